What follows belongs to an exercise in optimizing a design on an open flow for small area, a short achievable clock period and few clock cycles; a production flow would make more cautious choices. At most, simulation tests tie the RTL to the original design; equivalence was not proved. Order is by start time. A run may have started before the one above it ended, and the first run may already hold edits. Some runs may be left out. An edit can pass the tests and still lose a function that they never use. Function not checked in runs 5 to 8, 19 to 21, 23, 25 to 27, 31, 33, 36, 41 and 42: the RTL went through the layout flow alone. Power is estimated from default activity; no workload was simulated.

**run.sh**
```bash
#!/bin/bash
# synth_recipe.tcl (not shown) runs the flow's synth.tcl, then flattens the netlist and writes it again
# the make line also repeats each setting of config.mk as NAME=value (left out here)
make -C /OpenROAD-flow-scripts/flow DESIGN_CONFIG=/design/flow/config.mk WORK_HOME=/design/flow/orfs CLKGATE_MAP_FILE= SYNTH_SCRIPT=/design/flow/synth_recipe.tcl finish
```
**config.mk**
```make
export PLATFORM = sky130hd
export DESIGN_NAME = frame_codec
export DESIGN_NICKNAME = frame_codec
export VERILOG_FILES = /design/flow/design.v
export SDC_FILE = /design/flow/constraint.sdc
export NUM_CORES = 4
export LEC_CHECK = 0
export CAP_MARGIN = 20
export CORE_MARGIN = 2
export CORE_UTILIZATION = 40
export SLEW_MARGIN = 20
```
**constraint.sdc**
```tcl
create_clock -name core_clock -period 6.0 [get_ports {clk}]
set_input_delay 1.2000 -clock core_clock [delete_from_list [all_inputs] [get_ports {clk}]]
set_output_delay 1.2000 -clock core_clock [all_outputs]
set_load 0.01 [all_outputs]
```
**design.v**
```verilog
module frame_codec (
    input  wire        clk,
    input  wire        rst,           
    input  wire        enc_start,
    input  wire        enc_abort,
    input  wire        enc_ext,
    input  wire        enc_dir,       
    input  wire [7:0]  enc_nt,
    input  wire [7:0]  enc_id,
    input  wire [7:0]  enc_attr,
    input  wire [7:0]  enc_opcode,
    input  wire [15:0] enc_pl_len,
    output wire [15:0] pl_addr,       
    input  wire [7:0]  pl_rdata,
    output wire        tx_valid,      
    output wire [7:0]  tx_data,
    input  wire        tx_ready,
    output wire [1:0]  enc_st,
    output reg  [1:0]  enc_err,
    output reg  [2:0]  enc_cause,
    output reg  [15:0] enc_check,
    input  wire        dec_start,
    input  wire        dec_abort,
    input  wire        dec_dir,
    input  wire        rx_valid,      
    input  wire [7:0]  rx_data,
    output wire        rx_ready,
    output wire        dpl_we,        
    output wire [15:0] dpl_waddr,
    output wire [7:0]  dpl_wdata,
    output wire [1:0]  dec_st,
    output reg  [1:0]  dec_err,
    output reg  [2:0]  dec_cause,
    output reg  [7:0]  dec_nt,
    output reg         dec_ext,
    output reg  [7:0]  dec_id,
    output reg  [7:0]  dec_attr,
    output reg  [7:0]  dec_opcode,
    output reg  [15:0] dec_pl_len,
    output reg  [15:0] dec_check
);
    localparam [7:0] FRAME_START = 8'h10, FRAME_END = 8'h16, EXT_MARK = 8'h90;
    function automatic [15:0] crc_step(input [15:0] crc, input [7:0] b);
        integer i;
        reg [15:0] c;
        begin
            c = crc ^ {b, 8'h00};
            for (i = 0; i < 8; i = i + 1)
                c = c[15] ? ((c << 1) ^ 16'h1021) : (c << 1);
            crc_step = c;
        end
    endfunction
    function automatic [16:0] legacy_len(input dir, input [7:0] opc);
        begin
            case ({dir, opc})
                {1'b0, 8'h3F}: legacy_len = {1'b1, 16'd4};    
                {1'b1, 8'h3F}: legacy_len = {1'b1, 16'd3};    
                {1'b1, 8'h21}: legacy_len = {1'b1, 16'd1};    
                default:       legacy_len = {1'b0, 16'd0};
            endcase
        end
    endfunction
    localparam [2:0] E_IDLE = 3'd0, E_DONE = 3'd1, E_FAULT = 3'd2, E_CHECK = 3'd3,
                     E_NEXT = 3'd4, E_PL_WAIT = 3'd5, E_PUSH = 3'd6;
    reg [2:0]  e_state;
    reg        e_ext, e_dir;
    reg [7:0]  e_nt, e_id, e_attr, e_opcode;
    reg [15:0] e_pl_len;
    reg [3:0]  e_idx;         
    reg [15:0] e_cnt;         
    reg [7:0]  e_byte;        
    reg        e_guard;       
    reg        e_last;        
    reg [7:0]  e_sum;
    reg [15:0] e_crc;
    localparam [3:0] P_START = 4'd0, P_NT = 4'd1, P_MARK = 4'd2, P_ID = 4'd3, P_ATTR = 4'd4,
                     P_LENLO = 4'd5, P_LENHI = 4'd6, P_OPC = 4'd7, P_PAY = 4'd8,
                     P_CHK1 = 4'd9;
    wire [16:0] e_tab     = legacy_len(e_dir, e_opcode);
    wire [15:0] e_xlen    = e_pl_len + 16'd1;
    wire [7:0]  e_ck8     = 8'hFF - e_sum;
    assign enc_st   = (e_state == E_IDLE) ? 2'd0 :
                      (e_state == E_DONE) ? 2'd2 :
                      (e_state == E_FAULT) ? 2'd3 : 2'd1;
    assign pl_addr  = e_cnt;
    assign tx_valid = (e_state == E_PUSH);
    assign tx_data  = e_byte;
    always @(posedge clk) begin
        if (rst) begin
            e_state   <= E_IDLE;
            enc_err   <= 2'd0;
            enc_cause <= 3'd0;
            enc_check <= 16'd0;
            e_cnt     <= 16'd0;
        end else if (enc_abort) begin
            e_state   <= E_IDLE;
            enc_err   <= 2'd0;
            enc_cause <= 3'd0;
        end else begin
            case (e_state)
                E_IDLE, E_DONE, E_FAULT: begin
                    if (enc_start) begin
                        e_ext     <= enc_ext;
                        e_dir     <= enc_dir;
                        e_nt      <= enc_nt;
                        e_id      <= enc_id;
                        e_attr    <= enc_attr;
                        e_opcode  <= enc_opcode;
                        e_pl_len  <= enc_pl_len;
                        enc_err   <= 2'd0;
                        enc_cause <= 3'd0;
                        e_state   <= E_CHECK;
                    end
                end
                E_CHECK: begin
                    if (!e_ext && e_opcode == EXT_MARK) begin
                        enc_err <= 2'd1; enc_cause <= 3'd1; e_state <= E_FAULT;
                    end else if (!e_ext && !e_tab[16]) begin
                        enc_err <= 2'd1; enc_cause <= 3'd2; e_state <= E_FAULT;
                    end else if ((!e_ext && e_pl_len != e_tab[15:0]) || (e_ext && e_pl_len == 16'hFFFF)) begin
                        enc_err <= 2'd1; enc_cause <= 3'd3; e_state <= E_FAULT;
                    end else begin
                        e_idx   <= P_START;
                        e_cnt   <= 16'd0;
                        e_sum   <= 8'd0;
                        e_crc   <= 16'd0;
                        e_state <= E_NEXT;
                    end
                end
                E_NEXT: begin
                    e_guard <= 1'b1;
                    e_last  <= 1'b0;
                    e_state <= E_PUSH;
                    case (e_idx)
                        P_START: begin e_byte <= FRAME_START; e_guard <= 1'b0; end
                        P_NT:    e_byte <= e_nt;
                        P_MARK:  e_byte <= e_ext ? EXT_MARK : e_opcode;
                        P_ID:    e_byte <= e_id;
                        P_ATTR:  e_byte <= e_attr;
                        P_LENLO: e_byte <= e_xlen[7:0];
                        P_LENHI: e_byte <= e_xlen[15:8];
                        P_OPC:   e_byte <= e_opcode;
                        P_PAY:   e_state <= E_PL_WAIT;         
                        P_CHK1: begin
                            e_byte  <= e_ext ? e_crc[15:8] : e_ck8;
                            e_guard <= 1'b0;
                        end
                        default: begin    
                            e_byte  <= e_ext ? e_crc[7:0] : FRAME_END;
                            e_guard <= 1'b0;
                            e_last  <= 1'b1;
                        end
                    endcase
                end
                E_PL_WAIT: begin
                    e_byte  <= pl_rdata;
                    e_state <= E_PUSH;
                end
                E_PUSH: begin
                    if (tx_ready) begin
                        if (e_guard) begin
                            e_sum <= e_sum + e_byte;
                            e_crc <= crc_step(e_crc, e_byte);
                        end
                        e_state <= E_NEXT;
                        if (e_last) begin
                            enc_check <= e_ext ? e_crc : {8'd0, e_ck8};
                            e_state   <= E_DONE;
                        end else if (e_idx == P_PAY) begin
                            e_cnt <= e_cnt + 16'd1;
                            if (e_cnt + 16'd1 == e_pl_len) e_idx <= P_CHK1;
                        end else if (e_idx == P_MARK && !e_ext) begin
                            e_idx <= (e_pl_len == 16'd0) ? P_CHK1 : P_PAY;
                        end else if (e_idx == P_OPC) begin
                            e_idx <= (e_pl_len == 16'd0) ? P_CHK1 : P_PAY;
                        end else begin
                            e_idx <= e_idx + 4'd1;
                        end
                    end
                end
                default: e_state <= E_IDLE;
            endcase
        end
    end
    localparam [4:0] D_IDLE = 5'd0, D_DONE = 5'd1, D_FAULT = 5'd2, D_HUNT = 5'd3,
                     D_NT = 5'd4, D_OPC = 5'd5, D_LPAY = 5'd6, D_LCHK = 5'd7, D_LEND = 5'd8,
                     D_XID = 5'd9, D_XATTR = 5'd10, D_XLENLO = 5'd11, D_XLENHI = 5'd12,
                     D_XOPC = 5'd13, D_XPAY = 5'd14, D_XCRCHI = 5'd15, D_XCRCLO = 5'd16;
    reg [4:0]  d_state;
    reg        d_dir;
    reg [7:0]  d_sum;
    reg [15:0] d_crc;
    reg [15:0] d_xlen;
    reg [15:0] d_cnt;
    wire        d_busy  = (d_state != D_IDLE) && (d_state != D_DONE) && (d_state != D_FAULT);
    wire        d_take  = d_busy && rx_valid;
    wire [7:0]  b       = rx_data;
    wire [16:0] d_tab   = legacy_len(d_dir, b);
    wire [15:0] d_crc_b = crc_step(d_crc, b);
    assign dec_st    = (d_state == D_IDLE) ? 2'd0 :
                       (d_state == D_DONE) ? 2'd2 :
                       (d_state == D_FAULT) ? 2'd3 : 2'd1;
    assign rx_ready  = d_busy;
    assign dpl_we    = d_take && (d_state == D_LPAY || d_state == D_XPAY);
    assign dpl_waddr = d_cnt;
    assign dpl_wdata = b;
    always @(posedge clk) begin
        if (rst) begin
            d_state   <= D_IDLE;
            dec_err   <= 2'd0;
            dec_cause <= 3'd0;
            d_dir     <= 1'b1;
        end else if (dec_abort) begin
            d_state   <= D_IDLE;
            dec_err   <= 2'd0;
            dec_cause <= 3'd0;
        end else if (!d_busy) begin
            if (dec_start) begin
                d_dir     <= dec_dir;
                dec_err   <= 2'd0;
                dec_cause <= 3'd0;
                d_state   <= D_HUNT;
            end
        end else if (d_take) begin
            case (d_state)
                D_HUNT: if (b == FRAME_START) d_state <= D_NT;
                D_NT: begin
                    dec_nt  <= b;
                    d_sum   <= b;
                    d_crc   <= crc_step(16'd0, b);
                    d_state <= D_OPC;
                end
                D_OPC: begin
                    if (b == EXT_MARK) begin
                        dec_ext <= 1'b1;
                        d_crc   <= d_crc_b;
                        d_state <= D_XID;
                    end else begin
                        dec_ext    <= 1'b0;
                        dec_id     <= 8'd0;
                        dec_attr   <= 8'd0;
                        dec_opcode <= b;
                        if (!d_tab[16]) begin
                            dec_err <= 2'd2; dec_cause <= 3'd4; d_state <= D_FAULT;
                        end else begin
                            dec_pl_len <= d_tab[15:0];
                            d_cnt      <= 16'd0;
                            d_sum      <= d_sum + b;
                            d_state    <= (d_tab[15:0] == 16'd0) ? D_LCHK : D_LPAY;
                        end
                    end
                end
                D_LPAY: begin
                    d_sum <= d_sum + b;
                    d_cnt <= d_cnt + 16'd1;
                    if (d_cnt + 16'd1 == dec_pl_len) d_state <= D_LCHK;
                end
                D_LCHK: begin
                    dec_check <= {8'd0, b};
                    d_state   <= D_LEND;
                end
                D_LEND: begin
                    if (dec_check[7:0] != 8'hFF - d_sum) begin
                        dec_err <= 2'd1; dec_cause <= 3'd1; d_state <= D_FAULT;
                    end else if (b != FRAME_END) begin
                        dec_err <= 2'd1; dec_cause <= 3'd2; d_state <= D_FAULT;
                    end else
                        d_state <= D_DONE;
                end
                D_XID: begin
                    dec_id  <= b;
                    d_crc   <= d_crc_b;
                    d_state <= D_XATTR;
                end
                D_XATTR: begin
                    dec_attr <= b;
                    d_crc    <= d_crc_b;
                    d_state  <= D_XLENLO;
                end
                D_XLENLO: begin
                    d_xlen  <= {8'd0, b};
                    d_crc   <= d_crc_b;
                    d_state <= D_XLENHI;
                end
                D_XLENHI: begin
                    d_xlen <= {b, d_xlen[7:0]};
                    d_crc  <= d_crc_b;
                    if ({b, d_xlen[7:0]} == 16'd0) begin
                        dec_err <= 2'd2; dec_cause <= 3'd5; d_state <= D_FAULT;
                    end else
                        d_state <= D_XOPC;
                end
                D_XOPC: begin
                    dec_opcode <= b;
                    d_crc      <= d_crc_b;
                    dec_pl_len <= d_xlen - 16'd1;
                    d_cnt      <= 16'd0;
                    d_state    <= (d_xlen == 16'd1) ? D_XCRCHI : D_XPAY;
                end
                D_XPAY: begin
                    d_crc <= d_crc_b;
                    d_cnt <= d_cnt + 16'd1;
                    if (d_cnt + 16'd1 == dec_pl_len) d_state <= D_XCRCHI;
                end
                D_XCRCHI: begin
                    dec_check <= {b, 8'd0};
                    d_state   <= D_XCRCLO;
                end
                D_XCRCLO: begin
                    dec_check <= {dec_check[15:8], b};
                    if ({dec_check[15:8], b} != d_crc) begin
                        dec_err <= 2'd1; dec_cause <= 3'd3; d_state <= D_FAULT;
                    end else
                        d_state <= D_DONE;
                end
                default: d_state <= D_IDLE;
            endcase
        end
    end
endmodule
```
==> impl_metrics.yaml, run 1 <==
placement:
  dp.cells: 2005
  pre_cts_ws_ns: 1.66
  numPortBuffers: 218
  hpwlAfterDp_mm: 28.8
  gp_congestion: 0.895
  place_area_um2: 17000
final_layout:
  post-route-cell-area_um2: 17900
  instances_no_fill: 2061
  drive_gt1_share_pct: 6.25
  final_net_count: 1677
  layout_commonest_cell: "clkdlybuf4s50_1"
  antenna_cells: 0
  fill_cells: 3233
  final_cell_mix: "218 x clkdlybuf4s50_1, 209 x edfxtp_1, 128 x nor2_1, 123 x xnor2_1, 110 x nand2_1"
  utilization_pct: 50.5
  synthToLayoutAreaGrowth_pct: 24.5
floorplanning:
  initial_utilization_pct: 40.6
  core_area_um2: 35500
  die_y_um: 194
  die_area_um2: 37500
  io_pins: 221
  row_count: 69
  die_w_um: 194
timing:
  worst_pin_slew_ns: 1.00
  fin_tns_setup_ns: 0
  slew_violations: 0
  fmax_ghz: 0.229
  max-slew-margin-rel_pct: 32.6
  layout_setup_ws_ns: 1.63
  worst_hold_slack_ns: 0.452
  setup_viol: 0
  min_period_ns: 4.37
  rsz0062_at_grt: "no"
  post-route-period-util_pct: 72.8
  clock_skew_ns: 0.0108
  finalHoldViolCount: 0
clock_network:
  cts_tree: "done"
  holdBufCountCts: 0
  clockBufferDepth: 3
  cts_made_buffers: 30
  path_clk_slew_ns: 0.06
  cts-root-buf: "clkbuf_16"
  postCtsSetupBuffers: 0
  ctsResizeCount: 0
  clk_latency_ns: 0.57
  htree_num_levels: 1
  numClockSinks: 258
critical_path:
  cpMostUsedCell: "nor2_1"
  end_kind: "output port"
  crit_buf_inv: 2
  cp_top_family: "simple AND/OR/NAND/NOR gates"
  cp-start-kind: "register"
  crit_arrival_ns: 3.17
  required_ns: 4.80
  cpMaxStageDelayCell: "dfxtp_1"
  r2r_setup_slack_ns: 2.44
  cp_max_fo: 18
  max_stage_delay_ns: 0.59
  cp_cell_sequence: "inv_1 -> nor2_1 -> nand2_1 -> nor2_1 -> clkdlybuf4s50_1"
  critical_path_class: "register to output port"
drt:
  drc: 0
  viasPerCell: 5.40
  wl_per_cell_um: 18.8
  finalWirelength_mm: 38.7
  drt-initial-drc-count: 837
  vias: 11100
  ant_nets: 0
  drt_first_pass_iters: 8
global_routing:
  grt_usage_pct: 20.2
  overflow: 0
  grt_pass1_wl_mm: 60.9
  gr-max-usage-layer: "met2"
  globalRouteMet2Util_pct: 34.6
  grt_max_degree: 51
  grt_use_met3_pct: 3.83
  grt_pass1_vias: 10900
  use_met1_pct: 25.7
  antenna_found_initial: 1
yosys:
  synthFlopType: "edfxtp_1"
  async_reset_ff_share_pct: 0
  ys_seq_area_share_pct: 50.4
  synthesis.area_um2: 14400
  synth_cells: 1391
  synth_edf_count: 209
  synth_warnings: 1
  ys_ff_latch: 258
  postSynthAreaPerCell_um2: 10.4
  post_synth_num_cell_types: 82
run_status:
  outcome: "finished clean"
power_and_ir_drop:
  power.total_mw: 3.98
  pwr_density_cell_nw_per_um2: 222
  vdd_drop_max_v: 0.000267
  leakage_nw: 5.97
job:
  drv_cap: 0
hold_path:
  hp-class: "register to register"
==> power by group <==
| group | total, mW | switching, mW | internal, mW |
|---|---|---|---|
| Clock | 1.79 | 0.747 | 1.05 |
| Sequential | 1.96 | 0.0191 | 1.94 |
| Combinational | 0.230 | 0.121 | 0.109 |
| Total | 3.98 | 0.887 | 3.09 |
==> cells by family after synthesis <==
kind of cell,Yosys count,synth area share [%]
multiplexers,11,0.782
buffers and inverters,115,3.51
flip-flops,258,50.4
other,1,0.0260
AND/OR/NAND/NOR,562,20.6
AO/OA/AOI/OAI,236,10.5
adder cells (fa/ha/maj),26,2.36
XOR/XNOR,182,11.7
==> layout make-up <==
class	instances	area, µm²	share of cell area [%]
multi-input cells	1019	6690	37.3
clock inverters	17	156	0.872
inverters	30	113	0.628
flip-flops and latches	258	7260	40.5
clock buffers	39	816	4.55
well taps	461	577	3.22
repair buffers	237	2320	13.0
==> worst paths after layout <==
kind / startpoint / to / cells after the start
worst max-delay path: d_state[1]$_SDFFE_PP0P_ / dpl_we / 5
worst min register to register: enc_check[3]$_SDFFE_PP0P_ / enc_check[3]$_SDFFE_PP0P_ / 2
worst max register to register: e_cnt[0]$_SDFFE_PP0P_ / e_idx[3]$_SDFFCE_PN0P_ / 8
worst min-delay path: enc_check[3]$_SDFFE_PP0P_ / enc_check[3]$_SDFFE_PP0P_ / 2
==> worst min-delay path: stages (launching register included) <==
cell,delay (ns)
dfxtp_1,0.31
nand2_1,0.05
a21oi_1,0.05
==> metal layers <==
layer | up-vias | routed length (µm)
met2 | 340 | 18700
met4 | 0 | 1350
li1 | 5403 | -
met5 | - | 0
met3 | 68 | 2280
met1 | 5312 | 16300
==> synth_stat cells (8+ instances only) <==
| cell | n | area share (%) |
|---|---|---|
| nor4_1 | 17 | 0.74 |
| a211oi_1 | 13 | 0.68 |
| inv_1 | 30 | 0.78 |
| nand2b_1 | 36 | 1.6 |
| nor2b_1 | 15 | 0.65 |
| nor3b_1 | 10 | 0.52 |
| xnor2_1 | 123 | 7.5 |
| a21o_1 | 9 | 0.47 |
| nand4_1 | 26 | 1.1 |
| a31oi_1 | 13 | 0.56 |
| and3_1 | 21 | 0.91 |
| buf_2 | 10 | 0.35 |
| nand3_1 | 60 | 2.1 |
| edfxtp_1 | 209 | 44 |
| buf_4 | 10 | 0.52 |
| dfxtp_1 | 49 | 6.8 |
| nor3_1 | 38 | 1.3 |
| or3_1 | 11 | 0.48 |
| and2_1 | 37 | 1.6 |
| a21oi_1 | 66 | 2.3 |
| o21ai_0 | 60 | 2.1 |
| nor2_1 | 130 | 3.4 |
| or2_2 | 8 | 0.35 |
| ha_1 | 24 | 2.1 |
| xor2_1 | 52 | 3.2 |
| mux2i_1 | 9 | 0.63 |
| clkbuf_1 | 59 | 1.5 |
| nand2_1 | 110 | 2.9 |
==> sequential cells by signal (all words and copies together), names as in the netlist, 16 cells and up <==
name / count
d_cnt: 16
d_crc: 16
d_xlen: 16
dec_check: 16
dec_pl_len: 16
e_cnt: 16
e_crc: 16
e_pl_len: 16
enc_check: 16
Testbench counts, summed over its fixed seeds: cycles 120,065.
==> inputs of run 2 (changes only) <==
==> design.v (replaced) <==
module frame_codec (
    input  wire        clk,
    input  wire        rst,           
    input  wire        enc_start,
    input  wire        enc_abort,
    input  wire        enc_ext,
    input  wire        enc_dir,       
    input  wire [7:0]  enc_nt,
    input  wire [7:0]  enc_id,
    input  wire [7:0]  enc_attr,
    input  wire [7:0]  enc_opcode,
    input  wire [15:0] enc_pl_len,
    output wire [15:0] pl_addr,       
    input  wire [7:0]  pl_rdata,
    output wire        tx_valid,      
    output wire [7:0]  tx_data,
    input  wire        tx_ready,
    output wire [1:0]  enc_st,
    output wire [1:0]  enc_err,
    output wire [2:0]  enc_cause,
    output wire [15:0] enc_check,
    input  wire        dec_start,
    input  wire        dec_abort,
    input  wire        dec_dir,
    input  wire        rx_valid,      
    input  wire [7:0]  rx_data,
    output wire        rx_ready,
    output wire        dpl_we,        
    output wire [15:0] dpl_waddr,
    output wire [7:0]  dpl_wdata,
    output wire [1:0]  dec_st,
    output wire [1:0]  dec_err,
    output wire [2:0]  dec_cause,
    output reg  [7:0]  dec_nt,
    output reg         dec_ext,
    output reg  [7:0]  dec_id,
    output reg  [7:0]  dec_attr,
    output reg  [7:0]  dec_opcode,
    output wire [15:0] dec_pl_len,
    output wire [15:0] dec_check
);
    localparam [7:0] FRAME_START = 8'h10, FRAME_END = 8'h16, EXT_MARK = 8'h90;
    function automatic [15:0] crc_step(input [15:0] crc, input [7:0] b);
        integer i;
        reg [15:0] c;
        begin
            c = crc ^ {b, 8'h00};
            for (i = 0; i < 8; i = i + 1)
                c = c[15] ? ((c << 1) ^ 16'h1021) : (c << 1);
            crc_step = c;
        end
    endfunction
    function automatic [3:0] legacy_len(input dir, input [7:0] opc);
        begin
            case ({dir, opc})
                {1'b0, 8'h3F}: legacy_len = {1'b1, 3'd4};    
                {1'b1, 8'h3F}: legacy_len = {1'b1, 3'd3};    
                {1'b1, 8'h21}: legacy_len = {1'b1, 3'd1};    
                default:       legacy_len = {1'b0, 3'd0};
            endcase
        end
    endfunction
    localparam [1:0] ST_IDLE = 2'd0, ST_BUSY = 2'd1, ST_DONE = 2'd2, ST_FAULT = 2'd3;
    localparam [3:0] N_NT = 4'd1, N_MARK = 4'd2, N_ID = 4'd3, N_ATTR = 4'd4, N_LENLO = 4'd5,
                     N_LENHI = 4'd6, N_OPC = 4'd7, N_PAY = 4'd8, N_CHK1 = 4'd9,
                     N_CHK2 = 4'd10, N_END = 4'd11;
    reg [1:0]  e_st;
    reg [1:0]  e_cause;
    reg [3:0]  e_n;
    reg        e_ext;
    reg [7:0]  e_nt, e_id, e_attr, e_opcode;
    reg [15:0] e_len;         
    reg [15:0] e_p;           
    reg [15:0] e_crc;         
    reg [7:0]  e_o;           
    reg        e_ov;          
    reg        e_og;          
    reg [7:0]  e_s;           
    reg        e_sv;
    reg        e_rv;          
    wire [3:0]  e_tab   = legacy_len(enc_dir, enc_opcode);
    wire        e_c1    = !enc_ext && enc_opcode == EXT_MARK;
    wire        e_c2    = !enc_ext && !e_tab[3];
    wire        e_c3    = enc_ext ? (enc_pl_len == 16'hFFFF) : (enc_pl_len != {13'd0, e_tab[2:0]});
    wire [1:0]  e_ncause = e_c1 ? 2'd1 : e_c2 ? 2'd2 : e_c3 ? 2'd3 : 2'd0;
    wire        e_fire  = e_ov && tx_ready;
    wire        e_free  = !e_ov || tx_ready;
    wire        e_pend  = e_sv || e_rv;
    wire        e_more  = e_p != e_len;
    wire        e_ldpay = e_free && e_n == N_PAY;
    wire        e_iss   = e_more && !(e_pend && !e_ldpay);
    wire [15:0] e_pinc  = e_p + 16'd1;
    wire [15:0] e_crcs  = crc_step(e_crc, e_o);
    wire [7:0]  e_sum   = e_crc[7:0] + e_o;
    wire [15:0] e_crcn  = e_ext ? e_crcs : {e_crc[15:8], e_sum};
    reg  [7:0]  e_src;
    reg         e_srcv;
    reg  [3:0]  e_nn;
    always @(*) begin
        e_src  = 8'h00;
        e_srcv = 1'b1;
        e_nn   = e_n + 4'd1;
        case (e_n)
            N_NT:    e_src = e_nt;
            N_MARK:  begin
                e_src = e_ext ? EXT_MARK : e_opcode;
                if (!e_ext) e_nn = (e_pend || e_more) ? N_PAY : N_CHK1;
            end
            N_ID:    e_src = e_id;
            N_ATTR:  e_src = e_attr;
            N_LENLO: e_src = e_pinc[7:0];
            N_LENHI: e_src = e_pinc[15:8];
            N_OPC:   begin
                e_src = e_opcode;
                e_nn  = (e_pend || e_more) ? N_PAY : N_CHK1;
            end
            N_PAY:   begin
                e_src  = e_sv ? e_s : pl_rdata;
                e_srcv = e_pend;
                e_nn   = (e_pend && !e_more) ? N_CHK1 : N_PAY;
            end
            N_CHK1:  e_src = e_ext ? e_crcn[15:8] : ~e_crcn[7:0];
            N_CHK2:  e_src = e_ext ? e_crc[7:0] : FRAME_END;
            default: begin e_srcv = 1'b0; e_nn = e_n; end
        endcase
    end
    assign enc_st    = e_st;
    assign enc_err   = {1'b0, e_cause != 2'd0};
    assign enc_cause = {1'b0, e_cause};
    assign enc_check = {e_crc[15:8], e_ext ? e_crc[7:0] : ~e_crc[7:0]};
    assign pl_addr   = e_p;
    assign tx_valid  = e_ov;
    assign tx_data   = e_o;
    always @(posedge clk) begin
        if (rst || enc_abort) begin
            e_st    <= ST_IDLE;
            e_cause <= 2'd0;
            e_ov    <= 1'b0;
            e_sv    <= 1'b0;
            e_rv    <= 1'b0;
        end else if (e_st != ST_BUSY) begin
            if (enc_start) begin
                e_ext    <= enc_ext;
                e_nt     <= enc_nt;
                e_id     <= enc_id;
                e_attr   <= enc_attr;
                e_opcode <= enc_opcode;
                e_len    <= enc_pl_len;
                e_p      <= enc_pl_len;
                e_cause  <= e_ncause;
                e_st     <= (e_ncause != 2'd0) ? ST_FAULT : ST_BUSY;
                e_ov     <= e_ncause == 2'd0;
                e_o      <= FRAME_START;
                e_og     <= 1'b0;
                e_n      <= N_NT;
                e_crc    <= 16'd0;
                e_sv     <= 1'b0;
                e_rv     <= 1'b0;
            end
        end else begin
            if (e_fire && e_og) e_crc <= e_crcn;
            if (e_fire && e_n == N_END) begin
                e_st <= ST_DONE;
                e_ov <= 1'b0;
            end else if (e_free) begin
                e_o  <= e_src;
                e_ov <= e_srcv;
                e_og <= e_n <= N_PAY;
                if (e_srcv) e_n <= e_nn;
            end
            e_rv <= e_iss;
            if (e_sv ? !e_ldpay : (e_rv && !e_ldpay)) begin
                if (!e_sv) e_s <= pl_rdata;
                e_sv <= 1'b1;
            end else
                e_sv <= 1'b0;
            if (e_free && ((e_n == N_NT && !e_ext) || e_n == N_LENHI))
                e_p <= 16'd0;
            else if (e_iss)
                e_p <= e_pinc;
        end
    end
    localparam [3:0] D_IDLE = 4'd0, D_WAIT = 4'd1, D_DONE = 4'd2, D_FAULT = 4'd3,
                     D_HUNT = 4'd4, D_NT = 4'd5, D_OPC = 4'd6, D_XID = 4'd7, D_XATTR = 4'd8,
                     D_XLO = 4'd9, D_XHI = 4'd10, D_XOPC = 4'd11, D_PAY = 4'd12,
                     D_CK1 = 4'd13, D_CK2 = 4'd14;
    reg [3:0]  d_state;
    reg [3:0]  d_kind;        
    reg        d_we;
    reg [7:0]  d_b;           
    reg        d_dir;
    reg [15:0] d_crc;         
    reg        d_bad;
    reg [15:0] d_cnt;         
    reg [15:0] d_rem;         
    reg [2:0]  d_cause;
    wire        d_rxon  = d_state[3] | d_state[2];
    wire        d_busy  = d_rxon || d_state == D_WAIT;
    wire        d_take  = d_rxon && rx_valid;
    wire [7:0]  rb      = rx_data;
    wire [3:0]  d_tab   = legacy_len(d_dir, rb);
    wire        d_last  = d_rem == 16'd1;
    wire [15:0] d_crcs  = crc_step(d_crc, d_b);
    wire [15:0] d_crcm  = crc_step(crc_step(16'd0, d_crc[7:0]), EXT_MARK);
    wire [7:0]  d_sum   = d_crc[7:0] + d_b;
    assign dec_st     = d_rxon ? ST_BUSY : d_state[1:0];
    assign dec_err    = {d_cause[2], d_cause[1:0] != 2'd0 && !d_cause[2]};
    assign dec_cause  = d_cause;
    assign rx_ready   = d_rxon;
    assign dpl_we     = d_we;
    assign dpl_waddr  = d_cnt;
    assign dpl_wdata  = d_b;
    assign dec_pl_len = d_cnt;
    assign dec_check  = d_crc;
    always @(posedge clk) d_b <= rb;
    always @(posedge clk) begin
        if (rst || dec_abort) begin
            d_state <= D_IDLE;
            d_cause <= 3'd0;
            d_kind  <= D_IDLE;
            d_we    <= 1'b0;
        end else begin
            d_kind <= d_take ? d_state : D_IDLE;
            d_we   <= d_take && d_state == D_PAY;
            if (!d_busy) begin
                if (dec_start) begin
                    d_dir   <= dec_dir;
                    d_cause <= 3'd0;
                    d_cnt   <= 16'd0;
                    d_state <= D_HUNT;
                end
            end else if (d_take) begin
                case (d_state)
                    D_HUNT: if (rb == FRAME_START) d_state <= D_NT;
                    D_NT:   d_state <= D_OPC;
                    D_OPC: begin
                        if (rb == EXT_MARK)
                            d_state <= D_XID;
                        else if (!d_tab[3]) begin
                            d_cause <= 3'd4; d_state <= D_FAULT;
                        end else begin
                            d_rem   <= {13'd0, d_tab[2:0]};
                            d_state <= D_PAY;
                        end
                    end
                    D_XID:   d_state <= D_XATTR;
                    D_XATTR: d_state <= D_XLO;
                    D_XLO: begin
                        d_rem[7:0] <= rb;
                        d_state    <= D_XHI;
                    end
                    D_XHI: begin
                        d_rem[15:8] <= rb;
                        if (rb == 8'd0 && d_rem[7:0] == 8'd0) begin
                            d_cause <= 3'd5; d_state <= D_FAULT;
                        end else
                            d_state <= D_XOPC;
                    end
                    D_XOPC, D_PAY: begin
                        d_rem   <= d_rem - 16'd1;
                        d_state <= d_last ? D_CK1 : D_PAY;
                    end
                    D_CK1:   d_state <= D_CK2;
                    D_CK2:   d_state <= D_WAIT;
                    default: d_state <= D_IDLE;
                endcase
            end
            case (d_kind)
                D_NT: begin
                    dec_nt <= d_b;
                    d_crc  <= {8'd0, d_b};
                end
                D_OPC: begin
                    dec_ext <= d_b == EXT_MARK;
                    if (d_b == EXT_MARK)
                        d_crc <= d_crcm;
                    else begin
                        dec_opcode <= d_b;
                        dec_id     <= 8'd0;
                        dec_attr   <= 8'd0;
                        d_crc[7:0] <= d_sum;
                    end
                end
                D_XID: begin
                    dec_id <= d_b;
                    d_crc  <= d_crcs;
                end
                D_XATTR: begin
                    dec_attr <= d_b;
                    d_crc    <= d_crcs;
                end
                D_XLO, D_XHI: d_crc <= d_crcs;
                D_XOPC: begin
                    dec_opcode <= d_b;
                    d_crc      <= d_crcs;
                end
                D_PAY: begin
                    d_cnt <= d_cnt + 16'd1;
                    if (dec_ext) d_crc <= d_crcs;
                    else         d_crc[7:0] <= d_sum;
                end
                D_CK1: begin
                    if (dec_ext) begin
                        d_bad       <= d_b != d_crc[15:8];
                        d_crc[15:8] <= d_b;
                    end else begin
                        d_bad <= d_b != ~d_crc[7:0];
                        d_crc <= {8'd0, d_b};
                    end
                end
                D_CK2: begin
                    if (dec_ext) begin
                        d_crc[7:0] <= d_b;
                        if (d_bad || d_b != d_crc[7:0]) begin
                            d_cause <= 3'd3; d_state <= D_FAULT;
                        end else
                            d_state <= D_DONE;
                    end else if (d_bad) begin
                        d_cause <= 3'd1; d_state <= D_FAULT;
                    end else if (d_b != FRAME_END) begin
                        d_cause <= 3'd2; d_state <= D_FAULT;
                    end else
                        d_state <= D_DONE;
                end
                default: ;
            endcase
        end
    end
endmodule
==> run 2 against run 1 <==
Compared with the run above:
- first-iteration DRC count fell by 3.7%
- flip-flop and latch count is 46 lower
- critical path type unchanged
- die area fell by 14%
- combinational power up 43%
- sequential power is 15% lower
- critical endpoint is now enc_check[7]
- count of clock-buffer cells in the layout down 6
==> impl_metrics.yaml, run 2 <==
yosys:
  ys_seq_area_share_pct: 49.6
  synth.area.top_cells: "edfxtp_1 45%, xnor2_1 5.5%, dfxtp_1 4.4%"
  synth_edf_count: 185
  ys_top_cells_by_count: "185 x edfxtp_1, 100 x nand2_1, 83 x nor2_1"
  synth.top_cell.area_share_pct: 45.2
  synthFlopType: "edfxtp_1"
  postSynthAreaPerCell_um2: 10.5
  synthesis.area_um2: 12300
  synth_cells: 1168
  yosys.area.top_type: "edfxtp_1"
  post_synth_num_cell_types: 86
  ys_ff_latch: 212
  synth_warnings: 1
  yosysMostFrequentCell: "edfxtp_1"
  async_reset_ff_share_pct: 0
critical_path:
  required_ns: 4.80
  cp_max_fo: 23
  crit_arrival_ns: 2.42
  cp_cell_sequence: "ha_1 -> inv_1 -> clkdlybuf4s50_1"
  max_stage_delay_ns: 0.91
  cp-start-kind: "register"
  critical_path_class: "register to output port"
  cp_top_family: "flip-flops"
  crit_buf_inv: 2
  end_kind: "output port"
  cpMaxStageDelayCell: "edfxtp_1"
drt:
  vias: 9839
  finalWirelength_mm: 36.3
  drc: 0
  viasPerCell: 5.61
  ant_nets: 0
  wl_per_cell_um: 20.7
  drt_first_pass_iters: 7
  drt-initial-drc-count: 806
global_routing:
  grt_pass1_vias: 9521
  grt_usage_pct: 22.2
  grt_pass1_wl_mm: 54.9
  overflow: 0
  grt_max_degree: 41
  antenna_found_initial: 2
floorplanning:
  core_area_um2: 30400
  die_y_um: 179
  die_w_um: 179
  die_area_um2: 32100
  initial_utilization_pct: 40.4
  io_pins: 221
  row_count: 64
clock_network:
  cts_tree: "done"
  cts-root-buf: "clkbuf_16"
  clockBufferDepth: 3
  postCtsSetupBuffers: 0
  cts_made_buffers: 25
  numClockSinks: 212
  path_clk_slew_ns: 0.06
  ctsResizeCount: 0
  htree_num_levels: 1
  holdBufCountCts: 0
  clk_latency_ns: 0.52
placement:
  hpwlAfterDp_mm: 26.7
  place_area_um2: 14600
  gp_congestion: 0.900
  numPortBuffers: 218
timing:
  clock_skew_ns: 0.0163
  post-route-period-util_pct: 60.4
  max-slew-margin-rel_pct: 27.8
  setup_viol: 0
  fin_tns_setup_ns: 0
  worst_pin_slew_ns: 1.08
  finalHoldViolCount: 0
  min_period_ns: 3.62
  fmax_ghz: 0.276
  slew_violations: 0
  worst_hold_slack_ns: 0.558
  rsz0062_at_grt: "no"
final_layout:
  final_net_count: 1446
  final_cell_mix: "218 x clkdlybuf4s50_1, 185 x edfxtp_1, 100 x nand2_1, 82 x nor2_1, 77 x xnor2_1"
  utilization_pct: 50.6
  synthToLayoutAreaGrowth_pct: 25.4
  layout_commonest_cell: "clkdlybuf4s50_1"
  post-route-cell-area_um2: 15400
  drive_gt1_share_pct: 6.42
power_and_ir_drop:
  vdd_drop_max_v: 0.000208
  power.total_mw: 3.50
  pwr_density_cell_nw_per_um2: 228
  leakage_nw: 5.24
job:
  drv_cap: 0
hold_path:
  hp-class: "register to register"
run_status:
  outcome: "finished clean"
run 2: cell count changes in the layout (fill, tap and decap cells not counted), moves of 10 or more:
cell,change
dfxtp_1,-22
edfxtp_1,-24
nand2_1,-10
nand2b_1,-20
nand3_1,-30
nor2_1,-46
nor3_1,-15
o21ai_0,+16
xnor2_1,-46
run 2: cells by family (layout without fill, tap and decap cells):
| family | after synthesis | count (layout) | synth area share, % |
|---|---|---|---|
| and+or+nand+nor | 398 | 398 | 16.9 |
| AOI/OAI and AO/OA | 255 | 255 | 13.4 |
| DFF | 212 | 212 | 49.6 |
| xor gates and xnor gates | 142 | 142 | 10.5 |
| buffers and inverters | 112 | 299 | 4.72 |
| adders and majority gates | 33 | 33 | 3.48 |
| muxes | 15 | 15 | 1.33 |
| other | 1 | 3 | 0.0305 |
run 2: metal layers:
layer  share of wire, %  global-route usage [%]
met3                6.9                    4.16
met5              0.036                       0
met4                4.2                    8.10
met1                 41                    27.9
met2                 48                    38.2
run 2: path summary, 6_finish.rpt:
check | startpoint | to | slack (ns) | cells after the start
max reg2reg | e_n[2]$_SDFFCE_PN0P_ | e_p[13]$_DFFE_PP_ | 2.72 | 5
min reg2reg | e_cause[1]$_SDFFE_PP0P_ | e_cause[1]$_SDFFE_PP0P_ | 0.56 | 2
min | e_cause[1]$_SDFFE_PP0P_ | e_cause[1]$_SDFFE_PP0P_ | 0.56 | 2
max | e_ext$_DFFE_PP_ | enc_check[7] | 2.38 | 3
run 2: final cells by class:
| class | count | area [µm²] |
|---|---|---|
| Timing Repair Buffer | 229 | 2260 |
| Antenna cell | 1 | 2.50 |
| Clock inverter | 12 | 116 |
| Tap cell | 396 | 495 |
| Sequential cell | 212 | 6100 |
| Multi-Input combinational cell | 845 | 5630 |
| Inverter | 25 | 93.8 |
| Fill cell | 2780 | 15000 |
| Clock buffer | 33 | 696 |
run 2: worst reg2reg max path: stages (launching register included):
cell	delay, ns
edfxtp_1	0.91
nor2b_1	0.49
nand2_1	0.25
o21ai_0	0.18
a21o_1	0.47
o221a_2	0.61
run 2: power by group:
part,internal [mW],leakage [nW],total (mW),switching [mW]
registers,1.63,1.91,1.67,0.0377
logic,0.155,2.95,0.329,0.174
clock network,0.898,0.387,1.51,0.610
total,2.68,5.24,3.50,0.822
run 2: through the flow:
stage / cells / setup slack [ns]
3_5_place_dp: 1707 / 2.17
3_3_place_gp: 1707 / 2.21
4_1_cts: 1752 / 2.39
2_1_floorplan: 1169 / 1.83
5_1_grt: 1752 / 2.27
6_report: 1753 / 2.38
Testbench counts for the RTL of run 2, summed over its fixed seeds: cycles 60,163.
==> inputs of run 3 (changes only) <==
--- a/config.mk
+++ b/config.mk
@@ -9,3 +9,4 @@
 export CORE_MARGIN = 2
 export CORE_UTILIZATION = 40
+export SETUP_SLACK_MARGIN = 3
 export SLEW_MARGIN = 20
==> run 3 against run 2 <==
Compared with the run above:
- die area unchanged
- flip-flop and latch count did not move
- global-route usage is 0.80 points higher
- cell area increased by 2.4%
- count of clock-buffer cells in the layout decreased by 1
- wire length rose by 3.0%
- largest power group is now clock
==> impl_metrics.yaml, run 3 <==
timing:
  fmax_ghz: 0.339
  clock_skew_ns: 0.0336
  fin_tns_setup_ns: 0
  finalHoldViolCount: 0
  post-route-period-util_pct: 49.2
  min_period_ns: 2.95
  setup_viol: 0
  worst_pin_slew_ns: 0.963
  rsz0062_at_grt: "yes"
  layout_setup_ws_ns: 3.05
  slew_violations: 0
  max-slew-margin-rel_pct: 35.3
  worst_hold_slack_ns: 0.534
yosys:
  yosys.area.top_type: "edfxtp_1"
  synth.top_cell.area_share_pct: 45.2
  synth.area.top_cells: "edfxtp_1 45%, xnor2_1 5.5%, dfxtp_1 4.4%"
  synth_warnings: 1
  synthFlopType: "edfxtp_1"
  ys_ff_latch: 212
  synth_cells: 1168
  yosysMostFrequentCell: "edfxtp_1"
  synth_edf_count: 185
  synthesis.area_um2: 12300
  postSynthAreaPerCell_um2: 10.5
  async_reset_ff_share_pct: 0
  ys_top_cells_by_count: "185 x edfxtp_1, 100 x nand2_1, 83 x nor2_1"
  ys_seq_area_share_pct: 49.6
  post_synth_num_cell_types: 86
final_layout:
  layout_commonest_cell: "clkdlybuf4s50_1"
  synthToLayoutAreaGrowth_pct: 28.4
  final_cell_mix: "209 x clkdlybuf4s50_1, 185 x edfxtp_1, 100 x nand2_1, 80 x nor2_1, 77 x xnor2_1"
  utilization_pct: 51.8
  antenna_cells: 0
  post-route-cell-area_um2: 15800
  drive_gt1_share_pct: 8.87
  instances_no_fill: 1771
  final_net_count: 1465
  fill_cells: 2754
floorplanning:
  io_pins: 221
  initial_utilization_pct: 40.4
  die_w_um: 179
  core_area_um2: 30400
  row_count: 64
  die_y_um: 179
  die_area_um2: 32100
drt:
  top_layer: "met4"
  wl_per_cell_um: 21.1
  drt-initial-drc-count: 715
  ant_nets: 0
  vias: 9936
  viasPerCell: 5.61
  drt_first_pass_iters: 5
  drt-met1-wl_mm: 15.4
  dr_wl_met3_mm: 2.41
  wl_met2_mm: 18.4
  drc: 0
  finalWirelength_mm: 37.4
power_and_ir_drop:
  p_comb_share_pct: 9.2
  p_sw_share_pct: 22.7
  pwr_density_cell_nw_per_um2: 236
  p_switching_uw: 845
  vdd_drop_max_v: 0.000233
  intPower_mw: 2.88
  leakage_nw: 5.46
  power.total_mw: 3.73
  p_seq_share_pct: 44.6
  clkPwrFrac_pct: 46.3
critical_path:
  cp-start-kind: "register"
  end_kind: "output port"
  r2r-start: "e_n[2]$_SDFFCE_PN0P_"
  worst-r2r-cell-count: 5
  crit_start: "d_crc[7]$_DFFE_PP_"
  cp_cell_sequence: "clkdlybuf4s50_1"
  critical_path_class: "register to output port"
  crit_arrival_ns: 1.75
  crit_buf_inv: 1
  cpMaxStageDelayCell: "clkdlybuf4s50_1"
  r2r_end: "e_p[10]$_DFFE_PP_"
  max_stage_delay_ns: 0.62
  cp_top_family: "buffers and inverters"
  cp_max_fo: 7
  required_ns: 4.80
  r2r_setup_slack_ns: 3.19
run_status:
  outcome: "finished clean"
placement:
  dp.cells: 1707
  place_area_um2: 14600
  hpwlAfterDp_mm: 26.6
  pre_cts_ws_ns: 2.13
  numPortBuffers: 218
  gp_congestion: 0.894
hold_path:
  hp-class: "register to register"
  hold_depth: 2
  hold_path_end: "d_cause[1]$_SDFF_PN0_"
  hold_start: "d_cause[1]$_SDFF_PN0_"
global_routing:
  grt_pass1_vias: 9860
  overflow: 0
  antenna_found_initial: 0
  grt_max_degree: 41
  grt_usage_pct: 23.0
  grt_pass1_wl_mm: 57.1
clock_network:
  htree_num_levels: 1
  numClockSinks: 212
  clockBufferDepth: 3
  cts-root-buf: "clkbuf_16"
  cts_tree: "done"
  path_clk_slew_ns: 0.06
  clk_latency_ns: 0.55
  cts_made_buffers: 26
job:
  drv_cap: 0
## run 3: cell counts after synthesis
Identical to the previous run, type by type.
## run 3: power by group through the flow
stage	Clock, mW	Combinational, mW	Sequential (mW)
final	1.72	0.341	1.66
after global routing	1.81	0.369	1.66
after CTS	1.75	0.339	1.66
after detailed placement	0	0.328	1.70
after global placement	0	0.326	1.70
after floorplan	0	0.177	1.68
## run 3: layout make-up
class | count | area, µm² | share of cell area [%]
Tap cell | 396 | 495 | 3.14
Clock inverter | 14 | 258 | 1.63
Timing Repair Buffer | 246 | 2440 | 15.5
Inverter | 25 | 93.8 | 0.595
Clock buffer | 32 | 673 | 4.27
Sequential cell | 212 | 6120 | 38.8
Multi-Input combinational cell | 846 | 5690 | 36.1
## run 3: worst max path at each step
stage	cells after the start	slack, ns	to
after global placement	4	2.22	d_crc[11]$_DFFE_PP_
after CTS	4	2.71	enc_check[7]
final	1	3.05	dec_check[7]
after detailed placement	4	2.13	d_crc[11]$_DFFE_PP_
after floorplan	3	3.11	d_cnt[0]$_SDFFCE_PN0P_
after global routing	6	2.98	d_rem[13]$_DFFE_PP_
## run 3: what timing repair did
action / 4_1_cts / 5_1_grt
hold buffers: 0 / 0
setup buffers: 8 / 7
setup endpoints to repair: 95 / 83
cloned: 3 / 0
resized for setup: 31 / 12
pin swaps: 2 / 1
## run 3: worst min-delay path, stage by stage (launching register included)
cell	delay (ns)
dfxtp_1	0.34
nand4_1	0.08
o22ai_1	0.06
## run 3: cells by family (layout without fill, tap and decap cells)
family	Yosys count	after routing	share of synthesized area, %
AO/OA/AOI/OAI	255	255	13.4
XOR/XNOR	142	142	10.5
adder cells (fa/ha/maj)	33	33	3.48
buffers and inverters	112	317	4.72
flip-flops	212	212	49.6
multiplexers	15	15	1.33
other	1	2	0.0305
AND/OR/NAND/NOR	398	399	16.9
## run 3: per-layer routing
layer	track usage, %	vias up
li1	-	4656
met1	29.8	4826
met2	39.8	384
met3	3.35	70
met4	7.26	0
met5	0	-
==> inputs of run 4 (changes only) <==
--- a/config.mk
+++ b/config.mk
@@ -8,5 +8,5 @@
 export CAP_MARGIN = 20
 export CORE_MARGIN = 2
-export CORE_UTILIZATION = 40
-export SETUP_SLACK_MARGIN = 3
+export CORE_UTILIZATION = 60
+export SETUP_SLACK_MARGIN = 4
 export SLEW_MARGIN = 20
==> run 4 against run 3 <==
Compared with the run above:
- via count is 25% higher
- register-to-register slack better by 0.33 ns
- largest power group is now sequential cells
- worst hold slack better by 0.012 ns
- first-iteration DRC count is 130% higher
- cell area is 17% higher
- sequential power hardly changed
- wire length is 30% higher
==> impl_metrics.yaml, run 4 <==
run_status:
  outcome: "finished clean"
clock_network:
  numClockSinks: 212
  cts_tree: "done"
  clockBufferDepth: 3
  htree_num_levels: 1
  holdBufCountCts: 0
  clk_latency_ns: 0.54
  path_clk_slew_ns: 0.07
  cts-root-buf: "clkbuf_16"
  cts_made_buffers: 23
yosys:
  synth_edf_count: 185
  synth.area.top_cells: "edfxtp_1 45%, xnor2_1 5.5%, dfxtp_1 4.4%"
  synth_cells: 1168
  synthFlopType: "edfxtp_1"
  synthAdderAreaFrac_pct: 3.48
  synthMuxAreaShare_pct: 1.33
  async_reset_ff_share_pct: 0
  yosys.area.top_type: "edfxtp_1"
  synth_xor_area_share_pct: 10.5
  synth.top_cell.area_share_pct: 45.2
  ys_top_cells_by_count: "185 x edfxtp_1, 100 x nand2_1, 83 x nor2_1"
  yosysMostFrequentCell: "edfxtp_1"
  postSynthAreaPerCell_um2: 10.5
  synthesis.area_um2: 12300
  post_synth_num_cell_types: 86
  synth_warnings: 1
  synth-simple-area-share_pct: 16.9
  ys_seq_area_share_pct: 49.6
  synth_compound_area_share_pct: 13.4
  ys_ff_latch: 212
  synth_comb_area_leader: "simple AND/OR/NAND/NOR gates"
drt:
  drt-initial-drc-count: 1667
  drt_first_pass_iters: 8
  vias: 12400
  wl_per_cell_um: 26.2
  drc: 0
  ant_nets: 0
  finalWirelength_mm: 48.8
  viasPerCell: 6.68
global_routing:
  grt_max_degree: 41
  overflow: 0
  antenna_found_initial: 0
  grt_use_met3_pct: 8.17
  use_met1_pct: 46.8
  grt_pass1_wl_mm: 64.6
  globalRouteMet2Util_pct: 65.9
  gr-max-usage-layer: "met2"
  grt_pass1_vias: 11400
  grt_usage_pct: 38.3
final_layout:
  final_cell_mix: "186 x buf_4, 185 x edfxtp_1, 115 x buf_2, 103 x buf_6, 91 x nand2_1"
  synthToLayoutAreaGrowth_pct: 49.7
  fill_cells: 747
  final_net_count: 1681
  layout_commonest_cell: "buf_4"
  antenna_cells: 0
  post-route-cell-area_um2: 18400
  drive_gt1_share_pct: 45.8
floorplanning:
  die_w_um: 147
  die_area_um2: 21600
  initial_utilization_pct: 60.9
  core_area_um2: 20200
  die_y_um: 147
  io_pins: 221
  row_count: 52
critical_path:
  required_ns: 4.80
  critical_path_class: "register to output port"
  crit_start: "e_ext$_DFFE_PP_"
  worst-r2r-cell-count: 9
  cp-start-kind: "register"
  r2r-start: "d_crc[0]$_DFFE_PP_"
  r2r_setup_slack_ns: 3.52
  crit_arrival_ns: 1.72
  end_kind: "output port"
  r2r_end: "d_crc[6]$_DFFE_PP_"
  cp_max_fo: 7
power_and_ir_drop:
  clkPwrFrac_pct: 41.1
  leakage_nw: 7.09
  pwr_density_cell_nw_per_um2: 200
  p_sw_share_pct: 25.4
  p_switching_uw: 935
  vdd_drop_max_v: 0.000226
  intPower_mw: 2.74
  p_seq_share_pct: 44.9
  p_comb_share_pct: 14.0
timing:
  worst_hold_slack_ns: 0.546
  slew_violations: 0
  setup_viol: 0
  max-slew-margin-rel_pct: 57.4
  worst_pin_slew_ns: 0.633
  finalHoldViolCount: 0
  fmax_ghz: 0.343
  fin_tns_setup_ns: 0
  rsz0062_at_grt: "yes"
  post-route-period-util_pct: 48.6
  min_period_ns: 2.92
  clock_skew_ns: 0.0198
hold_path:
  hold_start: "d_cause[1]$_SDFF_PN0_"
  hold_depth: 2
  hp-class: "register to register"
  hold_path_end: "d_cause[1]$_SDFF_PN0_"
job:
  drv_cap: 0
placement:
  place_area_um2: 14700
  hpwlAfterDp_mm: 24.7
  numPortBuffers: 218
  gp_congestion: 0.925
-- run 4: cell counts after synthesis --
No cell type changed its count.
-- run 4: routing by layer --
layer / share of wire, % / wire length, µm / vias to the layer above
li1: - / - / 5106
met1: 33 / 16200 / 5875
met2: 48 / 23600 / 1107
met3: 11 / 5270 / 340
met4: 7.7 / 3770 / 0
met5: 0 / 0 / -
-- run 4: how the worst max path moves through the flow --
stage                           endpoint  slack [ns]  cells past startpoint
CTS                         enc_check[5]        3.14                      5
global route                enc_check[5]        3.07                      5
global placement    e_n[1]$_SDFFCE_PN0P_        2.54                      4
finish                      enc_check[5]        3.08                      5
floorplan            e_attr[0]$_DFFE_PP_        3.30                      3
detailed placement  e_n[1]$_SDFFCE_PN0P_        2.46                      4
-- run 4: cell families (layout without fill, tap and decap cells) --
logic type               count (synthesis)  in the layout
other                                    1              2
adder cells (fa/ha/maj)                 33             33
flip-flops                             212            212
multiplexers                            15             15
buffers and inverters                  112            530
XOR/XNOR                               142            142
AND/OR/NAND/NOR                        398            399
AO/OA/AOI/OAI                          255            257
-- run 4: critical path, stage by stage, from the launching register on --
cell	delay, ns
edfxtp_1	0.46
buf_12	0.19
buf_8	0.13
ha_4	0.25
inv_2	0.04
buf_6	0.11
-- run 4: area by class of cell --
type | count | area, µm² | area share (%)
repair buffers | 463 | 3840 | 20.9
flip-flops and latches | 212 | 6170 | 33.5
clock inverters | 13 | 146 | 0.796
well taps | 270 | 338 | 1.84
multi-input cells | 848 | 7150 | 38.9
clock buffers | 29 | 638 | 3.47
inverters | 25 | 104 | 0.565
-- run 4: per-stage QoR --
stage | worst slack [ns] | power [mW] | util (%) | instances
2_1_floorplan | 3.30 | 1.88 | - | 1169
3_3_place_gp | 2.54 | 2.02 | 72.8 | 1575
3_5_place_dp | 2.46 | 2.03 | 72.8 | 1575
4_1_cts | 3.14 | 3.56 | 85.3 | 1788
5_1_grt | 3.07 | 3.73 | 91.1 | 1860
6_report | 3.08 | 3.68 | 91.1 | 1860
-- run 4: what timing repair did --
item | CTS | global route
endpoints found under the setup margin | 402 | 335
resized for setup | 980 | 161
endpoints found under the hold margin | 0 | 0
cloned | 5 | 0
pin swaps | 96 | 81
setup buffers | 166 | 72
-- run 4: power groups by stage --
stage	combinational [mW]	clock [mW]	sequential, mW
finish	0.515	1.51	1.65
global route	0.533	1.55	1.65
CTS	0.426	1.49	1.65
detailed placement	0.326	0	1.70
global placement	0.321	0	1.70
floorplan	0.190	0	1.69
==> inputs of run 5 (changes only) <==
--- a/design.v
+++ b/design.v
@@ -67,4 +67,5 @@
     reg [1:0]  e_st;
     reg [1:0]  e_cause;
+    reg        e_err;
     reg [3:0]  e_n;
     reg        e_ext;
@@ -92,5 +93,5 @@
     wire [15:0] e_pinc  = e_p + 16'd1;
     wire [15:0] e_crcs  = crc_step(e_crc, e_o);
-    wire [7:0]  e_sum   = e_crc[7:0] + e_o;
+    wire [7:0]  e_sum   = e_crc[7:0] - e_o;
     wire [15:0] e_crcn  = e_ext ? e_crcs : {e_crc[15:8], e_sum};
     reg  [7:0]  e_src;
@@ -120,5 +121,5 @@
                 e_nn   = (e_pend && !e_more) ? N_CHK1 : N_PAY;
             end
-            N_CHK1:  e_src = e_ext ? e_crcn[15:8] : ~e_crcn[7:0];
+            N_CHK1:  e_src = e_ext ? e_crcn[15:8] : e_crcn[7:0];
             N_CHK2:  e_src = e_ext ? e_crc[7:0] : FRAME_END;
             default: begin e_srcv = 1'b0; e_nn = e_n; end
@@ -126,7 +127,7 @@
     end
     assign enc_st    = e_st;
-    assign enc_err   = {1'b0, e_cause != 2'd0};
+    assign enc_err   = {1'b0, e_err};
     assign enc_cause = {1'b0, e_cause};
-    assign enc_check = {e_crc[15:8], e_ext ? e_crc[7:0] : ~e_crc[7:0]};
+    assign enc_check = e_crc;
     assign pl_addr   = e_p;
     assign tx_valid  = e_ov;
@@ -136,4 +137,5 @@
             e_st    <= ST_IDLE;
             e_cause <= 2'd0;
+            e_err   <= 1'b0;
             e_ov    <= 1'b0;
             e_sv    <= 1'b0;
@@ -149,4 +151,5 @@
                 e_p      <= enc_pl_len;
                 e_cause  <= e_ncause;
+                e_err    <= e_ncause != 2'd0;
                 e_st     <= (e_ncause != 2'd0) ? ST_FAULT : ST_BUSY;
                 e_ov     <= e_ncause == 2'd0;
@@ -154,5 +157,5 @@
                 e_og     <= 1'b0;
                 e_n      <= N_NT;
-                e_crc    <= 16'd0;
+                e_crc    <= {8'd0, {8{!enc_ext}}};
                 e_sv     <= 1'b0;
                 e_rv     <= 1'b0;
@@ -181,9 +184,10 @@
         end
     end
-    localparam [3:0] D_IDLE = 4'd0, D_WAIT = 4'd1, D_DONE = 4'd2, D_FAULT = 4'd3,
-                     D_HUNT = 4'd4, D_NT = 4'd5, D_OPC = 4'd6, D_XID = 4'd7, D_XATTR = 4'd8,
-                     D_XLO = 4'd9, D_XHI = 4'd10, D_XOPC = 4'd11, D_PAY = 4'd12,
-                     D_CK1 = 4'd13, D_CK2 = 4'd14;
-    reg [3:0]  d_state;
+    localparam [3:0] D_HUNT = 4'd0, D_NT = 4'd1, D_OPC = 4'd2, D_XID = 4'd3, D_XATTR = 4'd4,
+                     D_XLO = 4'd5, D_XHI = 4'd6, D_XOPC = 4'd7, D_PAY = 4'd8,
+                     D_CK1 = 4'd9, D_CK2 = 4'd10;
+    reg [1:0]  d_st;
+    reg        d_rx;          
+    reg [3:0]  d_pos;
     reg [3:0]  d_kind;        
     reg        d_we;
@@ -195,17 +199,15 @@
     reg [15:0] d_rem;         
     reg [2:0]  d_cause;
-    wire        d_rxon  = d_state[3] | d_state[2];
-    wire        d_busy  = d_rxon || d_state == D_WAIT;
-    wire        d_take  = d_rxon && rx_valid;
+    reg [1:0]  d_err;
+    wire        d_take  = d_rx && rx_valid;
     wire [7:0]  rb      = rx_data;
     wire [3:0]  d_tab   = legacy_len(d_dir, rb);
     wire        d_last  = d_rem == 16'd1;
-    wire [15:0] d_crcs  = crc_step(d_crc, d_b);
-    wire [15:0] d_crcm  = crc_step(crc_step(16'd0, d_crc[7:0]), EXT_MARK);
-    wire [7:0]  d_sum   = d_crc[7:0] + d_b;
-    assign dec_st     = d_rxon ? ST_BUSY : d_state[1:0];
-    assign dec_err    = {d_cause[2], d_cause[1:0] != 2'd0 && !d_cause[2]};
+    wire [15:0] d_crcs  = crc_step(d_kind == D_NT ? 16'd0 : d_crc, d_b);
+    wire [7:0]  d_sum   = (d_kind == D_OPC ? dec_nt : d_crc[7:0]) + d_b;
+    assign dec_st     = d_st;
+    assign dec_err    = d_err;
     assign dec_cause  = d_cause;
-    assign rx_ready   = d_rxon;
+    assign rx_ready   = d_rx;
     assign dpl_we     = d_we;
     assign dpl_waddr  = d_cnt;
@@ -216,52 +218,56 @@
     always @(posedge clk) begin
         if (rst || dec_abort) begin
-            d_state <= D_IDLE;
+            d_st    <= ST_IDLE;
+            d_rx    <= 1'b0;
             d_cause <= 3'd0;
-            d_kind  <= D_IDLE;
+            d_err   <= 2'd0;
+            d_kind  <= D_HUNT;
             d_we    <= 1'b0;
         end else begin
-            d_kind <= d_take ? d_state : D_IDLE;
-            d_we   <= d_take && d_state == D_PAY;
-            if (!d_busy) begin
+            d_kind <= d_take ? d_pos : D_HUNT;
+            d_we   <= d_take && d_pos == D_PAY;
+            if (d_st != ST_BUSY) begin
                 if (dec_start) begin
                     d_dir   <= dec_dir;
                     d_cause <= 3'd0;
+                    d_err   <= 2'd0;
                     d_cnt   <= 16'd0;
-                    d_state <= D_HUNT;
+                    d_st    <= ST_BUSY;
+                    d_rx    <= 1'b1;
+                    d_pos   <= D_HUNT;
                 end
             end else if (d_take) begin
-                case (d_state)
-                    D_HUNT: if (rb == FRAME_START) d_state <= D_NT;
-                    D_NT:   d_state <= D_OPC;
+                case (d_pos)
+                    D_HUNT: if (rb == FRAME_START) d_pos <= D_NT;
+                    D_NT:   d_pos <= D_OPC;
                     D_OPC: begin
                         if (rb == EXT_MARK)
-                            d_state <= D_XID;
+                            d_pos <= D_XID;
                         else if (!d_tab[3]) begin
-                            d_cause <= 3'd4; d_state <= D_FAULT;
+                            d_cause <= 3'd4; d_err <= 2'd2; d_st <= ST_FAULT; d_rx <= 1'b0;
                         end else begin
-                            d_rem   <= {13'd0, d_tab[2:0]};
-                            d_state <= D_PAY;
+                            d_rem <= {13'd0, d_tab[2:0]};
+                            d_pos <= D_PAY;
                         end
                     end
-                    D_XID:   d_state <= D_XATTR;
-                    D_XATTR: d_state <= D_XLO;
+                    D_XID:   d_pos <= D_XATTR;
+                    D_XATTR: d_pos <= D_XLO;
                     D_XLO: begin
                         d_rem[7:0] <= rb;
-                        d_state    <= D_XHI;
+                        d_pos      <= D_XHI;
                     end
                     D_XHI: begin
                         d_rem[15:8] <= rb;
                         if (rb == 8'd0 && d_rem[7:0] == 8'd0) begin
-                            d_cause <= 3'd5; d_state <= D_FAULT;
+                            d_cause <= 3'd5; d_err <= 2'd2; d_st <= ST_FAULT; d_rx <= 1'b0;
                         end else
-                            d_state <= D_XOPC;
+                            d_pos <= D_XOPC;
                     end
                     D_XOPC, D_PAY: begin
-                        d_rem   <= d_rem - 16'd1;
-                        d_state <= d_last ? D_CK1 : D_PAY;
+                        d_rem <= d_rem - 16'd1;
+                        d_pos <= d_last ? D_CK1 : D_PAY;
                     end
-                    D_CK1:   d_state <= D_CK2;
-                    D_CK2:   d_state <= D_WAIT;
-                    default: d_state <= D_IDLE;
+                    D_CK1:   d_pos <= D_CK2;
+                    default: d_rx  <= 1'b0;      
                 endcase
             end
@@ -269,10 +275,10 @@
                 D_NT: begin
                     dec_nt <= d_b;
-                    d_crc  <= {8'd0, d_b};
+                    d_crc  <= d_crcs;
                 end
                 D_OPC: begin
                     dec_ext <= d_b == EXT_MARK;
                     if (d_b == EXT_MARK)
-                        d_crc <= d_crcm;
+                        d_crc <= d_crcs;
                     else begin
                         dec_opcode <= d_b;
@@ -313,13 +319,13 @@
                         d_crc[7:0] <= d_b;
                         if (d_bad || d_b != d_crc[7:0]) begin
-                            d_cause <= 3'd3; d_state <= D_FAULT;
+                            d_cause <= 3'd3; d_err <= 2'd1; d_st <= ST_FAULT;
                         end else
-                            d_state <= D_DONE;
+                            d_st <= ST_DONE;
                     end else if (d_bad) begin
-                        d_cause <= 3'd1; d_state <= D_FAULT;
+                        d_cause <= 3'd1; d_err <= 2'd1; d_st <= ST_FAULT;
                     end else if (d_b != FRAME_END) begin
-                        d_cause <= 3'd2; d_state <= D_FAULT;
+                        d_cause <= 3'd2; d_err <= 2'd1; d_st <= ST_FAULT;
                     end else
-                        d_state <= D_DONE;
+                        d_st <= ST_DONE;
                 end
                 default: ;
==> flow/run.sh (new file) <==
#!/bin/bash
# The standard layout, with every port buffered by a plain buffer (buf_1) instead of the
# delay buffer buffer_ports picks by default; repair upsizes it where timing needs.
set -euo pipefail
export BUFFER_PORTS_ARGS="-buffer_cell sky130_fd_sc_hd__buf_1"
bash standard.sh finish > standard.log 2>&1
==> standard.sh (new file) <==
#!/bin/bash
# synth_recipe.tcl (not shown) runs the flow's synth.tcl, then flattens the netlist and writes it again
# the make line also repeats each setting of config.mk as NAME=value (left out here)
make -C /OpenROAD-flow-scripts/flow DESIGN_CONFIG=/design/flow/config.mk WORK_HOME=/design/flow/orfs CLKGATE_MAP_FILE= SYNTH_SCRIPT=/design/flow/synth_recipe.tcl "${@:-finish}"
--- a/config.mk
+++ b/config.mk
@@ -8,5 +8,5 @@
 export CAP_MARGIN = 20
 export CORE_MARGIN = 2
-export CORE_UTILIZATION = 60
-export SETUP_SLACK_MARGIN = 4
+export CORE_UTILIZATION = 40
+export SETUP_SLACK_MARGIN = 3
 export SLEW_MARGIN = 20
removed: run.sh
==> run 5 against run 4 <==
Compared with the run above:
- core utilization fell by 44 points
- register-to-register slack worse by 0.34 ns
- count of clock-buffer cells in the layout up 3
- worst hold slack got worse by 0.089 ns
- sequential power grew 4%
- highest routed layer unchanged
- wire length fell by 25%
- cell area fell by 21%
- final cell count down 2.5%
- clock skew down 0.0071 ns
- critical endpoint is now d_crc[7]$_DFFE_PP_
- non-clock buffer count decreased by 221
- first-iteration DRC count shrank 45%
- critical path depth rose by 6
==> impl_metrics.yaml, run 5 <==
timing:
  fin_tns_setup_ns: 0
  fmax_ghz: 0.354
  max-slew-margin-rel_pct: 24.8
  post-route-period-util_pct: 47.0
  setup_viol: 0
  layout_setup_ws_ns: 3.18
  clock_skew_ns: 0.0128
  worst_hold_slack_ns: 0.456
  finalHoldViolCount: 0
  slew_violations: 0
  rsz0062_at_grt: "no"
  min_period_ns: 2.82
  worst_pin_slew_ns: 1.12
drt:
  drt-initial-drc-count: 910
  viasPerCell: 5.56
  drc: 0
  ant_nets: 0
  finalWirelength_mm: 36.6
  wl_per_cell_um: 20.2
  drt_first_pass_iters: 7
  vias: 10100
final_layout:
  final_cell_mix: "218 x buf_1, 189 x edfxtp_1, 111 x nand2_1, 108 x nor2_1, 94 x xnor2_1"
  post-route-cell-area_um2: 14500
  fill_cells: 2951
  final_net_count: 1499
  utilization_pct: 47.4
  synthToLayoutAreaGrowth_pct: 16.5
  instances_no_fill: 1813
  drive_gt1_share_pct: 7.56
  regArea_um2: 6270
  multiInputGateArea_um2: 5760
  layout_commonest_cell: "buf_1"
yosys:
  postSynthAreaPerCell_um2: 10.3
  synthAdderAreaFrac_pct: 2.63
  synth.top_cell.area_share_pct: 45.6
  yosysMostFrequentCell: "edfxtp_1"
  synthesis.area_um2: 12400
  ys_seq_area_share_pct: 50.3
  synth-simple-area-share_pct: 17.5
  synthMuxAreaShare_pct: 2.08
  post_synth_num_cell_types: 81
  synth_comb_area_leader: "simple AND/OR/NAND/NOR gates"
  synth_warnings: 1
  ys_top_cells_by_count: "189 x edfxtp_1, 111 x nand2_1, 109 x nor2_1"
  synth.area.top_cells: "edfxtp_1 46%, xnor2_1 6.6%, dfxtp_1 4.7%"
  synthFlopType: "edfxtp_1"
  synth_edf_count: 189
  yosys.area.top_type: "edfxtp_1"
  ys_ff_latch: 218
  synth_compound_area_share_pct: 13.0
  synth_xor_area_share_pct: 10.2
  synth_cells: 1211
  async_reset_ff_share_pct: 0
global_routing:
  grt_max_degree: 45
  overflow: 0
  grt_usage_pct: 21.7
  antenna_found_initial: 1
  grt_use_met3_pct: 3.52
  globalRouteMet2Util_pct: 34.9
  gr-max-usage-layer: "met2"
  use_met1_pct: 30.8
  grt_pass1_wl_mm: 56.2
  grt_pass1_vias: 9722
critical_path:
  critical_path_class: "register to register"
  cp_max_fo: 15
  end_kind: "register"
  max_stage_delay_ns: 0.40
  cp-start-kind: "register"
  required_ns: 6.28
  crit_arrival_ns: 3.10
  cp_cell_sequence: "nor4_4 -> buf_4 -> buf_6 -> mux2_2 -> ha_1 -> a21oi_2 -> o211ai_1 -> nor4_1 -> nor3_1 -> xnor2_1 -> o22ai_1"
  cpMaxStageDelayCell: "dfxtp_4"
  worst-r2r-cell-count: 11
floorplanning:
  row_count: 64
  io_pins: 221
  core_area_um2: 30600
  die_y_um: 180
  die_w_um: 180
  die_area_um2: 32600
  initial_utilization_pct: 40.7
clock_network:
  cts-root-buf: "clkbuf_16"
  numClockSinks: 218
  htree_num_levels: 1
  clockBufferDepth: 3
  cts_made_buffers: 27
  cts_tree: "done"
  clk_latency_ns: 0.54
  path_clk_slew_ns: 0.06
placement:
  hpwlAfterDp_mm: 26.7
  dp.cells: 1756
  gp_congestion: 0.868
  pre_cts_ws_ns: 2.65
  place_area_um2: 13500
  numPortBuffers: 218
job:
  drv_cap: 0
hold_path:
  hold_depth: 2
  hp-class: "register to register"
run_status:
  outcome: "finished clean"
power_and_ir_drop:
  leakage_nw: 4.80
  pwr_density_cell_nw_per_um2: 250
  power.total_mw: 3.63
  vdd_drop_max_v: 0.000228
-- run 5: cell count changes in the layout (fill, tap and decap cells not counted), sizes merged, moves of 10 or more --
cell | previous run | this run
buf | 417 | 242
and3 | 20 | 9
xnor2 | 80 | 94
xor2 | 62 | 48
nor2 | 84 | 110
nand2 | 101 | 111
clkdlybuf4s50 | 29 | 0
-- run 5: cell type report --
class                      count  share of cell area, %
inverter                      33                  0.854
antenna                        1                 0.0172
timing repair buffer         242                   6.89
clock inverter                14                   1.13
tap                          396                   3.41
clock buffer                  32                   4.79
multi-input combinational    877                   39.7
sequential                   218                   43.2
-- run 5: per-layer routing --
metal  routed length [µm]  vias up
met5                    0        -
met4                  801        0
met3                 2480       50
met2                16900      404
met1                16400     4867
li1                     -     4768
-- run 5: worst max-delay path, delay by kind of cell, from the launching register on --
kind	cells	cell delay (ns)
and+or+nand+nor	3	0.75
DFF	1	0.40
muxes	1	0.36
AOI/OAI and AO/OA	3	0.36
adders and majority gates	1	0.29
buffers and inverters	2	0.27
xor gates and xnor gates	1	0.14
-- run 5: power by group --
part	switching, mW	internal, mW	leakage (nW)
combinational	0.191	0.114	2.38
clock	0.622	0.985	0.414
sequential	0.0379	1.68	2.00
-- run 5: logic make-up (layout without fill, tap and decap cells) --
kind of cell | after synthesis | in the layout
simple gates | 432 | 432
compound gates | 251 | 251
flops | 218 | 218
xor+xnor | 143 | 143
buf+inv | 117 | 321
fa+ha+maj | 25 | 25
mux | 24 | 24
other cells | 1 | 3
-- run 5: worst paths after layout --
kind	from	endpoint	slack, ns
max	d_kind[0]$_SDFF_PP0_	d_crc[7]$_DFFE_PP_	3.18
min	e_cause[1]$_SDFFE_PP0P_	e_cause[1]$_SDFFE_PP0P_	0.46
max reg2reg	d_kind[0]$_SDFF_PP0_	d_crc[7]$_DFFE_PP_	3.18
min reg2reg	e_cause[1]$_SDFFE_PP0P_	e_cause[1]$_SDFFE_PP0P_	0.46
-- run 5: what timing repair did --
action	4_1_cts	5_1_grt
pin swaps	0	5
setup buffers	1	8
resized for setup	3	17
endpoints found under the setup margin	24	28
cloned	0	1
hold buffers	0	0
==> inputs of run 6 (changes only) <==
==> run.sh (new file) <==
#!/bin/bash
# synth_recipe.tcl (not shown) runs the flow's synth.tcl, then flattens the netlist and writes it again
# the make line also repeats each setting of config.mk as NAME=value (left out here)
make -C /OpenROAD-flow-scripts/flow DESIGN_CONFIG=/design/flow/config.mk WORK_HOME=/design/flow/orfs CLKGATE_MAP_FILE= SYNTH_SCRIPT=/design/flow/synth_recipe.tcl finish
removed: flow/run.sh
removed: standard.sh
==> run 6 against run 5 <==
Compared with the run above:
- combinational power rose by 19%
- still clean
- power grew 6.6%
- largest cell class unchanged
- global-route usage is 0.69 points higher
- critical path depth shrank 6
- largest power group is now clock
- via count rose by 1.1%
- first-iteration DRC count up 16%
==> impl_metrics.yaml, run 6 <==
final_layout:
  final_net_count: 1502
  final_cell_mix: "214 x clkdlybuf4s50_1, 189 x edfxtp_1, 111 x nand2_1, 107 x nor2_1, 94 x xnor2_1"
  multiInputGateArea_um2: 5750
  antenna_cells: 0
  regArea_um2: 6270
  fill_cells: 2756
  synthToLayoutAreaGrowth_pct: 28.5
  drive_gt1_share_pct: 8.30
  layout_commonest_cell: "clkdlybuf4s50_1"
power_and_ir_drop:
  pwr_density_cell_nw_per_um2: 242
  p_seq_share_pct: 44.4
  p_comb_share_pct: 9.4
  clkPwrFrac_pct: 46.2
  vdd_drop_max_v: 0.000218
  p_switching_uw: 879
  intPower_mw: 2.99
  power.total_mw: 3.87
  p_sw_share_pct: 22.7
  leakage_nw: 5.48
timing:
  rsz0062_at_grt: "no"
  fmax_ghz: 0.337
  max-slew-margin-rel_pct: 28.4
  setup_viol: 0
  slew_violations: 0
  min_period_ns: 2.96
  finalHoldViolCount: 0
  fin_tns_setup_ns: 0
  worst_pin_slew_ns: 1.07
  post-route-period-util_pct: 49.4
  clock_skew_ns: 0.00820
critical_path:
  crit_arrival_ns: 3.19
  cp_max_fo: 5
  cp-start-kind: "primary input"
  end_kind: "register"
  required_ns: 6.23
  critical_path_class: "primary input to register"
clock_network:
  cts_made_buffers: 26
  cts-root-buf: "clkbuf_16"
  path_clk_slew_ns: 0.06
  clockBufferDepth: 3
  htree_num_levels: 1
  clk_latency_ns: 0.54
  cts_tree: "done"
  numClockSinks: 218
  holdBufCountCts: 0
placement:
  hpwlAfterDp_mm: 27.5
  gp_congestion: 0.888
  numPortBuffers: 218
yosys:
  synthFlopType: "edfxtp_1"
  post_synth_num_cell_types: 81
  yosysMostFrequentCell: "edfxtp_1"
  ys_ff_latch: 218
  synth_cells: 1211
  yosys.area.top_type: "edfxtp_1"
  async_reset_ff_share_pct: 0
  synth_edf_count: 189
  synthesis.area_um2: 12400
  synth_warnings: 1
  ys_top_cells_by_count: "189 x edfxtp_1, 111 x nand2_1, 109 x nor2_1"
  postSynthAreaPerCell_um2: 10.3
  synth.area.top_cells: "edfxtp_1 46%, xnor2_1 6.6%, dfxtp_1 4.7%"
  ys_seq_area_share_pct: 50.3
  synth.top_cell.area_share_pct: 45.6
job:
  drv_cap: 0
drt:
  drc: 0
  wl_per_cell_um: 21.1
  ant_nets: 0
  drt_first_pass_iters: 5
  viasPerCell: 5.61
  vias: 10200
  drt-initial-drc-count: 1060
  finalWirelength_mm: 38.3
global_routing:
  overflow: 0
  grt_pass1_wl_mm: 57.3
  grt_usage_pct: 22.4
  grt_pass1_vias: 9624
  grt_max_degree: 45
  antenna_found_initial: 0
floorplanning:
  die_area_um2: 32600
  row_count: 64
  die_y_um: 180
  initial_utilization_pct: 40.7
  io_pins: 221
  die_w_um: 180
  core_area_um2: 30600
run_status:
  outcome: "finished clean"
hold_path:
  hp-class: "register to register"
[run 6: per-layer routing]
layer	GRT usage [%]	wire [µm]
met2	36.1	18000
met5	0	0
met1	30.6	16400
met3	4.57	2850
met4	6.65	1100
[run 6: what timing repair did]
item | in CTS | in global routing
setup buffers | 5 | 7
endpoints found under the setup margin | 72 | 32
gates resized for setup | 13 | 13
pin swaps | 1 | 6
cloned | 1 | 0
[run 6: kinds of logic (layout without fill, tap and decap cells)]
kind of cell,count (synthesis),after routing,synth area share (%)
flip-flops,218,218,50.3
buffers and inverters,117,326,4.35
AO/OA/AOI/OAI,251,251,13.0
other,1,2,0.0301
AND/OR/NAND/NOR,432,433,17.5
XOR/XNOR,143,143,10.2
multiplexers,24,24,2.08
adder cells (fa/ha/maj),25,25,2.63
[run 6: metrics by stage]
stage	std cells	instance area, µm²	hold slack (ns)	utilization, %	setup WS (ns)
after global routing	1818	16000	0.484	52.3	2.99
after floorplan	1212	12500	0.476	-	2.99
final	1818	16000	0.462	52.3	3.04
after CTS	1811	15900	0.467	52.0	2.99
after detailed placement	1757	14800	0.459	48.5	2.28
after global placement	1756	14800	0.458	48.5	2.32
[run 6: critical path, cell delays in order]
cell	delay, ns
clkdlybuf4s50_1	0.46
or2_4	0.30
or3_1	0.44
or4b_1	0.60
o22ai_4	0.19
[run 6: area by class of cell]
| class | instances | area share, % |
|---|---|---|
| multi-input cells | 878 | 35.9 |
| clock buffers | 33 | 4.49 |
| flip-flops and latches | 218 | 39.2 |
| clock inverters | 15 | 1.55 |
| repair buffers | 245 | 15.0 |
| inverters | 33 | 0.774 |
| well taps | 396 | 3.10 |
[run 6: power groups by stage]
stage | Sequential (mW) | Clock [mW] | Combinational [mW]
after global routing | 1.72 | 1.87 | 0.392
after global placement | 1.75 | 0 | 0.349
after floorplan | 1.74 | 0 | 0.194
final | 1.72 | 1.79 | 0.364
after CTS | 1.72 | 1.81 | 0.360
after detailed placement | 1.75 | 0 | 0.352
[run 6: final timing paths]
kind	from	endpoint	slack (ns)	cells after the start
worst max register to register	d_kind[1]$_SDFF_PP0_	d_crc[4]$_DFFE_PP_	3.16	11
worst max-delay path	rst	d_pos[2]$_SDFFCE_PN0P_	3.04	5
worst min-delay path	d_err[1]$_SDFF_PN0_	d_err[1]$_SDFF_PN0_	0.46	2
worst min register to register	d_err[1]$_SDFF_PN0_	d_err[1]$_SDFF_PN0_	0.46	2
==> inputs of run 7 (changes only) <==
==> flow/run.sh (new file) <==
#!/bin/bash
# The standard layout, with every port buffered by a plain buffer (buf_1) instead of the
# delay buffer buffer_ports picks by default; repair upsizes it where timing needs.
set -euo pipefail
export BUFFER_PORTS_ARGS="-buffer_cell sky130_fd_sc_hd__buf_1"
bash standard.sh finish > standard.log 2>&1
==> standard.sh (new file) <==
#!/bin/bash
# synth_recipe.tcl (not shown) runs the flow's synth.tcl, then flattens the netlist and writes it again
# the make line also repeats each setting of config.mk as NAME=value (left out here)
make -C /OpenROAD-flow-scripts/flow DESIGN_CONFIG=/design/flow/config.mk WORK_HOME=/design/flow/orfs CLKGATE_MAP_FILE= SYNTH_SCRIPT=/design/flow/synth_recipe.tcl "${@:-finish}"
--- a/config.mk
+++ b/config.mk
@@ -9,4 +9,4 @@
 export CORE_MARGIN = 2
 export CORE_UTILIZATION = 40
-export SETUP_SLACK_MARGIN = 3
+export SETUP_SLACK_MARGIN = 3.5
 export SLEW_MARGIN = 20
removed: run.sh
==> run 7 against run 6 <==
Compared with the run above:
- sequential share of layout area is 2.5 points higher
- clock power is 8% lower
- still clean
- maximum frequency is 12% higher
- clock skew is 0.0067 ns higher
- via count is 1.2% higher
- power is 4.5% lower
==> impl_metrics.yaml, run 7 <==
placement:
  gp_congestion: 0.884
  numPortBuffers: 218
  hpwlAfterDp_mm: 26.6
  pre_cts_ws_ns: 2.76
clock_network:
  cts-root-buf: "clkbuf_16"
  htree_num_levels: 1
  clk_latency_ns: 0.54
  path_clk_slew_ns: 0.06
  cts_tree: "done"
  clockBufferDepth: 3
  cts_made_buffers: 27
  numClockSinks: 218
yosys:
  synth_edf_count: 189
  synth.area.top_cells: "edfxtp_1 46%, xnor2_1 6.6%, dfxtp_1 4.7%"
  ys_ff_latch: 218
  postSynthAreaPerCell_um2: 10.3
  synth_cells: 1211
  ys_top_cells_by_count: "189 x edfxtp_1, 111 x nand2_1, 109 x nor2_1"
  synth.top_cell.area_share_pct: 45.6
  async_reset_ff_share_pct: 0
  post_synth_num_cell_types: 81
  yosysMostFrequentCell: "edfxtp_1"
  synth_warnings: 1
  synthesis.area_um2: 12400
  ys_seq_area_share_pct: 50.3
  yosys.area.top_type: "edfxtp_1"
  synthFlopType: "edfxtp_1"
global_routing:
  grt_usage_pct: 22.3
  antenna_found_initial: 5
  overflow: 0
  grt_max_degree: 45
  grt_pass1_vias: 9820
  grt_pass1_wl_mm: 57.9
drt:
  drt-initial-drc-count: 996
  vias: 10300
  wl_per_cell_um: 20.4
  viasPerCell: 5.61
  finalWirelength_mm: 37.7
  drc: 0
  ant_nets: 0
  drt_first_pass_iters: 6
power_and_ir_drop:
  intPower_mw: 2.80
  leakage_nw: 5.03
  p_seq_share_pct: 46.5
  p_switching_uw: 895
  vdd_drop_max_v: 0.000228
  clkPwrFrac_pct: 44.6
  power.total_mw: 3.69
  p_comb_share_pct: 8.8
  p_sw_share_pct: 24.3
  pwr_density_cell_nw_per_um2: 245
floorplanning:
  core_area_um2: 30600
  die_area_um2: 32600
  io_pins: 221
  row_count: 64
  initial_utilization_pct: 40.7
  die_w_um: 180
  die_y_um: 180
critical_path:
  crit_arrival_ns: 2.93
  cp-start-kind: "register"
  r2r_end: "d_crc[4]$_DFFE_PP_"
  critPathCapture: "d_crc[4]$_DFFE_PP_"
  crit_start: "d_kind[1]$_SDFF_PP0_"
  worst-r2r-cell-count: 12
  critical_path_class: "register to register"
  required_ns: 6.28
  r2r-start: "d_kind[1]$_SDFF_PP0_"
  end_kind: "register"
  r2r_setup_slack_ns: 3.34
  cp_max_fo: 7
timing:
  post-route-period-util_pct: 44.3
  max-slew-margin-rel_pct: 44.3
  rsz0062_at_grt: "yes"
  clock_skew_ns: 0.0149
  slew_violations: 0
  worst_pin_slew_ns: 0.835
  finalHoldViolCount: 0
  min_period_ns: 2.66
  setup_viol: 0
  fin_tns_setup_ns: 0
  fmax_ghz: 0.376
  layout_setup_ws_ns: 3.34
final_layout:
  layout_commonest_cell: "buf_1"
  synthToLayoutAreaGrowth_pct: 21.1
  drive_gt1_share_pct: 13.3
  final_net_count: 1524
  final_cell_mix: "211 x buf_1, 189 x edfxtp_1, 108 x nand2_1, 100 x nor2_1, 94 x xnor2_1"
run_status:
  outcome: "finished clean"
job:
  drv_cap: 0
hold_path:
  hp-class: "register to register"
==> run 7: changes by cell type in the layout (fill, tap and decap cells not counted), moves of 7 or more <==
cell / previous run / this run
buf_1: 0 / 211
buf_4: 26 / 43
clkdlybuf4s50_1: 214 / 0
ha_1: 22 / 14
nor2_1: 107 / 100
==> run 7: how the worst min path moves through the flow <==
stage                            startpoint                      end  cells past startpoint
CTS                   d_cause[2]$_SDFF_PN0_    d_cause[2]$_SDFF_PN0_                      2
floorplan           e_cause[1]$_SDFFE_PP0P_  e_cause[1]$_SDFFE_PP0P_                      2
detailed placement    d_cause[2]$_SDFF_PN0_    d_cause[2]$_SDFF_PN0_                      2
finish                d_cause[2]$_SDFF_PN0_    d_cause[2]$_SDFF_PN0_                      2
global placement        d_err[1]$_SDFF_PN0_      d_err[1]$_SDFF_PN0_                      2
global route          d_cause[2]$_SDFF_PN0_    d_cause[2]$_SDFF_PN0_                      2
==> run 7: logic make-up after synthesis <==
kind of cell	count (synthesis)	share of synthesized area [%]
AND/OR/NAND/NOR	432	17.5
adder cells (fa/ha/maj)	25	2.63
flip-flops	218	50.3
other	1	0.0301
AO/OA/AOI/OAI	251	13.0
multiplexers	24	2.08
XOR/XNOR	143	10.2
buffers and inverters	117	4.35
==> run 7: power groups by stage <==
stage | Sequential, mW | Combinational (mW) | Clock [mW]
floorplan | 1.74 | 0.201 | 0
global placement | 1.75 | 0.293 | 0
detailed placement | 1.75 | 0.297 | 0
CTS | 1.72 | 0.312 | 1.68
global route | 1.72 | 0.356 | 1.74
finish | 1.72 | 0.326 | 1.65
==> run 7: worst max-delay path: stages, from the launching register on <==
cell	delay (ns)
dfxtp_4	0.36
inv_4	0.04
nor4_4	0.29
buf_12	0.17
mux2_4	0.31
ha_4	0.17
fa_2	0.37
nand2_1	0.07
nand2_1	0.06
a21oi_2	0.12
xnor2_1	0.10
a221oi_1	0.24
o21ai_1	0.10
==> run 7: area by class of cell <==
cell class | count | area [µm²]
Inverter | 33 | 126
Multi-Input combinational cell | 877 | 6000
Tap cell | 396 | 495
Clock buffer | 35 | 736
Fill cell | 2856 | 15500
Antenna cell | 2 | 5.00
Sequential cell | 218 | 6290
Clock inverter | 14 | 150
Timing Repair Buffer | 267 | 1270
==> run 7: timing repair <==
item	in CTS	in global routing
pin swaps	7	16
endpoints found under the setup margin	164	125
resized for setup	51	33
setup buffers	16	22
hold buffers	0	0
==> run 7: layer usage <==
metal / wire length, µm / vias to the layer above / part of all wire, % / global-route usage, %
met4: 795 / 6 / 2.1 / 5.84
met2: 17900 / 476 / 47 / 35.9
met5: 42 / - / 0.11 / 0
met3: 3260 / 65 / 8.7 / 4.49
li1: - / 4813 / - / -
met1: 15700 / 4969 / 42 / 30.8
==> run 7: through the flow <==
step / instances / utilization (%) / hold slack (ns) / area [µm²]
global placement: 1753 / 44.5 / 0.452 / 13600
finish: 1842 / 49.3 / 0.473 / 15100
global route: 1840 / 49.3 / 0.501 / 15100
floorplan: 1212 / - / 0.478 / 12700
CTS: 1818 / 48.3 / 0.469 / 14800
detailed placement: 1753 / 44.5 / 0.457 / 13600
==> inputs of run 8 (changes only) <==
--- a/config.mk
+++ b/config.mk
@@ -9,4 +9,4 @@
 export CORE_MARGIN = 2
 export CORE_UTILIZATION = 40
-export SETUP_SLACK_MARGIN = 3.5
+export SETUP_SLACK_MARGIN = 3.8
 export SLEW_MARGIN = 20
==> run 8 against run 7 <==
Compared with the run above:
- core utilization up 8.0 points
- worst hold slack worse by 0.018 ns
- area after synthesis unchanged
- via count up 8.7%
- critical path type unchanged
- sequential power about the same
==> impl_metrics.yaml, run 8 <==
critical_path:
  required_ns: 6.27
  cp-start-kind: "register"
  r2r_setup_slack_ns: 3.27
  worst-r2r-cell-count: 12
  crit_arrival_ns: 3.00
  crit_buf_inv: 2
  cpMaxStageDelayCell: "fa_2"
  cp_cell_sequence: "inv_4 -> nor4_4 -> buf_12 -> mux2_4 -> ha_4 -> fa_2 -> a211oi_2 -> o21bai_1 -> a21oi_2 -> xnor2_1 -> nand2_1 -> o211ai_2"
  cp_max_fo: 7
  max_stage_delay_ns: 0.38
  critical_path_class: "register to register"
  r2r_end: "d_crc[6]$_DFFE_PP_"
  end_kind: "register"
  r2r-start: "d_kind[1]$_SDFF_PP0_"
  cp_top_family: "adder cells"
final_layout:
  utilization_pct: 57.3
  final_cell_mix: "189 x edfxtp_1, 173 x buf_4, 106 x nand2_1, 93 x nor2_1, 89 x buf_1"
  layout_commonest_cell: "edfxtp_1"
  final_net_count: 1684
  instances_no_fill: 2002
  synthToLayoutAreaGrowth_pct: 40.8
  drive_gt1_share_pct: 35.2
  post-route-cell-area_um2: 17500
timing:
  worst_hold_slack_ns: 0.455
  min_period_ns: 2.73
  max-slew-margin-rel_pct: 48.6
  layout_setup_ws_ns: 3.27
  fmax_ghz: 0.367
  setup_viol: 0
  rsz0062_at_grt: "yes"
  clock_skew_ns: 0.0215
  fin_tns_setup_ns: 0
  slew_violations: 0
  post-route-period-util_pct: 45.4
  worst_pin_slew_ns: 0.769
  finalHoldViolCount: 0
drt:
  finalWirelength_mm: 41.4
  viasPerCell: 5.61
  drt-initial-drc-count: 979
  drt_first_pass_iters: 7
  drc: 0
  wl_per_cell_um: 20.7
  vias: 11200
  ant_nets: 0
yosys:
  postSynthAreaPerCell_um2: 10.3
  post_synth_num_cell_types: 81
  ys_seq_area_share_pct: 50.3
  synth_edf_count: 189
  yosys.area.top_type: "edfxtp_1"
  synth.top_cell.area_share_pct: 45.6
  ys_top_cells_by_count: "189 x edfxtp_1, 111 x nand2_1, 109 x nor2_1"
  synth_cells: 1211
  yosysMostFrequentCell: "edfxtp_1"
  synth.area.top_cells: "edfxtp_1 46%, xnor2_1 6.6%, dfxtp_1 4.7%"
  synthesis.area_um2: 12400
  synthFlopType: "edfxtp_1"
  async_reset_ff_share_pct: 0
  synth_warnings: 1
  ys_ff_latch: 218
power_and_ir_drop:
  leakage_nw: 6.49
  pwr_density_cell_nw_per_um2: 217
  vdd_drop_max_v: 0.000258
  power.total_mw: 3.81
placement:
  hpwlAfterDp_mm: 26.5
  dp.cells: 1754
  pre_cts_ws_ns: 2.72
  gp_congestion: 0.871
  place_area_um2: 13700
  numPortBuffers: 218
job:
  drv_cap: 0
floorplanning:
  core_area_um2: 30600
  row_count: 64
  initial_utilization_pct: 40.7
  die_w_um: 180
  die_y_um: 180
  die_area_um2: 32600
  io_pins: 221
clock_network:
  numClockSinks: 218
  cts_tree: "done"
  clk_latency_ns: 0.53
  cts-root-buf: "clkbuf_16"
  clockBufferDepth: 3
  path_clk_slew_ns: 0.06
  cts_made_buffers: 26
  htree_num_levels: 1
global_routing:
  overflow: 0
  grt_pass1_wl_mm: 61.1
  grt_usage_pct: 23.7
  antenna_found_initial: 4
  grt_pass1_vias: 10600
  grt_max_degree: 50
run_status:
  outcome: "finished clean"
hold_path:
  hold_depth: 2
  hp-class: "register to register"
  hold_start: "e_cause[1]$_SDFFE_PP0P_"
  hold_path_end: "e_cause[1]$_SDFFE_PP0P_"
## run 8: cell counts after synthesis
Identical to the previous run, type by type.
## run 8: kinds of logic (layout without fill, tap and decap cells)
logic type | after synthesis | after routing | synth area share (%)
other cells | 1 | 5 | 0.0301
flops | 218 | 218 | 50.3
fa+ha+maj | 25 | 25 | 2.63
xor+xnor | 143 | 143 | 10.2
mux | 24 | 24 | 2.08
simple gates | 432 | 432 | 17.5
compound gates | 251 | 251 | 13.0
buf+inv | 117 | 508 | 4.35
## run 8: where the power goes
group,switching (mW),internal [mW],total (mW)
registers,0.0225,1.68,1.70
logic,0.253,0.198,0.452
clock network,0.625,1.03,1.66
total,0.901,2.91,3.81
## run 8: layer usage
| metal | global-route usage [%] | vias to the layer above | wire (µm) |
|---|---|---|---|
| met5 | 0 | - | 15 |
| met4 | 7.16 | 2 | 1380 |
| met3 | 4.26 | 99 | 3320 |
| met2 | 40.1 | 504 | 20500 |
| met1 | 31.0 | 5453 | 16200 |
| li1 | - | 5167 | - |
## run 8: layout make-up
cell class / instances / area, µm²
inverter: 33 / 133
antenna: 3 / 7.51
sequential: 218 / 6310
timing repair buffer: 428 / 3040
fill: 2541 / 13100
tap: 396 / 495
clock inverter: 13 / 185
multi-input combinational: 877 / 6650
clock buffer: 34 / 702
## run 8: timing repair
item	in CTS	in global routing
endpoints found under the setup margin	369	312
cloned	0	2
setup buffers	139	57
hold buffers	0	0
gates resized for setup	206	190
pin swaps	38	62
hold endpoints to repair	0	0
## run 8: how the worst max path moves through the flow
stage / from / to / cells past startpoint
after floorplan: dec_abort / d_pos[0]$_SDFFCE_PN0P_ / 5
after global placement: rst / d_rem[5]$_DFFE_PP_ / 5
after detailed placement: rx_data[2] / d_pos[3]$_SDFFCE_PN0P_ / 7
after CTS: d_kind[1]$_SDFF_PP0_ / d_crc[4]$_DFFE_PP_ / 12
after global routing: d_kind[1]$_SDFF_PP0_ / d_crc[4]$_DFFE_PP_ / 12
final: d_kind[1]$_SDFF_PP0_ / d_crc[6]$_DFFE_PP_ / 12
## run 8: worst reg2reg max path, delay by kind of cell (launching register included)
family | cells | cell delay (ns)
fa+ha+maj | 2 | 0.55
compound gates | 4 | 0.54
simple gates | 2 | 0.40
flops | 1 | 0.37
mux | 1 | 0.32
buf+inv | 2 | 0.22
xor+xnor | 1 | 0.08
==> inputs of run 9 (changes only) <==
--- a/design.v
+++ b/design.v
@@ -190,7 +190,11 @@
     reg        d_rx;          
     reg [3:0]  d_pos;
-    reg [3:0]  d_kind;        
-    reg        d_we;
     reg [7:0]  d_b;           
+    reg        f_nt;          
+    reg        f_step;        
+    reg        f_lopc;        
+    reg        f_lpay;        
+    reg        f_we;          
+    reg        f_ck1, f_ck2;  
     reg        d_dir;
     reg [15:0] d_crc;         
@@ -202,13 +206,14 @@
     wire        d_take  = d_rx && rx_valid;
     wire [7:0]  rb      = rx_data;
+    wire        rb_mark = rb == EXT_MARK;
     wire [3:0]  d_tab   = legacy_len(d_dir, rb);
     wire        d_last  = d_rem == 16'd1;
-    wire [15:0] d_crcs  = crc_step(d_kind == D_NT ? 16'd0 : d_crc, d_b);
-    wire [7:0]  d_sum   = (d_kind == D_OPC ? dec_nt : d_crc[7:0]) + d_b;
+    wire [15:0] d_crcs  = crc_step(f_nt ? 16'd0 : d_crc, d_b);
+    wire [7:0]  d_sum   = (f_lopc ? dec_nt : d_crc[7:0]) + d_b;
     assign dec_st     = d_st;
     assign dec_err    = d_err;
     assign dec_cause  = d_cause;
     assign rx_ready   = d_rx;
-    assign dpl_we     = d_we;
+    assign dpl_we     = f_we;
     assign dpl_waddr  = d_cnt;
     assign dpl_wdata  = d_b;
@@ -222,9 +227,20 @@
             d_cause <= 3'd0;
             d_err   <= 2'd0;
-            d_kind  <= D_HUNT;
-            d_we    <= 1'b0;
+            f_nt    <= 1'b0;
+            f_step  <= 1'b0;
+            f_lopc  <= 1'b0;
+            f_lpay  <= 1'b0;
+            f_we    <= 1'b0;
+            f_ck1   <= 1'b0;
+            f_ck2   <= 1'b0;
         end else begin
-            d_kind <= d_take ? d_pos : D_HUNT;
-            d_we   <= d_take && d_pos == D_PAY;
+            f_nt   <= d_take && d_pos == D_NT;
+            f_step <= d_take && (d_pos == D_NT || (d_pos == D_OPC && rb_mark) ||
+                                 (d_pos >= D_XID && d_pos <= D_XOPC) || (d_pos == D_PAY && dec_ext));
+            f_lopc <= d_take && d_pos == D_OPC && !rb_mark;
+            f_lpay <= d_take && d_pos == D_PAY && !dec_ext;
+            f_we   <= d_take && d_pos == D_PAY;
+            f_ck1  <= d_take && d_pos == D_CK1;
+            f_ck2  <= d_take && d_pos == D_CK2;
             if (d_st != ST_BUSY) begin
                 if (dec_start) begin
@@ -240,17 +256,32 @@
                 case (d_pos)
                     D_HUNT: if (rb == FRAME_START) d_pos <= D_NT;
-                    D_NT:   d_pos <= D_OPC;
+                    D_NT: begin
+                        dec_nt <= rb;
+                        d_pos  <= D_OPC;
+                    end
                     D_OPC: begin
-                        if (rb == EXT_MARK)
+                        dec_ext <= rb_mark;
+                        if (rb_mark)
                             d_pos <= D_XID;
-                        else if (!d_tab[3]) begin
-                            d_cause <= 3'd4; d_err <= 2'd2; d_st <= ST_FAULT; d_rx <= 1'b0;
-                        end else begin
-                            d_rem <= {13'd0, d_tab[2:0]};
-                            d_pos <= D_PAY;
+                        else begin
+                            dec_opcode <= rb;
+                            dec_id     <= 8'd0;
+                            dec_attr   <= 8'd0;
+                            if (!d_tab[3]) begin
+                                d_cause <= 3'd4; d_err <= 2'd2; d_st <= ST_FAULT; d_rx <= 1'b0;
+                            end else begin
+                                d_rem <= {13'd0, d_tab[2:0]};
+                                d_pos <= D_PAY;
+                            end
                         end
                     end
-                    D_XID:   d_pos <= D_XATTR;
-                    D_XATTR: d_pos <= D_XLO;
+                    D_XID: begin
+                        dec_id <= rb;
+                        d_pos  <= D_XATTR;
+                    end
+                    D_XATTR: begin
+                        dec_attr <= rb;
+                        d_pos    <= D_XLO;
+                    end
                     D_XLO: begin
                         d_rem[7:0] <= rb;
@@ -265,4 +296,5 @@
                     end
                     D_XOPC, D_PAY: begin
+                        if (d_pos == D_XOPC) dec_opcode <= rb;
                         d_rem <= d_rem - 16'd1;
                         d_pos <= d_last ? D_CK1 : D_PAY;
@@ -272,63 +304,30 @@
                 endcase
             end
-            case (d_kind)
-                D_NT: begin
-                    dec_nt <= d_b;
-                    d_crc  <= d_crcs;
-                end
-                D_OPC: begin
-                    dec_ext <= d_b == EXT_MARK;
-                    if (d_b == EXT_MARK)
-                        d_crc <= d_crcs;
-                    else begin
-                        dec_opcode <= d_b;
-                        dec_id     <= 8'd0;
-                        dec_attr   <= 8'd0;
-                        d_crc[7:0] <= d_sum;
-                    end
-                end
-                D_XID: begin
-                    dec_id <= d_b;
-                    d_crc  <= d_crcs;
-                end
-                D_XATTR: begin
-                    dec_attr <= d_b;
-                    d_crc    <= d_crcs;
-                end
-                D_XLO, D_XHI: d_crc <= d_crcs;
-                D_XOPC: begin
-                    dec_opcode <= d_b;
-                    d_crc      <= d_crcs;
+            if (f_step) d_crc <= d_crcs;
+            if (f_lopc || f_lpay) d_crc[7:0] <= d_sum;
+            if (f_we) d_cnt <= d_cnt + 16'd1;
+            if (f_ck1) begin
+                if (dec_ext) begin
+                    d_bad       <= d_b != d_crc[15:8];
+                    d_crc[15:8] <= d_b;
+                end else begin
+                    d_bad <= d_b != ~d_crc[7:0];
+                    d_crc <= {8'd0, d_b};
                 end
-                D_PAY: begin
-                    d_cnt <= d_cnt + 16'd1;
-                    if (dec_ext) d_crc <= d_crcs;
-                    else         d_crc[7:0] <= d_sum;
-                end
-                D_CK1: begin
-                    if (dec_ext) begin
-                        d_bad       <= d_b != d_crc[15:8];
-                        d_crc[15:8] <= d_b;
-                    end else begin
-                        d_bad <= d_b != ~d_crc[7:0];
-                        d_crc <= {8'd0, d_b};
-                    end
-                end
-                D_CK2: begin
-                    if (dec_ext) begin
-                        d_crc[7:0] <= d_b;
-                        if (d_bad || d_b != d_crc[7:0]) begin
-                            d_cause <= 3'd3; d_err <= 2'd1; d_st <= ST_FAULT;
-                        end else
-                            d_st <= ST_DONE;
-                    end else if (d_bad) begin
-                        d_cause <= 3'd1; d_err <= 2'd1; d_st <= ST_FAULT;
-                    end else if (d_b != FRAME_END) begin
-                        d_cause <= 3'd2; d_err <= 2'd1; d_st <= ST_FAULT;
+            end
+            if (f_ck2) begin
+                if (dec_ext) begin
+                    d_crc[7:0] <= d_b;
+                    if (d_bad || d_b != d_crc[7:0]) begin
+                        d_cause <= 3'd3; d_err <= 2'd1; d_st <= ST_FAULT;
                     end else
                         d_st <= ST_DONE;
-                end
-                default: ;
-            endcase
+                end else if (d_bad) begin
+                    d_cause <= 3'd1; d_err <= 2'd1; d_st <= ST_FAULT;
+                end else if (d_b != FRAME_END) begin
+                    d_cause <= 3'd2; d_err <= 2'd1; d_st <= ST_FAULT;
+                end else
+                    d_st <= ST_DONE;
+            end
         end
     end
--- a/config.mk
+++ b/config.mk
@@ -9,4 +9,6 @@
 export CORE_MARGIN = 2
 export CORE_UTILIZATION = 40
-export SETUP_SLACK_MARGIN = 3.8
+export CTS_CLUSTER_DIAMETER = 150
+export CTS_CLUSTER_SIZE = 30
+export SETUP_SLACK_MARGIN = 3.5
 export SLEW_MARGIN = 20
==> run 9 against run 8 <==
Compared with the run above:
- still clean on timing, DRC and antenna
- count of clock-buffer cells in the layout down 18
- worst hold slack improved by 0.014 ns
- cell area down 17%
- area after synthesis is 0.68% lower
- register-to-register slack better by 0.14 ns
- via count down 9.8%
- flip-flop and latch count increased by 2
- die area decreased by 0.67%
- clock skew up 0.011 ns
- core utilization down 9.5 points
- critical path depth decreased by 4
- critical endpoint is now e_o[7]$_SDFFCE_PN0P_
- largest cell class is now flip-flops and latches
- largest power group unchanged
==> impl_metrics.yaml, run 9 <==
power_and_ir_drop:
  intPower_mw: 2.19
  power.total_mw: 2.94
  p_comb_share_pct: 11.9
  p_seq_share_pct: 59.1
  vdd_drop_max_v: 0.000198
  leakage_nw: 4.67
  pwr_density_cell_nw_per_um2: 202
  p_sw_share_pct: 25.5
  clkPwrFrac_pct: 29.0
  p_switching_uw: 750
final_layout:
  drive_gt1_share_pct: 13.6
  fill_cells: 2850
  final_net_count: 1505
  final_cell_mix: "209 x buf_1, 189 x edfxtp_1, 97 x xnor2_1, 93 x nor2_1, 93 x nand2_1"
  layout_commonest_cell: "buf_1"
  synthToLayoutAreaGrowth_pct: 17.9
  post-route-cell-area_um2: 14600
clock_network:
  numClockSinks: 220
  htree_num_levels: 1
  clk_latency_ns: 0.48
  clockBufferDepth: 3
  cts-root-buf: "clkbuf_16"
  path_clk_slew_ns: 0.12
  cts_made_buffers: 11
  cts_tree: "done"
placement:
  numPortBuffers: 218
  hpwlAfterDp_mm: 26.4
  place_area_um2: 13500
  gp_congestion: 0.894
yosys:
  synthesis.area_um2: 12400
  ys_top_cells_by_count: "189 x edfxtp_1, 97 x nor2_1, 97 x xnor2_1"
  synthFlopType: "edfxtp_1"
  synth_edf_count: 189
  synth_warnings: 1
  yosys.area.top_type: "edfxtp_1"
  async_reset_ff_share_pct: 0
  ys_seq_area_share_pct: 50.9
  ys_ff_latch: 220
  synth_cells: 1183
  synth.top_cell.area_share_pct: 45.9
  post_synth_num_cell_types: 82
  yosysMostFrequentCell: "edfxtp_1"
  postSynthAreaPerCell_um2: 10.5
  synth.area.top_cells: "edfxtp_1 46%, xnor2_1 6.9%, dfxtp_1 5.0%"
global_routing:
  grt_pass1_wl_mm: 55.1
  gr-max-usage-layer: "met2"
  overflow: 0
  antenna_found_initial: 3
  grt_usage_pct: 21.5
  globalRouteMet2Util_pct: 32.6
  grt_pass1_vias: 9398
  grt_max_degree: 42
  use_met1_pct: 30.8
  grt_use_met3_pct: 4.46
timing:
  min_period_ns: 2.58
  slew_violations: 0
  rsz0062_at_grt: "yes"
  fin_tns_setup_ns: 0
  max-slew-margin-rel_pct: 43.2
  setup_viol: 0
  post-route-period-util_pct: 43.0
  clock_skew_ns: 0.0321
  fmax_ghz: 0.387
  worst_pin_slew_ns: 0.844
  finalHoldViolCount: 0
drt:
  drt_first_pass_iters: 7
  wl_per_cell_um: 20.3
  ant_nets: 0
  drc: 0
  viasPerCell: 5.60
  vias: 10100
  finalWirelength_mm: 36.7
  drt-initial-drc-count: 924
critical_path:
  critical_path_class: "register to register"
  required_ns: 6.23
  end_kind: "register"
  r2r_setup_slack_ns: 3.42
  crit_arrival_ns: 2.82
  cp-start-kind: "register"
  cp_max_fo: 2
floorplanning:
  die_area_um2: 32300
  die_w_um: 180
  io_pins: 221
  initial_utilization_pct: 40.5
  row_count: 64
  die_y_um: 180
  core_area_um2: 30500
run_status:
  outcome: "finished clean"
job:
  drv_cap: 0
hold_path:
  hp-class: "register to register"
## run 9: changes by cell type after synthesis, sizes merged, moves of 7 or more
cell and change:
and2 -10, nor2b +13, xor2 -11, o22ai -7, nor3 +11, a31oi +7
o21ai +8, nor2 -12, nand2 -14, clkbuf -14
## run 9: layer usage
layer | share of wire (%) | wire length, µm | up-vias
li1 | - | - | 4762
met1 | 44 | 16300 | 4870
met2 | 45 | 16400 | 434
met3 | 8.0 | 2920 | 54
met4 | 3.0 | 1100 | 2
met5 | 0.035 | 13 | -
## run 9: critical path: stages, from the launching register on
cell and delay, ns:
edfxtp_1 0.47, inv_2 0.12, ha_4 0.20, nor2b_4 0.12
o31a_1 0.28, o41a_1 0.48, or3_4 0.42, a21oi_4 0.17
o22ai_2 0.08
## run 9: cell families (layout without fill, tap and decap cells)
group                      count (synthesis)  in the layout  share of synthesized area, %
adders and majority gates                 25             25                          2.65
buffers and inverters                    103            327                          3.88
muxes                                     26             26                          2.28
and+or+nand+nor                          419            420                          17.6
xor gates and xnor gates                 135            135                          9.67
DFF                                      220            220                          50.9
AOI/OAI and AO/OA                        254            254                          13.0
other                                      1              5                        0.0303
## run 9: cell type report
cell class | count | area [µm²] | area share, %
Tap cell | 396 | 495 | 3.40
Sequential cell | 220 | 6310 | 43.3
Clock inverter | 1 | 20.0 | 0.137
Timing Repair Buffer | 277 | 1290 | 8.89
Multi-Input combinational cell | 862 | 6020 | 41.3
Antenna cell | 3 | 7.51 | 0.0515
Clock buffer | 16 | 294 | 2.02
Inverter | 33 | 128 | 0.876
## run 9: repair_timing
| action | 4_1_cts | 5_1_grt |
|---|---|---|
| hold buffers | 0 | 0 |
| setup endpoints to repair | 138 | 123 |
| cloned | 1 | 0 |
| setup buffers | 19 | 36 |
| hold endpoints to repair | 0 | 0 |
| pin swaps | 8 | 23 |
| resized for setup | 36 | 50 |
## run 9: stage by stage
stage               setup slack [ns]  util [%]  std cells  hold WS (ns)
floorplan                       3.27         -       1184         0.469
global placement                2.77      44.2       1732         0.448
detailed placement              2.76      44.2       1732         0.454
CTS                             3.46      46.1       1769         0.471
global route                    3.38      47.7       1806         0.483
finish                          3.42      47.8       1808         0.469
## run 9: power by group through the flow
| stage | Combinational, mW | Clock (mW) | Sequential [mW] |
|---|---|---|---|
| floorplan | 0.202 | 0 | 1.76 |
| global placement | 0.296 | 0 | 1.77 |
| detailed placement | 0.299 | 0 | 1.77 |
| CTS | 0.316 | 0.880 | 1.73 |
| global route | 0.381 | 0.921 | 1.74 |
| finish | 0.350 | 0.853 | 1.73 |
## run 9: final timing paths
kind	from	to	cells past startpoint
worst max-delay path	e_o[1]$_SDFFCE_PN0P_	e_o[7]$_SDFFCE_PN0P_	8
worst min-delay path	d_err[1]$_SDFF_PN0_	d_err[1]$_SDFF_PN0_	2
worst min register to register	d_err[1]$_SDFF_PN0_	d_err[1]$_SDFF_PN0_	2
worst max register to register	e_o[1]$_SDFFCE_PN0P_	e_o[7]$_SDFFCE_PN0P_	8
Testbench counts for the RTL of run 9, summed over its fixed seeds: cycles 60,163.
==> inputs of run 10 (changes only) <==
--- a/config.mk
+++ b/config.mk
@@ -9,6 +9,4 @@
 export CORE_MARGIN = 2
 export CORE_UTILIZATION = 40
-export CTS_CLUSTER_DIAMETER = 150
-export CTS_CLUSTER_SIZE = 30
 export SETUP_SLACK_MARGIN = 3.5
 export SLEW_MARGIN = 20
==> run 10 against run 9 <==
Compared with the run above:
- worst hold slack lost 0.0090 ns
- sequential power is essentially flat
- final cell count rose by 1.1%
- synthesized cell count is the same
- via count up 2.2%
- area after synthesis stayed put
- register-to-register slack improved by 0.06 ns
- non-clock buffer count is 13 lower
- die area unchanged
- core utilization grew 1.4 points
==> impl_metrics.yaml, run 10 <==
run_status:
  outcome: "finished clean"
timing:
  post-route-period-util_pct: 42.1
  setup_viol: 0
  min_period_ns: 2.52
  rsz0062_at_grt: "yes"
  fin_tns_setup_ns: 0
  max-slew-margin-rel_pct: 44.1
  slew_violations: 0
  worst_pin_slew_ns: 0.835
  fmax_ghz: 0.396
  clock_skew_ns: 0.0120
  finalHoldViolCount: 0
drt:
  drc: 0
  drt_first_pass_iters: 6
  wl_per_cell_um: 20.1
  drt-initial-drc-count: 1022
  viasPerCell: 5.66
  ant_nets: 0
  finalWirelength_mm: 36.8
  vias: 10300
final_layout:
  layout_commonest_cell: "buf_1"
  utilization_pct: 49.1
  synthToLayoutAreaGrowth_pct: 21.3
  final_net_count: 1507
  drive_gt1_share_pct: 14.1
  fill_cells: 2813
  final_cell_mix: "211 x buf_1, 189 x edfxtp_1, 96 x xnor2_1, 93 x nor2_1, 93 x nand2_1"
  post-route-cell-area_um2: 15000
yosys:
  yosysMostFrequentCell: "edfxtp_1"
  post_synth_num_cell_types: 82
  synthFlopType: "edfxtp_1"
  synth_cells: 1183
  ys_seq_area_share_pct: 50.9
  synthesis.area_um2: 12400
  synth_edf_count: 189
  postSynthAreaPerCell_um2: 10.5
  async_reset_ff_share_pct: 0
  ys_ff_latch: 220
  synth.top_cell.area_share_pct: 45.9
  ys_top_cells_by_count: "189 x edfxtp_1, 97 x nor2_1, 97 x xnor2_1"
  synth.area.top_cells: "edfxtp_1 46%, xnor2_1 6.9%, dfxtp_1 5.0%"
  synth_warnings: 1
  yosys.area.top_type: "edfxtp_1"
placement:
  place_area_um2: 13500
  numPortBuffers: 218
  gp_congestion: 0.894
  hpwlAfterDp_mm: 26.4
floorplanning:
  core_area_um2: 30500
  die_w_um: 180
  die_y_um: 180
  initial_utilization_pct: 40.5
  io_pins: 221
  die_area_um2: 32300
  row_count: 64
critical_path:
  max_stage_delay_ns: 0.47
  end_kind: "output port"
  cpMaxStageDelayCell: "edfxtp_1"
  critical_path_class: "register to output port"
  crit_arrival_ns: 1.32
  cp_max_fo: 4
  cp-start-kind: "register"
  required_ns: 4.80
  cp_cell_sequence: "buf_4 -> buf_1"
clock_network:
  cts_tree: "done"
  cts_made_buffers: 26
  cts-root-buf: "clkbuf_16"
  htree_num_levels: 1
  clockBufferDepth: 3
  clk_latency_ns: 0.53
  numClockSinks: 220
  holdBufCountCts: 0
  path_clk_slew_ns: 0.06
global_routing:
  grt_usage_pct: 21.7
  overflow: 0
  grt_pass1_vias: 9584
  grt_max_degree: 42
  grt_pass1_wl_mm: 55.7
  antenna_found_initial: 3
power_and_ir_drop:
  pwr_density_cell_nw_per_um2: 244
  leakage_nw: 4.89
  vdd_drop_max_v: 0.000257
hold_path:
  hp-class: "register to register"
job:
  drv_cap: 0
## run 10: cell type report
class                           instances  area, µm²  area share (%)
Clock inverter                         13        106           0.709
Antenna cell                            4       10.0          0.0668
Inverter                               33        128           0.851
Tap cell                              396        495            3.30
Sequential cell                       220       6310            42.1
Clock buffer                           35        757            5.05
Timing Repair Buffer                  264       1200            8.04
Multi-Input combinational cell        862       5980            39.9
## run 10: final timing paths
kind | slack [ns] | to | start | cells past startpoint
max | 3.48 | dec_check[1] | d_crc[1]$_DFFE_PP_ | 2
min reg2reg | 0.46 | d_err[1]$_SDFF_PN0_ | d_err[1]$_SDFF_PN0_ | 2
min | 0.46 | d_err[1]$_SDFF_PN0_ | d_err[1]$_SDFF_PN0_ | 2
max reg2reg | 3.48 | e_o[7]$_SDFFCE_PN0P_ | e_o[1]$_SDFFCE_PN0P_ | 8
## run 10: timing repair
| item | 4_1_cts | 5_1_grt |
|---|---|---|
| endpoints found under the hold margin | 0 | 0 |
| setup endpoints to repair | 135 | 129 |
| setup buffers | 24 | 18 |
| resized for setup | 36 | 33 |
| cloned | 1 | 0 |
| pin swaps | 8 | 16 |
## run 10: kinds of logic after synthesis
kind of cell	synth area share (%)
multiplexers	2.28
other	0.0303
adder cells (fa/ha/maj)	2.65
AND/OR/NAND/NOR	17.6
AO/OA/AOI/OAI	13.0
buffers and inverters	3.88
XOR/XNOR	9.67
flip-flops	50.9
## run 10: metrics by stage
stage	power [mW]	hold slack (ns)	cells	setup slack, ns
after floorplan	1.96	0.469	1184	3.27
after global placement	2.07	0.448	1732	2.77
after detailed placement	2.07	0.454	1732	2.76
after CTS	3.66	0.462	1805	3.47
after global routing	3.77	0.473	1824	3.36
final	3.65	0.460	1827	3.48
## run 10: power breakdown
part | switching [mW] | internal (mW) | total [mW]
combinational | 0.207 | 0.132 | 0.339
sequential | 0.0433 | 1.69 | 1.74
clock | 0.645 | 0.932 | 1.58
## run 10: layer usage
metal	vias up	wire length [µm]	GRT usage, %	part of all wire (%)
li1	4778	-	-	-
met1	4942	16100	31.1	44
met2	533	16100	32.6	44
met3	85	3410	4.58	9.3
met4	2	1230	7.15	3.3
met5	-	13	0	0.035
## run 10: worst max-delay path: cells and delay by family (launching register included)
family                 cells  cell delay [ns]
buffers and inverters      2             0.34
DFF                        1             0.47
==> inputs of run 11 (changes only) <==
--- a/config.mk
+++ b/config.mk
@@ -9,4 +9,6 @@
 export CORE_MARGIN = 2
 export CORE_UTILIZATION = 40
+export CTS_CLUSTER_DIAMETER = 100
+export CTS_CLUSTER_SIZE = 20
 export SETUP_SLACK_MARGIN = 3.5
 export SLEW_MARGIN = 20
==> run 11 against run 10 <==
Compared with the run above:
- global-route usage barely moved
- wire length fell by 0.64%
- register-to-register slack got worse by 0.06 ns
- area after synthesis did not move
- clock skew rose by 0.0078 ns
- clock power fell by 35%
- final cell count fell by 1.6%
- worst setup slack got worse by 0.062 ns
- critical path type is now register to register
- critical endpoint is now e_o[7]$_SDFFCE_PN0P_
- highest routed layer unchanged
==> impl_metrics.yaml, run 11 <==
yosys:
  synth.area.top_cells: "edfxtp_1 46%, xnor2_1 6.9%, dfxtp_1 5.0%"
  synthFlopType: "edfxtp_1"
  synthesis.area_um2: 12400
  post_synth_num_cell_types: 82
  synth_cells: 1183
  yosys.area.top_type: "edfxtp_1"
  ys_seq_area_share_pct: 50.9
  synth_edf_count: 189
  synth.top_cell.area_share_pct: 45.9
  synth_warnings: 1
  ys_top_cells_by_count: "189 x edfxtp_1, 97 x nor2_1, 97 x xnor2_1"
  yosysMostFrequentCell: "edfxtp_1"
  async_reset_ff_share_pct: 0
  postSynthAreaPerCell_um2: 10.5
  ys_ff_latch: 220
critical_path:
  crit_arrival_ns: 2.82
  required_ns: 6.24
  worst-r2r-cell-count: 7
  r2r_setup_slack_ns: 3.41
  r2r_end: "e_o[7]$_SDFFCE_PN0P_"
  cp-start-kind: "register"
  r2r-start: "e_crc[3]$_DFFE_PP_"
  end_kind: "register"
  cp_max_fo: 4
  crit_start: "e_crc[3]$_DFFE_PP_"
  critical_path_class: "register to register"
timing:
  max-slew-margin-rel_pct: 44.0
  layout_setup_ws_ns: 3.41
  rsz0062_at_grt: "yes"
  finalHoldViolCount: 0
  slew_violations: 0
  setup_viol: 0
  min_period_ns: 2.59
  worst_hold_slack_ns: 0.465
  fin_tns_setup_ns: 0
  post-route-period-util_pct: 43.1
  clock_skew_ns: 0.0199
  worst_pin_slew_ns: 0.836
  fmax_ghz: 0.387
global_routing:
  globalRouteMet2Util_pct: 32.6
  grt_use_met3_pct: 4.50
  use_met1_pct: 31.1
  antenna_found_initial: 3
  grt_max_degree: 42
  overflow: 0
  grt_usage_pct: 21.7
  grt_pass1_wl_mm: 55.5
  gr-max-usage-layer: "met2"
  grt_pass1_vias: 9420
placement:
  hpwlAfterDp_mm: 26.4
  gp_congestion: 0.894
  place_area_um2: 13500
  numPortBuffers: 218
  pre_cts_ws_ns: 2.76
clock_network:
  clk_latency_ns: 0.51
  clockBufferDepth: 3
  htree_num_levels: 1
  path_clk_slew_ns: 0.09
  cts-root-buf: "clkbuf_16"
  cts_made_buffers: 15
  numClockSinks: 220
  cts_tree: "done"
hold_path:
  hp-class: "register to register"
  hold_start: "d_err[1]$_SDFF_PN0_"
  hold_depth: 2
  hold_path_end: "d_err[1]$_SDFF_PN0_"
drt:
  ant_nets: 0
  drt_first_pass_iters: 7
  drc: 0
  wl_per_cell_um: 20.3
  drt-initial-drc-count: 939
  vias: 10100
  finalWirelength_mm: 36.5
  viasPerCell: 5.62
power_and_ir_drop:
  vdd_drop_max_v: 0.000185
  clkPwrFrac_pct: 33.2
  pwr_density_cell_nw_per_um2: 214
  leakage_nw: 4.63
  p_sw_share_pct: 25.8
  p_comb_share_pct: 10.8
  intPower_mw: 2.30
  p_switching_uw: 800
  p_seq_share_pct: 56.0
final_layout:
  layout_commonest_cell: "buf_1"
  post-route-cell-area_um2: 14500
  drive_gt1_share_pct: 12.5
  final_cell_mix: "210 x buf_1, 189 x edfxtp_1, 97 x xnor2_1, 93 x nand2_1, 92 x nor2_1"
  synthToLayoutAreaGrowth_pct: 17.2
  final_net_count: 1490
floorplanning:
  row_count: 64
  io_pins: 221
  die_w_um: 180
  core_area_um2: 30500
  initial_utilization_pct: 40.5
  die_area_um2: 32300
  die_y_um: 180
job:
  drv_cap: 0
run_status:
  outcome: "finished clean"
## run 11: cell families (layout without fill, tap and decap cells)
family                     Yosys count  after routing  synth area share [%]
adders and majority gates           25             25                  2.65
AOI/OAI and AO/OA                  254            254                  13.0
DFF                                220            220                  50.9
other                                1              5                0.0303
xor gates and xnor gates           135            135                  9.67
muxes                               26             26                  2.28
and+or+nand+nor                    419            420                  17.6
buffers and inverters              103            317                  3.88
## run 11: layout make-up
cell class,instances,area [µm²]
Sequential cell,220,6310
Clock inverter,4,33.8
Inverter,33,128
Timing Repair Buffer,258,1150
Fill cell,2868,16000
Antenna cell,3,7.51
Tap cell,396,495
Clock buffer,22,402
Multi-Input combinational cell,862,5970
## run 11: power groups by stage
stage	clock, mW	combinational [mW]	sequential, mW
after floorplan	0	0.202	1.76
after global placement	0	0.296	1.77
after detailed placement	0	0.299	1.77
after CTS	1.05	0.316	1.73
after global routing	1.10	0.367	1.74
final	1.03	0.335	1.74
## run 11: per-stage QoR
| step | power (mW) | cells | util, % |
|---|---|---|---|
| 2_1_floorplan | 1.96 | 1184 | - |
| 3_3_place_gp | 2.07 | 1732 | 44.2 |
| 3_5_place_dp | 2.07 | 1732 | 44.2 |
| 4_1_cts | 3.10 | 1778 | 46.4 |
| 5_1_grt | 3.20 | 1796 | 47.5 |
| 6_report | 3.10 | 1798 | 47.5 |
## run 11: worst max path at each step
| stage | endpoint | slack (ns) |
|---|---|---|
| 2_1_floorplan | e_attr[0]$_DFFE_PP_ | 3.27 |
| 3_3_place_gp | d_rem[10]$_DFFE_PP_ | 2.77 |
| 3_5_place_dp | d_rem[11]$_DFFE_PP_ | 2.76 |
| 4_1_cts | d_crc[7]$_DFFE_PP_ | 3.45 |
| 5_1_grt | d_crc[7]$_DFFE_PP_ | 3.35 |
| 6_report | e_o[7]$_SDFFCE_PN0P_ | 3.41 |
## run 11: critical path, stage by stage (launching register included)
cell and delay (ns):
edfxtp_1 0.54, ha_1 0.38, o21a_1 0.12, o31a_1 0.14, o41a_1 0.48, or3_4 0.42
a21oi_4 0.17, o22ai_2 0.08
## run 11: metal layers
layer,vias up,wire (µm)
li1,4720,-
met1,4832,16100
met2,468,16100
met3,77,2990
met4,2,1330
met5,-,13
## run 11: what timing repair did
item                       in CTS  in global routing
setup buffers                  19                 17
cloned                          1                  0
hold buffers                    0                  0
pin swaps                       8                 18
resized for setup              36                 39
setup endpoints to repair     141                132
==> inputs of run 12 (changes only) <==
--- a/config.mk
+++ b/config.mk
@@ -8,5 +8,5 @@
 export CAP_MARGIN = 20
 export CORE_MARGIN = 2
-export CORE_UTILIZATION = 40
+export CORE_UTILIZATION = 55
 export CTS_CLUSTER_DIAMETER = 100
 export CTS_CLUSTER_SIZE = 20
==> run 12 against run 11 <==
Compared with the run above:
- still clean on timing, DRC and antenna
- via count fell by 1.2%
- maximum frequency increased by 1.8%
- combinational power is 3% lower
- first-iteration DRC count grew 11%
- largest cell class unchanged
==> impl_metrics.yaml, run 12 <==
critical_path:
  cp_max_fo: 2
  max_stage_delay_ns: 0.44
  required_ns: 4.80
  cp-start-kind: "register"
  crit_buf_inv: 3
  cp_top_family: "flip-flops"
  cpMaxStageDelayCell: "edfxtp_1"
  crit_arrival_ns: 1.34
  r2r_setup_slack_ns: 3.53
  cpMostUsedCell: "buf_4"
  cp_cell_sequence: "buf_4 -> buf_4 -> buf_1"
  critical_path_class: "register to output port"
  end_kind: "output port"
final_layout:
  synthToLayoutAreaGrowth_pct: 15.0
  drive_gt1_share_pct: 12.0
  final_cell_mix: "210 x buf_1, 189 x edfxtp_1, 97 x xnor2_1, 93 x nand2_1, 90 x nor2_1"
  final_net_count: 1487
  fill_cells: 1833
  layout_commonest_cell: "buf_1"
floorplanning:
  initial_utilization_pct: 56.3
  row_count: 54
  die_area_um2: 23700
  die_w_um: 154
  io_pins: 221
  core_area_um2: 22000
  die_y_um: 154
yosys:
  synth.area.top_cells: "edfxtp_1 46%, xnor2_1 6.9%, dfxtp_1 5.0%"
  yosysMostFrequentCell: "edfxtp_1"
  synthesis.area_um2: 12400
  post_synth_num_cell_types: 82
  yosys.area.top_type: "edfxtp_1"
  synth_warnings: 1
  ys_ff_latch: 220
  ys_top_cells_by_count: "189 x edfxtp_1, 97 x nor2_1, 97 x xnor2_1"
  synthFlopType: "edfxtp_1"
  async_reset_ff_share_pct: 0
  synth.top_cell.area_share_pct: 45.9
  postSynthAreaPerCell_um2: 10.5
  ys_seq_area_share_pct: 50.9
  synth_cells: 1183
  synth_edf_count: 189
global_routing:
  antenna_found_initial: 2
  grt_max_degree: 51
  grt_usage_pct: 29.0
  grt_pass1_vias: 9524
  overflow: 0
  grt_pass1_wl_mm: 53.9
drt:
  drt_first_pass_iters: 5
  wl_per_cell_um: 20.9
  ant_nets: 0
  drt-initial-drc-count: 1043
  viasPerCell: 5.95
  finalWirelength_mm: 35.1
  vias: 9978
  drc: 0
power_and_ir_drop:
  pwr_density_cell_nw_per_um2: 213
  leakage_nw: 4.59
  power.total_mw: 3.03
  vdd_drop_max_v: 0.000190
timing:
  min_period_ns: 2.54
  max-slew-margin-rel_pct: 46.5
  post-route-period-util_pct: 42.3
  fin_tns_setup_ns: 0
  slew_violations: 0
  rsz0062_at_grt: "yes"
  finalHoldViolCount: 0
  worst_pin_slew_ns: 0.800
  fmax_ghz: 0.394
  setup_viol: 0
  clock_skew_ns: 0.0290
placement:
  numPortBuffers: 218
  hpwlAfterDp_mm: 25.6
  gp_congestion: 0.940
run_status:
  outcome: "finished clean"
clock_network:
  htree_num_levels: 1
  cts_tree: "done"
  numClockSinks: 220
  clk_latency_ns: 0.49
  cts_made_buffers: 14
  clockBufferDepth: 3
  path_clk_slew_ns: 0.09
  cts-root-buf: "clkbuf_16"
job:
  drv_cap: 0
hold_path:
  hp-class: "register to register"
-- run 12: changes by cell type in the layout (fill, tap and decap cells not counted), sizes merged --
cell,previous run,this run
nor2,99,98
inv,35,32
diode,3,1
buf,256,257
clkinvlp,2,1
-- run 12: cells by family (layout without fill, tap and decap cells) --
family                   after synthesis  after routing  synth area share (%)
flip-flops                           220            220                  50.9
buffers and inverters                103            314                  3.88
XOR/XNOR                             135            135                  9.67
multiplexers                          26             26                  2.28
AND/OR/NAND/NOR                      419            419                  17.6
other                                  1              3                0.0303
AO/OA/AOI/OAI                        254            254                  13.0
adder cells (fa/ha/maj)               25             25                  2.65
-- run 12: through the flow --
step	cells	cell area, µm²	utilization [%]	setup WS, ns	hold WS, ns
floorplan	1184	12500	-	3.27	0.469
global placement	1616	13400	60.8	2.77	0.454
global route	1676	14200	64.8	3.41	0.490
detailed placement	1616	13400	60.8	2.76	0.460
CTS	1656	14000	63.7	3.46	0.472
finish	1676	14200	64.8	3.46	0.471
-- run 12: worst register-to-register path: cells and delay by family (launching register included) --
| kind | cells | cell delay (ns) |
|---|---|---|
| AOI/OAI and AO/OA | 4 | 0.93 |
| adders and majority gates | 1 | 0.22 |
| buffers and inverters | 1 | 0.10 |
| DFF | 1 | 0.44 |
| and+or+nand+nor | 2 | 0.52 |
-- run 12: per-layer routing --
| layer | track usage, % | part of all wire [%] |
|---|---|---|
| met5 | 0 | 0.031 |
| met4 | 6.36 | 1.6 |
| met3 | 4.23 | 7.0 |
| met2 | 48.9 | 49 |
| met1 | 40.1 | 43 |
-- run 12: area by class of cell --
type | count | area, µm² | area share [%]
diodes | 1 | 2.50 | 0.0176
clock buffers | 24 | 409 | 2.88
inverters | 33 | 128 | 0.897
multi-input cells | 861 | 5890 | 41.4
flip-flops and latches | 220 | 6310 | 44.4
well taps | 280 | 350 | 2.46
repair buffers | 257 | 1140 | 8.00
-- run 12: repair_timing --
action                                 CTS  global route
setup buffers                           16            19
pin swaps                                5             9
hold buffers                             0             0
endpoints found under the hold margin    0             0
gates resized for setup                 36            32
setup endpoints to repair              100           107
cloned                                   0             0
-- run 12: worst paths after layout --
check                                     startpoint                  end  depth (start not counted)
worst max-delay path            e_o[1]$_SDFFCE_PN0P_           tx_data[1]                          3
worst min-delay path             d_err[0]$_SDFF_PN0_  d_err[0]$_SDFF_PN0_                          2
worst max register to register  e_o[1]$_SDFFCE_PN0P_   e_crc[7]$_DFFE_PP_                          8
worst min register to register   d_err[0]$_SDFF_PN0_  d_err[0]$_SDFF_PN0_                          2
-- run 12: where the power goes --
group          switching (mW)  internal [mW]  total, mW
combinational           0.198          0.126      0.324
sequential             0.0439           1.69       1.74
clock                   0.505          0.469      0.974
==> inputs of run 13 (changes only) <==
--- a/design.v
+++ b/design.v
@@ -139,8 +139,20 @@
             e_err   <= 1'b0;
             e_ov    <= 1'b0;
-            e_sv    <= 1'b0;
-            e_rv    <= 1'b0;
         end else if (e_st != ST_BUSY) begin
             if (enc_start) begin
+                e_cause <= e_ncause;
+                e_err   <= e_ncause != 2'd0;
+                e_st    <= (e_ncause != 2'd0) ? ST_FAULT : ST_BUSY;
+                e_ov    <= e_ncause == 2'd0;
+            end
+        end else if (e_fire && e_n == N_END) begin
+            e_st <= ST_DONE;
+            e_ov <= 1'b0;
+        end else if (e_free)
+            e_ov <= e_srcv;
+    end
+    always @(posedge clk) begin
+        if (e_st != ST_BUSY) begin
+            if (enc_start) begin
                 e_ext    <= enc_ext;
                 e_nt     <= enc_nt;
@@ -150,8 +162,4 @@
                 e_len    <= enc_pl_len;
                 e_p      <= enc_pl_len;
-                e_cause  <= e_ncause;
-                e_err    <= e_ncause != 2'd0;
-                e_st     <= (e_ncause != 2'd0) ? ST_FAULT : ST_BUSY;
-                e_ov     <= e_ncause == 2'd0;
                 e_o      <= FRAME_START;
                 e_og     <= 1'b0;
@@ -163,10 +171,6 @@
         end else begin
             if (e_fire && e_og) e_crc <= e_crcn;
-            if (e_fire && e_n == N_END) begin
-                e_st <= ST_DONE;
-                e_ov <= 1'b0;
-            end else if (e_free) begin
+            if (e_free) begin
                 e_o  <= e_src;
-                e_ov <= e_srcv;
                 e_og <= e_n <= N_PAY;
                 if (e_srcv) e_n <= e_nn;
@@ -227,96 +231,30 @@
             d_cause <= 3'd0;
             d_err   <= 2'd0;
-            f_nt    <= 1'b0;
-            f_step  <= 1'b0;
-            f_lopc  <= 1'b0;
-            f_lpay  <= 1'b0;
             f_we    <= 1'b0;
-            f_ck1   <= 1'b0;
             f_ck2   <= 1'b0;
         end else begin
-            f_nt   <= d_take && d_pos == D_NT;
-            f_step <= d_take && (d_pos == D_NT || (d_pos == D_OPC && rb_mark) ||
-                                 (d_pos >= D_XID && d_pos <= D_XOPC) || (d_pos == D_PAY && dec_ext));
-            f_lopc <= d_take && d_pos == D_OPC && !rb_mark;
-            f_lpay <= d_take && d_pos == D_PAY && !dec_ext;
-            f_we   <= d_take && d_pos == D_PAY;
-            f_ck1  <= d_take && d_pos == D_CK1;
-            f_ck2  <= d_take && d_pos == D_CK2;
+            f_we  <= d_take && d_pos == D_PAY;
+            f_ck2 <= d_take && d_pos == D_CK2;
             if (d_st != ST_BUSY) begin
                 if (dec_start) begin
-                    d_dir   <= dec_dir;
                     d_cause <= 3'd0;
                     d_err   <= 2'd0;
-                    d_cnt   <= 16'd0;
                     d_st    <= ST_BUSY;
                     d_rx    <= 1'b1;
-                    d_pos   <= D_HUNT;
                 end
             end else if (d_take) begin
                 case (d_pos)
-                    D_HUNT: if (rb == FRAME_START) d_pos <= D_NT;
-                    D_NT: begin
-                        dec_nt <= rb;
-                        d_pos  <= D_OPC;
-                    end
-                    D_OPC: begin
-                        dec_ext <= rb_mark;
-                        if (rb_mark)
-                            d_pos <= D_XID;
-                        else begin
-                            dec_opcode <= rb;
-                            dec_id     <= 8'd0;
-                            dec_attr   <= 8'd0;
-                            if (!d_tab[3]) begin
-                                d_cause <= 3'd4; d_err <= 2'd2; d_st <= ST_FAULT; d_rx <= 1'b0;
-                            end else begin
-                                d_rem <= {13'd0, d_tab[2:0]};
-                                d_pos <= D_PAY;
-                            end
-                        end
-                    end
-                    D_XID: begin
-                        dec_id <= rb;
-                        d_pos  <= D_XATTR;
-                    end
-                    D_XATTR: begin
-                        dec_attr <= rb;
-                        d_pos    <= D_XLO;
+                    D_OPC: if (!rb_mark && !d_tab[3]) begin
+                        d_cause <= 3'd4; d_err <= 2'd2; d_st <= ST_FAULT; d_rx <= 1'b0;
                     end
-                    D_XLO: begin
-                        d_rem[7:0] <= rb;
-                        d_pos      <= D_XHI;
+                    D_XHI: if (rb == 8'd0 && d_rem[7:0] == 8'd0) begin
+                        d_cause <= 3'd5; d_err <= 2'd2; d_st <= ST_FAULT; d_rx <= 1'b0;
                     end
-                    D_XHI: begin
-                        d_rem[15:8] <= rb;
-                        if (rb == 8'd0 && d_rem[7:0] == 8'd0) begin
-                            d_cause <= 3'd5; d_err <= 2'd2; d_st <= ST_FAULT; d_rx <= 1'b0;
-                        end else
-                            d_pos <= D_XOPC;
-                    end
-                    D_XOPC, D_PAY: begin
-                        if (d_pos == D_XOPC) dec_opcode <= rb;
-                        d_rem <= d_rem - 16'd1;
-                        d_pos <= d_last ? D_CK1 : D_PAY;
-                    end
-                    D_CK1:   d_pos <= D_CK2;
-                    default: d_rx  <= 1'b0;      
+                    D_CK2: d_rx <= 1'b0;      
+                    default: ;
                 endcase
             end
-            if (f_step) d_crc <= d_crcs;
-            if (f_lopc || f_lpay) d_crc[7:0] <= d_sum;
-            if (f_we) d_cnt <= d_cnt + 16'd1;
-            if (f_ck1) begin
-                if (dec_ext) begin
-                    d_bad       <= d_b != d_crc[15:8];
-                    d_crc[15:8] <= d_b;
-                end else begin
-                    d_bad <= d_b != ~d_crc[7:0];
-                    d_crc <= {8'd0, d_b};
-                end
-            end
             if (f_ck2) begin
                 if (dec_ext) begin
-                    d_crc[7:0] <= d_b;
                     if (d_bad || d_b != d_crc[7:0]) begin
                         d_cause <= 3'd3; d_err <= 2'd1; d_st <= ST_FAULT;
@@ -332,3 +270,74 @@
         end
     end
+    always @(posedge clk) begin
+        f_nt   <= d_take && d_pos == D_NT;
+        f_step <= d_take && (d_pos == D_NT || (d_pos == D_OPC && rb_mark) ||
+                             (d_pos >= D_XID && d_pos <= D_XOPC) || (d_pos == D_PAY && dec_ext));
+        f_lopc <= d_take && d_pos == D_OPC && !rb_mark;
+        f_lpay <= d_take && d_pos == D_PAY && !dec_ext;
+        f_ck1  <= d_take && d_pos == D_CK1;
+        if (d_st != ST_BUSY) begin
+            if (dec_start) begin
+                d_dir <= dec_dir;
+                d_pos <= D_HUNT;
+            end
+        end else if (d_take) begin
+            case (d_pos)
+                D_HUNT: if (rb == FRAME_START) d_pos <= D_NT;
+                D_NT: begin
+                    dec_nt <= rb;
+                    d_pos  <= D_OPC;
+                end
+                D_OPC: begin
+                    dec_ext <= rb_mark;
+                    if (rb_mark)
+                        d_pos <= D_XID;
+                    else begin
+                        dec_opcode <= rb;
+                        dec_id     <= 8'd0;
+                        dec_attr   <= 8'd0;
+                        d_rem      <= {13'd0, d_tab[2:0]};
+                        d_pos      <= D_PAY;
+                    end
+                end
+                D_XID: begin
+                    dec_id <= rb;
+                    d_pos  <= D_XATTR;
+                end
+                D_XATTR: begin
+                    dec_attr <= rb;
+                    d_pos    <= D_XLO;
+                end
+                D_XLO: begin
+                    d_rem[7:0] <= rb;
+                    d_pos      <= D_XHI;
+                end
+                D_XHI: begin
+                    d_rem[15:8] <= rb;
+                    d_pos       <= D_XOPC;
+                end
+                D_XOPC, D_PAY: begin
+                    if (d_pos == D_XOPC) dec_opcode <= rb;
+                    d_rem <= d_rem - 16'd1;
+                    d_pos <= d_last ? D_CK1 : D_PAY;
+                end
+                D_CK1:   d_pos <= D_CK2;
+                default: ;
+            endcase
+        end
+        if (f_step) d_crc <= d_crcs;
+        if (f_lopc || f_lpay) d_crc[7:0] <= d_sum;
+        if (f_we) d_cnt <= d_cnt + 16'd1;
+        if (d_st != ST_BUSY && dec_start) d_cnt <= 16'd0;
+        if (f_ck1) begin
+            if (dec_ext) begin
+                d_bad       <= d_b != d_crc[15:8];
+                d_crc[15:8] <= d_b;
+            end else begin
+                d_bad <= d_b != ~d_crc[7:0];
+                d_crc <= {8'd0, d_b};
+            end
+        end
+        if (f_ck2 && dec_ext) d_crc[7:0] <= d_b;
+    end
 endmodule
--- a/config.mk
+++ b/config.mk
@@ -8,5 +8,5 @@
 export CAP_MARGIN = 20
 export CORE_MARGIN = 2
-export CORE_UTILIZATION = 55
+export CORE_UTILIZATION = 65
 export CTS_CLUSTER_DIAMETER = 100
 export CTS_CLUSTER_SIZE = 20
==> run 13 against run 12 <==
Compared with the run above:
- area after synthesis decreased by 3.1%
- synthesized cell count decreased by 1.4%
- count of clock-buffer cells in the layout unchanged
- highest routed layer unchanged
- power is 20% higher
- still clean
- via count about the same
- critical path type is now register to register
- largest cell class unchanged
- critical endpoint is now d_crc[6]$_DFF_P_
==> impl_metrics.yaml, run 13 <==
run_status:
  outcome: "finished clean"
timing:
  fin_tns_setup_ns: 0
  min_period_ns: 2.47
  setup_viol: 0
  finalHoldViolCount: 0
  max-slew-margin-rel_pct: 45.8
  worst_pin_slew_ns: 0.811
  clock_skew_ns: 0.0168
  worst_hold_slack_ns: 0.471
  slew_violations: 0
  rsz0062_at_grt: "yes"
  post-route-period-util_pct: 41.2
  fmax_ghz: 0.405
yosys:
  synth.top_cell.area_share_pct: 41.8
  synthFlopType: "edfxtp_1"
  synthesis.area_um2: 12000
  synth_xor_area_share_pct: 10.2
  postSynthAreaPerCell_um2: 10.3
  synth_comb_area_leader: "simple AND/OR/NAND/NOR gates"
  synth.area.top_cells: "edfxtp_1 42%, dfxtp_1 8.9%, xnor2_1 5.8%"
  async_reset_ff_share_pct: 0
  synthMuxAreaShare_pct: 2.35
  synth_compound_area_share_pct: 12.9
  post_synth_num_cell_types: 77
  synth-simple-area-share_pct: 17.2
  ys_ff_latch: 220
  synthAdderAreaFrac_pct: 2.74
  yosysMostFrequentCell: "edfxtp_1"
  ys_seq_area_share_pct: 50.7
  yosys.area.top_type: "edfxtp_1"
  ys_top_cells_by_count: "167 x edfxtp_1, 107 x nand2_1, 103 x nor2_1"
  synth_cells: 1166
  synth_edf_count: 167
  synth_warnings: 1
clock_network:
  cts_tree: "done"
  clk_latency_ns: 0.48
  clockBufferDepth: 3
  path_clk_slew_ns: 0.09
  htree_num_levels: 1
  holdBufCountCts: 0
  numClockSinks: 220
  cts-root-buf: "clkbuf_16"
  cts_made_buffers: 14
final_layout:
  synthToLayoutAreaGrowth_pct: 13.9
  final_net_count: 1457
  post-route-cell-area_um2: 13700
  layout_commonest_cell: "buf_1"
  final_cell_mix: "207 x buf_1, 167 x edfxtp_1, 106 x nand2_1, 98 x nor2_1, 80 x xnor2_1"
  drive_gt1_share_pct: 9.23
  instances_no_fill: 1597
critical_path:
  cp_top_family: "simple AND/OR/NAND/NOR gates"
  critical_path_class: "register to register"
  cpMaxStageDelayCell: "dfxtp_1"
  end_kind: "register"
  crit_buf_inv: 1
  cp_max_fo: 5
  crit_arrival_ns: 2.84
  required_ns: 6.37
  cp_cell_sequence: "mux2_2 -> ha_1 -> inv_1 -> fa_1 -> nor2b_1 -> o21ai_0 -> a21boi_1 -> o21a_1 -> nor3_1 -> or3b_1"
  cp-start-kind: "register"
  max_stage_delay_ns: 0.45
floorplanning:
  row_count: 49
  io_pins: 221
  die_area_um2: 19500
  core_area_um2: 18000
  die_y_um: 140
  initial_utilization_pct: 66.5
  die_w_um: 140
global_routing:
  antenna_found_initial: 5
  grt_pass1_vias: 9396
  grt_pass1_wl_mm: 51.3
  grt_max_degree: 44
  overflow: 0
  grt_use_met3_pct: 5.13
  grt_usage_pct: 33.4
  use_met1_pct: 43.9
  globalRouteMet2Util_pct: 57.0
  gr-max-usage-layer: "met2"
drt:
  vias: 9981
  drc: 0
  drt-initial-drc-count: 918
  drt_first_pass_iters: 5
  finalWirelength_mm: 33.8
  viasPerCell: 6.25
  ant_nets: 0
  wl_per_cell_um: 21.1
placement:
  dp.cells: 1547
  hpwlAfterDp_mm: 24.0
  place_area_um2: 12900
  numPortBuffers: 218
  gp_congestion: 0.941
power_and_ir_drop:
  vdd_drop_max_v: 0.000245
  leakage_nw: 4.67
  pwr_density_cell_nw_per_um2: 267
hold_path:
  hp-class: "register to register"
job:
  drv_cap: 0
run 13: through the flow:
stage | worst slack, ns | power, mW | util (%)
floorplan | 3.34 | 2.41 | -
global placement | 2.79 | 2.63 | 71.6
detailed placement | 2.70 | 2.65 | 71.6
CTS | 3.51 | 3.61 | 74.5
global route | 3.42 | 3.79 | 75.7
finish | 3.53 | 3.65 | 75.7
run 13: final cells by class:
type                    count  area, µm²
repair inverters            2       12.5
flip-flops and latches    220       6090
diodes                      3       7.51
clock buffers              24        409
inverters                  29        113
fillers                  1322       4370
well taps                 229        287
repair buffers            244       1030
multi-input cells         846       5710
run 13: path summary, 6_finish.rpt:
kind / depth (start not counted) / from / slack [ns] / end
min: 2 / d_cause[1]$_SDFF_PP0_ / 0.47 / d_cause[1]$_SDFF_PP0_
max reg2reg: 10 / d_crc[0]$_DFF_P_ / 3.53 / d_crc[6]$_DFF_P_
min reg2reg: 2 / d_cause[1]$_SDFF_PP0_ / 0.47 / d_cause[1]$_SDFF_PP0_
max: 10 / d_crc[0]$_DFF_P_ / 3.53 / d_crc[6]$_DFF_P_
run 13: cell families after synthesis:
logic type	Yosys count
fa+ha+maj	25
xor+xnor	138
compound gates	238
flops	220
other cells	1
simple gates	416
buf+inv	102
mux	26
run 13: worst min-delay path: stages, from the launching register on:
cell,delay (ns)
dfxtp_1,0.33
nand2_1,0.06
o31ai_1,0.05
run 13: per-layer routing:
metal  part of all wire, %  routed length (µm)
met2                    49               16500
met1                    39               13000
met5                 0.080                  27
met4                   3.8                1290
met3                   8.6                2890
run 13: what timing repair did:
action	in CTS	in global routing
setup buffers	4	16
cloned	1	2
setup endpoints to repair	151	56
pin swaps	1	5
resized for setup	35	19
run 13: power by group:
part / internal [mW] / switching (mW) / total [mW]
Sequential: 1.74 / 0.134 / 1.87
Combinational: 0.346 / 0.457 / 0.803
Clock: 0.469 / 0.504 / 0.973
Testbench counts for the RTL of run 13, summed over its fixed seeds: cycles 60,163.
==> inputs of run 14 (changes only) <==
--- a/config.mk
+++ b/config.mk
@@ -8,7 +8,7 @@
 export CAP_MARGIN = 20
 export CORE_MARGIN = 2
-export CORE_UTILIZATION = 65
+export CORE_UTILIZATION = 55
 export CTS_CLUSTER_DIAMETER = 100
 export CTS_CLUSTER_SIZE = 20
-export SETUP_SLACK_MARGIN = 3.5
+export SETUP_SLACK_MARGIN = 3.7
 export SLEW_MARGIN = 20
==> run 14 against run 13 <==
Compared with the run above:
- area after synthesis unchanged
- sequential share of layout area down 3.9 points
- count of clock-buffer cells in the layout unchanged
- critical path type is now register to output port
==> impl_metrics.yaml, run 14 <==
yosys:
  ys_seq_area_share_pct: 50.7
  synth_edf_count: 167
  synth.top_cell.area_share_pct: 41.8
  synth_cells: 1166
  yosys.area.top_type: "edfxtp_1"
  ys_ff_latch: 220
  synthesis.area_um2: 12000
  synth_warnings: 1
  synthFlopType: "edfxtp_1"
  yosysMostFrequentCell: "edfxtp_1"
  ys_top_cells_by_count: "167 x edfxtp_1, 107 x nand2_1, 103 x nor2_1"
  post_synth_num_cell_types: 77
  async_reset_ff_share_pct: 0
  postSynthAreaPerCell_um2: 10.3
  synth.area.top_cells: "edfxtp_1 42%, dfxtp_1 8.9%, xnor2_1 5.8%"
floorplanning:
  row_count: 54
  core_area_um2: 21600
  die_w_um: 152
  io_pins: 221
  die_area_um2: 23000
  die_y_um: 152
  initial_utilization_pct: 55.4
timing:
  worst_hold_slack_ns: 0.476
  layout_setup_ws_ns: 3.60
  post-route-period-util_pct: 40.0
  fmax_ghz: 0.417
  finalHoldViolCount: 0
  max-slew-margin-rel_pct: 36.4
  worst_pin_slew_ns: 0.954
  clock_skew_ns: 0.0111
  rsz0062_at_grt: "yes"
  min_period_ns: 2.40
  slew_violations: 0
  setup_viol: 0
  fin_tns_setup_ns: 0
global_routing:
  grt_usage_pct: 30.9
  grt_pass1_vias: 9403
  grt_max_degree: 53
  grt_pass1_wl_mm: 53.9
  antenna_found_initial: 5
  overflow: 0
drt:
  ant_nets: 0
  drt_first_pass_iters: 6
  drt-met1-wl_mm: 14.5
  dr_wl_met3_mm: 2.70
  wl_per_cell_um: 21.2
  drc: 0
  finalWirelength_mm: 37.1
  vias: 10300
  viasPerCell: 5.89
  drt-initial-drc-count: 781
  top_layer: "met5"
  wl_met2_mm: 18.0
critical_path:
  cpMaxStageDelayCell: "edfxtp_1"
  cp_max_fo: 3
  cp_cell_sequence: "buf_6 -> buf_6"
  critical_path_class: "register to output port"
  end_kind: "output port"
  crit_arrival_ns: 1.20
  required_ns: 4.80
  cp-start-kind: "register"
  crit_start: "e_crc[2]$_DFFE_PP_"
  max_stage_delay_ns: 0.46
  r2r-start: "e_crc[1]$_DFFE_PP_"
  cpMostUsedCell: "buf_6"
clock_network:
  clk_latency_ns: 0.48
  holdBufCountCts: 0
  cts_made_buffers: 14
  htree_num_levels: 1
  path_clk_slew_ns: 0.09
  clockBufferDepth: 3
  numClockSinks: 220
  cts-root-buf: "clkbuf_16"
  cts_tree: "done"
placement:
  gp_congestion: 0.864
  hpwlAfterDp_mm: 25.0
  pre_cts_ws_ns: 2.87
  numPortBuffers: 218
  place_area_um2: 13000
  dp.cells: 1596
hold_path:
  hp-class: "register to register"
  hold_start: "d_cause[2]$_SDFF_PP0_"
power_and_ir_drop:
  power.total_mw: 3.84
  leakage_nw: 5.40
  pwr_density_cell_nw_per_um2: 254
  vdd_drop_max_v: 0.000189
run_status:
  outcome: "finished clean"
final_layout:
  fill_cells: 1714
  drive_gt1_share_pct: 23.5
  final_net_count: 1558
  instances_no_fill: 1748
  post-route-cell-area_um2: 15100
  layout_commonest_cell: "buf_1"
  final_cell_mix: "168 x buf_1, 167 x edfxtp_1, 128 x buf_4, 104 x nand2_1, 92 x nor2_1"
  synthToLayoutAreaGrowth_pct: 26.1
  utilization_pct: 69.9
job:
  drv_cap: 0
[run 14: cell count changes in the layout (fill, tap and decap cells not counted), sizes merged]
cell | before | now
buf | 242 | 316
clkbuf | 26 | 55
clkinvlp | 3 | 2
diode | 3 | 2
inv | 27 | 26
[run 14: where the power goes]
group          total (mW)  switching, mW  internal, mW
combinational       0.988          0.532         0.455
sequential           1.86          0.113          1.75
clock               0.985          0.515         0.470
[run 14: cell families (layout without fill, tap and decap cells)]
family                     count (synthesis)  after routing  share of synthesized area [%]
AOI/OAI and AO/OA                        238            239                           12.9
xor gates and xnor gates                 138            138                           10.2
adders and majority gates                 25             25                           2.74
buffers and inverters                    102            400                           3.85
DFF                                      220            220                           50.7
muxes                                     26             26                           2.35
other                                      1              4                         0.0313
and+or+nand+nor                          416            416                           17.2
[run 14: per-layer routing]
metal | up-vias | GRT usage [%]
met5 | - | 0
met4 | 6 | 14.6
met3 | 113 | 4.79
met2 | 476 | 51.9
met1 | 4906 | 39.2
li1 | 4802 | -
[run 14: repair_timing]
item,CTS,global route
pin swaps,13,38
setup buffers,60,65
gates cloned,0,1
gates resized for setup,107,115
endpoints found under the setup margin,271,161
[run 14: worst max-delay path, delay by kind of cell, from the launching register on]
kind / cells / cell delay (ns)
flip-flops: 1 / 0.46
buffers and inverters: 2 / 0.27
[run 14: layout make-up]
type | count | area (µm²) | area share, %
Clock buffer | 24 | 409 | 2.71
Multi-Input combinational cell | 846 | 6120 | 40.5
Antenna cell | 2 | 5.00 | 0.0331
Tap cell | 280 | 350 | 2.32
Timing Repair Buffer | 347 | 1970 | 13.0
Sequential cell | 220 | 6140 | 40.7
Inverter | 29 | 118 | 0.779
[run 14: path summary, 6_finish.rpt]
kind	slack, ns	end	cells after the start
setup reg to reg	3.64	e_o[7]$_SDFFCE_PN0P_	7
hold / removal	0.48	d_cause[2]$_SDFF_PP0_	1
hold reg to reg	0.48	d_cause[2]$_SDFF_PP0_	1
setup / recovery	3.60	enc_check[2]	2
==> inputs of run 15 (changes only) <==
--- a/config.mk
+++ b/config.mk
@@ -11,4 +11,4 @@
 export CTS_CLUSTER_DIAMETER = 100
 export CTS_CLUSTER_SIZE = 20
-export SETUP_SLACK_MARGIN = 3.7
+export SETUP_SLACK_MARGIN = 3.5
 export SLEW_MARGIN = 20
==> run 15 against run 14 <==
Compared with the run above:
- power decreased by 4.7%
- area after synthesis is the same
- critical endpoint is now enc_check[0]
- still clean
- die area unchanged
- maximum frequency fell by 4.1%
- core utilization is 6.6 points lower
- via count down 6.9%
- worst setup slack worse by 0.10 ns
==> impl_metrics.yaml, run 15 <==
run_status:
  outcome: "finished clean"
final_layout:
  final_net_count: 1451
  layout_commonest_cell: "buf_1"
  multiInputGateArea_um2: 5690
  fill_cells: 1884
  synthToLayoutAreaGrowth_pct: 14.2
  regArea_um2: 6090
  final_cell_mix: "208 x buf_1, 167 x edfxtp_1, 106 x nand2_1, 98 x nor2_1, 80 x xnor2_1"
  drive_gt1_share_pct: 9.35
  instances_no_fill: 1640
critical_path:
  cp_top_family: "flip-flops"
  max_stage_delay_ns: 0.41
  cpMaxStageDelayCell: "edfxtp_1"
  cp_max_fo: 2
  required_ns: 4.80
  cp_cell_sequence: "buf_4 -> buf_4 -> buf_1"
  crit_arrival_ns: 1.30
  critical_path_class: "register to output port"
  cpMostUsedCell: "buf_4"
  crit_buf_inv: 3
  end_kind: "output port"
  cp-start-kind: "register"
yosys:
  yosysMostFrequentCell: "edfxtp_1"
  ys_seq_area_share_pct: 50.7
  post_synth_num_cell_types: 77
  ys_top_cells_by_count: "167 x edfxtp_1, 107 x nand2_1, 103 x nor2_1"
  async_reset_ff_share_pct: 0
  yosys.area.top_type: "edfxtp_1"
  synthFlopType: "edfxtp_1"
  synth.area.top_cells: "edfxtp_1 42%, dfxtp_1 8.9%, xnor2_1 5.8%"
  synth.top_cell.area_share_pct: 41.8
  synth_edf_count: 167
  synth_cells: 1166
  synthesis.area_um2: 12000
  synth_warnings: 1
  ys_ff_latch: 220
  postSynthAreaPerCell_um2: 10.3
global_routing:
  overflow: 0
  grt_usage_pct: 29.3
  grt_pass1_vias: 9064
  grt_pass1_wl_mm: 51.4
  antenna_found_initial: 2
  grt_max_degree: 45
clock_network:
  clockBufferDepth: 3
  cts_made_buffers: 15
  clk_latency_ns: 0.48
  path_clk_slew_ns: 0.09
  cts-root-buf: "clkbuf_16"
  cts_tree: "done"
  htree_num_levels: 1
  numClockSinks: 220
drt:
  ant_nets: 0
  drt_first_pass_iters: 5
  drt-initial-drc-count: 691
  drc: 0
  viasPerCell: 5.85
  wl_per_cell_um: 20.9
  finalWirelength_mm: 34.4
  vias: 9587
floorplanning:
  initial_utilization_pct: 55.4
  core_area_um2: 21600
  io_pins: 221
  row_count: 54
  die_w_um: 152
  die_area_um2: 23000
  die_y_um: 152
placement:
  gp_congestion: 0.912
  dp.cells: 1599
  numPortBuffers: 218
  hpwlAfterDp_mm: 25.4
job:
  drv_cap: 0
timing:
  slew_violations: 0
  min_period_ns: 2.50
  fmax_ghz: 0.400
  rsz0062_at_grt: "yes"
  finalHoldViolCount: 0
  max-slew-margin-rel_pct: 53.0
  setup_viol: 0
  clock_skew_ns: 0.0312
  fin_tns_setup_ns: 0
  worst_pin_slew_ns: 0.700
  post-route-period-util_pct: 41.7
hold_path:
  hp-class: "register to register"
power_and_ir_drop:
  vdd_drop_max_v: 0.000206
  pwr_density_cell_nw_per_um2: 267
  leakage_nw: 4.65
## run 15: per-stage QoR
step | util, % | setup slack, ns | power [mW] | hold slack, ns | area, µm²
2_1_floorplan | - | 3.34 | 2.41 | 0.432 | 12100
3_3_place_gp | 60.0 | 2.86 | 2.65 | 0.448 | 13000
3_5_place_dp | 60.0 | 2.76 | 2.66 | 0.468 | 13000
4_1_cts | 62.7 | 3.50 | 3.65 | 0.483 | 13500
5_1_grt | 63.3 | 3.42 | 3.82 | 0.500 | 13700
6_report | 63.3 | 3.50 | 3.66 | 0.487 | 13700
## run 15: area by class of cell
cell class | instances | area share [%]
diodes | 2 | 0.0366
clock buffers | 22 | 2.94
clock inverters | 2 | 0.183
inverters | 29 | 0.823
multi-input cells | 846 | 41.6
flip-flops and latches | 220 | 44.5
well taps | 280 | 2.56
repair buffers | 239 | 7.40
## run 15: cells by family after synthesis
group / count (synthesis) / share of synthesized area (%)
mux: 26 / 2.35
compound gates: 238 / 12.9
other cells: 1 / 0.0313
xor+xnor: 138 / 10.2
fa+ha+maj: 25 / 2.74
flops: 220 / 50.7
simple gates: 416 / 17.2
buf+inv: 102 / 3.85
## run 15: report_power, final
part           internal [mW]  total [mW]  switching [mW]
registers               1.74        1.88           0.140
logic                  0.343       0.784           0.441
clock network          0.475       0.992           0.518
## run 15: worst reg2reg max path, stage by stage (launching register included)
cell and delay (ns):
edfxtp_1 0.48, inv_1 0.13, ha_2 0.33, or3b_2 0.48, a21oi_2 0.40, a222oi_1 0.15
o21ai_0 0.11, a31oi_1 0.06, a31oi_1 0.20
## run 15: per-layer routing
layer | wire [µm] | vias to the layer above | global-route usage (%)
met5 | 13 | - | 0
met2 | 17100 | 331 | 50.3
li1 | - | 4592 | -
met1 | 14000 | 4608 | 37.9
met3 | 2360 | 54 | 4.91
met4 | 974 | 2 | 9.44
## run 15: worst paths after layout
kind / endpoint / from / slack [ns] / cells after the start
setup / recovery: enc_check[0] / e_crc[0]$_DFFE_PP_ / 3.50 / 3
hold / removal: e_cause[1]$_SDFFE_PP0P_ / e_cause[1]$_SDFFE_PP0P_ / 0.49 / 2
setup reg to reg: e_o[0]$_SDFFCE_PN0P_ / e_n[0]$_SDFFCE_PN1P_ / 3.52 / 8
hold reg to reg: e_cause[1]$_SDFFE_PP0P_ / e_cause[1]$_SDFFE_PP0P_ / 0.49 / 2
## run 15: timing repair
item,4_1_cts,5_1_grt
pin swaps,0,5
cloned,0,1
endpoints found under the setup margin,64,93
setup buffers,10,4
hold buffers,0,0
gates resized for setup,30,26
==> inputs of run 16 (changes only) <==
--- a/config.mk
+++ b/config.mk
@@ -11,4 +11,4 @@
 export CTS_CLUSTER_DIAMETER = 100
 export CTS_CLUSTER_SIZE = 20
-export SETUP_SLACK_MARGIN = 3.5
+export SETUP_SLACK_MARGIN = 3.3
 export SLEW_MARGIN = 20
==> run 16 against run 15 <==
Compared with the run above:
- largest power group unchanged
- flip-flop and latch count unchanged
- clock power about the same
- critical endpoint is now dpl_wdata[5]
- critical path type unchanged
- wire length down 1.4%
- area after synthesis unchanged
- still clean on timing, DRC and antenna
- core utilization down 1.3 points
- global-route usage down 0.40 points
==> impl_metrics.yaml, run 16 <==
run_status:
  outcome: "finished clean"
timing:
  min_period_ns: 2.64
  post-route-period-util_pct: 44.0
  fmax_ghz: 0.379
  rsz0062_at_grt: "yes"
  setup_viol: 0
  slew_violations: 0
  fin_tns_setup_ns: 0
  finalHoldViolCount: 0
  layout_setup_ws_ns: 3.36
  worst_pin_slew_ns: 0.892
  clock_skew_ns: 0.0193
  max-slew-margin-rel_pct: 40.6
yosys:
  synth_compound_area_share_pct: 12.9
  yosys.area.top_type: "edfxtp_1"
  synth_comb_area_leader: "simple AND/OR/NAND/NOR gates"
  yosysMostFrequentCell: "edfxtp_1"
  synth_xor_area_share_pct: 10.2
  synth.top_cell.area_share_pct: 41.8
  ys_ff_latch: 220
  post_synth_num_cell_types: 77
  synthMuxAreaShare_pct: 2.35
  async_reset_ff_share_pct: 0
  synthAdderAreaFrac_pct: 2.74
  synth_edf_count: 167
  synth.area.top_cells: "edfxtp_1 42%, dfxtp_1 8.9%, xnor2_1 5.8%"
  synthesis.area_um2: 12000
  ys_top_cells_by_count: "167 x edfxtp_1, 107 x nand2_1, 103 x nor2_1"
  synth_cells: 1166
  synth_warnings: 1
  postSynthAreaPerCell_um2: 10.3
  synth-simple-area-share_pct: 17.2
  ys_seq_area_share_pct: 50.7
  synthFlopType: "edfxtp_1"
job:
  drv_cap: 0
global_routing:
  grt_usage_pct: 28.9
  antenna_found_initial: 1
  overflow: 0
  grt_max_degree: 44
  grt_pass1_wl_mm: 50.6
  grt_pass1_vias: 8995
floorplanning:
  die_w_um: 152
  row_count: 54
  die_y_um: 152
  initial_utilization_pct: 55.4
  die_area_um2: 23000
  io_pins: 221
  core_area_um2: 21600
final_layout:
  final_cell_mix: "213 x buf_1, 167 x edfxtp_1, 106 x nand2_1, 102 x nor2_1, 80 x xnor2_1"
  layout_commonest_cell: "buf_1"
  drive_gt1_share_pct: 5.58
  synthToLayoutAreaGrowth_pct: 11.9
  final_net_count: 1437
drt:
  ant_nets: 0
  drt-initial-drc-count: 753
  vias: 9583
  drt_first_pass_iters: 5
  drc: 0
  wl_per_cell_um: 20.8
  viasPerCell: 5.89
  finalWirelength_mm: 33.9
critical_path:
  cp_top_family: "flip-flops"
  max_stage_delay_ns: 0.74
  cp_max_fo: 10
  critical_path_class: "register to output port"
  required_ns: 4.80
  crit_buf_inv: 1
  cp-start-kind: "register"
  cp_cell_sequence: "buf_1"
  cp.depth: 1
  cpMaxStageDelayCell: "dfxtp_1"
  crit_arrival_ns: 1.44
  worst-r2r-cell-count: 7
  end_kind: "output port"
clock_network:
  clockBufferDepth: 3
  path_clk_slew_ns: 0.08
  clk_latency_ns: 0.49
  cts_made_buffers: 15
  htree_num_levels: 1
  cts-root-buf: "clkbuf_16"
  cts_tree: "done"
  numClockSinks: 220
placement:
  pre_cts_ws_ns: 2.68
  gp_congestion: 0.870
  numPortBuffers: 218
  hpwlAfterDp_mm: 24.9
power_and_ir_drop:
  vdd_drop_max_v: 0.000194
  pwr_density_cell_nw_per_um2: 272
  leakage_nw: 4.52
hold_path:
  hold_depth: 2
  hp-class: "register to register"
run 16: timing repair:
item,4_1_cts,5_1_grt
setup endpoints to repair,76,74
setup buffers,2,1
hold buffers,0,0
hold endpoints to repair,0,0
gates resized for setup,10,13
run 16: layout make-up:
cell class	count	area [µm²]
Timing Repair Buffer	226	897
Antenna cell	1	2.50
Sequential cell	220	6080
Inverter	29	113
Multi-Input combinational cell	845	5520
Fill cell	1877	8220
Clock inverter	2	20.0
Tap cell	280	350
Clock buffer	23	427
run 16: stage by stage:
step           area [µm²]  hold WS, ns  util (%)  std cells  total power [mW]
2_1_floorplan       12000        0.432         -       1167              2.40
3_3_place_gp        12900        0.454      59.5       1596              2.64
3_5_place_dp        12900        0.454      59.5       1597              2.65
4_1_cts             13400        0.468      61.8       1624              3.66
5_1_grt             13400        0.509      62.0       1625              3.82
6_report            13400        0.468      62.0       1626              3.65
run 16: cells by family (layout without fill, tap and decap cells):
group	after synthesis	in the layout
other	1	3
buffers and inverters	102	280
DFF	220	220
xor gates and xnor gates	138	138
AOI/OAI and AO/OA	238	238
and+or+nand+nor	416	416
adders and majority gates	25	25
muxes	26	26
run 16: power breakdown:
group | switching [mW] | leakage, nW | internal (mW)
Sequential | 0.140 | 2.02 | 1.74
Combinational | 0.426 | 2.28 | 0.323
Clock | 0.521 | 0.216 | 0.501
Total | 1.09 | 4.52 | 2.57
run 16: worst paths after layout:
check | start | to | slack, ns
setup / recovery | d_b[5]$_DFF_P_ | dpl_wdata[5] | 3.36
hold / removal | d_cause[1]$_SDFF_PP0_ | d_cause[1]$_SDFF_PP0_ | 0.47
hold reg to reg | d_cause[1]$_SDFF_PP0_ | d_cause[1]$_SDFF_PP0_ | 0.47
setup reg to reg | e_n[0]$_SDFFCE_PN1P_ | e_o[6]$_SDFFCE_PN0P_ | 3.43
run 16: metal layers:
layer | routed length [µm] | global-route usage, % | share of wire [%] | vias to the layer above
li1 | - | - | - | 4570
met5 | 0 | 0 | 0 | -
met4 | 906 | 8.52 | 2.7 | 0
met3 | 1970 | 3.38 | 5.8 | 58
met1 | 14200 | 38.4 | 42 | 4589
met2 | 16800 | 49.9 | 50 | 366
==> inputs of run 17 (changes only) <==
--- a/config.mk
+++ b/config.mk
@@ -11,4 +11,5 @@
 export CTS_CLUSTER_DIAMETER = 100
 export CTS_CLUSTER_SIZE = 20
-export SETUP_SLACK_MARGIN = 3.3
+export GPL_TIMING_DRIVEN = 1
+export SETUP_SLACK_MARGIN = 3.5
 export SLEW_MARGIN = 20
==> run 17 against run 16 <==
Compared with the run above:
- die area unchanged
- area after synthesis unchanged
- via count about the same
- clock power about the same
- global-route usage increased by 0.40 points
- final cell count increased by 0.86%
- non-clock buffer count increased by 13
- flip-flop and latch count unchanged
- cell area increased by 2.1%
- clock skew increased by 0.012 ns
- core utilization increased by 1.3 points
- largest cell class unchanged
==> impl_metrics.yaml, run 17 <==
final_layout:
  synthToLayoutAreaGrowth_pct: 14.2
  drive_gt1_share_pct: 9.35
  layout_commonest_cell: "buf_1"
  fill_cells: 1884
  final_net_count: 1451
  final_cell_mix: "208 x buf_1, 167 x edfxtp_1, 106 x nand2_1, 98 x nor2_1, 80 x xnor2_1"
  utilization_pct: 63.3
  post-route-cell-area_um2: 13700
timing:
  slew_violations: 0
  setup_viol: 0
  worst_pin_slew_ns: 0.700
  fmax_ghz: 0.400
  layout_setup_ws_ns: 3.50
  rsz0062_at_grt: "yes"
  min_period_ns: 2.50
  clock_skew_ns: 0.0312
  max-slew-margin-rel_pct: 53.0
  post-route-period-util_pct: 41.7
  fin_tns_setup_ns: 0
  finalHoldViolCount: 0
yosys:
  postSynthAreaPerCell_um2: 10.3
  synth-simple-area-share_pct: 17.2
  synth_warnings: 1
  ys_top_cells_by_count: "167 x edfxtp_1, 107 x nand2_1, 103 x nor2_1"
  synth_comb_area_leader: "simple AND/OR/NAND/NOR gates"
  synth_edf_count: 167
  synthFlopType: "edfxtp_1"
  ys_seq_area_share_pct: 50.7
  synth_cells: 1166
  synth_xor_area_share_pct: 10.2
  post_synth_num_cell_types: 77
  async_reset_ff_share_pct: 0
  synthesis.area_um2: 12000
  yosysMostFrequentCell: "edfxtp_1"
  synth_compound_area_share_pct: 12.9
  yosys.area.top_type: "edfxtp_1"
  synthMuxAreaShare_pct: 2.35
  synthAdderAreaFrac_pct: 2.74
  synth.area.top_cells: "edfxtp_1 42%, dfxtp_1 8.9%, xnor2_1 5.8%"
  synth.top_cell.area_share_pct: 41.8
  ys_ff_latch: 220
floorplanning:
  row_count: 54
  io_pins: 221
  initial_utilization_pct: 55.4
  die_y_um: 152
  die_w_um: 152
  core_area_um2: 21600
  die_area_um2: 23000
drt:
  drt-initial-drc-count: 691
  drt_first_pass_iters: 5
  finalWirelength_mm: 34.4
  wl_per_cell_um: 20.9
  viasPerCell: 5.85
  drc: 0
  vias: 9587
  ant_nets: 0
hold_path:
  hold_depth: 2
  hp-class: "register to register"
power_and_ir_drop:
  pwr_density_cell_nw_per_um2: 267
  leakage_nw: 4.65
  vdd_drop_max_v: 0.000206
clock_network:
  clockBufferDepth: 3
  htree_num_levels: 1
  cts_made_buffers: 15
  cts-root-buf: "clkbuf_16"
  clk_latency_ns: 0.48
  holdBufCountCts: 0
  cts_tree: "done"
  path_clk_slew_ns: 0.09
  numClockSinks: 220
global_routing:
  grt_max_degree: 45
  overflow: 0
  grt_pass1_wl_mm: 51.4
  antenna_found_initial: 2
  grt_pass1_vias: 9064
  grt_usage_pct: 29.3
placement:
  hpwlAfterDp_mm: 25.4
  pre_cts_ws_ns: 2.76
  gp_congestion: 0.912
  place_area_um2: 13000
  numPortBuffers: 218
critical_path:
  cpMostUsedCell: "buf_4"
  critical_path_class: "register to output port"
  cp_top_family: "flip-flops"
  cp.depth: 3
  end_kind: "output port"
  cpMaxStageDelayCell: "edfxtp_1"
  worst-r2r-cell-count: 8
  cp_max_fo: 2
  required_ns: 4.80
  cp_cell_sequence: "buf_4 -> buf_4 -> buf_1"
  cp-start-kind: "register"
  crit_buf_inv: 3
  max_stage_delay_ns: 0.41
  crit_arrival_ns: 1.30
run_status:
  outcome: "finished clean"
job:
  drv_cap: 0
## run 17: cell counts after synthesis
Identical to the previous run, type by type.
## run 17: kinds of logic (layout without fill, tap and decap cells)
group,after synthesis,in the layout
DFF,220,220
muxes,26,26
AOI/OAI and AO/OA,238,239
buffers and inverters,102,292
and+or+nand+nor,416,416
adders and majority gates,25,25
other,1,4
xor gates and xnor gates,138,138
## run 17: tightest hold or removal path, cell delays in order, from the launching register on
cell and delay [ns]:
dfxtp_1 0.33, nand2_1 0.05, a21boi_0 0.06
## run 17: path summary, 6_finish.rpt
kind,from,endpoint,slack [ns]
max,e_crc[0]$_DFFE_PP_,enc_check[0],3.50
max reg2reg,e_n[0]$_SDFFCE_PN1P_,e_o[0]$_SDFFCE_PN0P_,3.52
min reg2reg,e_cause[1]$_SDFFE_PP0P_,e_cause[1]$_SDFFE_PP0P_,0.49
min,e_cause[1]$_SDFFE_PP0P_,e_cause[1]$_SDFFE_PP0P_,0.49
## run 17: through the flow
step | hold WS (ns) | total power [mW] | std cells
final | 0.487 | 3.66 | 1640
after floorplan | 0.432 | 2.41 | 1167
after CTS | 0.483 | 3.65 | 1633
after global routing | 0.500 | 3.82 | 1638
after global placement | 0.448 | 2.65 | 1599
after detailed placement | 0.468 | 2.66 | 1599
## run 17: repair_timing
action,4_1_cts,5_1_grt
setup buffers,10,4
endpoints found under the setup margin,64,93
pin swaps,0,5
gates cloned,0,1
resized for setup,30,26
## run 17: layer usage
| metal | part of all wire (%) | global-route usage [%] |
|---|---|---|
| met1 | 41 | 37.9 |
| met2 | 50 | 50.3 |
| met3 | 6.9 | 4.91 |
| met4 | 2.8 | 9.44 |
| met5 | 0.038 | 0 |
## run 17: area by class of cell
type	count	area, µm²	share of cell area (%)
antenna	2	5.00	0.0366
multi-input combinational	846	5690	41.6
inverter	29	113	0.823
sequential	220	6090	44.5
clock inverter	2	25.0	0.183
tap	280	350	2.56
clock buffer	22	402	2.94
timing repair buffer	239	1010	7.40
## run 17: where the power goes
part,switching [mW],internal [mW]
registers,0.140,1.74
clock network,0.518,0.475
logic,0.441,0.343
==> inputs of run 18 (changes only) <==
--- a/design.v
+++ b/design.v
@@ -62,11 +62,10 @@
     endfunction
     localparam [1:0] ST_IDLE = 2'd0, ST_BUSY = 2'd1, ST_DONE = 2'd2, ST_FAULT = 2'd3;
-    localparam [3:0] N_NT = 4'd1, N_MARK = 4'd2, N_ID = 4'd3, N_ATTR = 4'd4, N_LENLO = 4'd5,
-                     N_LENHI = 4'd6, N_OPC = 4'd7, N_PAY = 4'd8, N_CHK1 = 4'd9,
-                     N_CHK2 = 4'd10, N_END = 4'd11;
+    localparam N_NT = 0, N_MARK = 1, N_ID = 2, N_ATTR = 3, N_LENLO = 4, N_LENHI = 5,
+               N_OPC = 6, N_PAY = 7, N_CHK1 = 8, N_CHK2 = 9, N_END = 10;
     reg [1:0]  e_st;
     reg [1:0]  e_cause;
     reg        e_err;
-    reg [3:0]  e_n;
+    reg [10:0] e_n;
     reg        e_ext;
     reg [7:0]  e_nt, e_id, e_attr, e_opcode;
@@ -89,5 +88,5 @@
     wire        e_pend  = e_sv || e_rv;
     wire        e_more  = e_p != e_len;
-    wire        e_ldpay = e_free && e_n == N_PAY;
+    wire        e_ldpay = e_free && e_n[N_PAY];
     wire        e_iss   = e_more && !(e_pend && !e_ldpay);
     wire [15:0] e_pinc  = e_p + 16'd1;
@@ -95,35 +94,29 @@
     wire [7:0]  e_sum   = e_crc[7:0] - e_o;
     wire [15:0] e_crcn  = e_ext ? e_crcs : {e_crc[15:8], e_sum};
-    reg  [7:0]  e_src;
-    reg         e_srcv;
-    reg  [3:0]  e_nn;
-    always @(*) begin
-        e_src  = 8'h00;
-        e_srcv = 1'b1;
-        e_nn   = e_n + 4'd1;
-        case (e_n)
-            N_NT:    e_src = e_nt;
-            N_MARK:  begin
-                e_src = e_ext ? EXT_MARK : e_opcode;
-                if (!e_ext) e_nn = (e_pend || e_more) ? N_PAY : N_CHK1;
-            end
-            N_ID:    e_src = e_id;
-            N_ATTR:  e_src = e_attr;
-            N_LENLO: e_src = e_pinc[7:0];
-            N_LENHI: e_src = e_pinc[15:8];
-            N_OPC:   begin
-                e_src = e_opcode;
-                e_nn  = (e_pend || e_more) ? N_PAY : N_CHK1;
-            end
-            N_PAY:   begin
-                e_src  = e_sv ? e_s : pl_rdata;
-                e_srcv = e_pend;
-                e_nn   = (e_pend && !e_more) ? N_CHK1 : N_PAY;
-            end
-            N_CHK1:  e_src = e_ext ? e_crcn[15:8] : e_crcn[7:0];
-            N_CHK2:  e_src = e_ext ? e_crc[7:0] : FRAME_END;
-            default: begin e_srcv = 1'b0; e_nn = e_n; end
-        endcase
-    end
+    wire        e_topay = e_pend || e_more;       
+    wire [7:0]  e_src =
+        ({8{e_n[N_NT]}}    & e_nt) |
+        ({8{e_n[N_MARK]}}  & (e_ext ? EXT_MARK : e_opcode)) |
+        ({8{e_n[N_ID]}}    & e_id) |
+        ({8{e_n[N_ATTR]}}  & e_attr) |
+        ({8{e_n[N_LENLO]}} & e_pinc[7:0]) |
+        ({8{e_n[N_LENHI]}} & e_pinc[15:8]) |
+        ({8{e_n[N_OPC]}}   & e_opcode) |
+        ({8{e_n[N_PAY]}}   & (e_sv ? e_s : pl_rdata)) |
+        ({8{e_n[N_CHK1]}}  & (e_ext ? e_crcn[15:8] : e_crcn[7:0])) |
+        ({8{e_n[N_CHK2]}}  & (e_ext ? e_crc[7:0] : FRAME_END));
+    wire        e_srcv = !e_n[N_END] && (!e_n[N_PAY] || e_pend);
+    wire [10:0] e_nn;
+    assign e_nn[N_NT]    = 1'b0;
+    assign e_nn[N_MARK]  = e_n[N_NT];
+    assign e_nn[N_ID]    = e_n[N_MARK] && e_ext;
+    assign e_nn[N_ATTR]  = e_n[N_ID];
+    assign e_nn[N_LENLO] = e_n[N_ATTR];
+    assign e_nn[N_LENHI] = e_n[N_LENLO];
+    assign e_nn[N_OPC]   = e_n[N_LENHI];
+    assign e_nn[N_PAY]   = ((e_n[N_MARK] && !e_ext) || e_n[N_OPC]) ? e_topay : (e_n[N_PAY] && e_more);
+    assign e_nn[N_CHK1]  = ((e_n[N_MARK] && !e_ext) || e_n[N_OPC]) ? !e_topay : (e_n[N_PAY] && !e_more);
+    assign e_nn[N_CHK2]  = e_n[N_CHK1];
+    assign e_nn[N_END]   = e_n[N_CHK2];
     assign enc_st    = e_st;
     assign enc_err   = {1'b0, e_err};
@@ -146,5 +139,5 @@
                 e_ov    <= e_ncause == 2'd0;
             end
-        end else if (e_fire && e_n == N_END) begin
+        end else if (e_fire && e_n[N_END]) begin
             e_st <= ST_DONE;
             e_ov <= 1'b0;
@@ -164,5 +157,5 @@
                 e_o      <= FRAME_START;
                 e_og     <= 1'b0;
-                e_n      <= N_NT;
+                e_n      <= 11'd1 << N_NT;
                 e_crc    <= {8'd0, {8{!enc_ext}}};
                 e_sv     <= 1'b0;
@@ -173,5 +166,5 @@
             if (e_free) begin
                 e_o  <= e_src;
-                e_og <= e_n <= N_PAY;
+                e_og <= |e_n[N_PAY:N_NT];
                 if (e_srcv) e_n <= e_nn;
             end
@@ -182,5 +175,5 @@
             end else
                 e_sv <= 1'b0;
-            if (e_free && ((e_n == N_NT && !e_ext) || e_n == N_LENHI))
+            if (e_free && ((e_n[N_NT] && !e_ext) || e_n[N_LENHI]))
                 e_p <= 16'd0;
             else if (e_iss)
@@ -286,18 +279,14 @@
                 D_HUNT: if (rb == FRAME_START) d_pos <= D_NT;
                 D_NT: begin
-                    dec_nt <= rb;
-                    d_pos  <= D_OPC;
+                    dec_nt   <= rb;
+                    dec_id   <= 8'd0;       
+                    dec_attr <= 8'd0;
+                    d_pos    <= D_OPC;
                 end
-                D_OPC: begin
-                    dec_ext <= rb_mark;
-                    if (rb_mark)
-                        d_pos <= D_XID;
-                    else begin
-                        dec_opcode <= rb;
-                        dec_id     <= 8'd0;
-                        dec_attr   <= 8'd0;
-                        d_rem      <= {13'd0, d_tab[2:0]};
-                        d_pos      <= D_PAY;
-                    end
+                D_OPC: begin                
+                    dec_ext    <= rb_mark;
+                    dec_opcode <= rb;
+                    d_rem      <= {13'd0, d_tab[2:0]};
+                    d_pos      <= rb_mark ? D_XID : D_PAY;
                 end
                 D_XID: begin
--- a/config.mk
+++ b/config.mk
@@ -11,5 +11,4 @@
 export CTS_CLUSTER_DIAMETER = 100
 export CTS_CLUSTER_SIZE = 20
-export GPL_TIMING_DRIVEN = 1
 export SETUP_SLACK_MARGIN = 3.5
 export SLEW_MARGIN = 20
==> run 18 against run 17 <==
Compared with the run above:
- non-clock buffer count decreased by 7
- critical path depth decreased by 1
- area after synthesis decreased by 0.51%
- count of clock-buffer cells in the layout increased by 2
- worst hold slack got worse by 0.0068 ns
- sequential share of layout area increased by 2.1 points
- still clean
- sequential power increased by 3%
- combinational power decreased by 5.2%
- largest cell class unchanged
- wire length decreased by 5.2%
- clock power about the same
==> impl_metrics.yaml, run 18 <==
critical_path:
  crit_start: "dec_nt[0]$_DFFE_PP_"
  worst-r2r-cell-count: 9
  r2r-start: "dec_nt[1]$_DFFE_PP_"
  cp_max_fo: 2
  critical_path_class: "register to output port"
  crit_arrival_ns: 1.25
  end_kind: "output port"
  cp_cell_sequence: "buf_4 -> buf_1"
  r2r_end: "d_crc[7]$_DFF_P_"
  critPathCapture: "dec_nt[0]"
  cpMaxStageDelayCell: "edfxtp_1"
  required_ns: 4.80
  r2r_setup_slack_ns: 3.57
  cp-start-kind: "register"
  max_stage_delay_ns: 0.46
global_routing:
  grt_pass1_vias: 8779
  grt_max_degree: 48
  overflow: 0
  grt_usage_pct: 27.9
  grt_pass1_wl_mm: 48.8
  antenna_found_initial: 1
yosys:
  synth.top_cell.area_share_pct: 43.8
  ys_top_cells_by_count: "174 x edfxtp_1, 108 x nand2_1, 89 x nor2_1"
  synthFlopType: "edfxtp_1"
  synthesis.area_um2: 11900
  yosysMostFrequentCell: "edfxtp_1"
  post_synth_num_cell_types: 74
  postSynthAreaPerCell_um2: 10.5
  ys_ff_latch: 227
  synth_cells: 1131
  yosys.area.top_type: "edfxtp_1"
  async_reset_ff_share_pct: 0
  synth_warnings: 1
  synth_edf_count: 174
  synth.area.top_cells: "edfxtp_1 44%, dfxtp_1 8.9%, xnor2_1 6.1%"
  ys_seq_area_share_pct: 52.7
final_layout:
  utilization_pct: 64.0
  drive_gt1_share_pct: 8.30
  antenna_cells: 0
  layout_commonest_cell: "buf_1"
  synthToLayoutAreaGrowth_pct: 13.6
  final_cell_mix: "212 x buf_1, 174 x edfxtp_1, 107 x nand2_1, 86 x nor2_1, 83 x xnor2_1"
  instances_no_fill: 1601
  post-route-cell-area_um2: 13500
  final_net_count: 1413
drt:
  viasPerCell: 5.83
  vias: 9330
  wl_met2_mm: 16.4
  ant_nets: 0
  finalWirelength_mm: 32.6
  top_layer: "met5"
  drt-initial-drc-count: 825
  dr_wl_met3_mm: 2.17
  drt_first_pass_iters: 5
  wl_per_cell_um: 20.3
  drt-met1-wl_mm: 13.2
  drc: 0
timing:
  slew_violations: 0
  fmax_ghz: 0.408
  setup_viol: 0
  finalHoldViolCount: 0
  post-route-period-util_pct: 40.8
  max-slew-margin-rel_pct: 40.9
  fin_tns_setup_ns: 0
  clock_skew_ns: 0.0221
  worst_pin_slew_ns: 0.885
  layout_setup_ws_ns: 3.55
  min_period_ns: 2.45
  worst_hold_slack_ns: 0.480
  rsz0062_at_grt: "yes"
placement:
  pre_cts_ws_ns: 2.79
  gp_congestion: 0.857
  place_area_um2: 12900
  hpwlAfterDp_mm: 23.5
  numPortBuffers: 218
  dp.cells: 1564
clock_network:
  clk_latency_ns: 0.50
  htree_num_levels: 1
  cts-root-buf: "clkbuf_16"
  cts_made_buffers: 15
  holdBufCountCts: 0
  clockBufferDepth: 3
  path_clk_slew_ns: 0.08
  numClockSinks: 227
  cts_tree: "done"
floorplanning:
  die_w_um: 151
  initial_utilization_pct: 56.4
  die_area_um2: 22900
  io_pins: 221
  core_area_um2: 21200
  die_y_um: 151
  row_count: 53
run_status:
  outcome: "finished clean"
power_and_ir_drop:
  pwr_density_cell_nw_per_um2: 273
  vdd_drop_max_v: 0.000171
  leakage_nw: 4.56
  power.total_mw: 3.69
job:
  drv_cap: 0
hold_path:
  hp-class: "register to register"
[run 18: layer usage]
layer | vias to the layer above | global-route usage (%)
met1 | 4496 | 36.5
li1 | 4443 | -
met3 | 55 | 3.49
met4 | 2 | 8.04
met2 | 334 | 48.7
met5 | - | 0
[run 18: worst min-delay path by stage]
| stage | from | endpoint | slack (ns) | cells past startpoint |
|---|---|---|---|---|
| after floorplan | f_ck1$_DFF_P_ | d_bad$_DFFE_PP_ | 0.43 | 0 |
| after global placement | d_err[1]$_SDFF_PP0_ | d_err[1]$_SDFF_PP0_ | 0.46 | 2 |
| after detailed placement | d_err[1]$_SDFF_PP0_ | d_err[1]$_SDFF_PP0_ | 0.46 | 2 |
| after CTS | d_err[1]$_SDFF_PP0_ | d_err[1]$_SDFF_PP0_ | 0.48 | 2 |
| after global routing | d_err[1]$_SDFF_PP0_ | d_err[1]$_SDFF_PP0_ | 0.50 | 2 |
| final | d_err[1]$_SDFF_PP0_ | d_err[1]$_SDFF_PP0_ | 0.48 | 2 |
[run 18: cell families (layout without fill, tap and decap cells)]
kind of cell             Yosys count  count (layout)  synth area share, %
buffers and inverters            104             298                 3.90
flip-flops                       227             227                 52.7
adder cells (fa/ha/maj)           21              21                 2.33
AO/OA/AOI/OAI                    214             214                 11.3
AND/OR/NAND/NOR                  400             400                 17.1
XOR/XNOR                         135             135                 10.0
multiplexers                      29              29                 2.61
other                              1               2               0.0315
[run 18: worst max-delay path: cells and delay by family, from the launching register on]
family / cells / cell delay, ns
flip-flops: 1 / 0.46
buffers and inverters: 2 / 0.29
[run 18: power breakdown]
part	internal (mW)	switching [mW]	leakage, nW	total [mW]
logic	0.329	0.414	2.26	0.743
registers	1.80	0.137	2.09	1.93
clock network	0.480	0.535	0.207	1.02
total	2.60	1.09	4.56	3.69
[run 18: timing repair]
item | 4_1_cts | 5_1_grt
endpoints found under the setup margin | 106 | 38
gates cloned | 1 | 0
pin swaps | 1 | 6
hold endpoints to repair | 0 | 0
gates resized for setup | 19 | 24
setup buffers | 6 | 4
[run 18: layout make-up]
cell class / count / area (µm²)
clock buffers: 24 / 409
clock inverters: 2 / 25.0
fillers: 1809 / 7610
inverters: 39 / 154
multi-input cells: 801 / 5350
flip-flops and latches: 227 / 6300
well taps: 275 / 344
repair buffers: 232 / 947
repair inverters: 1 / 7.51
Testbench counts for the RTL of run 18, summed over its fixed seeds: cycles 60,163.
==> inputs of run 19 (changes only) <==
--- a/design.v
+++ b/design.v
@@ -193,5 +193,5 @@
     reg        f_lpay;        
     reg        f_we;          
-    reg        f_ck1, f_ck2;  
+    reg        f_ck1;         
     reg        d_dir;
     reg [15:0] d_crc;         
@@ -206,4 +206,6 @@
     wire [3:0]  d_tab   = legacy_len(d_dir, rb);
     wire        d_last  = d_rem == 16'd1;
+    wire        d_bad1  = dec_ext ? d_b != d_crc[15:8] : d_b != ~d_crc[7:0];
+    wire        d_bad_now = f_ck1 ? d_bad1 : d_bad;
     wire [15:0] d_crcs  = crc_step(f_nt ? 16'd0 : d_crc, d_b);
     wire [7:0]  d_sum   = (f_lopc ? dec_nt : d_crc[7:0]) + d_b;
@@ -225,8 +227,6 @@
             d_err   <= 2'd0;
             f_we    <= 1'b0;
-            f_ck2   <= 1'b0;
         end else begin
             f_we  <= d_take && d_pos == D_PAY;
-            f_ck2 <= d_take && d_pos == D_CK2;
             if (d_st != ST_BUSY) begin
                 if (dec_start) begin
@@ -244,21 +244,21 @@
                         d_cause <= 3'd5; d_err <= 2'd2; d_st <= ST_FAULT; d_rx <= 1'b0;
                     end
-                    D_CK2: d_rx <= 1'b0;      
+                    D_CK2: begin              
+                        d_rx <= 1'b0;
+                        if (dec_ext) begin
+                            if (d_bad_now || rb != d_crc[7:0]) begin
+                                d_cause <= 3'd3; d_err <= 2'd1; d_st <= ST_FAULT;
+                            end else
+                                d_st <= ST_DONE;
+                        end else if (d_bad_now) begin
+                            d_cause <= 3'd1; d_err <= 2'd1; d_st <= ST_FAULT;
+                        end else if (rb != FRAME_END) begin
+                            d_cause <= 3'd2; d_err <= 2'd1; d_st <= ST_FAULT;
+                        end else
+                            d_st <= ST_DONE;
+                    end
                     default: ;
                 endcase
             end
-            if (f_ck2) begin
-                if (dec_ext) begin
-                    if (d_bad || d_b != d_crc[7:0]) begin
-                        d_cause <= 3'd3; d_err <= 2'd1; d_st <= ST_FAULT;
-                    end else
-                        d_st <= ST_DONE;
-                end else if (d_bad) begin
-                    d_cause <= 3'd1; d_err <= 2'd1; d_st <= ST_FAULT;
-                end else if (d_b != FRAME_END) begin
-                    d_cause <= 3'd2; d_err <= 2'd1; d_st <= ST_FAULT;
-                end else
-                    d_st <= ST_DONE;
-            end
         end
     end
@@ -320,13 +320,9 @@
         if (d_st != ST_BUSY && dec_start) d_cnt <= 16'd0;
         if (f_ck1) begin
-            if (dec_ext) begin
-                d_bad       <= d_b != d_crc[15:8];
-                d_crc[15:8] <= d_b;
-            end else begin
-                d_bad <= d_b != ~d_crc[7:0];
-                d_crc <= {8'd0, d_b};
-            end
+            d_bad <= d_bad1;
+            if (dec_ext) d_crc[15:8] <= d_b;
+            else         d_crc <= {8'd0, d_b};
         end
-        if (f_ck2 && dec_ext) d_crc[7:0] <= d_b;
+        if (d_take && d_pos == D_CK2 && dec_ext) d_crc[7:0] <= rb;
     end
 endmodule
==> run 19 against run 18 <==
Compared with the run above:
- still clean on timing, DRC and antenna
- flip-flop and latch count decreased by 1
- core utilization grew 0.78 points
- count of clock-buffer cells in the layout shrank 1
- non-clock buffer count is 12 higher
- sequential share of layout area is 0.97 points lower
==> impl_metrics.yaml, run 19 <==
final_layout:
  final_net_count: 1433
  antenna_cells: 0
  synthToLayoutAreaGrowth_pct: 14.9
  utilization_pct: 64.8
  drive_gt1_share_pct: 10.1
  final_cell_mix: "202 x buf_1, 173 x edfxtp_1, 87 x nor2_1, 85 x nand2_1, 81 x o21ai_0"
  layout_commonest_cell: "buf_1"
  post-route-cell-area_um2: 13700
clock_network:
  clk_latency_ns: 0.49
  htree_num_levels: 1
  path_clk_slew_ns: 0.09
  cts_made_buffers: 15
  cts-root-buf: "clkbuf_16"
  cts_tree: "done"
  clockBufferDepth: 3
  numClockSinks: 226
critical_path:
  max_stage_delay_ns: 0.46
  worst-r2r-cell-count: 11
  r2r-start: "e_crc[0]$_DFFE_PP_"
  cp_max_fo: 3
  end_kind: "register"
  r2r_setup_slack_ns: 3.53
  cp-start-kind: "primary input"
  cp_cell_sequence: "buf_6 -> nand4_1 -> or4_4 -> mux2_4 -> o22a_1 -> o31a_1 -> nor2_2 -> a31oi_1"
  r2r_end: "e_o[6]$_SDFFCE_PN0P_"
  crit_buf_inv: 1
  cp_top_family: "simple AND/OR/NAND/NOR gates"
  cpMaxStageDelayCell: "or4_4"
  critical_path_class: "primary input to register"
  crit_arrival_ns: 2.88
  critPathCapture: "e_st[1]$_SDFFE_PP0P_"
  cp.depth: 8
  crit_start: "enc_opcode[3]"
  required_ns: 6.37
drt:
  viasPerCell: 5.85
  vias: 9483
  drt_first_pass_iters: 4
  wl_per_cell_um: 20.7
  ant_nets: 0
  finalWirelength_mm: 33.6
  drc: 0
  drt-initial-drc-count: 673
floorplanning:
  die_w_um: 152
  row_count: 53
  die_area_um2: 23000
  io_pins: 221
  core_area_um2: 21200
  die_y_um: 152
  initial_utilization_pct: 56.4
yosys:
  synth_comb_area_leader: "simple AND/OR/NAND/NOR gates"
  synth-simple-area-share_pct: 17.3
  synth.area.top_cells: "edfxtp_1 43%, dfxtp_1 8.9%, xnor2_1 4.9%"
  synth_warnings: 1
  synthFlopType: "edfxtp_1"
  synthAdderAreaFrac_pct: 2.22
  synthesis.area_um2: 12000
  yosysMostFrequentCell: "edfxtp_1"
  ys_ff_latch: 226
  synth_compound_area_share_pct: 12.4
  synth_cells: 1144
  ys_seq_area_share_pct: 52.3
  async_reset_ff_share_pct: 0
  synth_edf_count: 173
  post_synth_num_cell_types: 72
  synth_xor_area_share_pct: 9.59
  postSynthAreaPerCell_um2: 10.5
  yosys.area.top_type: "edfxtp_1"
  synthMuxAreaShare_pct: 2.17
  ys_top_cells_by_count: "173 x edfxtp_1, 93 x nor2_1, 91 x o21ai_0"
  synth.top_cell.area_share_pct: 43.4
power_and_ir_drop:
  vdd_drop_max_v: 0.000196
  pwr_density_cell_nw_per_um2: 267
  leakage_nw: 4.71
timing:
  max-slew-margin-rel_pct: 38.3
  slew_violations: 0
  fmax_ghz: 0.397
  fin_tns_setup_ns: 0
  rsz0062_at_grt: "yes"
  clock_skew_ns: 0.0181
  min_period_ns: 2.52
  setup_viol: 0
  finalHoldViolCount: 0
  post-route-period-util_pct: 42.0
  worst_pin_slew_ns: 0.925
placement:
  gp_congestion: 0.909
  numPortBuffers: 218
  hpwlAfterDp_mm: 24.0
  place_area_um2: 12800
global_routing:
  overflow: 0
  grt_pass1_vias: 8689
  antenna_found_initial: 0
  grt_max_degree: 47
  grt_pass1_wl_mm: 49.8
  grt_usage_pct: 28.4
job:
  drv_cap: 0
hold_path:
  hp-class: "register to register"
run_status:
  outcome: "finished clean"
-- run 19: final cells by class --
cell class | instances | area [µm²]
Clock buffer | 23 | 405
Clock inverter | 2 | 25.0
Fill cell | 1803 | 7470
Inverter | 34 | 138
Multi-Input combinational cell | 814 | 5430
Sequential cell | 226 | 6270
Tap cell | 275 | 344
Timing Repair Buffer | 244 | 1120
Timing Repair inverter | 3 | 22.5
-- run 19: worst min path at each step --
stage                                       start                 endpoint  cells after the start
after floorplan           e_cause[1]$_SDFFE_PP0P_  e_cause[1]$_SDFFE_PP0P_                      2
after global placement    d_cause[0]$_SDFFE_PP0P_  d_cause[0]$_SDFFE_PP0P_                      2
after detailed placement  d_cause[0]$_SDFFE_PP0P_  d_cause[0]$_SDFFE_PP0P_                      2
after CTS                 d_cause[0]$_SDFFE_PP0P_  d_cause[0]$_SDFFE_PP0P_                      2
after global routing        d_err[0]$_SDFFE_PP0P_    d_err[0]$_SDFFE_PP0P_                      2
final                     d_cause[0]$_SDFFE_PP0P_  d_cause[0]$_SDFFE_PP0P_                      2
-- run 19: per-stage QoR --
step                      hold WS (ns)  std cells  setup slack (ns)  total power [mW]
after floorplan                  0.475       1145              3.10              2.42
after global placement           0.452       1571              2.69              2.64
after detailed placement         0.456       1571              2.60              2.65
after CTS                        0.467       1611              3.41              3.66
after global routing             0.505       1621              3.42              3.83
final                            0.466       1621              3.48              3.67
-- run 19: tightest hold or removal path: cells and delay by family, from the launching register on --
kind,cells,cell delay (ns)
and+or+nand+nor,1,0.05
muxes,1,0.06
DFF,1,0.31
-- run 19: what timing repair did --
action	CTS	global route
endpoints found under the setup margin	121	69
hold buffers	0	0
pin swaps	13	13
cloned	3	0
setup buffers	12	10
resized for setup	47	51
-- run 19: layer usage --
metal,up-vias,global-route usage [%],routed length (µm)
li1,4524,-,-
met5,-,0,0
met4,0,9.31,1010
met1,4548,38.6,14200
met3,57,3.26,2030
met2,354,47.9,16300
-- run 19: cells by family after synthesis --
kind of cell | count (synthesis)
other | 1
AO/OA/AOI/OAI | 235
buffers and inverters | 105
adder cells (fa/ha/maj) | 20
multiplexers | 24
XOR/XNOR | 131
AND/OR/NAND/NOR | 402
flip-flops | 226
-- run 19: power by group --
group          switching (mW)  internal [mW]
clock                   0.529          0.479
sequential              0.128           1.79
combinational           0.419          0.330
total                    1.08           2.59
==> inputs of run 20 (changes only) <==
--- a/config.mk
+++ b/config.mk
@@ -11,4 +11,4 @@
 export CTS_CLUSTER_DIAMETER = 100
 export CTS_CLUSTER_SIZE = 20
-export SETUP_SLACK_MARGIN = 3.5
+export SETUP_SLACK_MARGIN = 3.7
 export SLEW_MARGIN = 20
==> run 20 against run 19 <==
Compared with the run above:
- combinational power rose by 22%
- wire length increased by 5.2%
- die area is the same
- largest cell class unchanged
- via count grew 5.8%
- still clean on timing, DRC and antenna
==> impl_metrics.yaml, run 20 <==
timing:
  worst_pin_slew_ns: 0.851
  post-route-period-util_pct: 42.0
  finalHoldViolCount: 0
  max-slew-margin-rel_pct: 43.1
  min_period_ns: 2.52
  fmax_ghz: 0.397
  setup_viol: 0
  clock_skew_ns: 0.0206
  fin_tns_setup_ns: 0
  layout_setup_ws_ns: 3.48
  slew_violations: 0
  rsz0062_at_grt: "yes"
yosys:
  synth-simple-area-share_pct: 17.3
  synthesis.area_um2: 12000
  synth_compound_area_share_pct: 12.4
  postSynthAreaPerCell_um2: 10.5
  synth_edf_count: 173
  async_reset_ff_share_pct: 0
  synth_xor_area_share_pct: 9.59
  yosysMostFrequentCell: "edfxtp_1"
  synthFlopType: "edfxtp_1"
  synth.top_cell.area_share_pct: 43.4
  synth_comb_area_leader: "simple AND/OR/NAND/NOR gates"
  synthMuxAreaShare_pct: 2.17
  synth_warnings: 1
  ys_top_cells_by_count: "173 x edfxtp_1, 93 x nor2_1, 91 x o21ai_0"
  synth_cells: 1144
  yosys.area.top_type: "edfxtp_1"
  post_synth_num_cell_types: 72
  synthAdderAreaFrac_pct: 2.22
  ys_ff_latch: 226
  synth.area.top_cells: "edfxtp_1 43%, dfxtp_1 8.9%, xnor2_1 4.9%"
  ys_seq_area_share_pct: 52.3
final_layout:
  final_cell_mix: "173 x edfxtp_1, 159 x buf_1, 117 x buf_4, 86 x nor2_1, 84 x nand2_1"
  layout_commonest_cell: "edfxtp_1"
  drive_gt1_share_pct: 23.2
  fill_cells: 1681
  multiInputGateArea_um2: 5710
  regArea_um2: 6330
  instances_no_fill: 1717
  synthToLayoutAreaGrowth_pct: 24.9
  utilization_pct: 70.4
  antenna_cells: 0
  post-route-cell-area_um2: 14900
  final_net_count: 1528
clock_network:
  path_clk_slew_ns: 0.08
  htree_num_levels: 1
  numClockSinks: 226
  clk_latency_ns: 0.49
  cts-root-buf: "clkbuf_16"
  cts_tree: "done"
  holdBufCountCts: 0
  clockBufferDepth: 3
  cts_made_buffers: 15
drt:
  drc: 0
  finalWirelength_mm: 35.4
  wl_per_cell_um: 20.6
  ant_nets: 0
  drt-initial-drc-count: 787
  drt_first_pass_iters: 5
  vias: 10000
  viasPerCell: 5.85
run_status:
  outcome: "finished clean"
critical_path:
  end_kind: "register"
  max_stage_delay_ns: 0.59
  crit_arrival_ns: 2.91
  cpMostUsedCell: "a21o_4"
  critical_path_class: "primary input to register"
  required_ns: 6.39
  cp-start-kind: "primary input"
  cpMaxStageDelayCell: "or4_4"
  cp_max_fo: 8
  cp_cell_sequence: "buf_12 -> or4_4 -> o41ai_4 -> o21ai_2 -> a21o_4 -> a21o_4 -> a31o_1"
floorplanning:
  io_pins: 221
  die_y_um: 152
  die_w_um: 152
  initial_utilization_pct: 56.4
  core_area_um2: 21200
  die_area_um2: 23000
  row_count: 53
global_routing:
  grt_usage_pct: 29.8
  antenna_found_initial: 0
  grt_pass1_wl_mm: 52.2
  grt_pass1_vias: 9256
  grt_max_degree: 46
  overflow: 0
placement:
  numPortBuffers: 218
  gp_congestion: 0.878
  hpwlAfterDp_mm: 24.0
  pre_cts_ws_ns: 2.57
  place_area_um2: 12900
  dp.cells: 1571
job:
  drv_cap: 0
power_and_ir_drop:
  pwr_density_cell_nw_per_um2: 257
  vdd_drop_max_v: 0.000219
  leakage_nw: 5.42
hold_path:
  hp-class: "register to register"
run 20: cell counts after synthesis:
No cell type changed its count.
run 20: worst paths after layout:
check                          start                      end  slack [ns]  cells past startpoint
max reg2reg       d_rem[1]$_DFFE_PP_  d_cause[2]$_SDFFE_PP0P_        3.56                      9
min          d_cause[0]$_SDFFE_PP0P_  d_cause[0]$_SDFFE_PP0P_        0.46                      2
min reg2reg  d_cause[0]$_SDFFE_PP0P_  d_cause[0]$_SDFFE_PP0P_        0.46                      2
max                       rx_data[0]  d_cause[2]$_SDFFE_PP0P_        3.48                      7
run 20: what timing repair did:
item,4_1_cts,5_1_grt
gates resized for setup,120,107
pin swaps,24,33
setup endpoints to repair,214,152
setup buffers,75,44
gates cloned,1,0
run 20: metrics by stage:
| step | total power, mW | hold slack (ns) |
|---|---|---|
| after CTS | 3.76 | 0.470 |
| after detailed placement | 2.66 | 0.458 |
| after global routing | 4.00 | 0.506 |
| after global placement | 2.65 | 0.450 |
| after floorplan | 2.42 | 0.475 |
| final | 3.84 | 0.464 |
run 20: cell type report:
class | count | area share, %
multi-input cells | 814 | 38.2
repair buffers | 341 | 13.3
well taps | 275 | 2.30
flip-flops and latches | 226 | 42.4
repair inverters | 1 | 0.0502
clock buffers | 24 | 2.74
clock inverters | 2 | 0.167
inverters | 34 | 0.904
run 20: worst max-delay path, delay by kind of cell:
kind,cells,cell delay (ns)
AO/OA/AOI/OAI,5,1.01
AND/OR/NAND/NOR,1,0.59
buffers and inverters,1,0.12
run 20: cells by family after synthesis:
logic type	after synthesis
DFF	226
other	1
AOI/OAI and AO/OA	235
buffers and inverters	105
xor gates and xnor gates	131
muxes	24
and+or+nand+nor	402
adders and majority gates	20
run 20: metal layers:
metal	up-vias	track usage (%)	wire length (µm)
met1	4795	40.2	14400
met2	443	49.3	17000
met4	0	10.8	1310
li1	4726	-	-
met5	-	0	0
met3	73	4.13	2650
run 20: where the power goes:
group	total (mW)	leakage, nW	internal [mW]	switching, mW
registers	1.91	2.10	1.79	0.114
clock network	1.02	0.207	0.482	0.540
logic	0.915	3.11	0.430	0.485
total	3.84	5.42	2.71	1.14
==> inputs of run 21 (changes only) <==
--- a/design.v
+++ b/design.v
@@ -66,4 +66,5 @@
     reg [1:0]  e_st;
     reg [1:0]  e_cause;
+    reg [1:0]  e_fc;          
     reg        e_err;
     reg [10:0] e_n;
@@ -134,9 +135,13 @@
         end else if (e_st != ST_BUSY) begin
             if (enc_start) begin
-                e_cause <= e_ncause;
-                e_err   <= e_ncause != 2'd0;
-                e_st    <= (e_ncause != 2'd0) ? ST_FAULT : ST_BUSY;
+                e_st    <= ST_BUSY;
+                e_cause <= 2'd0;
+                e_err   <= 1'b0;
                 e_ov    <= e_ncause == 2'd0;
             end
+        end else if (e_fc != 2'd0) begin      
+            e_st    <= ST_FAULT;
+            e_cause <= e_fc;
+            e_err   <= 1'b1;
         end else if (e_fire && e_n[N_END]) begin
             e_st <= ST_DONE;
@@ -148,4 +153,5 @@
         if (e_st != ST_BUSY) begin
             if (enc_start) begin
+                e_fc     <= e_ncause;
                 e_ext    <= enc_ext;
                 e_nt     <= enc_nt;
@@ -193,5 +199,6 @@
     reg        f_lpay;        
     reg        f_we;          
-    reg        f_ck1;         
+    reg        f_f4, f_f5;    
+    reg        f_ck1, f_ck2;  
     reg        d_dir;
     reg [15:0] d_crc;         
@@ -206,6 +213,6 @@
     wire [3:0]  d_tab   = legacy_len(d_dir, rb);
     wire        d_last  = d_rem == 16'd1;
-    wire        d_bad1  = dec_ext ? d_b != d_crc[15:8] : d_b != ~d_crc[7:0];
-    wire        d_bad_now = f_ck1 ? d_bad1 : d_bad;
+    wire        d_opc_bad  = !rb_mark && !d_tab[3];
+    wire        d_len_zero = rb == 8'd0 && d_rem[7:0] == 8'd0;
     wire [15:0] d_crcs  = crc_step(f_nt ? 16'd0 : d_crc, d_b);
     wire [7:0]  d_sum   = (f_lopc ? dec_nt : d_crc[7:0]) + d_b;
@@ -227,6 +234,12 @@
             d_err   <= 2'd0;
             f_we    <= 1'b0;
+            f_ck2   <= 1'b0;
+            f_f4    <= 1'b0;
+            f_f5    <= 1'b0;
         end else begin
             f_we  <= d_take && d_pos == D_PAY;
+            f_f4  <= d_take && d_pos == D_OPC && d_opc_bad;
+            f_f5  <= d_take && d_pos == D_XHI && d_len_zero;
+            f_ck2 <= d_take && d_pos == D_CK2;
             if (d_st != ST_BUSY) begin
                 if (dec_start) begin
@@ -237,27 +250,22 @@
                 end
             end else if (d_take) begin
-                case (d_pos)
-                    D_OPC: if (!rb_mark && !d_tab[3]) begin
-                        d_cause <= 3'd4; d_err <= 2'd2; d_st <= ST_FAULT; d_rx <= 1'b0;
-                    end
-                    D_XHI: if (rb == 8'd0 && d_rem[7:0] == 8'd0) begin
-                        d_cause <= 3'd5; d_err <= 2'd2; d_st <= ST_FAULT; d_rx <= 1'b0;
-                    end
-                    D_CK2: begin              
-                        d_rx <= 1'b0;
-                        if (dec_ext) begin
-                            if (d_bad_now || rb != d_crc[7:0]) begin
-                                d_cause <= 3'd3; d_err <= 2'd1; d_st <= ST_FAULT;
-                            end else
-                                d_st <= ST_DONE;
-                        end else if (d_bad_now) begin
-                            d_cause <= 3'd1; d_err <= 2'd1; d_st <= ST_FAULT;
-                        end else if (rb != FRAME_END) begin
-                            d_cause <= 3'd2; d_err <= 2'd1; d_st <= ST_FAULT;
-                        end else
-                            d_st <= ST_DONE;
-                    end
-                    default: ;
-                endcase
+                if (d_pos == D_CK2 || (d_pos == D_OPC && d_opc_bad) || (d_pos == D_XHI && d_len_zero))
+                    d_rx <= 1'b0;
+            end
+            if (f_f4 || f_f5) begin
+                d_cause <= {1'b1, 1'b0, f_f5}; d_err <= 2'd2; d_st <= ST_FAULT;
+            end
+            if (f_ck2) begin
+                if (dec_ext) begin
+                    if (d_bad || d_b != d_crc[7:0]) begin
+                        d_cause <= 3'd3; d_err <= 2'd1; d_st <= ST_FAULT;
+                    end else
+                        d_st <= ST_DONE;
+                end else if (d_bad) begin
+                    d_cause <= 3'd1; d_err <= 2'd1; d_st <= ST_FAULT;
+                end else if (d_b != FRAME_END) begin
+                    d_cause <= 3'd2; d_err <= 2'd1; d_st <= ST_FAULT;
+                end else
+                    d_st <= ST_DONE;
             end
         end
@@ -320,9 +328,13 @@
         if (d_st != ST_BUSY && dec_start) d_cnt <= 16'd0;
         if (f_ck1) begin
-            d_bad <= d_bad1;
-            if (dec_ext) d_crc[15:8] <= d_b;
-            else         d_crc <= {8'd0, d_b};
+            if (dec_ext) begin
+                d_bad       <= d_b != d_crc[15:8];
+                d_crc[15:8] <= d_b;
+            end else begin
+                d_bad <= d_b != ~d_crc[7:0];
+                d_crc <= {8'd0, d_b};
+            end
         end
-        if (d_take && d_pos == D_CK2 && dec_ext) d_crc[7:0] <= rb;
+        if (f_ck2 && dec_ext) d_crc[7:0] <= d_b;
     end
 endmodule
--- a/config.mk
+++ b/config.mk
@@ -11,4 +11,4 @@
 export CTS_CLUSTER_DIAMETER = 100
 export CTS_CLUSTER_SIZE = 20
-export SETUP_SLACK_MARGIN = 3.7
+export SETUP_SLACK_MARGIN = 3.5
 export SLEW_MARGIN = 20
==> run 21 against run 20 <==
Compared with the run above:
- global-route usage fell by 2.1 points
- register-to-register slack is essentially flat
- first-iteration DRC count decreased by 2.4%
- die area decreased by 0.16%
- critical path depth is the same
- count of clock-buffer cells in the layout is the same
- worst setup slack gained 0.060 ns
- synthesized cell count decreased by 1.7%
- power fell by 2.9%
- core utilization down 6.4 points
- non-clock buffer count down 104
- area after synthesis down 0.16%
- critical endpoint is now e_ov$_SDFFE_PP0P_
- highest routed layer unchanged
==> impl_metrics.yaml, run 21 <==
run_status:
  outcome: "finished clean"
clock_network:
  numClockSinks: 231
  cts_tree: "done"
  path_clk_slew_ns: 0.08
  cts_made_buffers: 15
  cts-root-buf: "clkbuf_16"
  clockBufferDepth: 3
  clk_latency_ns: 0.50
  htree_num_levels: 1
placement:
  pre_cts_ws_ns: 2.84
  numPortBuffers: 218
  gp_congestion: 0.893
  hpwlAfterDp_mm: 23.2
yosys:
  ys_ff_latch: 231
  synthesis.area_um2: 11900
  synthFlopType: "edfxtp_1"
  synth_edf_count: 176
  ys_top_cells_by_count: "176 x edfxtp_1, 99 x nand2_1, 82 x nor2_1"
  ys_seq_area_share_pct: 53.5
  yosysMostFrequentCell: "edfxtp_1"
  postSynthAreaPerCell_um2: 10.6
  yosys.area.top_type: "edfxtp_1"
  async_reset_ff_share_pct: 0
  synth_warnings: 1
  synth.top_cell.area_share_pct: 44.2
  synth_cells: 1124
  post_synth_num_cell_types: 70
  synth.area.top_cells: "edfxtp_1 44%, dfxtp_1 9.2%, xnor2_1 5.9%"
timing:
  fin_tns_setup_ns: 0
  post-route-period-util_pct: 41.0
  fmax_ghz: 0.406
  rsz0062_at_grt: "yes"
  setup_viol: 0
  clock_skew_ns: 0.0237
  layout_setup_ws_ns: 3.54
  min_period_ns: 2.46
  worst_pin_slew_ns: 0.687
  slew_violations: 0
  max-slew-margin-rel_pct: 54.0
  finalHoldViolCount: 0
critical_path:
  cp_max_fo: 2
  cpMaxStageDelayCell: "or3_4"
  crit_buf_inv: 1
  critical_path_class: "primary input to register"
  cp_cell_sequence: "buf_6 -> or3_4 -> o32ai_2 -> a31oi_1 -> o41ai_2 -> nand2b_1 -> a2111oi_2"
  crit_arrival_ns: 2.84
  max_stage_delay_ns: 0.38
  end_kind: "register"
  cp_top_family: "compound AO/OA/AOI/OAI gates"
  cp-start-kind: "primary input"
  required_ns: 6.38
power_and_ir_drop:
  leakage_nw: 4.58
  vdd_drop_max_v: 0.000289
  power.total_mw: 3.73
  pwr_density_cell_nw_per_um2: 275
drt:
  drc: 0
  ant_nets: 0
  finalWirelength_mm: 32.0
  dr_wl_met3_mm: 1.88
  vias: 9289
  drt-met1-wl_mm: 13.3
  viasPerCell: 5.81
  wl_met2_mm: 15.6
  drt_first_pass_iters: 5
  wl_per_cell_um: 20.0
  drt-initial-drc-count: 768
  top_layer: "met4"
floorplanning:
  die_y_um: 151
  io_pins: 221
  core_area_um2: 21200
  initial_utilization_pct: 56.5
  row_count: 53
  die_area_um2: 22900
  die_w_um: 151
final_layout:
  final_cell_mix: "208 x buf_1, 176 x edfxtp_1, 98 x nand2_1, 81 x xnor2_1, 81 x nor2_1"
  drive_gt1_share_pct: 8.25
  final_net_count: 1408
  layout_commonest_cell: "buf_1"
  synthToLayoutAreaGrowth_pct: 13.5
global_routing:
  grt_max_degree: 55
  grt_usage_pct: 27.7
  antenna_found_initial: 1
  grt_pass1_wl_mm: 48.4
  overflow: 0
  grt_pass1_vias: 8613
job:
  drv_cap: 0
hold_path:
  hp-class: "register to register"
-- run 21: area by class of cell --
cell class	count	area, µm²
Timing Repair inverter	1	5.00
Multi-Input combinational cell	794	5230
Tap cell	275	344
Inverter	33	131
Clock inverter	2	20.0
Sequential cell	231	6400
Clock buffer	24	409
Fill cell	1760	7600
Timing Repair Buffer	237	1010
Antenna cell	1	2.50
-- run 21: what timing repair did --
| item | CTS | global route |
|---|---|---|
| setup buffers | 4 | 10 |
| pin swaps | 5 | 5 |
| cloned | 1 | 0 |
| endpoints found under the setup margin | 47 | 56 |
| hold buffers | 0 | 0 |
| resized for setup | 24 | 23 |
-- run 21: stage by stage --
step           cell area, µm²  std cells  hold slack (ns)  utilization, %
5_1_grt                 13600       1597            0.496            64.1
4_1_cts                 13400       1587            0.464            63.4
3_3_place_gp            12900       1555            0.443            60.8
6_report                13600       1598            0.466            64.1
2_1_floorplan           12000       1125            0.432               -
3_5_place_dp            12900       1556            0.448            60.9
-- run 21: cells by family after synthesis --
kind of cell	count (synthesis)	synth area share, %
AO/OA/AOI/OAI	218	11.7
XOR/XNOR	133	9.86
adder cells (fa/ha/maj)	20	2.22
buffers and inverters	100	3.77
flip-flops	231	53.5
multiplexers	29	2.61
other	1	0.0314
AND/OR/NAND/NOR	392	16.4
-- run 21: report_power, final --
part | total (mW) | internal, mW | switching (mW)
Clock | 1.01 | 0.479 | 0.535
Combinational | 0.745 | 0.324 | 0.421
Sequential | 1.97 | 1.83 | 0.143
Total | 3.73 | 2.63 | 1.10
-- run 21: worst min-delay path, stage by stage (launching register included) --
cell	delay, ns
dfxtp_1	0.32
nand2_1	0.05
a21oi_1	0.05
-- run 21: worst paths after layout --
kind	from	endpoint	slack [ns]	cells past startpoint
worst max-delay path	enc_opcode[1]	e_ov$_SDFFE_PP0P_	3.54	7
worst min-delay path	d_err[1]$_SDFF_PP0_	d_err[1]$_SDFF_PP0_	0.47	2
worst max register to register	e_p[2]$_DFFE_PP_	e_p[9]$_DFFE_PP_	3.57	5
worst min register to register	d_err[1]$_SDFF_PP0_	d_err[1]$_SDFF_PP0_	0.47	2
-- run 21: metal layers --
metal / vias to the layer above / GRT usage (%)
met5: - / 0
met4: 0 / 11.5
met3: 71 / 4.43
met2: 302 / 45.5
met1: 4458 / 36.6
li1: 4458 / -
==> inputs of run 22 (changes only) <==
==> design.v: back to that of run 18 <==
--- a/config.mk
+++ b/config.mk
@@ -11,4 +11,4 @@
 export CTS_CLUSTER_DIAMETER = 100
 export CTS_CLUSTER_SIZE = 20
-export SETUP_SLACK_MARGIN = 3.5
+export SETUP_SLACK_MARGIN = 3.6
 export SLEW_MARGIN = 20
==> run 22 against run 21 <==
Compared with the run above:
- still clean
- synthesized cell count grew 0.62%
- non-clock buffer count increased by 20
- clock power barely moved
- critical path depth is 5 lower
- register-to-register slack better by 0.05 ns
- highest routed layer unchanged
==> impl_metrics.yaml, run 22 <==
timing:
  fin_tns_setup_ns: 0
  finalHoldViolCount: 0
  max-slew-margin-rel_pct: 45.0
  post-route-period-util_pct: 39.8
  fmax_ghz: 0.419
  worst_pin_slew_ns: 0.822
  rsz0062_at_grt: "yes"
  setup_viol: 0
  clock_skew_ns: 0.0203
  slew_violations: 0
  min_period_ns: 2.39
yosys:
  ys_seq_area_share_pct: 52.7
  async_reset_ff_share_pct: 0
  synth.area.top_cells: "edfxtp_1 44%, dfxtp_1 8.9%, xnor2_1 6.1%"
  synthFlopType: "edfxtp_1"
  synthesis.area_um2: 11900
  post_synth_num_cell_types: 74
  yosys.area.top_type: "edfxtp_1"
  synth_warnings: 1
  postSynthAreaPerCell_um2: 10.5
  ys_top_cells_by_count: "174 x edfxtp_1, 108 x nand2_1, 89 x nor2_1"
  yosysMostFrequentCell: "edfxtp_1"
  ys_ff_latch: 227
  synth_cells: 1131
  synth.top_cell.area_share_pct: 43.8
  synth_edf_count: 174
global_routing:
  grt_usage_pct: 27.9
  overflow: 0
  grt_pass1_vias: 8853
  antenna_found_initial: 0
  grt_pass1_wl_mm: 48.9
  grt_max_degree: 48
power_and_ir_drop:
  intPower_mw: 2.62
  pwr_density_cell_nw_per_um2: 268
  p_sw_share_pct: 29.6
  p_comb_share_pct: 20.6
  power.total_mw: 3.71
  p_seq_share_pct: 51.9
  vdd_drop_max_v: 0.000282
  clkPwrFrac_pct: 27.4
  leakage_nw: 4.74
  p_switching_mw: 1.10
critical_path:
  r2r_setup_slack_ns: 3.62
  end_kind: "output port"
  r2r_end: "d_crc[6]$_DFF_P_"
  required_ns: 4.80
  crit_buf_inv: 2
  worst-r2r-cell-count: 10
  cp_max_fo: 2
  critical_path_class: "register to output port"
  r2r-start: "dec_nt[0]$_DFFE_PP_"
  cp_cell_sequence: "buf_6 -> buf_6"
  cp-start-kind: "register"
  cpMaxStageDelayCell: "edfxtp_1"
  max_stage_delay_ns: 0.45
  crit_arrival_ns: 1.19
  cpMostUsedCell: "buf_6"
  cp_top_family: "flip-flops"
clock_network:
  clockBufferDepth: 3
  clk_latency_ns: 0.48
  cts-root-buf: "clkbuf_16"
  path_clk_slew_ns: 0.09
  cts_made_buffers: 15
  cts_tree: "done"
  htree_num_levels: 1
  numClockSinks: 227
final_layout:
  drive_gt1_share_pct: 11.2
  synthToLayoutAreaGrowth_pct: 16.1
  layout_commonest_cell: "buf_1"
  utilization_pct: 65.4
  final_net_count: 1438
  post-route-cell-area_um2: 13800
  final_cell_mix: "208 x buf_1, 174 x edfxtp_1, 107 x nand2_1, 85 x nor2_1, 83 x xnor2_1"
  instances_no_fill: 1628
job:
  drv_cap: 0
hold_path:
  hold_depth: 2
  hold_start: "d_err[0]$_SDFF_PP0_"
  hold_path_end: "d_err[0]$_SDFF_PP0_"
  hp-class: "register to register"
floorplanning:
  initial_utilization_pct: 56.4
  core_area_um2: 21200
  row_count: 53
  die_y_um: 151
  die_w_um: 151
  die_area_um2: 22900
  io_pins: 221
placement:
  place_area_um2: 12900
  gp_congestion: 0.873
  numPortBuffers: 218
  hpwlAfterDp_mm: 23.5
  dp.cells: 1563
drt:
  ant_nets: 0
  vias: 9478
  drt-initial-drc-count: 903
  wl_per_cell_um: 20.1
  finalWirelength_mm: 32.8
  viasPerCell: 5.82
  drc: 0
  drt_first_pass_iters: 6
run_status:
  outcome: "finished clean"
## run 22: changes by cell type after synthesis, moves of 6 or more
cell	previous run	this run
inv_1	31	38
nand3_1	38	32
nor2b_1	22	14
nor2_1	82	89
nand2_1	99	108
nor4_1	25	18
## run 22: area by class of cell
type | count | area (µm²)
diodes | 3 | 7.51
well taps | 275 | 344
fillers | 1790 | 7310
clock inverters | 1 | 16.3
multi-input cells | 801 | 5410
clock buffers | 24 | 409
flip-flops and latches | 227 | 6320
repair inverters | 1 | 7.51
inverters | 39 | 156
repair buffers | 257 | 1170
## run 22: worst reg2reg max path: cells and delay by family (launching register included)
kind | cells | cell delay [ns]
fa+ha+maj | 2 | 0.38
simple gates | 2 | 0.50
compound gates | 4 | 0.58
flops | 1 | 0.45
mux | 1 | 0.29
buf+inv | 1 | 0.07
## run 22: cells by family after synthesis
| family | share of synthesized area (%) |
|---|---|
| adder cells (fa/ha/maj) | 2.33 |
| XOR/XNOR | 10.0 |
| other | 0.0315 |
| flip-flops | 52.7 |
| AND/OR/NAND/NOR | 17.1 |
| AO/OA/AOI/OAI | 11.3 |
| buffers and inverters | 3.90 |
| multiplexers | 2.61 |
## run 22: metrics by stage
| step | hold WS [ns] | setup slack (ns) |
|---|---|---|
| after global routing | 0.502 | 3.48 |
| after floorplan | 0.432 | 3.41 |
| after CTS | 0.485 | 3.60 |
| final | 0.487 | 3.61 |
| after detailed placement | 0.465 | 2.86 |
| after global placement | 0.463 | 2.89 |
## run 22: metal layers
metal,track usage (%),part of all wire (%),up-vias
li1,-,-,4495
met1,36.0,40,4578
met2,48.7,51,344
met3,3.28,6.4,61
met4,9.91,3.0,0
met5,0,0,-
## run 22: how the worst max path moves through the flow
stage | startpoint | end | slack, ns | depth (start not counted)
floorplan | rx_data[3] | d_rx$_SDFFE_PP0P_ | 3.41 | 6
global placement | enc_start | e_ov$_SDFFE_PP0P_ | 2.89 | 5
CTS | e_crc[0]$_DFFE_PP_ | e_o[6]$_SDFFCE_PN0P_ | 3.60 | 10
finish | e_crc[0]$_DFFE_PP_ | enc_check[0] | 3.61 | 2
detailed placement | enc_start | e_ov$_SDFFE_PP0P_ | 2.86 | 5
global route | f_lopc$_DFF_P_ | d_crc[6]$_DFF_P_ | 3.48 | 10
## run 22: timing repair
action	CTS	global route
endpoints found under the setup margin	142	84
pin swaps	4	18
resized for setup	42	36
setup buffers	17	19
endpoints found under the hold margin	0	0
hold buffers	0	0
gates cloned	1	0
## run 22: power by group through the flow
stage | registers, mW | clock network, mW | logic, mW
after floorplan | 1.92 | 0 | 0.510
after global placement | 1.97 | 0 | 0.697
after detailed placement | 1.97 | 0 | 0.704
after CTS | 1.93 | 1.03 | 0.738
after global routing | 1.94 | 1.09 | 0.847
final | 1.93 | 1.02 | 0.767
Testbench counts for the RTL of run 22, summed over its fixed seeds: cycles 60,163.
==> inputs of run 23 (changes only) <==
--- a/design.v
+++ b/design.v
@@ -76,6 +76,5 @@
     reg        e_ov;          
     reg        e_og;          
-    reg [7:0]  e_s;           
-    reg        e_sv;
+    reg        e_sv;          
     reg        e_rv;          
     wire [3:0]  e_tab   = legacy_len(enc_dir, enc_opcode);
@@ -103,5 +102,5 @@
         ({8{e_n[N_LENHI]}} & e_pinc[15:8]) |
         ({8{e_n[N_OPC]}}   & e_opcode) |
-        ({8{e_n[N_PAY]}}   & (e_sv ? e_s : pl_rdata)) |
+        ({8{e_n[N_PAY]}}   & (e_sv ? e_id : pl_rdata)) |
         ({8{e_n[N_CHK1]}}  & (e_ext ? e_crcn[15:8] : e_crcn[7:0])) |
         ({8{e_n[N_CHK2]}}  & (e_ext ? e_crc[7:0] : FRAME_END));
@@ -171,5 +170,5 @@
             e_rv <= e_iss;
             if (e_sv ? !e_ldpay : (e_rv && !e_ldpay)) begin
-                if (!e_sv) e_s <= pl_rdata;
+                if (!e_sv) e_id <= pl_rdata;
                 e_sv <= 1'b1;
             end else
==> run 23 against run 22 <==
Compared with the run above:
- highest routed layer unchanged
- synthesized cell count fell by 0.53%
- maximum frequency shrank 5.6%
- sequential share of layout area down 1.1 points
- first-iteration DRC count rose by 14%
- count of clock-buffer cells in the layout did not move
- critical path depth is 8 higher
- non-clock buffer count rose by 7
- cell area decreased by 1.4%
- via count about the same
- still clean on timing, DRC and antenna
- flip-flop and latch count shrank 8
- die area fell by 1.0%
- sequential power shrank 3%
==> impl_metrics.yaml, run 23 <==
yosys:
  synth-simple-area-share_pct: 17.5
  postSynthAreaPerCell_um2: 10.5
  synthMuxAreaShare_pct: 2.39
  synth.area.top_cells: "edfxtp_1 42%, dfxtp_1 9.0%, xnor2_1 5.9%"
  async_reset_ff_share_pct: 0
  ys_ff_latch: 219
  synth_compound_area_share_pct: 12.0
  synth_comb_area_leader: "simple AND/OR/NAND/NOR gates"
  synth_edf_count: 166
  synth_cells: 1125
  synth_warnings: 1
  synthesis.area_um2: 11800
  ys_seq_area_share_pct: 51.2
  synthAdderAreaFrac_pct: 2.35
  ys_top_cells_by_count: "166 x edfxtp_1, 96 x nand2_1, 92 x nor2_1"
  post_synth_num_cell_types: 89
  yosys.area.top_type: "edfxtp_1"
  synth_xor_area_share_pct: 10.4
  synthFlopType: "edfxtp_1"
  synth.top_cell.area_share_pct: 42.3
  yosysMostFrequentCell: "edfxtp_1"
critical_path:
  cp_max_fo: 2
  crit_arrival_ns: 2.75
  crit_buf_inv: 2
  cp-start-kind: "register"
  cp_cell_sequence: "inv_2 -> ha_2 -> inv_1 -> fa_2 -> a21o_1 -> a21oi_2 -> xnor2_1 -> nor2_1 -> o21ai_1 -> or4b_1"
  end_kind: "register"
  max_stage_delay_ns: 0.45
  cp_top_family: "compound AO/OA/AOI/OAI gates"
  r2r_setup_slack_ns: 3.47
  cpMaxStageDelayCell: "or4b_1"
  required_ns: 6.22
  critical_path_class: "register to register"
floorplanning:
  die_y_um: 150
  die_area_um2: 22600
  io_pins: 221
  core_area_um2: 21000
  initial_utilization_pct: 56.1
  die_w_um: 150
  row_count: 53
power_and_ir_drop:
  intPower_mw: 2.57
  vdd_drop_max_v: 0.000205
  p_switching_mw: 1.08
  leakage_nw: 4.74
  pwr_density_cell_nw_per_um2: 267
  p_seq_share_pct: 51.5
  p_comb_share_pct: 22.1
  p_sw_share_pct: 29.5
  clkPwrFrac_pct: 26.4
clock_network:
  holdBufCountCts: 0
  cts_made_buffers: 14
  path_clk_slew_ns: 0.09
  htree_num_levels: 1
  cts-root-buf: "clkbuf_16"
  numClockSinks: 219
  clockBufferDepth: 3
  clk_latency_ns: 0.48
  cts_tree: "done"
global_routing:
  grt_usage_pct: 28.6
  antenna_found_initial: 0
  grt_pass1_wl_mm: 49.9
  grt_pass1_vias: 8872
  grt_max_degree: 65
  overflow: 0
timing:
  clock_skew_ns: 0.0151
  worst_hold_slack_ns: 0.507
  min_period_ns: 2.53
  worst_pin_slew_ns: 0.870
  setup_viol: 0
  slew_violations: 0
  post-route-period-util_pct: 42.1
  layout_setup_ws_ns: 3.47
  fin_tns_setup_ns: 0
  max-slew-margin-rel_pct: 41.9
  fmax_ghz: 0.396
  rsz0062_at_grt: "yes"
  finalHoldViolCount: 0
drt:
  wl_per_cell_um: 20.3
  drt-initial-drc-count: 1027
  ant_nets: 0
  drt_first_pass_iters: 5
  drc: 0
  viasPerCell: 5.84
  finalWirelength_mm: 32.9
  vias: 9474
final_layout:
  multiInputGateArea_um2: 5480
  drive_gt1_share_pct: 11.3
  layout_commonest_cell: "buf_1"
  antenna_cells: 0
  regArea_um2: 6080
  fill_cells: 1787
  final_net_count: 1435
  synthToLayoutAreaGrowth_pct: 15.7
  final_cell_mix: "211 x buf_1, 166 x edfxtp_1, 95 x nand2_1, 90 x nor2_1, 79 x xnor2_1"
placement:
  gp_congestion: 0.896
  numPortBuffers: 218
  hpwlAfterDp_mm: 23.3
  pre_cts_ws_ns: 2.80
hold_path:
  hp-class: "register to register"
run_status:
  outcome: "finished clean"
job:
  drv_cap: 0
## run 23: cell count changes in the layout (fill, tap and decap cells not counted), moves of 5 or more
cell | before | now
nand2_1 | 107 | 95
mux2i_1 | 12 | 17
nor2_1 | 85 | 90
edfxtp_1 | 174 | 166
mux2_2 | 17 | 9
xor2_1 | 51 | 57
inv_1 | 33 | 28
## run 23: layout make-up
| class | instances | area share, % |
|---|---|---|
| Clock buffer | 24 | 3.00 |
| Inverter | 34 | 0.962 |
| Multi-Input combinational cell | 805 | 40.1 |
| Sequential cell | 219 | 44.5 |
| Tap cell | 275 | 2.52 |
| Timing Repair Buffer | 264 | 8.81 |
| Timing Repair inverter | 1 | 0.0550 |
## run 23: kinds of logic (layout without fill, tap and decap cells)
| group | Yosys count | count (layout) |
|---|---|---|
| DFF | 219 | 219 |
| and+or+nand+nor | 398 | 398 |
| xor gates and xnor gates | 138 | 138 |
| AOI/OAI and AO/OA | 219 | 219 |
| buffers and inverters | 102 | 323 |
| adders and majority gates | 21 | 21 |
| muxes | 27 | 27 |
| other | 1 | 2 |
## run 23: tightest hold or removal path: cells and delay by family, from the launching register on
family             cells  cell delay [ns]
AOI/OAI and AO/OA      1             0.05
DFF                    1             0.35
and+or+nand+nor        1             0.07
## run 23: stage by stage
stage / utilization, % / cells / instance area [µm²] / total power, mW
after detailed placement: 60.5 / 1555 / 12700 / 2.64
after floorplan: - / 1126 / 11900 / 2.40
after global routing: 64.9 / 1622 / 13700 / 3.81
after CTS: 63.3 / 1589 / 13300 / 3.61
after global placement: 60.5 / 1555 / 12700 / 2.64
final: 64.9 / 1622 / 13700 / 3.65
## run 23: routing by layer
metal  routed length, µm  up-vias  GRT usage [%]  share of wire [%]
met5                   0        -              0                  0
met4                 567        0           5.47                1.7
met3                2930       43           5.67                8.9
met2               14600      428           43.2                 44
met1               14800     4523           43.2                 45
li1                    -     4480              -                  -
## run 23: worst paths after layout
check,start,endpoint,cells past startpoint
worst min-delay path,d_err[1]$_SDFF_PP0_,d_err[1]$_SDFF_PP0_,2
worst min register to register,d_err[1]$_SDFF_PP0_,d_err[1]$_SDFF_PP0_,2
worst max register to register,e_crc[0]$_DFFE_PP_,e_o[4]$_SDFFCE_PN1P_,10
worst max-delay path,e_crc[0]$_DFFE_PP_,e_o[4]$_SDFFCE_PN1P_,10
## run 23: timing repair
item,in CTS,in global routing
pin swaps,6,7
setup buffers,9,33
setup endpoints to repair,90,86
gates cloned,1,0
resized for setup,36,21
## run 23: power groups by stage
stage          logic (mW)  clock network [mW]  registers [mW]
4_1_cts             0.756               0.979            1.88
2_1_floorplan       0.534                   0            1.87
5_1_grt             0.893                1.02            1.89
6_report            0.805               0.963            1.88
3_5_place_dp        0.730                   0            1.91
3_3_place_gp        0.723                   0            1.91
==> inputs of run 24 (changes only) <==
--- a/design.v
+++ b/design.v
@@ -76,5 +76,6 @@
     reg        e_ov;          
     reg        e_og;          
-    reg        e_sv;          
+    reg [7:0]  e_s;           
+    reg        e_sv;
     reg        e_rv;          
     wire [3:0]  e_tab   = legacy_len(enc_dir, enc_opcode);
@@ -102,5 +103,5 @@
         ({8{e_n[N_LENHI]}} & e_pinc[15:8]) |
         ({8{e_n[N_OPC]}}   & e_opcode) |
-        ({8{e_n[N_PAY]}}   & (e_sv ? e_id : pl_rdata)) |
+        ({8{e_n[N_PAY]}}   & (e_sv ? e_s : pl_rdata)) |
         ({8{e_n[N_CHK1]}}  & (e_ext ? e_crcn[15:8] : e_crcn[7:0])) |
         ({8{e_n[N_CHK2]}}  & (e_ext ? e_crc[7:0] : FRAME_END));
@@ -170,5 +171,5 @@
             e_rv <= e_iss;
             if (e_sv ? !e_ldpay : (e_rv && !e_ldpay)) begin
-                if (!e_sv) e_id <= pl_rdata;
+                if (!e_sv) e_s <= pl_rdata;
                 e_sv <= 1'b1;
             end else
--- a/config.mk
+++ b/config.mk
@@ -8,5 +8,5 @@
 export CAP_MARGIN = 20
 export CORE_MARGIN = 2
-export CORE_UTILIZATION = 55
+export CORE_UTILIZATION = 65
 export CTS_CLUSTER_DIAMETER = 100
 export CTS_CLUSTER_SIZE = 20
==> run 24 against run 23 <==
Compared with the run above:
- die area fell by 14%
- synthesized cell count is 0.53% higher
- core utilization grew 13 points
- power increased by 3.5%
- count of clock-buffer cells in the layout unchanged
- maximum frequency up 3.4%
- final cell count decreased by 2.2%
- non-clock buffer count is 2 lower
- sequential share of layout area rose by 0.77 points
- first-iteration DRC count fell by 10%
- flip-flop and latch count increased by 8
- critical path type unchanged
- critical endpoint is now d_crc[6]$_DFF_P_
==> impl_metrics.yaml, run 24 <==
global_routing:
  antenna_found_initial: 0
  grt_pass1_wl_mm: 50.0
  overflow: 0
  grt_pass1_vias: 9020
  grt_max_degree: 48
  grt_usage_pct: 32.3
clock_network:
  cts-root-buf: "clkbuf_16"
  cts_tree: "done"
  clockBufferDepth: 3
  path_clk_slew_ns: 0.09
  clk_latency_ns: 0.50
  numClockSinks: 227
  htree_num_levels: 1
  cts_made_buffers: 15
critical_path:
  max_stage_delay_ns: 0.44
  r2r_setup_slack_ns: 3.56
  critical_path_class: "register to register"
  r2r-start: "f_lopc$_DFF_P_"
  cp_max_fo: 5
  required_ns: 6.38
  r2r_end: "d_crc[6]$_DFF_P_"
  crit_arrival_ns: 2.82
  cp_cell_sequence: "mux2_2 -> ha_1 -> inv_1 -> fa_1 -> nor2b_2 -> o21ai_2 -> a21boi_2 -> o21a_1 -> nor3_1 -> or3b_2"
  worst-r2r-cell-count: 10
  cp-start-kind: "register"
  end_kind: "register"
  cpMaxStageDelayCell: "or3b_2"
timing:
  finalHoldViolCount: 0
  worst_pin_slew_ns: 0.907
  slew_violations: 0
  fin_tns_setup_ns: 0
  setup_viol: 0
  max-slew-margin-rel_pct: 39.4
  layout_setup_ws_ns: 3.56
  clock_skew_ns: 0.0216
  rsz0062_at_grt: "yes"
  fmax_ghz: 0.409
  min_period_ns: 2.44
  post-route-period-util_pct: 40.7
job:
  drv_cap: 0
placement:
  numPortBuffers: 218
  pre_cts_ws_ns: 2.82
  gp_congestion: 0.896
  hpwlAfterDp_mm: 23.0
hold_path:
  hold_depth: 2
  hold_start: "d_cause[1]$_SDFF_PP0_"
  hold_path_end: "d_cause[1]$_SDFF_PP0_"
  hp-class: "register to register"
yosys:
  yosys.area.top_type: "edfxtp_1"
  synth_warnings: 1
  synth_edf_count: 174
  ys_top_cells_by_count: "174 x edfxtp_1, 108 x nand2_1, 89 x nor2_1"
  synth_xor_area_share_pct: 10.0
  post_synth_num_cell_types: 74
  synth-simple-area-share_pct: 17.1
  postSynthAreaPerCell_um2: 10.5
  synth.area.top_cells: "edfxtp_1 44%, dfxtp_1 8.9%, xnor2_1 6.1%"
  synth.top_cell.area_share_pct: 43.8
  synthAdderAreaFrac_pct: 2.33
  synthFlopType: "edfxtp_1"
  ys_ff_latch: 227
  ys_seq_area_share_pct: 52.7
  synthesis.area_um2: 11900
  synthMuxAreaShare_pct: 2.61
  synth_comb_area_leader: "simple AND/OR/NAND/NOR gates"
  async_reset_ff_share_pct: 0
  synth_cells: 1131
  synth_compound_area_share_pct: 11.3
  yosysMostFrequentCell: "edfxtp_1"
drt:
  drt-initial-drc-count: 921
  drc: 0
  wl_per_cell_um: 21.0
  finalWirelength_mm: 33.3
  vias: 9840
  drt_first_pass_iters: 6
  ant_nets: 0
  viasPerCell: 6.20
power_and_ir_drop:
  power.total_mw: 3.78
  pwr_density_cell_nw_per_um2: 271
  vdd_drop_max_v: 0.000242
  leakage_nw: 4.79
final_layout:
  synthToLayoutAreaGrowth_pct: 16.9
  drive_gt1_share_pct: 12.5
  layout_commonest_cell: "buf_1"
  final_net_count: 1443
  fill_cells: 1231
  final_cell_mix: "207 x buf_1, 174 x edfxtp_1, 107 x nand2_1, 84 x nor2_1, 83 x xnor2_1"
floorplanning:
  io_pins: 221
  initial_utilization_pct: 66.4
  core_area_um2: 18000
  die_area_um2: 19400
  die_y_um: 139
  die_w_um: 139
  row_count: 49
run_status:
  outcome: "finished clean"
-- run 24: through the flow --
step	util, %	hold slack [ns]	instance area, µm²	instances
finish	77.6	0.480	13900	1587
global route	77.6	0.507	13900	1585
CTS	75.4	0.476	13500	1563
detailed placement	71.6	0.463	12900	1517
global placement	71.6	0.455	12900	1517
floorplan	-	0.432	12100	1132
-- run 24: what timing repair did --
action,4_1_cts,5_1_grt
pin swaps,5,18
endpoints found under the setup margin,139,95
resized for setup,38,58
gates cloned,1,0
setup buffers,19,22
hold buffers,0,0
-- run 24: routing by layer --
| metal | wire (µm) | vias to the layer above | global-route usage [%] |
|---|---|---|---|
| met1 | 12500 | 4665 | 42.4 |
| met4 | 1120 | 0 | 13.6 |
| li1 | - | 4516 | - |
| met2 | 16800 | 570 | 54.7 |
| met5 | 0 | - | 0 |
| met3 | 2870 | 89 | 4.23 |
-- run 24: cell families after synthesis --
family | count (synthesis)
AO/OA/AOI/OAI | 214
XOR/XNOR | 135
adder cells (fa/ha/maj) | 21
buffers and inverters | 104
flip-flops | 227
multiplexers | 29
other | 1
AND/OR/NAND/NOR | 400
-- run 24: layout make-up --
type	instances	area (µm²)	area share [%]
well taps	229	287	2.05
repair buffers	262	1220	8.72
repair inverters	1	7.51	0.0538
clock inverters	2	25.0	0.179
clock buffers	24	409	2.93
inverters	39	154	1.10
flip-flops and latches	227	6320	45.3
multi-input cells	801	5520	39.6
diodes	2	5.00	0.0359
-- run 24: worst max path at each step --
stage               slack (ns)  cells after the start                  end            from
global placement          2.91                      5    e_ov$_SDFFE_PP0P_       enc_start
floorplan                 3.41                      6    d_rx$_SDFFE_PP0P_      rx_data[3]
finish                    3.56                     10     d_crc[6]$_DFF_P_  f_lopc$_DFF_P_
detailed placement        2.82                      5    e_ov$_SDFFE_PP0P_       enc_start
global route              3.47                     10     d_crc[6]$_DFF_P_  f_lopc$_DFF_P_
CTS                       3.60                      7  d_err[0]$_SDFF_PP0_      rx_data[6]
-- run 24: worst max-delay path, delay by kind of cell (launching register included) --
family,cells,cell delay (ns)
multiplexers,1,0.22
AO/OA/AOI/OAI,3,0.39
AND/OR/NAND/NOR,3,0.69
flip-flops,1,0.38
adder cells (fa/ha/maj),2,0.61
buffers and inverters,1,0.07
-- run 24: where the power goes --
group          switching (mW)  leakage [nW]  internal, mW  total, mW
combinational           0.464          2.49         0.370      0.834
sequential              0.126          2.09          1.80       1.93
clock                   0.537         0.207         0.480       1.02
Testbench counts for the RTL of run 24, summed over its fixed seeds: cycles 60,163.
==> inputs of run 25 (changes only) <==
--- a/design.v
+++ b/design.v
@@ -76,6 +76,5 @@
     reg        e_ov;          
     reg        e_og;          
-    reg [7:0]  e_s;           
-    reg        e_sv;
+    reg        e_sv;          
     reg        e_rv;          
     wire [3:0]  e_tab   = legacy_len(enc_dir, enc_opcode);
@@ -103,5 +102,5 @@
         ({8{e_n[N_LENHI]}} & e_pinc[15:8]) |
         ({8{e_n[N_OPC]}}   & e_opcode) |
-        ({8{e_n[N_PAY]}}   & (e_sv ? e_s : pl_rdata)) |
+        ({8{e_n[N_PAY]}}   & (e_sv ? e_id : pl_rdata)) |
         ({8{e_n[N_CHK1]}}  & (e_ext ? e_crcn[15:8] : e_crcn[7:0])) |
         ({8{e_n[N_CHK2]}}  & (e_ext ? e_crc[7:0] : FRAME_END));
@@ -171,5 +170,5 @@
             e_rv <= e_iss;
             if (e_sv ? !e_ldpay : (e_rv && !e_ldpay)) begin
-                if (!e_sv) e_s <= pl_rdata;
+                if (!e_sv) e_id <= pl_rdata;
                 e_sv <= 1'b1;
             end else
--- a/config.mk
+++ b/config.mk
@@ -8,7 +8,7 @@
 export CAP_MARGIN = 20
 export CORE_MARGIN = 2
-export CORE_UTILIZATION = 65
+export CORE_UTILIZATION = 55
 export CTS_CLUSTER_DIAMETER = 100
 export CTS_CLUSTER_SIZE = 20
-export SETUP_SLACK_MARGIN = 3.6
+export SETUP_SLACK_MARGIN = 3.5
 export SLEW_MARGIN = 20
==> run 25 against run 24 <==
Compared with the run above:
- clock power is 5% lower
- worst hold slack better by 0.0066 ns
- core utilization fell by 14 points
- die area increased by 16%
- final cell count is 0.38% higher
- power fell by 4.4%
- clock skew down 0.00051 ns
- sequential share of layout area is 0.20 points higher
- global-route usage shrank 3.3 points
==> impl_metrics.yaml, run 25 <==
clock_network:
  cts_tree: "done"
  cts_made_buffers: 14
  path_clk_slew_ns: 0.09
  numClockSinks: 219
  clockBufferDepth: 3
  cts-root-buf: "clkbuf_16"
  clk_latency_ns: 0.49
  htree_num_levels: 1
yosys:
  synthMuxAreaShare_pct: 2.39
  synth-simple-area-share_pct: 17.5
  synth_edf_count: 166
  postSynthAreaPerCell_um2: 10.5
  synthesis.area_um2: 11800
  synth.top_cell.area_share_pct: 42.3
  synth_xor_area_share_pct: 10.4
  synthFlopType: "edfxtp_1"
  synth_compound_area_share_pct: 12.0
  synth.area.top_cells: "edfxtp_1 42%, dfxtp_1 9.0%, xnor2_1 5.9%"
  ys_ff_latch: 219
  ys_top_cells_by_count: "166 x edfxtp_1, 96 x nand2_1, 92 x nor2_1"
  synthAdderAreaFrac_pct: 2.35
  synth_comb_area_leader: "simple AND/OR/NAND/NOR gates"
  yosys.area.top_type: "edfxtp_1"
  synth_warnings: 1
  yosysMostFrequentCell: "edfxtp_1"
  ys_seq_area_share_pct: 51.2
  post_synth_num_cell_types: 89
  synth_cells: 1125
  async_reset_ff_share_pct: 0
final_layout:
  drive_gt1_share_pct: 7.90
  layout_commonest_cell: "buf_1"
  utilization_pct: 63.3
  post-route-cell-area_um2: 13300
  instances_no_fill: 1593
  synthToLayoutAreaGrowth_pct: 12.8
  final_cell_mix: "214 x buf_1, 166 x edfxtp_1, 95 x nand2_1, 90 x nor2_1, 80 x xnor2_1"
  final_net_count: 1405
placement:
  dp.cells: 1556
  place_area_um2: 12700
  numPortBuffers: 218
  hpwlAfterDp_mm: 24.2
  gp_congestion: 0.918
timing:
  rsz0062_at_grt: "yes"
  slew_violations: 0
  fin_tns_setup_ns: 0
  worst_pin_slew_ns: 0.979
  setup_viol: 0
  min_period_ns: 2.53
  clock_skew_ns: 0.0210
  fmax_ghz: 0.395
  worst_hold_slack_ns: 0.487
  max-slew-margin-rel_pct: 34.2
  post-route-period-util_pct: 42.1
  finalHoldViolCount: 0
power_and_ir_drop:
  p_switching_mw: 1.07
  clkPwrFrac_pct: 26.9
  p_seq_share_pct: 52.0
  intPower_mw: 2.54
  p_comb_share_pct: 21.1
  pwr_density_cell_nw_per_um2: 271
  leakage_nw: 4.54
  p_sw_share_pct: 29.6
  vdd_drop_max_v: 0.000231
global_routing:
  grt_pass1_wl_mm: 50.4
  overflow: 0
  grt_max_degree: 65
  grt_pass1_vias: 8875
  antenna_found_initial: 2
  grt_usage_pct: 29.1
run_status:
  outcome: "finished clean"
floorplanning:
  die_w_um: 150
  initial_utilization_pct: 56.1
  io_pins: 221
  die_y_um: 150
  row_count: 53
  core_area_um2: 21000
  die_area_um2: 22600
drt:
  wl_per_cell_um: 20.8
  finalWirelength_mm: 33.1
  drt-initial-drc-count: 650
  drt_first_pass_iters: 5
  vias: 9372
  viasPerCell: 5.88
  drc: 0
  ant_nets: 0
hold_path:
  hp-class: "register to register"
critical_path:
  critical_path_class: "register to register"
  crit_buf_inv: 2
  required_ns: 6.23
  cp_cell_sequence: "inv_2 -> ha_2 -> inv_1 -> fa_2 -> a21o_1 -> a21oi_2 -> xnor2_1 -> nor2_1 -> o21ai_1 -> or4b_1"
  cp_top_family: "compound AO/OA/AOI/OAI gates"
  end_kind: "register"
  max_stage_delay_ns: 0.45
  crit_arrival_ns: 2.76
  cpMaxStageDelayCell: "or4b_1"
  cp_max_fo: 2
  cp-start-kind: "register"
job:
  drv_cap: 0
-- run 25: cell count changes after synthesis, sizes merged, moves of 5 or more --
cell    previous run  this run
nor2              89        94
inv               38        32
nand2            108        96
mux2i             12        18
mux2              17         9
xor2              51        57
edfxtp           174       166
or3               11         4
-- run 25: power groups by stage --
stage / clock [mW] / sequential, mW / combinational (mW)
after floorplan: 0 / 1.87 / 0.532
after global placement: 0 / 1.91 / 0.726
after detailed placement: 0 / 1.91 / 0.734
after CTS: 0.981 / 1.87 / 0.754
after global routing: 1.03 / 1.89 / 0.852
final: 0.970 / 1.88 / 0.762
-- run 25: worst paths after layout --
kind,start,to,slack (ns),cells past startpoint
worst min-delay path,d_err[1]$_SDFF_PP0_,d_err[1]$_SDFF_PP0_,0.49,2
worst min register to register,d_err[1]$_SDFF_PP0_,d_err[1]$_SDFF_PP0_,0.49,2
worst max-delay path,e_crc[0]$_DFFE_PP_,e_o[4]$_SDFFCE_PN1P_,3.47,10
worst max register to register,e_crc[0]$_DFFE_PP_,e_o[4]$_SDFFCE_PN1P_,3.47,10
-- run 25: metal layers --
layer | routed length (µm) | vias to the layer above | share of wire (%) | GRT usage, %
li1 | - | 4427 | - | -
met1 | 13600 | 4510 | 41 | 38.9
met2 | 16300 | 371 | 49 | 49.4
met3 | 2200 | 60 | 6.6 | 3.97
met4 | 1050 | 4 | 3.2 | 8.40
met5 | 25 | - | 0.075 | 0
-- run 25: kinds of logic after synthesis --
logic type | count (synthesis)
simple gates | 398
compound gates | 219
flops | 219
xor+xnor | 138
buf+inv | 102
mux | 27
fa+ha+maj | 21
other cells | 1
-- run 25: through the flow --
step	worst slack [ns]	power [mW]
finish	3.47	3.61
global route	3.33	3.77
CTS	3.50	3.61
detailed placement	2.78	2.64
global placement	2.83	2.63
floorplan	3.33	2.40
-- run 25: final cells by class --
cell class | count | area [µm²]
sequential | 219 | 6060
multi-input combinational | 805 | 5400
antenna | 1 | 2.50
timing repair inverter | 1 | 7.51
inverter | 34 | 131
tap | 275 | 344
clock buffer | 24 | 409
fill | 1835 | 7710
timing repair buffer | 234 | 957
-- run 25: timing repair --
item	CTS	global route
hold buffers	0	0
setup buffers	8	3
pin swaps	4	5
cloned	1	0
resized for setup	20	14
setup endpoints to repair	106	54
-- run 25: tightest hold or removal path, stage by stage, from the launching register on --
cell and delay, ns:
dfxtp_1 0.34, nand2_1 0.06, a21oi_1 0.05
==> inputs of run 26 (changes only) <==
--- a/design.v
+++ b/design.v
@@ -103,7 +103,7 @@
         ({8{e_n[N_OPC]}}   & e_opcode) |
         ({8{e_n[N_PAY]}}   & (e_sv ? e_id : pl_rdata)) |
-        ({8{e_n[N_CHK1]}}  & (e_ext ? e_crcn[15:8] : e_crcn[7:0])) |
+        ({8{e_n[N_CHK1]}}  & (e_ext ? e_crc[15:8] : e_crc[7:0])) |
         ({8{e_n[N_CHK2]}}  & (e_ext ? e_crc[7:0] : FRAME_END));
-    wire        e_srcv = !e_n[N_END] && (!e_n[N_PAY] || e_pend);
+    wire        e_srcv = !e_n[N_END] && (!e_n[N_PAY] || e_pend) && (!e_n[N_CHK1] || !e_ov);
     wire [10:0] e_nn;
     assign e_nn[N_NT]    = 1'b0;
--- a/config.mk
+++ b/config.mk
@@ -11,4 +11,4 @@
 export CTS_CLUSTER_DIAMETER = 100
 export CTS_CLUSTER_SIZE = 20
-export SETUP_SLACK_MARGIN = 3.5
+export SETUP_SLACK_MARGIN = 3.6
 export SLEW_MARGIN = 20
==> run 26 against run 25 <==
Compared with the run above:
- still clean
- clock skew shrank 0.0014 ns
- clock power grew 0.6%
- synthesized cell count grew 0.36%
- maximum frequency rose by 4.6%
- flip-flop and latch count unchanged
- sequential share of layout area decreased by 2.1 points
- power increased by 0.86%
- sequential power is essentially flat
- global-route usage grew 1.5 points
- critical endpoint is now e_err$_SDFFE_PP0P_
==> impl_metrics.yaml, run 26 <==
final_layout:
  drive_gt1_share_pct: 13.2
  final_cell_mix: "208 x buf_1, 166 x edfxtp_1, 100 x nand2_1, 98 x nor2_1, 83 x xnor2_1"
  synthToLayoutAreaGrowth_pct: 19.5
  final_net_count: 1465
  regArea_um2: 6080
  utilization_pct: 66.8
  multiInputGateArea_um2: 5580
  layout_commonest_cell: "buf_1"
  fill_cells: 1786
yosys:
  yosys.area.top_type: "edfxtp_1"
  synth_warnings: 1
  ys_top_cells_by_count: "166 x edfxtp_1, 102 x nor2_1, 101 x nand2_1"
  yosysMostFrequentCell: "edfxtp_1"
  postSynthAreaPerCell_um2: 10.4
  ys_seq_area_share_pct: 51.6
  synth.area.top_cells: "edfxtp_1 43%, dfxtp_1 9.1%, xnor2_1 6.2%"
  synth_edf_count: 166
  ys_ff_latch: 219
  synthAdderAreaFrac_pct: 2.37
  synth-simple-area-share_pct: 17.3
  synth_xor_area_share_pct: 10.5
  synth_compound_area_share_pct: 11.4
  synth_cells: 1129
  synth_comb_area_leader: "simple AND/OR/NAND/NOR gates"
  async_reset_ff_share_pct: 0
  synth.top_cell.area_share_pct: 42.6
  synthFlopType: "edfxtp_1"
  post_synth_num_cell_types: 79
  synthMuxAreaShare_pct: 2.93
  synthesis.area_um2: 11700
power_and_ir_drop:
  p_sw_share_pct: 29.5
  p_switching_mw: 1.07
  pwr_density_cell_nw_per_um2: 260
  intPower_mw: 2.57
  p_seq_share_pct: 51.5
  clkPwrFrac_pct: 26.8
  leakage_nw: 4.85
  power.total_mw: 3.64
  p_comb_share_pct: 21.7
  vdd_drop_max_v: 0.000198
timing:
  setup_viol: 0
  post-route-period-util_pct: 40.3
  fin_tns_setup_ns: 0
  min_period_ns: 2.42
  slew_violations: 0
  fmax_ghz: 0.414
  worst_pin_slew_ns: 0.715
  max-slew-margin-rel_pct: 51.9
  finalHoldViolCount: 0
  rsz0062_at_grt: "yes"
  clock_skew_ns: 0.0196
drt:
  finalWirelength_mm: 35.1
  dr_wl_met3_mm: 2.80
  viasPerCell: 5.86
  ant_nets: 0
  drt_first_pass_iters: 5
  vias: 9697
  wl_met2_mm: 16.9
  drt-initial-drc-count: 820
  wl_per_cell_um: 21.2
  drc: 0
  top_layer: "met5"
  drt-met1-wl_mm: 14.0
hold_path:
  hp-class: "register to register"
floorplanning:
  die_w_um: 150
  die_y_um: 150
  die_area_um2: 22500
  initial_utilization_pct: 55.9
  core_area_um2: 21000
  row_count: 53
  io_pins: 221
critical_path:
  required_ns: 6.38
  cp_max_fo: 3
  end_kind: "register"
  cp-start-kind: "primary input"
  critical_path_class: "primary input to register"
  crit_arrival_ns: 2.79
clock_network:
  holdBufCountCts: 0
  path_clk_slew_ns: 0.08
  htree_num_levels: 1
  clockBufferDepth: 3
  clk_latency_ns: 0.48
  numClockSinks: 219
  cts-root-buf: "clkbuf_16"
  cts_made_buffers: 14
  cts_tree: "done"
global_routing:
  grt_pass1_wl_mm: 52.4
  grt_usage_pct: 30.5
  grt_max_degree: 56
  overflow: 0
  antenna_found_initial: 5
  grt_pass1_vias: 9089
run_status:
  outcome: "finished clean"
placement:
  hpwlAfterDp_mm: 24.6
  gp_congestion: 0.888
  numPortBuffers: 218
job:
  drv_cap: 0
run 26: worst paths after layout:
kind                               from                     to  slack, ns  cells after the start
hold / removal    d_cause[2]$_SDFF_PP0_  d_cause[2]$_SDFF_PP0_       0.48                      1
setup reg to reg         f_lopc$_DFF_P_       d_crc[7]$_DFF_P_       3.69                      9
setup / recovery          enc_pl_len[9]     e_err$_SDFFE_PP0P_       3.58                      7
hold reg to reg   d_cause[2]$_SDFF_PP0_  d_cause[2]$_SDFF_PP0_       0.48                      1
run 26: stage by stage:
step                      area, µm²  cells  worst slack (ns)  hold slack (ns)
after CTS                     13400   1605              3.40            0.480
after global placement        12700   1559              2.81            0.453
final                         14000   1654              3.58            0.476
after detailed placement      12700   1559              2.69            0.460
after floorplan               11800   1130              3.33            0.432
after global routing          14000   1653              3.48            0.514
run 26: kinds of logic (layout without fill, tap and decap cells):
family	after synthesis	after routing
buffers and inverters	99	346
multiplexers	32	32
other	1	4
flip-flops	219	219
AND/OR/NAND/NOR	408	408
adder cells (fa/ha/maj)	21	21
AO/OA/AOI/OAI	210	210
XOR/XNOR	139	139
run 26: power groups by stage:
stage          clock, mW  combinational, mW  sequential (mW)
6_report           0.976              0.791             1.87
5_1_grt             1.04              0.877             1.88
4_1_cts            0.986              0.716             1.87
3_5_place_dp           0              0.673             1.91
3_3_place_gp           0              0.667             1.91
2_1_floorplan          0              0.499             1.86
run 26: critical path: stages:
cell	delay, ns
buf_8	0.09
or4_4	0.56
a2111oi_4	0.19
nand4_1	0.21
o41ai_4	0.30
and2b_1	0.20
nor2_1	0.04
run 26: area by class of cell:
class	instances	share of cell area (%)
flip-flops and latches	219	43.5
clock inverters	1	0.0268
diodes	2	0.0358
inverters	33	0.930
repair inverters	3	0.161
multi-input cells	812	39.9
repair buffers	286	10.2
well taps	275	2.46
clock buffers	23	2.90
run 26: per-layer routing:
metal	up-vias	GRT usage (%)
li1	4530	-
met1	4646	40.9
met2	446	50.9
met3	69	4.45
met4	6	10.3
met5	-	0
run 26: repair_timing:
action,in CTS,in global routing
setup buffers,19,47
endpoints found under the setup margin,161,146
gates resized for setup,54,47
gates cloned,3,0
hold endpoints to repair,0,0
pin swaps,4,21
==> inputs of run 27 (changes only) <==
--- a/config.mk
+++ b/config.mk
@@ -11,4 +11,4 @@
 export CTS_CLUSTER_DIAMETER = 100
 export CTS_CLUSTER_SIZE = 20
-export SETUP_SLACK_MARGIN = 3.6
+export SETUP_SLACK_MARGIN = 3.5
 export SLEW_MARGIN = 20
==> run 27 against run 26 <==
Compared with the run above:
- critical endpoint is now e_st[1]$_SDFFE_PP0P_
- sequential share of layout area up 2.0 points
- still clean on timing, DRC and antenna
- wire length down 5.1%
- worst hold slack better by 0.0032 ns
- critical path type unchanged
- largest cell class unchanged
==> impl_metrics.yaml, run 27 <==
drt:
  finalWirelength_mm: 33.3
  drt_first_pass_iters: 7
  ant_nets: 0
  vias: 9348
  viasPerCell: 5.85
  drc: 0
  wl_per_cell_um: 20.8
  drt-initial-drc-count: 751
global_routing:
  gr-max-usage-layer: "met2"
  use_met1_pct: 38.3
  overflow: 0
  antenna_found_initial: 1
  grt_use_met3_pct: 3.57
  grt_usage_pct: 29.1
  grt_pass1_wl_mm: 50.1
  grt_max_degree: 56
  globalRouteMet2Util_pct: 49.3
  grt_pass1_vias: 8960
clock_network:
  cts-root-buf: "clkbuf_16"
  clk_latency_ns: 0.48
  path_clk_slew_ns: 0.09
  numClockSinks: 219
  htree_num_levels: 1
  holdBufCountCts: 0
  cts_made_buffers: 14
  clockBufferDepth: 3
  cts_tree: "done"
final_layout:
  layout_commonest_cell: "buf_1"
  regArea_um2: 6060
  multiInputGateArea_um2: 5400
  drive_gt1_share_pct: 7.94
  synthToLayoutAreaGrowth_pct: 13.8
  antenna_cells: 0
  final_net_count: 1411
  final_cell_mix: "207 x buf_1, 166 x edfxtp_1, 100 x nor2_1, 100 x nand2_1, 83 x xnor2_1"
  instances_no_fill: 1598
  fill_cells: 1869
power_and_ir_drop:
  p_switching_mw: 1.03
  leakage_nw: 4.57
  intPower_mw: 2.51
  p_seq_share_pct: 52.7
  pwr_density_cell_nw_per_um2: 266
  clkPwrFrac_pct: 27.3
  p_comb_share_pct: 20.0
  p_sw_share_pct: 29.1
  vdd_drop_max_v: 0.000224
  power.total_mw: 3.54
yosys:
  yosysMostFrequentCell: "edfxtp_1"
  synthesis.area_um2: 11700
  ys_top_cells_by_count: "166 x edfxtp_1, 102 x nor2_1, 101 x nand2_1"
  post_synth_num_cell_types: 79
  ys_seq_area_share_pct: 51.6
  async_reset_ff_share_pct: 0
  yosys.area.top_type: "edfxtp_1"
  postSynthAreaPerCell_um2: 10.4
  synth_edf_count: 166
  synth_warnings: 1
  ys_ff_latch: 219
  synth.area.top_cells: "edfxtp_1 43%, dfxtp_1 9.1%, xnor2_1 6.2%"
  synth.top_cell.area_share_pct: 42.6
  synth_cells: 1129
  synthFlopType: "edfxtp_1"
critical_path:
  cp-start-kind: "primary input"
  cp_max_fo: 3
  critical_path_class: "primary input to register"
  crit_arrival_ns: 2.86
  required_ns: 6.37
  end_kind: "register"
floorplanning:
  row_count: 53
  die_w_um: 150
  core_area_um2: 21000
  die_y_um: 150
  die_area_um2: 22500
  io_pins: 221
  initial_utilization_pct: 55.9
placement:
  hpwlAfterDp_mm: 24.1
  gp_congestion: 0.847
  numPortBuffers: 218
  dp.cells: 1561
hold_path:
  hp-class: "register to register"
timing:
  finalHoldViolCount: 0
  rsz0062_at_grt: "yes"
  clock_skew_ns: 0.0139
  worst_pin_slew_ns: 0.991
  min_period_ns: 2.49
  max-slew-margin-rel_pct: 33.4
  slew_violations: 0
  worst_hold_slack_ns: 0.480
  post-route-period-util_pct: 41.5
  fin_tns_setup_ns: 0
  fmax_ghz: 0.401
  setup_viol: 0
run_status:
  outcome: "finished clean"
job:
  drv_cap: 0
## run 27: kinds of logic (layout without fill, tap and decap cells)
kind of cell               count (synthesis)  after routing  share of synthesized area, %
adders and majority gates                 21             21                          2.37
muxes                                     32             32                          2.93
other                                      1              2                        0.0320
and+or+nand+nor                          408            408                          17.3
AOI/OAI and AO/OA                        210            210                          11.4
DFF                                      219            219                          51.6
buffers and inverters                     99            292                          3.80
xor gates and xnor gates                 139            139                          10.5
## run 27: worst paths after layout
kind / slack [ns] / from / endpoint / depth (start not counted)
worst max-delay path: 3.51 / enc_pl_len[9] / e_st[1]$_SDFFE_PP0P_ / 7
worst min-delay path: 0.48 / d_err[1]$_SDFF_PP0_ / d_err[1]$_SDFF_PP0_ / 1
worst max register to register: 3.62 / e_ext$_DFFE_PP_ / e_p[7]$_DFFE_PP_ / 6
worst min register to register: 0.48 / d_err[1]$_SDFF_PP0_ / d_err[1]$_SDFF_PP0_ / 1
## run 27: power by group through the flow
stage / clock [mW] / sequential (mW) / combinational [mW]
final: 0.966 / 1.87 / 0.709
after global routing: 1.03 / 1.88 / 0.790
after CTS: 0.976 / 1.87 / 0.692
after detailed placement: 0 / 1.90 / 0.673
after global placement: 0 / 1.91 / 0.664
after floorplan: 0 / 1.86 / 0.495
## run 27: per-layer routing
metal  part of all wire (%)  up-vias
li1                       -     4424
met1                     41     4504
met2                     49      348
met3                    6.1       70
met4                    3.7        2
met5                  0.033        -
## run 27: cell type report
class	instances	area share, %
Sequential cell	219	45.5
Multi-Input combinational cell	812	40.5
Timing Repair Buffer	233	7.28
Clock buffer	24	3.07
Tap cell	275	2.58
Inverter	33	0.976
Timing Repair inverter	2	0.0939
## run 27: stage by stage
| stage | setup WS, ns | util [%] | cell area [µm²] |
|---|---|---|---|
| 2_1_floorplan | 3.33 | - | 11800 |
| 3_3_place_gp | 2.86 | 60.3 | 12600 |
| 3_5_place_dp | 2.76 | 60.3 | 12600 |
| 4_1_cts | 3.48 | 62.9 | 13200 |
| 5_1_grt | 3.40 | 63.6 | 13300 |
| 6_report | 3.51 | 63.6 | 13300 |
## run 27: critical path, cell delays in order
cell	delay, ns
buf_8	0.09
or4_4	0.55
a2111oi_4	0.22
nand4_1	0.23
o41ai_4	0.32
and2b_1	0.20
nor2_1	0.04
## run 27: what timing repair did
action / in CTS / in global routing
pin swaps: 2 / 7
endpoints found under the hold margin: 0 / 0
setup buffers: 5 / 6
setup endpoints to repair: 107 / 87
cloned: 1 / 1
resized for setup: 29 / 29
==> inputs of run 28 (changes only) <==
--- a/design.v
+++ b/design.v
@@ -76,5 +76,6 @@
     reg        e_ov;          
     reg        e_og;          
-    reg        e_sv;          
+    reg [7:0]  e_s;           
+    reg        e_sv;
     reg        e_rv;          
     wire [3:0]  e_tab   = legacy_len(enc_dir, enc_opcode);
@@ -102,8 +103,8 @@
         ({8{e_n[N_LENHI]}} & e_pinc[15:8]) |
         ({8{e_n[N_OPC]}}   & e_opcode) |
-        ({8{e_n[N_PAY]}}   & (e_sv ? e_id : pl_rdata)) |
-        ({8{e_n[N_CHK1]}}  & (e_ext ? e_crc[15:8] : e_crc[7:0])) |
+        ({8{e_n[N_PAY]}}   & (e_sv ? e_s : pl_rdata)) |
+        ({8{e_n[N_CHK1]}}  & (e_ext ? e_crcn[15:8] : e_crcn[7:0])) |
         ({8{e_n[N_CHK2]}}  & (e_ext ? e_crc[7:0] : FRAME_END));
-    wire        e_srcv = !e_n[N_END] && (!e_n[N_PAY] || e_pend) && (!e_n[N_CHK1] || !e_ov);
+    wire        e_srcv = !e_n[N_END] && (!e_n[N_PAY] || e_pend);
     wire [10:0] e_nn;
     assign e_nn[N_NT]    = 1'b0;
@@ -170,5 +171,5 @@
             e_rv <= e_iss;
             if (e_sv ? !e_ldpay : (e_rv && !e_ldpay)) begin
-                if (!e_sv) e_id <= pl_rdata;
+                if (!e_sv) e_s <= pl_rdata;
                 e_sv <= 1'b1;
             end else
--- a/config.mk
+++ b/config.mk
@@ -11,4 +11,5 @@
 export CTS_CLUSTER_DIAMETER = 100
 export CTS_CLUSTER_SIZE = 20
-export SETUP_SLACK_MARGIN = 3.5
+export SETUP_SLACK_MARGIN = 3.7
 export SLEW_MARGIN = 20
+export TNS_END_PERCENT = 5
==> run 28 against run 27 <==
Compared with the run above:
- area after synthesis is 1.8% higher
- wire length shrank 1.0%
- global-route usage shrank 1.4 points
- cell area up 3.3%
- register-to-register slack better by 0.04 ns
- clock skew up 0.0081 ns
- critical endpoint is now dec_nt[1]
- via count grew 1.3%
- still clean
- final cell count up 0.75%
- core utilization rose by 1.5 points
- sequential share of layout area increased by 0.34 points
==> impl_metrics.yaml, run 28 <==
critical_path:
  critical_path_class: "register to output port"
  max_stage_delay_ns: 0.45
  cp-start-kind: "register"
  cp.depth: 2
  crit_buf_inv: 2
  required_ns: 4.80
  cp_max_fo: 2
  cp_cell_sequence: "buf_4 -> buf_1"
  worst-r2r-cell-count: 6
  cp_top_family: "flip-flops"
  crit_arrival_ns: 1.23
  cpMaxStageDelayCell: "edfxtp_1"
  end_kind: "output port"
yosys:
  synthesis.area_um2: 11900
  async_reset_ff_share_pct: 0
  synth-simple-area-share_pct: 17.1
  synth_cells: 1131
  post_synth_num_cell_types: 74
  synthFlopType: "edfxtp_1"
  ys_top_cells_by_count: "174 x edfxtp_1, 108 x nand2_1, 89 x nor2_1"
  yosysMostFrequentCell: "edfxtp_1"
  yosys.area.top_type: "edfxtp_1"
  synth_xor_area_share_pct: 10.0
  synth_edf_count: 174
  synth.area.top_cells: "edfxtp_1 44%, dfxtp_1 8.9%, xnor2_1 6.1%"
  synth_warnings: 1
  ys_ff_latch: 227
  synth.top_cell.area_share_pct: 43.8
  synth_compound_area_share_pct: 11.3
  ys_seq_area_share_pct: 52.7
  synthAdderAreaFrac_pct: 2.33
  synthMuxAreaShare_pct: 2.61
  postSynthAreaPerCell_um2: 10.5
  synth_comb_area_leader: "simple AND/OR/NAND/NOR gates"
drt:
  drc: 0
  viasPerCell: 5.88
  ant_nets: 0
  finalWirelength_mm: 33.0
  drt_first_pass_iters: 5
  drt-initial-drc-count: 637
  wl_per_cell_um: 20.5
  vias: 9469
clock_network:
  htree_num_levels: 1
  clockBufferDepth: 3
  numClockSinks: 227
  cts_made_buffers: 15
  path_clk_slew_ns: 0.09
  clk_latency_ns: 0.48
  cts-root-buf: "clkbuf_16"
  cts_tree: "done"
timing:
  min_period_ns: 2.43
  worst_hold_slack_ns: 0.468
  clock_skew_ns: 0.0220
  post-route-period-util_pct: 40.5
  finalHoldViolCount: 0
  fin_tns_setup_ns: 0
  rsz0062_at_grt: "yes"
  max-slew-margin-rel_pct: 49.1
  slew_violations: 0
  fmax_ghz: 0.412
  worst_pin_slew_ns: 0.758
  setup_viol: 0
hold_path:
  hold_depth: 2
  hp-class: "register to register"
placement:
  numPortBuffers: 218
  hpwlAfterDp_mm: 23.6
  gp_congestion: 0.927
power_and_ir_drop:
  leakage_nw: 4.65
  pwr_density_cell_nw_per_um2: 271
  vdd_drop_max_v: 0.000260
floorplanning:
  die_area_um2: 22900
  die_y_um: 151
  die_w_um: 151
  row_count: 53
  initial_utilization_pct: 56.4
  core_area_um2: 21200
  io_pins: 221
global_routing:
  antenna_found_initial: 0
  grt_pass1_vias: 8660
  grt_usage_pct: 27.7
  grt_pass1_wl_mm: 48.5
  overflow: 0
  grt_max_degree: 54
final_layout:
  final_net_count: 1423
  synthToLayoutAreaGrowth_pct: 15.5
  layout_commonest_cell: "buf_1"
  final_cell_mix: "210 x buf_1, 174 x edfxtp_1, 107 x nand2_1, 86 x nor2_1, 83 x xnor2_1"
  drive_gt1_share_pct: 10.2
  fill_cells: 1749
  antenna_cells: 0
run_status:
  outcome: "finished clean"
job:
  drv_cap: 0
## run 28: stage by stage
step           cells  power (mW)  utilization (%)  worst slack (ns)  area [µm²]
6_report        1610        3.74             65.1              3.57       13800
5_1_grt         1610        3.89             65.1              3.49       13800
4_1_cts         1598        3.65             63.4              3.51       13400
3_5_place_dp    1564        2.66             60.7              2.94       12800
3_3_place_gp    1564        2.66             60.7              2.98       12800
2_1_floorplan   1132        2.43                -              3.41       12000
## run 28: final cells by class
type / instances / area (µm²) / share of cell area, %
flip-flops and latches: 227 / 6310 / 45.8
clock inverters: 1 / 16.3 / 0.118
clock buffers: 24 / 409 / 2.97
multi-input cells: 801 / 5490 / 39.9
repair buffers: 243 / 1050 / 7.60
inverters: 39 / 159 / 1.15
well taps: 275 / 344 / 2.50
## run 28: logic make-up (layout without fill, tap and decap cells)
family	Yosys count	count (layout)
flip-flops	227	227
multiplexers	29	29
adder cells (fa/ha/maj)	21	21
other	1	2
AND/OR/NAND/NOR	400	400
buffers and inverters	104	307
AO/OA/AOI/OAI	214	214
XOR/XNOR	135	135
## run 28: timing repair
item | CTS | global route
hold buffers | 0 | 0
gates resized for setup | 24 | 65
pin swaps | 2 | 21
setup buffers | 9 | 12
setup endpoints to repair | 232 | 283
## run 28: worst min-delay path, cell delays in order, from the launching register on
cell	delay, ns
dfxtp_1	0.32
nand2_1	0.05
a31oi_1	0.06
## run 28: report_power, final
group | switching, mW | internal (mW)
Combinational | 0.435 | 0.364
Clock | 0.528 | 0.476
Sequential | 0.138 | 1.80
## run 28: final timing paths
kind                                      startpoint                 endpoint  slack, ns
worst max-delay path             dec_nt[1]$_DFFE_PP_                dec_nt[1]       3.57
worst max register to register  e_st[1]$_SDFFE_PP0P_  e_crc[13]$_SDFFCE_PN0P_       3.66
worst min register to register   d_err[1]$_SDFF_PP0_      d_err[1]$_SDFF_PP0_       0.47
worst min-delay path             d_err[1]$_SDFF_PP0_      d_err[1]$_SDFF_PP0_       0.47
## run 28: layer usage
metal	vias to the layer above	track usage, %	wire length (µm)
li1	4465	-	-
met1	4544	36.5	13400
met2	386	47.0	16200
met3	74	4.04	2290
met4	0	9.58	1100
met5	-	0	0
Testbench counts for the RTL of run 28, summed over its fixed seeds: cycles 60,163.
==> inputs of run 29 (changes only) <==
--- a/config.mk
+++ b/config.mk
@@ -11,5 +11,5 @@
 export CTS_CLUSTER_DIAMETER = 100
 export CTS_CLUSTER_SIZE = 20
-export SETUP_SLACK_MARGIN = 3.7
+export SETUP_SLACK_MARGIN = 3.6
 export SLEW_MARGIN = 20
 export TNS_END_PERCENT = 5
==> run 29 against run 28 <==
Compared with the run above:
- still clean on timing, DRC and antenna
- clock power about the same
- power down 1.5%
- cell area down 1.7%
- count of clock-buffer cells in the layout unchanged
- highest routed layer unchanged
==> impl_metrics.yaml, run 29 <==
clock_network:
  cts-root-buf: "clkbuf_16"
  numClockSinks: 227
  htree_num_levels: 1
  cts_made_buffers: 15
  cts_tree: "done"
  clockBufferDepth: 3
  path_clk_slew_ns: 0.09
  clk_latency_ns: 0.50
placement:
  hpwlAfterDp_mm: 23.5
  numPortBuffers: 218
  dp.cells: 1563
  pre_cts_ws_ns: 2.76
  gp_congestion: 0.942
drt:
  wl_per_cell_um: 20.6
  viasPerCell: 5.90
  finalWirelength_mm: 33.1
  drt-initial-drc-count: 589
  drt_first_pass_iters: 5
  drc: 0
  vias: 9466
  ant_nets: 0
job:
  drv_cap: 0
floorplanning:
  die_area_um2: 22900
  row_count: 53
  die_w_um: 151
  core_area_um2: 21200
  die_y_um: 151
  io_pins: 221
  initial_utilization_pct: 56.4
yosys:
  synthFlopType: "edfxtp_1"
  synthesis.area_um2: 11900
  yosys.area.top_type: "edfxtp_1"
  synth_cells: 1131
  async_reset_ff_share_pct: 0
  ys_top_cells_by_count: "174 x edfxtp_1, 108 x nand2_1, 89 x nor2_1"
  postSynthAreaPerCell_um2: 10.5
  synth_edf_count: 174
  synth_warnings: 1
  synth.top_cell.area_share_pct: 43.8
  post_synth_num_cell_types: 74
  yosysMostFrequentCell: "edfxtp_1"
  synth.area.top_cells: "edfxtp_1 44%, dfxtp_1 8.9%, xnor2_1 6.1%"
  ys_seq_area_share_pct: 52.7
  ys_ff_latch: 227
hold_path:
  hp-class: "register to register"
  hold_start: "d_err[1]$_SDFF_PP0_"
  hold_path_end: "d_err[1]$_SDFF_PP0_"
  hold_depth: 2
final_layout:
  layout_commonest_cell: "buf_1"
  final_cell_mix: "210 x buf_1, 174 x edfxtp_1, 106 x nand2_1, 87 x nor2_1, 83 x xnor2_1"
  synthToLayoutAreaGrowth_pct: 13.5
  instances_no_fill: 1604
  drive_gt1_share_pct: 7.99
  final_net_count: 1414
timing:
  min_period_ns: 2.56
  clock_skew_ns: 0.0209
  max-slew-margin-rel_pct: 39.5
  fmax_ghz: 0.390
  post-route-period-util_pct: 42.7
  rsz0062_at_grt: "yes"
  finalHoldViolCount: 0
  slew_violations: 0
  layout_setup_ws_ns: 3.44
  fin_tns_setup_ns: 0
  worst_pin_slew_ns: 0.901
  setup_viol: 0
critical_path:
  r2r_end: "e_opcode[3]$_DFFE_PP_"
  max_stage_delay_ns: 0.64
  cp_top_family: "flip-flops"
  worst-r2r-cell-count: 7
  r2r-start: "e_st[0]$_SDFFE_PP0P_"
  r2r_setup_slack_ns: 3.44
  crit_buf_inv: 1
  crit_arrival_ns: 1.36
  cpMaxStageDelayCell: "dfxtp_1"
  cp_max_fo: 8
  end_kind: "output port"
  cp_cell_sequence: "buf_1"
  required_ns: 4.80
  critical_path_class: "register to output port"
  cp-start-kind: "register"
global_routing:
  grt_pass1_vias: 8798
  overflow: 0
  antenna_found_initial: 0
  grt_usage_pct: 28.0
  grt_pass1_wl_mm: 49.1
  grt_max_degree: 49
power_and_ir_drop:
  leakage_nw: 4.57
  vdd_drop_max_v: 0.000164
  pwr_density_cell_nw_per_um2: 272
  power.total_mw: 3.68
run_status:
  outcome: "finished clean"
run 29: cell type report:
type	count	area, µm²
repair buffers	232	965
clock buffers	24	409
diodes	2	5.00
clock inverters	2	25.0
inverters	39	153
repair inverters	2	15.0
well taps	275	344
flip-flops and latches	227	6300
fillers	1831	7620
multi-input cells	801	5320
run 29: worst max path at each step:
stage	from	end	slack, ns	cells past startpoint
after floorplan	rx_data[3]	d_rx$_SDFFE_PP0P_	3.41	6
after global placement	enc_start	e_ov$_SDFFE_PP0P_	2.85	5
after detailed placement	enc_start	e_ov$_SDFFE_PP0P_	2.76	5
after CTS	dec_ext$_DFFE_PP_	dec_ext	3.42	1
after global routing	e_st[0]$_SDFFE_PP0P_	e_opcode[3]$_DFFE_PP_	3.38	7
final	d_b[3]$_DFF_P_	dpl_wdata[3]	3.44	1
run 29: what timing repair did:
action | 4_1_cts | 5_1_grt
gates cloned | 2 | 0
hold buffers | 0 | 0
resized for setup | 16 | 45
setup buffers | 1 | 10
pin swaps | 1 | 12
setup endpoints to repair | 167 | 184
run 29: routing by layer:
layer  vias to the layer above  share of wire, %  track usage (%)
met5                         -                 0                0
met3                        65               7.3             4.28
met2                       394                50             49.1
met1                      4561                40             35.8
met4                         0               2.9             8.55
li1                       4446                 -                -
run 29: per-stage QoR:
| step | cell area, µm² | hold slack [ns] | util, % |
|---|---|---|---|
| after detailed placement | 12800 | 0.458 | 60.7 |
| after global routing | 13500 | 0.498 | 63.9 |
| after global placement | 12800 | 0.453 | 60.7 |
| after CTS | 13300 | 0.477 | 63.1 |
| final | 13500 | 0.474 | 64.0 |
| after floorplan | 12000 | 0.432 | - |
run 29: tightest hold or removal path, stage by stage, from the launching register on:
cell	delay (ns)
dfxtp_1	0.32
nand2_1	0.05
a31oi_1	0.07
run 29: where the power goes:
group	total, mW	leakage [nW]	internal, mW	switching (mW)
Combinational	0.729	2.28	0.317	0.412
Sequential	1.93	2.09	1.80	0.134
Clock	1.02	0.207	0.480	0.542
Total	3.68	4.57	2.59	1.09
run 29: kinds of logic after synthesis:
logic type               count (synthesis)  share of synthesized area (%)
XOR/XNOR                               135                           10.0
AO/OA/AOI/OAI                          214                           11.3
flip-flops                             227                           52.7
buffers and inverters                  104                           3.90
adder cells (fa/ha/maj)                 21                           2.33
AND/OR/NAND/NOR                        400                           17.1
multiplexers                            29                           2.61
other                                    1                         0.0315
==> inputs of run 30 (changes only) <==
--- a/config.mk
+++ b/config.mk
@@ -11,5 +11,4 @@
 export CTS_CLUSTER_DIAMETER = 100
 export CTS_CLUSTER_SIZE = 20
-export SETUP_SLACK_MARGIN = 3.6
+export SETUP_SLACK_MARGIN = 3.65
 export SLEW_MARGIN = 20
-export TNS_END_PERCENT = 5
==> run 30 against run 29 <==
Compared with the run above:
- still clean
- count of clock-buffer cells in the layout did not move
- wire length rose by 2.6%
- final cell count rose by 3.9%
- highest routed layer is now met5
==> impl_metrics.yaml, run 30 <==
final_layout:
  final_net_count: 1480
  post-route-cell-area_um2: 14400
  layout_commonest_cell: "buf_1"
  antenna_cells: 0
  synthToLayoutAreaGrowth_pct: 20.7
  drive_gt1_share_pct: 16.4
  final_cell_mix: "200 x buf_1, 174 x edfxtp_1, 107 x nand2_1, 85 x nor2_1, 83 x xnor2_1"
global_routing:
  grt_pass1_vias: 9021
  grt_usage_pct: 28.6
  antenna_found_initial: 1
  grt_pass1_wl_mm: 50.3
  grt_max_degree: 48
  overflow: 0
clock_network:
  cts_made_buffers: 15
  path_clk_slew_ns: 0.09
  clockBufferDepth: 3
  numClockSinks: 227
  cts_tree: "done"
  htree_num_levels: 1
  clk_latency_ns: 0.48
  cts-root-buf: "clkbuf_16"
critical_path:
  r2r-start: "e_crc[0]$_DFFE_PP_"
  r2r_setup_slack_ns: 3.67
  required_ns: 4.80
  cpMaxStageDelayCell: "edfxtp_1"
  crit_arrival_ns: 1.20
  cp_max_fo: 2
  critical_path_class: "register to output port"
  cp-start-kind: "register"
  end_kind: "output port"
  worst-r2r-cell-count: 10
  r2r_end: "e_o[4]$_SDFFCE_PN1P_"
  cp_cell_sequence: "buf_4 -> buf_1"
  max_stage_delay_ns: 0.43
floorplanning:
  die_y_um: 151
  die_w_um: 151
  row_count: 53
  initial_utilization_pct: 56.4
  core_area_um2: 21200
  io_pins: 221
  die_area_um2: 22900
hold_path:
  hold_start: "d_err[0]$_SDFF_PP0_"
  hp-class: "register to register"
  hold_depth: 2
  hold_path_end: "d_err[0]$_SDFF_PP0_"
yosys:
  synth_cells: 1131
  async_reset_ff_share_pct: 0
  ys_ff_latch: 227
  yosysMostFrequentCell: "edfxtp_1"
  synth_warnings: 1
  synth.top_cell.area_share_pct: 43.8
  postSynthAreaPerCell_um2: 10.5
  post_synth_num_cell_types: 74
  synth_edf_count: 174
  ys_top_cells_by_count: "174 x edfxtp_1, 108 x nand2_1, 89 x nor2_1"
  synthesis.area_um2: 11900
  ys_seq_area_share_pct: 52.7
  yosys.area.top_type: "edfxtp_1"
  synth.area.top_cells: "edfxtp_1 44%, dfxtp_1 8.9%, xnor2_1 6.1%"
  synthFlopType: "edfxtp_1"
timing:
  fin_tns_setup_ns: 0
  min_period_ns: 2.40
  clock_skew_ns: 0.0158
  rsz0062_at_grt: "yes"
  worst_pin_slew_ns: 0.824
  post-route-period-util_pct: 40.0
  max-slew-margin-rel_pct: 44.6
  finalHoldViolCount: 0
  fmax_ghz: 0.416
  slew_violations: 0
  setup_viol: 0
power_and_ir_drop:
  leakage_nw: 5.02
  pwr_density_cell_nw_per_um2: 265
  vdd_drop_max_v: 0.000172
placement:
  hpwlAfterDp_mm: 23.8
  numPortBuffers: 218
  gp_congestion: 0.869
  place_area_um2: 13000
drt:
  drc: 0
  wl_per_cell_um: 20.4
  vias: 9787
  drt_first_pass_iters: 7
  drt-initial-drc-count: 876
  finalWirelength_mm: 33.9
  viasPerCell: 5.87
  ant_nets: 0
run_status:
  outcome: "finished clean"
job:
  drv_cap: 0
==> run 30: cell types whose count changed in the layout (fill, tap and decap cells not counted), sizes merged <==
cell / change
clkbuf: +3
diode: -2
buf: +65
inv: -2
clkinvlp: -1
==> run 30: worst max path at each step <==
| stage | from | endpoint | depth (start not counted) |
|---|---|---|---|
| after floorplan | rx_data[3] | d_rx$_SDFFE_PP0P_ | 6 |
| after global placement | enc_start | e_ov$_SDFFE_PP0P_ | 5 |
| after detailed placement | rx_data[3] | d_rx$_SDFFE_PP0P_ | 7 |
| after CTS | e_crc[0]$_DFFE_PP_ | enc_check[0] | 2 |
| after global routing | e_crc[0]$_DFFE_PP_ | e_o[4]$_SDFFCE_PN1P_ | 10 |
| final | dec_nt[1]$_DFFE_PP_ | dec_nt[1] | 2 |
==> run 30: per-layer routing <==
layer | share of wire [%] | vias to the layer above | GRT usage (%)
met3 | 7.6 | 58 | 4.19
met1 | 39 | 4734 | 36.9
li1 | - | 4573 | -
met2 | 50 | 420 | 49.7
met5 | 0.024 | - | 0
met4 | 2.4 | 2 | 9.11
==> run 30: power breakdown <==
part / internal (mW) / switching (mW)
Combinational: 0.404 / 0.476
Sequential: 1.80 / 0.115
Clock: 0.488 / 0.534
Total: 2.69 / 1.12
==> run 30: kinds of logic after synthesis <==
family	count (synthesis)	share of synthesized area (%)
simple gates	400	17.1
flops	227	52.7
compound gates	214	11.3
xor+xnor	135	10.0
buf+inv	104	3.90
mux	29	2.61
fa+ha+maj	21	2.33
other cells	1	0.0315
==> run 30: through the flow <==
stage | setup slack, ns | cells | hold WS [ns] | utilization, % | total power [mW]
after detailed placement | 2.93 | 1565 | 0.467 | 61.3 | 2.68
after CTS | 3.58 | 1630 | 0.485 | 65.6 | 3.74
after floorplan | 3.41 | 1132 | 0.432 | - | 2.44
after global placement | 2.86 | 1564 | 0.459 | 61.2 | 2.66
final | 3.60 | 1667 | 0.492 | 68.0 | 3.82
after global routing | 3.57 | 1667 | 0.530 | 68.0 | 3.97
==> run 30: final cells by class <==
| class | count | area (µm²) |
|---|---|---|
| fill | 1693 | 6770 |
| clock buffer | 24 | 419 |
| clock inverter | 1 | 16.3 |
| multi-input combinational | 801 | 5560 |
| inverter | 39 | 154 |
| sequential | 227 | 6340 |
| tap | 275 | 344 |
| timing repair buffer | 300 | 1560 |
==> run 30: repair_timing <==
item	CTS	global route
resized for setup	69	56
hold buffers	0	0
pin swaps	16	28
endpoints found under the setup margin	105	97
endpoints found under the hold margin	0	0
setup buffers	40	37
==> run 30: critical path, delay by kind of cell (launching register included) <==
family / cells / cell delay [ns]
flip-flops: 1 / 0.43
buffers and inverters: 2 / 0.29
==> inputs of run 31 (changes only) <==
--- a/design.v
+++ b/design.v
@@ -76,6 +76,5 @@
     reg        e_ov;          
     reg        e_og;          
-    reg [7:0]  e_s;           
-    reg        e_sv;
+    reg        e_sv;          
     reg        e_rv;          
     wire [3:0]  e_tab   = legacy_len(enc_dir, enc_opcode);
@@ -103,8 +102,8 @@
         ({8{e_n[N_LENHI]}} & e_pinc[15:8]) |
         ({8{e_n[N_OPC]}}   & e_opcode) |
-        ({8{e_n[N_PAY]}}   & (e_sv ? e_s : pl_rdata)) |
-        ({8{e_n[N_CHK1]}}  & (e_ext ? e_crcn[15:8] : e_crcn[7:0])) |
+        ({8{e_n[N_PAY]}}   & (e_sv ? e_id : pl_rdata)) |
+        ({8{e_n[N_CHK1]}}  & (e_ext ? e_crc[15:8] : e_crc[7:0])) |
         ({8{e_n[N_CHK2]}}  & (e_ext ? e_crc[7:0] : FRAME_END));
-    wire        e_srcv = !e_n[N_END] && (!e_n[N_PAY] || e_pend);
+    wire        e_srcv = !e_n[N_END] && (!e_n[N_PAY] || e_pend) && (!e_n[N_CHK1] || !e_ov);
     wire [10:0] e_nn;
     assign e_nn[N_NT]    = 1'b0;
@@ -171,5 +170,5 @@
             e_rv <= e_iss;
             if (e_sv ? !e_ldpay : (e_rv && !e_ldpay)) begin
-                if (!e_sv) e_s <= pl_rdata;
+                if (!e_sv) e_id <= pl_rdata;
                 e_sv <= 1'b1;
             end else
==> run 31 against run 30 <==
Compared with the run above:
- flip-flop and latch count down 8
- power down 3.0%
- combinational power down 1%
==> impl_metrics.yaml, run 31 <==
timing:
  fmax_ghz: 0.401
  max-slew-margin-rel_pct: 46.3
  worst_pin_slew_ns: 0.799
  min_period_ns: 2.49
  finalHoldViolCount: 0
  post-route-period-util_pct: 41.6
  fin_tns_setup_ns: 0
  setup_viol: 0
  slew_violations: 0
  worst_hold_slack_ns: 0.479
  rsz0062_at_grt: "yes"
  clock_skew_ns: 0.0200
floorplanning:
  initial_utilization_pct: 55.9
  io_pins: 221
  core_area_um2: 21000
  row_count: 53
  die_area_um2: 22500
  die_w_um: 150
  die_y_um: 150
yosys:
  synth-simple-area-share_pct: 17.3
  synth.area.top_cells: "edfxtp_1 43%, dfxtp_1 9.1%, xnor2_1 6.2%"
  yosysMostFrequentCell: "edfxtp_1"
  synth_comb_area_leader: "simple AND/OR/NAND/NOR gates"
  postSynthAreaPerCell_um2: 10.4
  ys_ff_latch: 219
  post_synth_num_cell_types: 79
  synth_xor_area_share_pct: 10.5
  synthMuxAreaShare_pct: 2.93
  synth_warnings: 1
  synthFlopType: "edfxtp_1"
  synthesis.area_um2: 11700
  synth_edf_count: 166
  ys_seq_area_share_pct: 51.6
  synth.top_cell.area_share_pct: 42.6
  synthAdderAreaFrac_pct: 2.37
  synth_compound_area_share_pct: 11.4
  yosys.area.top_type: "edfxtp_1"
  synth_cells: 1129
  ys_top_cells_by_count: "166 x edfxtp_1, 102 x nor2_1, 101 x nand2_1"
  async_reset_ff_share_pct: 0
power_and_ir_drop:
  leakage_nw: 5.04
  vdd_drop_max_v: 0.000157
  pwr_density_cell_nw_per_um2: 258
drt:
  vias: 9840
  ant_nets: 0
  viasPerCell: 5.84
  drt_first_pass_iters: 5
  wl_per_cell_um: 21.0
  drc: 0
  drt-initial-drc-count: 831
  finalWirelength_mm: 35.3
critical_path:
  critical_path_class: "primary input to register"
  cp_cell_sequence: "buf_8 -> or4_4 -> a2111oi_4 -> nand4_1 -> o41ai_4 -> buf_4 -> o31ai_1"
  cp-start-kind: "primary input"
  cp_max_fo: 3
  r2r_setup_slack_ns: 3.70
  required_ns: 6.35
  worst-r2r-cell-count: 8
  crit_arrival_ns: 2.85
  end_kind: "register"
  r2r-start: "dec_nt[0]$_DFFE_PP_"
  max_stage_delay_ns: 0.56
  cpMaxStageDelayCell: "or4_4"
  crit_start: "enc_pl_len[9]"
  r2r_end: "d_crc[7]$_DFF_P_"
  critPathCapture: "e_cause[1]$_SDFFE_PP0P_"
clock_network:
  cts_made_buffers: 14
  holdBufCountCts: 0
  path_clk_slew_ns: 0.08
  cts_tree: "done"
  cts-root-buf: "clkbuf_16"
  numClockSinks: 219
  htree_num_levels: 1
  clockBufferDepth: 3
  clk_latency_ns: 0.49
global_routing:
  antenna_found_initial: 3
  grt_pass1_wl_mm: 52.2
  grt_max_degree: 55
  overflow: 0
  grt_pass1_vias: 9204
  grt_usage_pct: 30.4
final_layout:
  final_net_count: 1496
  multiInputGateArea_um2: 5640
  final_cell_mix: "206 x buf_1, 166 x edfxtp_1, 100 x nand2_1, 98 x nor2_1, 96 x buf_4"
  instances_no_fill: 1684
  fill_cells: 1707
  drive_gt1_share_pct: 16.2
  synthToLayoutAreaGrowth_pct: 22.2
  layout_commonest_cell: "buf_1"
  utilization_pct: 68.3
  regArea_um2: 6100
  post-route-cell-area_um2: 14300
placement:
  numPortBuffers: 218
  place_area_um2: 12700
  dp.cells: 1561
  gp_congestion: 0.873
  hpwlAfterDp_mm: 24.3
hold_path:
  hp-class: "register to register"
run_status:
  outcome: "finished clean"
job:
  drv_cap: 0
## run 31: cell types whose count changed in the layout (fill, tap and decap cells not counted), sizes merged, moves of 5 or more
cell | before | now
nor2b | 14 | 19
nand3 | 32 | 47
a21oi | 48 | 41
nor2 | 89 | 102
nand4 | 27 | 16
or3 | 11 | 5
buf | 293 | 315
clkbuf | 31 | 26
o21ai | 81 | 90
inv | 36 | 31
nand2 | 108 | 101
edfxtp | 174 | 166
## run 31: kinds of logic (layout without fill, tap and decap cells)
| family | count (synthesis) | after routing |
|---|---|---|
| other | 1 | 3 |
| AOI/OAI and AO/OA | 210 | 210 |
| xor gates and xnor gates | 139 | 139 |
| buffers and inverters | 99 | 377 |
| and+or+nand+nor | 408 | 408 |
| muxes | 32 | 32 |
| adders and majority gates | 21 | 21 |
| DFF | 219 | 219 |
## run 31: area by class of cell
cell class / instances / area share, %
Timing Repair Buffer: 317 / 11.7
Inverter: 33 / 0.891
Sequential cell: 219 / 42.6
Timing Repair inverter: 3 / 0.157
Multi-Input combinational cell: 812 / 39.4
Clock buffer: 24 / 2.86
Tap cell: 275 / 2.40
Antenna cell: 1 / 0.0175
## run 31: worst max-delay path, delay by kind of cell
kind | cells | cell delay, ns
buffers and inverters | 2 | 0.28
AND/OR/NAND/NOR | 2 | 0.77
AO/OA/AOI/OAI | 3 | 0.59
## run 31: worst min path at each step
| stage | slack, ns | from | depth (start not counted) | endpoint |
|---|---|---|---|---|
| 4_1_cts | 0.48 | d_err[1]$_SDFF_PP0_ | 1 | d_err[1]$_SDFF_PP0_ |
| 3_5_place_dp | 0.46 | d_err[1]$_SDFF_PP0_ | 1 | d_err[1]$_SDFF_PP0_ |
| 5_1_grt | 0.50 | d_err[1]$_SDFF_PP0_ | 1 | d_err[1]$_SDFF_PP0_ |
| 2_1_floorplan | 0.43 | f_ck1$_DFF_P_ | 0 | d_bad$_DFFE_PP_ |
| 3_3_place_gp | 0.46 | d_err[1]$_SDFF_PP0_ | 1 | d_err[1]$_SDFF_PP0_ |
| 6_report | 0.48 | d_err[1]$_SDFF_PP0_ | 1 | d_err[1]$_SDFF_PP0_ |
## run 31: metal layers
| layer | routed length, µm | track usage, % | vias to the layer above |
|---|---|---|---|
| li1 | - | - | 4598 |
| met5 | 28 | 0 | - |
| met1 | 14200 | 39.5 | 4749 |
| met3 | 2360 | 4.73 | 80 |
| met2 | 17400 | 51.3 | 409 |
| met4 | 1280 | 11.9 | 4 |
## run 31: metrics by stage
step                      setup slack, ns  power (mW)
after floorplan                      3.33        2.36
after detailed placement             2.67        2.59
after global placement               2.73        2.58
after global routing                 3.44        3.86
after CTS                            3.50        3.63
final                                3.51        3.70
## run 31: where the power goes
| part | switching [mW] | leakage, nW | total, mW | internal, mW |
|---|---|---|---|---|
| Clock | 0.506 | 0.195 | 0.975 | 0.469 |
| Combinational | 0.468 | 2.81 | 0.872 | 0.405 |
| Sequential | 0.118 | 2.03 | 1.85 | 1.73 |
## run 31: timing repair
action / in CTS / in global routing
endpoints found under the setup margin: 215 / 93
pin swaps: 13 / 16
cloned: 3 / 0
setup buffers: 65 / 30
gates resized for setup: 85 / 33
==> inputs of run 32 (changes only) <==
--- a/design.v
+++ b/design.v
@@ -76,5 +76,6 @@
     reg        e_ov;          
     reg        e_og;          
-    reg        e_sv;          
+    reg [7:0]  e_s;           
+    reg        e_sv;
     reg        e_rv;          
     wire [3:0]  e_tab   = legacy_len(enc_dir, enc_opcode);
@@ -102,8 +103,8 @@
         ({8{e_n[N_LENHI]}} & e_pinc[15:8]) |
         ({8{e_n[N_OPC]}}   & e_opcode) |
-        ({8{e_n[N_PAY]}}   & (e_sv ? e_id : pl_rdata)) |
-        ({8{e_n[N_CHK1]}}  & (e_ext ? e_crc[15:8] : e_crc[7:0])) |
+        ({8{e_n[N_PAY]}}   & (e_sv ? e_s : pl_rdata)) |
+        ({8{e_n[N_CHK1]}}  & (e_ext ? e_crcn[15:8] : e_crcn[7:0])) |
         ({8{e_n[N_CHK2]}}  & (e_ext ? e_crc[7:0] : FRAME_END));
-    wire        e_srcv = !e_n[N_END] && (!e_n[N_PAY] || e_pend) && (!e_n[N_CHK1] || !e_ov);
+    wire        e_srcv = !e_n[N_END] && (!e_n[N_PAY] || e_pend);
     wire [10:0] e_nn;
     assign e_nn[N_NT]    = 1'b0;
@@ -170,5 +171,5 @@
             e_rv <= e_iss;
             if (e_sv ? !e_ldpay : (e_rv && !e_ldpay)) begin
-                if (!e_sv) e_id <= pl_rdata;
+                if (!e_sv) e_s <= pl_rdata;
                 e_sv <= 1'b1;
             end else
--- a/config.mk
+++ b/config.mk
@@ -11,4 +11,5 @@
 export CTS_CLUSTER_DIAMETER = 100
 export CTS_CLUSTER_SIZE = 20
-export SETUP_SLACK_MARGIN = 3.65
+export PLACE_DENSITY = 0.75
+export SETUP_SLACK_MARGIN = 3.6
 export SLEW_MARGIN = 20
==> run 32 against run 31 <==
Compared with the run above:
- register-to-register slack worse by 0.11 ns
- synthesized cell count is 0.18% higher
- core utilization is 2.4 points lower
- critical path depth down 5
- still clean
- non-clock buffer count is 48 lower
- count of clock-buffer cells in the layout is the same
- worst setup slack gained 0.068 ns
- power grew 0.74%
- largest power group unchanged
- combinational power is 9.7% lower
- maximum frequency rose by 2.8%
- clock power up 4%
- area after synthesis grew 1.8%
==> impl_metrics.yaml, run 32 <==
global_routing:
  overflow: 0
  antenna_found_initial: 1
  grt_pass1_vias: 9426
  grt_max_degree: 48
  grt_usage_pct: 28.8
  grt_pass1_wl_mm: 51.0
power_and_ir_drop:
  p_seq_share_pct: 51.9
  clkPwrFrac_pct: 27.0
  power.total_mw: 3.73
  vdd_drop_max_v: 0.000211
  p_comb_share_pct: 21.1
  p_sw_share_pct: 29.5
  pwr_density_cell_nw_per_um2: 267
  intPower_mw: 2.63
  p_switching_mw: 1.10
  leakage_nw: 4.80
timing:
  fmax_ghz: 0.412
  setup_viol: 0
  clock_skew_ns: 0.0192
  worst_pin_slew_ns: 0.953
  post-route-period-util_pct: 40.4
  min_period_ns: 2.43
  fin_tns_setup_ns: 0
  worst_hold_slack_ns: 0.495
  rsz0062_at_grt: "yes"
  finalHoldViolCount: 0
  slew_violations: 0
  max-slew-margin-rel_pct: 36.0
clock_network:
  cts_made_buffers: 15
  clk_latency_ns: 0.49
  cts-root-buf: "clkbuf_16"
  numClockSinks: 227
  htree_num_levels: 1
  clockBufferDepth: 3
  holdBufCountCts: 0
  path_clk_slew_ns: 0.09
  cts_tree: "done"
drt:
  ant_nets: 0
  finalWirelength_mm: 34.0
  viasPerCell: 6.05
  vias: 9921
  drt-initial-drc-count: 856
  wl_per_cell_um: 20.7
  drc: 0
  drt_first_pass_iters: 6
placement:
  dp.cells: 1563
  hpwlAfterDp_mm: 24.0
  place_area_um2: 12900
  numPortBuffers: 218
  gp_congestion: 0.925
hold_path:
  hp-class: "register to register"
  hold_depth: 2
  hold_start: "d_err[0]$_SDFF_PP0_"
critical_path:
  required_ns: 4.80
  worst-r2r-cell-count: 10
  r2r_setup_slack_ns: 3.59
  cp_cell_sequence: "buf_4 -> buf_1"
  cpMaxStageDelayCell: "edfxtp_1"
  end_kind: "output port"
  cp_max_fo: 2
  critical_path_class: "register to output port"
  crit_arrival_ns: 1.23
  crit_start: "dec_nt[1]$_DFFE_PP_"
  max_stage_delay_ns: 0.45
  cp-start-kind: "register"
  r2r-start: "dec_nt[0]$_DFFE_PP_"
yosys:
  yosysMostFrequentCell: "edfxtp_1"
  ys_ff_latch: 227
  async_reset_ff_share_pct: 0
  post_synth_num_cell_types: 74
  synth_edf_count: 174
  synth_warnings: 1
  synth.area.top_cells: "edfxtp_1 44%, dfxtp_1 8.9%, xnor2_1 6.1%"
  synth.top_cell.area_share_pct: 43.8
  ys_seq_area_share_pct: 52.7
  synthesis.area_um2: 11900
  yosys.area.top_type: "edfxtp_1"
  synthFlopType: "edfxtp_1"
  synth_cells: 1131
  ys_top_cells_by_count: "174 x edfxtp_1, 108 x nand2_1, 89 x nor2_1"
  postSynthAreaPerCell_um2: 10.5
floorplanning:
  io_pins: 221
  die_area_um2: 22900
  core_area_um2: 21200
  row_count: 53
  initial_utilization_pct: 56.4
  die_y_um: 151
  die_w_um: 151
final_layout:
  post-route-cell-area_um2: 13900
  final_cell_mix: "210 x buf_1, 174 x edfxtp_1, 107 x nand2_1, 85 x nor2_1, 83 x xnor2_1"
  layout_commonest_cell: "buf_1"
  final_net_count: 1450
  instances_no_fill: 1639
  drive_gt1_share_pct: 12.0
  synthToLayoutAreaGrowth_pct: 17.0
job:
  drv_cap: 0
run_status:
  outcome: "finished clean"
-- run 32: cell families (layout without fill, tap and decap cells) --
family / after synthesis / after routing / synth area share, %
muxes: 29 / 29 / 2.61
DFF: 227 / 227 / 52.7
xor gates and xnor gates: 135 / 135 / 10.0
buffers and inverters: 104 / 334 / 3.90
other: 1 / 4 / 0.0315
AOI/OAI and AO/OA: 214 / 214 / 11.3
adders and majority gates: 21 / 21 / 2.33
and+or+nand+nor: 400 / 400 / 17.1
-- run 32: path summary, 6_finish.rpt --
check	endpoint
setup / recovery	dec_nt[1]
hold / removal	d_err[0]$_SDFF_PP0_
hold reg to reg	d_err[0]$_SDFF_PP0_
setup reg to reg	d_crc[6]$_DFF_P_
-- run 32: power by group through the flow --
stage | sequential (mW) | clock, mW | combinational, mW
finish | 1.93 | 1.01 | 0.787
global route | 1.94 | 1.07 | 0.864
floorplan | 1.92 | 0 | 0.510
detailed placement | 1.97 | 0 | 0.700
CTS | 1.93 | 1.02 | 0.733
global placement | 1.97 | 0 | 0.685
-- run 32: routing by layer --
| layer | global-route usage [%] | share of wire, % |
|---|---|---|
| met2 | 47.2 | 48 |
| met1 | 38.4 | 38 |
| met5 | 0 | 0.032 |
| met3 | 4.58 | 9.9 |
| met4 | 11.9 | 4.4 |
-- run 32: through the flow --
stage               util, %  worst slack (ns)
detailed placement     61.1              2.85
CTS                    64.1              3.45
finish                 65.9              3.57
global placement       61.1              2.88
global route           65.9              3.47
floorplan                 -              3.41
-- run 32: what timing repair did --
item	CTS	global route
gates cloned	1	0
resized for setup	37	44
setup buffers	13	35
pin swaps	3	22
endpoints found under the setup margin	140	111
-- run 32: layout make-up --
class | instances | area (µm²)
Timing Repair inverter | 1 | 7.51
Timing Repair Buffer | 269 | 1280
Inverter | 39 | 156
Tap cell | 275 | 344
Sequential cell | 227 | 6320
Fill cell | 1696 | 7200
Clock buffer | 24 | 409
Antenna cell | 2 | 5.00
Multi-Input combinational cell | 801 | 5410
Clock inverter | 1 | 16.3
-- run 32: worst max-delay path: cells and delay by family (launching register included) --
| kind | cells | cell delay (ns) |
|---|---|---|
| flip-flops | 1 | 0.45 |
| buffers and inverters | 2 | 0.29 |
Testbench counts for the RTL of run 32, summed over its fixed seeds: cycles 60,163.
==> inputs of run 33 (changes only) <==
==> design.v: back to that of run 21 <==
--- a/config.mk
+++ b/config.mk
@@ -11,5 +11,4 @@
 export CTS_CLUSTER_DIAMETER = 100
 export CTS_CLUSTER_SIZE = 20
-export PLACE_DENSITY = 0.75
 export SETUP_SLACK_MARGIN = 3.6
 export SLEW_MARGIN = 20
==> run 33 against run 32 <==
Compared with the run above:
- still clean on timing, DRC and antenna
- clock power is essentially flat
- cell area down 0.40%
- flip-flop and latch count is 4 higher
- critical endpoint is now e_ov$_SDFFE_PP0P_
- largest cell class unchanged
- highest routed layer is now met4
==> impl_metrics.yaml, run 33 <==
timing:
  fmax_ghz: 0.399
  slew_violations: 0
  setup_viol: 0
  layout_setup_ws_ns: 3.50
  finalHoldViolCount: 0
  clock_skew_ns: 0.0184
  fin_tns_setup_ns: 0
  rsz0062_at_grt: "yes"
  post-route-period-util_pct: 41.7
  max-slew-margin-rel_pct: 52.2
  min_period_ns: 2.50
  worst_pin_slew_ns: 0.714
  worst_hold_slack_ns: 0.461
critical_path:
  required_ns: 6.38
  crit_buf_inv: 1
  cp_top_family: "compound AO/OA/AOI/OAI gates"
  cp-start-kind: "primary input"
  crit_arrival_ns: 2.88
  critical_path_class: "primary input to register"
  cpMaxStageDelayCell: "o31a_4"
  cp_max_fo: 5
  cp_cell_sequence: "buf_1 -> nand4_1 -> o31a_4 -> o41ai_4 -> nand2b_1 -> a2111oi_2"
  max_stage_delay_ns: 0.41
  end_kind: "register"
final_layout:
  final_cell_mix: "207 x buf_1, 176 x edfxtp_1, 97 x nand2_1, 81 x xnor2_1, 79 x nor2_1"
  fill_cells: 1739
  multiInputGateArea_um2: 5420
  instances_no_fill: 1615
  layout_commonest_cell: "buf_1"
  drive_gt1_share_pct: 12.1
  regArea_um2: 6430
  post-route-cell-area_um2: 13900
  utilization_pct: 65.7
  synthToLayoutAreaGrowth_pct: 16.3
  final_net_count: 1426
yosys:
  synthFlopType: "edfxtp_1"
  async_reset_ff_share_pct: 0
  ys_ff_latch: 231
  synth.top_cell.area_share_pct: 44.2
  yosys.area.top_type: "edfxtp_1"
  postSynthAreaPerCell_um2: 10.6
  synth.area.top_cells: "edfxtp_1 44%, dfxtp_1 9.2%, xnor2_1 5.9%"
  post_synth_num_cell_types: 70
  ys_seq_area_share_pct: 53.5
  yosysMostFrequentCell: "edfxtp_1"
  synth_cells: 1124
  ys_top_cells_by_count: "176 x edfxtp_1, 99 x nand2_1, 82 x nor2_1"
  synth_edf_count: 176
  synth_warnings: 1
  synthesis.area_um2: 11900
drt:
  ant_nets: 0
  drt_first_pass_iters: 5
  vias: 9411
  drc: 0
  wl_per_cell_um: 20.5
  drt-initial-drc-count: 740
  viasPerCell: 5.83
  finalWirelength_mm: 33.0
placement:
  pre_cts_ws_ns: 2.98
  hpwlAfterDp_mm: 23.4
  numPortBuffers: 218
  gp_congestion: 0.857
  dp.cells: 1555
  place_area_um2: 12900
floorplanning:
  die_area_um2: 22900
  io_pins: 221
  core_area_um2: 21200
  die_y_um: 151
  row_count: 53
  initial_utilization_pct: 56.5
  die_w_um: 151
global_routing:
  overflow: 0
  antenna_found_initial: 1
  grt_pass1_wl_mm: 48.9
  grt_pass1_vias: 8814
  grt_usage_pct: 27.8
  grt_max_degree: 55
clock_network:
  cts_made_buffers: 15
  cts_tree: "done"
  cts-root-buf: "clkbuf_16"
  clk_latency_ns: 0.49
  htree_num_levels: 1
  clockBufferDepth: 3
  numClockSinks: 231
  path_clk_slew_ns: 0.08
power_and_ir_drop:
  pwr_density_cell_nw_per_um2: 274
  leakage_nw: 4.71
  vdd_drop_max_v: 0.000194
  power.total_mw: 3.81
hold_path:
  hp-class: "register to register"
run_status:
  outcome: "finished clean"
job:
  drv_cap: 0
## run 33: path summary, 6_finish.rpt
check / from / to / slack (ns) / depth (start not counted)
worst min-delay path: d_cause[2]$_SDFF_PP0_ / d_cause[2]$_SDFF_PP0_ / 0.46 / 2
worst min register to register: d_cause[2]$_SDFF_PP0_ / d_cause[2]$_SDFF_PP0_ / 0.46 / 2
worst max-delay path: enc_opcode[4] / e_ov$_SDFFE_PP0P_ / 3.50 / 6
worst max register to register: f_lopc$_DFF_P_ / d_crc[7]$_DFF_P_ / 3.64 / 9
## run 33: kinds of logic after synthesis
logic type	Yosys count	synth area share [%]
AND/OR/NAND/NOR	392	16.4
flip-flops	231	53.5
AO/OA/AOI/OAI	218	11.7
XOR/XNOR	133	9.86
buffers and inverters	100	3.77
multiplexers	29	2.61
adder cells (fa/ha/maj)	20	2.22
other	1	0.0314
## run 33: power by group
part	switching, mW	leakage (nW)	internal (mW)
Sequential	0.142	2.14	1.83
Clock	0.532	0.202	0.476
Combinational	0.458	2.36	0.371
## run 33: what timing repair did
action	CTS	global route
resized for setup	39	54
pin swaps	7	16
hold buffers	0	0
endpoints found under the setup margin	81	82
cloned	1	0
setup buffers	12	21
## run 33: cell type report
cell class / instances / area share, %
sequential: 231 / 46.3
timing repair buffer: 255 / 8.26
antenna: 1 / 0.0180
clock buffer: 24 / 2.94
clock inverter: 1 / 0.0811
timing repair inverter: 1 / 0.0360
inverter: 33 / 0.928
tap: 275 / 2.48
multi-input combinational: 794 / 39.0
## run 33: worst register-to-register path, delay by kind of cell (launching register included)
family	cells	cell delay (ns)
XOR/XNOR	1	0.25
flip-flops	1	0.38
buffers and inverters	1	0.14
multiplexers	2	0.53
AND/OR/NAND/NOR	1	0.08
AO/OA/AOI/OAI	3	0.62
adder cells (fa/ha/maj)	1	0.24
## run 33: per-layer routing
layer	part of all wire, %	global-route usage [%]
met3	6.2	3.89
met2	50	47.4
met5	0	0
met4	3.4	10.1
met1	41	36.3
==> inputs of run 34 (changes only) <==
==> design.v: back to that of run 18 <==
--- a/config.mk
+++ b/config.mk
@@ -6,5 +6,5 @@
 export NUM_CORES = 4
 export LEC_CHECK = 0
-export CAP_MARGIN = 20
+export CAP_MARGIN = 5
 export CORE_MARGIN = 2
 export CORE_UTILIZATION = 55
@@ -12,3 +12,3 @@
 export CTS_CLUSTER_SIZE = 20
 export SETUP_SLACK_MARGIN = 3.6
-export SLEW_MARGIN = 20
+export SLEW_MARGIN = 5
==> run 34 against run 33 <==
Compared with the run above:
- worst hold slack better by 0.026 ns
- die area is 0.20% lower
- sequential share of layout area is 0.60 points lower
- combinational power is 7.5% lower
- cell area is 0.38% lower
- final cell count is 0.80% higher
- count of clock-buffer cells in the layout stayed put
- register-to-register slack worse by 0.02 ns
- clock power hardly changed
- sequential power is 2% lower
- critical path type is now register to output port
- highest routed layer unchanged
==> impl_metrics.yaml, run 34 <==
floorplanning:
  row_count: 53
  io_pins: 221
  die_y_um: 151
  core_area_um2: 21200
  die_w_um: 151
  initial_utilization_pct: 56.4
  die_area_um2: 22900
clock_network:
  cts-root-buf: "clkbuf_16"
  clockBufferDepth: 3
  clk_latency_ns: 0.48
  cts_tree: "done"
  htree_num_levels: 1
  path_clk_slew_ns: 0.09
  holdBufCountCts: 0
  numClockSinks: 227
  cts_made_buffers: 15
timing:
  finalHoldViolCount: 0
  fmax_ghz: 0.419
  min_period_ns: 2.39
  setup_viol: 0
  clock_skew_ns: 0.0203
  max-slew-margin-rel_pct: 45.0
  rsz0062_at_grt: "yes"
  post-route-period-util_pct: 39.8
  slew_violations: 0
  fin_tns_setup_ns: 0
  worst_pin_slew_ns: 0.822
power_and_ir_drop:
  p_seq_share_pct: 51.9
  vdd_drop_max_v: 0.000282
  p_switching_mw: 1.10
  intPower_mw: 2.62
  clkPwrFrac_pct: 27.4
  p_sw_share_pct: 29.6
  p_comb_share_pct: 20.6
  pwr_density_cell_nw_per_um2: 268
  power.total_mw: 3.71
  leakage_nw: 4.74
drt:
  drt_first_pass_iters: 6
  drc: 0
  wl_per_cell_um: 20.1
  ant_nets: 0
  viasPerCell: 5.82
  finalWirelength_mm: 32.8
  vias: 9478
  drt-initial-drc-count: 903
yosys:
  ys_seq_area_share_pct: 52.7
  synth_warnings: 1
  synth_compound_area_share_pct: 11.3
  synthFlopType: "edfxtp_1"
  synthesis.area_um2: 11900
  synth_comb_area_leader: "simple AND/OR/NAND/NOR gates"
  synthMuxAreaShare_pct: 2.61
  synth.top_cell.area_share_pct: 43.8
  ys_ff_latch: 227
  synth.area.top_cells: "edfxtp_1 44%, dfxtp_1 8.9%, xnor2_1 6.1%"
  yosysMostFrequentCell: "edfxtp_1"
  synth_cells: 1131
  synth-simple-area-share_pct: 17.1
  synth_xor_area_share_pct: 10.0
  ys_top_cells_by_count: "174 x edfxtp_1, 108 x nand2_1, 89 x nor2_1"
  synthAdderAreaFrac_pct: 2.33
  synth_edf_count: 174
  yosys.area.top_type: "edfxtp_1"
  postSynthAreaPerCell_um2: 10.5
  post_synth_num_cell_types: 74
  async_reset_ff_share_pct: 0
final_layout:
  synthToLayoutAreaGrowth_pct: 16.1
  drive_gt1_share_pct: 11.2
  fill_cells: 1790
  utilization_pct: 65.4
  instances_no_fill: 1628
  final_cell_mix: "208 x buf_1, 174 x edfxtp_1, 107 x nand2_1, 85 x nor2_1, 83 x xnor2_1"
  final_net_count: 1438
  layout_commonest_cell: "buf_1"
placement:
  dp.cells: 1563
  hpwlAfterDp_mm: 23.5
  numPortBuffers: 218
  gp_congestion: 0.873
hold_path:
  hold_path_end: "d_err[0]$_SDFF_PP0_"
  hold_depth: 2
  hold_start: "d_err[0]$_SDFF_PP0_"
  hp-class: "register to register"
critical_path:
  cp_max_fo: 2
  crit_arrival_ns: 1.19
  r2r_end: "d_crc[6]$_DFF_P_"
  max_stage_delay_ns: 0.45
  cp-start-kind: "register"
  critical_path_class: "register to output port"
  cpMostUsedCell: "buf_6"
  cp_cell_sequence: "buf_6 -> buf_6"
  r2r-start: "dec_nt[0]$_DFFE_PP_"
  cpMaxStageDelayCell: "edfxtp_1"
  r2r_setup_slack_ns: 3.62
  required_ns: 4.80
  worst-r2r-cell-count: 10
  end_kind: "output port"
global_routing:
  antenna_found_initial: 0
  grt_max_degree: 48
  overflow: 0
  grt_pass1_vias: 8853
  grt_usage_pct: 27.9
  grt_pass1_wl_mm: 48.9
job:
  drv_cap: 0
run_status:
  outcome: "finished clean"
-- run 34: changes by cell type after synthesis, sizes merged, moves of 6 or more --
cell   before  now
buf        30   24
inv        31   38
nand2      99  108
nand3      38   32
nand4      21   27
nor2       82   89
nor2b      22   14
-- run 34: area by class of cell --
class                      count  area (µm²)  share of cell area [%]
sequential                   227        6320                    45.7
multi-input combinational    801        5410                    39.1
timing repair buffer         257        1170                    8.44
clock buffer                  24         409                    2.96
tap                          275         344                    2.49
inverter                      39         156                    1.13
clock inverter                 1        16.3                   0.118
timing repair inverter         1        7.51                  0.0542
antenna                        3        7.51                  0.0542
-- run 34: worst max path at each step --
stage	startpoint	end	slack, ns
floorplan	rx_data[3]	d_rx$_SDFFE_PP0P_	3.41
global placement	enc_start	e_ov$_SDFFE_PP0P_	2.89
detailed placement	enc_start	e_ov$_SDFFE_PP0P_	2.86
CTS	e_crc[0]$_DFFE_PP_	e_o[6]$_SDFFCE_PN0P_	3.60
global route	f_lopc$_DFF_P_	d_crc[6]$_DFF_P_	3.48
finish	e_crc[0]$_DFFE_PP_	enc_check[0]	3.61
-- run 34: kinds of logic (layout without fill, tap and decap cells) --
family / count (synthesis) / count (layout)
other: 1 / 5
multiplexers: 29 / 29
buffers and inverters: 104 / 322
adder cells (fa/ha/maj): 21 / 21
AND/OR/NAND/NOR: 400 / 400
XOR/XNOR: 135 / 135
flip-flops: 227 / 227
AO/OA/AOI/OAI: 214 / 214
-- run 34: layer usage --
metal / global-route usage [%] / vias up / share of wire, %
li1: - / 4495 / -
met3: 3.28 / 61 / 6.4
met4: 9.91 / 0 / 3.0
met5: 0 / - / 0
met2: 48.7 / 344 / 51
met1: 36.0 / 4578 / 40
-- run 34: stage by stage --
stage          hold slack (ns)  cell area [µm²]  setup slack [ns]
3_3_place_gp             0.463            12900              2.89
6_report                 0.487            13800              3.61
2_1_floorplan            0.432            12100              3.41
4_1_cts                  0.485            13600              3.60
5_1_grt                  0.502            13800              3.48
3_5_place_dp             0.465            12900              2.86
-- run 34: what timing repair did --
| action | 4_1_cts | 5_1_grt |
|---|---|---|
| pin swaps | 4 | 18 |
| setup buffers | 17 | 19 |
| gates resized for setup | 42 | 36 |
| gates cloned | 1 | 0 |
| setup endpoints to repair | 142 | 84 |
-- run 34: power groups by stage --
stage	clock, mW	combinational, mW	sequential (mW)
5_1_grt	1.09	0.847	1.94
3_5_place_dp	0	0.704	1.97
2_1_floorplan	0	0.510	1.92
6_report	1.02	0.767	1.93
4_1_cts	1.03	0.738	1.93
3_3_place_gp	0	0.697	1.97
-- run 34: critical path: cells and delay by family, from the launching register on --
kind	cells	cell delay, ns
buf+inv	2	0.26
flops	1	0.45
Testbench counts for the RTL of run 34, summed over its fixed seeds: cycles 60,163.
==> inputs of run 35 (changes only) <==
--- a/config.mk
+++ b/config.mk
@@ -6,9 +6,9 @@
 export NUM_CORES = 4
 export LEC_CHECK = 0
-export CAP_MARGIN = 5
+export CAP_MARGIN = 20
 export CORE_MARGIN = 2
 export CORE_UTILIZATION = 55
-export CTS_CLUSTER_DIAMETER = 100
-export CTS_CLUSTER_SIZE = 20
+export CTS_CLUSTER_DIAMETER = 80
+export CTS_CLUSTER_SIZE = 16
 export SETUP_SLACK_MARGIN = 3.6
-export SLEW_MARGIN = 5
+export SLEW_MARGIN = 20
==> run 35 against run 34 <==
Compared with the run above:
- synthesized cell count unchanged
- register-to-register slack better by 0.03 ns
- first-iteration DRC count is 4.0% higher
- cell area grew 1.7%
- still clean
- critical path depth stayed put
- power up 4.4%
- combinational power grew 3.5%
- global-route usage grew 0.12 points
==> impl_metrics.yaml, run 35 <==
yosys:
  async_reset_ff_share_pct: 0
  synth.area.top_cells: "edfxtp_1 44%, dfxtp_1 8.9%, xnor2_1 6.1%"
  synth-simple-area-share_pct: 17.1
  postSynthAreaPerCell_um2: 10.5
  synth_xor_area_share_pct: 10.0
  yosysMostFrequentCell: "edfxtp_1"
  synth_compound_area_share_pct: 11.3
  synth.top_cell.area_share_pct: 43.8
  synth_cells: 1131
  synthesis.area_um2: 11900
  synthMuxAreaShare_pct: 2.61
  ys_top_cells_by_count: "174 x edfxtp_1, 108 x nand2_1, 89 x nor2_1"
  ys_seq_area_share_pct: 52.7
  yosys.area.top_type: "edfxtp_1"
  synth_edf_count: 174
  synth_comb_area_leader: "simple AND/OR/NAND/NOR gates"
  synthFlopType: "edfxtp_1"
  synth_warnings: 1
  post_synth_num_cell_types: 74
  synthAdderAreaFrac_pct: 2.33
  ys_ff_latch: 227
job:
  drv_cap: 0
global_routing:
  grt_max_degree: 48
  grt_usage_pct: 28.0
  grt_pass1_vias: 8966
  grt_pass1_wl_mm: 49.3
  antenna_found_initial: 0
  overflow: 0
final_layout:
  regArea_um2: 6320
  drive_gt1_share_pct: 12.8
  multiInputGateArea_um2: 5440
  final_cell_mix: "207 x buf_1, 174 x edfxtp_1, 107 x nand2_1, 84 x nor2_1, 83 x xnor2_1"
  layout_commonest_cell: "buf_1"
  synthToLayoutAreaGrowth_pct: 18.1
  final_net_count: 1454
  utilization_pct: 66.6
  fill_cells: 1756
timing:
  max-slew-margin-rel_pct: 43.9
  fmax_ghz: 0.415
  slew_violations: 0
  setup_viol: 0
  min_period_ns: 2.41
  fin_tns_setup_ns: 0
  rsz0062_at_grt: "yes"
  finalHoldViolCount: 0
  clock_skew_ns: 0.0315
  post-route-period-util_pct: 40.2
  worst_pin_slew_ns: 0.839
drt:
  wl_per_cell_um: 20.1
  ant_nets: 0
  drc: 0
  drt_first_pass_iters: 5
  drt-initial-drc-count: 939
  finalWirelength_mm: 33.1
  vias: 9581
  viasPerCell: 5.82
placement:
  gp_congestion: 0.873
  numPortBuffers: 218
  hpwlAfterDp_mm: 23.5
clock_network:
  htree_num_levels: 1
  cts_tree: "done"
  path_clk_slew_ns: 0.08
  cts-root-buf: "clkbuf_16"
  cts_made_buffers: 18
  numClockSinks: 227
  clk_latency_ns: 0.50
  clockBufferDepth: 3
  holdBufCountCts: 0
critical_path:
  cp_max_fo: 3
  required_ns: 4.80
  end_kind: "output port"
  critical_path_class: "register to output port"
  cp-start-kind: "register"
  crit_arrival_ns: 1.21
hold_path:
  hp-class: "register to register"
run_status:
  outcome: "finished clean"
floorplanning:
  die_area_um2: 22900
  io_pins: 221
  die_w_um: 151
  initial_utilization_pct: 56.4
  row_count: 53
  core_area_um2: 21200
  die_y_um: 151
power_and_ir_drop:
  pwr_density_cell_nw_per_um2: 275
  leakage_nw: 4.86
  vdd_drop_max_v: 0.000264
[run 35: report_power, final]
part           switching (mW)  leakage (nW)  internal (mW)
sequential              0.124          2.09           1.80
clock                   0.561         0.256          0.598
combinational           0.444          2.52          0.350
[run 35: final cells by class]
| type | instances | area share [%] |
|---|---|---|
| multi-input cells | 801 | 38.7 |
| diodes | 2 | 0.0355 |
| clock buffers | 31 | 3.70 |
| clock inverters | 1 | 0.116 |
| inverters | 39 | 1.09 |
| repair buffers | 270 | 9.00 |
| flip-flops and latches | 227 | 44.9 |
| repair inverters | 1 | 0.0533 |
| well taps | 275 | 2.44 |
[run 35: kinds of logic (layout without fill, tap and decap cells)]
| kind of cell | Yosys count | in the layout |
|---|---|---|
| muxes | 29 | 29 |
| xor gates and xnor gates | 135 | 135 |
| AOI/OAI and AO/OA | 214 | 214 |
| and+or+nand+nor | 400 | 400 |
| adders and majority gates | 21 | 21 |
| other | 1 | 4 |
| buffers and inverters | 104 | 342 |
| DFF | 227 | 227 |
[run 35: worst paths after layout]
| path | start | slack (ns) | endpoint | cells past startpoint |
|---|---|---|---|---|
| worst max-delay path | e_crc[0]$_DFFE_PP_ | 3.59 | enc_check[0] | 2 |
| worst min-delay path | d_err[0]$_SDFF_PP0_ | 0.49 | d_err[0]$_SDFF_PP0_ | 2 |
| worst max register to register | f_lopc$_DFF_P_ | 3.65 | d_crc[7]$_DFF_P_ | 9 |
| worst min register to register | d_err[0]$_SDFF_PP0_ | 0.49 | d_err[0]$_SDFF_PP0_ | 2 |
[run 35: what timing repair did]
action                                  in CTS  in global routing
endpoints found under the setup margin     149                 94
pin swaps                                    4                 18
gates resized for setup                     44                 41
setup buffers                               24                 25
gates cloned                                 1                  0
[run 35: worst max-delay path, cell delays in order, from the launching register on]
cell	delay, ns
edfxtp_1	0.45
buf_6	0.15
buf_6	0.11
[run 35: through the flow]
stage               setup slack [ns]  power, mW  hold WS (ns)  instances  instance area, µm²
finish                          3.59       3.88         0.486       1647               14100
global placement                2.89       2.66         0.463       1563               12900
detailed placement              2.86       2.67         0.465       1563               12900
floorplan                       3.41       2.44         0.432       1132               12100
global route                    3.51       4.03         0.501       1645               14100
CTS                             3.60       3.85         0.483       1620               13700
[run 35: layer usage]
layer / GRT usage [%] / up-vias / part of all wire (%) / wire length [µm]
li1: - / 4545 / - / -
met1: 35.9 / 4612 / 41 / 13500
met2: 49.4 / 351 / 50 / 16700
met3: 3.55 / 73 / 5.7 / 1880
met4: 9.02 / 0 / 3.1 / 1030
met5: 0 / - / 0 / 0
==> inputs of run 36 (changes only) <==
==> design.v: back to that of run 19 <==
--- a/config.mk
+++ b/config.mk
@@ -9,6 +9,6 @@
 export CORE_MARGIN = 2
 export CORE_UTILIZATION = 55
-export CTS_CLUSTER_DIAMETER = 80
-export CTS_CLUSTER_SIZE = 16
+export CTS_CLUSTER_DIAMETER = 100
+export CTS_CLUSTER_SIZE = 20
 export SETUP_SLACK_MARGIN = 3.6
 export SLEW_MARGIN = 20
==> run 36 against run 35 <==
Compared with the run above:
- worst setup slack worse by 0.13 ns
- final cell count grew 0.18%
- critical endpoint is now d_err[1]$_SDFFE_PP0P_
- power is 3.4% lower
- highest routed layer unchanged
- critical path depth rose by 5
- wire length rose by 4.8%
- worst hold slack got worse by 0.027 ns
- area after synthesis grew 0.37%
- sequential power about the same
- clock skew is 0.013 ns lower
- first-iteration DRC count is 24% lower
==> impl_metrics.yaml, run 36 <==
run_status:
  outcome: "finished clean"
final_layout:
  layout_commonest_cell: "buf_1"
  final_cell_mix: "199 x buf_1, 173 x edfxtp_1, 85 x nor2_1, 85 x nand2_1, 77 x o21ai_0"
  multiInputGateArea_um2: 5570
  synthToLayoutAreaGrowth_pct: 18.9
  drive_gt1_share_pct: 14.4
  fill_cells: 1726
  final_net_count: 1462
  regArea_um2: 6280
  antenna_cells: 0
critical_path:
  cp_cell_sequence: "buf_12 -> or4_4 -> o41ai_4 -> o21ai_2 -> a21o_4 -> a21o_4 -> a31o_1"
  required_ns: 6.39
  max_stage_delay_ns: 0.59
  cp-start-kind: "primary input"
  crit_buf_inv: 1
  r2r_end: "d_err[0]$_SDFFE_PP0P_"
  cp_top_family: "compound AO/OA/AOI/OAI gates"
  cpMostUsedCell: "a21o_4"
  critical_path_class: "primary input to register"
  r2r_setup_slack_ns: 3.48
  r2r-start: "dec_ext$_DFFE_PP_"
  cpMaxStageDelayCell: "or4_4"
  cp_max_fo: 6
  end_kind: "register"
  crit_arrival_ns: 2.93
  worst-r2r-cell-count: 9
timing:
  rsz0062_at_grt: "yes"
  worst_pin_slew_ns: 1.08
  finalHoldViolCount: 0
  max-slew-margin-rel_pct: 27.7
  setup_viol: 0
  fmax_ghz: 0.394
  post-route-period-util_pct: 42.3
  clock_skew_ns: 0.0186
  fin_tns_setup_ns: 0
  min_period_ns: 2.54
  slew_violations: 0
  worst_hold_slack_ns: 0.459
yosys:
  synth_warnings: 1
  synthesis.area_um2: 12000
  yosysMostFrequentCell: "edfxtp_1"
  post_synth_num_cell_types: 72
  yosys.area.top_type: "edfxtp_1"
  async_reset_ff_share_pct: 0
  ys_seq_area_share_pct: 52.3
  synth.area.top_cells: "edfxtp_1 43%, dfxtp_1 8.9%, xnor2_1 4.9%"
  postSynthAreaPerCell_um2: 10.5
  ys_top_cells_by_count: "173 x edfxtp_1, 93 x nor2_1, 91 x o21ai_0"
  synth.top_cell.area_share_pct: 43.4
  ys_ff_latch: 226
  synth_cells: 1144
  synthFlopType: "edfxtp_1"
  synth_edf_count: 173
clock_network:
  htree_num_levels: 1
  cts-root-buf: "clkbuf_16"
  clockBufferDepth: 3
  clk_latency_ns: 0.49
  cts_made_buffers: 15
  holdBufCountCts: 0
  numClockSinks: 226
  path_clk_slew_ns: 0.08
  cts_tree: "done"
power_and_ir_drop:
  p_switching_mw: 1.11
  p_sw_share_pct: 29.6
  p_comb_share_pct: 21.5
  leakage_nw: 4.98
  vdd_drop_max_v: 0.000181
  pwr_density_cell_nw_per_um2: 263
  intPower_mw: 2.63
  p_seq_share_pct: 51.3
  clkPwrFrac_pct: 27.2
drt:
  drt-initial-drc-count: 716
  vias: 9710
  viasPerCell: 5.88
  finalWirelength_mm: 34.7
  ant_nets: 0
  wl_per_cell_um: 21.0
  drt_first_pass_iters: 6
  drc: 0
hold_path:
  hold_path_end: "d_cause[0]$_SDFFE_PP0P_"
  hp-class: "register to register"
  hold_start: "d_cause[0]$_SDFFE_PP0P_"
  hold_depth: 2
global_routing:
  overflow: 0
  grt_pass1_vias: 8869
  grt_pass1_wl_mm: 51.0
  grt_usage_pct: 29.0
  antenna_found_initial: 0
  grt_max_degree: 46
floorplanning:
  die_y_um: 152
  row_count: 53
  io_pins: 221
  initial_utilization_pct: 56.4
  die_area_um2: 23000
  die_w_um: 152
  core_area_um2: 21200
job:
  drv_cap: 0
placement:
  gp_congestion: 0.936
  numPortBuffers: 218
  hpwlAfterDp_mm: 24.0
[run 36: cell types whose count changed after synthesis, moves of 5 or more]
cell / before / now
a211oi_1: 2 / 14
inv_1: 38 / 33
and2_1: 26 / 20
nor3_1: 26 / 21
xnor2_1: 83 / 67
a21oi_1: 48 / 57
nand2_1: 108 / 90
a31oi_1: 8 / 3
xor2_1: 51 / 64
o21ai_0: 79 / 91
nor2b_1: 14 / 37
[run 36: power groups by stage]
stage / clock network (mW) / registers (mW) / logic, mW
after floorplan: 0 / 1.91 / 0.507
after global placement: 0 / 1.95 / 0.693
after detailed placement: 0 / 1.95 / 0.699
after CTS: 1.03 / 1.91 / 0.739
after global routing: 1.08 / 1.93 / 0.884
final: 1.02 / 1.92 / 0.804
[run 36: worst max-delay path by stage]
stage,startpoint,endpoint,slack (ns),cells after the start
3_5_place_dp,rx_data[3],d_err[0]$_SDFFE_PP0P_,2.60,8
5_1_grt,dec_ext$_DFFE_PP_,d_err[0]$_SDFFE_PP0P_,3.39,9
4_1_cts,rx_data[3],d_err[0]$_SDFFE_PP0P_,3.43,8
6_report,rx_data[5],d_err[1]$_SDFFE_PP0P_,3.46,7
2_1_floorplan,rx_data[3],d_cause[2]$_SDFFE_PP0P_,3.10,7
3_3_place_gp,rx_data[3],d_cause[0]$_SDFFE_PP0P_,2.68,8
[run 36: kinds of logic after synthesis]
| group | after synthesis | share of synthesized area [%] |
|---|---|---|
| AOI/OAI and AO/OA | 235 | 12.4 |
| xor gates and xnor gates | 131 | 9.59 |
| adders and majority gates | 20 | 2.22 |
| buffers and inverters | 105 | 3.98 |
| DFF | 226 | 52.3 |
| muxes | 24 | 2.17 |
| other | 1 | 0.0313 |
| and+or+nand+nor | 402 | 17.3 |
[run 36: what timing repair did]
item	CTS	global route
cloned	2	1
pin swaps	20	31
gates resized for setup	81	60
setup buffers	24	25
setup endpoints to repair	135	91
[run 36: routing by layer]
layer / vias to the layer above / track usage (%) / wire (µm)
met5: - / 0 / 0
met4: 0 / 9.07 / 1070
met3: 63 / 3.05 / 2270
met2: 386 / 48.3 / 16800
met1: 4670 / 40.3 / 14500
li1: 4591 / - / -
[run 36: stage by stage]
stage | cells | setup WS [ns] | utilization (%) | area [µm²] | total power, mW
floorplan | 1145 | 3.10 | - | 12000 | 2.42
global placement | 1573 | 2.68 | 60.7 | 12900 | 2.64
detailed placement | 1573 | 2.60 | 60.7 | 12900 | 2.65
CTS | 1624 | 3.43 | 64.8 | 13800 | 3.68
global route | 1650 | 3.39 | 67.1 | 14200 | 3.89
finish | 1650 | 3.46 | 67.1 | 14200 | 3.74
[run 36: worst register-to-register path, delay by kind of cell (launching register included)]
| family | cells | cell delay (ns) |
|---|---|---|
| AO/OA/AOI/OAI | 2 | 0.71 |
| AND/OR/NAND/NOR | 4 | 0.61 |
| buffers and inverters | 2 | 0.48 |
| flip-flops | 1 | 0.46 |
| multiplexers | 1 | 0.19 |
[run 36: cell type report]
cell class | instances | share of cell area [%]
tap | 275 | 2.42
inverter | 34 | 0.950
clock buffer | 23 | 2.85
clock inverter | 2 | 0.176
timing repair inverter | 1 | 0.0528
multi-input combinational | 814 | 39.1
sequential | 226 | 44.1
timing repair buffer | 275 | 10.3
==> inputs of run 37 (changes only) <==
==> design.v: back to that of run 18 <==
==> flow/run.sh (replaced) <==
#!/bin/bash
# The standard layout, with every port buffered by a plain buffer (buf_1) instead of the
# delay buffer buffer_ports picks by default (repair upsizes it where timing needs), and
# clock tree synthesis without the dummy loads it adds for balancing.
set -euo pipefail
export BUFFER_PORTS_ARGS="-buffer_cell sky130_fd_sc_hd__buf_1"
export CTS_ARGS="-sink_clustering_enable -repair_clock_nets -sink_clustering_size 20 -sink_clustering_max_diameter 100 -dont_use_dummy_load"
bash standard.sh finish > standard.log 2>&1
==> run 37 against run 36 <==
Compared with the run above:
- area after synthesis decreased by 0.37%
- critical path depth shrank 5
- register-to-register slack improved by 0.19 ns
- sequential share of layout area grew 1.4 points
- global-route usage is 1.2 points lower
- first-iteration DRC count up 17%
- final cell count shrank 2.0%
- non-clock buffer count fell by 17
- die area fell by 0.36%
- flip-flop and latch count up 1
- worst hold slack improved by 0.029 ns
- sequential power hardly changed
- largest cell class unchanged
- largest power group unchanged
==> impl_metrics.yaml, run 37 <==
yosys:
  synthFlopType: "edfxtp_1"
  ys_ff_latch: 227
  postSynthAreaPerCell_um2: 10.5
  synth.area.top_cells: "edfxtp_1 44%, dfxtp_1 8.9%, xnor2_1 6.1%"
  ys_top_cells_by_count: "174 x edfxtp_1, 108 x nand2_1, 89 x nor2_1"
  synth_cells: 1131
  yosysMostFrequentCell: "edfxtp_1"
  synth_warnings: 1
  post_synth_num_cell_types: 74
  yosys.area.top_type: "edfxtp_1"
  async_reset_ff_share_pct: 0
  synth.top_cell.area_share_pct: 43.8
  ys_seq_area_share_pct: 52.7
  synthesis.area_um2: 11900
  synth_edf_count: 174
clock_network:
  cts_made_buffers: 15
  numClockSinks: 227
  clk_latency_ns: 0.48
  path_clk_slew_ns: 0.09
  cts_tree: "done"
  htree_num_levels: 1
  cts-root-buf: "clkbuf_16"
  clockBufferDepth: 3
global_routing:
  grt_pass1_vias: 8843
  grt_pass1_wl_mm: 48.7
  overflow: 0
  grt_usage_pct: 27.8
  grt_max_degree: 48
  antenna_found_initial: 0
critical_path:
  r2r_setup_slack_ns: 3.67
  crit_arrival_ns: 1.20
  end_kind: "output port"
  critical_path_class: "register to output port"
  r2r-start: "dec_nt[0]$_DFFE_PP_"
  r2r_end: "d_crc[6]$_DFF_P_"
  cp_max_fo: 2
  cp-start-kind: "register"
  required_ns: 4.80
  worst-r2r-cell-count: 10
drt:
  finalWirelength_mm: 32.9
  drt-initial-drc-count: 837
  ant_nets: 0
  wl_per_cell_um: 20.3
  drc: 0
  viasPerCell: 5.87
  vias: 9486
  drt_first_pass_iters: 5
floorplanning:
  initial_utilization_pct: 56.4
  row_count: 53
  core_area_um2: 21200
  die_y_um: 151
  die_w_um: 151
  io_pins: 221
  die_area_um2: 22900
power_and_ir_drop:
  clkPwrFrac_pct: 26.0
  leakage_nw: 4.74
  intPower_mw: 2.61
  vdd_drop_max_v: 0.000203
  pwr_density_cell_nw_per_um2: 266
  p_sw_share_pct: 29.4
  p_switching_mw: 1.09
  p_seq_share_pct: 52.2
  p_comb_share_pct: 21.8
final_layout:
  layout_commonest_cell: "buf_1"
  drive_gt1_share_pct: 12.4
  post-route-cell-area_um2: 13900
  final_net_count: 1439
  synthToLayoutAreaGrowth_pct: 16.4
  fill_cells: 1775
  multiInputGateArea_um2: 5500
  regArea_um2: 6320
  final_cell_mix: "207 x buf_1, 174 x edfxtp_1, 107 x nand2_1, 84 x nor2_1, 83 x xnor2_1"
  instances_no_fill: 1617
timing:
  fmax_ghz: 0.417
  setup_viol: 0
  worst_pin_slew_ns: 0.819
  clock_skew_ns: 0.0398
  max-slew-margin-rel_pct: 45.0
  post-route-period-util_pct: 40.0
  finalHoldViolCount: 0
  fin_tns_setup_ns: 0
  slew_violations: 0
  min_period_ns: 2.40
  rsz0062_at_grt: "yes"
hold_path:
  hold_start: "d_err[0]$_SDFF_PP0_"
  hp-class: "register to register"
  hold_depth: 2
  hold_path_end: "d_err[0]$_SDFF_PP0_"
placement:
  place_area_um2: 12900
  numPortBuffers: 218
  dp.cells: 1563
  hpwlAfterDp_mm: 23.5
  gp_congestion: 0.873
job:
  drv_cap: 0
run_status:
  outcome: "finished clean"
==> run 37: changes by cell type after synthesis, sizes merged, moves of 5 or more <==
| cell | before | now |
|---|---|---|
| a211oi | 14 | 2 |
| a21oi | 57 | 48 |
| a31oi | 3 | 8 |
| and2 | 20 | 26 |
| nand2 | 90 | 108 |
| nor2b | 37 | 14 |
| nor3 | 21 | 26 |
| o21ai | 92 | 81 |
| xnor2 | 67 | 83 |
| xor2 | 64 | 51 |
==> run 37: worst max-delay path: stages, from the launching register on <==
cell      delay [ns]
edfxtp_1        0.44
buf_4           0.16
buf_1           0.11
==> run 37: power groups by stage <==
| stage | Sequential [mW] | Combinational (mW) | Clock (mW) |
|---|---|---|---|
| finish | 1.93 | 0.806 | 0.961 |
| CTS | 1.93 | 0.738 | 0.976 |
| detailed placement | 1.97 | 0.704 | 0 |
| global placement | 1.97 | 0.697 | 0 |
| floorplan | 1.92 | 0.510 | 0 |
| global route | 1.94 | 0.888 | 1.02 |
==> run 37: logic make-up (layout without fill, tap and decap cells) <==
family / count (synthesis) / count (layout) / synth area share [%]
other: 1 / 3 / 0.0315
flip-flops: 227 / 227 / 52.7
AND/OR/NAND/NOR: 400 / 400 / 17.1
buffers and inverters: 104 / 313 / 3.90
AO/OA/AOI/OAI: 214 / 214 / 11.3
adder cells (fa/ha/maj): 21 / 21 / 2.33
XOR/XNOR: 135 / 135 / 10.0
multiplexers: 29 / 29 / 2.61
==> run 37: repair_timing <==
| item | in CTS | in global routing |
|---|---|---|
| resized for setup | 41 | 54 |
| setup buffers | 17 | 20 |
| hold buffers | 0 | 0 |
| hold endpoints to repair | 0 | 0 |
| pin swaps | 4 | 20 |
| endpoints found under the setup margin | 141 | 86 |
| cloned | 1 | 0 |
==> run 37: worst max path at each step <==
| stage | startpoint | to | slack (ns) | cells past startpoint |
|---|---|---|---|---|
| floorplan | rx_data[3] | d_rx$_SDFFE_PP0P_ | 3.41 | 6 |
| global placement | enc_start | e_ov$_SDFFE_PP0P_ | 2.89 | 5 |
| detailed placement | enc_start | e_ov$_SDFFE_PP0P_ | 2.86 | 5 |
| CTS | e_crc[0]$_DFFE_PP_ | e_o[6]$_SDFFCE_PN0P_ | 3.60 | 10 |
| global route | f_lopc$_DFF_P_ | d_crc[7]$_DFF_P_ | 3.57 | 10 |
| finish | dec_nt[0]$_DFFE_PP_ | dec_nt[0] | 3.60 | 2 |
==> run 37: cell type report <==
type	instances	area share (%)
repair buffers	258	8.48
multi-input cells	801	39.6
diodes	1	0.0180
repair inverters	1	0.0541
well taps	275	2.48
flip-flops and latches	227	45.5
clock buffers	15	2.70
inverters	39	1.11
==> run 37: metal layers <==
metal  part of all wire, %  GRT usage (%)  up-vias
met4                   2.8           9.72        0
met5                     0              0        -
met1                    40           35.9     4560
met2                    51           48.7      371
met3                   6.7           3.10       63
li1                      -              -     4492
==> run 37: through the flow <==
step / utilization [%] / total power [mW] / hold slack [ns] / setup slack [ns]
2_1_floorplan: - / 2.44 / 0.432 / 3.41
3_3_place_gp: 61.1 / 2.66 / 0.463 / 2.89
3_5_place_dp: 61.1 / 2.67 / 0.465 / 2.86
4_1_cts: 64.0 / 3.64 / 0.485 / 3.60
5_1_grt: 65.6 / 3.85 / 0.502 / 3.57
6_report: 65.6 / 3.70 / 0.488 / 3.60
Testbench counts for the RTL of run 37, summed over its fixed seeds: cycles 60,163.
==> inputs of run 38 (changes only) <==
==> flow/run.sh (replaced) <==
#!/bin/bash
# The standard layout, with every port buffered by a plain buffer (buf_1) instead of the
# delay buffer buffer_ports picks by default (repair upsizes it where timing needs), clock
# tree synthesis without the dummy loads it adds for balancing, and a tighter setup margin
# for the repair after global routing.
set -euo pipefail
export BUFFER_PORTS_ARGS="-buffer_cell sky130_fd_sc_hd__buf_1"
export CTS_ARGS="-sink_clustering_enable -repair_clock_nets -sink_clustering_size 20 -sink_clustering_max_diameter 100 -dont_use_dummy_load"
bash standard.sh cts > standard_cts.log 2>&1
bash standard.sh SETUP_SLACK_MARGIN=3.7 finish > standard.log 2>&1
==> run 38 against run 37 <==
Compared with the run above:
- still clean on timing, DRC and antenna
- global-route usage unchanged
- combinational power up 6.7%
- critical path depth unchanged
- count of clock-buffer cells in the layout stayed put
- via count increased by 2.8%
- clock skew about the same
- worst setup slack better by 0.025 ns
- register-to-register slack about the same
- largest cell class unchanged
==> impl_metrics.yaml, run 38 <==
clock_network:
  clockBufferDepth: 3
  clk_latency_ns: 0.48
  holdBufCountCts: 0
  numClockSinks: 227
  cts-root-buf: "clkbuf_16"
  cts_made_buffers: 15
  cts_tree: "done"
  htree_num_levels: 1
  path_clk_slew_ns: 0.09
power_and_ir_drop:
  clkPwrFrac_pct: 25.7
  leakage_nw: 5.16
  power.total_mw: 3.73
  vdd_drop_max_v: 0.000203
  pwr_density_cell_nw_per_um2: 258
  p_sw_share_pct: 29.3
  intPower_mw: 2.64
  p_switching_mw: 1.09
  p_seq_share_pct: 51.2
  p_comb_share_pct: 23.0
floorplanning:
  initial_utilization_pct: 56.4
  die_w_um: 151
  row_count: 53
  die_area_um2: 22900
  core_area_um2: 21200
  die_y_um: 151
  io_pins: 221
final_layout:
  synthToLayoutAreaGrowth_pct: 21.4
  layout_commonest_cell: "buf_1"
  final_cell_mix: "175 x buf_1, 174 x edfxtp_1, 107 x nand2_1, 94 x buf_4, 83 x xnor2_1"
  drive_gt1_share_pct: 19.4
  utilization_pct: 68.4
  instances_no_fill: 1679
  final_net_count: 1500
global_routing:
  grt_max_degree: 48
  grt_usage_pct: 27.8
  grt_pass1_vias: 8843
  antenna_found_initial: 0
  grt_pass1_wl_mm: 48.7
  overflow: 0
critical_path:
  critical_path_class: "register to output port"
  r2r-start: "e_crc[0]$_DFFE_PP_"
  crit_arrival_ns: 1.17
  end_kind: "output port"
  r2r_setup_slack_ns: 3.66
  cp-start-kind: "register"
  required_ns: 4.80
  r2r_end: "e_o[6]$_SDFFCE_PN0P_"
  worst-r2r-cell-count: 10
  cp_max_fo: 2
hold_path:
  hold_depth: 2
  hp-class: "register to register"
  hold_path_end: "d_err[1]$_SDFF_PP0_"
  hold_start: "d_err[1]$_SDFF_PP0_"
job:
  drv_cap: 0
drt:
  wl_per_cell_um: 20.2
  drt_first_pass_iters: 5
  drc: 0
  drt-initial-drc-count: 850
  finalWirelength_mm: 33.9
  viasPerCell: 5.81
  vias: 9753
  ant_nets: 0
yosys:
  synth_warnings: 1
  synth.top_cell.area_share_pct: 43.8
  synth_edf_count: 174
  synthFlopType: "edfxtp_1"
  async_reset_ff_share_pct: 0
  yosys.area.top_type: "edfxtp_1"
  postSynthAreaPerCell_um2: 10.5
  ys_seq_area_share_pct: 52.7
  synth_cells: 1131
  ys_ff_latch: 227
  ys_top_cells_by_count: "174 x edfxtp_1, 108 x nand2_1, 89 x nor2_1"
  synthesis.area_um2: 11900
  synth.area.top_cells: "edfxtp_1 44%, dfxtp_1 8.9%, xnor2_1 6.1%"
  post_synth_num_cell_types: 74
  yosysMostFrequentCell: "edfxtp_1"
run_status:
  outcome: "finished clean"
timing:
  post-route-period-util_pct: 39.5
  worst_hold_slack_ns: 0.494
  rsz0062_at_grt: "yes"
  slew_violations: 0
  min_period_ns: 2.37
  fin_tns_setup_ns: 0
  finalHoldViolCount: 0
  max-slew-margin-rel_pct: 43.7
  fmax_ghz: 0.421
  setup_viol: 0
  clock_skew_ns: 0.0399
  worst_pin_slew_ns: 0.843
placement:
  hpwlAfterDp_mm: 23.5
  gp_congestion: 0.873
  numPortBuffers: 218
  dp.cells: 1563
run 38: cell counts after synthesis:
No cell type changed its count.
run 38: per-layer routing:
layer,vias to the layer above,global-route usage [%],wire (µm)
li1,4617,-,-
met1,4715,35.9,13700
met2,351,48.7,17200
met3,70,3.10,1960
met4,0,9.72,1120
met5,-,0,0
run 38: critical path, stage by stage, from the launching register on:
cell      delay, ns
edfxtp_1       0.44
buf_6          0.15
buf_6          0.11
run 38: power groups by stage:
| stage | sequential (mW) | combinational, mW | clock, mW |
|---|---|---|---|
| 6_report | 1.91 | 0.860 | 0.961 |
| 5_1_grt | 1.92 | 0.942 | 1.02 |
| 4_1_cts | 1.93 | 0.738 | 0.976 |
| 3_5_place_dp | 1.97 | 0.704 | 0 |
| 3_3_place_gp | 1.97 | 0.697 | 0 |
| 2_1_floorplan | 1.92 | 0.510 | 0 |
run 38: kinds of logic (layout without fill, tap and decap cells):
group | after synthesis | in the layout | share of synthesized area (%)
multiplexers | 29 | 29 | 2.61
AO/OA/AOI/OAI | 214 | 214 | 11.3
other | 1 | 4 | 0.0315
buffers and inverters | 104 | 374 | 3.90
XOR/XNOR | 135 | 135 | 10.0
AND/OR/NAND/NOR | 400 | 400 | 17.1
adder cells (fa/ha/maj) | 21 | 21 | 2.33
flip-flops | 227 | 227 | 52.7
run 38: final cells by class:
cell class                 instances  area [µm²]
fill                            1727        6680
inverter                          39         156
clock buffer                      15         375
timing repair buffer             318        1750
tap                              275         344
antenna                            2        5.00
sequential                       227        6350
timing repair inverter             2        12.5
multi-input combinational        801        5480
run 38: how the worst max path moves through the flow:
stage                                   from              endpoint  slack [ns]  cells after the start
after floorplan                   rx_data[3]     d_rx$_SDFFE_PP0P_        3.41                      6
after global placement             enc_start     e_ov$_SDFFE_PP0P_        2.89                      5
after detailed placement           enc_start     e_ov$_SDFFE_PP0P_        2.86                      5
after CTS                 e_crc[0]$_DFFE_PP_  e_o[6]$_SDFFCE_PN0P_        3.60                     10
after global routing          f_lopc$_DFF_P_      d_crc[7]$_DFF_P_        3.53                      9
final                     e_crc[0]$_DFFE_PP_          enc_check[0]        3.63                      2
run 38: through the flow:
step,worst slack (ns),area [µm²]
global placement,2.89,12900
global route,3.53,14500
floorplan,3.41,12100
CTS,3.60,13500
finish,3.63,14500
detailed placement,2.86,12900
run 38: what timing repair did:
action,CTS,global route
setup endpoints to repair,141,216
resized for setup,41,128
pin swaps,4,33
setup buffers,17,80
cloned,1,1
==> inputs of run 39 (changes only) <==
==> flow/run.sh (replaced) <==
#!/bin/bash
# The standard layout, with every port buffered by a plain buffer (buf_1) instead of the
# delay buffer buffer_ports picks by default (repair upsizes it where timing needs), and
# clock tree synthesis without the dummy loads it adds for balancing.
set -euo pipefail
export BUFFER_PORTS_ARGS="-buffer_cell sky130_fd_sc_hd__buf_1"
export CTS_ARGS="-sink_clustering_enable -repair_clock_nets -sink_clustering_size 20 -sink_clustering_max_diameter 100 -dont_use_dummy_load"
bash standard.sh finish > standard.log 2>&1
--- a/config.mk
+++ b/config.mk
@@ -11,4 +11,4 @@
 export CTS_CLUSTER_DIAMETER = 100
 export CTS_CLUSTER_SIZE = 20
-export SETUP_SLACK_MARGIN = 3.6
+export SETUP_SLACK_MARGIN = 3.55
 export SLEW_MARGIN = 20
==> run 39 against run 38 <==
Compared with the run above:
- non-clock buffer count shrank 74
- register-to-register slack lost 0.04 ns
- worst setup slack lost 0.083 ns
- clock power shrank 2%
- via count shrank 3.0%
- worst hold slack lost 0.015 ns
- synthesized cell count is the same
- sequential power is essentially flat
==> impl_metrics.yaml, run 39 <==
floorplanning:
  die_y_um: 151
  die_area_um2: 22900
  core_area_um2: 21200
  initial_utilization_pct: 56.4
  io_pins: 221
  row_count: 53
  die_w_um: 151
hold_path:
  hold_depth: 2
  hp-class: "register to register"
final_layout:
  layout_commonest_cell: "buf_1"
  synthToLayoutAreaGrowth_pct: 15.2
  final_cell_mix: "210 x buf_1, 174 x edfxtp_1, 107 x nand2_1, 87 x nor2_1, 83 x xnor2_1"
  post-route-cell-area_um2: 13700
  final_net_count: 1426
  drive_gt1_share_pct: 10.5
power_and_ir_drop:
  clkPwrFrac_pct: 25.7
  leakage_nw: 4.63
  vdd_drop_max_v: 0.000212
  pwr_density_cell_nw_per_um2: 268
  p_comb_share_pct: 21.5
  p_sw_share_pct: 29.2
  p_seq_share_pct: 52.8
  p_switching_mw: 1.07
  intPower_mw: 2.60
drt:
  wl_per_cell_um: 21.1
  drt_first_pass_iters: 7
  drt-initial-drc-count: 763
  viasPerCell: 5.89
  ant_nets: 0
  vias: 9456
  drc: 0
  finalWirelength_mm: 33.8
timing:
  fmax_ghz: 0.407
  finalHoldViolCount: 0
  worst_pin_slew_ns: 0.835
  post-route-period-util_pct: 40.9
  rsz0062_at_grt: "yes"
  layout_setup_ws_ns: 3.54
  slew_violations: 0
  max-slew-margin-rel_pct: 44.2
  clock_skew_ns: 0.0427
  min_period_ns: 2.46
  setup_viol: 0
  fin_tns_setup_ns: 0
critical_path:
  cpMaxStageDelayCell: "dfxtp_2"
  critical_path_class: "register to output port"
  cp_max_fo: 10
  cp_cell_sequence: "buf_1"
  cp_top_family: "flip-flops"
  max_stage_delay_ns: 0.55
  required_ns: 4.80
  cp.depth: 1
  cp-start-kind: "register"
  crit_buf_inv: 1
  end_kind: "output port"
  crit_arrival_ns: 1.26
  worst-r2r-cell-count: 10
clock_network:
  htree_num_levels: 1
  path_clk_slew_ns: 0.09
  clockBufferDepth: 3
  cts-root-buf: "clkbuf_16"
  clk_latency_ns: 0.50
  cts_tree: "done"
  numClockSinks: 227
  cts_made_buffers: 15
placement:
  gp_congestion: 0.920
  numPortBuffers: 218
  pre_cts_ws_ns: 2.81
  hpwlAfterDp_mm: 24.2
  place_area_um2: 12900
yosys:
  synth_edf_count: 174
  post_synth_num_cell_types: 74
  yosysMostFrequentCell: "edfxtp_1"
  synth_cells: 1131
  async_reset_ff_share_pct: 0
  ys_ff_latch: 227
  postSynthAreaPerCell_um2: 10.5
  synthesis.area_um2: 11900
  ys_seq_area_share_pct: 52.7
  synth.area.top_cells: "edfxtp_1 44%, dfxtp_1 8.9%, xnor2_1 6.1%"
  yosys.area.top_type: "edfxtp_1"
  synth_warnings: 1
  ys_top_cells_by_count: "174 x edfxtp_1, 108 x nand2_1, 89 x nor2_1"
  synthFlopType: "edfxtp_1"
  synth.top_cell.area_share_pct: 43.8
job:
  drv_cap: 0
global_routing:
  grt_pass1_wl_mm: 50.5
  grt_usage_pct: 28.9
  grt_pass1_vias: 8813
  antenna_found_initial: 3
  overflow: 0
  grt_max_degree: 49
run_status:
  outcome: "finished clean"
[run 39: timing repair]
item,4_1_cts,5_1_grt
gates cloned,1,1
gates resized for setup,27,55
hold buffers,0,0
endpoints found under the setup margin,121,126
pin swaps,1,18
setup buffers,5,18
[run 39: cell families (layout without fill, tap and decap cells)]
family / count (synthesis) / after routing / share of synthesized area [%]
other: 1 / 5 / 0.0315
adders and majority gates: 21 / 21 / 2.33
and+or+nand+nor: 400 / 400 / 17.1
muxes: 29 / 29 / 2.61
DFF: 227 / 227 / 52.7
buffers and inverters: 104 / 300 / 3.90
AOI/OAI and AO/OA: 214 / 214 / 11.3
xor gates and xnor gates: 135 / 135 / 10.0
[run 39: worst paths after layout]
path / from / endpoint / slack (ns)
min: d_err[1]$_SDFF_PP0_ / d_err[1]$_SDFF_PP0_ / 0.48
max: d_b[4]$_DFF_P_ / dpl_wdata[4] / 3.54
min reg2reg: d_err[1]$_SDFF_PP0_ / d_err[1]$_SDFF_PP0_ / 0.48
max reg2reg: f_lopc$_DFF_P_ / d_crc[6]$_DFF_P_ / 3.62
[run 39: per-stage QoR]
step	power [mW]	std cells	utilization (%)	hold slack, ns
global route	3.83	1604	64.9	0.497
detailed placement	2.67	1563	60.9	0.467
finish	3.67	1606	64.9	0.479
floorplan	2.43	1132	-	0.432
CTS	3.63	1584	63.3	0.482
global placement	2.66	1563	60.9	0.463
[run 39: tightest hold or removal path, stage by stage (launching register included)]
cell and delay [ns]:
dfxtp_1 0.32, nand2_1 0.05, a31oi_1 0.06
[run 39: cell type report]
class	instances	area (µm²)
fill	1811	7420
timing repair inverter	2	15.0
tap	275	344
sequential	227	6310
antenna	3	7.51
inverter	39	154
clock buffer	15	375
timing repair buffer	244	1060
multi-input combinational	801	5470
[run 39: power groups by stage]
stage               combinational (mW)  clock, mW  sequential, mW
floorplan                        0.508          0            1.92
global placement                 0.688          0            1.97
detailed placement               0.699          0            1.97
CTS                              0.721      0.968            1.94
global route                     0.873       1.01            1.95
finish                           0.789      0.945            1.94
[run 39: routing by layer]
metal / track usage [%] / routed length [µm] / vias up
li1: - / - / 4475
met1: 38.6 / 13700 / 4550
met2: 49.8 / 16900 / 371
met3: 3.40 / 2200 / 60
met4: 8.18 / 1040 / 0
met5: 0 / 0 / -
==> inputs of run 40 (changes only) <==
--- a/config.mk
+++ b/config.mk
@@ -8,7 +8,7 @@
 export CAP_MARGIN = 20
 export CORE_MARGIN = 2
-export CORE_UTILIZATION = 55
+export CORE_UTILIZATION = 50
 export CTS_CLUSTER_DIAMETER = 100
 export CTS_CLUSTER_SIZE = 20
-export SETUP_SLACK_MARGIN = 3.55
+export SETUP_SLACK_MARGIN = 3.6
 export SLEW_MARGIN = 20
==> run 40 against run 39 <==
Compared with the run above:
- still clean on timing, DRC and antenna
- area after synthesis is the same
- worst hold slack better by 0.0080 ns
- non-clock buffer count is 27 higher
- power increased by 1.3%
- global-route usage is 2.1 points lower
- wire length rose by 2.6%
- via count increased by 2.7%
- worst setup slack improved by 0.0021 ns
- cell area rose by 2.2%
- flip-flop and latch count unchanged
- clock skew decreased by 0.0032 ns
- final cell count rose by 4.2%
- critical endpoint is now dec_nt[1]
- largest cell class unchanged
- highest routed layer unchanged
==> impl_metrics.yaml, run 40 <==
run_status:
  outcome: "finished clean"
yosys:
  synth.top_cell.area_share_pct: 43.8
  synth_edf_count: 174
  postSynthAreaPerCell_um2: 10.5
  async_reset_ff_share_pct: 0
  synthFlopType: "edfxtp_1"
  yosys.area.top_type: "edfxtp_1"
  synth_warnings: 1
  ys_top_cells_by_count: "174 x edfxtp_1, 108 x nand2_1, 89 x nor2_1"
  ys_ff_latch: 227
  yosysMostFrequentCell: "edfxtp_1"
  synth_cells: 1131
  synthesis.area_um2: 11900
  post_synth_num_cell_types: 74
  synth.area.top_cells: "edfxtp_1 44%, dfxtp_1 8.9%, xnor2_1 6.1%"
  ys_seq_area_share_pct: 52.7
critical_path:
  worst-r2r-cell-count: 10
  cp_max_fo: 2
  cpMaxStageDelayCell: "edfxtp_1"
  crit_arrival_ns: 1.25
  required_ns: 4.80
  max_stage_delay_ns: 0.47
  cp_cell_sequence: "buf_4 -> buf_1"
  critical_path_class: "register to output port"
  end_kind: "output port"
  cp-start-kind: "register"
placement:
  hpwlAfterDp_mm: 24.4
  gp_congestion: 0.892
  numPortBuffers: 218
  pre_cts_ws_ns: 2.80
global_routing:
  grt_max_degree: 48
  grt_pass1_wl_mm: 51.3
  grt_usage_pct: 26.8
  overflow: 0
  antenna_found_initial: 0
  grt_pass1_vias: 8969
clock_network:
  cts_tree: "done"
  clk_latency_ns: 0.50
  cts-root-buf: "clkbuf_16"
  holdBufCountCts: 0
  clockBufferDepth: 3
  cts_made_buffers: 15
  numClockSinks: 227
  path_clk_slew_ns: 0.08
  htree_num_levels: 1
timing:
  post-route-period-util_pct: 40.9
  fmax_ghz: 0.408
  slew_violations: 0
  min_period_ns: 2.45
  max-slew-margin-rel_pct: 39.2
  setup_viol: 0
  clock_skew_ns: 0.0395
  layout_setup_ws_ns: 3.55
  rsz0062_at_grt: "yes"
  finalHoldViolCount: 0
  worst_pin_slew_ns: 0.905
  fin_tns_setup_ns: 0
floorplanning:
  core_area_um2: 23500
  die_area_um2: 25100
  die_y_um: 158
  io_pins: 221
  initial_utilization_pct: 50.8
  row_count: 56
  die_w_um: 158
drt:
  vias: 9707
  viasPerCell: 5.80
  ant_nets: 0
  finalWirelength_mm: 34.7
  wl_per_cell_um: 20.7
  drc: 0
  drt_first_pass_iters: 6
  drt-initial-drc-count: 953
power_and_ir_drop:
  p_seq_share_pct: 51.8
  power.total_mw: 3.72
  p_sw_share_pct: 29.7
  vdd_drop_max_v: 0.000225
  clkPwrFrac_pct: 25.9
  p_comb_share_pct: 22.3
  pwr_density_cell_nw_per_um2: 265
  leakage_nw: 4.79
  intPower_mw: 2.62
  p_switching_mw: 1.11
hold_path:
  hold_depth: 2
  hp-class: "register to register"
final_layout:
  final_net_count: 1452
  drive_gt1_share_pct: 12.8
  regArea_um2: 6320
  layout_commonest_cell: "buf_1"
  final_cell_mix: "209 x buf_1, 174 x edfxtp_1, 107 x nand2_1, 85 x nor2_1, 83 x xnor2_1"
  antenna_cells: 0
  fill_cells: 2057
  multiInputGateArea_um2: 5510
  synthToLayoutAreaGrowth_pct: 17.7
job:
  drv_cap: 0
[run 40: cell counts after synthesis]
No cell type changed its count.
[run 40: through the flow]
stage / std cells / cell area (µm²) / hold WS (ns) / util [%]
6_report: 1673 / 14000 / 0.487 / 59.8
5_1_grt: 1673 / 14000 / 0.523 / 59.8
4_1_cts: 1638 / 13600 / 0.481 / 57.8
3_5_place_dp: 1607 / 13000 / 0.460 / 55.3
3_3_place_gp: 1607 / 13000 / 0.467 / 55.3
2_1_floorplan: 1132 / 12100 / 0.432 / -
[run 40: timing repair]
action | in CTS | in global routing
gates resized for setup | 38 | 51
cloned | 1 | 0
hold endpoints to repair | 0 | 0
setup buffers | 15 | 35
pin swaps | 6 | 20
setup endpoints to repair | 132 | 94
[run 40: cell type report]
class / instances / area share (%)
clock buffers: 15 / 2.67
inverters: 39 / 1.09
multi-input cells: 801 / 39.3
flip-flops and latches: 227 / 45.0
well taps: 319 / 2.84
repair buffers: 271 / 9.01
repair inverters: 1 / 0.0535
[run 40: power groups by stage]
| stage | logic, mW | clock network (mW) | registers, mW |
|---|---|---|---|
| 6_report | 0.829 | 0.964 | 1.93 |
| 3_5_place_dp | 0.711 | 0 | 1.97 |
| 5_1_grt | 0.914 | 1.03 | 1.94 |
| 4_1_cts | 0.748 | 0.979 | 1.93 |
| 3_3_place_gp | 0.703 | 0 | 1.97 |
| 2_1_floorplan | 0.510 | 0 | 1.92 |
[run 40: logic make-up (layout without fill, tap and decap cells)]
| kind of cell | count (synthesis) | count (layout) | synth area share [%] |
|---|---|---|---|
| other | 1 | 2 | 0.0315 |
| XOR/XNOR | 135 | 135 | 10.0 |
| multiplexers | 29 | 29 | 2.61 |
| AO/OA/AOI/OAI | 214 | 214 | 11.3 |
| AND/OR/NAND/NOR | 400 | 400 | 17.1 |
| flip-flops | 227 | 227 | 52.7 |
| adder cells (fa/ha/maj) | 21 | 21 | 2.33 |
| buffers and inverters | 104 | 326 | 3.90 |
[run 40: metal layers]
metal | vias to the layer above | track usage, % | wire length, µm
met3 | 49 | 2.75 | 2210
met2 | 403 | 45.2 | 17000
met4 | 0 | 7.68 | 834
met5 | - | 0 | 0
met1 | 4746 | 37.0 | 14700
li1 | 4509 | - | -
[run 40: final timing paths]
path	slack (ns)	start	endpoint
setup / recovery	3.55	dec_nt[1]$_DFFE_PP_	dec_nt[1]
hold / removal	0.49	d_err[0]$_SDFF_PP0_	d_err[0]$_SDFF_PP0_
setup reg to reg	3.64	f_lopc$_DFF_P_	d_crc[6]$_DFF_P_
hold reg to reg	0.49	d_err[0]$_SDFF_PP0_	d_err[0]$_SDFF_PP0_
[run 40: critical path, delay by kind of cell (launching register included)]
kind,cells,cell delay [ns]
buffers and inverters,2,0.30
DFF,1,0.47
==> inputs of run 41 (changes only) <==
--- a/design.v
+++ b/design.v
@@ -66,5 +66,4 @@
     reg [1:0]  e_st;
     reg [1:0]  e_cause;
-    reg        e_err;
     reg [10:0] e_n;
     reg        e_ext;
@@ -120,5 +119,5 @@
     assign e_nn[N_END]   = e_n[N_CHK2];
     assign enc_st    = e_st;
-    assign enc_err   = {1'b0, e_err};
+    assign enc_err   = {1'b0, e_cause != 2'd0};
     assign enc_cause = {1'b0, e_cause};
     assign enc_check = e_crc;
@@ -130,10 +129,8 @@
             e_st    <= ST_IDLE;
             e_cause <= 2'd0;
-            e_err   <= 1'b0;
             e_ov    <= 1'b0;
         end else if (e_st != ST_BUSY) begin
             if (enc_start) begin
                 e_cause <= e_ncause;
-                e_err   <= e_ncause != 2'd0;
                 e_st    <= (e_ncause != 2'd0) ? ST_FAULT : ST_BUSY;
                 e_ov    <= e_ncause == 2'd0;
@@ -200,5 +197,4 @@
     reg [15:0] d_rem;         
     reg [2:0]  d_cause;
-    reg [1:0]  d_err;
     wire        d_take  = d_rx && rx_valid;
     wire [7:0]  rb      = rx_data;
@@ -209,5 +205,5 @@
     wire [7:0]  d_sum   = (f_lopc ? dec_nt : d_crc[7:0]) + d_b;
     assign dec_st     = d_st;
-    assign dec_err    = d_err;
+    assign dec_err    = {d_cause[2], d_cause[1:0] != 2'd0 && !d_cause[2]};
     assign dec_cause  = d_cause;
     assign rx_ready   = d_rx;
@@ -223,5 +219,4 @@
             d_rx    <= 1'b0;
             d_cause <= 3'd0;
-            d_err   <= 2'd0;
             f_we    <= 1'b0;
             f_ck2   <= 1'b0;
@@ -232,5 +227,4 @@
                 if (dec_start) begin
                     d_cause <= 3'd0;
-                    d_err   <= 2'd0;
                     d_st    <= ST_BUSY;
                     d_rx    <= 1'b1;
@@ -239,8 +233,8 @@
                 case (d_pos)
                     D_OPC: if (!rb_mark && !d_tab[3]) begin
-                        d_cause <= 3'd4; d_err <= 2'd2; d_st <= ST_FAULT; d_rx <= 1'b0;
+                        d_cause <= 3'd4; d_st <= ST_FAULT; d_rx <= 1'b0;
                     end
                     D_XHI: if (rb == 8'd0 && d_rem[7:0] == 8'd0) begin
-                        d_cause <= 3'd5; d_err <= 2'd2; d_st <= ST_FAULT; d_rx <= 1'b0;
+                        d_cause <= 3'd5; d_st <= ST_FAULT; d_rx <= 1'b0;
                     end
                     D_CK2: d_rx <= 1'b0;      
@@ -251,11 +245,11 @@
                 if (dec_ext) begin
                     if (d_bad || d_b != d_crc[7:0]) begin
-                        d_cause <= 3'd3; d_err <= 2'd1; d_st <= ST_FAULT;
+                        d_cause <= 3'd3; d_st <= ST_FAULT;
                     end else
                         d_st <= ST_DONE;
                 end else if (d_bad) begin
-                    d_cause <= 3'd1; d_err <= 2'd1; d_st <= ST_FAULT;
+                    d_cause <= 3'd1; d_st <= ST_FAULT;
                 end else if (d_b != FRAME_END) begin
-                    d_cause <= 3'd2; d_err <= 2'd1; d_st <= ST_FAULT;
+                    d_cause <= 3'd2; d_st <= ST_FAULT;
                 end else
                     d_st <= ST_DONE;
--- a/config.mk
+++ b/config.mk
@@ -8,5 +8,5 @@
 export CAP_MARGIN = 20
 export CORE_MARGIN = 2
-export CORE_UTILIZATION = 50
+export CORE_UTILIZATION = 55
 export CTS_CLUSTER_DIAMETER = 100
 export CTS_CLUSTER_SIZE = 20
==> run 41 against run 40 <==
Compared with the run above:
- largest power group unchanged
- non-clock buffer count fell by 5
- flip-flop and latch count down 3
- final cell count down 3.7%
- critical path type unchanged
- worst setup slack lost 0.0046 ns
==> impl_metrics.yaml, run 41 <==
final_layout:
  final_cell_mix: "207 x buf_1, 174 x edfxtp_1, 89 x nand2_1, 87 x nor2_1, 78 x xnor2_1"
  final_net_count: 1434
  utilization_pct: 66.1
  instances_no_fill: 1611
  antenna_cells: 0
  synthToLayoutAreaGrowth_pct: 17.3
  layout_commonest_cell: "buf_1"
  drive_gt1_share_pct: 13.8
clock_network:
  htree_num_levels: 1
  clk_latency_ns: 0.51
  path_clk_slew_ns: 0.08
  numClockSinks: 224
  clockBufferDepth: 3
  cts-root-buf: "clkbuf_16"
  holdBufCountCts: 0
  cts_made_buffers: 15
  cts_tree: "done"
yosys:
  synth_xor_area_share_pct: 10.3
  yosysMostFrequentCell: "edfxtp_1"
  synth_compound_area_share_pct: 11.1
  synthesis.area_um2: 11900
  synth_edf_count: 174
  ys_seq_area_share_pct: 52.4
  synth_warnings: 1
  ys_ff_latch: 224
  postSynthAreaPerCell_um2: 10.6
  synth.top_cell.area_share_pct: 44.0
  async_reset_ff_share_pct: 0
  synthMuxAreaShare_pct: 2.63
  synth_cells: 1120
  synthFlopType: "edfxtp_1"
  synth-simple-area-share_pct: 17.4
  ys_top_cells_by_count: "174 x edfxtp_1, 91 x nand2_1, 91 x nor2_1"
  synth_comb_area_leader: "simple AND/OR/NAND/NOR gates"
  yosys.area.top_type: "edfxtp_1"
  synthAdderAreaFrac_pct: 2.34
  post_synth_num_cell_types: 77
  synth.area.top_cells: "edfxtp_1 44%, dfxtp_1 8.4%, xnor2_1 5.8%"
critical_path:
  cp-start-kind: "register"
  cpMaxStageDelayCell: "edfxtp_1"
  end_kind: "output port"
  crit_arrival_ns: 1.26
  cp_cell_sequence: "buf_4 -> buf_1"
  cp_top_family: "flip-flops"
  max_stage_delay_ns: 0.46
  required_ns: 4.80
  critical_path_class: "register to output port"
  crit_buf_inv: 2
  cp_max_fo: 2
hold_path:
  hp-class: "register to register"
global_routing:
  grt_max_degree: 47
  grt_pass1_vias: 8778
  antenna_found_initial: 1
  overflow: 0
  grt_usage_pct: 28.2
  grt_pass1_wl_mm: 49.2
timing:
  finalHoldViolCount: 0
  min_period_ns: 2.46
  slew_violations: 0
  layout_setup_ws_ns: 3.54
  clock_skew_ns: 0.0543
  rsz0062_at_grt: "yes"
  post-route-period-util_pct: 41.0
  fin_tns_setup_ns: 0
  max-slew-margin-rel_pct: 29.7
  fmax_ghz: 0.407
  setup_viol: 0
  worst_pin_slew_ns: 1.05
floorplanning:
  die_y_um: 151
  core_area_um2: 21100
  initial_utilization_pct: 56.3
  die_w_um: 151
  row_count: 53
  io_pins: 221
  die_area_um2: 22800
drt:
  drt_first_pass_iters: 6
  finalWirelength_mm: 33.1
  vias: 9448
  ant_nets: 0
  wl_per_cell_um: 20.5
  drc: 0
  viasPerCell: 5.86
  drt-initial-drc-count: 830
power_and_ir_drop:
  vdd_drop_max_v: 0.000190
  leakage_nw: 4.71
  pwr_density_cell_nw_per_um2: 269
placement:
  numPortBuffers: 218
  hpwlAfterDp_mm: 23.2
  gp_congestion: 0.884
  pre_cts_ws_ns: 2.91
  dp.cells: 1548
job:
  drv_cap: 0
run_status:
  outcome: "finished clean"
[run 41: changes by cell type after synthesis, sizes merged, moves of 5 or more]
| cell | before | now |
|---|---|---|
| nand2 | 108 | 91 |
| a21oi | 48 | 43 |
| xor2 | 51 | 59 |
| xnor2 | 83 | 78 |
| o21ai | 81 | 71 |
| nor2b | 14 | 21 |
[run 41: power breakdown]
part	total, mW	switching (mW)	internal, mW	leakage, nW
logic	0.875	0.482	0.392	2.46
registers	1.92	0.138	1.78	2.07
clock network	0.948	0.501	0.447	0.185
[run 41: final timing paths]
kind | startpoint | slack (ns) | cells after the start | endpoint
hold / removal | d_cnt[5]$_SDFFE_PP0P_ | 0.54 | 2 | d_cnt[5]$_SDFFE_PP0P_
hold reg to reg | d_cnt[5]$_SDFFE_PP0P_ | 0.54 | 2 | d_cnt[5]$_SDFFE_PP0P_
setup reg to reg | d_rem[5]$_DFFE_PP_ | 3.55 | 6 | d_rem[15]$_DFFE_PP_
setup / recovery | dec_nt[1]$_DFFE_PP_ | 3.54 | 2 | dec_nt[1]
[run 41: layout make-up]
| class | instances | area [µm²] |
|---|---|---|
| Timing Repair inverter | 3 | 22.5 |
| Timing Repair Buffer | 266 | 1200 |
| Inverter | 34 | 136 |
| Fill cell | 1724 | 7160 |
| Tap cell | 275 | 344 |
| Sequential cell | 224 | 6270 |
| Multi-Input combinational cell | 794 | 5580 |
| Clock buffer | 15 | 375 |
[run 41: logic make-up (layout without fill, tap and decap cells)]
logic type,Yosys count,count (layout)
simple gates,399,399
buf+inv,103,318
compound gates,205,205
mux,29,29
xor+xnor,138,138
other cells,1,2
fa+ha+maj,21,21
flops,224,224
[run 41: worst register-to-register path, stage by stage, from the launching register on]
cell and delay [ns]:
edfxtp_1 0.39, or4_4 0.58, or3_4 0.36, or4_4 0.50
nor4_4 0.16, xnor2_1 0.16, o21ai_2 0.06
[run 41: metal layers]
| layer | GRT usage, % | share of wire, % | vias up |
|---|---|---|---|
| li1 | - | - | 4478 |
| met1 | 37.3 | 41 | 4529 |
| met2 | 47.8 | 49 | 388 |
| met3 | 3.58 | 6.5 | 51 |
| met4 | 10.0 | 3.2 | 2 |
| met5 | 0 | 0.030 | - |
[run 41: metrics by stage]
| stage | hold slack [ns] | total power [mW] | instance area [µm²] |
|---|---|---|---|
| after floorplan | 0.432 | 2.45 | 12000 |
| after global placement | 0.490 | 2.69 | 12800 |
| after CTS | 0.514 | 3.67 | 13500 |
| after detailed placement | 0.502 | 2.70 | 12800 |
| final | 0.536 | 3.74 | 13900 |
| after global routing | 0.562 | 3.90 | 13900 |
[run 41: what timing repair did]
action                                 4_1_cts  5_1_grt
setup buffers                               23       22
resized for setup                           43       50
gates cloned                                 3        0
setup endpoints to repair                  149      115
endpoints found under the hold margin        0        0
pin swaps                                    8       16
==> inputs of run 42 (changes only) <==
==> design.v: back to that of run 26 <==
--- a/config.mk
+++ b/config.mk
@@ -11,4 +11,4 @@
 export CTS_CLUSTER_DIAMETER = 100
 export CTS_CLUSTER_SIZE = 20
-export SETUP_SLACK_MARGIN = 3.6
+export SETUP_SLACK_MARGIN = 3.5
 export SLEW_MARGIN = 20
==> run 42 against run 41 <==
Compared with the run above:
- still clean
- clock skew fell by 0.033 ns
- critical path depth rose by 5
- worst hold slack got worse by 0.055 ns
- area after synthesis fell by 1.4%
- critical path type is now primary input to register
==> impl_metrics.yaml, run 42 <==
placement:
  gp_congestion: 0.847
  numPortBuffers: 218
  place_area_um2: 12600
  hpwlAfterDp_mm: 24.1
timing:
  worst_pin_slew_ns: 0.966
  clock_skew_ns: 0.0215
  setup_viol: 0
  max-slew-margin-rel_pct: 35.1
  min_period_ns: 2.49
  fmax_ghz: 0.401
  slew_violations: 0
  post-route-period-util_pct: 41.6
  fin_tns_setup_ns: 0
  finalHoldViolCount: 0
  rsz0062_at_grt: "yes"
critical_path:
  crit_start: "enc_pl_len[9]"
  cp_cell_sequence: "buf_8 -> or4_4 -> a2111oi_4 -> nand4_1 -> o41ai_4 -> and2b_1 -> nor2_1"
  cp.depth: 7
  cp-start-kind: "primary input"
  critPathCapture: "e_st[1]$_SDFFE_PP0P_"
  end_kind: "register"
  r2r_setup_slack_ns: 3.62
  crit_buf_inv: 1
  crit_arrival_ns: 2.87
  required_ns: 6.37
  r2r_end: "d_rem[13]$_DFFE_PP_"
  cp_top_family: "simple AND/OR/NAND/NOR gates"
  cpMaxStageDelayCell: "or4_4"
  cp_max_fo: 3
  r2r-start: "d_rem[4]$_DFFE_PP_"
  critical_path_class: "primary input to register"
  worst-r2r-cell-count: 6
  max_stage_delay_ns: 0.55
global_routing:
  grt_pass1_vias: 8975
  grt_usage_pct: 29.4
  grt_pass1_wl_mm: 50.3
  overflow: 0
  grt_max_degree: 56
  antenna_found_initial: 1
power_and_ir_drop:
  leakage_nw: 4.56
  vdd_drop_max_v: 0.000223
  power.total_mw: 3.48
  pwr_density_cell_nw_per_um2: 262
drt:
  wl_per_cell_um: 21.0
  ant_nets: 0
  drc: 0
  drt_first_pass_iters: 6
  drt-initial-drc-count: 703
  vias: 9326
  viasPerCell: 5.87
  finalWirelength_mm: 33.4
yosys:
  synth.area.top_cells: "edfxtp_1 43%, dfxtp_1 9.1%, xnor2_1 6.2%"
  yosys.area.top_type: "edfxtp_1"
  async_reset_ff_share_pct: 0
  synth_cells: 1129
  ys_seq_area_share_pct: 51.6
  post_synth_num_cell_types: 79
  synthFlopType: "edfxtp_1"
  synth.top_cell.area_share_pct: 42.6
  synth_warnings: 1
  ys_top_cells_by_count: "166 x edfxtp_1, 102 x nor2_1, 101 x nand2_1"
  ys_ff_latch: 219
  synthesis.area_um2: 11700
  postSynthAreaPerCell_um2: 10.4
  synth_edf_count: 166
  yosysMostFrequentCell: "edfxtp_1"
floorplanning:
  initial_utilization_pct: 55.9
  die_area_um2: 22500
  die_w_um: 150
  row_count: 53
  die_y_um: 150
  core_area_um2: 21000
  io_pins: 221
final_layout:
  post-route-cell-area_um2: 13300
  drive_gt1_share_pct: 7.99
  final_cell_mix: "207 x buf_1, 166 x edfxtp_1, 100 x nor2_1, 100 x nand2_1, 83 x xnor2_1"
  final_net_count: 1412
  layout_commonest_cell: "buf_1"
  utilization_pct: 63.4
  synthToLayoutAreaGrowth_pct: 13.5
job:
  drv_cap: 0
clock_network:
  htree_num_levels: 1
  clockBufferDepth: 3
  cts-root-buf: "clkbuf_16"
  path_clk_slew_ns: 0.09
  cts_made_buffers: 14
  numClockSinks: 219
  clk_latency_ns: 0.48
  cts_tree: "done"
  holdBufCountCts: 0
run_status:
  outcome: "finished clean"
hold_path:
  hp-class: "register to register"
-- run 42: worst min path at each step --
stage,start,to,slack (ns),cells past startpoint
after floorplan,f_ck1$_DFF_P_,d_bad$_DFFE_PP_,0.43,0
after global placement,d_cause[2]$_SDFF_PP0_,d_cause[2]$_SDFF_PP0_,0.45,1
after detailed placement,d_err[1]$_SDFF_PP0_,d_err[1]$_SDFF_PP0_,0.47,1
after CTS,d_err[1]$_SDFF_PP0_,d_err[1]$_SDFF_PP0_,0.49,1
after global routing,d_err[1]$_SDFF_PP0_,d_err[1]$_SDFF_PP0_,0.51,1
final,d_err[1]$_SDFF_PP0_,d_err[1]$_SDFF_PP0_,0.48,1
-- run 42: area by class of cell --
type | instances | area (µm²)
fillers | 1873 | 7670
flip-flops and latches | 219 | 6060
multi-input cells | 812 | 5400
repair buffers | 234 | 985
clock buffers | 14 | 350
well taps | 275 | 344
inverters | 33 | 130
repair inverters | 2 | 12.5
diodes | 1 | 2.50
-- run 42: stage by stage --
stage          hold slack (ns)  worst slack [ns]  instances
4_1_cts                  0.489              3.46       1582
3_3_place_gp             0.454              2.86       1561
6_report                 0.481              3.51       1590
2_1_floorplan            0.432              3.33       1130
5_1_grt                  0.511              3.40       1589
3_5_place_dp             0.466              2.76       1561
-- run 42: timing repair --
action | in CTS | in global routing
gates cloned | 2 | 0
endpoints found under the setup margin | 107 | 96
setup buffers | 5 | 7
pin swaps | 2 | 8
resized for setup | 30 | 31
-- run 42: report_power, final --
| part | switching, mW | internal [mW] |
|---|---|---|
| registers | 0.137 | 1.73 |
| clock network | 0.480 | 0.418 |
| logic | 0.397 | 0.313 |
| total | 1.01 | 2.46 |
-- run 42: logic make-up after synthesis --
| kind of cell | share of synthesized area [%] |
|---|---|
| AO/OA/AOI/OAI | 11.4 |
| buffers and inverters | 3.80 |
| other | 0.0320 |
| XOR/XNOR | 10.5 |
| multiplexers | 2.93 |
| AND/OR/NAND/NOR | 17.3 |
| flip-flops | 51.6 |
| adder cells (fa/ha/maj) | 2.37 |
-- run 42: layer usage --
metal | share of wire [%] | GRT usage [%]
met1 | 41 | 38.1
met2 | 49 | 49.8
met3 | 6.1 | 3.99
met4 | 4.0 | 11.8
met5 | 0.033 | 0

[separate check: timing with driven ports]
No port has a modelled driver above. Below, the same layouts with a new extraction and two added sets of constraints. Step 1 (the two cells are an assumption about what drives the block):
set clk [get_ports {clk}]
set_driving_cell -lib_cell sky130_fd_sc_hd__clkbuf_16 $clk
set_driving_cell -lib_cell sky130_fd_sc_hd__buf_2 [delete_from_list [all_inputs] $clk]
Step 2 times the ports against the registers' clock, not the clock port: input delays grow and output delays shrink by t, the midpoint of the rising clock arrivals with the driver on. Slacks: no drivers / after step 1 / after step 2; pairs: no drivers / after step 1.
| run | shift t [ns] | setup WS [ns] | worst setup path at the end | worst data-port slew with drivers (ns) | cell pins on the clock port's net |
|---|---|---|---|---|---|
| run 1 | 0.616 | 1.632 / 1.580 / 1.645 | input to register | 0.06 | 1 |
| run 2 | 0.564 | 2.377 / 2.327 / 2.275 | input to register | 0.09 | 1 |
| run 3 | 0.583 | 3.046 / 2.996 / 2.559 | input to register | 0.09 | 1 |
| run 4 | 0.580 | 3.081 / 3.030 / 3.051 | input to register | 0.08 | 1 |
| run 5 | 0.582 | 3.177 / 3.177 / 2.633 | input to register | 0.08 | 1 |
| run 6 | 0.580 | 3.035 / 3.017 / 2.471 | input to register | 0.07 | 1 |
| run 7 | 0.573 | 3.342 / 3.342 / 2.948 | input to register | 0.08 | 1 |
| run 8 | 0.567 | 3.274 / 3.274 / 2.941 | input to register | 0.09 | 1 |
| run 9 | 0.519 | 3.419 / 3.419 / 3.101 | input to register | 0.08 | 1 |
| run 10 | 0.571 | 3.477 / 3.428 / 3.036 | input to register | 0.08 | 1 |
| run 11 | 0.546 | 3.415 / 3.415 / 3.062 | input to register | 0.08 | 1 |
| run 12 | 0.526 | 3.461 / 3.412 / 3.068 | input to register | 0.08 | 1 |
| run 13 | 0.522 | 3.530 / 3.499 / 3.074 | input to register | 0.08 | 1 |
| run 14 | 0.526 | 3.601 / 3.551 / 3.117 | input to register | 0.09 | 1 |
| run 15 | 0.518 | 3.500 / 3.448 / 3.095 | input to register | 0.08 | 1 |
| run 16 | 0.522 | 3.358 / 3.308 / 2.914 | input to register | 0.07 | 1 |
| run 17 | 0.518 | 3.500 / 3.448 / 3.095 | input to register | 0.08 | 1 |
| run 18 | 0.538 | 3.551 / 3.502 / 3.049 | input to register | 0.07 | 1 |
| run 19 | 0.532 | 3.482 / 3.446 / 2.959 | input to register | 0.07 | 1 |
| run 20 | 0.532 | 3.479 / 3.453 / 2.948 | input to register | 0.06 | 1 |
| run 21 | 0.537 | 3.539 / 3.528 / 3.012 | input to register | 0.07 | 1 |
| run 22 | 0.524 | 3.614 / 3.563 / 3.158 | input to register | 0.07 | 1 |
| run 23 | 0.519 | 3.473 / 3.473 / 3.033 | input to register | 0.06 | 1 |
| run 24 | 0.532 | 3.557 / 3.542 / 3.115 | input to register | 0.09 | 1 |
| run 25 | 0.524 | 3.471 / 3.445 / 3.095 | input to register | 0.08 | 1 |
| run 26 | 0.525 | 3.583 / 3.547 / 3.067 | input to register | 0.08 | 1 |
| run 27 | 0.524 | 3.509 / 3.515 / 2.990 | input to register | 0.08 | 1 |
| run 28 | 0.525 | 3.572 / 3.520 / 3.105 | input to register | 0.08 | 1 |
| run 29 | 0.534 | 3.437 / 3.389 / 3.029 | input to register | 0.07 | 1 |
| run 30 | 0.532 | 3.598 / 3.546 / 3.121 | input to register | 0.08 | 1 |
| run 31 | 0.527 | 3.507 / 3.516 / 2.989 | input to register | 0.09 | 1 |
| run 32 | 0.528 | 3.574 / 3.526 / 3.094 | input to register | 0.08 | 1 |
| run 33 | 0.529 | 3.495 / 3.525 / 2.996 | input to register | 0.07 | 1 |
| run 34 | 0.524 | 3.614 / 3.563 / 3.158 | input to register | 0.07 | 1 |
| run 35 | 0.530 | 3.591 / 3.546 / 3.131 | input to register | 0.08 | 1 |
| run 36 | 0.534 | 3.460 / 3.458 / 2.924 | input to register | 0.07 | 1 |
| run 37 | 0.514 | 3.602 / 3.551 / 3.151 | input to register | 0.07 | 1 |
| run 38 | 0.515 | 3.627 / 3.577 / 3.152 | input to register | 0.08 | 1 |
| run 39 | 0.523 | 3.544 / 3.497 / 3.149 | input to register | 0.08 | 1 |
| run 40 | 0.524 | 3.546 / 3.499 / 3.105 | input to register | 0.06 | 1 |
| run 41 | 0.528 | 3.542 / 3.494 / 3.181 | input to register | 0.08 | 1 |
| run 42 | 0.519 | 3.506 / 3.512 / 2.993 | input to register | 0.08 | 1 |
After both steps every run listed still meets setup and hold. For run 6, which loses most, drivers alone change the setup slack by -0.018 ns; drivers and shift together by -0.564 ns.
